This design comes from an exercise in tuning for small area, a short achievable clock period and few clock cycles per item on the open sky130 flow, not from production work. At most, simulation tests tie the RTL to the original design; equivalence was not proved. The runs stand in the order in which they began. Some may have run side by side, so a run need not build on the results above it, and the first need not be the original design. Not every run is shown, and edits may drop behaviour that the tests do not exercise. Only the layout flow was run in runs 1 to 6, 9 to 13, 19, 20, 23 to 25 and 27; the RTL was not checked for function there.

<file path="config.mk">
export PLATFORM = sky130hd
export DESIGN_NAME = agon_crypto
export DESIGN_NICKNAME = agon_crypto
export VERILOG_FILES = /design/flow/design.v
export SDC_FILE = /design/flow/constraint.sdc
export NUM_CORES = 4
export LEC_CHECK = 0
export CAP_MARGIN = 20
export CORE_MARGIN = 2
export CORE_UTILIZATION = 40
export PLACE_DENSITY = 0.6
export SLEW_MARGIN = 20
</file>
<file path="run.sh">
#!/bin/bash
# synth_recipe.tcl (not shown) runs the flow's synth.tcl, then flattens the netlist and writes it again
# the make line also repeats each setting of config.mk as NAME=value (left out here)
make -C /OpenROAD-flow-scripts/flow DESIGN_CONFIG=/design/flow/config.mk WORK_HOME=/design/flow/orfs CLKGATE_MAP_FILE= SYNTH_SCRIPT=/design/flow/synth_recipe.tcl finish
</file>
<file path="constraint.sdc">
create_clock -name core_clock -period 10.0 [get_ports {clk}]
set_input_delay 2.0000 -clock core_clock [delete_from_list [all_inputs] [get_ports {clk}]]
set_output_delay 2.0000 -clock core_clock [all_outputs]
set_load 0.01 [all_outputs]
</file>
<file path="design.v">
module agon_crypto (
    input  wire       clk,
    input  wire       rst,               
    input  wire       req,               
    input  wire       we,                
    input  wire       peek,              
    input  wire [7:0] addr,              
    input  wire [7:0] wdata,             
    input  wire       op_allowed,        
    input  wire       write_protected,   
    output wire       busy,              
    output reg  [7:0] rdata              
);
    localparam [5:0] LAST_IDX  = 6'h03;
    localparam [5:0] BLOCK_IDX = 6'h04;
    localparam [5:0] STATE_IDX = 6'h18;
    function [31:0] rotr;
        input [31:0] x;
        input integer k;
        begin
            rotr = (x >> k) | (x << (32 - k));
        end
    endfunction
    function [31:0] big_s0;
        input [31:0] x;
        begin
            big_s0 = rotr(x, 2) ^ rotr(x, 13) ^ rotr(x, 22);
        end
    endfunction
    function [31:0] big_s1;
        input [31:0] x;
        begin
            big_s1 = rotr(x, 6) ^ rotr(x, 11) ^ rotr(x, 25);
        end
    endfunction
    function [31:0] small_s0;
        input [31:0] x;
        begin
            small_s0 = rotr(x, 7) ^ rotr(x, 18) ^ (x >> 3);
        end
    endfunction
    function [31:0] small_s1;
        input [31:0] x;
        begin
            small_s1 = rotr(x, 17) ^ rotr(x, 19) ^ (x >> 10);
        end
    endfunction
    function [31:0] iv;
        input [2:0] j;
        begin
            case (j)
                3'd0: iv = 32'h6a09e667; 3'd1: iv = 32'hbb67ae85;
                3'd2: iv = 32'h3c6ef372; 3'd3: iv = 32'ha54ff53a;
                3'd4: iv = 32'h510e527f; 3'd5: iv = 32'h9b05688c;
                3'd6: iv = 32'h1f83d9ab; default: iv = 32'h5be0cd19;
            endcase
        end
    endfunction
    reg [31:0] H [0:7];      
    reg [31:0] B [0:15];     
    reg [5:0]  last;         
    reg        running;      
    reg        finishing;    
    reg [5:0]  t;            
    reg [31:0] va, vb, vc, vd, ve, vf, vg, vh;
    reg [31:0] W [0:15];     
    assign busy = running;
    wire       accept   = req & ~running;
    wire [5:0] idx      = addr[7:2];
    wire [1:0] lane     = addr[1:0];
    wire       rd_acc   = accept & ~we;
    wire       wr_acc   = accept & we;
    wire       wr_do    = wr_acc & (peek | ~write_protected);
    wire [5:0] rd_idx   = (~peek & ~op_allowed) ? last : idx;
    wire       ctrl_wr  = wr_do & (addr == 8'h00);
    wire       op_zero  = wdata[4];
    wire       op_init  = ~wdata[4] & ((wdata & 8'h0e) == 8'h0a);
    wire       op_comp  = ~wdata[4] & ((wdata & 8'h0a) == 8'h0a);
    wire       blk_wr   = wr_do & (idx >= BLOCK_IDX) & (idx < BLOCK_IDX + 6'd16);
    wire [3:0] blk_word = idx[3:0] - BLOCK_IDX[3:0];
    reg [31:0] rd_word;
    always @(*) begin
        if (rd_idx == LAST_IDX)
            rd_word = H[7];
        else if (rd_idx >= BLOCK_IDX && rd_idx < BLOCK_IDX + 6'd16)
            rd_word = B[rd_idx[3:0] - BLOCK_IDX[3:0]];
        else if (rd_idx >= STATE_IDX && rd_idx < STATE_IDX + 6'd8)
            rd_word = H[rd_idx[2:0]];
        else
            rd_word = 32'h0;
    end
    localparam [2047:0] K_TABLE = {
        32'hc67178f2, 32'hbef9a3f7, 32'ha4506ceb, 32'h90befffa,
        32'h8cc70208, 32'h84c87814, 32'h78a5636f, 32'h748f82ee,
        32'h682e6ff3, 32'h5b9cca4f, 32'h4ed8aa4a, 32'h391c0cb3,
        32'h34b0bcb5, 32'h2748774c, 32'h1e376c08, 32'h19a4c116,
        32'h106aa070, 32'hf40e3585, 32'hd6990624, 32'hd192e819,
        32'hc76c51a3, 32'hc24b8b70, 32'ha81a664b, 32'ha2bfe8a1,
        32'h92722c85, 32'h81c2c92e, 32'h766a0abb, 32'h650a7354,
        32'h53380d13, 32'h4d2c6dfc, 32'h2e1b2138, 32'h27b70a85,
        32'h14292967, 32'h06ca6351, 32'hd5a79147, 32'hc6e00bf3,
        32'hbf597fc7, 32'hb00327c8, 32'ha831c66d, 32'h983e5152,
        32'h76f988da, 32'h5cb0a9dc, 32'h4a7484aa, 32'h2de92c6f,
        32'h240ca1cc, 32'h0fc19dc6, 32'hefbe4786, 32'he49b69c1,
        32'hc19bf174, 32'h9bdc06a7, 32'h80deb1fe, 32'h72be5d74,
        32'h550c7dc3, 32'h243185be, 32'h12835b01, 32'hd807aa98,
        32'hab1c5ed5, 32'h923f82a4, 32'h59f111f1, 32'h3956c25b,
        32'he9b5dba5, 32'hb5c0fbcf, 32'h71374491, 32'h428a2f98
    };
    wire [31:0] k_t = K_TABLE[32*t +: 32];
    wire [31:0] ch   = (ve & vf) ^ (~ve & vg);
    wire [31:0] maj  = (va & vb) ^ (va & vc) ^ (vb & vc);
    wire [31:0] t1   = vh + big_s1(ve) + ch + k_t + W[0];
    wire [31:0] t2   = big_s0(va) + maj;
    wire [31:0] wnew = small_s1(W[14]) + W[9] + small_s0(W[1]) + W[0];
    integer i;
    always @(posedge clk) begin
        if (rst) begin
            for (i = 0; i < 8; i = i + 1)
                H[i] <= 32'h0;
            for (i = 0; i < 16; i = i + 1)
                B[i] <= 32'h0;
            last      <= 6'h0;
            running   <= 1'b0;
            finishing <= 1'b0;
        end else begin
            if (rd_acc)
                rdata <= rd_word[8*lane +: 8];
            if (accept & ~peek & (we | op_allowed))
                last <= idx;
            if (blk_wr)
                B[blk_word][8*lane +: 8] <= wdata;
            if (ctrl_wr) begin
                if (op_zero) begin
                    for (i = 0; i < 8; i = i + 1)
                        H[i] <= 32'h0;
                end else if (op_comp) begin
                    if (op_init) begin
                        for (i = 0; i < 8; i = i + 1)
                            H[i] <= iv(i);
                        va <= iv(0); vb <= iv(1); vc <= iv(2); vd <= iv(3);
                        ve <= iv(4); vf <= iv(5); vg <= iv(6); vh <= iv(7);
                    end else begin
                        va <= H[0]; vb <= H[1]; vc <= H[2]; vd <= H[3];
                        ve <= H[4]; vf <= H[5]; vg <= H[6]; vh <= H[7];
                    end
                    for (i = 0; i < 16; i = i + 1)
                        W[i] <= B[i];
                    t         <= 6'd0;
                    running   <= 1'b1;
                    finishing <= 1'b0;
                end
            end
            if (running) begin
                if (finishing) begin
                    H[0] <= H[0] + va; H[1] <= H[1] + vb;
                    H[2] <= H[2] + vc; H[3] <= H[3] + vd;
                    H[4] <= H[4] + ve; H[5] <= H[5] + vf;
                    H[6] <= H[6] + vg; H[7] <= H[7] + vh;
                    running   <= 1'b0;
                    finishing <= 1'b0;
                end else begin
                    vh <= vg;
                    vg <= vf;
                    vf <= ve;
                    ve <= vd + t1;
                    vd <= vc;
                    vc <= vb;
                    vb <= va;
                    va <= t1 + t2;
                    for (i = 0; i < 15; i = i + 1)
                        W[i] <= W[i + 1];
                    W[15] <= wnew;
                    t <= t + 6'd1;
                    if (t == 6'd63)
                        finishing <= 1'b1;
                end
            end
        end
    end
endmodule
</file>
==> run summary, run 1 <==
The count of flip-flops with a built-in enable after synthesis came out at 1294. The cell row count is 186. The root buffer cell chosen for the clock tree is clkbuf_16. Ranked by instance count, the synthesized netlist is headed by 2505 x nand2_1, 1294 x edfxtp_1, 905 x nor2_1. Once detailed placement completed, the half-perimeter wirelength came to about 300 mm. The number of iterations in the first detailed-routing pass came out at 8. The post-route minimum period is around 9.6 ns. The area of combinational cells with multiple inputs is 54200 µm². The count of clock tree sinks is about 1600.

The number of antenna-violating nets in the routed design came out at 0. The setup path with the least slack is of type reg -> reg. The synthesized instance count is ~12000. The netlist area before placement came out at 103000 µm². The via count normalized by instance count is 6.15.

The post-synth net total is 12345. The global router's overall resource usage came out at 0.319. The initial standard-cell utilization of the core came out at 0.402. The count of endpoints failing setup in the final report is 0. The synthesized design contains 1558 register bits.

The worst register-to-register path begins at t[1]. Measured in cells, the most critical reg-to-reg path has a length of 39. The non-filler instance count after layout is about 15000.

STA classifies the critical path endpoint as a flip-flop. The count of yosys warnings during synthesis came out at 3. The proportion of register bits with asynchronous set or reset after synthesis is 0. The count of placed standard cells including taps came out at between 10000 and 15000. Yosys attributes the largest share of cell area to edfxtp_1 38%, nand2_1 9.1%, dfxtp_1 5.1%, ha_1 4.7%, a31oi_1 4.2%.

Of the synthesized area, sequential elements account for 0.427. Of all nets on the critical path, the largest fanout is 10. The post-synthesis cell type with the largest combined area is edfxtp_1.

The layout overhead on the synthesized area is 10.0%. In this run, the number of DRC markers left after iteration 0 of detailed routing was 11260. The worst path required time came out at 10.55 ns. The post-route worst hold slack came out at roughly 0.5 ns.

The total overflow left after global routing is 0. The number of primary I/O pins came out at 32. The maximum number of pins on one net before global-route repair came out at 221.

The clock latency on the worst-skew pair came out at roughly 0.88 ns. The total die area is 262000 µm². The post-route clock skew came out at 0.0594 ns. The cell area reported after detailed placement came out at between 100000 and 150000 µm². The post-detailed-routing wire length came out at 432 mm. The number of different library cells in the post-synthesis netlist came out at 95.

Of the available clock period, the critical path in the final layout requires 0.964. Setup slack on the worst reg-to-reg path comes out at 0.36 ns. The first global-routing pass estimated 621 mm of wire. At the pin with the least slew margin, the transition time is 1.25 ns. The initial antenna violation count is 12. Measured along the y axis, the die boundary spans 512 µm. STA classifies the critical path startpoint as a flip-flop. The min-delay analysis places its worst path in the category reg -> reg.

TritonCTS created 184 clock buffers. The maximum cell stage delay along the critical path came out at 0.54 ns. The die span in x came out at 512 µm. The share of final-layout standard cells stronger than drive strength 1 came out at 0.0690.

The weighted congestion reported at the end of routability-driven placement is 0.998. The via count came out at 92390. The standard cell core area came out at 257000 µm².

The clock-pin transition on the worst setup and hold timing paths came out at ~0.06 ns. TritonCTS built the clock tree. The count of final hold-check violations is 0. The routed wire length per instance came out at 28.8 µm. The number of fill cells in the layout came out at between 20000 and 30000. The H-tree depth reported by CTS is 4. Among all flip-flop cells after synthesis, the most frequent one is edfxtp_1. Port buffering added 31 buffers. The run finished with no timing, DRC or antenna violations.

In this design, the critical path's most frequently occurring cell is buf_4. The max-cap violation count came out at 0. The total area of sequential cells is 44100 µm². Data on the critical path arrives at its endpoint at between 10 and 15 ns. The number of nets in the finished design is 12075.

The critical path starts at t[1]. The average size of a mapped cell came out at 8.80 µm². The summed area of non-filler cells in the final layout came out at 114000 µm². The highest-delay cell along the critical path is mux4_2. Setup repair after global routing left no endpoint under its margin. The number of pins exceeding their max-slew limit in the final report came to 0. The clock passes through at most 3 buffers. The top cell type's share of synthesized area is 0.376. In this run the worst setup path terminates at va[31]. For this run, design rule violations remaining after detail routing come to 0.

The worst register-to-register path ends at va[31]. The number of global-route vias before repair came to ~88000. The fmax came out at between 100 and 150 MHz. nand2_1 is the most common cell in the netlist. The final sum of negative setup slack came out at 0 ns. The relative max-transition margin came out at 0.165.
-- per-layer routing --
metal / track usage / vias to the layer above / part of all wire
met5: 0 / - / 0.00073
met4: 0.174 / 18 / 0.064
met3: 0.0633 / 1047 / 0.093
met2: 0.495 / 4894 / 0.44
met1: 0.419 / 45503 / 0.40
li1: - / 40928 / -
-- cells in the final DEF (no fill, tap or decap), types with 369 or more instances in the layout --
cell	count
o21ai_0	624
nand2_1	2502
and2_1	494
buf_4	369
nor2_1	900
a21oi_1	628
nand3_1	413
edfxtp_1	1294
xnor2_1	378
a31oi_1	700
ha_1	389
-- critical path: cells and delay by family (launching register included) --
| family | cells | cell delay (ns) |
|---|---|---|
| xor+xnor | 2 | 0.37 |
| compound gates | 14 | 2.74 |
| fa+ha+maj | 7 | 2.98 |
| mux | 1 | 0.54 |
| flops | 1 | 0.43 |
| buf+inv | 10 | 1.38 |
| simple gates | 5 | 0.89 |
-- cell families after synthesis --
group                      count (synthesis)  synth area share
adders and majority gates                590            0.0856
DFF                                     1558             0.427
and+or+nand+nor                         4790             0.202
xor gates and xnor gates                 583            0.0494
muxes                                     68           0.00832
AOI/OAI and AO/OA                       2915             0.177
buffers and inverters                   1231            0.0499
-- cell type report --
| class | count | share of cell area |
|---|---|---|
| Antenna cell | 6 | 0.000132 |
| Tap cell | 3384 | 0.0372 |
| Sequential cell | 1558 | 0.388 |
| Multi-Input combinational cell | 8946 | 0.477 |
| Clock inverter | 98 | 0.00988 |
| Inverter | 352 | 0.0117 |
| Clock buffer | 244 | 0.0447 |
| Timing Repair Buffer | 423 | 0.0309 |
-- flip-flops by register name (all words and copies together) (netlist names), 6 cells and up --
name / flops
B: 512
W: 512
H: 256
va: 32
vb: 32
vc: 32
vd: 32
ve: 32
vf: 32
vg: 32
vh: 32
rdata: 8
last: 6
t: 6
-- per-stage QoR --
step	utilization	worst slack [ns]
after floorplan	-	1.29
after global placement	0.418	-0.231
after detailed placement	0.418	0.218
after CTS	0.442	0.155
after global routing	0.442	0.00602
final	0.442	0.365
-- how the worst min path moves through the flow --
| stage | startpoint | to | slack [ns] | cells past startpoint |
|---|---|---|---|---|
| after detailed placement | H[6][31] | H[6][31] | 0.48 | 1 |
| after global placement | H[6][31] | H[6][31] | 0.47 | 1 |
| after CTS | H[6][31] | H[6][31] | 0.49 | 1 |
| after floorplan | last[1] | last[1] | 0.45 | 2 |
| final | last[1] | last[1] | 0.49 | 2 |
| after global routing | H[6][31] | H[6][31] | 0.51 | 1 |
-- timing repair --
item,in CTS,in global routing
gates resized for setup,0,9
endpoints found under the setup margin,0,4
setup buffers,0,0
hold buffers,0,0
Power of run 1 is not shown: the default activity estimate is doubtful for this run.
==> inputs of run 2 (changes only) <==
==> design.v (replaced) <==
module agon_crypto (
    input  wire       clk,
    input  wire       rst,               
    input  wire       req,               
    input  wire       we,                
    input  wire       peek,              
    input  wire [7:0] addr,              
    input  wire [7:0] wdata,             
    input  wire       op_allowed,        
    input  wire       write_protected,   
    output wire       busy,              
    output reg  [7:0] rdata              
);
    localparam [5:0] LAST_IDX  = 6'h03;
    localparam [5:0] BLOCK_IDX = 6'h04;
    localparam [5:0] STATE_IDX = 6'h18;
    function [31:0] rotr;
        input [31:0] x;
        input integer k;
        begin
            rotr = (x >> k) | (x << (32 - k));
        end
    endfunction
    function [31:0] big_s0;
        input [31:0] x;
        begin
            big_s0 = rotr(x, 2) ^ rotr(x, 13) ^ rotr(x, 22);
        end
    endfunction
    function [31:0] big_s1;
        input [31:0] x;
        begin
            big_s1 = rotr(x, 6) ^ rotr(x, 11) ^ rotr(x, 25);
        end
    endfunction
    function [31:0] small_s0;
        input [31:0] x;
        begin
            small_s0 = rotr(x, 7) ^ rotr(x, 18) ^ (x >> 3);
        end
    endfunction
    function [31:0] small_s1;
        input [31:0] x;
        begin
            small_s1 = rotr(x, 17) ^ rotr(x, 19) ^ (x >> 10);
        end
    endfunction
    function [31:0] iv;
        input [2:0] j;
        begin
            case (j)
                3'd0: iv = 32'h6a09e667; 3'd1: iv = 32'hbb67ae85;
                3'd2: iv = 32'h3c6ef372; 3'd3: iv = 32'ha54ff53a;
                3'd4: iv = 32'h510e527f; 3'd5: iv = 32'h9b05688c;
                3'd6: iv = 32'h1f83d9ab; default: iv = 32'h5be0cd19;
            endcase
        end
    endfunction
    localparam [2047:0] K_TABLE = {
        32'hc67178f2, 32'hbef9a3f7, 32'ha4506ceb, 32'h90befffa,
        32'h8cc70208, 32'h84c87814, 32'h78a5636f, 32'h748f82ee,
        32'h682e6ff3, 32'h5b9cca4f, 32'h4ed8aa4a, 32'h391c0cb3,
        32'h34b0bcb5, 32'h2748774c, 32'h1e376c08, 32'h19a4c116,
        32'h106aa070, 32'hf40e3585, 32'hd6990624, 32'hd192e819,
        32'hc76c51a3, 32'hc24b8b70, 32'ha81a664b, 32'ha2bfe8a1,
        32'h92722c85, 32'h81c2c92e, 32'h766a0abb, 32'h650a7354,
        32'h53380d13, 32'h4d2c6dfc, 32'h2e1b2138, 32'h27b70a85,
        32'h14292967, 32'h06ca6351, 32'hd5a79147, 32'hc6e00bf3,
        32'hbf597fc7, 32'hb00327c8, 32'ha831c66d, 32'h983e5152,
        32'h76f988da, 32'h5cb0a9dc, 32'h4a7484aa, 32'h2de92c6f,
        32'h240ca1cc, 32'h0fc19dc6, 32'hefbe4786, 32'he49b69c1,
        32'hc19bf174, 32'h9bdc06a7, 32'h80deb1fe, 32'h72be5d74,
        32'h550c7dc3, 32'h243185be, 32'h12835b01, 32'hd807aa98,
        32'hab1c5ed5, 32'h923f82a4, 32'h59f111f1, 32'h3956c25b,
        32'he9b5dba5, 32'hb5c0fbcf, 32'h71374491, 32'h428a2f98
    };
    localparam [31:0] K0 = 32'h428a2f98;
    reg [31:0] H [0:7];      
    reg [31:0] B [0:15];     
    reg [5:0]  last;         
    reg        running;      
    reg [6:0]  t;            
    reg [31:0] va, vb, vc, vd, ve, vf, vg, vh;
    reg [31:0] W [0:15];     
    reg [31:0] hkw;          
    assign busy = running & (~we | (addr[6:4] == 3'b000));
    wire       accept   = req & ~busy;
    wire [5:0] idx      = addr[7:2];
    wire [1:0] lane     = addr[1:0];
    wire       rd_acc   = accept & ~we;
    wire       wr_acc   = accept & we;
    wire       wr_do    = wr_acc & (peek | ~write_protected);
    wire [5:0] rd_idx   = (~peek & ~op_allowed) ? last : idx;
    wire       ctrl_wr  = wr_do & (addr == 8'h00);
    wire       op_zero  = wdata[4];
    wire       op_init  = ~wdata[4] & ((wdata & 8'h0e) == 8'h0a);
    wire       op_comp  = ~wdata[4] & ((wdata & 8'h0a) == 8'h0a);
    wire       start    = ctrl_wr & op_comp;
    wire       blk_wr   = wr_do & (idx >= BLOCK_IDX) & (idx < BLOCK_IDX + 6'd16);
    wire [3:0] blk_word = idx[3:0] - BLOCK_IDX[3:0];
    reg [31:0] rd_word;
    always @(*) begin
        if (rd_idx == LAST_IDX)
            rd_word = H[7];
        else if (rd_idx >= BLOCK_IDX && rd_idx < BLOCK_IDX + 6'd16)
            rd_word = B[rd_idx[3:0] - BLOCK_IDX[3:0]];
        else if (rd_idx >= STATE_IDX && rd_idx < STATE_IDX + 6'd8)
            rd_word = H[rd_idx[2:0]];
        else
            rd_word = 32'h0;
    end
    wire [31:0] k_next = K_TABLE[32*((t[5:0] + 6'd1) & 6'h3f) +: 32];
    wire [31:0] ch     = (ve & vf) ^ (~ve & vg);
    wire [31:0] maj    = (va & vb) ^ (va & vc) ^ (vb & vc);
    wire [31:0] a_new  = hkw + big_s1(ve) + ch + big_s0(va) + maj;
    wire [31:0] e_new  = hkw + big_s1(ve) + ch + vd;
    wire [31:0] hkw_nx = vg + k_next + W[1];
    wire [31:0] wnew   = small_s1(W[14]) + W[9] + small_s0(W[1]) + W[0];
    wire [31:0] hkw_h  = H[7] + K0 + B[0];
    wire [31:0] hkw_iv = B[0] + (32'h5be0cd19 + K0);
    wire        fin    = running & (t >= 7'd61);
    wire [31:0] sum_a  = H[3] + va;
    wire [31:0] sum_e  = H[7] + ve;
    integer i;
    always @(posedge clk) begin
        if (start) begin
            if (op_init) begin
                va <= iv(0); vb <= iv(1); vc <= iv(2); vd <= iv(3);
                ve <= iv(4); vf <= iv(5); vg <= iv(6); vh <= iv(7);
                hkw <= hkw_iv;
            end else begin
                va <= H[0]; vb <= H[1]; vc <= H[2]; vd <= H[3];
                ve <= H[4]; vf <= H[5]; vg <= H[6]; vh <= H[7];
                hkw <= hkw_h;
            end
            for (i = 0; i < 16; i = i + 1)
                W[i] <= B[i];
        end else begin
            vh <= vg;
            vg <= vf;
            vf <= ve;
            ve <= e_new;
            vd <= vc;
            vc <= vb;
            vb <= va;
            va <= a_new;
            for (i = 0; i < 15; i = i + 1)
                W[i] <= W[i + 1];
            W[15] <= wnew;
            hkw <= hkw_nx;
        end
        if (rst) begin
            for (i = 0; i < 8; i = i + 1)
                H[i] <= 32'h0;
            for (i = 0; i < 16; i = i + 1)
                B[i] <= 32'h0;
            last    <= 6'h0;
            running <= 1'b0;
            t       <= 7'd0;
        end else begin
            if (rd_acc)
                rdata <= rd_word[8*lane +: 8];
            if (accept & ~peek & (we | op_allowed))
                last <= idx;
            if (blk_wr)
                B[blk_word][8*lane +: 8] <= wdata;
            if (ctrl_wr) begin
                if (op_zero) begin
                    for (i = 0; i < 8; i = i + 1)
                        H[i] <= 32'h0;
                end else if (op_init) begin
                    for (i = 0; i < 8; i = i + 1)
                        H[i] <= iv(i);
                end
            end
            if (start) begin
                t       <= 7'd0;
                running <= 1'b1;
            end
            if (running) begin
                t <= t + 7'd1;
                if (t == 7'd64)
                    running <= 1'b0;
            end
            if (fin) begin
                H[0] <= sum_a; H[1] <= H[0]; H[2] <= H[1]; H[3] <= H[2];
                H[4] <= sum_e; H[5] <= H[4]; H[6] <= H[5]; H[7] <= H[6];
            end
        end
    end
endmodule
--- a/config.mk
+++ b/config.mk
@@ -7,2 +7,3 @@
 export LEC_CHECK = 0
+export ABC_CLOCK_PERIOD_IN_PS = 4000
 export CAP_MARGIN = 20
@@ -11,2 +12,3 @@
 export PLACE_DENSITY = 0.6
+export SETUP_SLACK_MARGIN = 5
 export SLEW_MARGIN = 20
==> run 2 against run 1 <==
Effect of this change:
- count of clock-buffer cells in the layout is 7 lower
- register-to-register slack better by 3.4 ns
- non-clock buffer count is 10 higher
- final area is 14% lower
- cell count is 18% lower
- sequential cell count stayed put
- first-iteration DRC count is 7.2% lower
- wire length is 15% lower
- critical path type unchanged
- critical endpoint is now va[30]
==> run summary, run 2 <==
Largest registers: B x512, W x512, H x256 (unchanged). The core occupancy in the finished layout came out at 0.473 (was 0.442). The kind of capture point of the worst setup path is a flip-flop (unchanged). The number of antenna-violating nets in the routed design was 0 (unchanged). The cell repeated most along the worst path is a21oi_2 (was buf_4).

The number of stages on the worst hold path was 2 (unchanged). The number of pins exceeding their max-slew limit in the final report came out at 0 (unchanged). The global router's overall resource usage came out at 0.338 (was 0.319). The launch point of the worst reg-to-reg path is ve[20] (was t[1]).

The H-tree depth reported by CTS was 4 (unchanged). The fmax came out at 159 MHz (was 104 MHz). The clock latency on the worst-skew pair was 0.86 ns (was 0.88 ns). The number of global-route vias before repair is 70422 (was 87898). The via count is 75394 (was 92390). The average size of a mapped cell is 8.78 µm² (was 8.80 µm²). The worst-case clock buffer depth came out at 3 (unchanged).

Result of the run: finished clean (unchanged). The maximum net fanout on the critical path is 7 (was 10). The transition time at the pin with the least slew margin came out at 1.28 ns (was 1.25 ns). The count of final hold-check violations came out at 0 (unchanged). The CTS buffer count came out at 173 (was 184). Unrepaired setup endpoints after global routing: true (was false). The fraction of the cycle the final worst path needs came to 0.627 (was 0.964).

The capturing point of the worst reg2reg path is va[30] (was va[31]). The share of final-layout standard cells stronger than drive strength 1 came to 0.136 (was 0.0690). The number of nets in the finished design was 9850 (was 12075). The highest-delay cell along the critical path is fa_1 (was mux4_2). The post-route clock skew came to 0.0363 ns (was 0.0594 ns). The internal reg-to-reg setup slack came out at 3.73 ns (was 0.36 ns). The count of flip-flops with a built-in enable after synthesis came out at 520 (was 1294).

The relative max-transition margin came out at 0.138 (was 0.165). The port buffer count came to 31 (unchanged). The summed area of non-filler cells in the final layout is 97800 µm² (was 114000 µm²). The cell with the most instances after synthesis is nand2_1 (unchanged).

The overflow left after global routing is 0 (unchanged). The maximum cell stage delay along the critical path came out at 0.59 ns (was 0.54 ns). The post-route minimum period is 6.27 ns (was 9.64 ns). The startpoint-to-endpoint class of the critical path is reg -> reg (unchanged). The count of clock tree sinks was 1558 (unchanged).

The post-synth net total is 9949 (was 12345). The cell area reported after detailed placement is 85700 µm² (was 107000 µm²). The commonest non-fill, non-tap cell in the layout is nand2_1 (unchanged).

The path length in cells of the critical path was 25 (was 39). The worst hold-check path type is reg -> reg (unchanged). The post-DP HPWL came out at 254 mm (was 299 mm). The weighted congestion reported at the end of routability-driven placement came out at 1.05 (was 0.998). The synthesis-stage register bit count came out at 1558 (unchanged). The routed wire length per instance is 30.2 µm (was 28.8 µm). The iteration-0 DRC count of the detailed router came out at 10446 (was 11260). The top cell type's share of synthesized area came out at 0.250 (was 0.376). The prevailing post-synth register cell is dfxtp_1 (was edfxtp_1). The via count normalized by instance count came out at 6.16 (was 6.15). The clock tree from TritonCTS is built (unchanged). The total buffers and inverters traversed by the critical path came out at 3 (was 10). The post-synthesis cell type with the largest combined area is dfxtp_1 (was edfxtp_1). The post-detailed-routing wire length is 369 mm (was 432 mm). The total die area came out at 211000 µm² (was 262000 µm²). The die span in x was 460 µm (was 512 µm).

The max-cap violation count is 0 (unchanged). The count of endpoints failing setup in the final report is 0 (unchanged). The die height is 460 µm (was 512 µm). The maximum number of pins on one net before global-route repair is 196 (was 221).

The post-route DRC violation count came out at 0 (unchanged). The clock-pin transition on the worst setup and hold timing paths is 0.07 ns (was 0.06 ns). The root buffer cell is clkbuf_16 (unchanged). The initial antenna violation count came out at 28 (was 12). The gate family responsible for the most delay along the worst path is compound AO/OA/AOI/OAI gates (was adder cells).

The synthesized instance count came to 9463 (was 11735). Most common library cells after synthesis: 1913 x nand2_1, 1038 x dfxtp_1, 764 x nor2_1 (was 2505 x nand2_1, 1294 x edfxtp_1, 905 x nor2_1). The netlist area before placement is 83100 µm² (was 103000 µm²).

The standard cell core area came out at 207000 µm² (was 257000 µm²). The category of the worst setup path launch point is a flip-flop (unchanged). The total area of sequential cells is 36500 µm² (was 44100 µm²). The worst path required time came out at 10.70 ns (was 10.55 ns). The final sum of negative setup slack is 0 ns (unchanged). The number of iterations in the first detailed-routing pass came out at 9 (was 8). The start point of the worst hold path is W[6][31] (was last[1]). The number of primary I/O pins is 32 (unchanged). The cell row count came out at 167 (was 186). The wire length of the first global-routing pass came out at 519 mm (was 621 mm). The area of combinational cells with multiple inputs is 46300 µm² (was 54200 µm²).

Leading cell types in the layout, fill and taps excluded: 1889 x nand2_1, 976 x dfxtp_1, 722 x nor2_1 (was 2502 x nand2_1, 1294 x edfxtp_1, 900 x nor2_1). The proportion of register bits with asynchronous set or reset after synthesis is 0 (unchanged). The count of yosys warnings during synthesis came out at 3 (unchanged). The number of cells on the worst reg-to-reg path is 25 (was 39). The destination of the worst hold path is W[5][31] (was last[1]). The initial standard-cell utilization of the core came out at 0.402 (about the same). The number of fill cells in the layout is 19634 (was 25163). The worst path arrival time came to 6.97 ns (was 10.18 ns).

The number of different library cells in the post-synthesis netlist is 101 (was 95). Cells taking the most area after synthesis: dfxtp_1 25%, edfxtp_1 19%, nand2_1 8.6%, ha_1 4.5%, fa_1 3.9% (was edfxtp_1 38%, nand2_1 9.1%, dfxtp_1 5.1%, ha_1 4.7%, a31oi_1 4.2%). The sequential area share after synthesis came out at 0.438 (was 0.427). The layout overhead on the synthesized area is 17.7% (was 10.0%).

The post-route worst hold slack is 0.397 ns (was 0.490 ns).
[run 2: area by class of cell]
cell class / count / area share
inverters: 282 / 0.0117
repair buffers: 433 / 0.0457
clock buffers: 237 / 0.0506
flip-flops and latches: 1558 / 0.374
well taps: 2704 / 0.0346
multi-input cells: 6916 / 0.473
diodes: 19 / 0.000486
clock inverters: 85 / 0.0104
[run 2: metrics by stage]
step / std cells / worst slack (ns)
finish: 12234 / 3.73
global route: 12220 / 3.55
CTS: 12165 / 3.87
detailed placement: 11631 / 2.81
global placement: 11627 / 2.65
floorplan: 9463 / 4.33
[run 2: cells by family after synthesis]
| kind of cell | Yosys count | synth area share |
|---|---|---|
| buffers and inverters | 995 | 0.0477 |
| DFF | 1558 | 0.438 |
| adders and majority gates | 486 | 0.0871 |
| AOI/OAI and AO/OA | 2044 | 0.166 |
| muxes | 32 | 0.00525 |
| xor gates and xnor gates | 502 | 0.0531 |
| and+or+nand+nor | 3846 | 0.203 |
[run 2: worst max-delay path by stage]
stage	end	slack (ns)	start
floorplan	va[31]	4.33	ve[27]
global placement	hkw[19]	2.65	t[3]
detailed placement	hkw[29]	2.81	t[3]
CTS	va[30]	3.87	ve[12]
global route	va[30]	3.55	ve[27]
finish	va[30]	3.73	ve[20]
[run 2: what timing repair did]
item	CTS	global route
gates cloned	18	2
resized for setup	595	260
hold buffers	0	0
setup buffers	194	48
pin swaps	195	149
endpoints found under the setup margin	1534	111
[run 2: per-layer routing]
layer | vias up | GRT usage | share of wire
met3 | 996 | 0.0781 | 0.11
met5 | - | 0 | 0.00035
met1 | 36991 | 0.456 | 0.40
li1 | 32725 | - | -
met4 | 20 | 0.178 | 0.063
met2 | 4662 | 0.503 | 0.43
[run 2: worst register-to-register path, cell delays in order, from the launching register on]
cell and delay, ns:
dfxtp_1 0.30, buf_4 0.18, xnor2_1 0.22, xnor2_1 0.12
fa_1 0.59, ha_2 0.35, a21oi_2 0.25, o221ai_2 0.17
a21oi_2 0.20, o21ai_2 0.09, o41a_1 0.47, a2111oi_4 0.44
buf_4 0.20, o21bai_4 0.07, xor2_2 0.18, buf_6 0.14
fa_1 0.54, ha_4 0.24, a21oi_2 0.14, nand3b_1 0.11
o211a_1 0.27, o21a_1 0.17, o21a_1 0.18, o41ai_2 0.24
xor2_1 0.19, a21oi_1 0.08
Power of run 2 is left out: the tool's default activity adds up to more than one toggle a clock period on the data nets, which glitch-free logic cannot reach.
==> inputs of run 3 (changes only) <==
--- a/design.v
+++ b/design.v
@@ -111,7 +111,8 @@
     end
-    wire [31:0] k_next = K_TABLE[32*((t[5:0] + 6'd1) & 6'h3f) +: 32];
+    localparam [2047:0] K_NEXT = {K_TABLE[31:0], K_TABLE[2047:32]};
+    wire [31:0] k_next = K_NEXT[32*t[5:0] +: 32];
     wire [31:0] ch     = (ve & vf) ^ (~ve & vg);
     wire [31:0] maj    = (va & vb) ^ (va & vc) ^ (vb & vc);
-    wire [31:0] a_new  = hkw + big_s1(ve) + ch + big_s0(va) + maj;
-    wire [31:0] e_new  = hkw + big_s1(ve) + ch + vd;
+    wire [31:0] a_new  = big_s0(va) + maj + hkw + big_s1(ve) + ch;
+    wire [31:0] e_new  = vd + hkw + big_s1(ve) + ch;
     wire [31:0] hkw_nx = vg + k_next + W[1];
==> run 3 against run 2 <==
Effect of this change:
- still clean on timing, DRC and antenna
- final area fell by 2.7%
- non-clock buffer count is 204 lower
- synthesized cell count increased by 2.5%
==> run summary, run 3 <==
Most common library cells after synthesis: 1842 x nand2_1, 1038 x dfxtp_1, 613 x inv_1 (was 1913 x nand2_1, 1038 x dfxtp_1, 764 x nor2_1). The overflow left after global routing came to 0 (unchanged). The worst path required time is 10.51 ns (was 10.70 ns).

The post-detailed-routing wire length is 354 mm (was 369 mm). The post-route minimum period came out at 5.04 ns (was 6.27 ns). The main combinational cell family by area after synthesis is simple AND/OR/NAND/NOR gates (unchanged). The die height was 464 µm (was 460 µm). The commonest non-fill, non-tap cell in the layout is nand2_1 (unchanged). The worst hold-check path type is reg -> reg (unchanged). The cell area reported after detailed placement is 87100 µm² (was 85700 µm²).

The post-route DRC violation count is 0 (unchanged). The total die area came out at 216000 µm² (was 211000 µm²). The proportion of register bits with asynchronous set or reset after synthesis came out at 0 (unchanged). The kind of capture point of the worst setup path is a flip-flop (unchanged).

The fraction of the mapped netlist area in simple logic gates came out at 0.197 (was 0.203). The launch point of the worst reg-to-reg path is W[1][18] (was ve[20]). The maximum net fanout on the critical path is 20 (was 7). The count of yosys warnings during synthesis came to 3 (unchanged). The number of primary I/O pins is 32 (unchanged). The fraction of the cycle the final worst path needs was 0.504 (was 0.627). The cell row count was 168 (was 167). The category of the worst setup path launch point was a primary input (was flip-flop). The post-synthesis compound-gate area fraction came out at 0.155 (was 0.166). The final sum of negative setup slack came out at 0 ns (unchanged).

Largest registers: B x512, W x512, H x256 (unchanged). The fraction of the mapped netlist area in adder cells is 0.100 (was 0.0871). The start point of the critical path is addr[0] (was ve[20]). The average size of a mapped cell was 8.74 µm² (was 8.78 µm²). The number of antenna-violating nets in the routed design was 0 (unchanged). The initial antenna violation count is 20 (was 28). The maximum number of pins on one net before global-route repair came to 182 (was 196). The wire length of the first global-routing pass is 497 mm (was 519 mm). The count of flip-flops with a built-in enable after synthesis was 520 (unchanged). The multiplexer share of the synthesized area came out at 0.00937 (was 0.00525).

The count of clock tree sinks came out at 1558 (unchanged). The fmax came out at 198 MHz (was 159 MHz). The startpoint-to-endpoint class of the critical path is in -> reg (was reg -> reg). The clock latency on the worst-skew pair came out at 0.89 ns (was 0.86 ns). The via count came to 73930 (was 75394). The worst-case clock buffer depth came to 3 (unchanged). The transition time at the pin with the least slew margin is 1.23 ns (was 1.28 ns). Leading cell types in the layout, fill and taps excluded: 1831 x nand2_1, 987 x dfxtp_1, 607 x inv_1 (was 1889 x nand2_1, 976 x dfxtp_1, 722 x nor2_1). The number of nets in the finished design is 9955 (was 9850). The start point of the worst hold path is W[10][5] (was W[6][31]). The synthesized instance count came to 9699 (was 9463).

The number of iterations in the first detailed-routing pass came out at 7 (was 9). The port buffer count came out at 31 (unchanged). The H-tree depth reported by CTS is 4 (unchanged).

The global router's overall resource usage came to 0.313 (was 0.338). The cell with the most instances after synthesis is nand2_1 (unchanged). The die span in x is 464 µm (was 460 µm). The fraction of synthesized cell area in xor and xnor cells is 0.0480 (was 0.0531). The clock-pin transition on the worst setup and hold timing paths came out at 0.06 ns (was 0.07 ns). The relative max-transition margin is 0.180 (was 0.138). The post-place setup slack came out at 2.96 ns (was 2.81 ns). The via count normalized by instance count is 5.98 (was 6.16). The routed wire length per instance was 28.7 µm (was 30.2 µm). The post-synthesis cell type with the largest combined area is dfxtp_1 (unchanged). The count of endpoints failing setup in the final report was 0 (unchanged). The number of fill cells in the layout came out at 20271 (was 19634). The share of final-layout standard cells stronger than drive strength 1 is 0.0866 (was 0.136). Cells taking the most area after synthesis: dfxtp_1 25%, edfxtp_1 18%, nand2_1 8.2%, fa_1 5.9%, ha_1 4.1% (was dfxtp_1 25%, edfxtp_1 19%, nand2_1 8.6%, ha_1 4.5%, fa_1 3.9%). The number of different library cells in the post-synthesis netlist is 87 (was 101). The clock tree from TritonCTS is built (unchanged).

The top cell type's share of synthesized area is 0.245 (was 0.250). The worst path arrival time is 5.55 ns (was 6.97 ns). The max-cap violation count came to 0 (unchanged). The initial standard-cell utilization of the core is 0.403 (was 0.402). The standard cell core area is 210000 µm² (was 207000 µm²). The netlist area before placement is 84800 µm² (was 83100 µm²). The synthesis-stage register bit count came out at 1558 (unchanged).

The sequential area share after synthesis came out at 0.429 (was 0.438). Unrepaired setup endpoints after global routing: true (unchanged). The post-route clock skew is 0.0851 ns (was 0.0363 ns). The prevailing post-synth register cell is dfxtp_1 (unchanged). The iteration-0 DRC count of the detailed router came out at 10249 (was 10446). The number of pins exceeding their max-slew limit in the final report came out at 0 (unchanged). The number of global-route vias before repair is 68966 (was 70422). The post-route worst hold slack came to 0.386 ns (was 0.397 ns). The count of final hold-check violations is 0 (unchanged).

The number of hold buffers added after CTS is 0 (unchanged). The layout overhead on the synthesized area came out at 12.3% (was 17.7%). The post-route worst setup slack came out at 4.96 ns (was 3.73 ns). The post-DP HPWL came out at 246 mm (was 254 mm). The weighted congestion reported at the end of routability-driven placement is 1.05 (about the same). The summed area of non-filler cells in the final layout came to 95200 µm² (was 97800 µm²). The CTS buffer count is 172 (was 173). The root buffer cell is clkbuf_16 (unchanged). Result of the run: finished clean (unchanged).

The post-synth net total came out at 10248 (was 9949).
run 3: worst max-delay path: stages:
cell             delay [ns]
clkdlybuf4s50_1        0.45
buf_4                  0.38
nor2b_1                0.88
nand2_1                0.70
nor2_1                 0.70
or2_2                  0.39
run 3: path summary, 6_finish.rpt:
check / end / slack [ns] / cells after the start
max: B[10][11] / 4.96 / 6
min: W[9][5] / 0.39 / 2
max reg2reg: W[15][30] / 5.07 / 17
min reg2reg: W[9][5] / 0.39 / 2
run 3: cell type report:
type                            count  area [µm²]  area share
Multi-Input combinational cell   6828       44500       0.468
Sequential cell                  1558       36500       0.384
Clock inverter                     71         856     0.00899
Timing Repair Buffer              229        2410      0.0253
Inverter                          617        2360      0.0248
Antenna cell                        9        22.5    0.000237
Clock buffer                      251        4970      0.0522
Tap cell                         2805        3510      0.0369
run 3: repair_timing:
item,4_1_cts,5_1_grt
setup endpoints to repair,572,439
setup buffers,36,24
pin swaps,16,42
cloned,2,8
resized for setup,215,199
run 3: routing by layer:
metal / wire length, µm / GRT usage / vias to the layer above
li1: - / - / 32518
met1: 138000 / 0.415 / 36091
met2: 152000 / 0.469 / 4417
met3: 40200 / 0.0743 / 894
met4: 23500 / 0.176 / 10
met5: 66 / 0 / -
run 3: logic make-up after synthesis:
logic type                 after synthesis
muxes                                   58
DFF                                   1558
adders and majority gates              528
buffers and inverters                 1314
AOI/OAI and AO/OA                     2034
and+or+nand+nor                       3742
xor gates and xnor gates               465
run 3: through the flow:
stage / cells / utilization
finish: 12368 / 0.453
floorplan: 9699 / -
global route: 12360 / 0.453
global placement: 11967 / 0.414
detailed placement: 11967 / 0.414
CTS: 12327 / 0.447
Power of run 3 is left out for the same reason.
==> inputs of run 4 (changes only) <==
--- a/design.v
+++ b/design.v
@@ -85,3 +85,6 @@
     reg [31:0] hkw;          
-    assign busy = running & (~we | (addr[6:4] == 3'b000));
+    reg        rbusy;        
+    reg        pend;         
+    reg        p_zero, p_init, p_comp;
+    assign busy = (rbusy & ~we) | pend;
     wire       accept   = req & ~busy;
@@ -97,16 +100,26 @@
     wire       op_comp  = ~wdata[4] & ((wdata & 8'h0a) == 8'h0a);
-    wire       start    = ctrl_wr & op_comp;
+    wire       ctrl_now = ctrl_wr & ~running;
+    wire       exec_q   = pend & ~running;
+    wire       ex_zero  = (ctrl_now & op_zero) | (exec_q & p_zero);
+    wire       ex_init  = (ctrl_now & op_init) | (exec_q & p_init);
+    wire       start    = (ctrl_now & op_comp) | (exec_q & p_comp);
     wire       blk_wr   = wr_do & (idx >= BLOCK_IDX) & (idx < BLOCK_IDX + 6'd16);
     wire [3:0] blk_word = idx[3:0] - BLOCK_IDX[3:0];
-    reg [31:0] rd_word;
+    reg [15:0] r_bsel;       
+    reg [7:0]  r_hsel;       
+    reg [3:0]  r_lsel;       
+    reg [7:0]  rd_lane [0:3];
+    integer    q, n;
     always @(*) begin
-        if (rd_idx == LAST_IDX)
-            rd_word = H[7];
-        else if (rd_idx >= BLOCK_IDX && rd_idx < BLOCK_IDX + 6'd16)
-            rd_word = B[rd_idx[3:0] - BLOCK_IDX[3:0]];
-        else if (rd_idx >= STATE_IDX && rd_idx < STATE_IDX + 6'd8)
-            rd_word = H[rd_idx[2:0]];
-        else
-            rd_word = 32'h0;
-    end
+        for (n = 0; n < 4; n = n + 1) begin
+            rd_lane[n] = 8'h00;
+            for (q = 0; q < 16; q = q + 1)
+                rd_lane[n] = rd_lane[n] | (B[q][8*n +: 8] & {8{r_bsel[q]}});
+            for (q = 0; q < 8; q = q + 1)
+                rd_lane[n] = rd_lane[n] | (H[q][8*n +: 8] & {8{r_hsel[q]}});
+        end
+        rdata = (rd_lane[0] & {8{r_lsel[0]}}) | (rd_lane[1] & {8{r_lsel[1]}}) |
+                (rd_lane[2] & {8{r_lsel[2]}}) | (rd_lane[3] & {8{r_lsel[3]}});
+    end
+    wire [7:0] b_dat = wdata & {8{~rst}};
     localparam [2047:0] K_NEXT = {K_TABLE[31:0], K_TABLE[2047:32]};
@@ -124,6 +137,20 @@
     wire [31:0] sum_e  = H[7] + ve;
-    integer i;
+    integer i, j, l;
+    always @(posedge clk) begin
+        for (j = 0; j < 16; j = j + 1)
+            r_bsel[j] <= (rd_idx == BLOCK_IDX + j);
+        for (j = 0; j < 8; j = j + 1)
+            r_hsel[j] <= (rd_idx == STATE_IDX + j) | ((j == 7) && (rd_idx == LAST_IDX));
+        for (l = 0; l < 4; l = l + 1)
+            r_lsel[l] <= (lane == l);
+    end
+    always @(posedge clk) begin
+        for (j = 0; j < 16; j = j + 1)
+            for (l = 0; l < 4; l = l + 1)
+                if (rst | (blk_wr & (blk_word == j) & (lane == l)))
+                    B[j][8*l +: 8] <= b_dat;
+    end
     always @(posedge clk) begin
         if (start) begin
-            if (op_init) begin
+            if (ex_init) begin
                 va <= iv(0); vb <= iv(1); vc <= iv(2); vd <= iv(3);
@@ -155,22 +182,31 @@
                 H[i] <= 32'h0;
-            for (i = 0; i < 16; i = i + 1)
-                B[i] <= 32'h0;
             last    <= 6'h0;
             running <= 1'b0;
+            rbusy   <= 1'b0;
+            pend    <= 1'b0;
             t       <= 7'd0;
         end else begin
-            if (rd_acc)
-                rdata <= rd_word[8*lane +: 8];
             if (accept & ~peek & (we | op_allowed))
                 last <= idx;
-            if (blk_wr)
-                B[blk_word][8*lane +: 8] <= wdata;
-            if (ctrl_wr) begin
-                if (op_zero) begin
-                    for (i = 0; i < 8; i = i + 1)
-                        H[i] <= 32'h0;
-                end else if (op_init) begin
-                    for (i = 0; i < 8; i = i + 1)
-                        H[i] <= iv(i);
-                end
+            if (ctrl_wr & running) begin
+                pend   <= 1'b1;
+                p_zero <= op_zero;
+                p_init <= op_init;
+                p_comp <= op_comp;
+            end
+            if (exec_q)
+                pend <= 1'b0;
+            if (ex_zero) begin
+                for (i = 0; i < 8; i = i + 1)
+                    H[i] <= 32'h0;
+            end else if (ex_init) begin
+                for (i = 0; i < 8; i = i + 1)
+                    H[i] <= iv(i);
+            end
+            if (running) begin
+                t <= t + 7'd1;
+                if (t == 7'd63)
+                    rbusy <= 1'b0;
+                if (t == 7'd64)
+                    running <= 1'b0;
             end
@@ -179,7 +215,3 @@
                 running <= 1'b1;
-            end
-            if (running) begin
-                t <= t + 7'd1;
-                if (t == 7'd64)
-                    running <= 1'b0;
+                rbusy   <= 1'b1;
             end
==> run 4 against run 3 <==
Effect of this change:
- register-to-register slack lost 0.16 ns
- clock skew fell by 0.016 ns
- wire length up 0.18%
- fmax decreased by 4.9%
- synthesized cell count down 12%
- area after synthesis decreased by 6.6%
- non-clock buffer count increased by 114
- critical endpoint is now rdata[5]
- final area decreased by 2.8%
- global-route usage up 2.6 points
- die area decreased by 6.5%
- sequential share of layout area up 1.6 points
==> run summary, run 4 <==
The maximum cell stage delay along the critical path was 0.52 ns (was 0.88 ns). The initial antenna violation count is 10 (was 20). Result of the run: finished clean (unchanged). The global-route track usage on met3 is 0.0942 (was 0.0743).

The post-detailed-routing wire length came out at 355 mm (was 354 mm). The top cell type's share of synthesized area is 0.270 (was 0.245). The initial standard-cell utilization of the core is 0.402 (was 0.403). The count of clock tree sinks is 1583 (was 1558). The cell row count came to 163 (was 168). The total area of sequential cells is 37000 µm² (was 36500 µm²). Largest registers: B x512, W x512, H x256 (unchanged). The cell with the most instances after synthesis was nand2_1 (unchanged).

The category of the worst setup path launch point is a flip-flop (was primary input). The standard cell core area came out at 197000 µm² (was 210000 µm²). The total die area came to 202000 µm² (was 216000 µm²). The netlist area before placement is 79200 µm² (was 84800 µm²). Cells taking the most area after synthesis: dfxtp_1 27%, edfxtp_1 20%, nand2_1 9.5%, fa_1 6.3%, ha_1 4.2% (was dfxtp_1 25%, edfxtp_1 18%, nand2_1 8.2%, fa_1 5.9%, ha_1 4.1%). The port buffer count is 31 (unchanged). The post-route DRC violation count is 0 (unchanged). The count of final hold-check violations was 0 (unchanged). The number of global-route vias before repair came to 63534 (was 68966). The number of different library cells in the post-synthesis netlist was 94 (was 87). The post-place setup slack came to 3.18 ns (was 2.96 ns). The core occupancy in the finished layout is 0.470 (was 0.453). The path length in cells of the critical path was 6 (unchanged). The met2 demand-to-capacity share in global routing is 0.489 (was 0.469).

The sequential area share after synthesis is 0.465 (was 0.429). The clock latency on the worst-skew pair is 0.87 ns (was 0.89 ns). The proportion of register bits with asynchronous set or reset after synthesis came out at 0 (unchanged). The post-synthesis cell type with the largest combined area is dfxtp_1 (unchanged). The total buffers and inverters traversed by the critical path came out at 1 (was 2). The post-route clock skew came out at 0.0694 ns (was 0.0851 ns). The maximum net fanout on the critical path came to 2 (was 20). The worst path required time came out at 8.00 ns (was 10.51 ns). The routed wire length per instance is 31.4 µm (was 28.7 µm). The count of flip-flops with a built-in enable after synthesis came out at 515 (was 520). The transition time at the pin with the least slew margin came out at 1.17 ns (was 1.23 ns). The overflow left after global routing is 0 (unchanged).

The iteration-0 DRC count of the detailed router came out at 10529 (was 10249). The met1 global-route usage is 0.455 (was 0.415). The commonest non-fill, non-tap cell in the layout is nand2_1 (unchanged).

The share of final-layout standard cells stronger than drive strength 1 was 0.117 (was 0.0866). Sequence of cells on the critical path: a22o_4 > a221oi_4 > nand4_1 > o21ai_4 > nand4_1 > buf_2 (was clkdlybuf4s50_1 > buf_4 > nor2b_1 > nand2_1 > nor2_1 > or2_2). The number of iterations in the first detailed-routing pass came out at 7 (unchanged). The worst-case clock buffer depth is 3 (unchanged). The via count normalized by instance count was 6.10 (was 5.98). The H-tree depth reported by CTS came to 4 (unchanged).

The startpoint-to-endpoint class of the critical path is reg -> out (was in -> reg). The die height came out at 449 µm (was 464 µm). The gate family responsible for the most delay along the worst path is compound AO/OA/AOI/OAI gates (was simple AND/OR/NAND/NOR gates). Among the stages of the critical path, the cell type that occurs most often is nand4_1. The number of stages on the worst hold path is 2 (unchanged). The clock-pin transition on the worst setup and hold timing paths is 0.06 ns (about the same). The prevailing post-synth register cell is dfxtp_1 (unchanged). The most congested layer reported by global routing was met2 (unchanged). The number of hold buffers added after CTS came out at 0 (unchanged). The kind of capture point of the worst setup path is an output port (was flip-flop).

The number of primary I/O pins is 32 (unchanged). The via count came out at 68924 (was 73930). The number of fill cells in the layout is 18462 (was 20271).

The maximum number of pins on one net before global-route repair is 193 (was 182). The number of antenna-violating nets in the routed design is 0 (unchanged). The worst path arrival time came out at 3.30 ns (was 5.55 ns).

The average size of a mapped cell was 9.31 µm² (was 8.74 µm²). Leading cell types in the layout, fill and taps excluded: 2007 x nand2_1, 992 x dfxtp_1, 515 x edfxtp_1 (was 1831 x nand2_1, 987 x dfxtp_1, 607 x inv_1). The count of endpoints failing setup in the final report came to 0 (unchanged). The worst hold-check path type is reg -> reg (unchanged). The area of combinational cells with multiple inputs came out at 40600 µm² (was 44500 µm²). The max-cap violation count came to 0 (unchanged).

The post-synth net total was 9048 (was 10248). The post-DP HPWL is 242 mm (was 246 mm). The clock tree from TritonCTS is built (unchanged).

The relative max-transition margin is 0.218 (was 0.180). The post-route minimum period came to 5.30 ns (was 5.04 ns). The final sum of negative setup slack came out at 0 ns (unchanged). The synthesis-stage register bit count is 1583 (was 1558). The post-route worst setup slack is 4.70 ns (was 4.96 ns).

The CTS buffer count came out at 167 (was 172). The fmax came to 189 MHz (was 198 MHz). The root buffer cell was clkbuf_16 (unchanged). The count of yosys warnings during synthesis came to 5 (was 3). The die span in x came out at 449 µm (was 464 µm). The synthesized instance count is 8505 (was 9699). Unrepaired setup endpoints after global routing: true (unchanged). Most common library cells after synthesis: 2015 x nand2_1, 1068 x dfxtp_1, 563 x o21ai_0 (was 1842 x nand2_1, 1038 x dfxtp_1, 613 x inv_1). The global router's overall resource usage is 0.340 (was 0.313). The wire length of the first global-routing pass is 488 mm (was 497 mm). The number of nets in the finished design was 9047 (was 9955). The highest-delay cell along the critical path is edfxtp_1 (was nor2b_1).

The fraction of the cycle the final worst path needs is 0.530 (was 0.504). The weighted congestion reported at the end of routability-driven placement came out at 1.04 (was 1.05). The number of pins exceeding their max-slew limit in the final report came out at 0 (unchanged).

The layout overhead on the synthesized area is 16.9% (was 12.3%). The internal reg-to-reg setup slack came out at 4.91 ns (was 5.07 ns). The number of cells on the worst reg-to-reg path is 21 (was 17).
[run 4: changes by cell type after synthesis, sizes merged, moves of 63 or more]
| cell | before | now |
|---|---|---|
| nor3 | 174 | 69 |
| a221oi | 50 | 133 |
| clkbuf | 528 | 381 |
| nand2 | 1842 | 2015 |
| nor2 | 588 | 328 |
| a22o | 4 | 202 |
| nand3 | 367 | 83 |
| inv | 615 | 471 |
| and3 | 293 | 29 |
| o21ai | 432 | 568 |
| a21oi | 504 | 396 |
| and2 | 267 | 17 |
| nand4 | 23 | 86 |
| a22oi | 386 | 228 |
[run 4: worst min-delay path, cell delays in order, from the launching register on]
cell     delay [ns]
dfxtp_1        0.30
nand2_1        0.05
nand2_1        0.05
[run 4: final timing paths]
check | endpoint | from
max | rdata[5] | B[7][13]
min | W[7][9] | W[8][9]
max reg2reg | hkw[28] | t[0]
min reg2reg | W[7][9] | W[8][9]
[run 4: cell type report]
| type | count | area share |
|---|---|---|
| Antenna cell | 5 | 0.000135 |
| Clock buffer | 239 | 0.0509 |
| Clock inverter | 75 | 0.0108 |
| Inverter | 472 | 0.0194 |
| Multi-Input combinational cell | 5937 | 0.439 |
| Sequential cell | 1583 | 0.400 |
| Tap cell | 2640 | 0.0357 |
| Timing Repair Buffer | 343 | 0.0441 |
[run 4: cells by family (layout without fill, tap and decap cells)]
kind of cell | after synthesis | count (layout) | share of synthesized area
simple gates | 2798 | 2798 | 0.146
fa+ha+maj | 522 | 522 | 0.106
flops | 1583 | 1583 | 0.465
other cells | 0 | 5 | 0
compound gates | 2137 | 2139 | 0.180
buf+inv | 987 | 1129 | 0.0491
xor+xnor | 456 | 456 | 0.0504
mux | 22 | 22 | 0.00343
[run 4: through the flow]
| stage | instances | instance area, µm² | hold WS (ns) |
|---|---|---|---|
| after detailed placement | 10796 | 82000 | 0.404 |
| after global placement | 10795 | 82000 | 0.400 |
| final | 11294 | 92600 | 0.362 |
| after CTS | 11249 | 91400 | 0.361 |
| after floorplan | 8505 | 79200 | 0.399 |
| after global routing | 11289 | 92600 | 0.388 |
[run 4: per-layer routing]
layer  wire [µm]  part of all wire
met1      138000              0.39
met2      146000              0.41
met3       44300              0.12
met4       25800             0.073
met5          49           0.00014
[run 4: timing repair]
item,CTS,global route
pin swaps,98,99
setup buffers,120,37
resized for setup,502,192
setup endpoints to repair,681,566
cloned,19,3
Power of run 4 is left out for the same reason.
==> inputs of run 5 (changes only) <==
--- a/design.v
+++ b/design.v
@@ -76,3 +76,3 @@
     };
-    localparam [31:0] K0 = 32'h428a2f98;
+    localparam [2047:0] K_NEXT2 = {K_TABLE[63:0], K_TABLE[2047:64]};
     reg [31:0] H [0:7];      
@@ -80,2 +80,4 @@
     reg [5:0]  last;         
+    reg        pend;         
+    reg        p_zero, p_init, p_comp;
     reg        running;      
@@ -85,6 +87,8 @@
     reg [31:0] hkw;          
-    reg        rbusy;        
-    reg        pend;         
-    reg        p_zero, p_init, p_comp;
-    assign busy = (rbusy & ~we) | pend;
+    reg [31:0] kreg;         
+    wire go     = ~running & p_comp & ~p_init & ~p_zero;
+    wire start  = pend & go;
+    wire rd_hold = pend | (running & ~t[6]);
+    wire wr_hold = pend & ~go;
+    assign busy = (~we & rd_hold) | wr_hold;
     wire       accept   = req & ~busy;
@@ -92,3 +96,2 @@
     wire [1:0] lane     = addr[1:0];
-    wire       rd_acc   = accept & ~we;
     wire       wr_acc   = accept & we;
@@ -100,7 +103,5 @@
     wire       op_comp  = ~wdata[4] & ((wdata & 8'h0a) == 8'h0a);
-    wire       ctrl_now = ctrl_wr & ~running;
+    wire       ctrl_now = ctrl_wr & ~running & ~pend;
+    wire       ctrl_q   = ctrl_wr & (running | pend);
     wire       exec_q   = pend & ~running;
-    wire       ex_zero  = (ctrl_now & op_zero) | (exec_q & p_zero);
-    wire       ex_init  = (ctrl_now & op_init) | (exec_q & p_init);
-    wire       start    = (ctrl_now & op_comp) | (exec_q & p_comp);
     wire       blk_wr   = wr_do & (idx >= BLOCK_IDX) & (idx < BLOCK_IDX + 6'd16);
@@ -123,5 +124,2 @@
     end
-    wire [7:0] b_dat = wdata & {8{~rst}};
-    localparam [2047:0] K_NEXT = {K_TABLE[31:0], K_TABLE[2047:32]};
-    wire [31:0] k_next = K_NEXT[32*t[5:0] +: 32];
     wire [31:0] ch     = (ve & vf) ^ (~ve & vg);
@@ -130,6 +128,5 @@
     wire [31:0] e_new  = vd + hkw + big_s1(ve) + ch;
-    wire [31:0] hkw_nx = vg + k_next + W[1];
+    wire [31:0] hkw_nx = (start ? H[7] : vg) + (start ? K_TABLE[31:0] : kreg) +
+                         (start ? B[0] : W[1]);
     wire [31:0] wnew   = small_s1(W[14]) + W[9] + small_s0(W[1]) + W[0];
-    wire [31:0] hkw_h  = H[7] + K0 + B[0];
-    wire [31:0] hkw_iv = B[0] + (32'h5be0cd19 + K0);
     wire        fin    = running & (t >= 7'd61);
@@ -137,2 +134,3 @@
     wire [31:0] sum_e  = H[7] + ve;
+    wire [7:0]  b_dat  = wdata & {8{~rst}};
     integer i, j, l;
@@ -153,14 +151,9 @@
     always @(posedge clk) begin
+        hkw <= hkw_nx;
         if (start) begin
-            if (ex_init) begin
-                va <= iv(0); vb <= iv(1); vc <= iv(2); vd <= iv(3);
-                ve <= iv(4); vf <= iv(5); vg <= iv(6); vh <= iv(7);
-                hkw <= hkw_iv;
-            end else begin
-                va <= H[0]; vb <= H[1]; vc <= H[2]; vd <= H[3];
-                ve <= H[4]; vf <= H[5]; vg <= H[6]; vh <= H[7];
-                hkw <= hkw_h;
-            end
+            va <= H[0]; vb <= H[1]; vc <= H[2]; vd <= H[3];
+            ve <= H[4]; vf <= H[5]; vg <= H[6]; vh <= H[7];
             for (i = 0; i < 16; i = i + 1)
                 W[i] <= B[i];
+            kreg <= K_TABLE[63:32];
         end else begin
@@ -177,3 +170,3 @@
             W[15] <= wnew;
-            hkw <= hkw_nx;
+            kreg <= K_NEXT2[32*t[5:0] +: 32];
         end
@@ -183,5 +176,4 @@
             last    <= 6'h0;
+            pend    <= 1'b0;
             running <= 1'b0;
-            rbusy   <= 1'b0;
-            pend    <= 1'b0;
             t       <= 7'd0;
@@ -190,3 +182,24 @@
                 last <= idx;
-            if (ctrl_wr & running) begin
+            if (fin) begin
+                H[0] <= sum_a; H[1] <= H[0]; H[2] <= H[1]; H[3] <= H[2];
+                H[4] <= sum_e; H[5] <= H[4]; H[6] <= H[5]; H[7] <= H[6];
+            end else if ((ctrl_now & op_zero) | (exec_q & p_zero)) begin
+                for (i = 0; i < 8; i = i + 1)
+                    H[i] <= 32'h0;
+            end else if ((ctrl_now & op_init) | (exec_q & p_init)) begin
+                for (i = 0; i < 8; i = i + 1)
+                    H[i] <= iv(i);
+            end
+            if (exec_q) begin
+                p_init <= 1'b0;
+                if (~p_init)
+                    pend <= 1'b0;
+            end
+            if (ctrl_now) begin
+                pend   <= op_comp;
+                p_zero <= 1'b0;
+                p_init <= 1'b0;
+                p_comp <= 1'b1;
+            end
+            if (ctrl_q) begin
                 pend   <= 1'b1;
@@ -196,15 +209,4 @@
             end
-            if (exec_q)
-                pend <= 1'b0;
-            if (ex_zero) begin
-                for (i = 0; i < 8; i = i + 1)
-                    H[i] <= 32'h0;
-            end else if (ex_init) begin
-                for (i = 0; i < 8; i = i + 1)
-                    H[i] <= iv(i);
-            end
             if (running) begin
                 t <= t + 7'd1;
-                if (t == 7'd63)
-                    rbusy <= 1'b0;
                 if (t == 7'd64)
@@ -215,7 +217,2 @@
                 running <= 1'b1;
-                rbusy   <= 1'b1;
-            end
-            if (fin) begin
-                H[0] <= sum_a; H[1] <= H[0]; H[2] <= H[1]; H[3] <= H[2];
-                H[4] <= sum_e; H[5] <= H[4]; H[6] <= H[5]; H[7] <= H[6];
             end
==> run 5 against run 4 <==
Effect of this change:
- still clean on timing, DRC and antenna
- sequential share of layout area is 1.9 points higher
- clock skew fell by 0.014 ns
- final area decreased by 3.0%
- register-to-register slack better by 0.05 ns
- non-clock buffer count is 7 higher
- sequential cell count up 31
- critical endpoint is now rdata[7]
==> run summary, run 5 <==
The post-route minimum period came out at 5.33 ns (was 5.30 ns). The weighted congestion reported at the end of routability-driven placement came out at 1.06 (was 1.04). The met1 global-route usage came out at 0.467 (was 0.455). Sequence of cells on the critical path: buf_12 > a22o_1 > a221oi_2 > nand4_1 > o21ai_2 > nand4_1 > buf_2 (was a22o_4 > a221oi_4 > nand4_1 > o21ai_4 > nand4_1 > buf_2).

The proportion of register bits with asynchronous set or reset after synthesis is 0 (unchanged). The highest-delay cell along the critical path is dfxtp_4 (was edfxtp_1). The number of stages on the worst hold path came out at 2 (unchanged). The number of cells on the worst reg-to-reg path is 18 (was 21). Most common library cells after synthesis: 2129 x nand2_1, 1099 x dfxtp_1, 515 x edfxtp_1 (was 2015 x nand2_1, 1068 x dfxtp_1, 563 x o21ai_0).

The initial standard-cell utilization of the core is 0.401 (was 0.402). The startpoint-to-endpoint class of the critical path is reg -> out (unchanged). The cell repeated most along the worst path is nand4_1 (unchanged). The destination of the worst hold path is W[12][2] (was W[7][9]). The post-DP HPWL came out at 274 mm (was 242 mm).

The gate family responsible for the most delay along the worst path is compound AO/OA/AOI/OAI gates (unchanged). Largest registers: B x512, W x512, H x256 (unchanged). The max-cap violation count is 0 (unchanged).

The count of endpoints failing setup in the final report is 0 (unchanged). The cell row count is 161 (was 163). The most congested layer reported by global routing is met2 (unchanged). Result of the run: finished clean (unchanged). The H-tree depth reported by CTS came out at 4 (unchanged). The count of clock tree sinks is 1614 (was 1583). The post-synthesis cell type with the largest combined area is dfxtp_1 (unchanged). The kind of capture point of the worst setup path is an output port (unchanged). The relative max-transition margin was 0.157 (was 0.218).

The worst-case clock buffer depth came out at 3 (unchanged). The routed wire length per instance came out at 34.2 µm (was 31.4 µm). The maximum net fanout on the critical path was 7 (was 2).

The number of different library cells in the post-synthesis netlist is 84 (was 94). The fmax came out at 188 MHz (was 189 MHz). Leading cell types in the layout, fill and taps excluded: 2128 x nand2_1, 1032 x dfxtp_1, 515 x edfxtp_1 (was 2007 x nand2_1, 992 x dfxtp_1, 515 x edfxtp_1).

The post-synth net total came out at 8747 (was 9048). The layout overhead on the synthesized area was 16.5% (was 16.9%). The maximum number of pins on one net before global-route repair was 181 (was 193). The post-route worst hold slack came to 0.400 ns (was 0.362 ns). The met2 demand-to-capacity share in global routing is 0.550 (was 0.489). The start point of the worst hold path is W[13][2] (was W[8][9]).

The worst path required time came out at 8.00 ns (about the same). The clock tree from TritonCTS is built (unchanged). The average size of a mapped cell is 9.32 µm² (was 9.31 µm²). The top cell type's share of synthesized area came out at 0.286 (was 0.270). The iteration-0 DRC count of the detailed router came to 9310 (was 10529).

The overflow left after global routing is 0 (unchanged). The port buffer count came out at 31 (unchanged). The commonest non-fill, non-tap cell in the layout is nand2_1 (unchanged). The CTS buffer count came out at 175 (was 167). The transition time at the pin with the least slew margin came out at 1.23 ns (was 1.17 ns). Unrepaired setup endpoints after global routing: true (unchanged). The total die area is 196000 µm² (was 202000 µm²). The worst hold-check path type is reg -> reg (unchanged).

The cell with the most instances after synthesis was nand2_1 (unchanged). The initial antenna violation count is 25 (was 10). The final sum of negative setup slack is 0 ns (unchanged). The number of global-route vias before repair is 63057 (was 63534). The root buffer cell was clkbuf_16 (unchanged). The share of final-layout standard cells stronger than drive strength 1 is 0.107 (was 0.117). The via count normalized by instance count is 6.06 (was 6.10). The number of antenna-violating nets in the routed design is 0 (unchanged). The fraction of the cycle the final worst path needs is 0.533 (was 0.530). The post-detailed-routing wire length was 376 mm (was 355 mm). The count of yosys warnings during synthesis is 5 (unchanged). The number of pins exceeding their max-slew limit in the final report is 0 (unchanged).

The number of nets in the finished design came out at 8787 (was 9047). The clock-pin transition on the worst setup and hold timing paths came out at 0.06 ns (about the same). The sequential area share after synthesis was 0.486 (was 0.465). The global-route track usage on met3 was 0.105 (was 0.0942). The prevailing post-synth register cell is dfxtp_1 (unchanged). The internal reg-to-reg setup slack is 4.96 ns (was 4.91 ns). The die span in x came to 443 µm (was 449 µm). The wire length of the first global-routing pass is 507 mm (was 488 mm). Cells taking the most area after synthesis: dfxtp_1 29%, edfxtp_1 20%, nand2_1 10%, fa_1 6.5%, ha_1 3.4% (was dfxtp_1 27%, edfxtp_1 20%, nand2_1 9.5%, fa_1 6.3%, ha_1 4.2%). The synthesis-stage register bit count was 1614 (was 1583). The total buffers and inverters traversed by the critical path was 2 (was 1). The post-route DRC violation count is 0 (unchanged). The post-route clock skew is 0.0553 ns (was 0.0694 ns).

The category of the worst setup path launch point is a flip-flop (unchanged). The via count is 66602 (was 68924). The synthesized instance count was 8266 (was 8505). The path length in cells of the critical path is 7 (was 6). The standard cell core area came out at 192000 µm² (was 197000 µm²). The number of primary I/O pins is 32 (unchanged). The die height is 443 µm (was 449 µm). The count of final hold-check violations came out at 0 (unchanged). The global router's overall resource usage is 0.371 (was 0.340).

The clock latency on the worst-skew pair came out at 0.89 ns (was 0.87 ns). The worst path arrival time was 3.33 ns (was 3.30 ns). The netlist area before placement came out at 77000 µm² (was 79200 µm²).

The number of iterations in the first detailed-routing pass is 9 (was 7). The count of flip-flops with a built-in enable after synthesis came out at 515 (unchanged). The maximum cell stage delay along the critical path is 0.43 ns (was 0.52 ns). The number of hold buffers added after CTS is 0 (unchanged). The launch point of the worst reg-to-reg path was pend (was t[0]). The capturing point of the worst reg2reg path is hkw[31] (was hkw[28]).
[run 5: changes by cell type after synthesis, sizes merged, moves of 29 or more]
cell | before | now
o21ai | 568 | 347
nor2 | 328 | 498
xor2 | 165 | 127
inv | 471 | 410
a22o | 202 | 129
ha | 269 | 208
dfxtp | 1068 | 1099
o21bai | 86 | 23
nand2 | 2015 | 2129
buf | 134 | 61
nor3 | 69 | 184
o21a | 63 | 34
clkbuf | 381 | 430
mux2i | 17 | 107
[run 5: kinds of logic after synthesis]
family / synth area share
flip-flops: 0.486
AO/OA/AOI/OAI: 0.142
AND/OR/NAND/NOR: 0.167
buffers and inverters: 0.0442
XOR/XNOR: 0.0458
multiplexers: 0.0162
adder cells (fa/ha/maj): 0.0990
[run 5: cell type report]
class                      instances  area, µm²
clock buffer                     250       4950
tap                             2526       3160
antenna                            9       22.5
clock inverter                    72       1000
multi-input combinational       5754      37800
sequential                      1614      37600
timing repair buffer             350       3720
inverter                         411       1540
fill                           18195     102000
[run 5: repair_timing]
action	CTS	global route
cloned	18	4
endpoints found under the setup margin	358	255
pin swaps	55	66
setup buffers	67	41
resized for setup	355	135
[run 5: stage by stage]
step	setup WS, ns	std cells	util	area, µm²
final	4.67	10986	0.468	89800
after global routing	4.78	10983	0.468	89800
after CTS	4.80	10931	0.462	88700
after detailed placement	3.47	10524	0.418	80300
after global placement	3.56	10523	0.418	80300
after floorplan	5.09	8266	-	77000
[run 5: tightest hold or removal path: stages, from the launching register on]
cell     delay (ns)
dfxtp_1        0.31
nand2_1        0.04
nand2_1        0.05
[run 5: worst max-delay path by stage]
| stage | slack [ns] | to | from |
|---|---|---|---|
| 2_1_floorplan | 5.09 | hkw[27] | pend |
| 3_3_place_gp | 3.56 | hkw[30] | pend |
| 3_5_place_dp | 3.47 | H[3][12] | addr[0] |
| 4_1_cts | 4.80 | rdata[0] | r_bsel[1] |
| 5_1_grt | 4.78 | rdata[1] | r_bsel[15] |
| 6_report | 4.67 | rdata[7] | r_bsel[10] |
[run 5: metal layers]
| layer | part of all wire | up-vias |
|---|---|---|
| met5 | 0.00075 | - |
| met4 | 0.082 | 24 |
| met3 | 0.11 | 1168 |
| met2 | 0.42 | 4218 |
| met1 | 0.38 | 32830 |
| li1 | - | 28362 |
Power of run 5 is left out for the same reason.
==> inputs of run 6 (changes only) <==
--- a/design.v
+++ b/design.v
@@ -92,3 +92,9 @@
     wire wr_hold = pend & ~go;
-    assign busy = (~we & rd_hold) | wr_hold;
+    reg         pw_v;
+    reg  [3:0]  pw_word;
+    reg  [1:0]  pw_lane;
+    reg  [7:0]  pw_dat;
+    wire        stream = running & (t <= 7'd13);     
+    wire        stuck  = pw_v & stream & ({3'b000, pw_word} > t + 7'd2);
+    assign busy = we ? (wr_hold | stuck) : (rd_hold | stuck);
     wire       accept   = req & ~busy;
@@ -128,5 +134,6 @@
     wire [31:0] e_new  = vd + hkw + big_s1(ve) + ch;
-    wire [31:0] hkw_nx = (start ? H[7] : vg) + (start ? K_TABLE[31:0] : kreg) +
-                         (start ? B[0] : W[1]);
+    wire [31:0] hkw_nx = (running ? vg : H[7]) + (running ? kreg : K_TABLE[31:0]) +
+                         (running ? W[15] : B[0]);
     wire [31:0] wnew   = small_s1(W[14]) + W[9] + small_s0(W[1]) + W[0];
+    wire [31:0] b_strm = {rd_lane[3], rd_lane[2], rd_lane[1], rd_lane[0]};
     wire        fin    = running & (t >= 7'd61);
@@ -134,9 +141,15 @@
     wire [31:0] sum_e  = H[7] + ve;
-    wire [7:0]  b_dat  = wdata & {8{~rst}};
+    wire [7:0]  b_dat  = pw_dat & {8{~rst}};
     integer i, j, l;
     always @(posedge clk) begin
-        for (j = 0; j < 16; j = j + 1)
-            r_bsel[j] <= (rd_idx == BLOCK_IDX + j);
+        if (start)
+            r_bsel <= 16'h0004;
+        else if (running & (t <= 7'd12))
+            r_bsel <= {r_bsel[14:0], 1'b0};
+        else
+            for (j = 0; j < 16; j = j + 1)
+                r_bsel[j] <= (rd_idx == BLOCK_IDX + j);
         for (j = 0; j < 8; j = j + 1)
-            r_hsel[j] <= (rd_idx == STATE_IDX + j) | ((j == 7) && (rd_idx == LAST_IDX));
+            r_hsel[j] <= ~start & ~(running & (t <= 7'd12)) &
+                         ((rd_idx == STATE_IDX + j) | ((j == 7) && (rd_idx == LAST_IDX)));
         for (l = 0; l < 4; l = l + 1)
@@ -145,5 +158,13 @@
     always @(posedge clk) begin
+        if (rst)
+            pw_v <= 1'b0;
+        else if (~stuck) begin
+            pw_v    <= blk_wr;
+            pw_word <= blk_word;
+            pw_lane <= lane;
+            pw_dat  <= wdata;
+        end
         for (j = 0; j < 16; j = j + 1)
             for (l = 0; l < 4; l = l + 1)
-                if (rst | (blk_wr & (blk_word == j) & (lane == l)))
+                if (rst | (pw_v & ~stuck & (pw_word == j) & (pw_lane == l)))
                     B[j][8*l +: 8] <= b_dat;
@@ -152,7 +173,9 @@
         hkw <= hkw_nx;
-        if (start) begin
+        for (i = 0; i < 14; i = i + 1)
+            W[i] <= W[i + 1];
+        if (~running) begin
             va <= H[0]; vb <= H[1]; vc <= H[2]; vd <= H[3];
             ve <= H[4]; vf <= H[5]; vg <= H[6]; vh <= H[7];
-            for (i = 0; i < 16; i = i + 1)
-                W[i] <= B[i];
+            W[14] <= B[0];
+            W[15] <= B[1];
             kreg <= K_TABLE[63:32];
@@ -167,5 +190,4 @@
             va <= a_new;
-            for (i = 0; i < 15; i = i + 1)
-                W[i] <= W[i + 1];
-            W[15] <= wnew;
+            W[14] <= W[15];
+            W[15] <= (t <= 7'd13) ? b_strm : wnew;
             kreg <= K_NEXT2[32*t[5:0] +: 32];
==> run 6 against run 5 <==
Effect of this change:
- register-to-register slack lost 0.04 ns
- sequential cell count grew 15
- critical path depth is the same
- largest cell class is now sequential cells
- highest routed layer unchanged
==> run summary, run 6 <==
Result of the run: finished clean (unchanged). The fraction of the mapped netlist area in simple logic gates came out at 0.0745 (was 0.167). The iteration-0 DRC count of the detailed router is 7226 (was 9310).

The fraction of synthesized cell area in xor and xnor cells is 0.0499 (was 0.0458). The internal reg-to-reg setup slack is 4.92 ns (was 4.96 ns). The weighted congestion reported at the end of routability-driven placement came out at 0.979 (was 1.06). The global router's overall resource usage was 0.307 (was 0.371). The worst path arrival time is 3.18 ns (was 3.33 ns). The total die area is 187000 µm² (was 196000 µm²). The wire length of the first global-routing pass is 405 mm (was 507 mm). The number of pins exceeding their max-slew limit in the final report came out at 0 (unchanged). The sequential area share after synthesis came out at 0.518 (was 0.486). The prevailing post-synth register cell was dfxtp_1 (unchanged). The initial standard-cell utilization of the core came out at 0.401 (about the same). The start point of the worst hold path is W[5][24] (was W[13][2]). The proportion of register bits with asynchronous set or reset after synthesis came out at 0 (unchanged). The count of final hold-check violations is 0 (unchanged). The main combinational cell family by area after synthesis is compound AO/OA/AOI/OAI gates (was simple AND/OR/NAND/NOR gates). The clock latency on the worst-skew pair came out at 0.88 ns (was 0.89 ns).

The port buffer count is 31 (unchanged). The capturing point of the worst reg2reg path is W[15][28] (was hkw[31]). The maximum number of pins on one net before global-route repair is 133 (was 181).

The via count is 55382 (was 66602). The max-cap violation count is 0 (unchanged). The number of primary I/O pins came out at 32 (unchanged). Most common library cells after synthesis: 1100 x dfxtp_1, 529 x edfxtp_1, 388 x nor2_1 (was 2129 x nand2_1, 1099 x dfxtp_1, 515 x edfxtp_1). The post-route clock skew is 0.0900 ns (was 0.0553 ns).

The synthesis-stage register bit count came out at 1629 (was 1614). The count of clock tree sinks came to 1629 (was 1614). The average size of a mapped cell was 11.2 µm² (was 9.32 µm²). The via count normalized by instance count came out at 6.07 (was 6.06). The number of antenna-violating nets in the routed design came out at 0 (unchanged).

The cell with the most instances after synthesis is dfxtp_1 (was nand2_1). The commonest non-fill, non-tap cell in the layout was dfxtp_1 (was nand2_1). The launch point of the worst reg-to-reg path is r_hsel[6] (was pend).

The post-route worst hold slack came out at 0.292 ns (was 0.400 ns). The total area of sequential cells came to 38000 µm² (was 37600 µm²). The CTS buffer count is 165 (was 175).

The H-tree depth reported by CTS came out at 4 (unchanged). The clock tree from TritonCTS was built (unchanged). The count of flip-flops with a built-in enable after synthesis is 529 (was 515).

The number of fill cells in the layout came to 16478 (was 18195). The count of yosys warnings during synthesis is 5 (unchanged). The relative max-transition margin was 0.202 (was 0.157). The routed wire length per instance is 32.2 µm (was 34.2 µm).

The worst-case clock buffer depth came to 3 (unchanged). The number of stages on the worst hold path is 0 (was 2). The cell row count came out at 157 (was 161). The overflow left after global routing is 0 (unchanged).

The fraction of the cycle the final worst path needs is 0.518 (was 0.533). The layout overhead on the synthesized area is 15.1% (was 16.5%). Largest registers: B x512, W x512, H x256 (unchanged). The post-synth net total is 7013 (was 8747). The initial antenna violation count came to 18 (was 25). The number of global-route vias before repair came out at 52574 (was 63057).

The share of final-layout standard cells stronger than drive strength 1 came out at 0.157 (was 0.107). The multiplexer share of the synthesized area is 0.0476 (was 0.0162). The top cell type's share of synthesized area is 0.301 (was 0.286). The non-filler instance count after layout came out at 9128 (was 10986). The standard cell core area is 182000 µm² (was 192000 µm²). The number of hold buffers added after CTS is 0 (unchanged).

The worst hold-check path type is reg -> reg (unchanged). The final sum of negative setup slack is 0 ns (unchanged). The number of different library cells in the post-synthesis netlist is 96 (was 84). The clock-pin transition on the worst setup and hold timing paths came out at 0.06 ns (about the same). The fmax is 193 MHz (was 188 MHz). The kind of capture point of the worst setup path is an output port (unchanged).

The post-synthesis compound-gate area fraction is 0.165 (was 0.142). Leading cell types in the layout, fill and taps excluded: 1047 x dfxtp_1, 529 x edfxtp_1, 383 x a21oi_1 (was 2128 x nand2_1, 1032 x dfxtp_1, 515 x edfxtp_1). The synthesized instance count is 6530 (was 8266).

The root buffer cell was clkbuf_16 (unchanged). The netlist area before placement is 73200 µm² (was 77000 µm²). The fraction of the mapped netlist area in adder cells came out at 0.105 (was 0.0990).

The category of the worst setup path launch point was a flip-flop (unchanged). The worst path required time is 8.00 ns (about the same). The area of combinational cells with multiple inputs was 33200 µm² (was 37800 µm²).

Cells taking the most area after synthesis: dfxtp_1 30%, edfxtp_1 22%, fa_1 6.8%, a22oi_1 3.9%, mux2_2 3.7% (was dfxtp_1 29%, edfxtp_1 20%, nand2_1 10%, fa_1 6.5%, ha_1 3.4%). The destination of the worst hold path was W[4][24] (was W[12][2]). The transition time at the pin with the least slew margin is 1.19 ns (was 1.23 ns). The count of endpoints failing setup in the final report was 0 (unchanged). The post-synthesis cell type with the largest combined area is dfxtp_1 (unchanged). The die span in x is 432 µm (was 443 µm). The number of iterations in the first detailed-routing pass came to 5 (was 9).

The post-route DRC violation count is 0 (unchanged). Unrepaired setup endpoints after global routing: true (unchanged). The maximum net fanout on the critical path came to 32 (was 7). The count of placed standard cells including taps was 8687 (was 10524). The number of nets in the finished design was 7081 (was 8787).

The post-route minimum period came out at 5.18 ns (was 5.33 ns). The startpoint-to-endpoint class of the critical path is reg -> out (unchanged). The number of cells on the worst reg-to-reg path is 31 (was 18). The post-detailed-routing wire length was 294 mm (was 376 mm). The die height is 432 µm (was 443 µm). The post-DP HPWL came out at 209 mm (was 274 mm).
run 6: cell types whose count changed after synthesis, sizes merged, moves of 62 or more:
| cell | previous run | this run |
|---|---|---|
| nand2 | 2129 | 343 |
| a22oi | 229 | 395 |
| clkbuf | 430 | 305 |
| mux2 | 4 | 241 |
| a221oi | 137 | 72 |
| a21o | 95 | 168 |
| nor2 | 498 | 391 |
| a22o | 129 | 67 |
| nor3 | 184 | 63 |
run 6: worst max path at each step:
stage               startpoint        to  slack (ns)  depth (start not counted)
floorplan              running   hkw[27]        5.24                         17
global placement        va[12]    va[29]        4.24                         15
detailed placement       ve[1]    va[29]        4.25                         17
CTS                       t[5]      busy        4.85                          9
global route         r_hsel[3]  rdata[2]        4.83                         10
finish              r_bsel[15]  rdata[1]        4.82                          7
run 6: repair_timing:
item,CTS,global route
pin swaps,55,56
gates cloned,8,5
endpoints found under the setup margin,66,45
gates resized for setup,229,136
setup buffers,88,27
run 6: logic make-up after synthesis:
| logic type | after synthesis |
|---|---|
| fa+ha+maj | 462 |
| compound gates | 1778 |
| flops | 1629 |
| simple gates | 1185 |
| mux | 317 |
| xor+xnor | 416 |
| buf+inv | 743 |
run 6: final cells by class:
| class | instances | share of cell area |
|---|---|---|
| well taps | 2385 | 0.0354 |
| flip-flops and latches | 1629 | 0.451 |
| multi-input cells | 4158 | 0.394 |
| repair buffers | 285 | 0.0355 |
| inverters | 359 | 0.0161 |
| clock inverters | 82 | 0.0130 |
| diodes | 7 | 0.000208 |
| clock buffers | 223 | 0.0546 |
run 6: through the flow:
step / instance area, µm² / setup WS, ns / utilization
3_5_place_dp: 76000 / 4.25 / 0.417
2_1_floorplan: 73200 / 5.24 / -
4_1_cts: 83400 / 4.85 / 0.457
5_1_grt: 84300 / 4.83 / 0.462
3_3_place_gp: 75900 / 4.24 / 0.416
6_report: 84300 / 4.82 / 0.462
run 6: worst max-delay path, stage by stage, from the launching register on:
cell	delay, ns
dfxtp_1	0.30
buf_4	0.28
a22o_1	0.30
a221oi_1	0.49
nand4_1	0.37
a22oi_1	0.26
nand2_1	0.09
buf_4	0.17
run 6: layer usage:
layer	up-vias	track usage	wire length, µm
met5	-	0.00364	141
met4	8	0.172	20100
met3	789	0.0892	34800
met2	3351	0.455	125000
met1	27595	0.401	114000
li1	23639	-	-
Power of run 6 is not shown: the default activity estimate is doubtful for this run.
==> inputs of run 7 (changes only) <==
--- a/design.v
+++ b/design.v
@@ -90,4 +90,2 @@
     wire start  = pend & go;
-    wire rd_hold = pend | (running & ~t[6]);
-    wire wr_hold = pend & ~go;
     reg         pw_v;
@@ -96,2 +94,4 @@
     reg  [7:0]  pw_dat;
+    wire rd_hold = pend | running | pw_v;
+    wire wr_hold = pend & ~go;
     wire        stream = running & (t <= 7'd13);     
@@ -114,17 +114,21 @@
     wire [3:0] blk_word = idx[3:0] - BLOCK_IDX[3:0];
-    reg [15:0] r_bsel;       
-    reg [7:0]  r_hsel;       
+    reg [15:0] s_strm;       
+    reg [15:0] bsel;         
+    reg [7:0]  hsel;         
+    reg [31:0] rd_word;
+    reg [31:0] r_word;
     reg [3:0]  r_lsel;       
-    reg [7:0]  rd_lane [0:3];
-    integer    q, n;
+    integer    q;
     always @(*) begin
-        for (n = 0; n < 4; n = n + 1) begin
-            rd_lane[n] = 8'h00;
-            for (q = 0; q < 16; q = q + 1)
-                rd_lane[n] = rd_lane[n] | (B[q][8*n +: 8] & {8{r_bsel[q]}});
-            for (q = 0; q < 8; q = q + 1)
-                rd_lane[n] = rd_lane[n] | (H[q][8*n +: 8] & {8{r_hsel[q]}});
-        end
-        rdata = (rd_lane[0] & {8{r_lsel[0]}}) | (rd_lane[1] & {8{r_lsel[1]}}) |
-                (rd_lane[2] & {8{r_lsel[2]}}) | (rd_lane[3] & {8{r_lsel[3]}});
+        for (q = 0; q < 16; q = q + 1)
+            bsel[q] = stream ? s_strm[q] : (rd_idx == BLOCK_IDX + q);
+        for (q = 0; q < 8; q = q + 1)
+            hsel[q] = ~stream & ((rd_idx == STATE_IDX + q) | ((q == 7) && (rd_idx == LAST_IDX)));
+        rd_word = 32'h0;
+        for (q = 0; q < 16; q = q + 1)
+            rd_word = rd_word | (B[q] & {32{bsel[q]}});
+        for (q = 0; q < 8; q = q + 1)
+            rd_word = rd_word | (H[q] & {32{hsel[q]}});
+        rdata = (r_word[7:0]   & {8{r_lsel[0]}}) | (r_word[15:8]  & {8{r_lsel[1]}}) |
+                (r_word[23:16] & {8{r_lsel[2]}}) | (r_word[31:24] & {8{r_lsel[3]}});
     end
@@ -137,3 +141,3 @@
     wire [31:0] wnew   = small_s1(W[14]) + W[9] + small_s0(W[1]) + W[0];
-    wire [31:0] b_strm = {rd_lane[3], rd_lane[2], rd_lane[1], rd_lane[0]};
+    wire [31:0] b_strm = rd_word;
     wire        fin    = running & (t >= 7'd61);
@@ -144,12 +148,7 @@
     always @(posedge clk) begin
-        if (start)
-            r_bsel <= 16'h0004;
-        else if (running & (t <= 7'd12))
-            r_bsel <= {r_bsel[14:0], 1'b0};
+        if (~running)
+            s_strm <= 16'h0004;
         else
-            for (j = 0; j < 16; j = j + 1)
-                r_bsel[j] <= (rd_idx == BLOCK_IDX + j);
-        for (j = 0; j < 8; j = j + 1)
-            r_hsel[j] <= ~start & ~(running & (t <= 7'd12)) &
-                         ((rd_idx == STATE_IDX + j) | ((j == 7) && (rd_idx == LAST_IDX)));
+            s_strm <= {s_strm[14:0], 1'b0};
+        r_word <= rd_word;
         for (l = 0; l < 4; l = l + 1)
==> run 7 against run 6 <==
Effect of this change:
- still clean on timing, DRC and antenna
- die area hardly changed
- worst setup slack gained 0.20 ns
- sequential share of layout area increased by 0.60 points
- wire length is 11% lower
- first-iteration DRC count down 3.3%
- sequential cell count rose by 22
- worst hold slack better by 0.018 ns
- fmax increased by 4.0%
- via count decreased by 2.8%
- clock skew shrank 0.027 ns
- critical path type is now reg -> reg
- critical endpoint is now va[30]
- highest routed layer unchanged
==> run summary, run 7 <==
Result of the run: finished clean (unchanged). The global router's overall resource usage is 0.274 (was 0.307). The internal reg-to-reg setup slack is 5.02 ns (was 4.92 ns). The H-tree depth reported by CTS is 4 (unchanged). Leading cell types in the layout, fill and taps excluded: 1072 x dfxtp_1, 529 x edfxtp_1, 377 x nor2_1 (was 1047 x dfxtp_1, 529 x edfxtp_1, 383 x a21oi_1). The met2 demand-to-capacity share in global routing came out at 0.427 (was 0.455). The number of different library cells in the post-synthesis netlist is 93 (was 96). The standard cell core area came out at 182000 µm² (unchanged). The category of the worst setup path launch point is a flip-flop (unchanged). The top cell type's share of synthesized area came to 0.307 (was 0.301). The post-route DRC violation count came out at 0 (unchanged). The number of global-route vias before repair is 51042 (was 52574). The netlist area before placement is 73300 µm² (was 73200 µm²). The worst path arrival time was 5.65 ns (was 3.18 ns). The number of pins exceeding their max-slew limit in the final report came out at 0 (unchanged). The synthesis-stage register bit count is 1651 (was 1629). The number of primary I/O pins came out at 32 (unchanged). The clock-pin transition on the worst setup and hold timing paths is 0.06 ns (about the same). The fraction of the cycle the final worst path needs was 0.498 (was 0.518). The overflow left after global routing is 0 (unchanged). The port buffer count is 31 (unchanged).

Cells taking the most area after synthesis: dfxtp_1 31%, edfxtp_1 22%, fa_1 6.8%, mux2_2 3.7%, ha_1 3.7% (was dfxtp_1 30%, edfxtp_1 22%, fa_1 6.8%, a22oi_1 3.9%, mux2_2 3.7%). The number of hold buffers added after CTS is 0 (unchanged). The die height came out at 432 µm (about the same). The synthesized instance count came out at 6476 (was 6530). The number of nets in the finished design is 6952 (was 7081). The layout overhead on the synthesized area came to 14.8% (was 15.1%). The global-route track usage on met3 was 0.0576 (was 0.0892). The final sum of negative setup slack was 0 ns (unchanged).

The gate family responsible for the most delay along the worst path is adder cells (was compound AO/OA/AOI/OAI gates). The kind of capture point of the worst setup path was a flip-flop (was output port). The post-route clock skew is 0.0633 ns (was 0.0900 ns). The via count normalized by instance count came to 5.98 (was 6.07). The count of endpoints failing setup in the final report came out at 0 (unchanged). The clock latency on the worst-skew pair was 0.84 ns (was 0.88 ns). The count of clock tree sinks was 1651 (was 1629). The CTS buffer count is 171 (was 165). The met1 global-route usage came out at 0.355 (was 0.401). The number of stages on the worst hold path is 0 (unchanged). The maximum cell stage delay along the critical path was 0.56 ns (was 0.49 ns). The weighted congestion reported at the end of routability-driven placement is 0.964 (was 0.979). The highest-delay cell along the critical path is fa_1 (was a221oi_1).

The number of iterations in the first detailed-routing pass came out at 8 (was 5). The root buffer cell is clkbuf_16 (unchanged). The count of flip-flops with a built-in enable after synthesis came out at 529 (unchanged). The initial standard-cell utilization of the core is 0.402 (was 0.401).

Largest registers: B x512, W x512, H x256 (unchanged). The number of antenna-violating nets in the routed design came out at 0 (unchanged). The destination of the worst hold path is W[3][16] (was W[4][24]). The start point of the worst hold path is W[4][16] (was W[5][24]). The cell repeated most along the worst path is fa_1 (was buf_4). The wire length of the first global-routing pass came to 367 mm (was 405 mm). The post-synthesis cell type with the largest combined area is dfxtp_1 (unchanged).

The commonest non-fill, non-tap cell in the layout is dfxtp_1 (unchanged). The total die area is 187000 µm² (about the same). The clock tree from TritonCTS was built (unchanged).

The launch point of the worst reg-to-reg path is va[6] (was r_hsel[6]). The average size of a mapped cell came out at 11.3 µm² (was 11.2 µm²). Most common library cells after synthesis: 1122 x dfxtp_1, 529 x edfxtp_1, 382 x nor2_1 (was 1100 x dfxtp_1, 529 x edfxtp_1, 388 x nor2_1). The sequential area share after synthesis is 0.523 (was 0.518).

The capturing point of the worst reg2reg path was va[30] (was W[15][28]). The fmax came out at 201 MHz (was 193 MHz). The post-synth net total is 6964 (was 7013). The maximum number of pins on one net before global-route repair came to 158 (was 133). The share of final-layout standard cells stronger than drive strength 1 is 0.137 (was 0.157).

The post-route minimum period came out at 4.98 ns (was 5.18 ns). The post-detailed-routing wire length came out at 263 mm (was 294 mm). The via count is 53817 (was 55382). The iteration-0 DRC count of the detailed router came out at 6987 (was 7226). The count of yosys warnings during synthesis is 4 (was 5). Sequence of cells on the critical path: a21o_1 > o21ai_0 > fa_1 > fa_1 > fa_1 > inv_1 > ha_4 > o21a_1 > o2111ai_2 > or3b_4 > a311o_1 > a211oi_2 > nor3_2 > o41a_1 > xnor2_1 > mux2_2 (was buf_4 > a22o_1 > a221oi_1 > nand4_1 > a22oi_1 > nand2_1 > buf_4). The routed wire length per instance came to 29.2 µm (was 32.2 µm). The worst-case clock buffer depth came out at 3 (unchanged). The proportion of register bits with asynchronous set or reset after synthesis is 0 (unchanged). The max-cap violation count is 0 (unchanged). The die span in x is 432 µm (about the same). The startpoint-to-endpoint class of the critical path is reg -> reg (was reg -> out). The cell with the most instances after synthesis is dfxtp_1 (unchanged). The most congested layer reported by global routing is met2 (unchanged).

The transition time at the pin with the least slew margin is 1.25 ns (was 1.19 ns). The cell row count is 157 (unchanged). The post-DP HPWL is 186 mm (was 209 mm). The total buffers and inverters traversed by the critical path was 1 (was 2). The initial antenna violation count is 11 (was 18). The count of final hold-check violations is 0 (unchanged). The worst hold-check path type was reg -> reg (unchanged).

The maximum net fanout on the critical path is 6 (was 32). The number of cells on the worst reg-to-reg path came out at 16 (was 31). The relative max-transition margin came out at 0.159 (was 0.202). The prevailing post-synth register cell is dfxtp_1 (unchanged). Unrepaired setup endpoints after global routing: true (unchanged). The worst path required time was 10.67 ns (was 8.00 ns). The post-route worst hold slack is 0.310 ns (was 0.292 ns).
## run 7: cell types whose count changed after synthesis, sizes merged, moves of 14 or more
cell / delta
a22oi: -41
a31oi: +15
dfxtp: +22
o2111ai: +16
a22o: -25
o21ai: -45
nand3: -22
a221oi: -36
o41ai: +15
or3: +32
a21oi: -35
a222oi: +66
nand4: -14
## run 7: how the worst max path moves through the flow
stage                     startpoint         to  cells past startpoint
after floorplan               ve[11]     va[30]                     16
after global placement          peek  W[15][27]                     11
after detailed placement        peek  W[15][27]                     11
after CTS                       t[2]       busy                     11
after global routing           va[4]     va[30]                     16
final                          va[6]     va[30]                     16
## run 7: layer usage
metal / share of wire / up-vias
li1: - / 23373
met3: 0.098 / 637
met4: 0.062 / 6
met2: 0.45 / 2953
met1: 0.39 / 26848
met5: 0.00015 / -
## run 7: area by class of cell
cell class              instances  area (µm²)
fillers                     16585       98400
flip-flops and latches       1651       38500
multi-input cells            4091       33300
clock buffers                 214        4610
well taps                    2385        2980
repair buffers                188        1910
clock inverters                99        1500
inverters                     361        1370
diodes                          7        17.5
## run 7: kinds of logic (layout without fill, tap and decap cells)
family,count (synthesis),count (layout),synth area share
other cells,0,7,0
fa+ha+maj,467,467,0.105
buf+inv,735,862,0.0390
simple gates,1179,1179,0.0752
flops,1651,1651,0.523
xor+xnor,405,405,0.0486
mux,317,317,0.0479
compound gates,1722,1723,0.161
## run 7: timing repair
item	CTS	global route
setup buffers	38	13
pin swaps	24	25
gates cloned	5	5
endpoints found under the setup margin	197	119
resized for setup	162	99
## run 7: through the flow
stage / instance area [µm²] / utilization / worst slack, ns / cells
detailed placement: 76200 / 0.417 / 3.84 / 8615
CTS: 83500 / 0.457 / 4.89 / 8971
finish: 84100 / 0.461 / 5.02 / 8996
global route: 84100 / 0.461 / 4.86 / 8989
floorplan: 73300 / - / 5.01 / 6476
global placement: 76100 / 0.417 / 4.01 / 8615
Testbench counts for the RTL of run 7, summed over its fixed seeds: cycles 14,722, blocks 129.
Power of run 7 is not shown: the default activity estimate is doubtful for this run.
==> inputs of run 8 (changes only) <==
==> flow/run.sh (new file) <==
#!/bin/bash
# The standard layout (standard.sh: standard synthesis, ORFS
# floorplan to finish at the design's clock and constraints), with two
# repair/CTS settings changed:
#  - clock tree synthesis inserts no dummy load cells.
# Each tool's output goes to ORFS's own logs; make's output to standard.log.
set -euo pipefail
bash standard.sh SETUP_SLACK_MARGIN=5.6 \
  "CTS_ARGS=-sink_clustering_enable -repair_clock_nets -dont_use_dummy_load" \
  finish > standard.log 2>&1
==> standard.sh (new file) <==
#!/bin/bash
# synth_recipe.tcl (not shown) runs the flow's synth.tcl, then flattens the netlist and writes it again
# the make line also repeats each setting of config.mk as NAME=value (left out here)
make -C /OpenROAD-flow-scripts/flow DESIGN_CONFIG=/design/flow/config.mk WORK_HOME=/design/flow/orfs CLKGATE_MAP_FILE= SYNTH_SCRIPT=/design/flow/synth_recipe.tcl "${@:-finish}"
removed: run.sh
==> run 8 against run 7 <==
Effect of this change:
- worst setup slack lost 0.044 ns
- non-clock buffer count grew 106
- worst hold slack lost 0.039 ns
- via count grew 0.62%
- wire length grew 2.9%
- area after synthesis is the same
- sequential cell count is the same
- register-to-register slack lost 0.04 ns
- cell count shrank 0.47%
- critical path type unchanged
==> run summary, run 8 <==
Result of the run: finished clean (unchanged). The post-detailed-routing wire length came out at 270 mm (was 263 mm). The final sum of negative setup slack came out at 0 ns (unchanged). The wire length of the first global-routing pass is 375 mm (was 367 mm). The share of final-layout standard cells stronger than drive strength 1 is 0.163 (was 0.137). The H-tree depth reported by CTS is 4 (unchanged). The maximum net fanout on the critical path is 3 (was 6).

The fmax came out at 199 MHz (was 201 MHz). The worst-case clock buffer depth is 3 (unchanged). The layout overhead on the synthesized area was 15.2% (was 14.8%).

The count of yosys warnings during synthesis is 4 (unchanged). The global router's overall resource usage is 0.280 (was 0.274). The count of endpoints failing setup in the final report came out at 0 (unchanged). The root buffer cell is clkbuf_16 (unchanged).

The total buffers and inverters traversed by the critical path is 2 (was 1). The netlist area before placement is 73300 µm² (unchanged). The worst path required time is 10.64 ns (was 10.67 ns). The post-route minimum period is 5.02 ns (was 4.98 ns).

The number of antenna-violating nets in the routed design is 0 (unchanged). The prevailing post-synth register cell is dfxtp_1 (unchanged). The count of clock tree sinks came out at 1651 (unchanged). The number of hold buffers added after CTS came out at 0 (unchanged). The routed wire length per instance came out at 30.2 µm (was 29.2 µm).

Cells taking the most area after synthesis: dfxtp_1 31%, edfxtp_1 22%, fa_1 6.8%, mux2_2 3.7%, ha_1 3.7% (unchanged). The clock latency on the worst-skew pair came to 0.84 ns (about the same). The average size of a mapped cell is 11.3 µm² (unchanged). The die height is 432 µm (unchanged).

The worst path arrival time is 5.66 ns (was 5.65 ns). The category of the worst setup path launch point is a flip-flop (unchanged). The clock tree from TritonCTS is built (unchanged).

The weighted congestion reported at the end of routability-driven placement came out at 0.955 (was 0.964). The post-route clock skew is 0.117 ns (was 0.0633 ns). The proportion of register bits with asynchronous set or reset after synthesis came out at 0 (unchanged). The number of primary I/O pins came to 32 (unchanged). The number of pins exceeding their max-slew limit in the final report came to 0 (unchanged). The via count is 54148 (was 53817). Sequence of cells on the critical path: buf_8 > mux2i_4 > fa_1 > fa_2 > fa_1 > inv_2 > ha_4 > a211oi_4 > o21ai_1 > or3b_4 > a311o_2 > a211oi_4 > nor3_2 > o41a_1 > xnor2_1 > mux2_4 (was a21o_1 > o21ai_0 > fa_1 > fa_1 > fa_1 > inv_1 > ha_4 > o21a_1 > o2111ai_2 > or3b_4 > a311o_1 > a211oi_2 > nor3_2 > o41a_1 > xnor2_1 > mux2_2). The post-route DRC violation count came out at 0 (unchanged). The post-synthesis cell type with the largest combined area is dfxtp_1 (unchanged). The initial standard-cell utilization of the core was 0.402 (unchanged). The number of nets in the finished design was 7058 (was 6952). Leading cell types in the layout, fill and taps excluded: 1034 x dfxtp_1, 529 x edfxtp_1, 370 x nor2_1 (was 1072 x dfxtp_1, 529 x edfxtp_1, 377 x nor2_1).

The synthesis-stage register bit count is 1651 (unchanged). The CTS buffer count is 171 (unchanged). The max-cap violation count came to 0 (unchanged).

The kind of capture point of the worst setup path is a flip-flop (unchanged). The maximum number of pins on one net before global-route repair came out at 161 (was 158). The relative max-transition margin is 0.278 (was 0.159).

The die span in x came to 432 µm (unchanged). The standard cell core area was 182000 µm² (unchanged). Unrepaired setup endpoints after global routing: true (unchanged). The overflow left after global routing came out at 0 (unchanged). The sequential area share after synthesis came to 0.523 (unchanged). The commonest non-fill, non-tap cell in the layout was dfxtp_1 (unchanged). The maximum cell stage delay along the critical path was 0.60 ns (was 0.56 ns).

The fraction of the cycle the final worst path needs came to 0.502 (was 0.498). The transition time at the pin with the least slew margin was 1.08 ns (was 1.25 ns). The number of fill cells in the layout is 16461 (was 16585). Most common library cells after synthesis: 1122 x dfxtp_1, 529 x edfxtp_1, 382 x nor2_1 (unchanged).

The count of final hold-check violations is 0 (unchanged). Largest registers: B x512, W x512, H x256 (unchanged). The clock-pin transition on the worst setup and hold timing paths is 0.06 ns (about the same).

The total die area came out at 187000 µm² (unchanged). The count of flip-flops with a built-in enable after synthesis is 529 (unchanged). The initial antenna violation count came to 14 (was 11). The synthesized instance count came out at 6476 (unchanged).

The top cell type's share of synthesized area is 0.307 (unchanged). The highest-delay cell along the critical path is fa_1 (unchanged). The number of iterations in the first detailed-routing pass is 8 (unchanged). The cell with the most instances after synthesis was dfxtp_1 (unchanged).

The cell row count is 157 (unchanged). The post-DP HPWL was 184 mm (was 186 mm). The startpoint-to-endpoint class of the critical path is reg -> reg (unchanged). The post-synth net total is 6964 (unchanged). The port buffer count came out at 31 (unchanged).

The number of different library cells in the post-synthesis netlist is 93 (unchanged). The number of global-route vias before repair came to 51453 (was 51042). The gate family responsible for the most delay along the worst path is adder cells (unchanged). The worst hold-check path type is reg -> reg (unchanged). The iteration-0 DRC count of the detailed router came out at 7855 (was 6987). The via count normalized by instance count came out at 6.05 (was 5.98).
run 8: cell types whose count changed in the layout (fill, tap and decap cells not counted), sizes merged, moves of 2 or more:
cell / previous run / this run
clkdlybuf4s50: 28 / 22
bufbuf: 5 / 7
clkdlybuf4s15: 0 / 2
clkinv: 49 / 0
buf: 149 / 251
clkinvlp: 15 / 2
dlymetal6s2s: 0 / 4
clkbuf: 219 / 179
inv: 371 / 359
diode: 7 / 1
bufinv: 25 / 0
run 8: worst register-to-register path, delay by kind of cell, from the launching register on:
kind | cells | cell delay, ns
adder cells (fa/ha/maj) | 4 | 1.88
AO/OA/AOI/OAI | 5 | 1.39
AND/OR/NAND/NOR | 2 | 0.51
multiplexers | 2 | 0.45
flip-flops | 1 | 0.32
buffers and inverters | 2 | 0.17
XOR/XNOR | 1 | 0.14
run 8: cell type report:
cell class | instances | area (µm²) | area share
sequential | 1651 | 38600 | 0.457
inverter | 361 | 1380 | 0.0163
antenna | 1 | 2.50 | 0.0000297
multi-input combinational | 4091 | 34100 | 0.404
clock buffer | 171 | 4280 | 0.0507
timing repair buffer | 294 | 3080 | 0.0365
tap | 2385 | 2980 | 0.0354
run 8: cell families after synthesis:
logic type | count (synthesis) | synth area share
and+or+nand+nor | 1179 | 0.0752
DFF | 1651 | 0.523
xor gates and xnor gates | 405 | 0.0486
muxes | 317 | 0.0479
buffers and inverters | 735 | 0.0390
adders and majority gates | 467 | 0.105
AOI/OAI and AO/OA | 1722 | 0.161
run 8: path summary, 6_finish.rpt:
kind	slack, ns	start	depth (start not counted)	end
max	4.98	ve[2]	16	va[30]
min	0.27	W[12][23]	0	W[11][23]
max reg2reg	4.98	ve[2]	16	va[30]
min reg2reg	0.27	W[12][23]	0	W[11][23]
run 8: metrics by stage:
| stage | util | instances | instance area [µm²] | hold slack, ns | setup WS [ns] |
|---|---|---|---|---|---|
| 3_3_place_gp | 0.418 | 8607 | 76200 | 0.310 | 3.84 |
| 3_5_place_dp | 0.418 | 8607 | 76200 | 0.312 | 3.68 |
| 2_1_floorplan | - | 6476 | 73500 | 0.310 | 5.48 |
| 6_report | 0.462 | 8954 | 84400 | 0.271 | 4.98 |
| 5_1_grt | 0.462 | 8953 | 84400 | 0.272 | 4.91 |
| 4_1_cts | 0.455 | 8883 | 83000 | 0.270 | 4.94 |
run 8: timing repair:
action,4_1_cts,5_1_grt
setup buffers,95,64
resized for setup,363,186
endpoints found under the setup margin,874,273
cloned,10,6
pin swaps,77,83
run 8: metal layers:
metal	track usage	vias up	wire, µm
li1	-	23443	-
met1	0.368	27061	107000
met2	0.434	3008	122000
met3	0.0564	632	26100
met4	0.149	4	15800
met5	0	-	23
Power of run 8 is not shown: the default activity estimate is doubtful for this run.
==> inputs of run 9 (changes only) <==
--- a/design.v
+++ b/design.v
@@ -98,3 +98,4 @@
     wire        stuck  = pw_v & stream & ({3'b000, pw_word} > t + 7'd2);
-    assign busy = we ? (wr_hold | stuck) : (rd_hold | stuck);
+    reg         rb, wb;
+    assign busy = we ? wb : rb;
     wire       accept   = req & ~busy;
@@ -157,7 +158,5 @@
     always @(posedge clk) begin
-        if (rst)
-            pw_v <= 1'b0;
-        else if (~stuck) begin
-            pw_v    <= blk_wr;
-            pw_word <= blk_word;
+        pw_v    <= pw_v_n;
+        pw_word <= pw_word_n;
+        if (~stuck) begin
             pw_lane <= lane;
@@ -197,5 +196,2 @@
             last    <= 6'h0;
-            pend    <= 1'b0;
-            running <= 1'b0;
-            t       <= 7'd0;
         end else begin
@@ -213,29 +209,23 @@
             end
-            if (exec_q) begin
-                p_init <= 1'b0;
-                if (~p_init)
-                    pend <= 1'b0;
-            end
-            if (ctrl_now) begin
-                pend   <= op_comp;
-                p_zero <= 1'b0;
-                p_init <= 1'b0;
-                p_comp <= 1'b1;
-            end
-            if (ctrl_q) begin
-                pend   <= 1'b1;
-                p_zero <= op_zero;
-                p_init <= op_init;
-                p_comp <= op_comp;
-            end
-            if (running) begin
-                t <= t + 7'd1;
-                if (t == 7'd64)
-                    running <= 1'b0;
-            end
-            if (start) begin
-                t       <= 7'd0;
-                running <= 1'b1;
-            end
-        end
+        end
+    end
+    wire       pend_n   = ~rst & (ctrl_q | (ctrl_now ? op_comp : (exec_q ? p_init : pend)));
+    wire       p_zero_n = ctrl_q ? op_zero : (~ctrl_now & p_zero);
+    wire       p_init_n = ctrl_q ? op_init : (~ctrl_now & ~exec_q & p_init);
+    wire       p_comp_n = ctrl_q ? op_comp : (ctrl_now | p_comp);
+    wire       run_n    = ~rst & (start | (running & (t != 7'd64)));
+    wire [6:0] t_n      = (rst | start) ? 7'd0 : (running ? t + 7'd1 : t);
+    wire       pw_v_n   = ~rst & (stuck ? pw_v : blk_wr);
+    wire [3:0] pw_word_n = stuck ? pw_word : blk_word;
+    wire       go_n     = ~run_n & p_comp_n & ~p_init_n & ~p_zero_n;
+    wire       stuck_n  = pw_v_n & run_n & (t_n <= 7'd13) & ({3'b000, pw_word_n} > t_n + 7'd2);
+    always @(posedge clk) begin
+        pend    <= pend_n;
+        p_zero  <= p_zero_n;
+        p_init  <= p_init_n;
+        p_comp  <= p_comp_n;
+        running <= run_n;
+        t       <= t_n;
+        rb      <= pend_n | run_n | pw_v_n;
+        wb      <= (pend_n & ~go_n) | stuck_n;
     end
--- a/config.mk
+++ b/config.mk
@@ -10,4 +10,4 @@
 export CORE_MARGIN = 2
-export CORE_UTILIZATION = 40
-export PLACE_DENSITY = 0.6
+export CORE_UTILIZATION = 55
+export PLACE_DENSITY = 0.7
 export SETUP_SLACK_MARGIN = 5
==> run 9 against run 8 <==
Effect of this change:
- register-to-register slack worse by 0.17 ns
- die area decreased by 28%
- sequential share of layout area up 0.69 points
- critical path type unchanged
- via count is 0.82% lower
- highest routed layer unchanged
- still clean on timing, DRC and antenna
- utilization up 17 points
==> run summary, run 9 <==
The worst hold-check path type was reg -> reg (unchanged). The standard cell core area came to 131000 µm² (was 182000 µm²). The max-cap violation count came to 0 (unchanged). The post-detailed-routing wire length came out at 262 mm (was 270 mm). The count of flip-flops with a built-in enable after synthesis is 522 (was 529). The capturing point of the worst reg2reg path is va[31] (was va[30]). The area of combinational cells with multiple inputs is 34100 µm² (about the same). The routed wire length per instance is 31.7 µm (was 30.2 µm).

The via count came to 53705 (was 54148). The worst path arrival time is 5.83 ns (was 5.66 ns). The count of endpoints failing setup in the final report is 0 (unchanged). The prevailing post-synth register cell is dfxtp_1 (unchanged).

The die span in x came out at 368 µm (was 432 µm). The start point of the worst hold path was W[10][24] (was W[12][23]). The number of fill cells in the layout came out at 10071 (was 16461). The post-synth net total came out at 6909 (was 6964). The total die area is 135000 µm² (was 187000 µm²). The number of hold buffers added after CTS is 0 (unchanged).

The weighted congestion reported at the end of routability-driven placement came out at 1.01 (was 0.955). The number of stages on the worst hold path was 0 (unchanged). The fmax was 193 MHz (was 199 MHz). The number of cells on the worst reg-to-reg path came out at 17 (was 16). Largest registers: B x512, W x512, H x256 (unchanged). Cells taking the most area after synthesis: dfxtp_1 31%, edfxtp_1 22%, fa_1 6.9%, mux2_2 3.8%, ha_1 3.7% (was dfxtp_1 31%, edfxtp_1 22%, fa_1 6.8%, mux2_2 3.7%, ha_1 3.7%).

The proportion of register bits with asynchronous set or reset after synthesis was 0 (unchanged). The clock-pin transition on the worst setup and hold timing paths is 0.06 ns (about the same). The fraction of the cycle the final worst path needs came out at 0.519 (was 0.502). The clock tree from TritonCTS is built (unchanged). The post-DP HPWL is 186 mm (was 184 mm). The kind of capture point of the worst setup path was a flip-flop (unchanged).

The worst-case clock buffer depth came out at 3 (unchanged). The top cell type's share of synthesized area is 0.311 (was 0.307). The post-synthesis cell type with the largest combined area is dfxtp_1 (unchanged). The average size of a mapped cell is 11.3 µm² (about the same). The summed area of non-filler cells in the final layout is 83000 µm² (was 84400 µm²).

The core occupancy in the finished layout is 0.632 (was 0.462). Leading cell types in the layout, fill and taps excluded: 1056 x dfxtp_1, 522 x edfxtp_1, 356 x nor2_1 (was 1034 x dfxtp_1, 529 x edfxtp_1, 370 x nor2_1). The CTS buffer count came out at 164 (was 171). The post-route DRC violation count came to 0 (unchanged). The destination of the worst hold path is W[9][24] (was W[11][23]). The count of final hold-check violations came to 0 (unchanged). The share of final-layout standard cells stronger than drive strength 1 came out at 0.164 (was 0.163). The number of primary I/O pins is 32 (unchanged).

The count of clock tree sinks is 1653 (was 1651). The root buffer cell was clkbuf_16 (unchanged). The port buffer count came out at 31 (unchanged).

The global router's overall resource usage came to 0.379 (was 0.280). The wire length of the first global-routing pass is 368 mm (was 375 mm). The final sum of negative setup slack came out at 0 ns (unchanged). The transition time at the pin with the least slew margin is 1.13 ns (was 1.08 ns).

The initial standard-cell utilization of the core came to 0.554 (was 0.402). The initial antenna violation count came to 13 (was 14). The maximum number of pins on one net before global-route repair was 192 (was 161). The maximum net fanout on the critical path is 6 (was 3). The relative max-transition margin came out at 0.228 (was 0.278). The worst path required time is 10.64 ns (about the same).

The number of different library cells in the post-synthesis netlist came to 92 (was 93). The commonest non-fill, non-tap cell in the layout is dfxtp_1 (unchanged). The sequential area share after synthesis is 0.527 (was 0.523). The number of iterations in the first detailed-routing pass came out at 12 (was 8). The internal reg-to-reg setup slack came out at 4.81 ns (was 4.98 ns). The post-route minimum period is 5.19 ns (was 5.02 ns). The clock latency on the worst-skew pair was 0.82 ns (was 0.84 ns).

Most common library cells after synthesis: 1131 x dfxtp_1, 522 x edfxtp_1, 384 x nor2_1 (was 1122 x dfxtp_1, 529 x edfxtp_1, 382 x nor2_1). The count of yosys warnings during synthesis came out at 4 (unchanged). The H-tree depth reported by CTS came out at 4 (unchanged). The total area of sequential cells is 38500 µm² (was 38600 µm²). The number of nets in the finished design came out at 6990 (was 7058). The iteration-0 DRC count of the detailed router is 7474 (was 7855). The category of the worst setup path launch point is a flip-flop (unchanged). Result of the run: finished clean (unchanged). The post-route clock skew came out at 0.0802 ns (was 0.117 ns). The die height is 368 µm (was 432 µm).

The number of pins exceeding their max-slew limit in the final report is 0 (unchanged). The netlist area before placement came out at 72700 µm² (was 73300 µm²). The cell area reported after detailed placement came out at 74800 µm² (was 76200 µm²).

The startpoint-to-endpoint class of the critical path is reg -> reg (unchanged). The synthesized instance count is 6421 (was 6476). The overflow left after global routing is 0 (unchanged). The launch point of the worst reg-to-reg path was ve[17] (was ve[2]). The number of antenna-violating nets in the routed design came out at 0 (unchanged).

The synthesis-stage register bit count came out at 1653 (was 1651). The layout overhead on the synthesized area came to 14.1% (was 15.2%). Unrepaired setup endpoints after global routing: true (unchanged). The cell row count is 133 (was 157).

The via count normalized by instance count came out at 6.50 (was 6.05). The cell with the most instances after synthesis is dfxtp_1 (unchanged). The number of global-route vias before repair came to 51967 (was 51453).
[run 9: cell count changes after synthesis, moves of 18 or more]
cell / change
a222oi_1: +27
or3_1: -21
xnor2_1: +20
a22oi_1: -60
o21ai_0: +57
o2111ai_1: -18
[run 9: cells by family after synthesis]
kind of cell | share of synthesized area
multiplexers | 0.0496
adder cells (fa/ha/maj) | 0.106
buffers and inverters | 0.0380
XOR/XNOR | 0.0502
AO/OA/AOI/OAI | 0.155
flip-flops | 0.527
AND/OR/NAND/NOR | 0.0743
[run 9: how the worst max path moves through the flow]
stage | startpoint | depth (start not counted) | to
final | ve[17] | 17 | va[31]
after global routing | va[17] | 18 | va[31]
after CTS | ve[1] | 20 | va[31]
after detailed placement | addr[1] | 12 | H[0][21]
after global placement | addr[1] | 12 | H[4][25]
after floorplan | rst | 4 | B[0][0]
[run 9: area by class of cell]
class,count,share of cell area
Timing Repair Buffer,262,0.0330
Clock buffer,164,0.0494
Multi-Input combinational cell,4056,0.411
Inverter,365,0.0167
Tap cell,1755,0.0265
Sequential cell,1653,0.464
Antenna cell,3,0.0000904
[run 9: layer usage]
metal	GRT usage	routed length, µm	vias up
li1	-	-	23120
met1	0.458	91900	26097
met2	0.599	119000	3506
met3	0.0819	26700	976
met4	0.278	23900	6
met5	0	31	-
[run 9: metrics by stage]
step	std cells	setup slack, ns	hold slack (ns)
2_1_floorplan	6421	5.29	0.310
3_3_place_gp	7951	3.75	0.309
3_5_place_dp	7951	3.69	0.312
4_1_cts	8198	4.80	0.282
5_1_grt	8255	4.65	0.295
6_report	8258	4.81	0.288
[run 9: repair_timing]
item                                    4_1_cts  5_1_grt
gates cloned                                  5        5
pin swaps                                   111      118
resized for setup                           412      231
endpoints found under the setup margin      635      347
setup buffers                                78       52
[run 9: worst max-delay path, cell delays in order (launching register included)]
cell,delay (ns)
dfxtp_4,0.45
mux2i_4,0.35
fa_1,0.49
fa_1,0.41
fa_1,0.51
inv_1,0.04
ha_1,0.36
a21o_1,0.19
a21oi_1,0.23
o21ai_0,0.12
o211ai_1,0.24
o311ai_4,0.22
a2111oi_4,0.47
nor3_2,0.12
a2111oi_4,0.31
a21oi_2,0.11
xnor2_1,0.13
mux2_2,0.26
Power of run 9 is not shown: the default activity estimate is doubtful for this run.
==> inputs of run 10 (changes only) <==
--- a/design.v
+++ b/design.v
@@ -84,5 +84,5 @@
     reg [6:0]  t;            
-    reg [31:0] va, vb, vc, vd, ve, vf, vg, vh;
+    reg [31:0] va, vb, vc, vd, ve, vf, vg;
     reg [31:0] W [0:15];     
-    reg [31:0] hkw;          
+    reg [31:0] us, uc;       
     reg [31:0] kreg;         
@@ -135,8 +135,15 @@
     end
-    wire [31:0] ch     = (ve & vf) ^ (~ve & vg);
     wire [31:0] maj    = (va & vb) ^ (va & vc) ^ (vb & vc);
-    wire [31:0] a_new  = big_s0(va) + maj + hkw + big_s1(ve) + ch;
-    wire [31:0] e_new  = vd + hkw + big_s1(ve) + ch;
+    wire [31:0] a_new  = big_s0(va) + maj + us + uc;
+    wire [31:0] e_new  = vd + us + uc;
+    wire [31:0] e_d    = running ? e_new : H[4];
+    wire [31:0] f_d    = running ? ve : H[5];
+    wire [31:0] g_d    = running ? vf : H[6];
     wire [31:0] hkw_nx = (running ? vg : H[7]) + (running ? kreg : K_TABLE[31:0]) +
                          (running ? W[15] : B[0]);
+    wire [31:0] u_x    = big_s1(e_d);
+    wire [31:0] u_y    = (e_d & f_d) ^ (~e_d & g_d);
+    wire [31:0] us_nx  = hkw_nx ^ u_x ^ u_y;
+    wire [31:0] uc_nx  = {(hkw_nx[30:0] & u_x[30:0]) | (hkw_nx[30:0] & u_y[30:0]) |
+                          (u_x[30:0] & u_y[30:0]), 1'b0};
     wire [31:0] wnew   = small_s1(W[14]) + W[9] + small_s0(W[1]) + W[0];
@@ -170,3 +177,7 @@
     always @(posedge clk) begin
-        hkw <= hkw_nx;
+        us <= us_nx;
+        uc <= uc_nx;
+        ve <= e_d;
+        vf <= f_d;
+        vg <= g_d;
         for (i = 0; i < 14; i = i + 1)
@@ -175,3 +186,2 @@
             va <= H[0]; vb <= H[1]; vc <= H[2]; vd <= H[3];
-            ve <= H[4]; vf <= H[5]; vg <= H[6]; vh <= H[7];
             W[14] <= B[0];
@@ -180,6 +190,2 @@
         end else begin
-            vh <= vg;
-            vg <= vf;
-            vf <= ve;
-            ve <= e_new;
             vd <= vc;
==> run.sh (new file) <==
#!/bin/bash
# synth_recipe.tcl (not shown) runs the flow's synth.tcl, then flattens the netlist and writes it again
# the make line also repeats each setting of config.mk as NAME=value (left out here)
make -C /OpenROAD-flow-scripts/flow DESIGN_CONFIG=/design/flow/config.mk WORK_HOME=/design/flow/orfs CLKGATE_MAP_FILE= SYNTH_SCRIPT=/design/flow/synth_recipe.tcl finish
--- a/config.mk
+++ b/config.mk
@@ -10,4 +10,4 @@
 export CORE_MARGIN = 2
-export CORE_UTILIZATION = 55
-export PLACE_DENSITY = 0.7
+export CORE_UTILIZATION = 40
+export PLACE_DENSITY = 0.6
 export SETUP_SLACK_MARGIN = 5
removed: flow/run.sh
removed: standard.sh
==> run 10 against run 9 <==
Effect of this change:
- die area is 36% higher
- register-to-register slack gained 0.16 ns
- sequential share of layout area rose by 0.72 points
- critical path type unchanged
- clock skew fell by 0.023 ns
- worst setup slack better by 0.16 ns
- via count fell by 0.40%
- non-clock buffer count down 85
- utilization decreased by 17 points
- first-iteration DRC count increased by 4.6%
- highest routed layer unchanged
- still clean
- final area decreased by 0.26%
- worst hold slack better by 0.025 ns
==> run summary, run 10 <==
Result of the run: finished clean (unchanged). Leading cell types in the layout, fill and taps excluded: 1134 x dfxtp_1, 522 x edfxtp_1, 394 x a22oi_1 (was 1056 x dfxtp_1, 522 x edfxtp_1, 356 x nor2_1). The number of fill cells in the layout was 16428 (was 10071). The post-synthesis cell type with the largest combined area was dfxtp_1 (unchanged). The via count normalized by instance count is 6.05 (was 6.50). The count of yosys warnings during synthesis is 4 (unchanged).

The sequential area share after synthesis was 0.538 (was 0.527). The post-synthesis compound-gate area fraction is 0.158 (was 0.155). The via count is 53489 (was 53705). The initial antenna violation count is 22 (was 13). The netlist area before placement came out at 72400 µm² (was 72700 µm²). The worst path required time came out at 10.72 ns (was 10.64 ns). The initial standard-cell utilization of the core came out at 0.401 (was 0.554). The post-synth net total came to 6740 (was 6909).

The maximum cell stage delay along the critical path is 0.56 ns (was 0.51 ns). The root buffer cell is clkbuf_16 (unchanged). The port buffer count is 31 (unchanged). The fraction of synthesized cell area in xor and xnor cells was 0.0504 (was 0.0502). The cell row count is 156 (was 133). Largest registers: B x512, W x512, H x256 (unchanged). The maximum number of pins on one net before global-route repair is 166 (was 192).

The maximum net fanout on the critical path came out at 18 (was 6). The number of antenna-violating nets in the routed design came out at 0 (unchanged). The startpoint-to-endpoint class of the critical path is reg -> reg (unchanged).

The clock-pin transition on the worst setup and hold timing paths is 0.06 ns (about the same). The number of different library cells in the post-synthesis netlist is 104 (was 92). The prevailing post-synth register cell is dfxtp_1 (unchanged). The max-cap violation count came to 0 (unchanged).

The post-route DRC violation count came to 0 (unchanged). The total area of sequential cells is 39000 µm² (was 38500 µm²). The layout overhead on the synthesized area was 14.4% (was 14.1%). The clock latency on the worst-skew pair is 0.87 ns (was 0.82 ns). The transition time at the pin with the least slew margin came to 1.22 ns (was 1.13 ns). The number of pins exceeding their max-slew limit in the final report came out at 0 (unchanged).

The wire length of the first global-routing pass came out at 408 mm (was 368 mm). The CTS buffer count came out at 176 (was 164). The fraction of the cycle the final worst path needs came out at 0.503 (was 0.519). The category of the worst setup path launch point is a flip-flop (unchanged). The fraction of the mapped netlist area in adder cells came out at 0.0987 (was 0.106). The post-route clock skew came to 0.0571 ns (was 0.0802 ns).

The total die area came out at 184000 µm² (was 135000 µm²). The multiplexer share of the synthesized area came to 0.0483 (was 0.0496). The number of nets in the finished design came out at 6775 (was 6990). The worst-case clock buffer depth came out at 3 (unchanged).

The worst path arrival time is 5.75 ns (was 5.83 ns). The routed wire length per instance is 33.8 µm (was 31.7 µm). Unrepaired setup endpoints after global routing: true (unchanged).

The fraction of the mapped netlist area in simple logic gates is 0.0745 (was 0.0743). The share of final-layout standard cells stronger than drive strength 1 is 0.135 (was 0.164). The count of clock tree sinks was 1684 (was 1653). The synthesized instance count came out at 6279 (was 6421). The proportion of register bits with asynchronous set or reset after synthesis is 0 (unchanged). The count of flip-flops with a built-in enable after synthesis is 522 (unchanged).

The top cell type's share of synthesized area came to 0.321 (was 0.311). The number of hold buffers added after CTS is 0 (unchanged). The number of primary I/O pins was 32 (unchanged). The number of iterations in the first detailed-routing pass is 10 (was 12). Most common library cells after synthesis: 1162 x dfxtp_1, 522 x edfxtp_1, 394 x a22oi_1 (was 1131 x dfxtp_1, 522 x edfxtp_1, 384 x nor2_1).

The die height was 429 µm (was 368 µm). The weighted congestion reported at the end of routability-driven placement came to 1.05 (was 1.01). The count of endpoints failing setup in the final report came out at 0 (unchanged). The synthesis-stage register bit count is 1684 (was 1653). Sequence of cells on the critical path: buf_12 > buf_16 > o21ai_0 > fa_1 > ha_1 > a21o_1 > a21oi_4 > o21ai_1 > a2111o_1 > o2111ai_1 > a31oi_2 > a31oi_2 > a21o_1 > o21ai_0 > a21oi_1 > xnor2_1 > fa_1 (was mux2i_4 > fa_1 > fa_1 > fa_1 > inv_1 > ha_1 > a21o_1 > a21oi_1 > o21ai_0 > o211ai_1 > o311ai_4 > a2111oi_4 > nor3_2 > a2111oi_4 > a21oi_2 > xnor2_1 > mux2_2). The clock tree from TritonCTS is built (unchanged). The commonest non-fill, non-tap cell in the layout is dfxtp_1 (unchanged).

The relative max-transition margin is 0.186 (was 0.228). The highest-delay cell along the critical path is o21ai_0 (was fa_1). The count of final hold-check violations came out at 0 (unchanged). The global router's overall resource usage is 0.315 (was 0.379). The die span in x is 429 µm (was 368 µm). Cells taking the most area after synthesis: dfxtp_1 32%, edfxtp_1 22%, fa_1 6.1%, a22oi_1 4.1%, xnor2_1 4.0% (was dfxtp_1 31%, edfxtp_1 22%, fa_1 6.9%, mux2_2 3.8%, ha_1 3.7%). The average size of a mapped cell came out at 11.5 µm² (was 11.3 µm²). The post-detailed-routing wire length is 299 mm (was 262 mm). The standard cell core area is 180000 µm² (was 131000 µm²).

The post-route minimum period came out at 5.03 ns (was 5.19 ns). The number of global-route vias before repair is 50021 (was 51967). The number of cells on the worst reg-to-reg path came out at 17 (unchanged). The worst hold-check path type was reg -> reg (unchanged).

The fmax came out at 199 MHz (was 193 MHz). The H-tree depth reported by CTS is 4 (unchanged). The iteration-0 DRC count of the detailed router came out at 7819 (was 7474). The main combinational cell family by area after synthesis is compound AO/OA/AOI/OAI gates (unchanged).

The area of combinational cells with multiple inputs is 32000 µm² (was 34100 µm²). The overflow left after global routing was 0 (unchanged). The cell with the most instances after synthesis is dfxtp_1 (unchanged). The number of stages on the worst hold path is 0 (unchanged). The final sum of negative setup slack is 0 ns (unchanged).

The post-DP HPWL is 215 mm (was 186 mm). The kind of capture point of the worst setup path is a flip-flop (unchanged).
[run 10: cell count changes in the layout (fill, tap and decap cells not counted), moves of 33 or more]
cell     before   now
a21oi_1     326   359
a22oi_1     293   394
buf_4       153   117
buf_6        41     4
dfxtp_1    1056  1134
inv_1       349   261
nand3_1      96    47
xnor2_1     268   308
[run 10: per-layer routing]
metal / share of wire / global-route usage / wire length, µm
met1: 0.41 / 0.432 / 122000
met2: 0.42 / 0.456 / 126000
met3: 0.098 / 0.0620 / 29200
met4: 0.073 / 0.197 / 21800
met5: 0.00011 / 0 / 32
[run 10: timing repair]
action / CTS / global route
gates cloned: 4 / 6
setup endpoints to repair: 111 / 205
setup buffers: 21 / 20
resized for setup: 91 / 81
pin swaps: 16 / 20
[run 10: cell families after synthesis]
logic type,Yosys count
and+or+nand+nor,1162
adders and majority gates,439
DFF,1684
AOI/OAI and AO/OA,1679
buffers and inverters,585
muxes,315
xor gates and xnor gates,415
[run 10: layout make-up]
type / instances / share of cell area
Clock buffer: 227 / 0.0579
Antenna cell: 9 / 0.000272
Clock inverter: 98 / 0.0139
Sequential cell: 1684 / 0.471
Multi-Input combinational cell: 4011 / 0.387
Timing Repair Buffer: 177 / 0.0224
Inverter: 264 / 0.0121
Tap cell: 2370 / 0.0358
[run 10: stage by stage]
stage,hold WS [ns],utilization,cell area [µm²],setup slack (ns),std cells
2_1_floorplan,0.310,-,72400,5.04,6279
3_3_place_gp,0.310,0.418,75400,3.65,8455
3_5_place_dp,0.312,0.418,75400,3.59,8455
4_1_cts,0.314,0.455,82100,4.92,8805
5_1_grt,0.318,0.459,82800,4.93,8832
6_report,0.313,0.459,82800,4.97,8840
[run 10: critical path: cells and delay by family, from the launching register on]
kind	cells	cell delay, ns
buffers and inverters	2	0.35
DFF	1	0.38
xor gates and xnor gates	1	0.17
adders and majority gates	3	1.21
AOI/OAI and AO/OA	11	2.71
[run 10: final timing paths]
check / from / slack, ns / end
worst max-delay path: running / 4.97 / us[30]
worst min-delay path: W[6][17] / 0.31 / W[5][17]
worst max register to register: running / 4.97 / us[30]
worst min register to register: W[6][17] / 0.31 / W[5][17]
Power of run 10 is not shown: the default activity estimate is doubtful for this run.
==> inputs of run 11 (changes only) <==
==> flow/run.sh (new file) <==
#!/bin/bash
# The standard layout (standard.sh: standard synthesis, ORFS
# floorplan to finish at the design's clock and constraints), with two
# repair/CTS settings changed:
#  - clock tree synthesis inserts no dummy load cells.
# Each tool's output goes to ORFS's own logs; make's output to standard.log.
set -euo pipefail
bash standard.sh SETUP_SLACK_MARGIN=5.6 \
  "CTS_ARGS=-sink_clustering_enable -repair_clock_nets -dont_use_dummy_load" \
  finish > standard.log 2>&1
==> standard.sh (new file) <==
#!/bin/bash
# synth_recipe.tcl (not shown) runs the flow's synth.tcl, then flattens the netlist and writes it again
# the make line also repeats each setting of config.mk as NAME=value (left out here)
make -C /OpenROAD-flow-scripts/flow DESIGN_CONFIG=/design/flow/config.mk WORK_HOME=/design/flow/orfs CLKGATE_MAP_FILE= SYNTH_SCRIPT=/design/flow/synth_recipe.tcl "${@:-finish}"
removed: run.sh
==> run 11 against run 10 <==
Effect of this change:
- first-iteration DRC count is 6.3% higher
- worst setup slack better by 0.32 ns
- sequential share of layout area is 1.1 points lower
- worst hold slack worse by 0.022 ns
- wire length is 0.76% lower
- still clean on timing, DRC and antenna
- clock skew is 0.050 ns higher
- final area is 2.7% higher
- largest cell class unchanged
- global-route usage is 0.17 points lower
- register-to-register slack better by 0.32 ns
- critical path depth is 1 higher
- non-clock buffer count is 138 higher
==> run summary, run 11 <==
Result of the run: finished clean (unchanged). The clock-pin transition on the worst setup and hold timing paths is 0.06 ns (about the same). The number of different library cells in the post-synthesis netlist came out at 104 (unchanged). The post-route minimum period came out at 4.71 ns (was 5.03 ns). The prevailing post-synth register cell is dfxtp_1 (unchanged). The fraction of the cycle the final worst path needs is 0.471 (was 0.503).

The maximum number of pins on one net before global-route repair is 90 (was 166). The number of iterations in the first detailed-routing pass is 6 (was 10). The average size of a mapped cell came out at 11.5 µm² (unchanged).

The layout overhead on the synthesized area is 17.5% (was 14.4%). The post-synthesis cell type with the largest combined area is dfxtp_1 (unchanged). The maximum net fanout on the critical path is 3 (was 18). The clock latency on the worst-skew pair came out at 0.84 ns (was 0.87 ns). The count of yosys warnings during synthesis was 4 (unchanged).

Sequence of cells on the critical path: xnor2_4 > xnor2_2 > fa_1 > fa_1 > ha_2 > inv_2 > fa_2 > nor2b_4 > o21ai_2 > a21boi_2 > o21ai_2 > a211oi_2 > o2111ai_2 > a211o_1 > o21a_1 > o21ai_2 > mux2i_4 > a221o_1 (was buf_12 > buf_16 > o21ai_0 > fa_1 > ha_1 > a21o_1 > a21oi_4 > o21ai_1 > a2111o_1 > o2111ai_1 > a31oi_2 > a31oi_2 > a21o_1 > o21ai_0 > a21oi_1 > xnor2_1 > fa_1). The fmax came out at 212 MHz (was 199 MHz). The total die area came to 184000 µm² (unchanged). The global router's overall resource usage was 0.314 (was 0.315). The number of antenna-violating nets in the routed design is 0 (unchanged).

The wire length of the first global-routing pass came out at 407 mm (was 408 mm). The netlist area before placement is 72400 µm² (unchanged). The max-cap violation count came out at 0 (unchanged). The initial antenna violation count came out at 20 (was 22).

The post-DP HPWL came out at 209 mm (was 215 mm). The iteration-0 DRC count of the detailed router came to 8311 (was 7819). The post-route clock skew came out at 0.107 ns (was 0.0571 ns). The H-tree depth reported by CTS is 4 (unchanged).

The area of combinational cells with multiple inputs came to 34000 µm² (was 32000 µm²). The transition time at the pin with the least slew margin is 1.04 ns (was 1.22 ns). The number of stages on the worst hold path is 0 (unchanged). The summed area of non-filler cells in the final layout is 85000 µm² (was 82800 µm²). The post-synth net total came out at 6740 (unchanged). The synthesized instance count is 6279 (unchanged). The synthesis-stage register bit count came to 1684 (unchanged).

The port buffer count came out at 31 (unchanged). The clock tree from TritonCTS is built (unchanged). Unrepaired setup endpoints after global routing: true (unchanged). The cell row count is 156 (unchanged).

The cell with the most instances after synthesis is dfxtp_1 (unchanged). The worst path required time came out at 10.77 ns (was 10.72 ns). The initial standard-cell utilization of the core came to 0.401 (unchanged). The proportion of register bits with asynchronous set or reset after synthesis came out at 0 (unchanged).

The cell area reported after detailed placement is 75400 µm² (about the same). The weighted congestion reported at the end of routability-driven placement was 1.06 (was 1.05). The post-route worst hold slack came out at 0.291 ns (was 0.313 ns). The count of final hold-check violations was 0 (unchanged). The cell repeated most along the worst path is o21ai_2. The path length in cells of the critical path came out at 18 (was 17). The via count is 54238 (was 53489).

The total buffers and inverters traversed by the critical path came out at 1 (was 2). The count of flip-flops with a built-in enable after synthesis came out at 522 (unchanged). The share of final-layout standard cells stronger than drive strength 1 is 0.190 (was 0.135). The final sum of negative setup slack came out at 0 ns (unchanged). The worst path arrival time came out at 5.48 ns (was 5.75 ns). The overflow left after global routing is 0 (unchanged). The number of global-route vias before repair is 51021 (was 50021).

The post-detailed-routing wire length is 297 mm (was 299 mm). The number of cells on the worst reg-to-reg path is 18 (was 17). Leading cell types in the layout, fill and taps excluded: 1091 x dfxtp_1, 522 x edfxtp_1, 385 x a22oi_1 (was 1134 x dfxtp_1, 522 x edfxtp_1, 394 x a22oi_1).

The count of endpoints failing setup in the final report came out at 0 (unchanged). The kind of capture point of the worst setup path is a flip-flop (unchanged). The total area of sequential cells is 39100 µm² (was 39000 µm²). The worst hold-check path type is reg -> reg (unchanged). The gate family responsible for the most delay along the worst path was compound AO/OA/AOI/OAI gates (unchanged). The number of primary I/O pins came to 32 (unchanged).

The standard cell core area is 180000 µm² (unchanged). The maximum cell stage delay along the critical path came out at 0.54 ns (was 0.56 ns). Cells taking the most area after synthesis: dfxtp_1 32%, edfxtp_1 22%, fa_1 6.1%, a22oi_1 4.1%, xnor2_1 4.0% (unchanged). The routed wire length per instance is 33.6 µm (was 33.8 µm). The number of pins exceeding their max-slew limit in the final report came to 0 (unchanged). The number of hold buffers added after CTS is 0 (unchanged). The die height came out at 429 µm (unchanged). The die span in x is 429 µm (unchanged).

Largest registers: B x512, W x512, H x256 (unchanged). The worst-case clock buffer depth came to 3 (unchanged). The startpoint-to-endpoint class of the critical path was reg -> reg (unchanged). The category of the worst setup path launch point is a flip-flop (unchanged).

The highest-delay cell along the critical path is fa_1 (was o21ai_0). The number of fill cells in the layout is 16218 (was 16428). The commonest non-fill, non-tap cell in the layout is dfxtp_1 (unchanged). The sequential area share after synthesis is 0.538 (unchanged).

The relative max-transition margin is 0.303 (was 0.186). The post-route DRC violation count came to 0 (unchanged). The CTS buffer count is 176 (unchanged). The via count normalized by instance count came to 6.14 (was 6.05). The count of clock tree sinks came out at 1684 (unchanged). The number of nets in the finished design was 6915 (was 6775). The root buffer cell is clkbuf_16 (unchanged).

Most common library cells after synthesis: 1162 x dfxtp_1, 522 x edfxtp_1, 394 x a22oi_1 (unchanged). The top cell type's share of synthesized area came out at 0.321 (unchanged).
[run 11: cell count changes in the layout (fill, tap and decap cells not counted), moves of 26 or more]
cell      change
buf_4        +71
xnor2_1      -57
xnor2_2      +45
dfxtp_1      -43
clkbuf_1     -32
clkinv_2     -31
buf_6        +30
dfxtp_2      +30
ha_1         -29
a21oi_1      -28
fa_1         -26
fa_2         +26
[run 11: kinds of logic (layout without fill, tap and decap cells)]
logic type,Yosys count,after routing,share of synthesized area
buf+inv,585,755,0.0324
fa+ha+maj,439,439,0.0987
other cells,0,9,0
simple gates,1162,1163,0.0745
xor+xnor,415,415,0.0504
flops,1684,1684,0.538
compound gates,1679,1681,0.158
mux,315,315,0.0483
[run 11: through the flow]
step / setup slack [ns] / cells / utilization
floorplan: 5.47 / 6279 / -
global placement: 3.67 / 8450 / 0.418
detailed placement: 3.58 / 8450 / 0.418
CTS: 5.29 / 8758 / 0.464
global route: 5.14 / 8822 / 0.471
finish: 5.29 / 8831 / 0.471
[run 11: area by class of cell]
type	count	area share
clock buffer	176	0.0518
sequential	1684	0.460
multi-input combinational	4013	0.400
antenna	9	0.000265
inverter	264	0.0119
timing repair buffer	315	0.0415
tap	2370	0.0349
[run 11: worst paths after layout]
kind	from	endpoint	slack, ns
max	W[14][20]	W[15][29]	5.29
min reg2reg	W[13][30]	W[12][30]	0.29
max reg2reg	W[14][20]	W[15][29]	5.29
min	W[13][30]	W[12][30]	0.29
[run 11: timing repair]
| action | in CTS | in global routing |
|---|---|---|
| endpoints found under the setup margin | 905 | 652 |
| gates cloned | 20 | 4 |
| resized for setup | 518 | 189 |
| pin swaps | 142 | 128 |
| setup buffers | 112 | 60 |
[run 11: layer usage]
metal	up-vias	share of wire	routed length, µm	GRT usage
li1	22989	-	-	-
met4	6	0.079	23600	0.207
met5	-	0.00013	39	0
met3	681	0.11	32700	0.0744
met1	27025	0.40	118000	0.425
met2	3537	0.41	123000	0.445
Power of run 11 is not shown: the default activity estimate is doubtful for this run.
==> inputs of run 12 (changes only) <==
==> flow/run.sh (replaced) <==
#!/bin/bash
# The standard layout (standard.sh: standard synthesis, ORFS
# floorplan to finish at the design's clock and constraints), with two
# repair/CTS settings changed:
#  - clock tree synthesis inserts no dummy load cells (and uses the buffer
#    list and sink clustering from config.mk).
# Each tool's output goes to ORFS's own logs; make's output to standard.log.
set -euo pipefail
bash standard.sh SETUP_SLACK_MARGIN=5.6 \
  "CTS_ARGS=-sink_clustering_enable -repair_clock_nets -dont_use_dummy_load -buf_list sky130_fd_sc_hd__clkbuf_8 -sink_clustering_size 12 -sink_clustering_max_diameter 40" \
  finish > standard.log 2>&1
--- a/config.mk
+++ b/config.mk
@@ -11,2 +11,5 @@
 export CORE_UTILIZATION = 40
+export CTS_BUF_LIST = sky130_fd_sc_hd__clkbuf_8
+export CTS_CLUSTER_DIAMETER = 40
+export CTS_CLUSTER_SIZE = 12
 export PLACE_DENSITY = 0.6
==> run 12 against run 11 <==
Effect of this change:
- critical endpoint is now us[22]
- largest cell class unchanged
- synthesized cell count is the same
- utilization is 0.67 points lower
- still clean on timing, DRC and antenna
- first-iteration DRC count down 6.7%
- area after synthesis unchanged
- sequential cell count did not move
==> run summary, run 12 <==
The capturing point of the worst reg2reg path is us[22] (was W[15][29]). The average size of a mapped cell was 11.5 µm² (unchanged). The destination of the worst hold path is W[12][18] (was W[12][30]).

The cell row count came out at 156 (unchanged). The category of the worst setup path launch point is a flip-flop (unchanged). The overflow left after global routing is 0 (unchanged).

The standard cell core area came out at 180000 µm² (unchanged). The iteration-0 DRC count of the detailed router is 7752 (was 8311). The start point of the worst hold path is W[13][18] (was W[13][30]). The initial standard-cell utilization of the core is 0.401 (unchanged). The clock latency on the worst-skew pair came out at 1.03 ns (was 0.84 ns).

The routed wire length per instance came out at 33.4 µm (was 33.6 µm). The root buffer cell was clkbuf_8 (was clkbuf_16). The sequential area share after synthesis is 0.538 (unchanged). The weighted congestion reported at the end of routability-driven placement came out at 1.06 (unchanged).

The post-synth net total is 6740 (unchanged). The post-route DRC violation count came out at 0 (unchanged). The layout overhead on the synthesized area is 15.8% (was 17.5%).

The wire length of the first global-routing pass came to 405 mm (was 407 mm). The maximum cell stage delay along the critical path is 0.49 ns (was 0.54 ns). The clock tree from TritonCTS is built (unchanged). The post-synthesis cell type with the largest combined area is dfxtp_1 (unchanged). The maximum number of pins on one net before global-route repair was 90 (unchanged). The post-route clock skew came to 0.196 ns (was 0.107 ns).

The CTS buffer count came out at 229 (was 176). The maximum net fanout on the critical path is 6 (was 3). The most congested layer reported by global routing is met2 (unchanged). The prevailing post-synth register cell is dfxtp_1 (unchanged). The cell repeated most along the worst path is buf_16 (was o21ai_2). The total buffers and inverters traversed by the critical path came out at 3 (was 1). The count of clock tree sinks came out at 1684 (unchanged). The launch point of the worst reg-to-reg path is running (was W[14][20]). The post-route minimum period came out at 4.81 ns (was 4.71 ns). The number of antenna-violating nets in the routed design came out at 0 (unchanged). The post-DP HPWL came out at 209 mm (unchanged).

The number of stages on the worst hold path is 0 (unchanged). The worst-case clock buffer depth is 3 (unchanged). Leading cell types in the layout, fill and taps excluded: 1086 x dfxtp_1, 522 x edfxtp_1, 383 x a22oi_1 (was 1091 x dfxtp_1, 522 x edfxtp_1, 385 x a22oi_1). The met2 demand-to-capacity share in global routing is 0.443 (was 0.445). The synthesis-stage register bit count is 1684 (unchanged). The netlist area before placement is 72400 µm² (unchanged). The number of primary I/O pins came out at 32 (unchanged). Sequence of cells on the critical path: buf_16 > buf_16 > mux2i_4 > fa_1 > inv_2 > ha_4 > a21o_1 > or3_4 > a2111o_1 > o2111ai_4 > a31oi_4 > and2_4 > nor4_4 > nor3_2 > a41oi_2 > xnor2_2 > fa_2 (was xnor2_4 > xnor2_2 > fa_1 > fa_1 > ha_2 > inv_2 > fa_2 > nor2b_4 > o21ai_2 > a21boi_2 > o21ai_2 > a211oi_2 > o2111ai_2 > a211o_1 > o21a_1 > o21ai_2 > mux2i_4 > a221o_1). The count of endpoints failing setup in the final report came to 0 (unchanged). The internal reg-to-reg setup slack came out at 5.19 ns (was 5.29 ns). The number of global-route vias before repair was 51187 (was 51021). The share of final-layout standard cells stronger than drive strength 1 is 0.197 (was 0.190).

The transition time at the pin with the least slew margin is 1.00 ns (was 1.04 ns). The max-cap violation count is 0 (unchanged). The initial antenna violation count is 19 (was 20).

The post-detailed-routing wire length came out at 296 mm (was 297 mm). The clock-pin transition on the worst setup and hold timing paths is 0.07 ns (was 0.06 ns). The relative max-transition margin is 0.313 (was 0.303). The number of pins exceeding their max-slew limit in the final report is 0 (unchanged). The global router's overall resource usage came out at 0.312 (was 0.314). The fmax was 208 MHz (was 212 MHz). The number of cells on the worst reg-to-reg path is 17 (was 18). Most common library cells after synthesis: 1162 x dfxtp_1, 522 x edfxtp_1, 394 x a22oi_1 (unchanged).

The die span in x is 429 µm (unchanged). The count of flip-flops with a built-in enable after synthesis came to 522 (unchanged). The commonest non-fill, non-tap cell in the layout is dfxtp_1 (unchanged). The synthesized instance count is 6279 (unchanged).

The worst path arrival time is 5.56 ns (was 5.48 ns). The die height is 429 µm (unchanged). The count of yosys warnings during synthesis came out at 4 (unchanged). The fraction of the cycle the final worst path needs is 0.481 (was 0.471). The start point of the critical path was running (was W[14][20]). The proportion of register bits with asynchronous set or reset after synthesis came to 0 (unchanged).

The final sum of negative setup slack is 0 ns (unchanged). The number of hold buffers added after CTS came to 0 (unchanged). The H-tree depth reported by CTS was 4 (unchanged).

The cell with the most instances after synthesis is dfxtp_1 (unchanged). The count of final hold-check violations was 0 (unchanged). The via count normalized by instance count is 6.11 (was 6.14).

The kind of capture point of the worst setup path was a flip-flop (unchanged). The number of different library cells in the post-synthesis netlist came out at 104 (unchanged). The number of iterations in the first detailed-routing pass is 7 (was 6).

The highest-delay cell along the critical path is fa_2 (was fa_1). The number of nets in the finished design came to 6953 (was 6915). Largest registers: B x512, W x512, H x256 (unchanged). The via count was 54204 (was 54238). The top cell type's share of synthesized area was 0.321 (unchanged).

The worst hold-check path type is reg -> reg (unchanged). The total die area came to 184000 µm² (unchanged). The global-route track usage on met3 came to 0.0783 (was 0.0744).

Unrepaired setup endpoints after global routing: true (unchanged). Cells taking the most area after synthesis: dfxtp_1 32%, edfxtp_1 22%, fa_1 6.1%, a22oi_1 4.1%, xnor2_1 4.0% (unchanged). Result of the run: finished clean (unchanged).

The met1 global-route usage came out at 0.421 (was 0.425). The port buffer count is 31 (unchanged). The startpoint-to-endpoint class of the critical path is reg -> reg (unchanged). The gate family responsible for the most delay along the worst path is adder cells (was compound AO/OA/AOI/OAI gates). The worst path required time is 10.75 ns (was 10.77 ns).
[run 12: cell counts after synthesis]
No cell type changed its count.
[run 12: repair_timing]
item	4_1_cts	5_1_grt
hold endpoints to repair	0	0
gates resized for setup	493	269
pin swaps	130	153
setup buffers	109	55
gates cloned	15	2
setup endpoints to repair	854	761
[run 12: through the flow]
stage	instance area, µm²	std cells	setup WS [ns]	hold WS (ns)	utilization
2_1_floorplan	72600	6279	5.47	0.310	-
3_3_place_gp	75300	8450	3.67	0.310	0.418
3_5_place_dp	75400	8450	3.58	0.312	0.418
4_1_cts	82000	8803	5.28	0.255	0.455
5_1_grt	83800	8864	5.16	0.251	0.465
6_report	83800	8875	5.19	0.252	0.465
[run 12: layout make-up]
| class | instances | area [µm²] |
|---|---|---|
| antenna | 15 | 37.5 |
| sequential | 1684 | 39100 |
| timing repair buffer | 301 | 3380 |
| tap | 2370 | 2970 |
| multi-input combinational | 4012 | 34200 |
| inverter | 264 | 1010 |
| clock buffer | 229 | 3150 |
| fill | 16383 | 96500 |
[run 12: worst register-to-register path, delay by kind of cell, from the launching register on]
| family | cells | cell delay, ns |
|---|---|---|
| mux | 1 | 0.39 |
| flops | 1 | 0.48 |
| buf+inv | 3 | 0.45 |
| xor+xnor | 1 | 0.18 |
| compound gates | 5 | 1.07 |
| simple gates | 4 | 0.77 |
| fa+ha+maj | 3 | 1.19 |
[run 12: metal layers]
layer	wire length [µm]	vias to the layer above
met5	30	-
met4	23000	4
met3	34100	696
met2	123000	3640
met1	116000	26855
li1	-	23009
[run 12: cell families (layout without fill, tap and decap cells)]
kind of cell / count (synthesis) / in the layout / synth area share
AO/OA/AOI/OAI: 1679 / 1681 / 0.158
XOR/XNOR: 415 / 415 / 0.0504
adder cells (fa/ha/maj): 439 / 439 / 0.0987
buffers and inverters: 585 / 794 / 0.0324
flip-flops: 1684 / 1684 / 0.538
multiplexers: 315 / 315 / 0.0483
other: 0 / 15 / 0
AND/OR/NAND/NOR: 1162 / 1162 / 0.0745
[run 12: how the worst max path moves through the flow]
| stage | cells after the start | end | slack, ns |
|---|---|---|---|
| finish | 17 | us[22] | 5.19 |
| global route | 19 | W[15][29] | 5.16 |
| CTS | 17 | us[28] | 5.28 |
| detailed placement | 12 | W[15][18] | 3.58 |
| global placement | 12 | W[15][9] | 3.67 |
| floorplan | 21 | us[30] | 5.47 |
Power of run 12 is not shown: the default activity estimate is doubtful for this run.
==> inputs of run 13 (changes only) <==
--- a/design.v
+++ b/design.v
@@ -83,2 +83,4 @@
     reg        running;      
+    reg        idle_e;       
+    reg        idle_k;       
     reg [6:0]  t;            
@@ -138,7 +140,7 @@
     wire [31:0] e_new  = vd + us + uc;
-    wire [31:0] e_d    = running ? e_new : H[4];
-    wire [31:0] f_d    = running ? ve : H[5];
-    wire [31:0] g_d    = running ? vf : H[6];
-    wire [31:0] hkw_nx = (running ? vg : H[7]) + (running ? kreg : K_TABLE[31:0]) +
-                         (running ? W[15] : B[0]);
+    wire [31:0] e_d    = idle_e ? H[4] : e_new;
+    wire [31:0] f_d    = idle_e ? H[5] : ve;
+    wire [31:0] g_d    = idle_e ? H[6] : vf;
+    wire [31:0] hkw_nx = (idle_k ? H[7] : vg) + (idle_k ? K_TABLE[31:0] : kreg) +
+                         (idle_k ? B[0] : W[15]);
     wire [31:0] u_x    = big_s1(e_d);
@@ -148,3 +150,5 @@
                           (u_x[30:0] & u_y[30:0]), 1'b0};
-    wire [31:0] wnew   = small_s1(W[14]) + W[9] + small_s0(W[1]) + W[0];
+    reg  [31:0] wq;
+    wire [31:0] wq_nx  = W[10] + small_s0(W[2]) + W[1];
+    wire [31:0] wnew   = small_s1(W[14]) + wq;
     wire [31:0] b_strm = rd_word;
@@ -178,2 +182,3 @@
         us <= us_nx;
+        wq <= wq_nx;
         uc <= uc_nx;
@@ -233,2 +238,4 @@
         running <= run_n;
+        idle_e  <= ~run_n | (t_n == 7'd64);
+        idle_k  <= ~run_n | (t_n >= 7'd63);
         t       <= t_n;
==> flow/run.sh (replaced) <==
#!/bin/bash
# The standard layout (standard.sh: standard synthesis, ORFS
# floorplan to finish at the design's clock and constraints), with two
# repair/CTS settings changed:
#  - clock tree synthesis inserts no dummy load cells.
# Each tool's output goes to ORFS's own logs; make's output to standard.log.
set -euo pipefail
bash standard.sh SETUP_SLACK_MARGIN=5.6 \
  "CTS_ARGS=-sink_clustering_enable -repair_clock_nets -dont_use_dummy_load" \
  finish > standard.log 2>&1
--- a/config.mk
+++ b/config.mk
@@ -11,5 +11,2 @@
 export CORE_UTILIZATION = 40
-export CTS_BUF_LIST = sky130_fd_sc_hd__clkbuf_8
-export CTS_CLUSTER_DIAMETER = 40
-export CTS_CLUSTER_SIZE = 12
 export PLACE_DENSITY = 0.6
==> run 13 against run 12 <==
Effect of this change:
- final area is 1.0% higher
- utilization shrank 0.28 points
- count of clock-buffer cells in the layout is 57 lower
- critical endpoint is now va[30]
- first-iteration DRC count shrank 2.7%
- register-to-register slack gained 0.13 ns
- synthesized cell count is 5.5% higher
- critical path type unchanged
- area after synthesis is 2.1% higher
- worst setup slack improved by 0.13 ns
- sequential cell count rose by 2
- largest cell class unchanged
- worst hold slack improved by 0.032 ns
- clock skew down 0.12 ns
- critical path depth decreased by 2
==> run summary, run 13 <==
The worst path arrival time came out at 5.33 ns (was 5.56 ns). Most common library cells after synthesis: 1164 x dfxtp_1, 522 x edfxtp_1, 413 x a21oi_1 (was 1162 x dfxtp_1, 522 x edfxtp_1, 394 x a22oi_1). The number of iterations in the first detailed-routing pass is 8 (was 7). The post-detailed-routing wire length came out at 259 mm (was 296 mm). The die span in x is 434 µm (was 429 µm).

The final sum of negative setup slack came to 0 ns (unchanged). The clock tree from TritonCTS is built (unchanged). The post-DP HPWL is 179 mm (was 209 mm). The fraction of the cycle the final worst path needs was 0.468 (was 0.481). The post-route clock skew came out at 0.0793 ns (was 0.196 ns). The share of final-layout standard cells stronger than drive strength 1 came out at 0.150 (was 0.197). The cell repeated most along the worst path is a221o_1 (was buf_16). The via count came out at 54668 (was 54204). The start point of the worst hold path was W[8][16] (was W[13][18]). The max-cap violation count came to 0 (unchanged). The number of cells on the worst reg-to-reg path is 15 (was 17). The gate family responsible for the most delay along the worst path is compound AO/OA/AOI/OAI gates (was adder cells).

The total buffers and inverters traversed by the critical path is 1 (was 3). The routed wire length per instance came to 28.2 µm (was 33.4 µm). The weighted congestion reported at the end of routability-driven placement is 0.947 (was 1.06). The relative max-transition margin is 0.265 (was 0.313).

The count of clock tree sinks came out at 1686 (was 1684). The register with the most flip-flops in the layout has 512 of them. The port buffer count is 31 (unchanged).

The post-route DRC violation count came out at 0 (unchanged). The global router's overall resource usage was 0.266 (was 0.312). The worst-case clock buffer depth came out at 3 (unchanged). The average size of a mapped cell is 11.2 µm² (was 11.5 µm²). The category of the worst setup path launch point is a flip-flop (unchanged). The start point of the critical path is va[23] (was running). The wire length of the first global-routing pass came out at 363 mm (was 405 mm).

The number of nets in the finished design came out at 7176 (was 6953). The transition time at the pin with the least slew margin came to 1.10 ns (was 1.00 ns). The core occupancy in the finished layout came out at 0.462 (was 0.465). The cell with the most instances after synthesis is dfxtp_1 (unchanged).

The total die area came out at 188000 µm² (was 184000 µm²). The number of pins exceeding their max-slew limit in the final report is 0 (unchanged). The iteration-0 DRC count of the detailed router is 7543 (was 7752). The path length in cells of the critical path was 15 (was 17). The synthesized instance count was 6622 (was 6279).

The number of fill cells in the layout came out at 16617 (was 16383). Unrepaired setup endpoints after global routing: true (unchanged). The startpoint-to-endpoint class of the critical path is reg -> reg (unchanged). The commonest non-fill, non-tap cell in the layout is dfxtp_1 (unchanged). Cells taking the most area after synthesis: dfxtp_1 32%, edfxtp_1 21%, fa_1 5.2%, mux2_2 4.3%, ha_1 4.2% (was dfxtp_1 32%, edfxtp_1 22%, fa_1 6.1%, a22oi_1 4.1%, xnor2_1 4.0%). Sequence of cells on the critical path: xor2_1 > xnor2_1 > fa_1 > inv_1 > ha_4 > a21o_1 > a21o_1 > a221o_1 > a211o_1 > a31o_4 > a221o_1 > o31a_1 > a211o_1 > o311a_1 > a221o_1 (was buf_16 > buf_16 > mux2i_4 > fa_1 > inv_2 > ha_4 > a21o_1 > or3_4 > a2111o_1 > o2111ai_4 > a31oi_4 > and2_4 > nor4_4 > nor3_2 > a41oi_2 > xnor2_2 > fa_2). The prevailing post-synth register cell is dfxtp_1 (unchanged). The post-route worst hold slack came out at 0.284 ns (was 0.252 ns). The CTS buffer count is 172 (was 229).

The highest-delay cell along the critical path is dfxtp_1 (was fa_2). The H-tree depth reported by CTS is 4 (unchanged). Result of the run: finished clean (unchanged). The summed area of non-filler cells in the final layout is 84700 µm² (was 83800 µm²).

The initial standard-cell utilization of the core is 0.403 (was 0.401). Counting flops per register, the top entry is B. The count of final hold-check violations came to 0 (unchanged).

The maximum number of pins on one net before global-route repair was 175 (was 90). The fmax came out at 214 MHz (was 208 MHz). Largest registers: B x512, W x480, H x256 (was B x512, W x512, H x256). The number of antenna-violating nets in the routed design came out at 0 (unchanged).

Leading cell types in the layout, fill and taps excluded: 1127 x dfxtp_1, 522 x edfxtp_1, 395 x nand2_1 (was 1086 x dfxtp_1, 522 x edfxtp_1, 383 x a22oi_1). The initial antenna violation count came out at 8 (was 19). The number of hold buffers added after CTS came out at 0 (unchanged). The proportion of register bits with asynchronous set or reset after synthesis came out at 0 (unchanged).

The number of different library cells in the post-synthesis netlist is 86 (was 104). The layout overhead on the synthesized area came to 14.6% (was 15.8%). The number of stages on the worst hold path is 0 (unchanged). The kind of capture point of the worst setup path is a flip-flop (unchanged).

The post-route minimum period came out at 4.68 ns (was 4.81 ns). The sequential area share after synthesis came out at 0.528 (was 0.538). The top cell type's share of synthesized area came out at 0.315 (was 0.321). The count of endpoints failing setup in the final report came out at 0 (unchanged). The standard cell core area is 183000 µm² (was 180000 µm²). The overflow left after global routing is 0 (unchanged). The clock latency on the worst-skew pair came out at 0.84 ns (was 1.03 ns).

The post-synth net total is 7083 (was 6740). The via count normalized by instance count is 5.95 (was 6.11). The post-synthesis cell type with the largest combined area is dfxtp_1 (unchanged). The count of flip-flops with a built-in enable after synthesis came out at 522 (unchanged). The number of primary I/O pins came to 32 (unchanged). The die height came out at 434 µm (was 429 µm). The launch point of the worst reg-to-reg path is va[23] (was running). The synthesis-stage register bit count was 1686 (was 1684). The cell area reported after detailed placement is 77100 µm² (was 75400 µm²). The maximum net fanout on the critical path was 7 (was 6). The worst path required time was 10.65 ns (was 10.75 ns). The netlist area before placement is 73900 µm² (was 72400 µm²). The maximum cell stage delay along the critical path is 0.67 ns (was 0.49 ns). The count of yosys warnings during synthesis is 4 (unchanged). The root buffer cell is clkbuf_16 (was clkbuf_8). The number of global-route vias before repair came out at 51648 (was 51187). The cell row count came to 157 (was 156). The worst hold-check path type is reg -> reg (unchanged). The clock-pin transition on the worst setup and hold timing paths is 0.06 ns (was 0.07 ns).
[run 13: what timing repair did]
item / CTS / global route
pin swaps: 75 / 127
gates resized for setup: 273 / 184
cloned: 6 / 4
setup endpoints to repair: 911 / 462
setup buffers: 68 / 51
[run 13: routing by layer]
layer,routed length (µm),track usage,vias up
met5,0,0,-
met4,12600,0.118,0
met3,25500,0.0507,517
met2,115000,0.411,2942
met1,106000,0.363,27159
li1,-,-,24050
[run 13: layout make-up]
cell class | count | area [µm²] | area share
antenna | 4 | 10.0 | 0.000118
clock buffer | 172 | 4300 | 0.0508
inverter | 373 | 1410 | 0.0166
multi-input combinational | 4233 | 34300 | 0.405
sequential | 1686 | 39100 | 0.461
tap | 2464 | 3080 | 0.0364
timing repair buffer | 249 | 2500 | 0.0296
[run 13: cells by family after synthesis]
logic type,after synthesis,synth area share
AO/OA/AOI/OAI,1794,0.164
AND/OR/NAND/NOR,1222,0.0757
flip-flops,1686,0.528
multiplexers,340,0.0513
XOR/XNOR,436,0.0517
adder cells (fa/ha/maj),439,0.0937
buffers and inverters,705,0.0361
[run 13: worst paths after layout]
check                   to  slack, ns
setup / recovery    va[30]       5.32
hold / removal    W[7][16]       0.28
setup reg to reg    va[30]       5.32
hold reg to reg   W[7][16]       0.28
[run 13: per-stage QoR]
stage | setup slack, ns | std cells
finish | 5.32 | 9181
floorplan | 5.46 | 6622
CTS | 5.34 | 9122
global route | 5.22 | 9178
detailed placement | 3.31 | 8876
global placement | 3.35 | 8875
Power of run 13 is not shown: the default activity estimate is doubtful for this run.
==> inputs of run 14 (changes only) <==
--- a/design.v
+++ b/design.v
@@ -117,3 +117,2 @@
     wire [3:0] blk_word = idx[3:0] - BLOCK_IDX[3:0];
-    reg [15:0] s_strm;       
     reg [15:0] bsel;         
@@ -121,4 +120,2 @@
     reg [31:0] rd_word;
-    reg [31:0] r_word;
-    reg [3:0]  r_lsel;       
     integer    q;
@@ -126,3 +123,3 @@
         for (q = 0; q < 16; q = q + 1)
-            bsel[q] = stream ? s_strm[q] : (rd_idx == BLOCK_IDX + q);
+            bsel[q] = stream ? (t[3:0] + 4'd2 == q) : (rd_idx == BLOCK_IDX + q);
         for (q = 0; q < 8; q = q + 1)
@@ -134,4 +131,2 @@
             rd_word = rd_word | (H[q] & {32{hsel[q]}});
-        rdata = (r_word[7:0]   & {8{r_lsel[0]}}) | (r_word[15:8]  & {8{r_lsel[1]}}) |
-                (r_word[23:16] & {8{r_lsel[2]}}) | (r_word[31:24] & {8{r_lsel[3]}});
     end
@@ -160,9 +155,3 @@
     always @(posedge clk) begin
-        if (~running)
-            s_strm <= 16'h0004;
-        else
-            s_strm <= {s_strm[14:0], 1'b0};
-        r_word <= rd_word;
-        for (l = 0; l < 4; l = l + 1)
-            r_lsel[l] <= (lane == l);
+        rdata <= rd_word[8*lane +: 8];
     end
==> flow/run.sh (replaced) <==
#!/bin/bash
# The standard layout (standard.sh: standard synthesis, ORFS
# floorplan to finish at the design's clock and constraints), with two
# repair/CTS settings changed:
#  - clock tree synthesis inserts no dummy load cells (and uses the buffer
#    list and sink clustering from config.mk).
# Each tool's output goes to ORFS's own logs; make's output to standard.log.
set -euo pipefail
bash standard.sh SETUP_SLACK_MARGIN=5.6 \
  "CTS_ARGS=-sink_clustering_enable -repair_clock_nets -dont_use_dummy_load -buf_list sky130_fd_sc_hd__clkbuf_4 -sink_clustering_size 8 -sink_clustering_max_diameter 30" \
  finish > standard.log 2>&1
--- a/config.mk
+++ b/config.mk
@@ -11,2 +11,5 @@
 export CORE_UTILIZATION = 40
+export CTS_BUF_LIST = sky130_fd_sc_hd__clkbuf_4
+export CTS_CLUSTER_DIAMETER = 30
+export CTS_CLUSTER_SIZE = 8
 export PLACE_DENSITY = 0.6
==> run 14 against run 13 <==
Effect of this change:
- the flow now stops in 5_2_route
- area after synthesis down 1.4%
- global-route usage up 0.66 points
- synthesized cell count down 1.4%
==> run summary, run 14 <==
The post-synth net total came out at 6988 (was 7083). The initial standard-cell utilization of the core is 0.403 (about the same). Result of the run: aborted with a tool error (was finished clean). The H-tree depth reported by CTS came to 5 (was 4). The top cell type's share of synthesized area is 0.308 (was 0.315). The count of flip-flops with a built-in enable after synthesis is 522 (unchanged). The tool reported: "Error: net1 2 pin not visited #guides = 70".

The port buffer count came to 31 (unchanged). The weighted congestion reported at the end of routability-driven placement is 0.949 (was 0.947). The cell row count is 156 (was 157).

The maximum number of pins on one net before global-route repair came out at 161 (was 175). The sequential area share after synthesis came to 0.523 (was 0.528). Most common library cells after synthesis: 1122 x dfxtp_1, 522 x edfxtp_1, 418 x a21oi_1 (was 1164 x dfxtp_1, 522 x edfxtp_1, 413 x a21oi_1).

The post-synthesis cell type with the largest combined area is dfxtp_1 (unchanged). The prevailing post-synth register cell was dfxtp_1 (unchanged). The last worst endpoint in the global-route repair_timing is us[20]$_DFF_P_/D.

The synthesis-stage register bit count is 1644 (was 1686). The die span in x is 431 µm (was 434 µm). The worst-case clock buffer depth came out at 4 (was 3).

The die height came to 431 µm (was 434 µm). The initial antenna violation count came out at 17 (was 8). The number of hold buffers added after CTS is 0 (unchanged).

The average size of a mapped cell is 11.2 µm² (about the same). The number of different library cells in the post-synthesis netlist came out at 79 (was 86). The post-DP HPWL is 185 mm (was 179 mm). The count of yosys warnings during synthesis came out at 4 (unchanged). The overflow left after global routing is 0 (unchanged). The proportion of register bits with asynchronous set or reset after synthesis came out at 0 (unchanged). After the last repair the worst path ends at a register data pin. The root buffer cell is clkbuf_4 (was clkbuf_16).

It got as far as 5_2_route and failed there. The count of clock tree sinks is 1644 (was 1686). Cells taking the most area after synthesis: dfxtp_1 31%, edfxtp_1 22%, fa_1 5.2%, mux2_2 4.4%, ha_1 4.2% (was dfxtp_1 32%, edfxtp_1 21%, fa_1 5.2%, mux2_2 4.3%, ha_1 4.2%). The netlist area before placement is 72900 µm² (was 73900 µm²). The cell area reported after detailed placement is 76300 µm² (was 77100 µm²). The global router's overall resource usage is 0.273 (was 0.266). The synthesized instance count came to 6532 (was 6622). The number of global-route vias before repair is 53219 (was 51648).

The wire length of the first global-routing pass is 368 mm (was 363 mm). The number of primary I/O pins came out at 32 (unchanged). The CTS buffer count came to 362 (was 172). The cell with the most instances after synthesis is dfxtp_1 (unchanged).
run 14: cell types whose count changed after synthesis, moves of 18 or more:
| cell | change |
|---|---|
| a22o_1 | -19 |
| nand2_1 | -73 |
| a222oi_1 | -33 |
| o21ai_0 | -34 |
| a21o_1 | -18 |
| and2_1 | -20 |
| a22oi_1 | +119 |
| or3_1 | +22 |
| a221oi_1 | -30 |
| nand3_1 | +88 |
| dfxtp_1 | -42 |
| xnor2_1 | +19 |
run 14: per-stage QoR:
step / std cells / setup WS [ns] / utilization / hold WS [ns]
after floorplan: 6532 / 5.30 / - / 0.310
after CTS: 9142 / 5.31 / 0.446 / 0.248
after global routing: 9208 / 5.27 / 0.455 / 0.259
after detailed placement: 8701 / 3.43 / 0.422 / 0.312
after global placement: 8698 / 3.05 / 0.421 / 0.310
run 14: how the worst min path moves through the flow:
stage,cells after the start,to,start
4_1_cts,0,W[12][4],W[13][4]
3_3_place_gp,0,W[5][31],W[6][31]
2_1_floorplan,0,W[10][0],W[11][0]
3_5_place_dp,0,W[2][3],W[3][3]
5_1_grt,0,W[10][8],W[11][8]
run 14: kinds of logic after synthesis:
| group | share of synthesized area |
|---|---|
| AOI/OAI and AO/OA | 0.158 |
| DFF | 0.523 |
| and+or+nand+nor | 0.0790 |
| buffers and inverters | 0.0363 |
| xor gates and xnor gates | 0.0536 |
| adders and majority gates | 0.0942 |
| muxes | 0.0556 |
run 14: what timing repair did:
item	4_1_cts	5_1_grt
gates resized for setup	234	219
setup buffers	74	59
pin swaps	61	97
gates cloned	5	3
setup endpoints to repair	888	640
run 14: routing by layer:
metal / GRT usage
met1: 0.362
met2: 0.416
met3: 0.0635
met4: 0.142
met5: 0
Testbench counts for the RTL of run 14, summed over its fixed seeds: cycles 14,722, blocks 129.
==> inputs of run 15 (changes only) <==
--- a/flow/run.sh
+++ b/flow/run.sh
@@ -9,3 +9,3 @@
 bash standard.sh SETUP_SLACK_MARGIN=5.6 \
-  "CTS_ARGS=-sink_clustering_enable -repair_clock_nets -dont_use_dummy_load -buf_list sky130_fd_sc_hd__clkbuf_4 -sink_clustering_size 8 -sink_clustering_max_diameter 30" \
+  "CTS_ARGS=-sink_clustering_enable -repair_clock_nets -dont_use_dummy_load -buf_list sky130_fd_sc_hd__clkbuf_8 -sink_clustering_size 12 -sink_clustering_max_diameter 40" \
   finish > standard.log 2>&1
--- a/config.mk
+++ b/config.mk
@@ -11,5 +11,5 @@
 export CORE_UTILIZATION = 40
-export CTS_BUF_LIST = sky130_fd_sc_hd__clkbuf_4
-export CTS_CLUSTER_DIAMETER = 30
-export CTS_CLUSTER_SIZE = 8
+export CTS_BUF_LIST = sky130_fd_sc_hd__clkbuf_8
+export CTS_CLUSTER_DIAMETER = 40
+export CTS_CLUSTER_SIZE = 12
 export PLACE_DENSITY = 0.6
==> run 15 against run 14 <==
Effect of this change:
- synthesized cell count did not move
- global-route usage is 0.077 points higher
- now clean on timing, DRC and antenna
- area after synthesis stayed put
==> run summary, run 15 <==
Result of the run: finished clean (was aborted with a tool error). The post-synth net total came to 6988 (unchanged). The netlist area before placement was 72900 µm² (unchanged). The tool flagged a number of max-cap violations equal to 0.

The internal reg-to-reg setup slack came out at 5.31 ns. The maximum cell stage delay along the critical path came out at 0.59 ns. The number of buffers and inverters on the critical path is 5.

The startpoint identified for the worst hold timing path is W[12][8]. The number of nets in the finished design came out at slightly above 7000. In the final layout, the registers with the most flip-flops are B x512, W x480, H x256. The number of different library cells in the post-synthesis netlist is 79 (unchanged). The wire length of the first global-routing pass is 368 mm (about the same). The number of global-route vias before repair came to 52113 (was 53219). The top cell type's share of synthesized area came out at 0.308 (unchanged).

The worst setup path is captured at a flip-flop. The synthesis-stage register bit count is 1644 (unchanged). The worst setup path is of the reg -> reg kind.

The port buffer count came to 31 (unchanged). The cell row count came out at 156 (unchanged). The commonest non-fill, non-tap cell in the layout is dfxtp_1. Counting flops per register, the top entry is B. The routed wire length per instance is 28.9 µm. The worst-case clock buffer depth came out at 3 (was 4). The clock latency on the worst-skew pair is 0.96 ns. The fraction of the cycle the final worst path needs is 0.469.

The number of hold buffers added after CTS is 0 (unchanged). The standard cell core area came out at between 150000 and 200000 µm². The count of flip-flops with a built-in enable after synthesis came out at 522 (unchanged). The fmax is 213 MHz. Wires add up to 262 mm. Most common library cells after synthesis: 1122 x dfxtp_1, 522 x edfxtp_1, 418 x a21oi_1 (unchanged). The post-route minimum period came out at 4.69 ns. The post-synthesis cell type with the largest combined area is dfxtp_1 (unchanged). The destination of the worst hold path is W[11][8]. The initial standard-cell utilization of the core is 0.403 (unchanged). The final sum of negative setup slack is 0 ns. The sequential area share after synthesis came to 0.523 (unchanged).

The via count normalized by instance count is 6.00. The critical path goes through buf_12 > buf_6 > buf_6 > buf_4 > mux2_2 > fa_1 > ha_1 > nor2b_1 > or4_4 > a311oi_4 > buf_6 > nor2_4 > nor4_4 > nor3_4 > a21oi_2 > a211oi_2 > xnor2_2 > fa_1. The average size of a mapped cell was 11.2 µm² (unchanged). The startpoint identified for the worst register-to-register timing path is idle_k. The initial antenna violation count is 15 (was 17).

The post-DP HPWL came out at 185 mm (unchanged). The worst setup path is launched from a flip-flop. The global router's overall resource usage came out at 0.274 (was 0.273). The number of fill cells in the layout is about 16000.

The cell area reported after detailed placement came to 76300 µm² (unchanged). The register with the most flip-flops in the layout has just over 500 of them. The post-route clock skew came out at 0.103 ns.

The slowest stage of the critical path belongs to the cell or4_4. The proportion of register bits with asynchronous set or reset after synthesis came to 0 (unchanged). The count of final hold-check violations is 0. The weighted congestion reported at the end of routability-driven placement is 0.949 (unchanged).

The clock tree from TritonCTS is built. The summed area of non-filler cells in the final layout came out at approximately 83000 µm². The top cell types in the final layout, fill and taps aside, are 1087 x dfxtp_1, 522 x edfxtp_1, 389 x a21oi_1. Measured against its own limit, the worst slew margin works out to 0.227. The total die area is 186000 µm². The overflow left after global routing is 0 (unchanged). STA puts the critical path data required time at 10.78 ns.

The CTS buffer count was 217 (was 362). The number of iterations in the first detailed-routing pass came out at 7. The die height came out at 431 µm (unchanged).

The count of clock tree sinks came to 1644 (unchanged). The maximum net fanout on the critical path came out at 7. The transition time at the pin with the least slew margin is 1.14 ns. Clock-pin slew was measured on the worst setup and hold paths at 0.08 ns. The count of yosys warnings during synthesis is 4 (unchanged). Setup violations remaining at the end of the flow were counted as 0.

The worst register-to-register path ends at us[30]. The post-route DRC violation count came out at 0. Data on the critical path arrives at its endpoint at about 5.5 ns.

Cells taking the most area after synthesis: dfxtp_1 31%, edfxtp_1 22%, fa_1 5.2%, mux2_2 4.4%, ha_1 4.2% (unchanged). The die span in x is 431 µm (unchanged). The number of primary I/O pins came out at 32 (unchanged). The cell that appears most often on the critical path is buf_6. The number of antenna-violating nets in the routed design is 0. The routed layout has around 54000 vias. The prevailing post-synth register cell is dfxtp_1 (unchanged).

Setup repair after global routing could not meet its margin everywhere. The synthesized instance count came out at 6532 (unchanged). The root buffer cell is clkbuf_8 (was clkbuf_4). The number of stages on the worst hold path is 0. The cell with the most instances after synthesis is dfxtp_1 (unchanged). Among cell families on the critical path, the largest total delay comes from adder cells. The detailed router finished its first iteration with 6885 violations. The H-tree depth reported by CTS is 4 (was 5). The layout overhead on the synthesized area is 13.3%. The tightest min-delay check is of the reg -> reg type. Of the cells placed in the final design, the portion with a size suffix greater than 1 is 0.165. The worst register-to-register path has a depth of 18. The maximum number of pins on one net before global-route repair came out at 161 (unchanged). The number of pins exceeding their max-slew limit in the final report is 0.
## run 15: how the worst max path moves through the flow
stage	slack [ns]	from	end	depth (start not counted)
floorplan	5.30	rst	B[0][11]	4
global placement	3.05	addr[0]	H[0][31]	11
detailed placement	3.43	addr[0]	H[0][11]	13
CTS	5.24	idle_k	us[30]	19
global route	5.23	idle_k	us[30]	19
finish	5.31	idle_k	us[30]	18
## run 15: cell type report
class | instances | area, µm² | area share
Sequential cell | 1644 | 38200 | 0.463
Multi-Input combinational cell | 4198 | 34200 | 0.414
Timing Repair Buffer | 269 | 2800 | 0.0339
Tap cell | 2370 | 2970 | 0.0359
Clock buffer | 217 | 2990 | 0.0362
Inverter | 365 | 1380 | 0.0167
Antenna cell | 4 | 10.0 | 0.000121
## run 15: worst reg2reg max path: stages (launching register included)
cell and delay [ns]:
dfxtp_4 0.34, buf_12 0.16, buf_6 0.15, buf_6 0.11, buf_4 0.10, mux2_2 0.38
fa_1 0.45, ha_1 0.33, nor2b_1 0.17, or4_4 0.59, a311oi_4 0.24, buf_6 0.18
nor2_4 0.06, nor4_4 0.18, nor3_4 0.08, a21oi_2 0.23, a211oi_2 0.12, xnor2_2 0.25
fa_1 0.46
## run 15: metrics by stage
| step | setup WS [ns] | hold slack [ns] | utilization | instances |
|---|---|---|---|---|
| 3_5_place_dp | 3.43 | 0.312 | 0.422 | 8701 |
| 3_3_place_gp | 3.05 | 0.310 | 0.421 | 8698 |
| 4_1_cts | 5.24 | 0.248 | 0.450 | 9018 |
| 5_1_grt | 5.23 | 0.259 | 0.456 | 9065 |
| 2_1_floorplan | 5.30 | 0.310 | - | 6532 |
| 6_report | 5.31 | 0.276 | 0.456 | 9067 |
## run 15: per-layer routing
| metal | track usage | wire [µm] | vias to the layer above |
|---|---|---|---|
| met4 | 0.125 | 13100 | 18 |
| met1 | 0.364 | 105000 | 26995 |
| li1 | - | - | 23840 |
| met2 | 0.420 | 116000 | 2949 |
| met3 | 0.0670 | 27700 | 611 |
| met5 | 0.00364 | 187 | - |
## run 15: cell families after synthesis
| logic type | Yosys count | share of synthesized area |
|---|---|---|
| muxes | 357 | 0.0556 |
| and+or+nand+nor | 1229 | 0.0790 |
| DFF | 1644 | 0.523 |
| buffers and inverters | 694 | 0.0363 |
| AOI/OAI and AO/OA | 1730 | 0.158 |
| xor gates and xnor gates | 444 | 0.0536 |
| adders and majority gates | 434 | 0.0942 |
## run 15: timing repair
action | 4_1_cts | 5_1_grt
pin swaps | 74 | 91
setup endpoints to repair | 891 | 546
gates resized for setup | 303 | 152
cloned | 8 | 3
setup buffers | 92 | 42
Power of run 15 is not shown: the default activity estimate is doubtful for this run.
==> inputs of run 16 (changes only) <==
--- a/design.v
+++ b/design.v
@@ -84,3 +84,2 @@
     reg        idle_e;       
-    reg        idle_k;       
     reg [6:0]  t;            
@@ -117,2 +116,12 @@
     wire [3:0] blk_word = idx[3:0] - BLOCK_IDX[3:0];
+    wire       pend_n   = ~rst & (ctrl_q | (ctrl_now ? op_comp : (exec_q ? p_init : pend)));
+    wire       p_zero_n = ctrl_q ? op_zero : (~ctrl_now & p_zero);
+    wire       p_init_n = ctrl_q ? op_init : (~ctrl_now & ~exec_q & p_init);
+    wire       p_comp_n = ctrl_q ? op_comp : (ctrl_now | p_comp);
+    wire       run_n    = ~rst & (start | (running & (t != 7'd64)));
+    wire [6:0] t_n      = (rst | start) ? 7'd0 : (running ? t + 7'd1 : t);
+    wire       pw_v_n   = ~rst & (stuck ? pw_v : blk_wr);
+    wire [3:0] pw_word_n = stuck ? pw_word : blk_word;
+    wire       go_n     = ~run_n & p_comp_n & ~p_init_n & ~p_zero_n;
+    wire       stuck_n  = pw_v_n & run_n & (t_n <= 7'd13) & ({3'b000, pw_word_n} > t_n + 7'd2);
     reg [15:0] bsel;         
@@ -138,4 +147,3 @@
     wire [31:0] g_d    = idle_e ? H[6] : vf;
-    wire [31:0] hkw_nx = (idle_k ? H[7] : vg) + (idle_k ? K_TABLE[31:0] : kreg) +
-                         (idle_k ? B[0] : W[15]);
+    wire [31:0] hkw_nx = vg + kreg + W[15];
     wire [31:0] u_x    = big_s1(e_d);
@@ -153,2 +161,12 @@
     wire [7:0]  b_dat  = pw_dat & {8{~rst}};
+    wire        ex_zero = (ctrl_now & op_zero) | (exec_q & p_zero);
+    wire        ex_init = (ctrl_now & op_init) | (exec_q & p_init);
+    wire [31:0] h7_n    = rst ? 32'h0 : (fin ? H[6] : (ex_zero ? 32'h0 :
+                          (ex_init ? iv(3'd7) : H[7])));
+    reg  [31:0] b0_n;
+    integer     m;
+    always @(*)
+        for (m = 0; m < 4; m = m + 1)
+            b0_n[8*m +: 8] = (rst | (pw_v & ~stuck & (pw_word == 4'd0) & (pw_lane == m))) ?
+                             b_dat : B[0][8*m +: 8];
     integer i, j, l;
@@ -175,5 +193,7 @@
         vf <= f_d;
-        vg <= g_d;
+        vg <= start ? H[6] : (run_n ? vf : h7_n);
         for (i = 0; i < 14; i = i + 1)
             W[i] <= W[i + 1];
+        W[15] <= start ? B[1] : (run_n ? (stream ? b_strm : wnew) : b0_n);
+        kreg  <= start ? K_TABLE[63:32] : (run_n ? K_NEXT2[32*t[5:0] +: 32] : K_TABLE[31:0]);
         if (~running) begin
@@ -181,4 +201,2 @@
             W[14] <= B[0];
-            W[15] <= B[1];
-            kreg <= K_TABLE[63:32];
         end else begin
@@ -189,4 +207,2 @@
             W[14] <= W[15];
-            W[15] <= (t <= 7'd13) ? b_strm : wnew;
-            kreg <= K_NEXT2[32*t[5:0] +: 32];
         end
@@ -202,6 +218,6 @@
                 H[4] <= sum_e; H[5] <= H[4]; H[6] <= H[5]; H[7] <= H[6];
-            end else if ((ctrl_now & op_zero) | (exec_q & p_zero)) begin
+            end else if (ex_zero) begin
                 for (i = 0; i < 8; i = i + 1)
                     H[i] <= 32'h0;
-            end else if ((ctrl_now & op_init) | (exec_q & p_init)) begin
+            end else if (ex_init) begin
                 for (i = 0; i < 8; i = i + 1)
@@ -211,12 +227,2 @@
     end
-    wire       pend_n   = ~rst & (ctrl_q | (ctrl_now ? op_comp : (exec_q ? p_init : pend)));
-    wire       p_zero_n = ctrl_q ? op_zero : (~ctrl_now & p_zero);
-    wire       p_init_n = ctrl_q ? op_init : (~ctrl_now & ~exec_q & p_init);
-    wire       p_comp_n = ctrl_q ? op_comp : (ctrl_now | p_comp);
-    wire       run_n    = ~rst & (start | (running & (t != 7'd64)));
-    wire [6:0] t_n      = (rst | start) ? 7'd0 : (running ? t + 7'd1 : t);
-    wire       pw_v_n   = ~rst & (stuck ? pw_v : blk_wr);
-    wire [3:0] pw_word_n = stuck ? pw_word : blk_word;
-    wire       go_n     = ~run_n & p_comp_n & ~p_init_n & ~p_zero_n;
-    wire       stuck_n  = pw_v_n & run_n & (t_n <= 7'd13) & ({3'b000, pw_word_n} > t_n + 7'd2);
     always @(posedge clk) begin
@@ -228,3 +234,2 @@
         idle_e  <= ~run_n | (t_n == 7'd64);
-        idle_k  <= ~run_n | (t_n >= 7'd63);
         t       <= t_n;
==> run 16 against run 15 <==
Effect of this change:
- via count up 3.5%
- sequential cell count down 1
- utilization down 0.27 points
- global-route usage grew 1.5 points
- count of clock-buffer cells in the layout increased by 13
- die area rose by 1.6%
- worst hold slack got worse by 0.062 ns
- sequential share of layout area down 0.77 points
- first-iteration DRC count rose by 2.5%
- cell count is 1.9% higher
- register-to-register slack gained 0.25 ns
- critical path depth shrank 8
- critical path type is now in -> reg
- highest routed layer unchanged
==> run summary, run 16 <==
The count of endpoints failing setup in the final report was 0 (unchanged). The overflow left after global routing is 0 (unchanged). Largest registers: B x512, W x480, H x256 (unchanged). The post-route worst setup slack is 5.46 ns (was 5.31 ns). The number of nets in the finished design is 7238 (was 7151).

The number of primary I/O pins is 32 (unchanged). The netlist area before placement is 74100 µm² (was 72900 µm²). The root buffer cell was clkbuf_8 (unchanged). The routed wire length per instance is 30.2 µm (was 28.9 µm).

The cell area reported after detailed placement is 77200 µm² (was 76300 µm²). The count of yosys warnings during synthesis came to 4 (unchanged). The cell with the most instances after synthesis is dfxtp_1 (unchanged).

The share of final-layout standard cells stronger than drive strength 1 came out at 0.150 (was 0.165). The proportion of register bits with asynchronous set or reset after synthesis is 0 (unchanged). The commonest non-fill, non-tap cell in the layout was dfxtp_1 (unchanged). Result of the run: finished clean (unchanged). The number of iterations in the first detailed-routing pass is 7 (unchanged).

Leading cell types in the layout, fill and taps excluded: 1110 x dfxtp_1, 490 x edfxtp_1, 382 x a21oi_1 (was 1087 x dfxtp_1, 522 x edfxtp_1, 389 x a21oi_1). The summed area of non-filler cells in the final layout was 83200 µm² (was 82600 µm²). The post-route DRC violation count came to 0 (unchanged). The initial standard-cell utilization of the core came out at 0.404 (was 0.403).

The category of the worst setup path launch point is a primary input (was flip-flop). The clock latency on the worst-skew pair is 1.04 ns (was 0.96 ns). The highest-delay cell along the critical path is mux4_2 (was or4_4). The top cell type's share of synthesized area is 0.312 (was 0.308). The count of flip-flops with a built-in enable after synthesis is 490 (was 522). The number of cells on the worst reg-to-reg path is 14 (was 18).

The post-place setup slack is 3.10 ns (was 3.43 ns). The number of flip-flops under the largest register name is 512 (unchanged). The count of final hold-check violations is 0 (unchanged). The fraction of the cycle the final worst path needs was 0.454 (was 0.469). The average size of a mapped cell is 11.1 µm² (was 11.2 µm²). The startpoint-to-endpoint class of the critical path was in -> reg (was reg -> reg). The relative max-transition margin is 0.228 (was 0.227).

The cell row count is 157 (was 156). The clock tree from TritonCTS was built (unchanged). The fmax is 220 MHz (was 213 MHz). The global router's overall resource usage is 0.289 (was 0.274). The gate family responsible for the most delay along the worst path is compound AO/OA/AOI/OAI gates (was adder cells). The die span in x is 434 µm (was 431 µm). The port buffer count came out at 31 (unchanged). The die height is 434 µm (was 431 µm). The initial antenna violation count is 17 (was 15).

The number of different library cells in the post-synthesis netlist came to 103 (was 79). The synthesized instance count came to 6675 (was 6532). The post-route clock skew came out at 0.198 ns (was 0.103 ns). The post-route minimum period is 4.54 ns (was 4.69 ns). The wire length of the first global-routing pass came out at 392 mm (was 368 mm). The register name with the most flops is B (unchanged). The kind of capture point of the worst setup path is a flip-flop (unchanged). The worst path required time is 10.89 ns (was 10.78 ns). The number of global-route vias before repair came to 54159 (was 52113). Most common library cells after synthesis: 1153 x dfxtp_1, 490 x edfxtp_1, 399 x a21oi_1 (was 1122 x dfxtp_1, 522 x edfxtp_1, 418 x a21oi_1).

The worst path arrival time came out at 5.44 ns (was 5.47 ns). The total buffers and inverters traversed by the critical path is 2 (was 5). The post-DP HPWL is 191 mm (was 185 mm). The transition time at the pin with the least slew margin is 1.15 ns (was 1.14 ns). The maximum number of pins on one net before global-route repair is 162 (was 161). The H-tree depth reported by CTS came out at 4 (unchanged). The via count normalized by instance count came to 6.10 (was 6.00). The post-detailed-routing wire length is 279 mm (was 262 mm).

Cells taking the most area after synthesis: dfxtp_1 31%, edfxtp_1 20%, fa_1 5.2%, ha_1 4.3%, xnor2_1 3.6% (was dfxtp_1 31%, edfxtp_1 22%, fa_1 5.2%, mux2_2 4.4%, ha_1 4.2%). The standard cell core area is 183000 µm² (was 181000 µm²). The via count is 56344 (was 54413). The count of clock tree sinks came out at 1643 (was 1644). The post-synthesis cell type with the largest combined area is dfxtp_1 (unchanged).

Sequence of cells on the critical path: clkbuf_4 > or2_4 > a31oi_4 > nor4_4 > buf_4 > a22o_1 > a221oi_4 > and3_1 > nand4_1 > mux4_2 (was buf_12 > buf_6 > buf_6 > buf_4 > mux2_2 > fa_1 > ha_1 > nor2b_1 > or4_4 > a311oi_4 > buf_6 > nor2_4 > nor4_4 > nor3_4 > a21oi_2 > a211oi_2 > xnor2_2 > fa_1). The max-cap violation count is 0 (unchanged). The layout overhead on the synthesized area is 12.4% (was 13.3%). The maximum cell stage delay along the critical path is 0.57 ns (was 0.59 ns).

The post-synth net total is 7143 (was 6988). The non-filler instance count after layout was 9237 (was 9067). The synthesis-stage register bit count is 1643 (was 1644). The maximum net fanout on the critical path came to 32 (was 7).

The total die area came out at 189000 µm² (was 186000 µm²). The iteration-0 DRC count of the detailed router is 7056 (was 6885). The weighted congestion reported at the end of routability-driven placement came out at 0.976 (was 0.949). Unrepaired setup endpoints after global routing: true (unchanged). The final sum of negative setup slack is 0 ns (unchanged).

The clock-pin transition on the worst setup and hold timing paths came out at 0.08 ns (about the same). The worst-case clock buffer depth is 3 (unchanged). The number of hold buffers added after CTS is 0 (unchanged). The prevailing post-synth register cell is dfxtp_1 (unchanged).

The worst hold-check path type was reg -> reg (unchanged). The path length in cells of the critical path came out at 10 (was 18). The number of stages on the worst hold path came out at 0 (unchanged). The number of antenna-violating nets in the routed design came to 0 (unchanged). The number of pins exceeding their max-slew limit in the final report came out at 0 (unchanged). The count of placed standard cells including taps is 8905 (was 8701). The CTS buffer count came to 230 (was 217). The sequential area share after synthesis came out at 0.510 (was 0.523).
[run 16: what timing repair did]
action | 4_1_cts | 5_1_grt
pin swaps | 41 | 58
resized for setup | 289 | 146
gates cloned | 10 | 0
setup buffers | 48 | 39
endpoints found under the setup margin | 917 | 516
[run 16: final timing paths]
| check | from | to | slack (ns) |
|---|---|---|---|
| max | peek | rdata[5] | 5.46 |
| min | W[7][4] | W[6][4] | 0.21 |
| max reg2reg | t[1] | rdata[5] | 5.56 |
| min reg2reg | W[7][4] | W[6][4] | 0.21 |
[run 16: layer usage]
layer	part of all wire	track usage	vias up
met5	0.00048	0	-
li1	-	-	24435
met4	0.074	0.182	20
met3	0.097	0.0621	756
met1	0.38	0.367	27913
met2	0.44	0.448	3220
[run 16: worst reg2reg max path, cell delays in order, from the launching register on]
cell	delay, ns
dfxtp_1	0.29
buf_4	0.21
inv_1	0.12
buf_4	0.26
ha_4	0.20
a21bo_4	0.26
o21a_4	0.34
buf_12	0.27
nor4_4	0.10
buf_4	0.33
a22o_1	0.43
a221oi_4	0.36
and3_1	0.33
nand4_1	0.35
mux4_2	0.57
[run 16: layout make-up]
class	count	area (µm²)
multi-input cells	4305	35500
clock buffers	230	3170
flip-flops and latches	1643	37900
diodes	5	12.5
fillers	17037	100000
well taps	2464	3080
repair buffers	219	2200
inverters	371	1400
[run 16: cell families after synthesis]
family          after synthesis  share of synthesized area
flops                      1643                      0.510
mux                         307                     0.0468
buf+inv                     731                     0.0390
simple gates               1223                     0.0782
fa+ha+maj                   446                     0.0949
compound gates             1887                      0.179
xor+xnor                    438                     0.0518
[run 16: per-stage QoR]
step                      hold WS (ns)   util
after floorplan                  0.310      -
after global placement           0.309  0.421
after detailed placement         0.312  0.421
after CTS                        0.190  0.448
after global routing             0.209  0.454
final                            0.215  0.454
Testbench counts for the RTL of run 16, summed over its fixed seeds: cycles 14,722, blocks 129.
Power of run 16 is not shown: the default activity estimate is doubtful for this run.
==> inputs of run 17 (changes only) <==
--- a/flow/run.sh
+++ b/flow/run.sh
@@ -9,3 +9,3 @@
 bash standard.sh SETUP_SLACK_MARGIN=5.6 \
-  "CTS_ARGS=-sink_clustering_enable -repair_clock_nets -dont_use_dummy_load -buf_list sky130_fd_sc_hd__clkbuf_8 -sink_clustering_size 12 -sink_clustering_max_diameter 40" \
+  "CTS_ARGS=-sink_clustering_enable -repair_clock_nets -dont_use_dummy_load -buf_list sky130_fd_sc_hd__clkbuf_8 -sink_clustering_size 18 -sink_clustering_max_diameter 50" \
   finish > standard.log 2>&1
--- a/config.mk
+++ b/config.mk
@@ -12,4 +12,4 @@
 export CTS_BUF_LIST = sky130_fd_sc_hd__clkbuf_8
-export CTS_CLUSTER_DIAMETER = 40
-export CTS_CLUSTER_SIZE = 12
+export CTS_CLUSTER_DIAMETER = 50
+export CTS_CLUSTER_SIZE = 18
 export PLACE_DENSITY = 0.6
==> run 17 against run 16 <==
Effect of this change:
- still clean on timing, DRC and antenna
- sequential cell count unchanged
- via count down 0.15%
- sequential share of layout area up 0.45 points
==> run summary, run 17 <==
Result of the run: finished clean (unchanged). The routed wire length per instance came out at 30.5 µm (was 30.2 µm). The start point of the critical path is we (was peek). The proportion of register bits with asynchronous set or reset after synthesis was 0 (unchanged).

The category of the worst setup path launch point is a primary input (unchanged). The layout overhead on the synthesized area came out at 11.3% (was 12.4%). The count of yosys warnings during synthesis was 4 (unchanged). The start point of the worst hold path is W[13][21] (was W[7][4]). Unrepaired setup endpoints after global routing: true (unchanged).

The internal reg-to-reg setup slack came out at 5.50 ns (was 5.56 ns). The count of final hold-check violations is 0 (unchanged). The maximum cell stage delay along the critical path was 0.31 ns (was 0.57 ns). Cells taking the most area after synthesis: dfxtp_1 31%, edfxtp_1 20%, fa_1 5.2%, ha_1 4.3%, xnor2_1 3.6% (unchanged).

The number of cells on the worst reg-to-reg path came out at 15 (was 14). The destination of the worst hold path is W[12][21] (was W[6][4]). The number of global-route vias before repair came out at 53485 (was 54159). The worst path required time came out at 8.00 ns (was 10.89 ns). The post-route clock skew came out at 0.162 ns (was 0.198 ns). The cell row count is 157 (unchanged). The die span in x is 434 µm (unchanged). The fmax is 221 MHz (was 220 MHz). The synthesis-stage register bit count is 1643 (unchanged).

The core occupancy in the finished layout came out at 0.449 (was 0.454). The fraction of the cycle the final worst path needs is 0.453 (was 0.454). The highest-delay cell along the critical path is mux2_4 (was mux4_2). The maximum number of pins on one net before global-route repair came out at 162 (unchanged). Most common library cells after synthesis: 1153 x dfxtp_1, 490 x edfxtp_1, 399 x a21oi_1 (unchanged). The cell with the most instances after synthesis is dfxtp_1 (unchanged). The number of iterations in the first detailed-routing pass came to 9 (was 7). The total buffers and inverters traversed by the critical path came to 2 (unchanged). The gate family responsible for the most delay along the worst path is multiplexers (was compound AO/OA/AOI/OAI gates). The launch point of the worst reg-to-reg path was us[2] (was t[1]). The post-route minimum period was 4.53 ns (was 4.54 ns).

The sequential area share after synthesis is 0.510 (unchanged). The worst-case clock buffer depth is 3 (unchanged). The via count is 56259 (was 56344). The capturing point of the worst reg2reg path is us[24] (was rdata[5]). The weighted congestion reported at the end of routability-driven placement is 0.976 (unchanged). The wire length of the first global-routing pass is 390 mm (was 392 mm). The prevailing post-synth register cell is dfxtp_1 (unchanged).

The count of clock tree sinks came out at 1643 (unchanged). The number of flip-flops under the largest register name came out at 512 (unchanged). The transition time at the pin with the least slew margin is 1.12 ns (was 1.15 ns). The relative max-transition margin is 0.246 (was 0.228). The count of endpoints failing setup in the final report came out at 0 (unchanged). The number of different library cells in the post-synthesis netlist came out at 103 (unchanged).

The clock latency on the worst-skew pair is 0.99 ns (was 1.04 ns). The synthesized instance count is 6675 (unchanged). The number of primary I/O pins is 32 (unchanged). The final sum of negative setup slack is 0 ns (unchanged). The number of hold buffers added after CTS is 0 (unchanged).

The root buffer cell is clkbuf_8 (unchanged). The clock tree from TritonCTS was built (unchanged). The standard cell core area came to 183000 µm² (unchanged). The startpoint-to-endpoint class of the critical path is in -> out (was in -> reg). The summed area of non-filler cells in the final layout is 82400 µm² (was 83200 µm²). The number of stages on the worst hold path was 0 (unchanged). The count of flip-flops with a built-in enable after synthesis is 490 (unchanged). The number of antenna-violating nets in the routed design is 0 (unchanged). The initial antenna violation count is 13 (was 17). Sequence of cells on the critical path: buf_8 > mux2_4 > buf_6 (was clkbuf_4 > or2_4 > a31oi_4 > nor4_4 > buf_4 > a22o_1 > a221oi_4 > and3_1 > nand4_1 > mux4_2). The post-synthesis cell type with the largest combined area is dfxtp_1 (unchanged). The global router's overall resource usage is 0.288 (was 0.289). The worst path arrival time is 2.53 ns (was 5.44 ns). The share of final-layout standard cells stronger than drive strength 1 is 0.142 (was 0.150). The die height is 434 µm (unchanged). The via count normalized by instance count came to 6.13 (was 6.10).

The total die area is 189000 µm² (unchanged). The post-detailed-routing wire length is 280 mm (was 279 mm). The iteration-0 DRC count of the detailed router was 7506 (was 7056).

The max-cap violation count is 0 (unchanged). The H-tree depth reported by CTS is 4 (unchanged). Largest registers: B x512, W x480, H x256 (unchanged). The number of fill cells in the layout came to 17081 (was 17037). The commonest non-fill, non-tap cell in the layout is dfxtp_1 (unchanged). The maximum net fanout on the critical path is 2 (was 32). The netlist area before placement was 74100 µm² (unchanged). The post-route DRC violation count is 0 (unchanged).

The kind of capture point of the worst setup path is an output port (was flip-flop). Leading cell types in the layout, fill and taps excluded: 1112 x dfxtp_1, 490 x edfxtp_1, 383 x a21oi_1 (was 1110 x dfxtp_1, 490 x edfxtp_1, 382 x a21oi_1). The cell area reported after detailed placement came out at 77200 µm² (unchanged).

The top cell type's share of synthesized area was 0.312 (unchanged). The overflow left after global routing was 0 (unchanged). The port buffer count is 31 (unchanged). The post-DP HPWL is 191 mm (unchanged).

The number of nets in the finished design was 7175 (was 7238). The number of pins exceeding their max-slew limit in the final report came out at 0 (unchanged). The post-synth net total is 7143 (unchanged). The worst hold-check path type is reg -> reg (unchanged). The CTS buffer count came out at 158 (was 230). The average size of a mapped cell came out at 11.1 µm² (unchanged). The register name with the most flops is B (unchanged). The clock-pin transition on the worst setup and hold timing paths is 0.10 ns (was 0.08 ns). The initial standard-cell utilization of the core came out at 0.404 (unchanged).
## run 17: cell count changes in the layout (fill, tap and decap cells not counted), sizes merged
cell	delta
bufbuf	-1
clkbuf	-69
buf	+8
clkdlybuf4s15	-1
diode	+6
## run 17: logic make-up (layout without fill, tap and decap cells)
kind of cell,after synthesis,count (layout),synth area share
AOI/OAI and AO/OA,1887,1889,0.179
DFF,1643,1643,0.510
and+or+nand+nor,1223,1225,0.0782
buffers and inverters,731,757,0.0390
adders and majority gates,446,446,0.0949
xor gates and xnor gates,438,438,0.0518
muxes,307,307,0.0468
other,0,11,0
## run 17: timing repair
action,4_1_cts,5_1_grt
pin swaps,45,39
endpoints found under the setup margin,925,593
gates resized for setup,288,149
setup buffers,62,29
cloned,10,5
## run 17: worst max path at each step
stage | to | cells after the start
finish | busy | 3
CTS | busy | 3
global route | busy | 3
global placement | rdata[7] | 10
detailed placement | rdata[7] | 10
floorplan | W[15][7] | 13
## run 17: worst register-to-register path, stage by stage (launching register included)
cell and delay [ns]:
dfxtp_4 0.37, fa_2 0.49, buf_6 0.14, fa_2 0.39, a211oi_2 0.24, o21ai_2 0.12, a31o_4 0.31, a41oi_4 0.19
o21ai_2 0.10, buf_4 0.15, xnor2_1 0.11, nor2_1 0.26, a21oi_4 0.12, xnor2_1 0.66, xnor2_2 0.18, fa_1 0.52
## run 17: cell type report
class                      instances  area, µm²  share of cell area
antenna                           11       27.5            0.000334
inverter                         371       1400              0.0169
clock buffer                     158       2170              0.0264
timing repair buffer             228       2380              0.0289
multi-input combinational       4305      35500               0.430
sequential                      1643      37900               0.460
tap                             2464       3080              0.0374
## run 17: per-layer routing
metal  GRT usage  vias up  share of wire  routed length [µm]
met4       0.182        8          0.074               20700
li1            -    24297              -                   -
met5           0        -        0.00019                  52
met1       0.368    27859           0.38              107000
met3      0.0559      733          0.099               27700
met2       0.447     3362           0.44              124000
## run 17: per-stage QoR
stage / setup WS [ns] / hold slack [ns] / std cells
floorplan: 5.57 / 0.310 / 6675
global placement: 3.16 / 0.309 / 8903
detailed placement: 3.10 / 0.312 / 8905
CTS: 5.46 / 0.254 / 9135
global route: 5.46 / 0.247 / 9175
finish: 5.47 / 0.262 / 9180
Power of run 17 is not shown: the default activity estimate is doubtful for this run.
==> inputs of run 18 (changes only) <==
--- a/flow/run.sh
+++ b/flow/run.sh
@@ -8,3 +8,3 @@
 set -euo pipefail
-bash standard.sh SETUP_SLACK_MARGIN=5.6 \
+bash standard.sh SETUP_SLACK_MARGIN=5.9 \
   "CTS_ARGS=-sink_clustering_enable -repair_clock_nets -dont_use_dummy_load -buf_list sky130_fd_sc_hd__clkbuf_8 -sink_clustering_size 18 -sink_clustering_max_diameter 50" \
==> run 18 against run 17 <==
Effect of this change:
- still clean on timing, DRC and antenna
- sequential share of layout area is 2.1 points lower
- final area rose by 4.9%
- area after synthesis stayed put
- register-to-register slack hardly changed
- worst setup slack improved by 0.0097 ns
- sequential cell count unchanged
- utilization rose by 2.2 points
- worst hold slack lost 0.0040 ns
==> run summary, run 18 <==
The number of stages on the worst hold path was 0 (unchanged). The commonest non-fill, non-tap cell in the layout is dfxtp_1 (unchanged). The path length in cells of the critical path came out at 3 (unchanged). The post-place setup slack is 3.10 ns (about the same). The overflow left after global routing was 0 (unchanged). The count of yosys warnings during synthesis came out at 4 (unchanged). The synthesis-stage register bit count came out at 1643 (unchanged). The max-cap violation count came out at 0 (unchanged). The total buffers and inverters traversed by the critical path is 2 (unchanged). The startpoint-to-endpoint class of the critical path was in -> out (unchanged). The count of clock tree sinks is 1643 (unchanged). The routed wire length per instance was 30.9 µm (was 30.5 µm). The number of different library cells in the post-synthesis netlist came out at 103 (unchanged). The average size of a mapped cell came out at 11.1 µm² (unchanged). The die height is 434 µm (unchanged). Unrepaired setup endpoints after global routing: true (unchanged). The post-route worst hold slack came out at 0.258 ns (was 0.262 ns). The wire length of the first global-routing pass is 397 mm (was 390 mm). The post-route DRC violation count came out at 0 (unchanged). The number of iterations in the first detailed-routing pass is 6 (was 9).

The post-detailed-routing wire length came out at 289 mm (was 280 mm). The post-synthesis cell type with the largest combined area is dfxtp_1 (unchanged). The weighted congestion reported at the end of routability-driven placement came out at 0.999 (was 0.976).

The port buffer count came out at 31 (unchanged). The highest-delay cell along the critical path was mux2_4 (unchanged). The number of cells on the worst reg-to-reg path is 15 (unchanged). The via count normalized by instance count is 6.14 (was 6.13). The post-synth net total was 7143 (unchanged). The clock-pin transition on the worst setup and hold timing paths is 0.10 ns (about the same).

The global router's overall resource usage was 0.293 (was 0.288). The clock latency on the worst-skew pair came out at 0.98 ns (was 0.99 ns). The maximum cell stage delay along the critical path was 0.30 ns (was 0.31 ns). The share of final-layout standard cells stronger than drive strength 1 came out at 0.200 (was 0.142). The register name with the most flops was B (unchanged). The transition time at the pin with the least slew margin was 1.17 ns (was 1.12 ns). The post-route clock skew is 0.127 ns (was 0.162 ns). The netlist area before placement was 74100 µm² (unchanged). The top cell type's share of synthesized area came out at 0.312 (unchanged). The CTS buffer count is 155 (was 158). The iteration-0 DRC count of the detailed router is 7350 (was 7506). Largest registers: B x512, W x480, H x256 (unchanged).

The count of final hold-check violations is 0 (unchanged). The prevailing post-synth register cell is dfxtp_1 (unchanged). Sequence of cells on the critical path: buf_8 > mux2_4 > buf_6 (unchanged). The final sum of negative setup slack came out at 0 ns (unchanged).

The synthesized instance count came out at 6675 (unchanged). Most common library cells after synthesis: 1153 x dfxtp_1, 490 x edfxtp_1, 399 x a21oi_1 (unchanged). The total die area was 189000 µm² (unchanged). The worst hold-check path type is reg -> reg (unchanged). The initial standard-cell utilization of the core came out at 0.404 (unchanged). The maximum net fanout on the critical path is 2 (unchanged). The number of primary I/O pins came out at 32 (unchanged). The post-DP HPWL came out at 194 mm (was 191 mm). The post-route worst setup slack came out at 5.47 ns (about the same).

The total area of sequential cells is 38000 µm² (was 37900 µm²). The cell row count is 157 (unchanged). The worst path required time came out at 8.00 ns (about the same). The layout overhead on the synthesized area is 16.7% (was 11.3%). The number of pins exceeding their max-slew limit in the final report came out at 0 (unchanged). The count of flip-flops with a built-in enable after synthesis was 490 (unchanged). The fraction of the cycle the final worst path needs is 0.453 (about the same). The worst-case clock buffer depth is 3 (unchanged). The gate family responsible for the most delay along the worst path was multiplexers (unchanged). The standard cell core area came out at 183000 µm² (unchanged). The sequential area share after synthesis came out at 0.510 (unchanged).

The relative max-transition margin came out at 0.209 (was 0.246). The proportion of register bits with asynchronous set or reset after synthesis is 0 (unchanged). The cell area reported after detailed placement came to 77600 µm² (was 77200 µm²). The category of the worst setup path launch point was a primary input (unchanged). The clock tree from TritonCTS is built (unchanged). The via count is 57460 (was 56259). The fmax came out at 221 MHz (about the same). The kind of capture point of the worst setup path is an output port (unchanged).

The number of flip-flops under the largest register name is 512 (unchanged). Leading cell types in the layout, fill and taps excluded: 1085 x dfxtp_1, 490 x edfxtp_1, 376 x a21oi_1 (was 1112 x dfxtp_1, 490 x edfxtp_1, 383 x a21oi_1). The initial antenna violation count came to 16 (was 13). The die span in x was 434 µm (unchanged). The count of endpoints failing setup in the final report is 0 (unchanged). Result of the run: finished clean (unchanged).

The root buffer cell is clkbuf_8 (unchanged). The number of global-route vias before repair was 54134 (was 53485). The area of combinational cells with multiple inputs came to 37400 µm² (was 35500 µm²). The post-route minimum period came out at 4.53 ns (about the same). The number of nets in the finished design came out at 7344 (was 7175).

Cells taking the most area after synthesis: dfxtp_1 31%, edfxtp_1 20%, fa_1 5.2%, ha_1 4.3%, xnor2_1 3.6% (unchanged). The number of fill cells in the layout came out at 16636 (was 17081). The cell with the most instances after synthesis is dfxtp_1 (unchanged).

The number of antenna-violating nets in the routed design is 0 (unchanged). The H-tree depth reported by CTS was 4 (unchanged). The summed area of non-filler cells in the final layout is 86500 µm² (was 82400 µm²). The maximum number of pins on one net before global-route repair was 116 (was 162). The worst path arrival time is 2.53 ns (about the same).
[run 18: final timing paths]
path	start	endpoint	slack [ns]
setup / recovery	we	busy	5.47
hold / removal	W[7][25]	W[6][25]	0.26
hold reg to reg	W[7][25]	W[6][25]	0.26
setup reg to reg	uc[1]	us[5]	5.50
[run 18: cells by family (layout without fill, tap and decap cells)]
| kind of cell | after synthesis | count (layout) | synth area share |
|---|---|---|---|
| AO/OA/AOI/OAI | 1887 | 1891 | 0.179 |
| flip-flops | 1643 | 1643 | 0.510 |
| AND/OR/NAND/NOR | 1223 | 1224 | 0.0782 |
| buffers and inverters | 731 | 925 | 0.0390 |
| adder cells (fa/ha/maj) | 446 | 446 | 0.0949 |
| XOR/XNOR | 438 | 438 | 0.0518 |
| multiplexers | 307 | 307 | 0.0468 |
| other | 0 | 13 | 0 |
[run 18: through the flow]
stage | utilization | instances
5_1_grt | 0.471 | 9346
3_3_place_gp | 0.423 | 8905
4_1_cts | 0.457 | 9208
3_5_place_dp | 0.423 | 8905
2_1_floorplan | - | 6675
6_report | 0.471 | 9351
[run 18: metal layers]
| metal | vias up | track usage | wire length [µm] |
|---|---|---|---|
| met1 | 28474 | 0.369 | 109000 |
| met5 | - | 0 | 91 |
| met3 | 829 | 0.0678 | 30900 |
| met2 | 3492 | 0.454 | 127000 |
| met4 | 12 | 0.186 | 21600 |
| li1 | 24653 | - | - |
[run 18: worst reg2reg max path, cell delays in order (launching register included)]
cell      delay (ns)
dfxtp_4         0.37
fa_2            0.50
ha_4            0.20
buf_6           0.12
a211oi_4        0.27
o21ai_2         0.14
o211ai_1        0.18
buf_4           0.18
a31oi_4         0.12
o221ai_4        0.25
o21ai_4         0.12
and4_1          0.19
or4b_4          0.54
mux2_4          0.41
xnor2_4         0.21
fa_2            0.61
[run 18: final cells by class]
cell class | count | share of cell area
clock buffer | 155 | 0.0247
sequential | 1643 | 0.439
tap | 2464 | 0.0357
inverter | 371 | 0.0164
antenna | 13 | 0.000376
timing repair buffer | 399 | 0.0511
multi-input combinational | 4306 | 0.433
[run 18: timing repair]
| item | 4_1_cts | 5_1_grt |
|---|---|---|
| setup endpoints to repair | 958 | 638 |
| hold buffers | 0 | 0 |
| pin swaps | 151 | 150 |
| setup buffers | 135 | 118 |
| cloned | 13 | 12 |
| resized for setup | 541 | 305 |
Power of run 18 is not shown: the default activity estimate is doubtful for this run.
==> inputs of run 19 (changes only) <==
--- a/design.v
+++ b/design.v
@@ -98,5 +98,5 @@
     wire        stream = running & (t <= 7'd13);     
-    wire        stuck  = pw_v & stream & ({3'b000, pw_word} > t + 7'd2);
+    reg         stuck;       
     reg         rb, wb;
-    assign busy = we ? wb : rb;
+    assign busy = wb | (~we & rb);
     wire       accept   = req & ~busy;
@@ -237,2 +237,3 @@
         wb      <= (pend_n & ~go_n) | stuck_n;
+        stuck   <= stuck_n;
     end
==> flow/run.sh (replaced) <==
#!/bin/bash
# The standard layout (standard.sh: standard synthesis, ORFS
# floorplan to finish at the design's clock and constraints), with these
# settings changed:
#  - clock tree synthesis inserts no dummy load cells (and uses the buffer
#    list and sink clustering from config.mk),
#  - pin placement keeps the we input next to the busy output (flow/io.tcl).
# Each tool's output goes to ORFS's own logs; make's output to standard.log.
set -euo pipefail
bash standard.sh SETUP_SLACK_MARGIN=5.6 \
  "CTS_ARGS=-sink_clustering_enable -repair_clock_nets -dont_use_dummy_load -buf_list sky130_fd_sc_hd__clkbuf_8 -sink_clustering_size 18 -sink_clustering_max_diameter 50" \
  "IO_CONSTRAINTS=$PWD/flow/io.tcl" \
  finish > standard.log 2>&1
==> flow/io.tcl (new file) <==
# Pin placement constraint: keep the we input next to the busy output, whose
# path from we is the shortest input-to-output path.
set_io_pin_constraint -group -order -pin_names {we busy}
==> run 19 against run 18 <==
Effect of this change:
- worst hold slack better by 0.019 ns
- final area down 5.3%
- register-to-register slack worse by 0.12 ns
- utilization down 2.4 points
- sequential share of layout area up 2.4 points
- still clean on timing, DRC and antenna
- via count down 1.4%
- fmax down 2.0%
- wire length down 3.3%
- non-clock buffer count down 126
- count of clock-buffer cells in the layout unchanged
==> run summary, run 19 <==
Result of the run: finished clean (unchanged). The category of the worst setup path launch point is a flip-flop (was primary input). The relative max-transition margin is 0.155 (was 0.209). Unrepaired setup endpoints after global routing: true (unchanged). The share of final-layout standard cells stronger than drive strength 1 came out at 0.135 (was 0.200). The post-synth net total came out at 7284 (was 7143). The maximum net fanout on the critical path came out at 3 (was 2).

The clock latency on the worst-skew pair was 0.99 ns (was 0.98 ns). The total area of sequential cells came to 37900 µm² (was 38000 µm²). The synthesis-stage register bit count came out at 1644 (was 1643). The count of clock tree sinks was 1644 (was 1643). The via count is 56682 (was 57460). The main combinational cell family by area after synthesis was compound AO/OA/AOI/OAI gates (unchanged). The fraction of the cycle the final worst path needs came to 0.462 (was 0.453).

The worst path required time came out at 10.82 ns (was 8.00 ns). The total die area is 187000 µm² (was 189000 µm²). The overflow left after global routing is 0 (unchanged). The area of combinational cells with multiple inputs was 34700 µm² (was 37400 µm²).

The summed area of non-filler cells in the final layout came to 81800 µm² (was 86500 µm²). The top cell type's share of synthesized area came out at 0.314 (was 0.312). The number of fill cells in the layout is 17112 (was 16636). The routed wire length per instance is 29.8 µm (was 30.9 µm). The max-cap violation count is 0 (unchanged). The port buffer count is 31 (unchanged).

The number of flip-flops under the largest register name came to 512 (unchanged). The count of final hold-check violations came to 0 (unchanged). The kind of capture point of the worst setup path is a flip-flop (was output port). The fmax is 216 MHz (was 221 MHz). The number of different library cells in the post-synthesis netlist came out at 100 (was 103). The startpoint-to-endpoint class of the critical path is reg -> reg (was in -> out). The commonest non-fill, non-tap cell in the layout is dfxtp_1 (unchanged). The number of global-route vias before repair came out at 54027 (was 54134). The post-detailed-routing wire length is 279 mm (was 289 mm). The netlist area before placement is 73600 µm² (was 74100 µm²). The cell row count is 157 (unchanged). The post-synthesis cell type with the largest combined area is dfxtp_1 (unchanged).

The number of primary I/O pins came out at 32 (unchanged). The initial standard-cell utilization of the core came out at 0.402 (was 0.404). The via count normalized by instance count was 6.05 (was 6.14). Cells taking the most area after synthesis: dfxtp_1 31%, edfxtp_1 20%, fa_1 5.3%, ha_1 4.2%, xnor2_1 3.4% (was dfxtp_1 31%, edfxtp_1 20%, fa_1 5.2%, ha_1 4.3%, xnor2_1 3.6%).

The cell area reported after detailed placement came out at 76900 µm² (was 77600 µm²). The proportion of register bits with asynchronous set or reset after synthesis is 0 (unchanged). The CTS buffer count was 155 (unchanged). The clock tree from TritonCTS is built (unchanged).

The post-route DRC violation count is 0 (unchanged). The number of pins exceeding their max-slew limit in the final report came out at 0 (unchanged). The count of flip-flops with a built-in enable after synthesis came out at 490 (unchanged). The cell with the most instances after synthesis is dfxtp_1 (unchanged).

The maximum number of pins on one net before global-route repair came out at 157 (was 116). The synthesized instance count was 6821 (was 6675). The worst hold-check path type is reg -> reg (unchanged). The sequential area share after synthesis came to 0.514 (was 0.510). The iteration-0 DRC count of the detailed router came out at 8316 (was 7350).

The die height is 433 µm (was 434 µm). The root buffer cell is clkbuf_8 (unchanged). The number of nets in the finished design was 7364 (was 7344). The die span in x came out at 433 µm (was 434 µm). The post-DP HPWL came to 197 mm (was 194 mm). The count of yosys warnings during synthesis is 4 (unchanged).

The worst-case clock buffer depth came out at 3 (unchanged). The post-synthesis compound-gate area fraction came out at 0.172 (was 0.179). The average size of a mapped cell is 10.8 µm² (was 11.1 µm²).

The standard cell core area came out at 183000 µm² (about the same). The final sum of negative setup slack is 0 ns (unchanged). The prevailing post-synth register cell is dfxtp_1 (unchanged). The count of placed standard cells including taps is 9090 (was 8905). The post-route clock skew is 0.144 ns (was 0.127 ns). The fraction of synthesized cell area in xor and xnor cells came to 0.0491 (was 0.0518).

The fraction of the mapped netlist area in adder cells was 0.0947 (was 0.0949). The weighted congestion reported at the end of routability-driven placement is 1.00 (was 0.999). Largest registers: B x512, W x480, H x256 (unchanged). The layout overhead on the synthesized area was 11.3% (was 16.7%).

The global router's overall resource usage came out at 0.289 (was 0.293). The non-filler instance count after layout came to 9372 (was 9351). The fraction of the mapped netlist area in simple logic gates is 0.0922 (was 0.0782).

The transition time at the pin with the least slew margin is 1.26 ns (was 1.17 ns). The wire length of the first global-routing pass came out at 391 mm (was 397 mm). The number of antenna-violating nets in the routed design was 0 (unchanged).

The H-tree depth reported by CTS is 4 (unchanged). The multiplexer share of the synthesized area came out at 0.0399 (was 0.0468). Most common library cells after synthesis: 1154 x dfxtp_1, 490 x edfxtp_1, 470 x nand2_1 (was 1153 x dfxtp_1, 490 x edfxtp_1, 399 x a21oi_1). The count of endpoints failing setup in the final report is 0 (unchanged).

The number of iterations in the first detailed-routing pass is 14 (was 6). Leading cell types in the layout, fill and taps excluded: 1127 x dfxtp_1, 490 x edfxtp_1, 469 x nand2_1 (was 1085 x dfxtp_1, 490 x edfxtp_1, 376 x a21oi_1). The register name with the most flops was B (unchanged).

The post-route minimum period is 4.62 ns (was 4.53 ns). The initial antenna violation count is 24 (was 16). The clock-pin transition on the worst setup and hold timing paths is 0.09 ns (was 0.10 ns).

The worst path arrival time is 5.44 ns (was 2.53 ns).
[run 19: worst paths after layout]
check	start	to	slack [ns]	depth (start not counted)
worst max-delay path	vd[1]	us[25]	5.38	14
worst min-delay path	W[7][6]	W[6][6]	0.28	0
worst max register to register	vd[1]	us[25]	5.38	14
worst min register to register	W[7][6]	W[6][6]	0.28	0
[run 19: final cells by class]
cell class	instances	share of cell area
Antenna cell	9	0.000275
Clock buffer	155	0.0261
Inverter	362	0.0167
Multi-Input combinational cell	4465	0.424
Sequential cell	1644	0.463
Tap cell	2464	0.0377
Timing Repair Buffer	273	0.0323
[run 19: metal layers]
layer | GRT usage | up-vias | share of wire
met5 | 0 | - | 0.00037
met4 | 0.177 | 18 | 0.071
met3 | 0.0594 | 750 | 0.098
met2 | 0.445 | 3272 | 0.44
met1 | 0.373 | 27904 | 0.39
li1 | - | 24738 | -
[run 19: worst max-delay path, stage by stage (launching register included)]
cell and delay (ns):
dfxtp_2 0.33, fa_1 0.48, ha_2 0.20, fa_2 0.34
a21o_1 0.22, a221o_1 0.40, o21ai_4 0.25, a21boi_2 0.09
o211ai_1 0.31, nand3b_1 0.21, and3_4 0.21, o41ai_4 0.35
buf_4 0.21, mux2_4 0.31, fa_2 0.62
[run 19: repair_timing]
action,in CTS,in global routing
gates cloned,5,5
endpoints found under the setup margin,424,153
resized for setup,246,170
setup buffers,62,44
pin swaps,64,88
hold buffers,0,0
[run 19: cell families after synthesis]
kind of cell,Yosys count
xor+xnor,411
mux,257
simple gates,1444
compound gates,1908
fa+ha+maj,441
flops,1644
buf+inv,716
[run 19: per-stage QoR]
| step | utilization | hold WS (ns) | setup WS [ns] |
|---|---|---|---|
| floorplan | - | 0.310 | 5.39 |
| global placement | 0.420 | 0.310 | 3.21 |
| detailed placement | 0.420 | 0.312 | 3.14 |
| CTS | 0.441 | 0.278 | 5.48 |
| global route | 0.447 | 0.283 | 5.30 |
| finish | 0.448 | 0.277 | 5.38 |
Power of run 19 is not shown: the default activity estimate is doubtful for this run.
==> inputs of run 20 (changes only) <==
--- a/config.mk
+++ b/config.mk
@@ -8,3 +8,3 @@
 export ABC_CLOCK_PERIOD_IN_PS = 4000
-export CAP_MARGIN = 20
+export CAP_MARGIN = 0
 export CORE_MARGIN = 2
@@ -16,2 +16,2 @@
 export SETUP_SLACK_MARGIN = 5
-export SLEW_MARGIN = 20
+export SLEW_MARGIN = 0
==> run 20 against run 19 <==
Effect of this change:
- count of clock-buffer cells in the layout did not move
- area after synthesis stayed put
- sequential share of layout area rose by 0.14 points
- non-clock buffer count down 16
- clock skew up 0.015 ns
- die area stayed put
- via count shrank 0.20%
- critical path depth increased by 3
- largest cell class unchanged
==> run summary, run 20 <==
The sequential area share after synthesis is 0.514 (unchanged). The global router's overall resource usage was 0.289 (about the same). The cell row count came to 157 (unchanged). The maximum net fanout on the critical path came to 3 (unchanged). The post-route DRC violation count came out at 0 (unchanged). The post-route clock skew is 0.160 ns (was 0.144 ns).

The fmax is 220 MHz (was 216 MHz). The die span in x is 433 µm (unchanged). The share of final-layout standard cells stronger than drive strength 1 came out at 0.130 (was 0.135). The number of flip-flops under the largest register name is 512 (unchanged). The startpoint-to-endpoint class of the critical path is reg -> reg (unchanged). The initial antenna violation count came to 21 (was 24). Result of the run: finished clean (unchanged). The category of the worst setup path launch point was a flip-flop (unchanged). The weighted congestion reported at the end of routability-driven placement is 1.00 (unchanged).

The number of primary I/O pins is 32 (unchanged). The cell with the most instances after synthesis is dfxtp_1 (unchanged). The launch point of the worst reg-to-reg path is vd[1] (unchanged).

The count of clock tree sinks is 1644 (unchanged). The final sum of negative setup slack was 0 ns (unchanged). The count of flip-flops with a built-in enable after synthesis came out at 490 (unchanged). The internal reg-to-reg setup slack came to 5.45 ns (was 5.38 ns). The clock latency on the worst-skew pair is 1.01 ns (was 0.99 ns). The number of iterations in the first detailed-routing pass was 9 (was 14). The number of antenna-violating nets in the routed design came to 0 (unchanged). The post-route minimum period came out at 4.55 ns (was 4.62 ns). The die height came out at 433 µm (unchanged).

The routed wire length per instance is 29.8 µm (about the same). The worst path required time is 10.80 ns (was 10.82 ns). Leading cell types in the layout, fill and taps excluded: 1126 x dfxtp_1, 490 x edfxtp_1, 469 x nand2_1 (was 1127 x dfxtp_1, 490 x edfxtp_1, 469 x nand2_1). The destination of the worst hold path is W[12][18] (was W[6][6]). The proportion of register bits with asynchronous set or reset after synthesis came out at 0 (unchanged). The iteration-0 DRC count of the detailed router came out at 8081 (was 8316). The number of stages on the worst hold path is 0 (unchanged).

The fraction of the cycle the final worst path needs came to 0.455 (was 0.462). The worst-case clock buffer depth was 3 (unchanged). The netlist area before placement came out at 73600 µm² (unchanged). The number of hold buffers added after CTS is 0 (unchanged).

The via count is 56568 (was 56682). The post-synth net total is 7284 (unchanged). The count of final hold-check violations is 0 (unchanged).

The top cell type's share of synthesized area came out at 0.314 (unchanged). The post-synthesis cell type with the largest combined area is dfxtp_1 (unchanged). The post-detailed-routing wire length is 279 mm (about the same). The wire length of the first global-routing pass came out at 390 mm (was 391 mm). The register name with the most flops was B (unchanged).

Unrepaired setup endpoints after global routing: true (unchanged). The root buffer cell is clkbuf_8 (unchanged). The worst hold-check path type is reg -> reg (unchanged). The prevailing post-synth register cell is dfxtp_1 (unchanged). The post-DP HPWL came out at 197 mm (about the same).

The kind of capture point of the worst setup path is a flip-flop (unchanged). The clock tree from TritonCTS is built (unchanged). Cells taking the most area after synthesis: dfxtp_1 31%, edfxtp_1 20%, fa_1 5.3%, ha_1 4.2%, xnor2_1 3.4% (unchanged). The capturing point of the worst reg2reg path is us[28] (was us[25]). The synthesis-stage register bit count came out at 1644 (unchanged). The total die area came out at 187000 µm² (unchanged).

The number of different library cells in the post-synthesis netlist was 100 (unchanged). The worst path arrival time came out at 5.35 ns (was 5.44 ns). The via count normalized by instance count is 6.04 (was 6.05). The maximum number of pins on one net before global-route repair came out at 157 (unchanged). The relative max-transition margin is 0.105 (was 0.155).

The CTS buffer count is 155 (unchanged). The core occupancy in the finished layout is 0.446 (was 0.448). The number of cells on the worst reg-to-reg path is 17 (was 14). The transition time at the pin with the least slew margin came out at 1.34 ns (was 1.26 ns). The layout overhead on the synthesized area came out at 10.9% (was 11.3%). The port buffer count came out at 31 (unchanged).

The commonest non-fill, non-tap cell in the layout is dfxtp_1 (unchanged). The max-cap violation count is 0 (unchanged). The number of global-route vias before repair came out at 53933 (was 54027).

The standard cell core area is 183000 µm² (unchanged). The average size of a mapped cell is 10.8 µm² (unchanged). The number of pins exceeding their max-slew limit in the final report is 0 (unchanged). The count of yosys warnings during synthesis was 4 (unchanged).

The overflow left after global routing came out at 0 (unchanged). The clock-pin transition on the worst setup and hold timing paths came out at 0.11 ns (was 0.09 ns). The synthesized instance count is 6821 (unchanged). The initial standard-cell utilization of the core came out at 0.402 (unchanged). The start point of the worst hold path was W[13][18] (was W[7][6]). Most common library cells after synthesis: 1154 x dfxtp_1, 490 x edfxtp_1, 470 x nand2_1 (unchanged). Largest registers: B x512, W x480, H x256 (unchanged).

The H-tree depth reported by CTS came out at 4 (unchanged). The count of endpoints failing setup in the final report came out at 0 (unchanged). The number of nets in the finished design came to 7347 (was 7364).
## run 20: cell families after synthesis
| logic type | Yosys count | share of synthesized area |
|---|---|---|
| multiplexers | 257 | 0.0399 |
| adder cells (fa/ha/maj) | 441 | 0.0947 |
| XOR/XNOR | 411 | 0.0491 |
| buffers and inverters | 716 | 0.0383 |
| AO/OA/AOI/OAI | 1908 | 0.172 |
| AND/OR/NAND/NOR | 1444 | 0.0922 |
| flip-flops | 1644 | 0.514 |
## run 20: layout make-up
type / instances / area (µm²)
diodes: 12 / 30.0
clock buffers: 155 / 2130
fillers: 17173 / 101000
inverters: 362 / 1370
multi-input cells: 4464 / 34600
flip-flops and latches: 1644 / 37900
well taps: 2464 / 3080
repair buffers: 257 / 2510
## run 20: worst max-delay path: stages, from the launching register on
cell and delay [ns]:
dfxtp_2 0.34, fa_1 0.48, ha_2 0.20, fa_2 0.34
a21o_1 0.20, a221o_1 0.40, o21ai_4 0.27, a21boi_2 0.11
o211ai_1 0.20, buf_4 0.15, nand3b_1 0.14, nor2b_4 0.18
xor2_4 0.19, mux2i_4 0.10, buf_6 0.19, buf_12 0.13
xnor2_4 0.28, fa_2 0.49
## run 20: worst max path at each step
| stage | from | endpoint | slack (ns) | depth (start not counted) |
|---|---|---|---|---|
| global route | vd[1] | us[19] | 5.41 | 16 |
| finish | vd[1] | us[28] | 5.45 | 17 |
| global placement | peek | rdata[2] | 3.21 | 11 |
| CTS | we | busy | 5.50 | 4 |
| floorplan | rst | B[10][11] | 5.39 | 4 |
| detailed placement | peek | rdata[2] | 3.15 | 11 |
## run 20: stage by stage
step | instances | area (µm²) | hold WS [ns] | setup WS [ns]
6_report | 9358 | 81600 | 0.266 | 5.45
5_1_grt | 9353 | 81600 | 0.240 | 5.41
3_5_place_dp | 9090 | 76900 | 0.312 | 3.15
3_3_place_gp | 9090 | 76900 | 0.310 | 3.21
2_1_floorplan | 6821 | 73800 | 0.310 | 5.39
4_1_cts | 9304 | 80500 | 0.240 | 5.50
## run 20: per-layer routing
layer | part of all wire | track usage | routed length [µm]
met1 | 0.39 | 0.370 | 108000
met2 | 0.44 | 0.450 | 124000
met3 | 0.097 | 0.0591 | 26900
met4 | 0.071 | 0.173 | 19700
met5 | 0.00053 | 0.00598 | 147
## run 20: repair_timing
action	4_1_cts	5_1_grt
resized for setup	236	160
pin swaps	59	65
setup buffers	54	38
cloned	5	4
setup endpoints to repair	414	147
Power of run 20 is not shown: the default activity estimate is doubtful for this run.
==> inputs of run 21 (changes only) <==
--- a/design.v
+++ b/design.v
@@ -98,5 +98,5 @@
     wire        stream = running & (t <= 7'd13);     
-    reg         stuck;       
+    wire        stuck  = pw_v & stream & ({3'b000, pw_word} > t + 7'd2);
     reg         rb, wb;
-    assign busy = wb | (~we & rb);
+    assign busy = we ? wb : rb;
     wire       accept   = req & ~busy;
@@ -237,3 +237,2 @@
         wb      <= (pend_n & ~go_n) | stuck_n;
-        stuck   <= stuck_n;
     end
--- a/config.mk
+++ b/config.mk
@@ -8,3 +8,3 @@
 export ABC_CLOCK_PERIOD_IN_PS = 4000
-export CAP_MARGIN = 0
+export CAP_MARGIN = 20
 export CORE_MARGIN = 2
@@ -16,2 +16,2 @@
 export SETUP_SLACK_MARGIN = 5
-export SLEW_MARGIN = 0
+export SLEW_MARGIN = 20
==> run 21 against run 20 <==
Effect of this change:
- still clean on timing, DRC and antenna
- die area increased by 0.68%
- sequential share of layout area decreased by 0.053 points
- register-to-register slack improved by 0.11 ns
- worst setup slack improved by 0.022 ns
- first-iteration DRC count decreased by 8.8%
- critical path depth decreased by 14
- count of clock-buffer cells in the layout increased by 5
- non-clock buffer count decreased by 57
- via count decreased by 1.4%
- worst hold slack improved by 0.015 ns
- critical path type is now in -> out
- critical endpoint is now busy
- largest cell class unchanged
- highest routed layer unchanged
==> run summary, run 21 <==
The share of final-layout standard cells stronger than drive strength 1 came out at 0.135 (was 0.130). The capturing point of the worst reg2reg path is B[11][26] (was us[28]). The start point of the worst hold path was W[7][16] (was W[13][18]). The cell area reported after detailed placement is 77200 µm² (was 76900 µm²). Sequence of cells on the critical path: buf_8 > mux2_4 > buf_6 (was fa_1 > ha_2 > fa_2 > a21o_1 > a221o_1 > o21ai_4 > a21boi_2 > o211ai_1 > buf_4 > nand3b_1 > nor2b_4 > xor2_4 > mux2i_4 > buf_6 > buf_12 > xnor2_4 > fa_2). The maximum cell stage delay along the critical path is 0.31 ns (was 0.49 ns). The prevailing post-synth register cell was dfxtp_1 (unchanged). The post-detailed-routing wire length is 275 mm (was 279 mm). The clock latency on the worst-skew pair is 0.98 ns (was 1.01 ns).

The maximum number of pins on one net before global-route repair was 136 (was 157). The layout overhead on the synthesized area is 10.3% (was 10.9%). The fraction of synthesized cell area in xor and xnor cells is 0.0518 (was 0.0491). The relative max-transition margin came out at 0.105 (about the same). The initial standard-cell utilization of the core came out at 0.404 (was 0.402). The launch point of the worst reg-to-reg path is t[2] (was vd[1]). The number of fill cells in the layout came out at 17037 (was 17173). The worst hold-check path type is reg -> reg (unchanged). The number of antenna-violating nets in the routed design came to 0 (unchanged).

The fmax came out at 221 MHz (was 220 MHz). The gate family responsible for the most delay along the worst path is multiplexers (was adder cells). The clock tree from TritonCTS is built (unchanged). The die height was 434 µm (was 433 µm). The proportion of register bits with asynchronous set or reset after synthesis was 0 (unchanged). The cell row count is 157 (unchanged).

Result of the run: finished clean (unchanged). The synthesized instance count came out at 6675 (was 6821). The iteration-0 DRC count of the detailed router came out at 7372 (was 8081).

The kind of capture point of the worst setup path is an output port (was flip-flop). The routed wire length per instance is 30.1 µm (was 29.8 µm). The internal reg-to-reg setup slack came out at 5.56 ns (was 5.45 ns).

The via count normalized by instance count came out at 6.10 (was 6.04). The number of cells on the worst reg-to-reg path is 12 (was 17). The count of flip-flops with a built-in enable after synthesis came out at 490 (unchanged). The count of final hold-check violations came to 0 (unchanged). The commonest non-fill, non-tap cell in the layout is dfxtp_1 (unchanged). The number of global-route vias before repair came out at 53367 (was 53933). The main combinational cell family by area after synthesis is compound AO/OA/AOI/OAI gates (unchanged).

The synthesis-stage register bit count came out at 1643 (was 1644). The initial antenna violation count is 16 (was 21). The sequential area share after synthesis came out at 0.510 (was 0.514). The post-synthesis cell type with the largest combined area is dfxtp_1 (unchanged). The worst path required time was 8.00 ns (was 10.80 ns). The post-route minimum period is 4.53 ns (was 4.55 ns).

The count of endpoints failing setup in the final report is 0 (unchanged). Most common library cells after synthesis: 1153 x dfxtp_1, 490 x edfxtp_1, 399 x a21oi_1 (was 1154 x dfxtp_1, 490 x edfxtp_1, 470 x nand2_1). The count of yosys warnings during synthesis came out at 4 (unchanged). The post-DP HPWL came out at 193 mm (was 197 mm). The die span in x is 434 µm (was 433 µm).

The via count is 55802 (was 56568). The overflow left after global routing was 0 (unchanged). The number of pins exceeding their max-slew limit in the final report came out at 0 (unchanged). The post-synthesis compound-gate area fraction came out at 0.179 (was 0.172). The global router's overall resource usage is 0.285 (was 0.289). The max-cap violation count is 0 (unchanged). The port buffer count came to 31 (unchanged). The CTS buffer count came out at 160 (was 155). The worst path arrival time is 2.53 ns (was 5.35 ns).

The fraction of the mapped netlist area in simple logic gates came out at 0.0782 (was 0.0922). The number of iterations in the first detailed-routing pass came out at 8 (was 9). The highest-delay cell along the critical path is mux2_4 (was fa_2). The H-tree depth reported by CTS is 4 (unchanged).

The number of different library cells in the post-synthesis netlist came out at 103 (was 100). The destination of the worst hold path was W[6][16] (was W[12][18]). The top cell type's share of synthesized area is 0.312 (was 0.314). The number of flip-flops under the largest register name is 512 (unchanged). The standard cell core area is 183000 µm² (about the same).

The count of clock tree sinks is 1643 (was 1644). The number of primary I/O pins came out at 32 (unchanged). The non-filler instance count after layout is 9148 (was 9358). The maximum net fanout on the critical path came out at 2 (was 3). The post-route worst hold slack was 0.282 ns (was 0.266 ns). The root buffer cell was clkbuf_8 (unchanged). The total buffers and inverters traversed by the critical path came to 2 (was 3). The number of nets in the finished design came out at 7147 (was 7347). The number of hold buffers added after CTS came out at 0 (unchanged). The startpoint-to-endpoint class of the critical path is in -> out (was reg -> reg). The count of placed standard cells including taps came out at 8912 (was 9090).

The post-route DRC violation count came out at 0 (unchanged). The clock-pin transition on the worst setup and hold timing paths came out at 0.10 ns (was 0.11 ns). The worst-case clock buffer depth came to 3 (unchanged). The fraction of the cycle the final worst path needs is 0.453 (was 0.455). The weighted congestion reported at the end of routability-driven placement came out at 1.00 (about the same). The transition time at the pin with the least slew margin came out at 1.33 ns (was 1.34 ns). Unrepaired setup endpoints after global routing: true (unchanged). The summed area of non-filler cells in the final layout is 81700 µm² (was 81600 µm²). The category of the worst setup path launch point was a primary input (was flip-flop). Largest registers: B x512, W x480, H x256 (unchanged). The cell with the most instances after synthesis is dfxtp_1 (unchanged). The fraction of the mapped netlist area in adder cells came to 0.0949 (was 0.0947). The average size of a mapped cell is 11.1 µm² (was 10.8 µm²).

The total die area came to 189000 µm² (was 187000 µm²). The final sum of negative setup slack is 0 ns (unchanged). The number of stages on the worst hold path came to 0 (unchanged). The register name with the most flops was B (unchanged). The post-synth net total is 7143 (was 7284). The post-route clock skew is 0.110 ns (was 0.160 ns). The multiplexer share of the synthesized area came to 0.0468 (was 0.0399). Cells taking the most area after synthesis: dfxtp_1 31%, edfxtp_1 20%, fa_1 5.2%, ha_1 4.3%, xnor2_1 3.6% (was dfxtp_1 31%, edfxtp_1 20%, fa_1 5.3%, ha_1 4.2%, xnor2_1 3.4%). The wire length of the first global-routing pass came out at 387 mm (was 390 mm).

Leading cell types in the layout, fill and taps excluded: 1112 x dfxtp_1, 490 x edfxtp_1, 384 x a21oi_1 (was 1126 x dfxtp_1, 490 x edfxtp_1, 469 x nand2_1). The netlist area before placement came out at 74100 µm² (was 73600 µm²).
==> run 21: metrics by stage <==
stage          worst slack (ns)   util
2_1_floorplan              5.57      -
3_3_place_gp               3.27  0.420
3_5_place_dp               3.16  0.421
4_1_cts                    5.47  0.440
5_1_grt                    5.35  0.445
6_report                   5.47  0.445
==> run 21: worst max-delay path by stage <==
stage	from	endpoint	slack (ns)	cells past startpoint
6_report	we	busy	5.47	3
5_1_grt	t[2]	B[11][18]	5.35	12
4_1_cts	we	busy	5.47	3
3_5_place_dp	peek	rdata[5]	3.16	10
3_3_place_gp	peek	rdata[5]	3.27	10
2_1_floorplan	op_allowed	W[15][7]	5.57	13
==> run 21: metal layers <==
metal,global-route usage,routed length [µm]
met4,0.189,21400
met3,0.0566,26500
met1,0.367,106000
met2,0.436,121000
met5,0,99
==> run 21: cells by family (layout without fill, tap and decap cells) <==
family / after synthesis / count (layout)
other: 0 / 7
adders and majority gates: 446 / 446
and+or+nand+nor: 1223 / 1225
AOI/OAI and AO/OA: 1887 / 1887
muxes: 307 / 307
xor gates and xnor gates: 438 / 438
DFF: 1643 / 1643
buffers and inverters: 731 / 731
==> run 21: cell type report <==
class                      instances  area (µm²)  share of cell area
tap                             2464        3080              0.0377
antenna                            7        17.5            0.000214
sequential                      1643       37900               0.464
multi-input combinational       4303       35200               0.430
clock buffer                     160        2200              0.0269
timing repair buffer             200        1960              0.0240
inverter                         371        1400              0.0171
==> run 21: what timing repair did <==
item / 4_1_cts / 5_1_grt
setup endpoints to repair: 655 / 454
pin swaps: 43 / 66
setup buffers: 38 / 24
resized for setup: 217 / 176
gates cloned: 6 / 1
endpoints found under the hold margin: 0 / 0
Testbench counts for the RTL of run 21, summed over its fixed seeds: cycles 14,722, blocks 129.
Power of run 21 is not shown: the default activity estimate is doubtful for this run.
==> inputs of run 22 (changes only) <==
--- a/config.mk
+++ b/config.mk
@@ -10,3 +10,3 @@
 export CORE_MARGIN = 2
-export CORE_UTILIZATION = 40
+export CORE_UTILIZATION = 50
 export CTS_BUF_LIST = sky130_fd_sc_hd__clkbuf_8
@@ -14,3 +14,3 @@
 export CTS_CLUSTER_SIZE = 18
-export PLACE_DENSITY = 0.6
+export PLACE_DENSITY = 0.65
 export SETUP_SLACK_MARGIN = 5
==> run 22 against run 21 <==
Effect of this change:
- still clean on timing, DRC and antenna
- first-iteration DRC count is 9.4% higher
- final area down 0.22%
- sequential cell count unchanged
- cell count shrank 5.8%
- utilization up 11 points
- sequential share of layout area up 0.10 points
- count of clock-buffer cells in the layout fell by 6
- via count increased by 1.8%
- worst hold slack lost 0.0026 ns
- die area is 20% lower
- fmax down 0.11%
- critical path type is now reg -> reg
- critical endpoint is now us[28]
- highest routed layer unchanged
==> run summary, run 22 <==
Result of the run: finished clean (unchanged). The global router's overall resource usage is 0.368 (was 0.285). The synthesized instance count is 6675 (unchanged).

The netlist area before placement was 74100 µm² (unchanged). Sequence of cells on the critical path: fa_1 > ha_4 > fa_2 > a211oi_2 > o21ai_2 > a31o_4 > a41oi_4 > o21ai_2 > a221o_1 > a21oi_2 > xor2_2 > o21ai_4 > buf_12 > xnor2_4 > fa_2 (was buf_8 > mux2_4 > buf_6). The worst path required time came out at 10.79 ns (was 8.00 ns). The share of final-layout standard cells stronger than drive strength 1 came out at 0.140 (was 0.135). The count of endpoints failing setup in the final report is 0 (unchanged). The standard cell core area is 147000 µm² (was 183000 µm²). The max-cap violation count came to 0 (unchanged).

The commonest non-fill, non-tap cell in the layout is dfxtp_1 (unchanged). The highest-delay cell along the critical path was fa_2 (was mux2_4). The post-synth net total came to 7143 (unchanged). The transition time at the pin with the least slew margin came to 1.22 ns (was 1.33 ns). Most common library cells after synthesis: 1153 x dfxtp_1, 490 x edfxtp_1, 399 x a21oi_1 (unchanged). The number of global-route vias before repair is 53644 (was 53367). The die height was 389 µm (was 434 µm). The relative max-transition margin was 0.188 (was 0.105). The number of flip-flops under the largest register name is 512 (unchanged). The count of placed standard cells including taps is 8385 (was 8912). The maximum cell stage delay along the critical path came out at 0.55 ns (was 0.31 ns). The prevailing post-synth register cell is dfxtp_1 (unchanged).

The H-tree depth reported by CTS came out at 4 (unchanged). The total area of sequential cells was 37900 µm² (about the same). The clock tree from TritonCTS was built (unchanged).

The number of fill cells in the layout came out at 12634 (was 17037). The number of different library cells in the post-synthesis netlist is 103 (unchanged). The layout overhead on the synthesized area came to 10.1% (was 10.3%). The average size of a mapped cell is 11.1 µm² (unchanged). The number of primary I/O pins came out at 32 (unchanged). The proportion of register bits with asynchronous set or reset after synthesis came out at 0 (unchanged). The clock latency on the worst-skew pair is 0.97 ns (was 0.98 ns). Unrepaired setup endpoints after global routing: true (unchanged). The CTS buffer count is 154 (was 160). The worst path arrival time was 5.32 ns (was 2.53 ns). The top cell type's share of synthesized area is 0.312 (unchanged). The fraction of the cycle the final worst path needs came out at 0.453 (about the same).

The initial antenna violation count is 18 (was 16). The final sum of negative setup slack is 0 ns (unchanged). The via count is 56780 (was 55802).

The cell row count is 141 (was 157). The worst hold-check path type is reg -> reg (unchanged). The kind of capture point of the worst setup path is a flip-flop (was output port). The count of final hold-check violations came out at 0 (unchanged). The via count normalized by instance count is 6.59 (was 6.10). The area of combinational cells with multiple inputs came out at 35700 µm² (was 35200 µm²). The port buffer count came out at 31 (unchanged).

Cells taking the most area after synthesis: dfxtp_1 31%, edfxtp_1 20%, fa_1 5.2%, ha_1 4.3%, xnor2_1 3.6% (unchanged). The register name with the most flops is B (unchanged). The post-route DRC violation count is 0 (unchanged).

The post-DP HPWL came out at 206 mm (was 193 mm). The die span in x is 389 µm (was 434 µm). The internal reg-to-reg setup slack is 5.47 ns (was 5.56 ns). The count of clock tree sinks came out at 1643 (unchanged). The number of iterations in the first detailed-routing pass came to 8 (unchanged). The maximum net fanout on the critical path is 4 (was 2). The sequential area share after synthesis came out at 0.510 (unchanged).

The core occupancy in the finished layout is 0.553 (was 0.445). The routed wire length per instance came out at 33.0 µm (was 30.1 µm). The wire length of the first global-routing pass is 398 mm (was 387 mm). The weighted congestion reported at the end of routability-driven placement came out at 1.05 (was 1.00).

The root buffer cell was clkbuf_8 (unchanged). The count of yosys warnings during synthesis is 4 (unchanged). The cell with the most instances after synthesis is dfxtp_1 (unchanged). The synthesis-stage register bit count came out at 1643 (unchanged). The worst-case clock buffer depth is 3 (unchanged). The post-route minimum period came out at 4.53 ns (about the same). The number of antenna-violating nets in the routed design is 0 (unchanged). The iteration-0 DRC count of the detailed router is 8065 (was 7372). The number of nets in the finished design was 7154 (was 7147). Leading cell types in the layout, fill and taps excluded: 1115 x dfxtp_1, 490 x edfxtp_1, 383 x a21oi_1 (was 1112 x dfxtp_1, 490 x edfxtp_1, 384 x a21oi_1).

The number of pins exceeding their max-slew limit in the final report came to 0 (unchanged). The initial standard-cell utilization of the core is 0.502 (was 0.404). The clock-pin transition on the worst setup and hold timing paths is 0.10 ns (about the same). Largest registers: B x512, W x480, H x256 (unchanged).

The count of flip-flops with a built-in enable after synthesis was 490 (unchanged). The post-synthesis cell type with the largest combined area is dfxtp_1 (unchanged). The maximum number of pins on one net before global-route repair came out at 135 (was 136).

The total die area came to 151000 µm² (was 189000 µm²). The fmax came out at 221 MHz (about the same). The overflow left after global routing came out at 0 (unchanged). The non-filler instance count after layout is 8621 (was 9148). The post-route clock skew came out at 0.105 ns (was 0.110 ns). The startpoint-to-endpoint class of the critical path is reg -> reg (was in -> out). The post-detailed-routing wire length is 285 mm (was 275 mm). The category of the worst setup path launch point is a flip-flop (was primary input).
==> run 22: worst paths after layout <==
| path | from | cells after the start | endpoint |
|---|---|---|---|
| setup / recovery | uc[1] | 15 | us[28] |
| hold / removal | W[7][29] | 0 | W[6][29] |
| setup reg to reg | uc[1] | 15 | us[28] |
| hold reg to reg | W[7][29] | 0 | W[6][29] |
==> run 22: area by class of cell <==
class                      instances  area share
multi-input combinational       4305       0.437
antenna                            7    0.000215
clock buffer                     154      0.0260
timing repair buffer             211      0.0250
sequential                      1643       0.465
inverter                         371      0.0172
tap                             1930      0.0296
==> run 22: logic make-up after synthesis <==
group                    after synthesis  synth area share
XOR/XNOR                             438            0.0518
AO/OA/AOI/OAI                       1887             0.179
flip-flops                          1643             0.510
adder cells (fa/ha/maj)              446            0.0949
multiplexers                         307            0.0468
AND/OR/NAND/NOR                     1223            0.0782
buffers and inverters                731            0.0390
==> run 22: through the flow <==
stage	hold WS (ns)	cell area (µm²)	setup slack [ns]
3_5_place_dp	0.312	76600	3.14
5_1_grt	0.265	81500	5.35
4_1_cts	0.249	80700	5.47
3_3_place_gp	0.310	76600	3.20
2_1_floorplan	0.310	74200	5.57
6_report	0.279	81500	5.47
==> run 22: critical path: cells and delay by family (launching register included) <==
kind | cells | cell delay, ns
buffers and inverters | 1 | 0.18
AO/OA/AOI/OAI | 8 | 1.66
flip-flops | 1 | 0.34
adder cells (fa/ha/maj) | 4 | 1.65
XOR/XNOR | 2 | 0.53
==> run 22: per-layer routing <==
layer | GRT usage | up-vias | wire length (µm)
li1 | - | 24257 | -
met1 | 0.468 | 28060 | 106000
met2 | 0.551 | 3639 | 123000
met3 | 0.101 | 802 | 33200
met4 | 0.238 | 22 | 22200
met5 | 0 | - | 147
==> run 22: timing repair <==
action | 4_1_cts | 5_1_grt
hold buffers | 0 | 0
setup buffers | 47 | 23
endpoints found under the setup margin | 881 | 549
pin swaps | 73 | 57
cloned | 3 | 2
gates resized for setup | 334 | 124
Power of run 22 is not shown: the default activity estimate is doubtful for this run.
==> inputs of run 23 (changes only) <==
--- a/design.v
+++ b/design.v
@@ -98,5 +98,5 @@
     wire        stream = running & (t <= 7'd13);     
-    wire        stuck  = pw_v & stream & ({3'b000, pw_word} > t + 7'd2);
+    reg         stuck;       
     reg         rb, wb;
-    assign busy = we ? wb : rb;
+    assign busy = wb | (~we & rb);
     wire       accept   = req & ~busy;
@@ -129,2 +129,4 @@
     reg [31:0] rd_word;
+    reg [31:0] r_word;
+    reg [3:0]  r_lsel;       
     integer    q;
@@ -140,2 +142,4 @@
             rd_word = rd_word | (H[q] & {32{hsel[q]}});
+        rdata = (r_word[7:0]   & {8{r_lsel[0]}}) | (r_word[15:8]  & {8{r_lsel[1]}}) |
+                (r_word[23:16] & {8{r_lsel[2]}}) | (r_word[31:24] & {8{r_lsel[3]}});
     end
@@ -173,3 +177,5 @@
     always @(posedge clk) begin
-        rdata <= rd_word[8*lane +: 8];
+        r_word <= rd_word;
+        for (l = 0; l < 4; l = l + 1)
+            r_lsel[l] <= (lane == l);
     end
@@ -237,2 +243,3 @@
         wb      <= (pend_n & ~go_n) | stuck_n;
+        stuck   <= stuck_n;
     end
--- a/flow/run.sh
+++ b/flow/run.sh
@@ -10,3 +10,3 @@
 bash standard.sh SETUP_SLACK_MARGIN=5.6 \
-  "CTS_ARGS=-sink_clustering_enable -repair_clock_nets -dont_use_dummy_load -buf_list sky130_fd_sc_hd__clkbuf_8 -sink_clustering_size 18 -sink_clustering_max_diameter 50" \
+  "CTS_ARGS=-sink_clustering_enable -repair_clock_nets -dont_use_dummy_load -buf_list sky130_fd_sc_hd__clkbuf_16 -sink_clustering_size 30 -sink_clustering_max_diameter 60" \
   "IO_CONSTRAINTS=$PWD/flow/io.tcl" \
--- a/config.mk
+++ b/config.mk
@@ -10,7 +10,7 @@
 export CORE_MARGIN = 2
-export CORE_UTILIZATION = 50
-export CTS_BUF_LIST = sky130_fd_sc_hd__clkbuf_8
-export CTS_CLUSTER_DIAMETER = 50
-export CTS_CLUSTER_SIZE = 18
-export PLACE_DENSITY = 0.65
+export CORE_UTILIZATION = 40
+export CTS_BUF_LIST = sky130_fd_sc_hd__clkbuf_16
+export CTS_CLUSTER_DIAMETER = 60
+export CTS_CLUSTER_SIZE = 30
+export PLACE_DENSITY = 0.6
 export SETUP_SLACK_MARGIN = 5
==> run 23 against run 22 <==
Effect of this change:
- register-to-register slack improved by 0.13 ns
- non-clock buffer count increased by 45
- sequential share of layout area is 0.066 points lower
- largest cell class unchanged
==> run summary, run 23 <==
Result of the run: finished clean (unchanged). Unrepaired setup endpoints after global routing: true (unchanged). The start point of the critical path is r_lsel[0] (was uc[1]).

The number of flip-flops under the largest register name came out at 512 (unchanged). The number of global-route vias before repair is 52897 (was 53644). The count of clock tree sinks is 1672 (was 1643). The post-synthesis cell type with the largest combined area is dfxtp_1 (unchanged). Largest registers: B x512, W x480, H x256 (unchanged). The total area of sequential cells is 38500 µm² (was 37900 µm²). The number of hold buffers added after CTS is 0 (unchanged). The top cell type's share of synthesized area came to 0.320 (was 0.312).

The sequential area share after synthesis is 0.518 (was 0.510). The wire length of the first global-routing pass was 380 mm (was 398 mm). The root buffer cell is clkbuf_16 (was clkbuf_8). The worst hold-check path type is reg -> reg (unchanged). The fmax is 225 MHz (was 221 MHz).

The startpoint-to-endpoint class of the critical path is reg -> out (was reg -> reg). Sequence of cells on the critical path: a22oi_1 > nand2_1 > clkdlybuf4s50_1 (was fa_1 > ha_4 > fa_2 > a211oi_2 > o21ai_2 > a31o_4 > a41oi_4 > o21ai_2 > a221o_1 > a21oi_2 > xor2_2 > o21ai_4 > buf_12 > xnor2_4 > fa_2). The post-route DRC violation count came out at 0 (unchanged). The global router's overall resource usage was 0.278 (was 0.368). The routed wire length per instance is 29.2 µm (was 33.0 µm). The prevailing post-synth register cell is dfxtp_1 (unchanged).

The max-cap violation count came out at 0 (unchanged). Most common library cells after synthesis: 1182 x dfxtp_1, 490 x edfxtp_1, 466 x a21oi_1 (was 1153 x dfxtp_1, 490 x edfxtp_1, 399 x a21oi_1). The number of pins exceeding their max-slew limit in the final report is 0 (unchanged). The number of nets in the finished design came out at 7279 (was 7154). The number of antenna-violating nets in the routed design came out at 0 (unchanged). The total die area came out at 189000 µm² (was 151000 µm²). The count of yosys warnings during synthesis came out at 4 (unchanged). The initial antenna violation count came to 5 (was 18). The overflow left after global routing came to 0 (unchanged). The final sum of negative setup slack came out at 0 ns (unchanged). The H-tree depth reported by CTS came to 3 (was 4). The via count was 55926 (was 56780). The cell row count came out at 157 (was 141). The number of fill cells in the layout came to 17019 (was 12634). The number of different library cells in the post-synthesis netlist came out at 94 (was 103). The multiplexer share of the synthesized area came out at 0.0404 (was 0.0468). The launch point of the worst reg-to-reg path is va[30] (was uc[1]). The proportion of register bits with asynchronous set or reset after synthesis was 0 (unchanged).

The standard cell core area is 183000 µm² (was 147000 µm²). The netlist area before placement came out at 74000 µm² (was 74100 µm²). The fraction of the cycle the final worst path needs came to 0.444 (was 0.453). The maximum net fanout on the critical path is 8 (was 4). The register name with the most flops was B (unchanged). The post-DP HPWL is 184 mm (was 206 mm). Cells taking the most area after synthesis: dfxtp_1 32%, edfxtp_1 20%, fa_1 5.2%, ha_1 4.2%, xnor2_1 3.6% (was dfxtp_1 31%, edfxtp_1 20%, fa_1 5.2%, ha_1 4.3%, xnor2_1 3.6%).

The count of flip-flops with a built-in enable after synthesis came out at 490 (unchanged). The clock tree from TritonCTS is built (unchanged). The post-route clock skew came out at 0.153 ns (was 0.105 ns). The number of iterations in the first detailed-routing pass is 9 (was 8). The highest-delay cell along the critical path is dfxtp_1 (was fa_2). The category of the worst setup path launch point is a flip-flop (unchanged). The port buffer count came to 31 (unchanged). The maximum cell stage delay along the critical path is 0.61 ns (was 0.55 ns). The internal reg-to-reg setup slack was 5.60 ns (was 5.47 ns).

The count of final hold-check violations came to 0 (unchanged). The weighted congestion reported at the end of routability-driven placement is 0.977 (was 1.05). The initial standard-cell utilization of the core is 0.403 (was 0.502). The die span in x is 434 µm (was 389 µm). The clock latency on the worst-skew pair came out at 0.83 ns (was 0.97 ns). The maximum number of pins on one net before global-route repair is 105 (was 135). The fraction of synthesized cell area in xor and xnor cells is 0.0519 (was 0.0518). The start point of the worst hold path is W[13][3] (was W[7][29]). The synthesis-stage register bit count is 1672 (was 1643). The kind of capture point of the worst setup path is an output port (was flip-flop). The number of stages on the worst hold path is 0 (unchanged). The CTS buffer count was 117 (was 154). Leading cell types in the layout, fill and taps excluded: 1141 x dfxtp_1, 490 x edfxtp_1, 446 x a21oi_1 (was 1115 x dfxtp_1, 490 x edfxtp_1, 383 x a21oi_1).

The post-synthesis compound-gate area fraction is 0.172 (was 0.179). The via count normalized by instance count came out at 6.03 (was 6.59). The main combinational cell family by area after synthesis is compound AO/OA/AOI/OAI gates (unchanged). The average size of a mapped cell came to 10.9 µm² (was 11.1 µm²). The relative max-transition margin is 0.189 (was 0.188).

The number of primary I/O pins was 32 (unchanged). The clock-pin transition on the worst setup and hold timing paths was 0.10 ns (about the same). The iteration-0 DRC count of the detailed router is 8103 (was 8065). The count of endpoints failing setup in the final report is 0 (unchanged). The post-route minimum period is 4.44 ns (was 4.53 ns). The post-detailed-routing wire length came out at 271 mm (was 285 mm).

The synthesized instance count is 6788 (was 6675). The die height is 434 µm (was 389 µm). The cell with the most instances after synthesis is dfxtp_1 (unchanged).

The worst-case clock buffer depth came out at 3 (unchanged). The fraction of the mapped netlist area in simple logic gates is 0.0863 (was 0.0782). The commonest non-fill, non-tap cell in the layout is dfxtp_1 (unchanged). The area of combinational cells with multiple inputs came out at 34500 µm² (was 35700 µm²). The transition time at the pin with the least slew margin is 1.21 ns (was 1.22 ns). The layout overhead on the synthesized area came out at 12.0% (was 10.1%). The post-synth net total is 7252 (was 7143). The worst path required time is 8.00 ns (was 10.79 ns). The fraction of the mapped netlist area in adder cells came out at 0.0943 (was 0.0949). The worst path arrival time came to 2.44 ns (was 5.32 ns). The number of cells on the worst reg-to-reg path is 15 (unchanged). The share of final-layout standard cells stronger than drive strength 1 is 0.130 (was 0.140).
-- run 23: cell types whose count changed after synthesis, sizes merged, moves of 30 or more --
cell / before / now
nor3b: 6 / 42
a21oi: 399 / 467
o211ai: 156 / 18
o21ai: 239 / 434
a22oi: 259 / 175
a222oi: 33 / 63
nand2: 364 / 442
nand3: 61 / 144
and3: 53 / 19
-- run 23: worst max-delay path: cells and delay by family, from the launching register on --
| family | cells | cell delay (ns) |
|---|---|---|
| AOI/OAI and AO/OA | 1 | 0.25 |
| and+or+nand+nor | 1 | 0.21 |
| DFF | 1 | 0.61 |
| buffers and inverters | 1 | 0.57 |
-- run 23: path summary, 6_finish.rpt --
| path | end |
|---|---|
| min | W[12][3] |
| max | rdata[1] |
| min reg2reg | W[12][3] |
| max reg2reg | va[23] |
-- run 23: final cells by class --
| class | count | area share |
|---|---|---|
| Inverter | 350 | 0.0159 |
| Sequential cell | 1672 | 0.464 |
| Timing Repair Buffer | 256 | 0.0310 |
| Multi-Input combinational cell | 4418 | 0.417 |
| Clock buffer | 117 | 0.0353 |
| Antenna cell | 4 | 0.000121 |
| Tap cell | 2464 | 0.0372 |
-- run 23: timing repair --
action / 4_1_cts / 5_1_grt
endpoints found under the hold margin: 0 / 0
pin swaps: 44 / 90
cloned: 10 / 5
gates resized for setup: 258 / 151
endpoints found under the setup margin: 437 / 229
setup buffers: 35 / 65
-- run 23: stage by stage --
| step | hold slack [ns] | cell area, µm² | worst slack [ns] | utilization | cells |
|---|---|---|---|---|---|
| 4_1_cts | 0.161 | 81600 | 5.59 | 0.445 | 9207 |
| 5_1_grt | 0.165 | 82900 | 5.52 | 0.452 | 9278 |
| 3_3_place_gp | 0.310 | 77100 | 3.29 | 0.420 | 9045 |
| 6_report | 0.199 | 82900 | 5.56 | 0.452 | 9281 |
| 2_1_floorplan | 0.310 | 74000 | 5.60 | - | 6788 |
| 3_5_place_dp | 0.312 | 77100 | 3.25 | 0.420 | 9045 |
-- run 23: kinds of logic (layout without fill, tap and decap cells) --
family | count (synthesis) | in the layout
AOI/OAI and AO/OA | 1907 | 1910
DFF | 1672 | 1672
and+or+nand+nor | 1359 | 1360
buffers and inverters | 702 | 723
adders and majority gates | 442 | 442
xor gates and xnor gates | 439 | 439
muxes | 267 | 267
other | 0 | 4
-- run 23: metal layers --
layer,vias up,global-route usage,wire length (µm)
li1,24490,-,-
met1,27594,0.377,110000
met2,3201,0.422,118000
met3,637,0.0538,27500
met4,4,0.142,16300
met5,-,0,146
Power of run 23 is not shown: the default activity estimate is doubtful for this run.
==> inputs of run 24 (changes only) <==
--- a/flow/run.sh
+++ b/flow/run.sh
@@ -10,3 +10,3 @@
 bash standard.sh SETUP_SLACK_MARGIN=5.6 \
-  "CTS_ARGS=-sink_clustering_enable -repair_clock_nets -dont_use_dummy_load -buf_list sky130_fd_sc_hd__clkbuf_16 -sink_clustering_size 30 -sink_clustering_max_diameter 60" \
+  "CTS_ARGS=-sink_clustering_enable -repair_clock_nets -dont_use_dummy_load -buf_list sky130_fd_sc_hd__clkbuf_8 -sink_clustering_size 18 -sink_clustering_max_diameter 50" \
   "IO_CONSTRAINTS=$PWD/flow/io.tcl" \
--- a/config.mk
+++ b/config.mk
@@ -8,8 +8,8 @@
 export ABC_CLOCK_PERIOD_IN_PS = 4000
-export CAP_MARGIN = 20
+export CAP_MARGIN = 30
 export CORE_MARGIN = 2
 export CORE_UTILIZATION = 40
-export CTS_BUF_LIST = sky130_fd_sc_hd__clkbuf_16
-export CTS_CLUSTER_DIAMETER = 60
-export CTS_CLUSTER_SIZE = 30
+export CTS_BUF_LIST = sky130_fd_sc_hd__clkbuf_8
+export CTS_CLUSTER_DIAMETER = 50
+export CTS_CLUSTER_SIZE = 18
 export PLACE_DENSITY = 0.6
==> run 24 against run 23 <==
Effect of this change:
- still clean
- die area is the same
- wire length shrank 0.92%
- sequential share of layout area grew 0.55 points
- utilization shrank 0.51 points
- critical path depth grew 9
- critical path type is now in -> reg
- largest cell class unchanged
- highest routed layer unchanged
==> run summary, run 24 <==
The number of nets in the finished design came to 7319 (was 7279). Unrepaired setup endpoints after global routing: true (unchanged). The number of iterations in the first detailed-routing pass came to 9 (unchanged). The number of antenna-violating nets in the routed design came out at 0 (unchanged).

The number of global-route vias before repair is 53483 (was 52897). The post-synth net total is 7252 (unchanged). The CTS buffer count came to 158 (was 117). The commonest non-fill, non-tap cell in the layout is dfxtp_1 (unchanged). The clock-pin transition on the worst setup and hold timing paths came out at 0.10 ns (about the same). The worst-case clock buffer depth is 3 (unchanged). The count of placed standard cells including taps is 9060 (was 9045). The number of flip-flops under the largest register name came to 512 (unchanged). The post-route DRC violation count came to 0 (unchanged). The standard cell core area came out at 183000 µm² (unchanged).

The count of yosys warnings during synthesis is 4 (unchanged). The die span in x came out at 434 µm (unchanged). Cells taking the most area after synthesis: dfxtp_1 32%, edfxtp_1 20%, fa_1 5.2%, ha_1 4.2%, xnor2_1 3.6% (unchanged).

The maximum cell stage delay along the critical path was 0.36 ns (was 0.61 ns). The relative max-transition margin is 0.218 (was 0.189). The synthesized instance count came out at 6788 (unchanged). The post-DP HPWL came out at 185 mm (was 184 mm). The post-route minimum period is 4.42 ns (was 4.44 ns). Most common library cells after synthesis: 1182 x dfxtp_1, 490 x edfxtp_1, 466 x a21oi_1 (unchanged).

The non-filler instance count after layout is 9324 (was 9281). The fmax came out at 226 MHz (was 225 MHz). The initial antenna violation count came out at 6 (was 5). The cell area reported after detailed placement is 77200 µm² (was 77100 µm²). The uppermost layer routed is met5 (unchanged).

The met2 wire length came out at 117 mm (was 118 mm). Sequence of cells on the critical path: buf_2 > or2_4 > a21oi_4 > nor2_1 > a22o_1 > buf_4 > a22o_1 > a221oi_1 > nand4_1 > a211o_1 > a211oi_1 > o21ai_1 (was a22oi_1 > nand2_1 > clkdlybuf4s50_1). The global router's overall resource usage came out at 0.277 (was 0.278). The layout overhead on the synthesized area is 10.7% (was 12.0%). The overflow left after global routing is 0 (unchanged).

The via count normalized by instance count was 6.00 (was 6.03). The maximum number of pins on one net before global-route repair came out at 105 (unchanged). The cell row count came to 157 (unchanged).

The register name with the most flops is B (unchanged). The top cell type's share of synthesized area is 0.320 (unchanged). The iteration-0 DRC count of the detailed router came to 7459 (was 8103). The clock tree from TritonCTS is built (unchanged). The sequential area share after synthesis came out at 0.518 (unchanged). The initial standard-cell utilization of the core came out at 0.403 (unchanged). Result of the run: finished clean (unchanged).

The count of endpoints failing setup in the final report is 0 (unchanged). The synthesis-stage register bit count was 1672 (unchanged). The count of final hold-check violations was 0 (unchanged). The number of different library cells in the post-synthesis netlist was 94 (unchanged).

The root buffer cell was clkbuf_8 (was clkbuf_16). The netlist area before placement came out at 74000 µm² (unchanged). The port buffer count was 31 (unchanged).

The total die area came out at 189000 µm² (unchanged). Counting stages on the worst path, the most repeated cell is a22o_1. The count of flip-flops with a built-in enable after synthesis was 490 (unchanged).

The number of primary I/O pins came to 32 (unchanged). The number of pins exceeding their max-slew limit in the final report is 0 (unchanged). The met1 wire length is 108 mm (was 110 mm). The length of routed met3 wiring is 27.9 mm (was 27.5 mm). The post-synthesis cell type with the largest combined area was dfxtp_1 (unchanged). The weighted congestion reported at the end of routability-driven placement came out at 0.977 (unchanged). The clock latency on the worst-skew pair came out at 0.98 ns (was 0.83 ns).

The fraction of the cycle the final worst path needs is 0.442 (was 0.444). The count of clock tree sinks was 1672 (unchanged). The proportion of register bits with asynchronous set or reset after synthesis came out at 0 (unchanged). The routed wire length per instance was 28.8 µm (was 29.2 µm).

The H-tree depth reported by CTS came out at 4 (was 3). The worst hold-check path type is reg -> reg (unchanged). The post-route clock skew came to 0.136 ns (was 0.153 ns). The via count came out at 55970 (was 55926). The core occupancy in the finished layout came out at 0.447 (was 0.452). The max-cap violation count came out at 0 (unchanged). The number of stages on the worst hold path is 0 (unchanged). The prevailing post-synth register cell was dfxtp_1 (unchanged). The summed area of non-filler cells in the final layout is 82000 µm² (was 82900 µm²). The share of final-layout standard cells stronger than drive strength 1 is 0.137 (was 0.130).

The wire length of the first global-routing pass was 379 mm (was 380 mm). The maximum net fanout on the critical path came to 31 (was 8). The category of the worst setup path launch point was a primary input (was flip-flop).

Largest registers: B x512, W x480, H x256 (unchanged). The kind of capture point of the worst setup path is a flip-flop (was output port). Leading cell types in the layout, fill and taps excluded: 1139 x dfxtp_1, 490 x edfxtp_1, 446 x a21oi_1 (was 1141 x dfxtp_1, 490 x edfxtp_1, 446 x a21oi_1). The die height came to 434 µm (unchanged). The transition time at the pin with the least slew margin was 1.17 ns (was 1.21 ns). The worst path required time is 10.80 ns (was 8.00 ns). The number of cells on the worst reg-to-reg path came out at 14 (was 15). The worst path arrival time is 5.22 ns (was 2.44 ns). The post-detailed-routing wire length came to 269 mm (was 271 mm). The startpoint-to-endpoint class of the critical path is in -> reg (was reg -> out). The cell with the most instances after synthesis is dfxtp_1 (unchanged). The average size of a mapped cell came out at 10.9 µm² (unchanged).

The final sum of negative setup slack is 0 ns (unchanged). The highest-delay cell along the critical path was or2_4 (was dfxtp_1).
[run 24: cell counts after synthesis]
Identical to the previous run, type by type.
[run 24: layout make-up]
cell class,count,area (µm²)
sequential,1672,38500
tap,2464,3080
fill,17216,102000
inverter,350,1320
clock buffer,158,2170
antenna,7,17.5
timing repair buffer,258,2380
multi-input combinational,4415,34500
[run 24: path summary, 6_finish.rpt]
path / to / from / slack, ns
hold / removal: W[11][6] / W[12][6] / 0.26
setup reg to reg: us[5] / us[12] / 5.61
hold reg to reg: W[11][6] / W[12][6] / 0.26
setup / recovery: W[15][16] / op_allowed / 5.58
[run 24: cell families (layout without fill, tap and decap cells)]
family	after synthesis	after routing	synth area share
muxes	267	267	0.0404
adders and majority gates	442	442	0.0943
xor gates and xnor gates	439	439	0.0519
other	0	7	0
buffers and inverters	702	766	0.0369
AOI/OAI and AO/OA	1907	1907	0.172
DFF	1672	1672	0.518
and+or+nand+nor	1359	1360	0.0863
[run 24: metrics by stage]
step | worst slack (ns) | hold WS (ns)
2_1_floorplan | 5.60 | 0.310
3_3_place_gp | 3.29 | 0.310
3_5_place_dp | 3.25 | 0.312
4_1_cts | 5.51 | 0.248
5_1_grt | 5.56 | 0.259
6_report | 5.58 | 0.259
[run 24: what timing repair did]
action	4_1_cts	5_1_grt
endpoints found under the setup margin	442	177
resized for setup	244	159
gates cloned	3	4
setup buffers	35	54
hold endpoints to repair	0	0
hold buffers	0	0
pin swaps	45	82
[run 24: critical path: cells and delay by family]
kind / cells / cell delay (ns)
compound gates: 7 / 1.77
buf+inv: 2 / 0.54
simple gates: 3 / 0.86
[run 24: per-layer routing]
metal / GRT usage / vias to the layer above
met2: 0.418 / 3104
met5: 0 / -
met1: 0.373 / 27735
met4: 0.143 / 4
met3: 0.0615 / 601
li1: - / 24526
Power of run 24 is not shown: the default activity estimate is doubtful for this run.
==> inputs of run 25 (changes only) <==
--- a/design.v
+++ b/design.v
@@ -158,4 +158,5 @@
     reg  [31:0] wq;
+    reg  [31:0] sw;          
     wire [31:0] wq_nx  = W[10] + small_s0(W[2]) + W[1];
-    wire [31:0] wnew   = small_s1(W[14]) + wq;
+    wire [31:0] wnew   = sw + wq;
     wire [31:0] b_strm = rd_word;
@@ -196,2 +197,3 @@
         wq <= wq_nx;
+        sw <= small_s1(W[15]);
         uc <= uc_nx;
==> run 25 against run 24 <==
Effect of this change:
- utilization about the same
- global-route usage shrank 0.72 points
- still clean
- fmax decreased by 4.4%
- critical path type is now reg -> reg
- clock skew rose by 0.040 ns
- cell count grew 0.54%
==> run summary, run 25 <==
Result of the run: finished clean (unchanged). The weighted congestion reported at the end of routability-driven placement is 0.997 (was 0.977). The layout overhead on the synthesized area is 10.7% (about the same). The number of nets in the finished design came to 7354 (was 7319). The kind of capture point of the worst setup path is a flip-flop (unchanged). The number of pins exceeding their max-slew limit in the final report came out at 0 (unchanged). The overflow left after global routing came to 0 (unchanged). The post-detailed-routing wire length is 267 mm (was 269 mm). The post-DP HPWL came out at 186 mm (was 185 mm). The maximum number of pins on one net before global-route repair came out at 139 (was 105). The post-route DRC violation count came out at 0 (unchanged). The relative max-transition margin was 0.149 (was 0.218). The netlist area before placement came to 74900 µm² (was 74000 µm²). The H-tree depth reported by CTS is 4 (unchanged). The number of different library cells in the post-synthesis netlist is 104 (was 94).

The max-cap violation count is 0 (unchanged). The synthesis-stage register bit count is 1704 (was 1672). The worst-case clock buffer depth came to 3 (unchanged).

The prevailing post-synth register cell is dfxtp_1 (unchanged). The wire length of the first global-routing pass is 377 mm (was 379 mm). The worst path required time came out at 10.80 ns (about the same).

The cell with the most instances after synthesis is dfxtp_1 (unchanged). The initial antenna violation count came out at 16 (was 6). The global router's overall resource usage was 0.270 (was 0.277). The proportion of register bits with asynchronous set or reset after synthesis came out at 0 (unchanged). The post-synthesis cell type with the largest combined area was dfxtp_1 (unchanged).

The sequential area share after synthesis came out at 0.521 (was 0.518). The average size of a mapped cell is 11.0 µm² (was 10.9 µm²). The number of fill cells in the layout came out at 17265 (was 17216). The post-route clock skew came out at 0.176 ns (was 0.136 ns). The register name with the most flops is B (unchanged).

The synthesized instance count was 6824 (was 6788). The top cell type's share of synthesized area came out at 0.324 (was 0.320). The clock tree from TritonCTS was built (unchanged).

The post-route minimum period is 4.62 ns (was 4.42 ns). The number of antenna-violating nets in the routed design came to 0 (unchanged). Leading cell types in the layout, fill and taps excluded: 1166 x dfxtp_1, 490 x edfxtp_1, 454 x nand2_1 (was 1139 x dfxtp_1, 490 x edfxtp_1, 446 x a21oi_1). The count of flip-flops with a built-in enable after synthesis came out at 490 (unchanged). The post-synth net total is 7288 (was 7252). The number of hold buffers added after CTS came to 0 (unchanged). The count of endpoints failing setup in the final report came out at 0 (unchanged). The clock latency on the worst-skew pair is 1.01 ns (was 0.98 ns). The number of primary I/O pins is 32 (unchanged).

The worst hold-check path type is reg -> reg (unchanged). The number of flip-flops under the largest register name was 512 (unchanged). The total die area is 191000 µm² (was 189000 µm²). The routed wire length per instance came to 28.5 µm (was 28.8 µm). The number of global-route vias before repair came out at 52928 (was 53483). The root buffer cell was clkbuf_8 (unchanged).

Cells taking the most area after synthesis: dfxtp_1 32%, edfxtp_1 20%, fa_1 5.2%, ha_1 4.1%, xnor2_1 3.6% (was dfxtp_1 32%, edfxtp_1 20%, fa_1 5.2%, ha_1 4.2%, xnor2_1 3.6%). The share of final-layout standard cells stronger than drive strength 1 is 0.138 (was 0.137). The fraction of the cycle the final worst path needs is 0.462 (was 0.442).

The standard cell core area came out at 186000 µm² (was 183000 µm²). The CTS buffer count came out at 152 (was 158). The die span in x came to 437 µm (was 434 µm).

The category of the worst setup path launch point is a flip-flop (was primary input). The worst path arrival time is 5.42 ns (was 5.22 ns). The commonest non-fill, non-tap cell in the layout was dfxtp_1 (unchanged). The final sum of negative setup slack is 0 ns (unchanged).

The die height is 437 µm (was 434 µm). The initial standard-cell utilization of the core came out at 0.403 (about the same). The number of iterations in the first detailed-routing pass came out at 9 (unchanged).

The via count was 55663 (was 55970). Unrepaired setup endpoints after global routing: true (unchanged). The count of final hold-check violations came out at 0 (unchanged).

The maximum net fanout on the critical path was 4 (was 31). The via count normalized by instance count came out at 5.94 (was 6.00). The cell row count is 158 (was 157).

The iteration-0 DRC count of the detailed router came to 6494 (was 7459). The transition time at the pin with the least slew margin is 1.28 ns (was 1.17 ns). The count of yosys warnings during synthesis is 4 (unchanged). The port buffer count is 31 (unchanged). Most common library cells after synthesis: 1214 x dfxtp_1, 490 x edfxtp_1, 456 x nand2_1 (was 1182 x dfxtp_1, 490 x edfxtp_1, 466 x a21oi_1). The fmax is 216 MHz (was 226 MHz). The startpoint-to-endpoint class of the critical path is reg -> reg (was in -> reg). Largest registers: B x512, W x480, H x256 (unchanged).

The count of clock tree sinks came out at 1704 (was 1672). The clock-pin transition on the worst setup and hold timing paths is 0.10 ns (about the same).
-- run 25: cell type report --
type | count | area (µm²) | area share
Sequential cell | 1704 | 39100 | 0.471
Multi-Input combinational cell | 4402 | 34700 | 0.418
Tap cell | 2480 | 3100 | 0.0374
Timing Repair Buffer | 266 | 2590 | 0.0312
Clock buffer | 152 | 2090 | 0.0252
Inverter | 364 | 1370 | 0.0166
Antenna cell | 6 | 15.0 | 0.000181
-- run 25: worst paths after layout --
kind | startpoint | end | slack, ns | cells after the start
min | W[11][8] | W[10][8] | 0.22 | 0
min reg2reg | W[11][8] | W[10][8] | 0.22 | 0
max reg2reg | uc[1] | us[25] | 5.38 | 15
max | uc[1] | us[25] | 5.38 | 15
-- run 25: cells by family (layout without fill, tap and decap cells) --
group / count (synthesis) / count (layout) / synth area share
xor gates and xnor gates: 454 / 454 / 0.0531
other: 0 / 6 / 0
and+or+nand+nor: 1317 / 1319 / 0.0841
adders and majority gates: 443 / 443 / 0.0932
muxes: 259 / 259 / 0.0385
buffers and inverters: 720 / 782 / 0.0390
DFF: 1704 / 1704 / 0.521
AOI/OAI and AO/OA: 1927 / 1927 / 0.172
-- run 25: routing by layer --
| metal | track usage | wire length (µm) |
|---|---|---|
| met1 | 0.349 | 105000 |
| met2 | 0.423 | 120000 |
| met3 | 0.0640 | 27200 |
| met4 | 0.137 | 15700 |
| met5 | 0 | 217 |
-- run 25: repair_timing --
item,CTS,global route
pin swaps,60,86
setup buffers,57,42
cloned,6,3
endpoints found under the setup margin,446,174
resized for setup,237,185
-- run 25: through the flow --
step | setup WS [ns] | utilization | instance area, µm² | cells | hold slack (ns)
after global routing | 5.32 | 0.447 | 83000 | 9370 | 0.249
after CTS | 5.48 | 0.440 | 81700 | 9315 | 0.225
after global placement | 3.14 | 0.419 | 77800 | 9080 | 0.310
final | 5.38 | 0.447 | 83000 | 9374 | 0.221
after floorplan | 5.40 | - | 74900 | 6824 | 0.310
after detailed placement | 3.13 | 0.420 | 78000 | 9100 | 0.312
-- run 25: critical path: stages, from the launching register on --
cell	delay, ns
dfxtp_2	0.35
fa_1	0.52
ha_4	0.19
fa_2	0.36
a211oi_2	0.30
o211ai_1	0.22
a41oi_2	0.23
buf_6	0.17
nor3_4	0.05
o211ai_1	0.41
a32oi_2	0.22
xnor2_2	0.19
o21a_4	0.26
xnor2_2	0.16
xnor2_2	0.27
fa_1	0.49
Power of run 25 is not shown: the default activity estimate is doubtful for this run.
==> inputs of run 26 (changes only) <==
--- a/design.v
+++ b/design.v
@@ -98,5 +98,5 @@
     wire        stream = running & (t <= 7'd13);     
-    reg         stuck;       
+    wire        stuck  = pw_v & stream & ({3'b000, pw_word} > t + 7'd2);
     reg         rb, wb;
-    assign busy = wb | (~we & rb);
+    assign busy = we ? wb : rb;
     wire       accept   = req & ~busy;
@@ -129,4 +129,2 @@
     reg [31:0] rd_word;
-    reg [31:0] r_word;
-    reg [3:0]  r_lsel;       
     integer    q;
@@ -142,4 +140,2 @@
             rd_word = rd_word | (H[q] & {32{hsel[q]}});
-        rdata = (r_word[7:0]   & {8{r_lsel[0]}}) | (r_word[15:8]  & {8{r_lsel[1]}}) |
-                (r_word[23:16] & {8{r_lsel[2]}}) | (r_word[31:24] & {8{r_lsel[3]}});
     end
@@ -158,5 +154,4 @@
     reg  [31:0] wq;
-    reg  [31:0] sw;          
     wire [31:0] wq_nx  = W[10] + small_s0(W[2]) + W[1];
-    wire [31:0] wnew   = sw + wq;
+    wire [31:0] wnew   = small_s1(W[14]) + wq;
     wire [31:0] b_strm = rd_word;
@@ -178,5 +173,3 @@
     always @(posedge clk) begin
-        r_word <= rd_word;
-        for (l = 0; l < 4; l = l + 1)
-            r_lsel[l] <= (lane == l);
+        rdata <= rd_word[8*lane +: 8];
     end
@@ -197,3 +190,2 @@
         wq <= wq_nx;
-        sw <= small_s1(W[15]);
         uc <= uc_nx;
@@ -245,3 +237,2 @@
         wb      <= (pend_n & ~go_n) | stuck_n;
-        stuck   <= stuck_n;
     end
--- a/flow/run.sh
+++ b/flow/run.sh
@@ -9,3 +9,3 @@
 set -euo pipefail
-bash standard.sh SETUP_SLACK_MARGIN=5.6 \
+bash standard.sh SETUP_SLACK_MARGIN=5.45 \
   "CTS_ARGS=-sink_clustering_enable -repair_clock_nets -dont_use_dummy_load -buf_list sky130_fd_sc_hd__clkbuf_8 -sink_clustering_size 18 -sink_clustering_max_diameter 50" \
--- a/config.mk
+++ b/config.mk
@@ -8,3 +8,3 @@
 export ABC_CLOCK_PERIOD_IN_PS = 4000
-export CAP_MARGIN = 30
+export CAP_MARGIN = 20
 export CORE_MARGIN = 2
==> run 26 against run 25 <==
Effect of this change:
- wire length increased by 9.6%
- global-route usage grew 3.3 points
- sequential cell count is 61 lower
- count of clock-buffer cells in the layout increased by 9
- highest routed layer unchanged
- still clean on timing, DRC and antenna
==> run summary, run 26 <==
Result of the run: finished clean (unchanged). The number of primary I/O pins was 32 (unchanged). The standard cell core area came out at 183000 µm² (was 186000 µm²). Unrepaired setup endpoints after global routing: true (unchanged).

The met2 demand-to-capacity share in global routing is 0.464 (was 0.423). The worst path arrival time came to 5.52 ns (was 5.42 ns). The post-route clock skew came out at 0.139 ns (was 0.176 ns). The post-detailed-routing wire length was 293 mm (was 267 mm).

The H-tree depth reported by CTS came out at 4 (unchanged). The root buffer cell is clkbuf_8 (unchanged). The final sum of negative setup slack is 0 ns (unchanged). The initial standard-cell utilization of the core is 0.404 (was 0.403). The cell row count is 157 (was 158). The relative max-transition margin is 0.216 (was 0.149).

The via count normalized by instance count came out at 6.11 (was 5.94). The worst-case clock buffer depth is 3 (unchanged). The maximum net fanout on the critical path came out at 33 (was 4). The max-cap violation count came out at 0 (unchanged). The via count is 55913 (was 55663). Largest registers: B x512, W x480, H x256 (unchanged). The die height came out at 434 µm (was 437 µm). Cells taking the most area after synthesis: dfxtp_1 31%, edfxtp_1 20%, fa_1 5.2%, ha_1 4.3%, xnor2_1 3.6% (was dfxtp_1 32%, edfxtp_1 20%, fa_1 5.2%, ha_1 4.1%, xnor2_1 3.6%).

The commonest non-fill, non-tap cell in the layout is dfxtp_1 (unchanged). The netlist area before placement is 74100 µm² (was 74900 µm²). The post-synthesis cell type with the largest combined area is dfxtp_1 (unchanged). The synthesized instance count is 6675 (was 6824). The iteration-0 DRC count of the detailed router came out at 7445 (was 6494). The number of nets in the finished design came out at 7154 (was 7354). The average size of a mapped cell is 11.1 µm² (was 11.0 µm²). The post-synth net total came out at 7143 (was 7288). The top cell type's share of synthesized area came out at 0.312 (was 0.324).

The most congested layer reported by global routing is met2 (unchanged). The CTS buffer count was 161 (was 152). The prevailing post-synth register cell was dfxtp_1 (unchanged). The total die area came to 189000 µm² (was 191000 µm²).

The register name with the most flops is B (unchanged). The initial antenna violation count is 11 (was 16). The worst path required time is 10.87 ns (was 10.80 ns). The transition time at the pin with the least slew margin came to 1.17 ns (was 1.28 ns). The die span in x came to 434 µm (was 437 µm). The synthesis-stage register bit count came out at 1643 (was 1704). The clock-pin transition on the worst setup and hold timing paths came to 0.10 ns (about the same). The number of iterations in the first detailed-routing pass came out at 7 (was 9).

The wire length of the first global-routing pass came out at 405 mm (was 377 mm). The share of final-layout standard cells stronger than drive strength 1 is 0.130 (was 0.138). The global-route track usage on met3 came out at 0.0741 (was 0.0640). The global router's overall resource usage came out at 0.303 (was 0.270). The maximum number of pins on one net before global-route repair is 114 (was 139). The layout overhead on the synthesized area is 9.85% (was 10.7%). The sequential area share after synthesis is 0.510 (was 0.521). The weighted congestion reported at the end of routability-driven placement is 1.02 (was 0.997).

The overflow left after global routing came out at 0 (unchanged). The count of clock tree sinks came to 1643 (was 1704). The routed wire length per instance came out at 32.0 µm (was 28.5 µm). The category of the worst setup path launch point is a flip-flop (unchanged). The number of global-route vias before repair is 53493 (was 52928). The count of flip-flops with a built-in enable after synthesis came out at 490 (unchanged). The post-DP HPWL came out at 210 mm (was 186 mm). The number of antenna-violating nets in the routed design came to 0 (unchanged). The met1 global-route usage is 0.378 (was 0.349).

The startpoint-to-endpoint class of the critical path was reg -> reg (unchanged). The number of flip-flops under the largest register name is 512 (unchanged). The fmax came to 215 MHz (was 216 MHz).

The post-route minimum period is 4.64 ns (was 4.62 ns). The count of yosys warnings during synthesis came out at 4 (unchanged). The worst hold-check path type is reg -> reg (unchanged). The number of pins exceeding their max-slew limit in the final report is 0 (unchanged). Leading cell types in the layout, fill and taps excluded: 1127 x dfxtp_1, 490 x edfxtp_1, 388 x a21oi_1 (was 1166 x dfxtp_1, 490 x edfxtp_1, 454 x nand2_1). Most common library cells after synthesis: 1153 x dfxtp_1, 490 x edfxtp_1, 399 x a21oi_1 (was 1214 x dfxtp_1, 490 x edfxtp_1, 456 x nand2_1). The count of endpoints failing setup in the final report came out at 0 (unchanged). The count of final hold-check violations came out at 0 (unchanged). The fraction of the cycle the final worst path needs is 0.464 (was 0.462). The proportion of register bits with asynchronous set or reset after synthesis is 0 (unchanged). The clock tree from TritonCTS is built (unchanged). The number of different library cells in the post-synthesis netlist came out at 103 (was 104). The post-route DRC violation count is 0 (unchanged). The port buffer count came out at 31 (unchanged). The clock latency on the worst-skew pair is 0.98 ns (was 1.01 ns).

The kind of capture point of the worst setup path is a flip-flop (unchanged). The cell with the most instances after synthesis is dfxtp_1 (unchanged).
-- run 26: path summary, 6_finish.rpt --
path                                  end  startpoint  slack (ns)  cells past startpoint
worst max register to register  W[15][30]        t[0]        5.36                     17
worst min register to register   W[11][8]    W[12][8]        0.26                      0
worst min-delay path             W[11][8]    W[12][8]        0.26                      0
worst max-delay path            W[15][30]        t[0]        5.36                     17
-- run 26: cells by family (layout without fill, tap and decap cells) --
family,after synthesis,in the layout,share of synthesized area
AO/OA/AOI/OAI,1887,1887,0.179
flip-flops,1643,1643,0.510
other,0,3,0
AND/OR/NAND/NOR,1223,1224,0.0782
adder cells (fa/ha/maj),446,446,0.0949
multiplexers,307,307,0.0468
XOR/XNOR,438,438,0.0518
buffers and inverters,731,739,0.0390
-- run 26: final cells by class --
| cell class | count | area (µm²) |
|---|---|---|
| diodes | 3 | 7.51 |
| clock buffers | 161 | 2220 |
| fillers | 17240 | 102000 |
| inverters | 371 | 1400 |
| multi-input cells | 4302 | 34900 |
| flip-flops and latches | 1643 | 37800 |
| well taps | 2464 | 3080 |
| repair buffers | 207 | 1890 |
-- run 26: per-layer routing --
| layer | vias to the layer above | part of all wire |
|---|---|---|
| li1 | 24260 | - |
| met1 | 27576 | 0.38 |
| met2 | 3259 | 0.44 |
| met3 | 812 | 0.099 |
| met4 | 6 | 0.080 |
| met5 | - | 0.00015 |
-- run 26: repair_timing --
item / in CTS / in global routing
pin swaps: 27 / 38
gates cloned: 2 / 3
setup buffers: 28 / 29
gates resized for setup: 168 / 164
endpoints found under the setup margin: 849 / 532
hold buffers: 0 / 0
-- run 26: critical path, cell delays in order, from the launching register on --
cell and delay [ns]:
dfxtp_1 0.31, buf_4 0.24, inv_1 0.25, ha_2 0.56
nand2_1 0.21, o31a_1 0.31, buf_4 0.22, nor2_4 0.11
buf_6 0.39, or2_2 0.20, buf_4 0.41, inv_2 0.04
buf_4 0.32, nand2_1 0.34, o21ai_0 0.16, a21oi_1 0.19
a22oi_1 0.08, a211oi_1 0.21
-- run 26: stage by stage --
step                      hold slack (ns)  instances  area, µm²  worst slack, ns  utilization
after detailed placement            0.312       8925      77200             3.28        0.421
after floorplan                     0.310       6675      74100             5.47            -
final                               0.259       9151      81400             5.36        0.443
after global routing                0.235       9150      81400             5.32        0.443
after global placement              0.310       8925      77200             3.39        0.421
after CTS                           0.232       9116      80400             5.44        0.438
Testbench counts for the RTL of run 26, summed over its fixed seeds: cycles 14,722, blocks 129.
Power of run 26 is not shown: the default activity estimate is doubtful for this run.
==> inputs of run 27 (changes only) <==
--- a/design.v
+++ b/design.v
@@ -98,5 +98,5 @@
     wire        stream = running & (t <= 7'd13);     
-    wire        stuck  = pw_v & stream & ({3'b000, pw_word} > t + 7'd2);
+    reg         stuck;       
     reg         rb, wb;
-    assign busy = we ? wb : rb;
+    assign busy = wb | (~we & rb);
     wire       accept   = req & ~busy;
@@ -129,2 +129,4 @@
     reg [31:0] rd_word;
+    reg [31:0] r_word;
+    reg [3:0]  r_lsel;       
     integer    q;
@@ -140,2 +142,4 @@
             rd_word = rd_word | (H[q] & {32{hsel[q]}});
+        rdata = (r_word[7:0]   & {8{r_lsel[0]}}) | (r_word[15:8]  & {8{r_lsel[1]}}) |
+                (r_word[23:16] & {8{r_lsel[2]}}) | (r_word[31:24] & {8{r_lsel[3]}});
     end
@@ -173,3 +177,5 @@
     always @(posedge clk) begin
-        rdata <= rd_word[8*lane +: 8];
+        r_word <= rd_word;
+        for (l = 0; l < 4; l = l + 1)
+            r_lsel[l] <= (lane == l);
     end
@@ -237,2 +243,3 @@
         wb      <= (pend_n & ~go_n) | stuck_n;
+        stuck   <= stuck_n;
     end
==> run 27 against run 26 <==
Effect of this change:
- clock skew fell by 0.023 ns
- worst hold slack better by 0.030 ns
- wire length decreased by 9.3%
- still clean
- count of clock-buffer cells in the layout is 7 lower
- highest routed layer unchanged
- cell count rose by 1.2%
==> run summary, run 27 <==
The transition time at the pin with the least slew margin is 1.13 ns (was 1.17 ns). The number of cells on the worst reg-to-reg path is 17 (unchanged). The number of nets in the finished design came out at 7257 (was 7154). The standard cell core area is 183000 µm² (unchanged). The initial antenna violation count came out at 8 (was 11). The number of hold buffers added after CTS is 0 (unchanged). The proportion of register bits with asynchronous set or reset after synthesis is 0 (unchanged).

The met2 wire length came out at 115 mm (was 129 mm). Result of the run: finished clean (unchanged). The count of placed standard cells including taps is 9045 (was 8925). The category of the worst setup path launch point is a flip-flop (unchanged). The CTS buffer count came out at 154 (was 161). The post-synthesis cell type with the largest combined area is dfxtp_1 (unchanged).

The startpoint-to-endpoint class of the critical path is reg -> out (was reg -> reg). The number of different library cells in the post-synthesis netlist was 94 (was 103). The weighted congestion reported at the end of routability-driven placement came out at 0.977 (was 1.02).

The post-place setup slack is 3.25 ns (was 3.28 ns). The start point of the worst hold path was W[10][26] (was W[12][8]). The fraction of synthesized cell area in xor and xnor cells was 0.0519 (was 0.0518). The fmax came out at 218 MHz (was 215 MHz). The worst path arrival time came out at 2.58 ns (was 5.52 ns). The kind of capture point of the worst setup path is an output port (was flip-flop). The number of antenna-violating nets in the routed design came out at 0 (unchanged). The final sum of negative setup slack came out at 0 ns (unchanged).

The non-filler instance count after layout is 9262 (was 9151). The post-detailed-routing wire length came out at 266 mm (was 293 mm). The total buffers and inverters traversed by the critical path is 1 (was 7). The layout overhead on the synthesized area came out at 9.50% (was 9.85%). The main combinational cell family by area after synthesis was compound AO/OA/AOI/OAI gates (unchanged). The global router's overall resource usage came out at 0.275 (was 0.303). The max-cap violation count is 0 (unchanged).

The count of yosys warnings during synthesis is 4 (unchanged). The synthesized instance count was 6788 (was 6675). The maximum net fanout on the critical path is 8 (was 33). The synthesis-stage register bit count is 1672 (was 1643). The commonest non-fill, non-tap cell in the layout was dfxtp_1 (unchanged). The maximum cell stage delay along the critical path was 0.63 ns (was 0.56 ns). The fraction of the mapped netlist area in simple logic gates came out at 0.0863 (was 0.0782). The post-route minimum period came out at 4.58 ns (was 4.64 ns). The number of flip-flops under the largest register name came out at 512 (unchanged). The initial standard-cell utilization of the core came out at 0.403 (was 0.404).

The count of clock tree sinks is 1672 (was 1643). The port buffer count came to 31 (unchanged). The post-DP HPWL came to 184 mm (was 210 mm). The uppermost layer routed was met5 (unchanged). The post-route worst setup slack came out at 5.42 ns (was 5.36 ns). The multiplexer share of the synthesized area came to 0.0404 (was 0.0468). The die height came out at 434 µm (about the same). The top cell type's share of synthesized area is 0.320 (was 0.312). The prevailing post-synth register cell was dfxtp_1 (unchanged). The number of global-route vias before repair came out at 52791 (was 53493). The sequential area share after synthesis is 0.518 (was 0.510).

The count of final hold-check violations is 0 (unchanged). The worst hold-check path type is reg -> reg (unchanged). The post-synth net total is 7252 (was 7143).

The worst path required time is 8.00 ns (was 10.87 ns). The total die area came to 189000 µm² (about the same). The launch point of the worst reg-to-reg path is va[8] (was t[0]).

The highest-delay cell along the critical path is dfxtp_1 (was ha_2). The routed wire length per instance came out at 28.7 µm (was 32.0 µm). The count of flip-flops with a built-in enable after synthesis came to 490 (unchanged). The number of fill cells in the layout was 17231 (was 17240). The count of endpoints failing setup in the final report was 0 (unchanged). The average size of a mapped cell is 10.9 µm² (was 11.1 µm²). The register name with the most flops is B (unchanged).

The via count normalized by instance count came to 6.01 (was 6.11). The share of final-layout standard cells stronger than drive strength 1 was 0.121 (was 0.130). Leading cell types in the layout, fill and taps excluded: 1150 x dfxtp_1, 490 x edfxtp_1, 452 x a21oi_1 (was 1127 x dfxtp_1, 490 x edfxtp_1, 388 x a21oi_1).

The total area of sequential cells is 38400 µm² (was 37800 µm²). The post-route clock skew was 0.115 ns (was 0.139 ns). The fraction of the cycle the final worst path needs was 0.458 (was 0.464). The post-synthesis compound-gate area fraction is 0.172 (was 0.179). The post-route DRC violation count is 0 (unchanged). Most common library cells after synthesis: 1182 x dfxtp_1, 490 x edfxtp_1, 466 x a21oi_1 (was 1153 x dfxtp_1, 490 x edfxtp_1, 399 x a21oi_1). The die span in x is 434 µm (about the same).

The cell row count is 157 (unchanged). The H-tree depth reported by CTS came to 4 (unchanged). The number of stages on the worst hold path is 0 (unchanged). The length of routed met3 wiring came out at 26.6 mm (was 28.9 mm). The via count is 55636 (was 55913).

The overflow left after global routing is 0 (unchanged). The clock tree from TritonCTS is built (unchanged). Largest registers: B x512, W x480, H x256 (unchanged).

Sequence of cells on the critical path: a22oi_1 > nand2_1 > clkdlybuf4s50_1 (was buf_4 > inv_1 > ha_2 > nand2_1 > o31a_1 > buf_4 > nor2_4 > buf_6 > or2_2 > buf_4 > inv_2 > buf_4 > nand2_1 > o21ai_0 > a21oi_1 > a22oi_1 > a211oi_1). The clock-pin transition on the worst setup and hold timing paths came out at 0.11 ns (was 0.10 ns). The clock latency on the worst-skew pair is 0.97 ns (was 0.98 ns). Cells taking the most area after synthesis: dfxtp_1 32%, edfxtp_1 20%, fa_1 5.2%, ha_1 4.2%, xnor2_1 3.6% (was dfxtp_1 31%, edfxtp_1 20%, fa_1 5.2%, ha_1 4.3%, xnor2_1 3.6%).

The netlist area before placement came out at 74000 µm² (was 74100 µm²). The relative max-transition margin came out at 0.244 (was 0.216). The maximum number of pins on one net before global-route repair was 105 (was 114). Unrepaired setup endpoints after global routing: true (unchanged).

The area of combinational cells with multiple inputs came out at 34200 µm² (was 34900 µm²). The capturing point of the worst reg2reg path is va[23] (was W[15][30]). The number of iterations in the first detailed-routing pass came out at 7 (unchanged).

The internal reg-to-reg setup slack is 5.51 ns (was 5.36 ns). The cell with the most instances after synthesis is dfxtp_1 (unchanged). The fraction of the mapped netlist area in adder cells came to 0.0943 (was 0.0949). The iteration-0 DRC count of the detailed router is 7395 (was 7445).

The wire length of the first global-routing pass is 376 mm (was 405 mm). The met1 wire length was 108 mm (was 112 mm). The number of pins exceeding their max-slew limit in the final report came out at 0 (unchanged).

The number of primary I/O pins is 32 (unchanged). The gate family responsible for the most delay along the worst path is flip-flops (was buffers and inverters). The worst-case clock buffer depth is 3 (unchanged). The destination of the worst hold path is W[9][26] (was W[11][8]). The root buffer cell was clkbuf_8 (unchanged).
-- run 27: final cells by class --
class | count | area share
multi-input combinational | 4415 | 0.422
tap | 2464 | 0.0380
clock buffer | 154 | 0.0261
antenna | 7 | 0.000216
sequential | 1672 | 0.474
inverter | 350 | 0.0163
timing repair buffer | 200 | 0.0229
-- run 27: kinds of logic (layout without fill, tap and decap cells) --
kind of cell | after synthesis | in the layout
buffers and inverters | 702 | 704
AOI/OAI and AO/OA | 1907 | 1907
muxes | 267 | 267
and+or+nand+nor | 1359 | 1360
xor gates and xnor gates | 439 | 439
DFF | 1672 | 1672
adders and majority gates | 442 | 442
other | 0 | 7
-- run 27: how the worst max path moves through the flow --
stage | startpoint | to | slack (ns) | depth (start not counted)
2_1_floorplan | peek | W[15][4] | 5.60 | 12
3_3_place_gp | peek | vg[3] | 3.29 | 12
3_5_place_dp | peek | vg[3] | 3.25 | 12
4_1_cts | addr[4] | W[15][29] | 5.44 | 14
5_1_grt | va[1] | va[24] | 5.34 | 22
6_report | r_lsel[0] | rdata[1] | 5.42 | 3
-- run 27: repair_timing --
| item | in CTS | in global routing |
|---|---|---|
| gates cloned | 2 | 3 |
| endpoints found under the setup margin | 405 | 121 |
| pin swaps | 16 | 63 |
| gates resized for setup | 156 | 149 |
| setup buffers | 12 | 38 |
-- run 27: through the flow --
stage | hold WS (ns) | instance area [µm²] | util
finish | 0.289 | 81100 | 0.442
detailed placement | 0.312 | 77100 | 0.420
floorplan | 0.310 | 74000 | -
global placement | 0.310 | 77100 | 0.420
CTS | 0.273 | 80100 | 0.436
global route | 0.288 | 81000 | 0.442
-- run 27: routing by layer --
metal | up-vias | global-route usage
met2 | 3096 | 0.416
met3 | 602 | 0.0584
met5 | - | 0
met1 | 27578 | 0.371
li1 | 24358 | -
met4 | 2 | 0.140
Power of run 27 is not shown: the default activity estimate is doubtful for this run.

[separate check: timing with driven ports]
The results above use ideal ports. As a check the final layouts listed here were re-extracted and re-timed, cells and wires unchanged. Step 1, drivers: a clkbuf_16 drives clk and a buf_2 each remaining input, both assumed. Step 2 adds t to the input delays and takes it off the output delays; t is the mean of the earliest and latest rising clock arrival at the registers after step 1. Input paths then give back, and output paths get back, about the clock's delay inside the block. Three values: ideal ports, drivers, drivers and shift; two values: the first two.
run	t, ns	setup WS [ns]	clock arrival spread, ns
run 1	0.956	0.365 / 0.365 / 0.365	0.065 / 0.065
run 2	0.932	3.726 / 3.726 / 3.726	0.041 / 0.040
run 3	0.950	4.958 / 5.031 / 4.081	0.085 / 0.086
run 4	0.932	4.697 / 4.602 / 4.157	0.072 / 0.072
run 5	0.953	4.668 / 4.572 / 4.184	0.058 / 0.058
run 6	0.917	4.824 / 4.739 / 4.313	0.092 / 0.092
run 7	0.887	5.023 / 5.023 / 4.307	0.073 / 0.073
run 8	0.867	4.979 / 4.979 / 4.812	0.118 / 0.119
run 9	0.861	4.811 / 4.811 / 4.759	0.081 / 0.081
run 10	0.921	4.970 / 4.970 / 4.130	0.061 / 0.061
run 11	0.879	5.286 / 5.286 / 4.884	0.114 / 0.115
run 12	1.029	5.189 / 5.189 / 4.691	0.212 / 0.212
run 13	0.877	5.318 / 5.318 / 4.656	0.102 / 0.103
run 15	1.002	5.313 / 5.313 / 4.533	0.117 / 0.117
run 16	1.027	5.456 / 5.426 / 4.483	0.198 / 0.198
run 17	1.001	5.465 / 5.425 / 4.563	0.163 / 0.162
run 18	1.014	5.475 / 5.432 / 4.655	0.131 / 0.131
run 19	1.020	5.380 / 5.380 / 4.451	0.170 / 0.169
run 20	1.024	5.448 / 5.439 / 4.477	0.170 / 0.170
run 21	1.003	5.471 / 5.421 / 4.580	0.115 / 0.114
run 22	0.997	5.466 / 5.435 / 4.525	0.104 / 0.104
run 23	0.846	5.555 / 5.462 / 4.768	0.154 / 0.154
run 24	1.013	5.584 / 5.531 / 4.646	0.152 / 0.152
run 25	1.011	5.379 / 5.379 / 4.566	0.178 / 0.178
run 26	1.000	5.357 / 5.357 / 4.596	0.139 / 0.140
run 27	1.008	5.420 / 5.323 / 4.567	0.118 / 0.118
After both steps every run listed still meets setup and hold. For run 16, which loses most, drivers alone change the setup slack by -0.030 ns; drivers and shift together by -0.973 ns.
